What follows belongs to an exercise in optimizing a design on an open flow for small area, a short achievable clock period and few clock cycles per item; a production flow would make more cautious choices.
The RTL was checked by simulation tests, not by an equivalence proof against the original design.
The runs stand in the order in which they began. Some may have run side by side, so a run need not build on the results above it, and the first need not be the original design.
Some runs may be left out. An edit can pass the tests and still lose a function that they never use.
Power and IR drop assume default switching activity.

`design/flow/run.sh`:
```
#!/bin/bash
# synth_recipe.tcl (not shown) runs the flow's synth.tcl, then flattens the netlist and writes it again
# the make line also repeats each setting of config.mk as NAME=value (left out here)
make -C /OpenROAD-flow-scripts/flow DESIGN_CONFIG=/design/flow/config.mk WORK_HOME=/design/flow/orfs CLKGATE_MAP_FILE= SYNTH_SCRIPT=/design/flow/synth_recipe.tcl finish
```
`design/flow/config.mk`:
```
export PLATFORM = sky130hd
export DESIGN_NAME = bcc_block
export DESIGN_NICKNAME = bcc_block
export VERILOG_FILES = /design/flow/design.v
export SDC_FILE = /design/flow/constraint.sdc
export NUM_CORES = 4
export LEC_CHECK = 0
export CAP_MARGIN = 20
export CORE_MARGIN = 2
export CORE_UTILIZATION = 40
export SLEW_MARGIN = 20
```
`design/flow/constraint.sdc`:
```
create_clock -name core_clock -period 12.0 [get_ports {clk}]
set_input_delay 2.4000 -clock core_clock [delete_from_list [all_inputs] [get_ports {clk}]]
set_output_delay 2.4000 -clock core_clock [all_outputs]
set_load 0.01 [all_outputs]
```
`design/flow/design.v`:
```
module bcc_block (
  input  wire         clk,
  input  wire         rst,           
  input  wire         in_valid,
  output wire         in_ready,
  input  wire         in_decrypt,    
  input  wire [4:0]   in_keylen,     
  input  wire [127:0] in_key,
  input  wire [63:0]  in_block,
  output wire         out_valid,
  input  wire         out_ready,
  output wire [63:0]  out_block
);
  localparam [1:0] S_IDLE = 2'd0,
                   S_RUN  = 2'd1,
                   S_DONE = 2'd2;
  reg [1:0]   state;
  reg [2:0]   rnd;       
  reg         dec;
  reg [4:0]   klen;
  reg [127:0] key;
  reg [63:0]  x;         
  wire [7:0] r = dec ? (8'd4 - {5'd0, rnd}) : {5'd0, rnd};
  reg [7:0] sk [0:7];
  integer i;
  reg [4:0] kidx;
  always @* begin
    for (i = 0; i < 8; i = i + 1) begin
      kidx  = i[4:0] % klen;
      sk[i] = r + key[8*kidx +: 8] + i * i;
    end
  end
  reg [7:0] c [0:7];     
  reg [7:0] ro [0:7];    
  reg [7:0] cx [0:7];    
  reg [63:0] enc_next;
  always @* begin
    for (i = 0; i < 8; i = i + 1)
      c[i] = (x[8*i +: 8] ^ sk[i]) + i * i + r * 7;
    for (i = 0; i < 8; i = i + 1)
      ro[i] = (i == 7) ? c[i] : ((c[i] << (i + 1)) | (c[i] >> (7 - i)));
    cx[0] = ro[0];
    for (i = 1; i < 8; i = i + 1)
      cx[i] = ro[i] ^ cx[i-1];
    enc_next = {cx[0], cx[2], cx[4], cx[6], cx[7], cx[5], cx[3], cx[1]};
  end
  reg [7:0] p [0:7];     
  reg [7:0] u [0:7];     
  reg [7:0] t [0:7];     
  reg [63:0] dec_next;
  always @* begin
    p[0] = x[8*7 +: 8];
    p[1] = x[8*0 +: 8];
    p[2] = x[8*6 +: 8];
    p[3] = x[8*1 +: 8];
    p[4] = x[8*5 +: 8];
    p[5] = x[8*2 +: 8];
    p[6] = x[8*4 +: 8];
    p[7] = x[8*3 +: 8];
    u[0] = p[0];
    for (i = 1; i < 8; i = i + 1)
      u[i] = p[i] ^ p[i-1];
    for (i = 0; i < 8; i = i + 1)
      t[i] = (i == 7) ? u[i] : ((u[i] >> (i + 1)) | (u[i] << (7 - i)));
    for (i = 0; i < 8; i = i + 1)
      dec_next[8*i +: 8] = (t[i] - i * i - r * 7) ^ sk[i];
  end
  always @(posedge clk) begin
    if (rst) begin
      state <= S_IDLE;
      rnd   <= 3'd0;
    end else begin
      case (state)
        S_IDLE: if (in_valid) begin
          x     <= in_block;
          key   <= in_key;
          klen  <= in_keylen;
          dec   <= in_decrypt;
          rnd   <= 3'd0;
          state <= S_RUN;
        end
        S_RUN: begin
          x <= dec ? dec_next : enc_next;
          if (rnd == 3'd4)
            state <= S_DONE;
          else
            rnd <= rnd + 3'd1;
        end
        S_DONE: if (out_ready)
          state <= S_IDLE;
        default: state <= S_IDLE;
      endcase
    end
  end
  assign in_ready  = (state == S_IDLE);
  assign out_valid = (state == S_DONE);
  assign out_block = x;
endmodule
```
==> results.txt, run 1 <==
Remaining DRCs 0; HP Start state[0]; Pre-antenna DRT Iters 6; Finish-stage setup viols 0; YS warnings 8; Setup Skew 0.0326 ns; global-route wire length before repair 177000 µm; cts bufs inserted 25; Starting Density 40.5%; Via Count 29.1k; Setup crit start kind register; final non-filler cell total 4685; grt ovf 0; CTS H-tree depth 1; Syn Area/Cell 8.64 µm²; CTS tree done; asr flop ratio synth 0%; WS Path Type reg2reg; Worst path slowest cell edfxtp_1; met3 GRT Util 4.89%; fmax 87.0 MHz; most common library cells after synthesis 508 x nand2_1, 346 x ha_1, 291 x xnor2_1, 231 x a21oi_1, 216 x inv_1; critical path's largest stage delay 0.56 ns; Worst-Margin Slew 1.04 ns; largest net degree at the start of global routing 77; fin util 47.4%; RSZ-0062 raised after global routing yes; Leak 14.7 nW; die area 77600 µm²; most frequent cell after synthesis nand2_1; R2R setup slack 0.51 ns; Routed WL 122000 µm; CORE AREA 74600 µm²; Core Rows 100; met1 global-route usage 40.3%; Rel. slew slack 29.0%; sequential area share after synthesis 20.0%; CTS Hold Bufs 0; vias per inst 6.20; DIE WIDTH 279 µm; vias in the first global route 27.0k; Slew Limit Fails 0; crit end category register; Max IR drop VDD 0.424 mV; HPWL after DPL 92300 µm; post-route design area 35400 µm²; initial antenna violation count 0; Post-Syn Area 30200 µm²; WP data required 12.35 ns; die height 279 µm; Synthesized Nets 4068; CTS sink count 203; crit path time final 11.49 ns; 1st-iter DRT viols 3692; ANT nets after route 0; max-cap violation count 0; WL per Instance 26.1 µm; clock slew at reported path FFs 0.08 ns; Nets 4275; Ant. Diodes 0; Synth Register Bits 203; Yosys top cell area share 19.7%; period utilization 95.8%; Root Driver clkbuf_16; outcome timing/DRC/antenna clean; Post-Place Cells 4628; worst min-delay path class reg2reg; setup_tns 0 ns; power density of the placed cells 307 nW/µm²; CP startpoint klen[1]; GRT Util Overall 30.2%; most used routing layer met2; area leader, netlist edfxtp_1; Placed Instance Area 34300 µm²; CP max FO 11; Hold Violations, Final 0; area delta synth->final 17.2%; Distinct cells, synth 90; M2 GR Usage 48.4%; Worst-Skew Late Latency 0.60 ns; GPL Wtd Cong 0.996; Worst R2R Start klen[1]; most used flip-flop cell after synthesis edfxtp_1; # IOs 268; worst path arrival time 11.84 ns; top post-synthesis cells by area edfxtp_1 20%, ha_1 14%, xnor2_1 8.4%, mux4_2 6.9%, nand2_1 6.3%; number of I/O port buffers 267; most frequent CP cell ha_1; buffer depth of the longest clock path 3; Cells after Synth 3493; layout cell share with drive strength beyond 1 9.26%; Post-synth EDFFs 198
-- area by class of cell --
cell class | count | area [µm²]
clock inverter | 14 | 179
clock buffer | 29 | 641
fill | 7149 | 39200
inverter | 218 | 818
timing repair buffer | 383 | 3620
multi-input combinational | 2869 | 22800
tap | 969 | 1210
sequential | 203 | 6050
-- final timing paths --
kind / to / cells past startpoint
worst max-delay path: x[26] / 46
worst min-delay path: state[0] / 2
worst max register to register: x[26] / 46
worst min register to register: state[0] / 2
-- what timing repair did --
action,CTS,global route
endpoints found under the hold margin,0,0
gates resized for setup,0,23
setup endpoints to repair,0,25
setup buffers,0,9
-- power breakdown --
group	switching [mW]	total (mW)	internal (mW)
combinational	4.85	8.81	3.95
clock	0.335	0.785	0.450
sequential	0.300	1.26	0.964
total	5.49	10.9	5.37
-- per-stage QoR --
step | power (mW) | setup slack, ns | hold slack [ns]
2_1_floorplan | 7.38 | 1.14 | 0.529
3_3_place_gp | 9.75 | 0.335 | 0.600
3_5_place_dp | 9.81 | 0.240 | 0.599
4_1_cts | 10.7 | 0.151 | 0.614
5_1_grt | 11.5 | -0.128 | 0.645
6_report | 10.9 | 0.509 | 0.616
-- logic make-up after synthesis --
group,share of synthesized area (%)
compound gates,21.5
xor+xnor,13.1
fa+ha+maj,16.1
buf+inv,5.44
flops,20.0
mux,9.80
other cells,0.0124
simple gates,14.0
-- cell usage in the layout, fill, tap and decap left out, types with 24 or more instances in the layout --
| cell type | instances |
|---|---|
| clkdlybuf4s50_1 | 267 |
| nor2_1 | 106 |
| a211oi_1 | 164 |
| nand2_1 | 506 |
| and2_1 | 111 |
| o21ai_0 | 99 |
| and3_1 | 37 |
| mux4_2 | 92 |
| edfxtp_1 | 198 |
| o21a_1 | 32 |
| nor2b_1 | 24 |
| xnor2_1 | 289 |
| mux2i_1 | 62 |
| inv_1 | 216 |
| a21oi_1 | 223 |
| a31oi_1 | 68 |
| buf_4 | 110 |
| ha_1 | 346 |
| nand2b_1 | 26 |
| nand3_1 | 28 |
| o21bai_1 | 37 |
| a21o_1 | 76 |
| a311oi_1 | 77 |
| fa_1 | 27 |
| clkbuf_16 | 25 |
| xor2_1 | 130 |
-- worst max-delay path, delay by kind of cell (launching register included) --
| kind | cells | cell delay [ns] |
|---|---|---|
| AOI/OAI and AO/OA | 17 | 3.40 |
| adders and majority gates | 9 | 3.21 |
| xor gates and xnor gates | 5 | 1.53 |
| and+or+nand+nor | 8 | 1.51 |
| buffers and inverters | 6 | 0.72 |
| DFF | 1 | 0.56 |
| muxes | 1 | 0.28 |
-- registers in the layout, summed over array words and instances (netlist names) --
register,cells
key,128
x,64
klen,5
rnd,3
state,2
dec,1
-- routing by layer --
metal	vias to the layer above	wire length, µm	share of wire (%)
li1	13200	-	-
met1	13700	49000	40
met2	1780	54400	44
met3	347	12200	10
met4	0	6710	5.5
met5	-	0	0
Testbench counts, summed over its fixed seeds: cycles 11,200, items 1,600.
==> inputs of run 2 (changes only) <==
==> design/flow/design.v (replaced) <==
module bcc_block (
  input  wire         clk,
  input  wire         rst,
  input  wire         in_valid,
  output wire         in_ready,
  input  wire         in_decrypt,
  input  wire [4:0]   in_keylen,
  input  wire [127:0] in_key,
  input  wire [63:0]  in_block,
  output wire         out_valid,
  input  wire         out_ready,
  output wire [63:0]  out_block
);
  reg        v0;
  reg        d0;
  reg [63:0] x0;
  reg [63:0] b0;
  reg        v1;
  reg        d1;
  reg [63:0] x1;
  reg [63:0] b1;
  reg        v2;
  reg        d2;
  reg [63:0] x2;
  reg [63:0] b2;
  wire stall = v2 & ~out_ready;
  assign in_ready  = ~stall;
  assign out_valid = v2;
  reg [63:0] kk;
  wire [63:0] kb;
  always @* begin
    kk[7:0] = in_key[7:0];
    case (in_keylen)
      5'd1: kk[15:8] = in_key[7:0];
      default: kk[15:8] = in_key[15:8];
    endcase
    case (in_keylen)
      5'd1, 5'd2: kk[23:16] = in_key[7:0];
      default: kk[23:16] = in_key[23:16];
    endcase
    case (in_keylen)
      5'd1, 5'd3: kk[31:24] = in_key[7:0];
      5'd2: kk[31:24] = in_key[15:8];
      default: kk[31:24] = in_key[31:24];
    endcase
    case (in_keylen)
      5'd1, 5'd2, 5'd4: kk[39:32] = in_key[7:0];
      5'd3: kk[39:32] = in_key[15:8];
      default: kk[39:32] = in_key[39:32];
    endcase
    case (in_keylen)
      5'd1, 5'd5: kk[47:40] = in_key[7:0];
      5'd2, 5'd4: kk[47:40] = in_key[15:8];
      5'd3: kk[47:40] = in_key[23:16];
      default: kk[47:40] = in_key[47:40];
    endcase
    case (in_keylen)
      5'd1, 5'd2, 5'd3, 5'd6: kk[55:48] = in_key[7:0];
      5'd5: kk[55:48] = in_key[15:8];
      5'd4: kk[55:48] = in_key[23:16];
      default: kk[55:48] = in_key[55:48];
    endcase
    case (in_keylen)
      5'd1, 5'd7: kk[63:56] = in_key[7:0];
      5'd2, 5'd3, 5'd6: kk[63:56] = in_key[15:8];
      5'd5: kk[63:56] = in_key[23:16];
      5'd4: kk[63:56] = in_key[31:24];
      default: kk[63:56] = in_key[63:56];
    endcase
  end
  assign kb[7:0] = kk[7:0] + 8'd0;
  assign kb[15:8] = kk[15:8] + 8'd1;
  assign kb[23:16] = kk[23:16] + 8'd4;
  assign kb[31:24] = kk[31:24] + 8'd9;
  assign kb[39:32] = kk[39:32] + 8'd16;
  assign kb[47:40] = kk[47:40] + 8'd25;
  assign kb[55:48] = kk[55:48] + 8'd36;
  assign kb[63:56] = kk[63:56] + 8'd49;
  always @(posedge clk) begin
    if (rst) v0 <= 1'b0;
    else if (~stall) v0 <= in_valid;
    if (~stall) begin
      d0 <= in_decrypt;
      x0 <= in_block;
      b0 <= kb;
    end
  end
  wire [63:0] e1, q2;
  assign e1[7:0] = (x0[7:0] ^ b0[7:0]) + 8'd0;
  assign e1[15:8] = (x0[15:8] ^ b0[15:8]) + 8'd1;
  assign e1[23:16] = (x0[23:16] ^ b0[23:16]) + 8'd4;
  assign e1[31:24] = (x0[31:24] ^ b0[31:24]) + 8'd9;
  assign e1[39:32] = (x0[39:32] ^ b0[39:32]) + 8'd16;
  assign e1[47:40] = (x0[47:40] ^ b0[47:40]) + 8'd25;
  assign e1[55:48] = (x0[55:48] ^ b0[55:48]) + 8'd36;
  assign e1[63:56] = (x0[63:56] ^ b0[63:56]) + 8'd49;
  wire [7:0] u3 = x0[63:56];
  assign q2[7:0] = {u3[0:0], u3[7:1]};
  wire [7:0] u4 = (x0[7:0] ^ x0[63:56]);
  assign q2[15:8] = {u4[1:0], u4[7:2]};
  wire [7:0] u5 = (x0[55:48] ^ x0[7:0]);
  assign q2[23:16] = {u5[2:0], u5[7:3]};
  wire [7:0] u6 = (x0[15:8] ^ x0[55:48]);
  assign q2[31:24] = {u6[3:0], u6[7:4]};
  wire [7:0] u7 = (x0[47:40] ^ x0[15:8]);
  assign q2[39:32] = {u7[4:0], u7[7:5]};
  wire [7:0] u8 = (x0[23:16] ^ x0[47:40]);
  assign q2[47:40] = {u8[5:0], u8[7:6]};
  wire [7:0] u9 = (x0[39:32] ^ x0[23:16]);
  assign q2[55:48] = {u9[6:0], u9[7:7]};
  wire [7:0] u10 = (x0[31:24] ^ x0[39:32]);
  assign q2[63:56] = u10;
  wire [63:0] e11, q12;
  wire [7:0] y14 = e1[7:0];
  wire [7:0] r13 = {y14[6:0], y14[7:7]};
  wire [7:0] y16 = e1[15:8];
  wire [7:0] r15 = {y16[5:0], y16[7:6]};
  wire [7:0] y18 = e1[23:16];
  wire [7:0] r17 = {y18[4:0], y18[7:5]};
  wire [7:0] y20 = e1[31:24];
  wire [7:0] r19 = {y20[3:0], y20[7:4]};
  wire [7:0] y22 = e1[39:32];
  wire [7:0] r21 = {y22[2:0], y22[7:3]};
  wire [7:0] y24 = e1[47:40];
  wire [7:0] r23 = {y24[1:0], y24[7:2]};
  wire [7:0] y26 = e1[55:48];
  wire [7:0] r25 = {y26[0:0], y26[7:1]};
  wire [7:0] y28 = e1[63:56];
  wire [7:0] r27 = y28;
  wire [7:0] c29 = r13;
  wire [7:0] c30 = r13 ^ r15;
  wire [7:0] c31 = r13 ^ r15 ^ r17;
  wire [7:0] c32 = r13 ^ r15 ^ r17 ^ r19;
  wire [7:0] c33 = r13 ^ r15 ^ r17 ^ r19 ^ r21;
  wire [7:0] c34 = r13 ^ r15 ^ r17 ^ r19 ^ r21 ^ r23;
  wire [7:0] c35 = r13 ^ r15 ^ r17 ^ r19 ^ r21 ^ r23 ^ r25;
  wire [7:0] c36 = r13 ^ r15 ^ r17 ^ r19 ^ r21 ^ r23 ^ r25 ^ r27;
  assign e11 = {c29, c31, c33, c35, c36, c34, c32, c30};
  assign q12[7:0] = (q2[7:0] - 8'd28) ^ (b0[7:0] + 8'd4);
  assign q12[15:8] = (q2[15:8] - 8'd29) ^ (b0[15:8] + 8'd4);
  assign q12[23:16] = (q2[23:16] - 8'd32) ^ (b0[23:16] + 8'd4);
  assign q12[31:24] = (q2[31:24] - 8'd37) ^ (b0[31:24] + 8'd4);
  assign q12[39:32] = (q2[39:32] - 8'd44) ^ (b0[39:32] + 8'd4);
  assign q12[47:40] = (q2[47:40] - 8'd53) ^ (b0[47:40] + 8'd4);
  assign q12[55:48] = (q2[55:48] - 8'd64) ^ (b0[55:48] + 8'd4);
  assign q12[63:56] = (q2[63:56] - 8'd77) ^ (b0[63:56] + 8'd4);
  wire [63:0] e37, q38;
  assign e37[7:0] = (e11[7:0] ^ (b0[7:0] + 8'd1)) + 8'd7;
  assign e37[15:8] = (e11[15:8] ^ (b0[15:8] + 8'd1)) + 8'd8;
  assign e37[23:16] = (e11[23:16] ^ (b0[23:16] + 8'd1)) + 8'd11;
  assign e37[31:24] = (e11[31:24] ^ (b0[31:24] + 8'd1)) + 8'd16;
  assign e37[39:32] = (e11[39:32] ^ (b0[39:32] + 8'd1)) + 8'd23;
  assign e37[47:40] = (e11[47:40] ^ (b0[47:40] + 8'd1)) + 8'd32;
  assign e37[55:48] = (e11[55:48] ^ (b0[55:48] + 8'd1)) + 8'd43;
  assign e37[63:56] = (e11[63:56] ^ (b0[63:56] + 8'd1)) + 8'd56;
  wire [7:0] u39 = q12[63:56];
  assign q38[7:0] = {u39[0:0], u39[7:1]};
  wire [7:0] u40 = (q12[7:0] ^ q12[63:56]);
  assign q38[15:8] = {u40[1:0], u40[7:2]};
  wire [7:0] u41 = (q12[55:48] ^ q12[7:0]);
  assign q38[23:16] = {u41[2:0], u41[7:3]};
  wire [7:0] u42 = (q12[15:8] ^ q12[55:48]);
  assign q38[31:24] = {u42[3:0], u42[7:4]};
  wire [7:0] u43 = (q12[47:40] ^ q12[15:8]);
  assign q38[39:32] = {u43[4:0], u43[7:5]};
  wire [7:0] u44 = (q12[23:16] ^ q12[47:40]);
  assign q38[47:40] = {u44[5:0], u44[7:6]};
  wire [7:0] u45 = (q12[39:32] ^ q12[23:16]);
  assign q38[55:48] = {u45[6:0], u45[7:7]};
  wire [7:0] u46 = (q12[31:24] ^ q12[39:32]);
  assign q38[63:56] = u46;
  wire [63:0] e47, q48;
  wire [7:0] y50 = e37[7:0];
  wire [7:0] r49 = {y50[6:0], y50[7:7]};
  wire [7:0] y52 = e37[15:8];
  wire [7:0] r51 = {y52[5:0], y52[7:6]};
  wire [7:0] y54 = e37[23:16];
  wire [7:0] r53 = {y54[4:0], y54[7:5]};
  wire [7:0] y56 = e37[31:24];
  wire [7:0] r55 = {y56[3:0], y56[7:4]};
  wire [7:0] y58 = e37[39:32];
  wire [7:0] r57 = {y58[2:0], y58[7:3]};
  wire [7:0] y60 = e37[47:40];
  wire [7:0] r59 = {y60[1:0], y60[7:2]};
  wire [7:0] y62 = e37[55:48];
  wire [7:0] r61 = {y62[0:0], y62[7:1]};
  wire [7:0] y64 = e37[63:56];
  wire [7:0] r63 = y64;
  wire [7:0] c65 = r49;
  wire [7:0] c66 = r49 ^ r51;
  wire [7:0] c67 = r49 ^ r51 ^ r53;
  wire [7:0] c68 = r49 ^ r51 ^ r53 ^ r55;
  wire [7:0] c69 = r49 ^ r51 ^ r53 ^ r55 ^ r57;
  wire [7:0] c70 = r49 ^ r51 ^ r53 ^ r55 ^ r57 ^ r59;
  wire [7:0] c71 = r49 ^ r51 ^ r53 ^ r55 ^ r57 ^ r59 ^ r61;
  wire [7:0] c72 = r49 ^ r51 ^ r53 ^ r55 ^ r57 ^ r59 ^ r61 ^ r63;
  assign e47 = {c65, c67, c69, c71, c72, c70, c68, c66};
  assign q48[7:0] = (q38[7:0] - 8'd21) ^ (b0[7:0] + 8'd3);
  assign q48[15:8] = (q38[15:8] - 8'd22) ^ (b0[15:8] + 8'd3);
  assign q48[23:16] = (q38[23:16] - 8'd25) ^ (b0[23:16] + 8'd3);
  assign q48[31:24] = (q38[31:24] - 8'd30) ^ (b0[31:24] + 8'd3);
  assign q48[39:32] = (q38[39:32] - 8'd37) ^ (b0[39:32] + 8'd3);
  assign q48[47:40] = (q38[47:40] - 8'd46) ^ (b0[47:40] + 8'd3);
  assign q48[55:48] = (q38[55:48] - 8'd57) ^ (b0[55:48] + 8'd3);
  assign q48[63:56] = (q38[63:56] - 8'd70) ^ (b0[63:56] + 8'd3);
  always @(posedge clk) begin
    if (rst) v1 <= 1'b0;
    else if (~stall) v1 <= v0;
    if (~stall) begin
      d1 <= d0;
      x1 <= (d0 ? q48 : e47);
      b1 <= b0;
    end
  end
  wire [63:0] e73, q74;
  assign e73[7:0] = (x1[7:0] ^ (b1[7:0] + 8'd2)) + 8'd14;
  assign e73[15:8] = (x1[15:8] ^ (b1[15:8] + 8'd2)) + 8'd15;
  assign e73[23:16] = (x1[23:16] ^ (b1[23:16] + 8'd2)) + 8'd18;
  assign e73[31:24] = (x1[31:24] ^ (b1[31:24] + 8'd2)) + 8'd23;
  assign e73[39:32] = (x1[39:32] ^ (b1[39:32] + 8'd2)) + 8'd30;
  assign e73[47:40] = (x1[47:40] ^ (b1[47:40] + 8'd2)) + 8'd39;
  assign e73[55:48] = (x1[55:48] ^ (b1[55:48] + 8'd2)) + 8'd50;
  assign e73[63:56] = (x1[63:56] ^ (b1[63:56] + 8'd2)) + 8'd63;
  wire [7:0] u75 = x1[63:56];
  assign q74[7:0] = {u75[0:0], u75[7:1]};
  wire [7:0] u76 = (x1[7:0] ^ x1[63:56]);
  assign q74[15:8] = {u76[1:0], u76[7:2]};
  wire [7:0] u77 = (x1[55:48] ^ x1[7:0]);
  assign q74[23:16] = {u77[2:0], u77[7:3]};
  wire [7:0] u78 = (x1[15:8] ^ x1[55:48]);
  assign q74[31:24] = {u78[3:0], u78[7:4]};
  wire [7:0] u79 = (x1[47:40] ^ x1[15:8]);
  assign q74[39:32] = {u79[4:0], u79[7:5]};
  wire [7:0] u80 = (x1[23:16] ^ x1[47:40]);
  assign q74[47:40] = {u80[5:0], u80[7:6]};
  wire [7:0] u81 = (x1[39:32] ^ x1[23:16]);
  assign q74[55:48] = {u81[6:0], u81[7:7]};
  wire [7:0] u82 = (x1[31:24] ^ x1[39:32]);
  assign q74[63:56] = u82;
  wire [63:0] e83, q84;
  wire [7:0] y86 = e73[7:0];
  wire [7:0] r85 = {y86[6:0], y86[7:7]};
  wire [7:0] y88 = e73[15:8];
  wire [7:0] r87 = {y88[5:0], y88[7:6]};
  wire [7:0] y90 = e73[23:16];
  wire [7:0] r89 = {y90[4:0], y90[7:5]};
  wire [7:0] y92 = e73[31:24];
  wire [7:0] r91 = {y92[3:0], y92[7:4]};
  wire [7:0] y94 = e73[39:32];
  wire [7:0] r93 = {y94[2:0], y94[7:3]};
  wire [7:0] y96 = e73[47:40];
  wire [7:0] r95 = {y96[1:0], y96[7:2]};
  wire [7:0] y98 = e73[55:48];
  wire [7:0] r97 = {y98[0:0], y98[7:1]};
  wire [7:0] y100 = e73[63:56];
  wire [7:0] r99 = y100;
  wire [7:0] c101 = r85;
  wire [7:0] c102 = r85 ^ r87;
  wire [7:0] c103 = r85 ^ r87 ^ r89;
  wire [7:0] c104 = r85 ^ r87 ^ r89 ^ r91;
  wire [7:0] c105 = r85 ^ r87 ^ r89 ^ r91 ^ r93;
  wire [7:0] c106 = r85 ^ r87 ^ r89 ^ r91 ^ r93 ^ r95;
  wire [7:0] c107 = r85 ^ r87 ^ r89 ^ r91 ^ r93 ^ r95 ^ r97;
  wire [7:0] c108 = r85 ^ r87 ^ r89 ^ r91 ^ r93 ^ r95 ^ r97 ^ r99;
  assign e83 = {c101, c103, c105, c107, c108, c106, c104, c102};
  assign q84[7:0] = (q74[7:0] - 8'd14) ^ (b1[7:0] + 8'd2);
  assign q84[15:8] = (q74[15:8] - 8'd15) ^ (b1[15:8] + 8'd2);
  assign q84[23:16] = (q74[23:16] - 8'd18) ^ (b1[23:16] + 8'd2);
  assign q84[31:24] = (q74[31:24] - 8'd23) ^ (b1[31:24] + 8'd2);
  assign q84[39:32] = (q74[39:32] - 8'd30) ^ (b1[39:32] + 8'd2);
  assign q84[47:40] = (q74[47:40] - 8'd39) ^ (b1[47:40] + 8'd2);
  assign q84[55:48] = (q74[55:48] - 8'd50) ^ (b1[55:48] + 8'd2);
  assign q84[63:56] = (q74[63:56] - 8'd63) ^ (b1[63:56] + 8'd2);
  wire [63:0] e109, q110;
  assign e109[7:0] = (e83[7:0] ^ (b1[7:0] + 8'd3)) + 8'd21;
  assign e109[15:8] = (e83[15:8] ^ (b1[15:8] + 8'd3)) + 8'd22;
  assign e109[23:16] = (e83[23:16] ^ (b1[23:16] + 8'd3)) + 8'd25;
  assign e109[31:24] = (e83[31:24] ^ (b1[31:24] + 8'd3)) + 8'd30;
  assign e109[39:32] = (e83[39:32] ^ (b1[39:32] + 8'd3)) + 8'd37;
  assign e109[47:40] = (e83[47:40] ^ (b1[47:40] + 8'd3)) + 8'd46;
  assign e109[55:48] = (e83[55:48] ^ (b1[55:48] + 8'd3)) + 8'd57;
  assign e109[63:56] = (e83[63:56] ^ (b1[63:56] + 8'd3)) + 8'd70;
  wire [7:0] u111 = q84[63:56];
  assign q110[7:0] = {u111[0:0], u111[7:1]};
  wire [7:0] u112 = (q84[7:0] ^ q84[63:56]);
  assign q110[15:8] = {u112[1:0], u112[7:2]};
  wire [7:0] u113 = (q84[55:48] ^ q84[7:0]);
  assign q110[23:16] = {u113[2:0], u113[7:3]};
  wire [7:0] u114 = (q84[15:8] ^ q84[55:48]);
  assign q110[31:24] = {u114[3:0], u114[7:4]};
  wire [7:0] u115 = (q84[47:40] ^ q84[15:8]);
  assign q110[39:32] = {u115[4:0], u115[7:5]};
  wire [7:0] u116 = (q84[23:16] ^ q84[47:40]);
  assign q110[47:40] = {u116[5:0], u116[7:6]};
  wire [7:0] u117 = (q84[39:32] ^ q84[23:16]);
  assign q110[55:48] = {u117[6:0], u117[7:7]};
  wire [7:0] u118 = (q84[31:24] ^ q84[39:32]);
  assign q110[63:56] = u118;
  wire [63:0] e119, q120;
  wire [7:0] y122 = e109[7:0];
  wire [7:0] r121 = {y122[6:0], y122[7:7]};
  wire [7:0] y124 = e109[15:8];
  wire [7:0] r123 = {y124[5:0], y124[7:6]};
  wire [7:0] y126 = e109[23:16];
  wire [7:0] r125 = {y126[4:0], y126[7:5]};
  wire [7:0] y128 = e109[31:24];
  wire [7:0] r127 = {y128[3:0], y128[7:4]};
  wire [7:0] y130 = e109[39:32];
  wire [7:0] r129 = {y130[2:0], y130[7:3]};
  wire [7:0] y132 = e109[47:40];
  wire [7:0] r131 = {y132[1:0], y132[7:2]};
  wire [7:0] y134 = e109[55:48];
  wire [7:0] r133 = {y134[0:0], y134[7:1]};
  wire [7:0] y136 = e109[63:56];
  wire [7:0] r135 = y136;
  wire [7:0] c137 = r121;
  wire [7:0] c138 = r121 ^ r123;
  wire [7:0] c139 = r121 ^ r123 ^ r125;
  wire [7:0] c140 = r121 ^ r123 ^ r125 ^ r127;
  wire [7:0] c141 = r121 ^ r123 ^ r125 ^ r127 ^ r129;
  wire [7:0] c142 = r121 ^ r123 ^ r125 ^ r127 ^ r129 ^ r131;
  wire [7:0] c143 = r121 ^ r123 ^ r125 ^ r127 ^ r129 ^ r131 ^ r133;
  wire [7:0] c144 = r121 ^ r123 ^ r125 ^ r127 ^ r129 ^ r131 ^ r133 ^ r135;
  assign e119 = {c137, c139, c141, c143, c144, c142, c140, c138};
  assign q120[7:0] = (q110[7:0] - 8'd7) ^ (b1[7:0] + 8'd1);
  assign q120[15:8] = (q110[15:8] - 8'd8) ^ (b1[15:8] + 8'd1);
  assign q120[23:16] = (q110[23:16] - 8'd11) ^ (b1[23:16] + 8'd1);
  assign q120[31:24] = (q110[31:24] - 8'd16) ^ (b1[31:24] + 8'd1);
  assign q120[39:32] = (q110[39:32] - 8'd23) ^ (b1[39:32] + 8'd1);
  assign q120[47:40] = (q110[47:40] - 8'd32) ^ (b1[47:40] + 8'd1);
  assign q120[55:48] = (q110[55:48] - 8'd43) ^ (b1[55:48] + 8'd1);
  assign q120[63:56] = (q110[63:56] - 8'd56) ^ (b1[63:56] + 8'd1);
  always @(posedge clk) begin
    if (rst) v2 <= 1'b0;
    else if (~stall) v2 <= v1;
    if (~stall) begin
      d2 <= d1;
      x2 <= (d1 ? q120 : e119);
      b2 <= b1;
    end
  end
  wire [63:0] e145, q146;
  assign e145[7:0] = (x2[7:0] ^ (b2[7:0] + 8'd4)) + 8'd28;
  assign e145[15:8] = (x2[15:8] ^ (b2[15:8] + 8'd4)) + 8'd29;
  assign e145[23:16] = (x2[23:16] ^ (b2[23:16] + 8'd4)) + 8'd32;
  assign e145[31:24] = (x2[31:24] ^ (b2[31:24] + 8'd4)) + 8'd37;
  assign e145[39:32] = (x2[39:32] ^ (b2[39:32] + 8'd4)) + 8'd44;
  assign e145[47:40] = (x2[47:40] ^ (b2[47:40] + 8'd4)) + 8'd53;
  assign e145[55:48] = (x2[55:48] ^ (b2[55:48] + 8'd4)) + 8'd64;
  assign e145[63:56] = (x2[63:56] ^ (b2[63:56] + 8'd4)) + 8'd77;
  wire [7:0] u147 = x2[63:56];
  assign q146[7:0] = {u147[0:0], u147[7:1]};
  wire [7:0] u148 = (x2[7:0] ^ x2[63:56]);
  assign q146[15:8] = {u148[1:0], u148[7:2]};
  wire [7:0] u149 = (x2[55:48] ^ x2[7:0]);
  assign q146[23:16] = {u149[2:0], u149[7:3]};
  wire [7:0] u150 = (x2[15:8] ^ x2[55:48]);
  assign q146[31:24] = {u150[3:0], u150[7:4]};
  wire [7:0] u151 = (x2[47:40] ^ x2[15:8]);
  assign q146[39:32] = {u151[4:0], u151[7:5]};
  wire [7:0] u152 = (x2[23:16] ^ x2[47:40]);
  assign q146[47:40] = {u152[5:0], u152[7:6]};
  wire [7:0] u153 = (x2[39:32] ^ x2[23:16]);
  assign q146[55:48] = {u153[6:0], u153[7:7]};
  wire [7:0] u154 = (x2[31:24] ^ x2[39:32]);
  assign q146[63:56] = u154;
  wire [63:0] e155, q156;
  wire [7:0] y158 = e145[7:0];
  wire [7:0] r157 = {y158[6:0], y158[7:7]};
  wire [7:0] y160 = e145[15:8];
  wire [7:0] r159 = {y160[5:0], y160[7:6]};
  wire [7:0] y162 = e145[23:16];
  wire [7:0] r161 = {y162[4:0], y162[7:5]};
  wire [7:0] y164 = e145[31:24];
  wire [7:0] r163 = {y164[3:0], y164[7:4]};
  wire [7:0] y166 = e145[39:32];
  wire [7:0] r165 = {y166[2:0], y166[7:3]};
  wire [7:0] y168 = e145[47:40];
  wire [7:0] r167 = {y168[1:0], y168[7:2]};
  wire [7:0] y170 = e145[55:48];
  wire [7:0] r169 = {y170[0:0], y170[7:1]};
  wire [7:0] y172 = e145[63:56];
  wire [7:0] r171 = y172;
  wire [7:0] c173 = r157;
  wire [7:0] c174 = r157 ^ r159;
  wire [7:0] c175 = r157 ^ r159 ^ r161;
  wire [7:0] c176 = r157 ^ r159 ^ r161 ^ r163;
  wire [7:0] c177 = r157 ^ r159 ^ r161 ^ r163 ^ r165;
  wire [7:0] c178 = r157 ^ r159 ^ r161 ^ r163 ^ r165 ^ r167;
  wire [7:0] c179 = r157 ^ r159 ^ r161 ^ r163 ^ r165 ^ r167 ^ r169;
  wire [7:0] c180 = r157 ^ r159 ^ r161 ^ r163 ^ r165 ^ r167 ^ r169 ^ r171;
  assign e155 = {c173, c175, c177, c179, c180, c178, c176, c174};
  assign q156[7:0] = (q146[7:0] - 8'd0) ^ b2[7:0];
  assign q156[15:8] = (q146[15:8] - 8'd1) ^ b2[15:8];
  assign q156[23:16] = (q146[23:16] - 8'd4) ^ b2[23:16];
  assign q156[31:24] = (q146[31:24] - 8'd9) ^ b2[31:24];
  assign q156[39:32] = (q146[39:32] - 8'd16) ^ b2[39:32];
  assign q156[47:40] = (q146[47:40] - 8'd25) ^ b2[47:40];
  assign q156[55:48] = (q146[55:48] - 8'd36) ^ b2[55:48];
  assign q156[63:56] = (q146[63:56] - 8'd49) ^ b2[63:56];
  assign out_block = d2 ? q156 : e155;
endmodule
==> results.txt, run 2 <==
GPL Wtd Cong 1.03 (+3.0%); Pre-antenna DRT Iters 7 (+1); Setup crit start kind register; Finish-stage setup viols 0 (unchanged); period utilization 62.2% (-34 points); YS warnings 1 (-7); Root Driver clkbuf_16; # IOs 268 (unchanged); Routed WL 155000 µm (+27%); CTS H-tree depth 2 (+1); clock slew at reported path FFs 0.06 ns (-0.02 ns); HP Start v0; R2R setup slack 4.80 ns (+4.29 ns); Hold Crit Endpoint v0; Via Count 29.6k (+2.0%); Worst-Skew Late Latency 0.61 ns (about the same); largest net degree at the start of global routing 159 (+110%); area leader, netlist edfxtp_1; number of I/O port buffers 203 (-24%); most used flip-flop cell after synthesis edfxtp_1; cts bufs inserted 43 (+72%); r2r endpoint x2[31]; Starting Density 40.2% (-0.25 points); FILL cells 9768 (+37%); global-route wire length before repair 214000 µm (+21%); ordered cell list for the critical path xor2_1 -> ha_1 -> nor3_1 -> a21oi_1 -> xnor2_1 -> xnor2_1 -> xnor2_1 -> xnor2_1 -> xnor2_1 -> xnor2_1 -> xnor2_1 -> nor2_1 -> nand2_1 -> o21ai_0 -> clkdlybuf4s50_1; Cells after Synth 4043 (+16%); most common cell after layout, fill and taps aside xnor2_1; max-cap violation count 0 (unchanged); CTS resizes 0 (unchanged); DIE WIDTH 321 µm (+15%); CTS Hold Bufs 0 (unchanged); Worst-Margin Slew 1.18 ns (+0.142 ns); worst path arrival time 5.07 ns (-6.77 ns); post-CTS setup buffer count 0 (unchanged); grt ovf 0 (unchanged); top post-synthesis cells by area edfxtp_1 29%, xnor2_1 29%, xor2_1 11%, xnor3_1 4.7%, ha_1 4.6%; GRT Util Overall 29.6% (-0.62 points); Synthesized Nets 4392 (+8.0%); Post-Syn Area 40200 µm² (+33%); Post-synth EDFFs 387 (+95%); R2R depth 17 (-63%); ANT nets after route 0 (unchanged); outcome timing/DRC/antenna clean; HPWL after DPL 132000 µm (+43%); Ant. Diodes 0 (unchanged); Worst path slowest cell edfxtp_1; setup_tns 0 ns (unchanged); area delta synth->final 11.3%; vias in the first global route 28.8k (+6.7%); initial antenna violation count 1 (+1); Distinct cells, synth 76 (-16%); fmax 134 MHz (+54%); buffer depth of the longest clock path 3 (unchanged); Core Rows 116 (+16%); Slew Limit Fails 0 (unchanged); CTS tree done; fin util 44.8% (-2.7 points); Hold Violations, Final 0 (unchanged); register area 11700 µm² (+93%); Yosys top cell area share 28.9% (+9.2 points); Rel. slew slack 20.5% (-8.5 points); Buf+Inv Stages, Crit Path 1 (-5); most common library cells after synthesis 1315 x xnor2_1, 491 x xor2_1, 387 x edfxtp_1, 237 x nand2_1, 219 x nor2_1; most frequent CP cell xnor2_1; asr flop ratio synth 0% (unchanged); most frequent cells in the layout 1315 x xnor2_1, 491 x xor2_1, 387 x edfxtp_1, 237 x nand2_1, 219 x nor2_1; most frequent cell after synthesis xnor2_1; Nets 4496 (+5.2%); 1st-iter DRT viols 2892 (-22%); Worst R2R Start b1[1]; worst min-delay path class reg2reg; crit end category output pin; RSZ-0062 raised after global routing no; CORE AREA 99900 µm² (+34%); CP max FO 3 (-8); Syn Area/Cell 9.93 µm² (+15%); Synth Register Bits 390 (+92%); WL per Instance 28.4 µm (+8.7%); vias per inst 5.41 (-13%); critical path's largest stage delay 0.58 ns (+0.02 ns); Setup Skew 0.0287 ns (-0.00388 ns); die area 103000 µm² (+33%); CTS sink count 390 (+92%); hold path cells 2 (unchanged); sequential area share after synthesis 29.1% (+9.1 points); WP data required 9.60 ns (-2.75 ns); crit path time final 7.47 ns (-4.02 ns); layout cell share with drive strength beyond 1 3.40% (-5.9 points); CP delay by family, top XOR/XNOR gates; die height 321 µm (+15%); Remaining DRCs 0 (unchanged); multi-input logic area 27500 µm² (+20%); WS Path Type reg2out
[run 2: cell types whose count changed after synthesis, moves of 62 or more]
cell      previous run  this run
xnor2_1            291      1315
inv_1              216        83
nand3_1             29       156
ha_1               346       147
mux4_2              92         0
xnor3_1              7        84
a211oi_1           167         3
a21o_1              77        15
a311oi_1            77         4
nor2_1             109       219
xor2_1             131       491
and2_1             112        11
nand2_1            508       237
edfxtp_1           198       387
[run 2: layer usage]
| metal | wire length [µm] | share of wire [%] | GRT usage [%] | up-vias |
|---|---|---|---|---|
| li1 | - | - | - | 13800 |
| met1 | 61000 | 39 | 35.9 | 14100 |
| met2 | 72800 | 47 | 49.3 | 1318 |
| met3 | 8480 | 5.5 | 2.78 | 394 |
| met4 | 13300 | 8.5 | 21.2 | 0 |
| met5 | 0 | 0 | 0 | - |
[run 2: worst min-delay path, cell delays in order (launching register included)]
cell	delay [ns]
dfxtp_1	0.31
nand2_1	0.05
a21oi_1	0.05
[run 2: cell type report]
class	instances	area share [%]
Inverter	84	0.714
Sequential cell	390	26.1
Timing Repair Buffer	226	4.96
Clock inverter	27	0.605
Clock buffer	49	2.46
Tap cell	1298	3.63
Multi-Input combinational cell	3402	61.5
[run 2: cell families (layout without fill, tap and decap cells)]
family          after synthesis  in the layout  share of synthesized area (%)
mux                          49             49                           1.26
simple gates                814            814                           9.51
fa+ha+maj                   147            147                           4.58
xor+xnor                   1934           1934                           46.5
flops                       390            390                           29.1
compound gates              458            458                           6.61
buf+inv                     251            386                           2.48
[run 2: stage by stage]
| stage | worst slack (ns) | cell area (µm²) | instances | hold WS [ns] |
|---|---|---|---|---|
| after CTS | 4.54 | 44700 | 5476 | 0.455 |
| after global routing | 4.31 | 44700 | 5476 | 0.474 |
| after detailed placement | 4.90 | 43300 | 5400 | 0.447 |
| after global placement | 5.02 | 43300 | 5400 | 0.445 |
| after floorplan | 2.57 | 40200 | 4043 | 0.421 |
| final | 4.53 | 44700 | 5476 | 0.454 |
[run 2: worst max path at each step]
stage	cells after the start	endpoint	start	slack, ns
2_1_floorplan	2	in_ready	out_ready	2.57
3_5_place_dp	17	x2[31]	b1[1]	4.90
4_1_cts	15	out_block[24]	x2[8]	4.54
3_3_place_gp	17	x2[31]	b1[1]	5.02
5_1_grt	15	out_block[24]	x2[9]	4.31
6_report	15	out_block[24]	x2[9]	4.53
Testbench counts for the RTL of run 2, summed over its fixed seeds: cycles 1,624, items 1,600.
Power of run 2 is left out: the tool's default activity adds up to more than one toggle a clock period on the data nets, which glitch-free logic cannot reach.
==> inputs of run 3 (changes only) <==
==> design/flow/design.v (replaced) <==
module bcc_block (
  input  wire         clk,
  input  wire         rst,
  input  wire         in_valid,
  output wire         in_ready,
  input  wire         in_decrypt,
  input  wire [4:0]   in_keylen,
  input  wire [127:0] in_key,
  input  wire [63:0]  in_block,
  output wire         out_valid,
  input  wire         out_ready,
  output wire [63:0]  out_block
);
  function [7:0] add8(input [7:0] a, input [7:0] c);
    integer k;
    reg cy;
    begin
      cy = 1'b0;
      for (k = 0; k < 8; k = k + 1) begin
        add8[k] = a[k] ^ c[k] ^ cy;
        cy = (a[k] & c[k]) | (cy & (a[k] | c[k]));
      end
    end
  endfunction
  reg        v0;
  reg        d0;
  reg [63:0] x0;
  reg [63:0] b0;
  reg        v1;
  reg        d1;
  reg [63:0] x1;
  reg [63:0] b1;
  reg        v2;
  reg        d2;
  reg [63:0] x2;
  reg [63:0] b2;
  reg        v3;
  reg        d3;
  reg [63:0] x3;
  reg [63:0] b3;
  wire stall = v3 & ~out_ready;
  assign in_ready  = ~stall;
  assign out_valid = v3;
  reg [63:0] kk;
  wire [63:0] kb;
  always @* begin
    kk[7:0] = in_key[7:0];
    case (in_keylen)
      5'd1: kk[15:8] = in_key[7:0];
      default: kk[15:8] = in_key[15:8];
    endcase
    case (in_keylen)
      5'd1, 5'd2: kk[23:16] = in_key[7:0];
      default: kk[23:16] = in_key[23:16];
    endcase
    case (in_keylen)
      5'd1, 5'd3: kk[31:24] = in_key[7:0];
      5'd2: kk[31:24] = in_key[15:8];
      default: kk[31:24] = in_key[31:24];
    endcase
    case (in_keylen)
      5'd1, 5'd2, 5'd4: kk[39:32] = in_key[7:0];
      5'd3: kk[39:32] = in_key[15:8];
      default: kk[39:32] = in_key[39:32];
    endcase
    case (in_keylen)
      5'd1, 5'd5: kk[47:40] = in_key[7:0];
      5'd2, 5'd4: kk[47:40] = in_key[15:8];
      5'd3: kk[47:40] = in_key[23:16];
      default: kk[47:40] = in_key[47:40];
    endcase
    case (in_keylen)
      5'd1, 5'd2, 5'd3, 5'd6: kk[55:48] = in_key[7:0];
      5'd5: kk[55:48] = in_key[15:8];
      5'd4: kk[55:48] = in_key[23:16];
      default: kk[55:48] = in_key[55:48];
    endcase
    case (in_keylen)
      5'd1, 5'd7: kk[63:56] = in_key[7:0];
      5'd2, 5'd3, 5'd6: kk[63:56] = in_key[15:8];
      5'd5: kk[63:56] = in_key[23:16];
      5'd4: kk[63:56] = in_key[31:24];
      default: kk[63:56] = in_key[63:56];
    endcase
  end
  assign kb[7:0] = add8(kk[7:0], 8'd0);
  assign kb[15:8] = add8(kk[15:8], 8'd1);
  assign kb[23:16] = add8(kk[23:16], 8'd4);
  assign kb[31:24] = add8(kk[31:24], 8'd9);
  assign kb[39:32] = add8(kk[39:32], 8'd16);
  assign kb[47:40] = add8(kk[47:40], 8'd25);
  assign kb[55:48] = add8(kk[55:48], 8'd36);
  assign kb[63:56] = add8(kk[63:56], 8'd49);
  wire [63:0] e1, q2;
  wire [63:0] s0_kb;
  assign s0_kb[7:0] = add8(kb[7:0], (in_decrypt ? 8'd4 : 8'd0));
  assign s0_kb[15:8] = add8(kb[15:8], (in_decrypt ? 8'd4 : 8'd0));
  assign s0_kb[23:16] = add8(kb[23:16], (in_decrypt ? 8'd4 : 8'd0));
  assign s0_kb[31:24] = add8(kb[31:24], (in_decrypt ? 8'd4 : 8'd0));
  assign s0_kb[39:32] = add8(kb[39:32], (in_decrypt ? 8'd4 : 8'd0));
  assign s0_kb[47:40] = add8(kb[47:40], (in_decrypt ? 8'd4 : 8'd0));
  assign s0_kb[55:48] = add8(kb[55:48], (in_decrypt ? 8'd4 : 8'd0));
  assign s0_kb[63:56] = add8(kb[63:56], (in_decrypt ? 8'd4 : 8'd0));
  assign e1[7:0] = add8((in_block[7:0] ^ s0_kb[7:0]), 8'd0);
  assign e1[15:8] = add8((in_block[15:8] ^ s0_kb[15:8]), 8'd1);
  assign e1[23:16] = add8((in_block[23:16] ^ s0_kb[23:16]), 8'd4);
  assign e1[31:24] = add8((in_block[31:24] ^ s0_kb[31:24]), 8'd9);
  assign e1[39:32] = add8((in_block[39:32] ^ s0_kb[39:32]), 8'd16);
  assign e1[47:40] = add8((in_block[47:40] ^ s0_kb[47:40]), 8'd25);
  assign e1[55:48] = add8((in_block[55:48] ^ s0_kb[55:48]), 8'd36);
  assign e1[63:56] = add8((in_block[63:56] ^ s0_kb[63:56]), 8'd49);
  wire [7:0] u3 = in_block[63:56];
  assign q2[7:0] = {u3[0:0], u3[7:1]};
  wire [7:0] u4 = (in_block[7:0] ^ in_block[63:56]);
  assign q2[15:8] = {u4[1:0], u4[7:2]};
  wire [7:0] u5 = (in_block[55:48] ^ in_block[7:0]);
  assign q2[23:16] = {u5[2:0], u5[7:3]};
  wire [7:0] u6 = (in_block[15:8] ^ in_block[55:48]);
  assign q2[31:24] = {u6[3:0], u6[7:4]};
  wire [7:0] u7 = (in_block[47:40] ^ in_block[15:8]);
  assign q2[39:32] = {u7[4:0], u7[7:5]};
  wire [7:0] u8 = (in_block[23:16] ^ in_block[47:40]);
  assign q2[47:40] = {u8[5:0], u8[7:6]};
  wire [7:0] u9 = (in_block[39:32] ^ in_block[23:16]);
  assign q2[55:48] = {u9[6:0], u9[7:7]};
  wire [7:0] u10 = (in_block[31:24] ^ in_block[39:32]);
  assign q2[63:56] = u10;
  wire [63:0] e11, q12;
  wire [7:0] y14 = e1[7:0];
  wire [7:0] r13 = {y14[6:0], y14[7:7]};
  wire [7:0] y16 = e1[15:8];
  wire [7:0] r15 = {y16[5:0], y16[7:6]};
  wire [7:0] y18 = e1[23:16];
  wire [7:0] r17 = {y18[4:0], y18[7:5]};
  wire [7:0] y20 = e1[31:24];
  wire [7:0] r19 = {y20[3:0], y20[7:4]};
  wire [7:0] y22 = e1[39:32];
  wire [7:0] r21 = {y22[2:0], y22[7:3]};
  wire [7:0] y24 = e1[47:40];
  wire [7:0] r23 = {y24[1:0], y24[7:2]};
  wire [7:0] y26 = e1[55:48];
  wire [7:0] r25 = {y26[0:0], y26[7:1]};
  wire [7:0] y28 = e1[63:56];
  wire [7:0] r27 = y28;
  wire [7:0] c29 = r13;
  wire [7:0] c30 = r13 ^ r15;
  wire [7:0] c31 = r13 ^ r15 ^ r17;
  wire [7:0] c32 = r13 ^ r15 ^ r17 ^ r19;
  wire [7:0] c33 = r13 ^ r15 ^ r17 ^ r19 ^ r21;
  wire [7:0] c34 = r13 ^ r15 ^ r17 ^ r19 ^ r21 ^ r23;
  wire [7:0] c35 = r13 ^ r15 ^ r17 ^ r19 ^ r21 ^ r23 ^ r25;
  wire [7:0] c36 = r13 ^ r15 ^ r17 ^ r19 ^ r21 ^ r23 ^ r25 ^ r27;
  assign e11 = {c29, c31, c33, c35, c36, c34, c32, c30};
  assign q12[7:0] = add8(q2[7:0], 8'd228) ^ s0_kb[7:0];
  assign q12[15:8] = add8(q2[15:8], 8'd227) ^ s0_kb[15:8];
  assign q12[23:16] = add8(q2[23:16], 8'd224) ^ s0_kb[23:16];
  assign q12[31:24] = add8(q2[31:24], 8'd219) ^ s0_kb[31:24];
  assign q12[39:32] = add8(q2[39:32], 8'd212) ^ s0_kb[39:32];
  assign q12[47:40] = add8(q2[47:40], 8'd203) ^ s0_kb[47:40];
  assign q12[55:48] = add8(q2[55:48], 8'd192) ^ s0_kb[55:48];
  assign q12[63:56] = add8(q2[63:56], 8'd179) ^ s0_kb[63:56];
  always @(posedge clk) begin
    if (rst) v0 <= 1'b0;
    else if (~stall) v0 <= in_valid;
    if (~stall) begin
      d0 <= in_decrypt;
      x0 <= (in_decrypt ? q12 : e11);
      b0 <= kb;
    end
  end
  wire [63:0] e37, q38;
  wire [63:0] s1_b0;
  assign s1_b0[7:0] = add8(b0[7:0], (d0 ? 8'd3 : 8'd1));
  assign s1_b0[15:8] = add8(b0[15:8], (d0 ? 8'd3 : 8'd1));
  assign s1_b0[23:16] = add8(b0[23:16], (d0 ? 8'd3 : 8'd1));
  assign s1_b0[31:24] = add8(b0[31:24], (d0 ? 8'd3 : 8'd1));
  assign s1_b0[39:32] = add8(b0[39:32], (d0 ? 8'd3 : 8'd1));
  assign s1_b0[47:40] = add8(b0[47:40], (d0 ? 8'd3 : 8'd1));
  assign s1_b0[55:48] = add8(b0[55:48], (d0 ? 8'd3 : 8'd1));
  assign s1_b0[63:56] = add8(b0[63:56], (d0 ? 8'd3 : 8'd1));
  assign e37[7:0] = add8((x0[7:0] ^ s1_b0[7:0]), 8'd7);
  assign e37[15:8] = add8((x0[15:8] ^ s1_b0[15:8]), 8'd8);
  assign e37[23:16] = add8((x0[23:16] ^ s1_b0[23:16]), 8'd11);
  assign e37[31:24] = add8((x0[31:24] ^ s1_b0[31:24]), 8'd16);
  assign e37[39:32] = add8((x0[39:32] ^ s1_b0[39:32]), 8'd23);
  assign e37[47:40] = add8((x0[47:40] ^ s1_b0[47:40]), 8'd32);
  assign e37[55:48] = add8((x0[55:48] ^ s1_b0[55:48]), 8'd43);
  assign e37[63:56] = add8((x0[63:56] ^ s1_b0[63:56]), 8'd56);
  wire [7:0] u39 = x0[63:56];
  assign q38[7:0] = {u39[0:0], u39[7:1]};
  wire [7:0] u40 = (x0[7:0] ^ x0[63:56]);
  assign q38[15:8] = {u40[1:0], u40[7:2]};
  wire [7:0] u41 = (x0[55:48] ^ x0[7:0]);
  assign q38[23:16] = {u41[2:0], u41[7:3]};
  wire [7:0] u42 = (x0[15:8] ^ x0[55:48]);
  assign q38[31:24] = {u42[3:0], u42[7:4]};
  wire [7:0] u43 = (x0[47:40] ^ x0[15:8]);
  assign q38[39:32] = {u43[4:0], u43[7:5]};
  wire [7:0] u44 = (x0[23:16] ^ x0[47:40]);
  assign q38[47:40] = {u44[5:0], u44[7:6]};
  wire [7:0] u45 = (x0[39:32] ^ x0[23:16]);
  assign q38[55:48] = {u45[6:0], u45[7:7]};
  wire [7:0] u46 = (x0[31:24] ^ x0[39:32]);
  assign q38[63:56] = u46;
  wire [63:0] e47, q48;
  wire [7:0] y50 = e37[7:0];
  wire [7:0] r49 = {y50[6:0], y50[7:7]};
  wire [7:0] y52 = e37[15:8];
  wire [7:0] r51 = {y52[5:0], y52[7:6]};
  wire [7:0] y54 = e37[23:16];
  wire [7:0] r53 = {y54[4:0], y54[7:5]};
  wire [7:0] y56 = e37[31:24];
  wire [7:0] r55 = {y56[3:0], y56[7:4]};
  wire [7:0] y58 = e37[39:32];
  wire [7:0] r57 = {y58[2:0], y58[7:3]};
  wire [7:0] y60 = e37[47:40];
  wire [7:0] r59 = {y60[1:0], y60[7:2]};
  wire [7:0] y62 = e37[55:48];
  wire [7:0] r61 = {y62[0:0], y62[7:1]};
  wire [7:0] y64 = e37[63:56];
  wire [7:0] r63 = y64;
  wire [7:0] c65 = r49;
  wire [7:0] c66 = r49 ^ r51;
  wire [7:0] c67 = r49 ^ r51 ^ r53;
  wire [7:0] c68 = r49 ^ r51 ^ r53 ^ r55;
  wire [7:0] c69 = r49 ^ r51 ^ r53 ^ r55 ^ r57;
  wire [7:0] c70 = r49 ^ r51 ^ r53 ^ r55 ^ r57 ^ r59;
  wire [7:0] c71 = r49 ^ r51 ^ r53 ^ r55 ^ r57 ^ r59 ^ r61;
  wire [7:0] c72 = r49 ^ r51 ^ r53 ^ r55 ^ r57 ^ r59 ^ r61 ^ r63;
  assign e47 = {c65, c67, c69, c71, c72, c70, c68, c66};
  assign q48[7:0] = add8(q38[7:0], 8'd235) ^ s1_b0[7:0];
  assign q48[15:8] = add8(q38[15:8], 8'd234) ^ s1_b0[15:8];
  assign q48[23:16] = add8(q38[23:16], 8'd231) ^ s1_b0[23:16];
  assign q48[31:24] = add8(q38[31:24], 8'd226) ^ s1_b0[31:24];
  assign q48[39:32] = add8(q38[39:32], 8'd219) ^ s1_b0[39:32];
  assign q48[47:40] = add8(q38[47:40], 8'd210) ^ s1_b0[47:40];
  assign q48[55:48] = add8(q38[55:48], 8'd199) ^ s1_b0[55:48];
  assign q48[63:56] = add8(q38[63:56], 8'd186) ^ s1_b0[63:56];
  wire [63:0] e73, q74;
  assign e73[7:0] = add8((e47[7:0] ^ add8(b0[7:0], 8'd2)), 8'd14);
  assign e73[15:8] = add8((e47[15:8] ^ add8(b0[15:8], 8'd2)), 8'd15);
  assign e73[23:16] = add8((e47[23:16] ^ add8(b0[23:16], 8'd2)), 8'd18);
  assign e73[31:24] = add8((e47[31:24] ^ add8(b0[31:24], 8'd2)), 8'd23);
  assign e73[39:32] = add8((e47[39:32] ^ add8(b0[39:32], 8'd2)), 8'd30);
  assign e73[47:40] = add8((e47[47:40] ^ add8(b0[47:40], 8'd2)), 8'd39);
  assign e73[55:48] = add8((e47[55:48] ^ add8(b0[55:48], 8'd2)), 8'd50);
  assign e73[63:56] = add8((e47[63:56] ^ add8(b0[63:56], 8'd2)), 8'd63);
  wire [7:0] u75 = q48[63:56];
  assign q74[7:0] = {u75[0:0], u75[7:1]};
  wire [7:0] u76 = (q48[7:0] ^ q48[63:56]);
  assign q74[15:8] = {u76[1:0], u76[7:2]};
  wire [7:0] u77 = (q48[55:48] ^ q48[7:0]);
  assign q74[23:16] = {u77[2:0], u77[7:3]};
  wire [7:0] u78 = (q48[15:8] ^ q48[55:48]);
  assign q74[31:24] = {u78[3:0], u78[7:4]};
  wire [7:0] u79 = (q48[47:40] ^ q48[15:8]);
  assign q74[39:32] = {u79[4:0], u79[7:5]};
  wire [7:0] u80 = (q48[23:16] ^ q48[47:40]);
  assign q74[47:40] = {u80[5:0], u80[7:6]};
  wire [7:0] u81 = (q48[39:32] ^ q48[23:16]);
  assign q74[55:48] = {u81[6:0], u81[7:7]};
  wire [7:0] u82 = (q48[31:24] ^ q48[39:32]);
  assign q74[63:56] = u82;
  always @(posedge clk) begin
    if (rst) v1 <= 1'b0;
    else if (~stall) v1 <= v0;
    if (~stall) begin
      d1 <= d0;
      x1 <= (d0 ? q74 : e73);
      b1 <= b0;
    end
  end
  wire [63:0] e83, q84;
  wire [7:0] y86 = x1[7:0];
  wire [7:0] r85 = {y86[6:0], y86[7:7]};
  wire [7:0] y88 = x1[15:8];
  wire [7:0] r87 = {y88[5:0], y88[7:6]};
  wire [7:0] y90 = x1[23:16];
  wire [7:0] r89 = {y90[4:0], y90[7:5]};
  wire [7:0] y92 = x1[31:24];
  wire [7:0] r91 = {y92[3:0], y92[7:4]};
  wire [7:0] y94 = x1[39:32];
  wire [7:0] r93 = {y94[2:0], y94[7:3]};
  wire [7:0] y96 = x1[47:40];
  wire [7:0] r95 = {y96[1:0], y96[7:2]};
  wire [7:0] y98 = x1[55:48];
  wire [7:0] r97 = {y98[0:0], y98[7:1]};
  wire [7:0] y100 = x1[63:56];
  wire [7:0] r99 = y100;
  wire [7:0] c101 = r85;
  wire [7:0] c102 = r85 ^ r87;
  wire [7:0] c103 = r85 ^ r87 ^ r89;
  wire [7:0] c104 = r85 ^ r87 ^ r89 ^ r91;
  wire [7:0] c105 = r85 ^ r87 ^ r89 ^ r91 ^ r93;
  wire [7:0] c106 = r85 ^ r87 ^ r89 ^ r91 ^ r93 ^ r95;
  wire [7:0] c107 = r85 ^ r87 ^ r89 ^ r91 ^ r93 ^ r95 ^ r97;
  wire [7:0] c108 = r85 ^ r87 ^ r89 ^ r91 ^ r93 ^ r95 ^ r97 ^ r99;
  assign e83 = {c101, c103, c105, c107, c108, c106, c104, c102};
  assign q84[7:0] = add8(x1[7:0], 8'd242) ^ add8(b1[7:0], 8'd2);
  assign q84[15:8] = add8(x1[15:8], 8'd241) ^ add8(b1[15:8], 8'd2);
  assign q84[23:16] = add8(x1[23:16], 8'd238) ^ add8(b1[23:16], 8'd2);
  assign q84[31:24] = add8(x1[31:24], 8'd233) ^ add8(b1[31:24], 8'd2);
  assign q84[39:32] = add8(x1[39:32], 8'd226) ^ add8(b1[39:32], 8'd2);
  assign q84[47:40] = add8(x1[47:40], 8'd217) ^ add8(b1[47:40], 8'd2);
  assign q84[55:48] = add8(x1[55:48], 8'd206) ^ add8(b1[55:48], 8'd2);
  assign q84[63:56] = add8(x1[63:56], 8'd193) ^ add8(b1[63:56], 8'd2);
  wire [63:0] e109, q110;
  wire [63:0] s3_b1;
  assign s3_b1[7:0] = add8(b1[7:0], (d1 ? 8'd1 : 8'd3));
  assign s3_b1[15:8] = add8(b1[15:8], (d1 ? 8'd1 : 8'd3));
  assign s3_b1[23:16] = add8(b1[23:16], (d1 ? 8'd1 : 8'd3));
  assign s3_b1[31:24] = add8(b1[31:24], (d1 ? 8'd1 : 8'd3));
  assign s3_b1[39:32] = add8(b1[39:32], (d1 ? 8'd1 : 8'd3));
  assign s3_b1[47:40] = add8(b1[47:40], (d1 ? 8'd1 : 8'd3));
  assign s3_b1[55:48] = add8(b1[55:48], (d1 ? 8'd1 : 8'd3));
  assign s3_b1[63:56] = add8(b1[63:56], (d1 ? 8'd1 : 8'd3));
  assign e109[7:0] = add8((e83[7:0] ^ s3_b1[7:0]), 8'd21);
  assign e109[15:8] = add8((e83[15:8] ^ s3_b1[15:8]), 8'd22);
  assign e109[23:16] = add8((e83[23:16] ^ s3_b1[23:16]), 8'd25);
  assign e109[31:24] = add8((e83[31:24] ^ s3_b1[31:24]), 8'd30);
  assign e109[39:32] = add8((e83[39:32] ^ s3_b1[39:32]), 8'd37);
  assign e109[47:40] = add8((e83[47:40] ^ s3_b1[47:40]), 8'd46);
  assign e109[55:48] = add8((e83[55:48] ^ s3_b1[55:48]), 8'd57);
  assign e109[63:56] = add8((e83[63:56] ^ s3_b1[63:56]), 8'd70);
  wire [7:0] u111 = q84[63:56];
  assign q110[7:0] = {u111[0:0], u111[7:1]};
  wire [7:0] u112 = (q84[7:0] ^ q84[63:56]);
  assign q110[15:8] = {u112[1:0], u112[7:2]};
  wire [7:0] u113 = (q84[55:48] ^ q84[7:0]);
  assign q110[23:16] = {u113[2:0], u113[7:3]};
  wire [7:0] u114 = (q84[15:8] ^ q84[55:48]);
  assign q110[31:24] = {u114[3:0], u114[7:4]};
  wire [7:0] u115 = (q84[47:40] ^ q84[15:8]);
  assign q110[39:32] = {u115[4:0], u115[7:5]};
  wire [7:0] u116 = (q84[23:16] ^ q84[47:40]);
  assign q110[47:40] = {u116[5:0], u116[7:6]};
  wire [7:0] u117 = (q84[39:32] ^ q84[23:16]);
  assign q110[55:48] = {u117[6:0], u117[7:7]};
  wire [7:0] u118 = (q84[31:24] ^ q84[39:32]);
  assign q110[63:56] = u118;
  wire [63:0] e119, q120;
  wire [7:0] y122 = e109[7:0];
  wire [7:0] r121 = {y122[6:0], y122[7:7]};
  wire [7:0] y124 = e109[15:8];
  wire [7:0] r123 = {y124[5:0], y124[7:6]};
  wire [7:0] y126 = e109[23:16];
  wire [7:0] r125 = {y126[4:0], y126[7:5]};
  wire [7:0] y128 = e109[31:24];
  wire [7:0] r127 = {y128[3:0], y128[7:4]};
  wire [7:0] y130 = e109[39:32];
  wire [7:0] r129 = {y130[2:0], y130[7:3]};
  wire [7:0] y132 = e109[47:40];
  wire [7:0] r131 = {y132[1:0], y132[7:2]};
  wire [7:0] y134 = e109[55:48];
  wire [7:0] r133 = {y134[0:0], y134[7:1]};
  wire [7:0] y136 = e109[63:56];
  wire [7:0] r135 = y136;
  wire [7:0] c137 = r121;
  wire [7:0] c138 = r121 ^ r123;
  wire [7:0] c139 = r121 ^ r123 ^ r125;
  wire [7:0] c140 = r121 ^ r123 ^ r125 ^ r127;
  wire [7:0] c141 = r121 ^ r123 ^ r125 ^ r127 ^ r129;
  wire [7:0] c142 = r121 ^ r123 ^ r125 ^ r127 ^ r129 ^ r131;
  wire [7:0] c143 = r121 ^ r123 ^ r125 ^ r127 ^ r129 ^ r131 ^ r133;
  wire [7:0] c144 = r121 ^ r123 ^ r125 ^ r127 ^ r129 ^ r131 ^ r133 ^ r135;
  assign e119 = {c137, c139, c141, c143, c144, c142, c140, c138};
  assign q120[7:0] = add8(q110[7:0], 8'd249) ^ s3_b1[7:0];
  assign q120[15:8] = add8(q110[15:8], 8'd248) ^ s3_b1[15:8];
  assign q120[23:16] = add8(q110[23:16], 8'd245) ^ s3_b1[23:16];
  assign q120[31:24] = add8(q110[31:24], 8'd240) ^ s3_b1[31:24];
  assign q120[39:32] = add8(q110[39:32], 8'd233) ^ s3_b1[39:32];
  assign q120[47:40] = add8(q110[47:40], 8'd224) ^ s3_b1[47:40];
  assign q120[55:48] = add8(q110[55:48], 8'd213) ^ s3_b1[55:48];
  assign q120[63:56] = add8(q110[63:56], 8'd200) ^ s3_b1[63:56];
  always @(posedge clk) begin
    if (rst) v2 <= 1'b0;
    else if (~stall) v2 <= v1;
    if (~stall) begin
      d2 <= d1;
      x2 <= (d1 ? q120 : e119);
      b2 <= b1;
    end
  end
  wire [63:0] e145, q146;
  wire [63:0] s4_b2;
  assign s4_b2[7:0] = add8(b2[7:0], (d2 ? 8'd0 : 8'd4));
  assign s4_b2[15:8] = add8(b2[15:8], (d2 ? 8'd0 : 8'd4));
  assign s4_b2[23:16] = add8(b2[23:16], (d2 ? 8'd0 : 8'd4));
  assign s4_b2[31:24] = add8(b2[31:24], (d2 ? 8'd0 : 8'd4));
  assign s4_b2[39:32] = add8(b2[39:32], (d2 ? 8'd0 : 8'd4));
  assign s4_b2[47:40] = add8(b2[47:40], (d2 ? 8'd0 : 8'd4));
  assign s4_b2[55:48] = add8(b2[55:48], (d2 ? 8'd0 : 8'd4));
  assign s4_b2[63:56] = add8(b2[63:56], (d2 ? 8'd0 : 8'd4));
  assign e145[7:0] = add8((x2[7:0] ^ s4_b2[7:0]), 8'd28);
  assign e145[15:8] = add8((x2[15:8] ^ s4_b2[15:8]), 8'd29);
  assign e145[23:16] = add8((x2[23:16] ^ s4_b2[23:16]), 8'd32);
  assign e145[31:24] = add8((x2[31:24] ^ s4_b2[31:24]), 8'd37);
  assign e145[39:32] = add8((x2[39:32] ^ s4_b2[39:32]), 8'd44);
  assign e145[47:40] = add8((x2[47:40] ^ s4_b2[47:40]), 8'd53);
  assign e145[55:48] = add8((x2[55:48] ^ s4_b2[55:48]), 8'd64);
  assign e145[63:56] = add8((x2[63:56] ^ s4_b2[63:56]), 8'd77);
  wire [7:0] u147 = x2[63:56];
  assign q146[7:0] = {u147[0:0], u147[7:1]};
  wire [7:0] u148 = (x2[7:0] ^ x2[63:56]);
  assign q146[15:8] = {u148[1:0], u148[7:2]};
  wire [7:0] u149 = (x2[55:48] ^ x2[7:0]);
  assign q146[23:16] = {u149[2:0], u149[7:3]};
  wire [7:0] u150 = (x2[15:8] ^ x2[55:48]);
  assign q146[31:24] = {u150[3:0], u150[7:4]};
  wire [7:0] u151 = (x2[47:40] ^ x2[15:8]);
  assign q146[39:32] = {u151[4:0], u151[7:5]};
  wire [7:0] u152 = (x2[23:16] ^ x2[47:40]);
  assign q146[47:40] = {u152[5:0], u152[7:6]};
  wire [7:0] u153 = (x2[39:32] ^ x2[23:16]);
  assign q146[55:48] = {u153[6:0], u153[7:7]};
  wire [7:0] u154 = (x2[31:24] ^ x2[39:32]);
  assign q146[63:56] = u154;
  wire [63:0] e155, q156;
  wire [7:0] y158 = e145[7:0];
  wire [7:0] r157 = {y158[6:0], y158[7:7]};
  wire [7:0] y160 = e145[15:8];
  wire [7:0] r159 = {y160[5:0], y160[7:6]};
  wire [7:0] y162 = e145[23:16];
  wire [7:0] r161 = {y162[4:0], y162[7:5]};
  wire [7:0] y164 = e145[31:24];
  wire [7:0] r163 = {y164[3:0], y164[7:4]};
  wire [7:0] y166 = e145[39:32];
  wire [7:0] r165 = {y166[2:0], y166[7:3]};
  wire [7:0] y168 = e145[47:40];
  wire [7:0] r167 = {y168[1:0], y168[7:2]};
  wire [7:0] y170 = e145[55:48];
  wire [7:0] r169 = {y170[0:0], y170[7:1]};
  wire [7:0] y172 = e145[63:56];
  wire [7:0] r171 = y172;
  wire [7:0] c173 = r157;
  wire [7:0] c174 = r157 ^ r159;
  wire [7:0] c175 = r157 ^ r159 ^ r161;
  wire [7:0] c176 = r157 ^ r159 ^ r161 ^ r163;
  wire [7:0] c177 = r157 ^ r159 ^ r161 ^ r163 ^ r165;
  wire [7:0] c178 = r157 ^ r159 ^ r161 ^ r163 ^ r165 ^ r167;
  wire [7:0] c179 = r157 ^ r159 ^ r161 ^ r163 ^ r165 ^ r167 ^ r169;
  wire [7:0] c180 = r157 ^ r159 ^ r161 ^ r163 ^ r165 ^ r167 ^ r169 ^ r171;
  assign e155 = {c173, c175, c177, c179, c180, c178, c176, c174};
  assign q156[7:0] = add8(q146[7:0], 8'd0) ^ s4_b2[7:0];
  assign q156[15:8] = add8(q146[15:8], 8'd255) ^ s4_b2[15:8];
  assign q156[23:16] = add8(q146[23:16], 8'd252) ^ s4_b2[23:16];
  assign q156[31:24] = add8(q146[31:24], 8'd247) ^ s4_b2[31:24];
  assign q156[39:32] = add8(q146[39:32], 8'd240) ^ s4_b2[39:32];
  assign q156[47:40] = add8(q146[47:40], 8'd231) ^ s4_b2[47:40];
  assign q156[55:48] = add8(q146[55:48], 8'd220) ^ s4_b2[55:48];
  assign q156[63:56] = add8(q146[63:56], 8'd207) ^ s4_b2[63:56];
  always @(posedge clk) begin
    if (rst) v3 <= 1'b0;
    else if (~stall) v3 <= v2;
    if (~stall) begin
      d3 <= d2;
      x3 <= (d2 ? q156 : e155);
      b3 <= b2;
    end
  end
  assign out_block = d3 ? x3 : x3;
endmodule
--- a/design/flow/config.mk
+++ b/design/flow/config.mk
@@ -9,3 +9,4 @@
 export CORE_MARGIN = 2
 export CORE_UTILIZATION = 40
+export SETUP_SLACK_MARGIN = 5
 export SLEW_MARGIN = 20
==> results.txt, run 3 <==
Worst-Margin Slew 1.29 ns (+0.104 ns); Slew Limit Fails 0 (unchanged); Starting Density 40.3% (+0.087 points); most used flip-flop cell after synthesis edfxtp_1; max-cap violation count 0 (unchanged); Post-synth EDFFs 451 (+17%); period utilization 57.2% (-5.1 points); buffer depth of the longest clock path 3 (unchanged); GPL Wtd Cong 0.975 (-4.9%); largest net degree at the start of global routing 82 (-48%); area delta synth->final 14.6%; WS Path Type in2reg; Post-Syn Area 40300 µm² (+0.36%); Cells after Synth 3533 (-13%); initial antenna violation count 1 (unchanged); Remaining DRCs 0 (unchanged); Worst-Skew Late Latency 0.63 ns (+0.02 ns); die area 103000 µm² (+0.36%); critical path's largest stage delay 0.40 ns (-0.18 ns); GRT Util Overall 27.7% (-1.8 points); HPWL after DPL 124000 µm (-6.0%); Worst path slowest cell ha_1; Root Driver clkbuf_16; Rel. slew slack 13.2% (-7.3 points); YS warnings 1 (unchanged); Post-Place Cells 4979 (-7.8%); vias per inst 5.12 (-5.5%); Finish-stage setup viols 0 (unchanged); global-route wire length before repair 199000 µm (-6.9%); Routed WL 143000 µm (-8.0%); Setup Skew 0.0322 ns (+0.00356 ns); Syn Area/Cell 11.4 µm² (+15%); DIE WIDTH 321 µm (+0.18%); cts bufs inserted 49 (+14%); Distinct cells, synth 71 (-6.6%); grt ovf 0 (unchanged); Setup crit start kind input pin; RSZ-0062 raised after global routing yes; most common library cells after synthesis 886 x xnor2_1, 650 x ha_1, 451 x edfxtp_1, 412 x xor2_1, 241 x inv_1; CTS tree done; layout cell share with drive strength beyond 1 6.56% (+3.2 points); CP max FO 14 (+11); CTS H-tree depth 2 (unchanged); # IOs 268 (unchanged); CTS sink count 455 (+17%); Hold Violations, Final 0 (unchanged); register area 13600 µm² (+17%); outcome timing/DRC/antenna clean; number of I/O port buffers 203 (unchanged); vias in the first global route 27.1k (-6.0%); CP delay by family, top XOR/XNOR gates; WL per Instance 28.1 µm (-1.1%); area leader, netlist edfxtp_1; most frequent cells in the layout 875 x xnor2_1, 642 x ha_1, 451 x edfxtp_1, 407 x xor2_1, 240 x inv_1; Core Rows 116 (unchanged); Via Count 26.1k (-12%); final non-filler cell total 5093 (-7.0%); fmax 146 MHz (+8.9%); top post-synthesis cells by area edfxtp_1 34%, ha_1 20%, xnor2_1 19%, xor2_1 9.0%, inv_1 2.2%; ANT nets after route 0 (unchanged); Synth Register Bits 455 (+17%); Nets 4621 (+2.8%); worst path arrival time 7.22 ns (+2.15 ns); worst min-delay path class reg2reg; FILL cells 9339 (-4.4%); crit path time final 6.86 ns (-0.610 ns); clock slew at reported path FFs 0.07 ns (about the same); asr flop ratio synth 0% (unchanged); setup_tns 0 ns (unchanged); Pre-antenna DRT Iters 9 (+2); CORE AREA 100000 µm² (+0.15%); Synthesized Nets 4401 (+0.20%); 1st-iter DRT viols 2007 (-31%); multi-input logic area 25700 µm² (-6.4%); WP data required 12.36 ns (+2.76 ns); Buf+Inv Stages, Crit Path 5 (+4); Yosys top cell area share 33.6% (+4.7 points); most common cell after layout, fill and taps aside xnor2_1; crit end category register; most frequent cell after synthesis xnor2_1; most frequent CP cell ha_1; ordered cell list for the critical path dlygate4sd2_1 -> nor3_4 -> buf_4 -> buf_4 -> and2_1 -> a22oi_1 -> o21ai_2 -> ha_1 -> ha_1 -> ha_1 -> xor2_1 -> ha_1 -> inv_1 -> ha_1 -> inv_1 -> ha_1 -> xor2_1 -> xnor3_2 -> xnor2_2 -> xnor2_2 -> xnor3_1 -> xnor2_1 -> o21ai_0; die height 321 µm (+0.18%); sequential area share after synthesis 33.8% (+4.7 points)
-- run 3: cell types whose count changed after synthesis, sizes merged, moves of 38 or more --
cell    change
nor3       -38
xnor2     -433
nor2       -76
a21oi      -70
xnor3      -51
ha        +503
inv       +160
clkbuf     -51
nand3     -150
xor2       -80
nand2     -109
edfxtp     +64
-- run 3: cell families after synthesis --
family,after synthesis,share of synthesized area (%)
AOI/OAI and AO/OA,322,4.69
xor gates and xnor gates,1370,32.3
and+or+nand+nor,327,3.46
muxes,61,1.66
DFF,455,33.8
adders and majority gates,666,21.0
buffers and inverters,332,3.15
-- run 3: stage by stage --
stage	instance area [µm²]	utilization, %	hold WS [ns]	setup WS [ns]
4_1_cts	45800	45.8	0.475	5.00
2_1_floorplan	40300	-	0.440	2.01
5_1_grt	46200	46.2	0.517	4.95
6_report	46200	46.2	0.467	5.14
3_3_place_gp	43900	43.9	0.459	2.98
3_5_place_dp	43900	43.9	0.472	2.88
-- run 3: metal layers --
metal	vias up	track usage, %	wire [µm]
li1	12500	-	-
met1	12300	31.0	54500
met2	840	48.3	69500
met3	361	2.54	4790
met4	0	22.3	14200
met5	-	0	0
-- run 3: area by class of cell --
| type | count | share of cell area [%] |
|---|---|---|
| Sequential cell | 455 | 29.5 |
| Timing Repair Buffer | 257 | 5.50 |
| Tap cell | 1298 | 3.52 |
| Clock inverter | 37 | 1.05 |
| Clock buffer | 55 | 2.75 |
| Multi-Input combinational cell | 2746 | 55.7 |
| Antenna cell | 1 | 0.00542 |
| Inverter | 244 | 1.99 |
-- run 3: worst register-to-register path, delay by kind of cell, from the launching register on --
family	cells	cell delay [ns]
adder cells (fa/ha/maj)	13	3.03
XOR/XNOR	11	2.72
buffers and inverters	4	0.38
flip-flops	1	0.36
AO/OA/AOI/OAI	1	0.08
-- run 3: final timing paths --
| kind | cells past startpoint | to | slack (ns) | from |
|---|---|---|---|---|
| worst min register to register | 2 | v3 | 0.47 | v2 |
| worst max-delay path | 23 | x0[24] | 5.14 | in_keylen[3] |
| worst max register to register | 29 | x1[31] | 5.16 | d0 |
| worst min-delay path | 2 | v3 | 0.47 | v2 |
-- run 3: timing repair --
action / CTS / global route
resized for setup: 41 / 34
pin swaps: 4 / 14
setup buffers: 5 / 12
gates cloned: 2 / 2
endpoints found under the setup margin: 49 / 18
hold buffers: 0 / 0
Testbench counts for the RTL of run 3, summed over its fixed seeds: cycles 1,632, items 1,600.
Power of run 3 is left out for the same reason.
==> inputs of run 4 (changes only) <==
--- a/design/flow/design.v
+++ b/design/flow/design.v
@@ -35,11 +35,7 @@
   reg [63:0] x2;
   reg [63:0] b2;
-  reg        v3;
-  reg        d3;
-  reg [63:0] x3;
-  reg [63:0] b3;
-  wire stall = v3 & ~out_ready;
+  wire stall = v2 & ~out_ready;
   assign in_ready  = ~stall;
-  assign out_valid = v3;
+  assign out_valid = v2;
   reg [63:0] kk;
   wire [63:0] kb;
@@ -262,29 +258,20 @@
   wire [7:0] u82 = (q48[31:24] ^ q48[39:32]);
   assign q74[63:56] = u82;
-  always @(posedge clk) begin
-    if (rst) v1 <= 1'b0;
-    else if (~stall) v1 <= v0;
-    if (~stall) begin
-      d1 <= d0;
-      x1 <= (d0 ? q74 : e73);
-      b1 <= b0;
-    end
-  end
   wire [63:0] e83, q84;
-  wire [7:0] y86 = x1[7:0];
+  wire [7:0] y86 = e73[7:0];
   wire [7:0] r85 = {y86[6:0], y86[7:7]};
-  wire [7:0] y88 = x1[15:8];
+  wire [7:0] y88 = e73[15:8];
   wire [7:0] r87 = {y88[5:0], y88[7:6]};
-  wire [7:0] y90 = x1[23:16];
+  wire [7:0] y90 = e73[23:16];
   wire [7:0] r89 = {y90[4:0], y90[7:5]};
-  wire [7:0] y92 = x1[31:24];
+  wire [7:0] y92 = e73[31:24];
   wire [7:0] r91 = {y92[3:0], y92[7:4]};
-  wire [7:0] y94 = x1[39:32];
+  wire [7:0] y94 = e73[39:32];
   wire [7:0] r93 = {y94[2:0], y94[7:3]};
-  wire [7:0] y96 = x1[47:40];
+  wire [7:0] y96 = e73[47:40];
   wire [7:0] r95 = {y96[1:0], y96[7:2]};
-  wire [7:0] y98 = x1[55:48];
+  wire [7:0] y98 = e73[55:48];
   wire [7:0] r97 = {y98[0:0], y98[7:1]};
-  wire [7:0] y100 = x1[63:56];
+  wire [7:0] y100 = e73[63:56];
   wire [7:0] r99 = y100;
   wire [7:0] c101 = r85;
@@ -297,12 +284,21 @@
   wire [7:0] c108 = r85 ^ r87 ^ r89 ^ r91 ^ r93 ^ r95 ^ r97 ^ r99;
   assign e83 = {c101, c103, c105, c107, c108, c106, c104, c102};
-  assign q84[7:0] = add8(x1[7:0], 8'd242) ^ add8(b1[7:0], 8'd2);
-  assign q84[15:8] = add8(x1[15:8], 8'd241) ^ add8(b1[15:8], 8'd2);
-  assign q84[23:16] = add8(x1[23:16], 8'd238) ^ add8(b1[23:16], 8'd2);
-  assign q84[31:24] = add8(x1[31:24], 8'd233) ^ add8(b1[31:24], 8'd2);
-  assign q84[39:32] = add8(x1[39:32], 8'd226) ^ add8(b1[39:32], 8'd2);
-  assign q84[47:40] = add8(x1[47:40], 8'd217) ^ add8(b1[47:40], 8'd2);
-  assign q84[55:48] = add8(x1[55:48], 8'd206) ^ add8(b1[55:48], 8'd2);
-  assign q84[63:56] = add8(x1[63:56], 8'd193) ^ add8(b1[63:56], 8'd2);
+  assign q84[7:0] = add8(q74[7:0], 8'd242) ^ add8(b0[7:0], 8'd2);
+  assign q84[15:8] = add8(q74[15:8], 8'd241) ^ add8(b0[15:8], 8'd2);
+  assign q84[23:16] = add8(q74[23:16], 8'd238) ^ add8(b0[23:16], 8'd2);
+  assign q84[31:24] = add8(q74[31:24], 8'd233) ^ add8(b0[31:24], 8'd2);
+  assign q84[39:32] = add8(q74[39:32], 8'd226) ^ add8(b0[39:32], 8'd2);
+  assign q84[47:40] = add8(q74[47:40], 8'd217) ^ add8(b0[47:40], 8'd2);
+  assign q84[55:48] = add8(q74[55:48], 8'd206) ^ add8(b0[55:48], 8'd2);
+  assign q84[63:56] = add8(q74[63:56], 8'd193) ^ add8(b0[63:56], 8'd2);
+  always @(posedge clk) begin
+    if (rst) v1 <= 1'b0;
+    else if (~stall) v1 <= v0;
+    if (~stall) begin
+      d1 <= d0;
+      x1 <= (d0 ? q84 : e83);
+      b1 <= b0;
+    end
+  end
   wire [63:0] e109, q110;
   wire [63:0] s3_b1;
@@ -315,27 +311,27 @@
   assign s3_b1[55:48] = add8(b1[55:48], (d1 ? 8'd1 : 8'd3));
   assign s3_b1[63:56] = add8(b1[63:56], (d1 ? 8'd1 : 8'd3));
-  assign e109[7:0] = add8((e83[7:0] ^ s3_b1[7:0]), 8'd21);
-  assign e109[15:8] = add8((e83[15:8] ^ s3_b1[15:8]), 8'd22);
-  assign e109[23:16] = add8((e83[23:16] ^ s3_b1[23:16]), 8'd25);
-  assign e109[31:24] = add8((e83[31:24] ^ s3_b1[31:24]), 8'd30);
-  assign e109[39:32] = add8((e83[39:32] ^ s3_b1[39:32]), 8'd37);
-  assign e109[47:40] = add8((e83[47:40] ^ s3_b1[47:40]), 8'd46);
-  assign e109[55:48] = add8((e83[55:48] ^ s3_b1[55:48]), 8'd57);
-  assign e109[63:56] = add8((e83[63:56] ^ s3_b1[63:56]), 8'd70);
-  wire [7:0] u111 = q84[63:56];
+  assign e109[7:0] = add8((x1[7:0] ^ s3_b1[7:0]), 8'd21);
+  assign e109[15:8] = add8((x1[15:8] ^ s3_b1[15:8]), 8'd22);
+  assign e109[23:16] = add8((x1[23:16] ^ s3_b1[23:16]), 8'd25);
+  assign e109[31:24] = add8((x1[31:24] ^ s3_b1[31:24]), 8'd30);
+  assign e109[39:32] = add8((x1[39:32] ^ s3_b1[39:32]), 8'd37);
+  assign e109[47:40] = add8((x1[47:40] ^ s3_b1[47:40]), 8'd46);
+  assign e109[55:48] = add8((x1[55:48] ^ s3_b1[55:48]), 8'd57);
+  assign e109[63:56] = add8((x1[63:56] ^ s3_b1[63:56]), 8'd70);
+  wire [7:0] u111 = x1[63:56];
   assign q110[7:0] = {u111[0:0], u111[7:1]};
-  wire [7:0] u112 = (q84[7:0] ^ q84[63:56]);
+  wire [7:0] u112 = (x1[7:0] ^ x1[63:56]);
   assign q110[15:8] = {u112[1:0], u112[7:2]};
-  wire [7:0] u113 = (q84[55:48] ^ q84[7:0]);
+  wire [7:0] u113 = (x1[55:48] ^ x1[7:0]);
   assign q110[23:16] = {u113[2:0], u113[7:3]};
-  wire [7:0] u114 = (q84[15:8] ^ q84[55:48]);
+  wire [7:0] u114 = (x1[15:8] ^ x1[55:48]);
   assign q110[31:24] = {u114[3:0], u114[7:4]};
-  wire [7:0] u115 = (q84[47:40] ^ q84[15:8]);
+  wire [7:0] u115 = (x1[47:40] ^ x1[15:8]);
   assign q110[39:32] = {u115[4:0], u115[7:5]};
-  wire [7:0] u116 = (q84[23:16] ^ q84[47:40]);
+  wire [7:0] u116 = (x1[23:16] ^ x1[47:40]);
   assign q110[47:40] = {u116[5:0], u116[7:6]};
-  wire [7:0] u117 = (q84[39:32] ^ q84[23:16]);
+  wire [7:0] u117 = (x1[39:32] ^ x1[23:16]);
   assign q110[55:48] = {u117[6:0], u117[7:7]};
-  wire [7:0] u118 = (q84[31:24] ^ q84[39:32]);
+  wire [7:0] u118 = (x1[31:24] ^ x1[39:32]);
   assign q110[63:56] = u118;
   wire [63:0] e119, q120;
@@ -373,46 +369,37 @@
   assign q120[55:48] = add8(q110[55:48], 8'd213) ^ s3_b1[55:48];
   assign q120[63:56] = add8(q110[63:56], 8'd200) ^ s3_b1[63:56];
-  always @(posedge clk) begin
-    if (rst) v2 <= 1'b0;
-    else if (~stall) v2 <= v1;
-    if (~stall) begin
-      d2 <= d1;
-      x2 <= (d1 ? q120 : e119);
-      b2 <= b1;
-    end
-  end
   wire [63:0] e145, q146;
-  wire [63:0] s4_b2;
-  assign s4_b2[7:0] = add8(b2[7:0], (d2 ? 8'd0 : 8'd4));
-  assign s4_b2[15:8] = add8(b2[15:8], (d2 ? 8'd0 : 8'd4));
-  assign s4_b2[23:16] = add8(b2[23:16], (d2 ? 8'd0 : 8'd4));
-  assign s4_b2[31:24] = add8(b2[31:24], (d2 ? 8'd0 : 8'd4));
-  assign s4_b2[39:32] = add8(b2[39:32], (d2 ? 8'd0 : 8'd4));
-  assign s4_b2[47:40] = add8(b2[47:40], (d2 ? 8'd0 : 8'd4));
-  assign s4_b2[55:48] = add8(b2[55:48], (d2 ? 8'd0 : 8'd4));
-  assign s4_b2[63:56] = add8(b2[63:56], (d2 ? 8'd0 : 8'd4));
-  assign e145[7:0] = add8((x2[7:0] ^ s4_b2[7:0]), 8'd28);
-  assign e145[15:8] = add8((x2[15:8] ^ s4_b2[15:8]), 8'd29);
-  assign e145[23:16] = add8((x2[23:16] ^ s4_b2[23:16]), 8'd32);
-  assign e145[31:24] = add8((x2[31:24] ^ s4_b2[31:24]), 8'd37);
-  assign e145[39:32] = add8((x2[39:32] ^ s4_b2[39:32]), 8'd44);
-  assign e145[47:40] = add8((x2[47:40] ^ s4_b2[47:40]), 8'd53);
-  assign e145[55:48] = add8((x2[55:48] ^ s4_b2[55:48]), 8'd64);
-  assign e145[63:56] = add8((x2[63:56] ^ s4_b2[63:56]), 8'd77);
-  wire [7:0] u147 = x2[63:56];
+  wire [63:0] s4_b1;
+  assign s4_b1[7:0] = add8(b1[7:0], (d1 ? 8'd0 : 8'd4));
+  assign s4_b1[15:8] = add8(b1[15:8], (d1 ? 8'd0 : 8'd4));
+  assign s4_b1[23:16] = add8(b1[23:16], (d1 ? 8'd0 : 8'd4));
+  assign s4_b1[31:24] = add8(b1[31:24], (d1 ? 8'd0 : 8'd4));
+  assign s4_b1[39:32] = add8(b1[39:32], (d1 ? 8'd0 : 8'd4));
+  assign s4_b1[47:40] = add8(b1[47:40], (d1 ? 8'd0 : 8'd4));
+  assign s4_b1[55:48] = add8(b1[55:48], (d1 ? 8'd0 : 8'd4));
+  assign s4_b1[63:56] = add8(b1[63:56], (d1 ? 8'd0 : 8'd4));
+  assign e145[7:0] = add8((e119[7:0] ^ s4_b1[7:0]), 8'd28);
+  assign e145[15:8] = add8((e119[15:8] ^ s4_b1[15:8]), 8'd29);
+  assign e145[23:16] = add8((e119[23:16] ^ s4_b1[23:16]), 8'd32);
+  assign e145[31:24] = add8((e119[31:24] ^ s4_b1[31:24]), 8'd37);
+  assign e145[39:32] = add8((e119[39:32] ^ s4_b1[39:32]), 8'd44);
+  assign e145[47:40] = add8((e119[47:40] ^ s4_b1[47:40]), 8'd53);
+  assign e145[55:48] = add8((e119[55:48] ^ s4_b1[55:48]), 8'd64);
+  assign e145[63:56] = add8((e119[63:56] ^ s4_b1[63:56]), 8'd77);
+  wire [7:0] u147 = q120[63:56];
   assign q146[7:0] = {u147[0:0], u147[7:1]};
-  wire [7:0] u148 = (x2[7:0] ^ x2[63:56]);
+  wire [7:0] u148 = (q120[7:0] ^ q120[63:56]);
   assign q146[15:8] = {u148[1:0], u148[7:2]};
-  wire [7:0] u149 = (x2[55:48] ^ x2[7:0]);
+  wire [7:0] u149 = (q120[55:48] ^ q120[7:0]);
   assign q146[23:16] = {u149[2:0], u149[7:3]};
-  wire [7:0] u150 = (x2[15:8] ^ x2[55:48]);
+  wire [7:0] u150 = (q120[15:8] ^ q120[55:48]);
   assign q146[31:24] = {u150[3:0], u150[7:4]};
-  wire [7:0] u151 = (x2[47:40] ^ x2[15:8]);
+  wire [7:0] u151 = (q120[47:40] ^ q120[15:8]);
   assign q146[39:32] = {u151[4:0], u151[7:5]};
-  wire [7:0] u152 = (x2[23:16] ^ x2[47:40]);
+  wire [7:0] u152 = (q120[23:16] ^ q120[47:40]);
   assign q146[47:40] = {u152[5:0], u152[7:6]};
-  wire [7:0] u153 = (x2[39:32] ^ x2[23:16]);
+  wire [7:0] u153 = (q120[39:32] ^ q120[23:16]);
   assign q146[55:48] = {u153[6:0], u153[7:7]};
-  wire [7:0] u154 = (x2[31:24] ^ x2[39:32]);
+  wire [7:0] u154 = (q120[31:24] ^ q120[39:32]);
   assign q146[63:56] = u154;
   wire [63:0] e155, q156;
@@ -442,21 +429,21 @@
   wire [7:0] c180 = r157 ^ r159 ^ r161 ^ r163 ^ r165 ^ r167 ^ r169 ^ r171;
   assign e155 = {c173, c175, c177, c179, c180, c178, c176, c174};
-  assign q156[7:0] = add8(q146[7:0], 8'd0) ^ s4_b2[7:0];
-  assign q156[15:8] = add8(q146[15:8], 8'd255) ^ s4_b2[15:8];
-  assign q156[23:16] = add8(q146[23:16], 8'd252) ^ s4_b2[23:16];
-  assign q156[31:24] = add8(q146[31:24], 8'd247) ^ s4_b2[31:24];
-  assign q156[39:32] = add8(q146[39:32], 8'd240) ^ s4_b2[39:32];
-  assign q156[47:40] = add8(q146[47:40], 8'd231) ^ s4_b2[47:40];
-  assign q156[55:48] = add8(q146[55:48], 8'd220) ^ s4_b2[55:48];
-  assign q156[63:56] = add8(q146[63:56], 8'd207) ^ s4_b2[63:56];
+  assign q156[7:0] = add8(q146[7:0], 8'd0) ^ s4_b1[7:0];
+  assign q156[15:8] = add8(q146[15:8], 8'd255) ^ s4_b1[15:8];
+  assign q156[23:16] = add8(q146[23:16], 8'd252) ^ s4_b1[23:16];
+  assign q156[31:24] = add8(q146[31:24], 8'd247) ^ s4_b1[31:24];
+  assign q156[39:32] = add8(q146[39:32], 8'd240) ^ s4_b1[39:32];
+  assign q156[47:40] = add8(q146[47:40], 8'd231) ^ s4_b1[47:40];
+  assign q156[55:48] = add8(q146[55:48], 8'd220) ^ s4_b1[55:48];
+  assign q156[63:56] = add8(q146[63:56], 8'd207) ^ s4_b1[63:56];
   always @(posedge clk) begin
-    if (rst) v3 <= 1'b0;
-    else if (~stall) v3 <= v2;
+    if (rst) v2 <= 1'b0;
+    else if (~stall) v2 <= v1;
     if (~stall) begin
-      d3 <= d2;
-      x3 <= (d2 ? q156 : e155);
-      b3 <= b2;
+      d2 <= d1;
+      x2 <= (d1 ? q156 : e155);
+      b2 <= b1;
     end
   end
-  assign out_block = d3 ? x3 : x3;
+  assign out_block = d2 ? x2 : x2;
 endmodule
--- a/design/flow/config.mk
+++ b/design/flow/config.mk
@@ -6,4 +6,5 @@
 export NUM_CORES = 4
 export LEC_CHECK = 0
+export ABC_CLOCK_PERIOD_IN_PS = 5000
 export CAP_MARGIN = 20
 export CORE_MARGIN = 2
==> results.txt, run 4 <==
Setup Skew 0.0341 ns (+0.00191 ns); # IOs 268 (unchanged); Remaining DRCs 0 (unchanged); Worst-Skew Late Latency 0.58 ns (-0.05 ns); Setup crit start kind register; vias per inst 5.23 (+2.2%); WL per Instance 28.1 µm (about the same); Syn Area/Cell 10.9 µm² (-4.6%); WP data required 12.31 ns (-0.05 ns); CTS sink count 325 (-29%); HPWL after DPL 115000 µm (-7.1%); GRT Util Overall 29.3% (+1.5 points); Root Driver clkbuf_16; Yosys top cell area share 27.1% (-6.5 points); setup_tns 0 ns (unchanged); ANT nets after route 0 (unchanged); area leader, netlist edfxtp_1; DIE WIDTH 303 µm (-5.9%); 1st-iter DRT viols 1908 (-4.9%); M2 GR Usage 50.0% (+1.6 points); Distinct cells, synth 68 (-4.2%); max-cap violation count 0 (unchanged); Placed Instance Area 39100 µm² (-11%); pre-CTS setup slack 3.14 ns (+0.259 ns); sequential area share after synthesis 27.3% (-6.5 points); crit path time final 6.98 ns (+0.125 ns); RSZ-0062 raised after global routing yes; largest net degree at the start of global routing 110 (+34%); period utilization 58.2% (+1.0 points); post-route design area 42900 µm² (-7.1%); met3 GRT Util 2.41% (-0.13 points); most common cell after layout, fill and taps aside xnor2_1; Post-Place Cells 4588 (-7.9%); Nets 4398 (-4.8%); outcome timing/DRC/antenna clean; die height 303 µm (-5.9%); area delta synth->final 20.3%; Synthesized Nets 4104 (-6.7%); CORE AREA 88400 µm² (-12%); clock slew at reported path FFs 0.06 ns (about the same); Via Count 24.9k (-4.4%); Hold Violations, Final 0 (unchanged); CTS Hold Bufs 0 (unchanged); Starting Density 40.4% (+0.056 points); grt ovf 0 (unchanged); Post-synth EDFFs 322 (-29%); most frequent cells in the layout 754 x xnor2_1, 570 x ha_1, 393 x xor2_1, 322 x edfxtp_1, 210 x inv_1; fmax 143 MHz (-1.8%); CP max FO 5 (-9); GPL Wtd Cong 0.996 (+2.1%); number of I/O port buffers 203 (unchanged); final non-filler cell total 4765 (-6.4%); most used flip-flop cell after synthesis edfxtp_1; critical path's largest stage delay 0.49 ns (+0.09 ns); vias in the first global route 25.0k (-7.7%); worst min-delay path class reg2reg; global-route wire length before repair 185000 µm (-7.3%); met1 global-route usage 34.7% (+3.8 points); CTS tree done; YS warnings 1 (unchanged); crit end category register; most used routing layer met2; Pre-antenna DRT Iters 6 (-3); asr flop ratio synth 0% (unchanged); die area 91600 µm² (-11%); initial antenna violation count 0 (-1); layout cell share with drive strength beyond 1 12.8% (+6.2 points); Rel. slew slack 28.9% (+16 points); Slew Limit Fails 0 (unchanged); CTS H-tree depth 2 (unchanged); most common library cells after synthesis 838 x xnor2_1, 610 x ha_1, 426 x xor2_1, 322 x edfxtp_1, 224 x inv_1; Finish-stage setup viols 0 (unchanged); Core Rows 109 (-6.0%); Post-Syn Area 35700 µm² (-12%); cts bufs inserted 38 (-22%); most frequent cell after synthesis xnor2_1; Worst-Margin Slew 1.07 ns (-0.221 ns); WS Path Type reg2reg; buffer depth of the longest clock path 3 (unchanged); Cells after Synth 3276 (-7.3%); Routed WL 134000 µm (-6.4%); Synth Register Bits 325 (-29%); Final WS setup 5.02 ns (-0.125 ns); top post-synthesis cells by area edfxtp_1 27%, ha_1 21%, xnor2_1 21%, xor2_1 10%, xnor3_1 4.0%; worst path arrival time 7.30 ns (+0.08 ns); Worst path slowest cell edfxtp_1
## run 4: changes by cell type after synthesis, sizes merged, moves of 13 or more
cell and change:
ha -40, edfxtp -129, xnor2 -51, xor2 +15, inv -19, mux2 -13
a21oi -38, nor2 -42, xnor3 +22
## run 4: kinds of logic after synthesis
logic type,after synthesis,synth area share (%)
simple gates,306,3.75
flops,325,27.3
buf+inv,308,3.26
compound gates,309,5.21
xor+xnor,1356,36.8
mux,46,1.38
fa+ha+maj,626,22.3
## run 4: path summary, 6_finish.rpt
kind              start     end  slack (ns)  cells past startpoint
hold / removal       v1      v2        0.47                      2
hold reg to reg      v1      v2        0.47                      2
setup reg to reg     d0  x1[27]        5.02                     30
setup / recovery     d0  x1[27]        5.02                     30
## run 4: layout make-up
type                            instances  area (µm²)
Inverter                              225         852
Multi-Input combinational cell       2644       26300
Clock inverter                         29         344
Sequential cell                       325        9730
Fill cell                            8261       45500
Timing Repair Buffer                  336        3190
Antenna cell                            1        2.50
Tap cell                             1165        1460
Clock buffer                           40         980
## run 4: routing by layer
layer	wire length [µm]	part of all wire, %
met1	52600	39
met2	63400	47
met3	5800	4.3
met4	12000	9.0
met5	0	0
## run 4: critical path: cells and delay by family, from the launching register on
family                   cells  cell delay, ns
adder cells (fa/ha/maj)     13            2.80
flip-flops                   1            0.49
XOR/XNOR                    11            2.65
AND/OR/NAND/NOR              1            0.15
buffers and inverters        4            0.34
AO/OA/AOI/OAI                1            0.29
## run 4: metrics by stage
| step | util [%] | hold WS (ns) |
|---|---|---|
| 2_1_floorplan | - | 0.440 |
| 3_3_place_gp | 44.3 | 0.457 |
| 3_5_place_dp | 44.3 | 0.461 |
| 4_1_cts | 47.3 | 0.476 |
| 5_1_grt | 48.5 | 0.530 |
| 6_report | 48.5 | 0.469 |
## run 4: what timing repair did
| item | CTS | global route |
|---|---|---|
| pin swaps | 43 | 74 |
| setup buffers | 51 | 52 |
| hold endpoints to repair | 0 | 0 |
| gates resized for setup | 157 | 128 |
| cloned | 3 | 1 |
| setup endpoints to repair | 108 | 50 |
Testbench counts for the RTL of run 4, summed over its fixed seeds: cycles 1,624, items 1,600.
Power of run 4 is left out for the same reason.
==> inputs of run 5 (changes only) <==
==> design/flow/design.v (replaced) <==
module bcc_block (
  input  wire         clk,
  input  wire         rst,           
  input  wire         in_valid,
  output wire         in_ready,
  input  wire         in_decrypt,    
  input  wire [4:0]   in_keylen,     
  input  wire [127:0] in_key,
  input  wire [63:0]  in_block,
  output wire         out_valid,
  input  wire         out_ready,
  output wire [63:0]  out_block
);
  function [7:0] add8(input [7:0] a, input [7:0] c);
    integer k;
    reg cy;
    begin
      cy = 1'b0;
      for (k = 0; k < 8; k = k + 1) begin
        add8[k] = a[k] ^ c[k] ^ cy;
        cy = (a[k] & c[k]) | (cy & (a[k] | c[k]));
      end
    end
  endfunction
  reg        v0;
  reg        d0;
  reg [63:0] x0;
  reg [63:0] k0;
  reg        v1;
  reg        d1;
  reg [63:0] x1;
  reg [63:0] k1;
  reg        v2;
  reg        d2;
  reg [63:0] x2;
  reg [63:0] k2;
  wire stall = v2 & ~out_ready;
  assign in_ready  = ~stall;
  assign out_valid = v2;
  reg [63:0] ek;
  always @* begin
    ek[7:0] = in_key[7:0];
    case (in_keylen)
      5'd1: ek[15:8] = in_key[7:0];
      default: ek[15:8] = in_key[15:8];
    endcase
    case (in_keylen)
      5'd1, 5'd2: ek[23:16] = in_key[7:0];
      default: ek[23:16] = in_key[23:16];
    endcase
    case (in_keylen)
      5'd1, 5'd3: ek[31:24] = in_key[7:0];
      5'd2: ek[31:24] = in_key[15:8];
      default: ek[31:24] = in_key[31:24];
    endcase
    case (in_keylen)
      5'd1, 5'd2, 5'd4: ek[39:32] = in_key[7:0];
      5'd3: ek[39:32] = in_key[15:8];
      default: ek[39:32] = in_key[39:32];
    endcase
    case (in_keylen)
      5'd1, 5'd5: ek[47:40] = in_key[7:0];
      5'd2, 5'd4: ek[47:40] = in_key[15:8];
      5'd3: ek[47:40] = in_key[23:16];
      default: ek[47:40] = in_key[47:40];
    endcase
    case (in_keylen)
      5'd1, 5'd2, 5'd3, 5'd6: ek[55:48] = in_key[7:0];
      5'd5: ek[55:48] = in_key[15:8];
      5'd4: ek[55:48] = in_key[23:16];
      default: ek[55:48] = in_key[55:48];
    endcase
    case (in_keylen)
      5'd1, 5'd7: ek[63:56] = in_key[7:0];
      5'd2, 5'd3, 5'd6: ek[63:56] = in_key[15:8];
      5'd5: ek[63:56] = in_key[23:16];
      5'd4: ek[63:56] = in_key[31:24];
      default: ek[63:56] = in_key[63:56];
    endcase
  end
  wire [63:0] kb;
  assign kb[7:0] = ek[7:0];
  assign kb[15:8] = add8(ek[15:8], 8'd1);
  assign kb[23:16] = add8(ek[23:16], 8'd4);
  assign kb[31:24] = add8(ek[31:24], 8'd9);
  assign kb[39:32] = add8(ek[39:32], 8'd16);
  assign kb[47:40] = add8(ek[47:40], 8'd25);
  assign kb[55:48] = add8(ek[55:48], 8'd36);
  assign kb[63:56] = add8(ek[63:56], 8'd49);
  wire [63:0] w1;
  assign w1[7:0] = in_block[7:0] ^ kb[7:0];
  assign w1[15:8] = in_block[15:8] ^ kb[15:8];
  assign w1[23:16] = in_block[23:16] ^ kb[23:16];
  assign w1[31:24] = in_block[31:24] ^ kb[31:24];
  assign w1[39:32] = in_block[39:32] ^ kb[39:32];
  assign w1[47:40] = in_block[47:40] ^ kb[47:40];
  assign w1[55:48] = in_block[55:48] ^ kb[55:48];
  assign w1[63:56] = in_block[63:56] ^ kb[63:56];
  wire [63:0] w2;
  assign w2[7:0] = add8(w1[7:0], 8'd0);
  assign w2[15:8] = add8(w1[15:8], 8'd1);
  assign w2[23:16] = add8(w1[23:16], 8'd4);
  assign w2[31:24] = add8(w1[31:24], 8'd9);
  assign w2[39:32] = add8(w1[39:32], 8'd16);
  assign w2[47:40] = add8(w1[47:40], 8'd25);
  assign w2[55:48] = add8(w1[55:48], 8'd36);
  assign w2[63:56] = add8(w1[63:56], 8'd49);
  wire [63:0] u3;
  wire [7:0] p4 = in_block[63:56];
  assign u3[7:0] = {p4[0:0], p4[7:1]};
  wire [7:0] p5 = (in_block[7:0] ^ in_block[63:56]);
  assign u3[15:8] = {p5[1:0], p5[7:2]};
  wire [7:0] p6 = (in_block[55:48] ^ in_block[7:0]);
  assign u3[23:16] = {p6[2:0], p6[7:3]};
  wire [7:0] p7 = (in_block[15:8] ^ in_block[55:48]);
  assign u3[31:24] = {p7[3:0], p7[7:4]};
  wire [7:0] p8 = (in_block[47:40] ^ in_block[15:8]);
  assign u3[39:32] = {p8[4:0], p8[7:5]};
  wire [7:0] p9 = (in_block[23:16] ^ in_block[47:40]);
  assign u3[47:40] = {p9[5:0], p9[7:6]};
  wire [7:0] p10 = (in_block[39:32] ^ in_block[23:16]);
  assign u3[55:48] = {p10[6:0], p10[7:7]};
  wire [7:0] p11 = (in_block[31:24] ^ in_block[39:32]);
  assign u3[63:56] = p11;
  wire [7:0] y12 = w2[7:0];
  wire [7:0] r13 = {y12[6:0], y12[7:7]};
  wire [7:0] y14 = w2[15:8];
  wire [7:0] r15 = {y14[5:0], y14[7:6]};
  wire [7:0] y16 = w2[23:16];
  wire [7:0] r17 = {y16[4:0], y16[7:5]};
  wire [7:0] y18 = w2[31:24];
  wire [7:0] r19 = {y18[3:0], y18[7:4]};
  wire [7:0] y20 = w2[39:32];
  wire [7:0] r21 = {y20[2:0], y20[7:3]};
  wire [7:0] y22 = w2[47:40];
  wire [7:0] r23 = {y22[1:0], y22[7:2]};
  wire [7:0] y24 = w2[55:48];
  wire [7:0] r25 = {y24[0:0], y24[7:1]};
  wire [7:0] y26 = w2[63:56];
  wire [7:0] r27 = y26;
  wire [7:0] c28 = r13;
  wire [7:0] c29 = c28 ^ r15;
  wire [7:0] c30 = c29 ^ r17;
  wire [7:0] c31 = c30 ^ r19;
  wire [7:0] c32 = c31 ^ r21;
  wire [7:0] c33 = c32 ^ r23;
  wire [7:0] c34 = c33 ^ r25;
  wire [7:0] c35 = c34 ^ r27;
  wire [63:0] m36 = {c28, c30, c32, c34, c35, c33, c31, c29};
  wire [63:0] w37;
  assign w37[7:0] = add8(u3[7:0], 8'd228);
  assign w37[15:8] = add8(u3[15:8], 8'd227);
  assign w37[23:16] = add8(u3[23:16], 8'd224);
  assign w37[31:24] = add8(u3[31:24], 8'd219);
  assign w37[39:32] = add8(u3[39:32], 8'd212);
  assign w37[47:40] = add8(u3[47:40], 8'd203);
  assign w37[55:48] = add8(u3[55:48], 8'd192);
  assign w37[63:56] = add8(u3[63:56], 8'd179);
  wire [63:0] s38;
  assign s38[7:0] = add8(kb[7:0], (in_decrypt ? 8'd4 : 8'd1));
  assign s38[15:8] = add8(kb[15:8], (in_decrypt ? 8'd4 : 8'd1));
  assign s38[23:16] = add8(kb[23:16], (in_decrypt ? 8'd4 : 8'd1));
  assign s38[31:24] = add8(kb[31:24], (in_decrypt ? 8'd4 : 8'd1));
  assign s38[39:32] = add8(kb[39:32], (in_decrypt ? 8'd4 : 8'd1));
  assign s38[47:40] = add8(kb[47:40], (in_decrypt ? 8'd4 : 8'd1));
  assign s38[55:48] = add8(kb[55:48], (in_decrypt ? 8'd4 : 8'd1));
  assign s38[63:56] = add8(kb[63:56], (in_decrypt ? 8'd4 : 8'd1));
  wire [63:0] x39 = in_decrypt ? w37 : m36;
  wire [63:0] w40;
  assign w40[7:0] = x39[7:0] ^ s38[7:0];
  assign w40[15:8] = x39[15:8] ^ s38[15:8];
  assign w40[23:16] = x39[23:16] ^ s38[23:16];
  assign w40[31:24] = x39[31:24] ^ s38[31:24];
  assign w40[39:32] = x39[39:32] ^ s38[39:32];
  assign w40[47:40] = x39[47:40] ^ s38[47:40];
  assign w40[55:48] = x39[55:48] ^ s38[55:48];
  assign w40[63:56] = x39[63:56] ^ s38[63:56];
  always @(posedge clk) begin
    if (rst) v0 <= 1'b0;
    else if (~stall) v0 <= in_valid;
    if (~stall) begin
      d0 <= in_decrypt;
      x0 <= w40;
      k0 <= kb;
    end
  end
  wire [63:0] w41;
  assign w41[7:0] = add8(x0[7:0], 8'd7);
  assign w41[15:8] = add8(x0[15:8], 8'd8);
  assign w41[23:16] = add8(x0[23:16], 8'd11);
  assign w41[31:24] = add8(x0[31:24], 8'd16);
  assign w41[39:32] = add8(x0[39:32], 8'd23);
  assign w41[47:40] = add8(x0[47:40], 8'd32);
  assign w41[55:48] = add8(x0[55:48], 8'd43);
  assign w41[63:56] = add8(x0[63:56], 8'd56);
  wire [63:0] u42;
  wire [7:0] p43 = x0[63:56];
  assign u42[7:0] = {p43[0:0], p43[7:1]};
  wire [7:0] p44 = (x0[7:0] ^ x0[63:56]);
  assign u42[15:8] = {p44[1:0], p44[7:2]};
  wire [7:0] p45 = (x0[55:48] ^ x0[7:0]);
  assign u42[23:16] = {p45[2:0], p45[7:3]};
  wire [7:0] p46 = (x0[15:8] ^ x0[55:48]);
  assign u42[31:24] = {p46[3:0], p46[7:4]};
  wire [7:0] p47 = (x0[47:40] ^ x0[15:8]);
  assign u42[39:32] = {p47[4:0], p47[7:5]};
  wire [7:0] p48 = (x0[23:16] ^ x0[47:40]);
  assign u42[47:40] = {p48[5:0], p48[7:6]};
  wire [7:0] p49 = (x0[39:32] ^ x0[23:16]);
  assign u42[55:48] = {p49[6:0], p49[7:7]};
  wire [7:0] p50 = (x0[31:24] ^ x0[39:32]);
  assign u42[63:56] = p50;
  wire [7:0] y51 = w41[7:0];
  wire [7:0] r52 = {y51[6:0], y51[7:7]};
  wire [7:0] y53 = w41[15:8];
  wire [7:0] r54 = {y53[5:0], y53[7:6]};
  wire [7:0] y55 = w41[23:16];
  wire [7:0] r56 = {y55[4:0], y55[7:5]};
  wire [7:0] y57 = w41[31:24];
  wire [7:0] r58 = {y57[3:0], y57[7:4]};
  wire [7:0] y59 = w41[39:32];
  wire [7:0] r60 = {y59[2:0], y59[7:3]};
  wire [7:0] y61 = w41[47:40];
  wire [7:0] r62 = {y61[1:0], y61[7:2]};
  wire [7:0] y63 = w41[55:48];
  wire [7:0] r64 = {y63[0:0], y63[7:1]};
  wire [7:0] y65 = w41[63:56];
  wire [7:0] r66 = y65;
  wire [7:0] c67 = r52;
  wire [7:0] c68 = c67 ^ r54;
  wire [7:0] c69 = c68 ^ r56;
  wire [7:0] c70 = c69 ^ r58;
  wire [7:0] c71 = c70 ^ r60;
  wire [7:0] c72 = c71 ^ r62;
  wire [7:0] c73 = c72 ^ r64;
  wire [7:0] c74 = c73 ^ r66;
  wire [63:0] m75 = {c67, c69, c71, c73, c74, c72, c70, c68};
  wire [63:0] w76;
  assign w76[7:0] = add8(u42[7:0], 8'd235);
  assign w76[15:8] = add8(u42[15:8], 8'd234);
  assign w76[23:16] = add8(u42[23:16], 8'd231);
  assign w76[31:24] = add8(u42[31:24], 8'd226);
  assign w76[39:32] = add8(u42[39:32], 8'd219);
  assign w76[47:40] = add8(u42[47:40], 8'd210);
  assign w76[55:48] = add8(u42[55:48], 8'd199);
  assign w76[63:56] = add8(u42[63:56], 8'd186);
  wire [63:0] s77;
  assign s77[7:0] = add8(k0[7:0], (d0 ? 8'd3 : 8'd2));
  assign s77[15:8] = add8(k0[15:8], (d0 ? 8'd3 : 8'd2));
  assign s77[23:16] = add8(k0[23:16], (d0 ? 8'd3 : 8'd2));
  assign s77[31:24] = add8(k0[31:24], (d0 ? 8'd3 : 8'd2));
  assign s77[39:32] = add8(k0[39:32], (d0 ? 8'd3 : 8'd2));
  assign s77[47:40] = add8(k0[47:40], (d0 ? 8'd3 : 8'd2));
  assign s77[55:48] = add8(k0[55:48], (d0 ? 8'd3 : 8'd2));
  assign s77[63:56] = add8(k0[63:56], (d0 ? 8'd3 : 8'd2));
  wire [63:0] w78;
  assign w78[7:0] = m75[7:0] ^ s77[7:0];
  assign w78[15:8] = m75[15:8] ^ s77[15:8];
  assign w78[23:16] = m75[23:16] ^ s77[23:16];
  assign w78[31:24] = m75[31:24] ^ s77[31:24];
  assign w78[39:32] = m75[39:32] ^ s77[39:32];
  assign w78[47:40] = m75[47:40] ^ s77[47:40];
  assign w78[55:48] = m75[55:48] ^ s77[55:48];
  assign w78[63:56] = m75[63:56] ^ s77[63:56];
  wire [63:0] w79;
  assign w79[7:0] = w76[7:0] ^ s77[7:0];
  assign w79[15:8] = w76[15:8] ^ s77[15:8];
  assign w79[23:16] = w76[23:16] ^ s77[23:16];
  assign w79[31:24] = w76[31:24] ^ s77[31:24];
  assign w79[39:32] = w76[39:32] ^ s77[39:32];
  assign w79[47:40] = w76[47:40] ^ s77[47:40];
  assign w79[55:48] = w76[55:48] ^ s77[55:48];
  assign w79[63:56] = w76[63:56] ^ s77[63:56];
  wire [63:0] w80;
  assign w80[7:0] = add8(w78[7:0], 8'd14);
  assign w80[15:8] = add8(w78[15:8], 8'd15);
  assign w80[23:16] = add8(w78[23:16], 8'd18);
  assign w80[31:24] = add8(w78[31:24], 8'd23);
  assign w80[39:32] = add8(w78[39:32], 8'd30);
  assign w80[47:40] = add8(w78[47:40], 8'd39);
  assign w80[55:48] = add8(w78[55:48], 8'd50);
  assign w80[63:56] = add8(w78[63:56], 8'd63);
  wire [63:0] u81;
  wire [7:0] p82 = w79[63:56];
  assign u81[7:0] = {p82[0:0], p82[7:1]};
  wire [7:0] p83 = (w79[7:0] ^ w79[63:56]);
  assign u81[15:8] = {p83[1:0], p83[7:2]};
  wire [7:0] p84 = (w79[55:48] ^ w79[7:0]);
  assign u81[23:16] = {p84[2:0], p84[7:3]};
  wire [7:0] p85 = (w79[15:8] ^ w79[55:48]);
  assign u81[31:24] = {p85[3:0], p85[7:4]};
  wire [7:0] p86 = (w79[47:40] ^ w79[15:8]);
  assign u81[39:32] = {p86[4:0], p86[7:5]};
  wire [7:0] p87 = (w79[23:16] ^ w79[47:40]);
  assign u81[47:40] = {p87[5:0], p87[7:6]};
  wire [7:0] p88 = (w79[39:32] ^ w79[23:16]);
  assign u81[55:48] = {p88[6:0], p88[7:7]};
  wire [7:0] p89 = (w79[31:24] ^ w79[39:32]);
  assign u81[63:56] = p89;
  wire [7:0] y90 = w80[7:0];
  wire [7:0] r91 = {y90[6:0], y90[7:7]};
  wire [7:0] y92 = w80[15:8];
  wire [7:0] r93 = {y92[5:0], y92[7:6]};
  wire [7:0] y94 = w80[23:16];
  wire [7:0] r95 = {y94[4:0], y94[7:5]};
  wire [7:0] y96 = w80[31:24];
  wire [7:0] r97 = {y96[3:0], y96[7:4]};
  wire [7:0] y98 = w80[39:32];
  wire [7:0] r99 = {y98[2:0], y98[7:3]};
  wire [7:0] y100 = w80[47:40];
  wire [7:0] r101 = {y100[1:0], y100[7:2]};
  wire [7:0] y102 = w80[55:48];
  wire [7:0] r103 = {y102[0:0], y102[7:1]};
  wire [7:0] y104 = w80[63:56];
  wire [7:0] r105 = y104;
  wire [7:0] c106 = r91;
  wire [7:0] c107 = c106 ^ r93;
  wire [7:0] c108 = c107 ^ r95;
  wire [7:0] c109 = c108 ^ r97;
  wire [7:0] c110 = c109 ^ r99;
  wire [7:0] c111 = c110 ^ r101;
  wire [7:0] c112 = c111 ^ r103;
  wire [7:0] c113 = c112 ^ r105;
  wire [63:0] m114 = {c106, c108, c110, c112, c113, c111, c109, c107};
  wire [63:0] w115;
  assign w115[7:0] = add8(u81[7:0], 8'd242);
  assign w115[15:8] = add8(u81[15:8], 8'd241);
  assign w115[23:16] = add8(u81[23:16], 8'd238);
  assign w115[31:24] = add8(u81[31:24], 8'd233);
  assign w115[39:32] = add8(u81[39:32], 8'd226);
  assign w115[47:40] = add8(u81[47:40], 8'd217);
  assign w115[55:48] = add8(u81[55:48], 8'd206);
  assign w115[63:56] = add8(u81[63:56], 8'd193);
  wire [63:0] s116;
  assign s116[7:0] = add8(k0[7:0], (d0 ? 8'd2 : 8'd3));
  assign s116[15:8] = add8(k0[15:8], (d0 ? 8'd2 : 8'd3));
  assign s116[23:16] = add8(k0[23:16], (d0 ? 8'd2 : 8'd3));
  assign s116[31:24] = add8(k0[31:24], (d0 ? 8'd2 : 8'd3));
  assign s116[39:32] = add8(k0[39:32], (d0 ? 8'd2 : 8'd3));
  assign s116[47:40] = add8(k0[47:40], (d0 ? 8'd2 : 8'd3));
  assign s116[55:48] = add8(k0[55:48], (d0 ? 8'd2 : 8'd3));
  assign s116[63:56] = add8(k0[63:56], (d0 ? 8'd2 : 8'd3));
  wire [63:0] x117 = d0 ? w115 : m114;
  wire [63:0] w118;
  assign w118[7:0] = x117[7:0] ^ s116[7:0];
  assign w118[15:8] = x117[15:8] ^ s116[15:8];
  assign w118[23:16] = x117[23:16] ^ s116[23:16];
  assign w118[31:24] = x117[31:24] ^ s116[31:24];
  assign w118[39:32] = x117[39:32] ^ s116[39:32];
  assign w118[47:40] = x117[47:40] ^ s116[47:40];
  assign w118[55:48] = x117[55:48] ^ s116[55:48];
  assign w118[63:56] = x117[63:56] ^ s116[63:56];
  always @(posedge clk) begin
    if (rst) v1 <= 1'b0;
    else if (~stall) v1 <= v0;
    if (~stall) begin
      d1 <= d0;
      x1 <= w118;
      k1 <= k0;
    end
  end
  wire [63:0] w119;
  assign w119[7:0] = add8(x1[7:0], 8'd21);
  assign w119[15:8] = add8(x1[15:8], 8'd22);
  assign w119[23:16] = add8(x1[23:16], 8'd25);
  assign w119[31:24] = add8(x1[31:24], 8'd30);
  assign w119[39:32] = add8(x1[39:32], 8'd37);
  assign w119[47:40] = add8(x1[47:40], 8'd46);
  assign w119[55:48] = add8(x1[55:48], 8'd57);
  assign w119[63:56] = add8(x1[63:56], 8'd70);
  wire [63:0] u120;
  wire [7:0] p121 = x1[63:56];
  assign u120[7:0] = {p121[0:0], p121[7:1]};
  wire [7:0] p122 = (x1[7:0] ^ x1[63:56]);
  assign u120[15:8] = {p122[1:0], p122[7:2]};
  wire [7:0] p123 = (x1[55:48] ^ x1[7:0]);
  assign u120[23:16] = {p123[2:0], p123[7:3]};
  wire [7:0] p124 = (x1[15:8] ^ x1[55:48]);
  assign u120[31:24] = {p124[3:0], p124[7:4]};
  wire [7:0] p125 = (x1[47:40] ^ x1[15:8]);
  assign u120[39:32] = {p125[4:0], p125[7:5]};
  wire [7:0] p126 = (x1[23:16] ^ x1[47:40]);
  assign u120[47:40] = {p126[5:0], p126[7:6]};
  wire [7:0] p127 = (x1[39:32] ^ x1[23:16]);
  assign u120[55:48] = {p127[6:0], p127[7:7]};
  wire [7:0] p128 = (x1[31:24] ^ x1[39:32]);
  assign u120[63:56] = p128;
  wire [7:0] y129 = w119[7:0];
  wire [7:0] r130 = {y129[6:0], y129[7:7]};
  wire [7:0] y131 = w119[15:8];
  wire [7:0] r132 = {y131[5:0], y131[7:6]};
  wire [7:0] y133 = w119[23:16];
  wire [7:0] r134 = {y133[4:0], y133[7:5]};
  wire [7:0] y135 = w119[31:24];
  wire [7:0] r136 = {y135[3:0], y135[7:4]};
  wire [7:0] y137 = w119[39:32];
  wire [7:0] r138 = {y137[2:0], y137[7:3]};
  wire [7:0] y139 = w119[47:40];
  wire [7:0] r140 = {y139[1:0], y139[7:2]};
  wire [7:0] y141 = w119[55:48];
  wire [7:0] r142 = {y141[0:0], y141[7:1]};
  wire [7:0] y143 = w119[63:56];
  wire [7:0] r144 = y143;
  wire [7:0] c145 = r130;
  wire [7:0] c146 = c145 ^ r132;
  wire [7:0] c147 = c146 ^ r134;
  wire [7:0] c148 = c147 ^ r136;
  wire [7:0] c149 = c148 ^ r138;
  wire [7:0] c150 = c149 ^ r140;
  wire [7:0] c151 = c150 ^ r142;
  wire [7:0] c152 = c151 ^ r144;
  wire [63:0] m153 = {c145, c147, c149, c151, c152, c150, c148, c146};
  wire [63:0] w154;
  assign w154[7:0] = add8(u120[7:0], 8'd249);
  assign w154[15:8] = add8(u120[15:8], 8'd248);
  assign w154[23:16] = add8(u120[23:16], 8'd245);
  assign w154[31:24] = add8(u120[31:24], 8'd240);
  assign w154[39:32] = add8(u120[39:32], 8'd233);
  assign w154[47:40] = add8(u120[47:40], 8'd224);
  assign w154[55:48] = add8(u120[55:48], 8'd213);
  assign w154[63:56] = add8(u120[63:56], 8'd200);
  wire [63:0] s155;
  assign s155[7:0] = add8(k1[7:0], (d1 ? 8'd1 : 8'd4));
  assign s155[15:8] = add8(k1[15:8], (d1 ? 8'd1 : 8'd4));
  assign s155[23:16] = add8(k1[23:16], (d1 ? 8'd1 : 8'd4));
  assign s155[31:24] = add8(k1[31:24], (d1 ? 8'd1 : 8'd4));
  assign s155[39:32] = add8(k1[39:32], (d1 ? 8'd1 : 8'd4));
  assign s155[47:40] = add8(k1[47:40], (d1 ? 8'd1 : 8'd4));
  assign s155[55:48] = add8(k1[55:48], (d1 ? 8'd1 : 8'd4));
  assign s155[63:56] = add8(k1[63:56], (d1 ? 8'd1 : 8'd4));
  wire [63:0] w156;
  assign w156[7:0] = m153[7:0] ^ s155[7:0];
  assign w156[15:8] = m153[15:8] ^ s155[15:8];
  assign w156[23:16] = m153[23:16] ^ s155[23:16];
  assign w156[31:24] = m153[31:24] ^ s155[31:24];
  assign w156[39:32] = m153[39:32] ^ s155[39:32];
  assign w156[47:40] = m153[47:40] ^ s155[47:40];
  assign w156[55:48] = m153[55:48] ^ s155[55:48];
  assign w156[63:56] = m153[63:56] ^ s155[63:56];
  wire [63:0] w157;
  assign w157[7:0] = w154[7:0] ^ s155[7:0];
  assign w157[15:8] = w154[15:8] ^ s155[15:8];
  assign w157[23:16] = w154[23:16] ^ s155[23:16];
  assign w157[31:24] = w154[31:24] ^ s155[31:24];
  assign w157[39:32] = w154[39:32] ^ s155[39:32];
  assign w157[47:40] = w154[47:40] ^ s155[47:40];
  assign w157[55:48] = w154[55:48] ^ s155[55:48];
  assign w157[63:56] = w154[63:56] ^ s155[63:56];
  wire [63:0] w158;
  assign w158[7:0] = add8(w156[7:0], 8'd28);
  assign w158[15:8] = add8(w156[15:8], 8'd29);
  assign w158[23:16] = add8(w156[23:16], 8'd32);
  assign w158[31:24] = add8(w156[31:24], 8'd37);
  assign w158[39:32] = add8(w156[39:32], 8'd44);
  assign w158[47:40] = add8(w156[47:40], 8'd53);
  assign w158[55:48] = add8(w156[55:48], 8'd64);
  assign w158[63:56] = add8(w156[63:56], 8'd77);
  wire [63:0] u159;
  wire [7:0] p160 = w157[63:56];
  assign u159[7:0] = {p160[0:0], p160[7:1]};
  wire [7:0] p161 = (w157[7:0] ^ w157[63:56]);
  assign u159[15:8] = {p161[1:0], p161[7:2]};
  wire [7:0] p162 = (w157[55:48] ^ w157[7:0]);
  assign u159[23:16] = {p162[2:0], p162[7:3]};
  wire [7:0] p163 = (w157[15:8] ^ w157[55:48]);
  assign u159[31:24] = {p163[3:0], p163[7:4]};
  wire [7:0] p164 = (w157[47:40] ^ w157[15:8]);
  assign u159[39:32] = {p164[4:0], p164[7:5]};
  wire [7:0] p165 = (w157[23:16] ^ w157[47:40]);
  assign u159[47:40] = {p165[5:0], p165[7:6]};
  wire [7:0] p166 = (w157[39:32] ^ w157[23:16]);
  assign u159[55:48] = {p166[6:0], p166[7:7]};
  wire [7:0] p167 = (w157[31:24] ^ w157[39:32]);
  assign u159[63:56] = p167;
  wire [7:0] y168 = w158[7:0];
  wire [7:0] r169 = {y168[6:0], y168[7:7]};
  wire [7:0] y170 = w158[15:8];
  wire [7:0] r171 = {y170[5:0], y170[7:6]};
  wire [7:0] y172 = w158[23:16];
  wire [7:0] r173 = {y172[4:0], y172[7:5]};
  wire [7:0] y174 = w158[31:24];
  wire [7:0] r175 = {y174[3:0], y174[7:4]};
  wire [7:0] y176 = w158[39:32];
  wire [7:0] r177 = {y176[2:0], y176[7:3]};
  wire [7:0] y178 = w158[47:40];
  wire [7:0] r179 = {y178[1:0], y178[7:2]};
  wire [7:0] y180 = w158[55:48];
  wire [7:0] r181 = {y180[0:0], y180[7:1]};
  wire [7:0] y182 = w158[63:56];
  wire [7:0] r183 = y182;
  wire [7:0] c184 = r169;
  wire [7:0] c185 = c184 ^ r171;
  wire [7:0] c186 = c185 ^ r173;
  wire [7:0] c187 = c186 ^ r175;
  wire [7:0] c188 = c187 ^ r177;
  wire [7:0] c189 = c188 ^ r179;
  wire [7:0] c190 = c189 ^ r181;
  wire [7:0] c191 = c190 ^ r183;
  wire [63:0] m192 = {c184, c186, c188, c190, c191, c189, c187, c185};
  wire [63:0] w193;
  assign w193[7:0] = add8(u159[7:0], 8'd0);
  assign w193[15:8] = add8(u159[15:8], 8'd255);
  assign w193[23:16] = add8(u159[23:16], 8'd252);
  assign w193[31:24] = add8(u159[31:24], 8'd247);
  assign w193[39:32] = add8(u159[39:32], 8'd240);
  assign w193[47:40] = add8(u159[47:40], 8'd231);
  assign w193[55:48] = add8(u159[55:48], 8'd220);
  assign w193[63:56] = add8(u159[63:56], 8'd207);
  wire [63:0] w194;
  assign w194[7:0] = w193[7:0] ^ k1[7:0];
  assign w194[15:8] = w193[15:8] ^ k1[15:8];
  assign w194[23:16] = w193[23:16] ^ k1[23:16];
  assign w194[31:24] = w193[31:24] ^ k1[31:24];
  assign w194[39:32] = w193[39:32] ^ k1[39:32];
  assign w194[47:40] = w193[47:40] ^ k1[47:40];
  assign w194[55:48] = w193[55:48] ^ k1[55:48];
  assign w194[63:56] = w193[63:56] ^ k1[63:56];
  wire [63:0] o195 = d1 ? w194 : m192;
  always @(posedge clk) begin
    if (rst) v2 <= 1'b0;
    else if (~stall) v2 <= v1;
    if (~stall) begin
      d2 <= d1;
      x2 <= o195;
      k2 <= k1;
    end
  end
  assign out_block = x2;
endmodule
--- a/design/flow/config.mk
+++ b/design/flow/config.mk
@@ -6,5 +6,4 @@
 export NUM_CORES = 4
 export LEC_CHECK = 0
-export ABC_CLOCK_PERIOD_IN_PS = 5000
 export CAP_MARGIN = 20
 export CORE_MARGIN = 2
==> results.txt, run 5 <==
Setup Skew 0.0611 ns (+0.0270 ns); HP Start k0[49]; Hold Crit Endpoint k1[49]; fmax 143 MHz (-0.40%); ordered cell list for the critical path clkdlybuf4s50_1 -> buf_4 -> inv_1 -> o21ai_0 -> ha_4 -> ha_1 -> xor2_1 -> ha_1 -> ha_1 -> xnor2_2 -> xnor3_1 -> xor2_1 -> xnor3_2 -> xnor2_2 -> xnor3_2 -> o22ai_1 -> or3b_1; number of I/O port buffers 203 (unchanged); Worst-Skew Late Latency 0.60 ns (+0.02 ns); Synthesized Nets 4001 (-2.5%); max-cap violation count 0 (unchanged); RSZ-0062 raised after global routing no; largest net degree at the start of global routing 151 (+37%); r2r endpoint x1[26]; sequential area share after synthesis 28.1% (+0.83 points); vias in the first global route 24.0k (-3.8%); main combinational cell family by area after synthesis XOR/XNOR gates; most used routing layer met2; Adder-Cell Fraction of Synth Area 23.3% (+0.96 points); grt ovf 0 (unchanged); clock slew at reported path FFs 0.06 ns (about the same); die area 88900 µm² (-2.9%); ANT nets after route 0 (unchanged); Slew Limit Fails 0 (unchanged); initial antenna violation count 1 (+1); R2R setup slack 5.02 ns (about the same); CORE AREA 85400 µm² (-3.3%); Yosys top cell area share 27.9% (+0.82 points); area leader, netlist edfxtp_1; Rel. slew slack 30.6% (+1.7 points); Via Count 23.9k (-4.1%); post-synthesis xor/xnor area fraction 34.6% (-2.3 points); R2R depth 23 (-23%); layout cell share with drive strength beyond 1 6.02% (-6.8 points); critical path's largest stage delay 0.78 ns (+0.29 ns); WS Path Type in2reg; asr flop ratio synth 0% (unchanged); setup_tns 0 ns (unchanged); GPL Wtd Cong 1.02 (+2.5%); Root Driver clkbuf_16; buffer depth of the longest clock path 3 (unchanged); met3 GRT Util 3.22% (+0.80 points); Worst path slowest cell o21ai_0; Nets 4225 (-3.9%); crit end category register; Routed WL 134000 µm (+0.24%); WP data required 12.32 ns (about the same); Core Rows 107 (-1.8%); worst min-delay path class reg2reg; CP max FO 11 (+6); CTS H-tree depth 2 (unchanged); Synth Register Bits 325 (unchanged); Post-Syn Area 34600 µm² (-2.9%); Worst R2R Start x0[0]; HPWL after DPL 116000 µm (+0.10%); CTS sink count 325 (unchanged); Distinct cells, synth 70 (+2.9%); hold path cells 0 (-2); mux cell area share after synthesis 1.80% (+0.43 points); Compound-Gate Fraction of Synth Area 4.79% (-0.42 points); CTS Hold Bufs 0 (unchanged); Pre-antenna DRT Iters 8 (+2); met1 global-route usage 35.9% (+1.2 points); vias per inst 5.23 (about the same); Worst-Margin Slew 1.04 ns (-0.0257 ns); Post-synth EDFFs 322 (unchanged); most common cell after layout, fill and taps aside xnor2_1; WL per Instance 29.4 µm (+4.6%); most used flip-flop cell after synthesis edfxtp_1; simple-gate share of the synthesized area 3.14% (-0.61 points); GRT Util Overall 29.8% (+0.55 points); outcome timing/DRC/antenna clean; global-route wire length before repair 183000 µm (-1.0%); worst path arrival time 7.34 ns (+0.04 ns); 1st-iter DRT viols 1861 (-2.5%); top post-synthesis cells by area edfxtp_1 28%, ha_1 22%, xnor2_1 19%, xor2_1 10%, xnor3_1 3.4%; Hold Violations, Final 0 (unchanged); Finish-stage setup viols 0 (unchanged); Starting Density 40.5% (+0.17 points); Remaining DRCs 0 (unchanged); cts bufs inserted 40 (+5.3%); Setup crit start kind input pin; most frequent CP cell ha_1; most common library cells after synthesis 747 x xnor2_1, 618 x ha_1, 409 x xor2_1, 322 x edfxtp_1, 311 x inv_1; DIE WIDTH 298 µm (-1.5%); Syn Area/Cell 10.9 µm² (+0.46%); die height 298 µm (-1.5%); period utilization 58.4% (+0.23 points); crit path time final 7.01 ns (+0.0280 ns); Cells after Synth 3165 (-3.4%); most frequent cell after synthesis xnor2_1; most frequent cells in the layout 731 x xnor2_1, 611 x ha_1, 401 x xor2_1, 322 x edfxtp_1, 310 x inv_1; YS warnings 1 (unchanged); area delta synth->final 15.5%; M2 GR Usage 49.2% (-0.78 points); CTS tree done; # IOs 268 (unchanged)
## run 5: layout make-up
class,instances,area [µm²]
repair buffers,260,2580
diodes,1,2.50
clock buffers,48,1050
well taps,1144,1430
fillers,8180,45400
flip-flops and latches,325,9730
multi-input cells,2448,23700
inverters,314,1180
clock inverters,25,275
## run 5: worst max-delay path by stage
stage | start | endpoint | cells after the start
floorplan | out_ready | in_ready | 1
global placement | in_keylen[2] | x0[31] | 20
detailed placement | in_keylen[2] | x0[31] | 20
CTS | x0[16] | x1[27] | 33
global route | in_keylen[4] | x0[25] | 20
finish | in_key[4] | x0[25] | 17
## run 5: what timing repair did
item                                    in CTS  in global routing
pin swaps                                    6                  8
endpoints found under the setup margin      62                 30
gates resized for setup                     41                 41
setup buffers                               14                 13
gates cloned                                 4                  0
## run 5: through the flow
| step | cell area (µm²) | util [%] | std cells | hold slack (ns) | worst slack, ns |
|---|---|---|---|---|---|
| 6_report | 40000 | 46.8 | 4565 | 0.434 | 4.99 |
| 5_1_grt | 40000 | 46.8 | 4564 | 0.446 | 4.99 |
| 4_1_cts | 39700 | 46.5 | 4551 | 0.417 | 5.01 |
| 3_5_place_dp | 38000 | 44.5 | 4460 | 0.438 | 2.07 |
| 3_3_place_gp | 38000 | 44.5 | 4460 | 0.435 | 2.13 |
| 2_1_floorplan | 34600 | - | 3165 | 0.419 | 4.92 |
## run 5: worst max-delay path, delay by kind of cell
kind | cells | cell delay, ns
xor gates and xnor gates | 7 | 1.79
adders and majority gates | 4 | 0.95
AOI/OAI and AO/OA | 2 | 0.93
buffers and inverters | 3 | 0.86
and+or+nand+nor | 1 | 0.35
## run 5: metal layers
metal	wire length [µm]	vias up	part of all wire (%)
li1	-	11200	-
met1	53200	11400	40
met2	62200	986	46
met3	6610	353	4.9
met4	12100	0	9.0
met5	0	-	0
## run 5: cell families after synthesis
| group | Yosys count |
|---|---|
| xor+xnor | 1237 |
| fa+ha+maj | 634 |
| buf+inv | 392 |
| flops | 325 |
| compound gates | 272 |
| simple gates | 245 |
| mux | 60 |
Testbench counts for the RTL of run 5, summed over its fixed seeds: cycles 1,624, items 1,600.
Power of run 5 is left out for the same reason.
==> inputs of run 6 (changes only) <==
==> design/flow/flow/run.sh (new file) <==
#!/bin/bash
bash standard.sh SETUP_SLACK_MARGIN=7 finish > flow_make.log 2>&1
==> design/flow/standard.sh (new file) <==
#!/bin/bash
# synth_recipe.tcl (not shown) runs the flow's synth.tcl, then flattens the netlist and writes it again
# the make line also repeats each setting of config.mk as NAME=value (left out here)
make -C /OpenROAD-flow-scripts/flow DESIGN_CONFIG=/design/flow/config.mk WORK_HOME=/design/flow/orfs CLKGATE_MAP_FILE= SYNTH_SCRIPT=/design/flow/synth_recipe.tcl "${@:-finish}"
--- a/design/flow/config.mk
+++ b/design/flow/config.mk
@@ -9,4 +9,3 @@
 export CORE_MARGIN = 2
 export CORE_UTILIZATION = 40
-export SETUP_SLACK_MARGIN = 5
 export SLEW_MARGIN = 20
removed: design/flow/run.sh
==> results.txt, run 6 <==
global-route wire length before repair 195000 µm (+6.7%); Remaining DRCs 0 (unchanged); most frequent CP cell ha_4; most used flip-flop cell after synthesis edfxtp_1; Distinct cells, synth 70 (unchanged); CTS sink count 325 (unchanged); worst min-delay path class reg2reg; layout cell share with drive strength beyond 1 26.6% (+21 points); HP Start k0[1]; vias per inst 5.30 (+1.3%); asr flop ratio synth 0% (unchanged); die height 298 µm (unchanged); area delta synth->final 35.7%; Setup crit start kind input pin; Worst path slowest cell a21oi_2; Worst-Skew Late Latency 0.58 ns (-0.02 ns); Starting Density 40.5% (unchanged); most used routing layer met2; period utilization 54.2% (-4.2 points); GRT Util Overall 31.8% (+2.0 points); vias in the first global route 25.6k (+6.3%); # IOs 268 (unchanged); cts bufs inserted 38 (-5.0%); Post-synth EDFFs 322 (unchanged); Slew Limit Fails 0 (unchanged); most frequent cells in the layout 604 x xnor2_1, 475 x ha_1, 325 x xor2_1, 322 x edfxtp_1, 263 x inv_1; largest net degree at the start of global routing 75 (-50%); most common library cells after synthesis 747 x xnor2_1, 618 x ha_1, 409 x xor2_1, 322 x edfxtp_1, 311 x inv_1; DIE WIDTH 298 µm (unchanged); Rel. slew slack 12.1% (-18 points); Pre-antenna DRT Iters 7 (-1); 1st-iter DRT viols 2042 (+9.7%); main combinational cell family by area after synthesis XOR/XNOR gates; Compound-Gate Fraction of Synth Area 4.79% (unchanged); fmax 154 MHz (+7.8%); clock slew at reported path FFs 0.07 ns (about the same); Core Rows 107 (unchanged); most frequent cell after synthesis xnor2_1; CTS tree done; sequential area share after synthesis 28.1% (unchanged); WP data required 12.30 ns (-0.02 ns); die area 88900 µm² (unchanged); WS Path Type in2reg; max-cap violation count 0 (unchanged); Synthesized Nets 4001 (unchanged); buffer depth of the longest clock path 3 (unchanged); Nets 4452 (+5.4%); grt ovf 0 (unchanged); crit path time final 6.51 ns (-0.506 ns); top post-synthesis cells by area edfxtp_1 28%, ha_1 22%, xnor2_1 19%, xor2_1 10%, xnor3_1 3.4%; GPL Wtd Cong 0.988 (-3.1%); outcome timing/DRC/antenna clean; worst path arrival time 6.81 ns (-0.53 ns); hold_ws 0.429 ns (-0.00523 ns); Setup Skew 0.0395 ns (-0.0216 ns); CORE AREA 85400 µm² (unchanged); WL per Instance 30.3 µm (+3.0%); Post-Syn Area 34600 µm² (unchanged); met1 global-route usage 36.9% (+0.94 points); mux cell area share after synthesis 1.80% (unchanged); post-synthesis xor/xnor area fraction 34.6% (unchanged); Routed WL 145000 µm (+8.0%); area leader, netlist edfxtp_1; ANT nets after route 0 (unchanged); Syn Area/Cell 10.9 µm² (unchanged); setup_tns 0 ns (unchanged); YS warnings 1 (unchanged); Cells after Synth 3165 (unchanged); crit end category register; Root Driver clkbuf_16; Hold Violations, Final 0 (unchanged); simple-gate share of the synthesized area 3.14% (unchanged); M2 GR Usage 54.0% (+4.8 points); CP startpoint in_keylen[2]; fin util 55.0% (+8.2 points); HPWL after DPL 118000 µm (+2.2%); FILL cells 7385 (-9.7%); Finish-stage setup viols 0 (unchanged); RSZ-0062 raised after global routing yes; Yosys top cell area share 27.9% (unchanged); Synth Register Bits 325 (unchanged); Worst R2R Start x0[17]; most common cell after layout, fill and taps aside xnor2_1; CTS Hold Bufs 0 (unchanged); Ant. Diodes 0 (-1); Adder-Cell Fraction of Synth Area 23.3% (unchanged); CP max FO 4 (-7); critical path's largest stage delay 0.44 ns (-0.34 ns); number of I/O port buffers 203 (unchanged); CTS H-tree depth 2 (unchanged); Via Count 25.4k (+6.2%); Worst-Margin Slew 1.30 ns (+0.263 ns); initial antenna violation count 0 (-1); ordered cell list for the critical path buf_8 -> buf_12 -> buf_8 -> buf_6 -> a211o_4 -> buf_4 -> buf_4 -> a22oi_1 -> o21ai_0 -> a21oi_2 -> ha_4 -> ha_4 -> inv_2 -> ha_4 -> ha_4 -> xor2_2 -> ha_4 -> xnor2_4 -> xnor2_2 -> xnor3_2 -> xor3_1 -> mux2i_2 -> xor2_1; met3 GRT Util 3.18% (-0.036 points)
[run 6: cells by family after synthesis]
family	Yosys count
flip-flops	325
buffers and inverters	392
adder cells (fa/ha/maj)	634
XOR/XNOR	1237
AND/OR/NAND/NOR	245
multiplexers	60
AO/OA/AOI/OAI	272
[run 6: area by class of cell]
type / count / area (µm²) / area share (%)
well taps: 1144 / 1430 / 3.05
flip-flops and latches: 325 / 9730 / 20.7
clock inverters: 23 / 198 / 0.421
inverters: 314 / 1210 / 2.57
clock buffers: 46 / 1030 / 2.20
multi-input cells: 2450 / 28400 / 60.5
repair buffers: 487 / 4970 / 10.6
[run 6: repair_timing]
item / in CTS / in global routing
setup buffers: 168 / 84
setup endpoints to repair: 385 / 140
gates resized for setup: 497 / 287
gates cloned: 8 / 5
pin swaps: 179 / 189
[run 6: routing by layer]
layer	vias to the layer above	part of all wire [%]
li1	11600	-
met1	12300	38
met2	1090	47
met3	412	4.8
met4	0	10
met5	-	0
[run 6: worst max-delay path, delay by kind of cell]
family,cells,cell delay (ns)
muxes,1,0.25
xor gates and xnor gates,6,1.23
buffers and inverters,7,0.77
AOI/OAI and AO/OA,4,1.08
adders and majority gates,5,1.06
[run 6: final timing paths]
path | to | slack (ns) | cells after the start
setup / recovery | x0[28] | 5.49 | 23
hold / removal | k1[1] | 0.43 | 0
setup reg to reg | x1[27] | 6.13 | 34
hold reg to reg | k1[1] | 0.43 | 0
[run 6: metrics by stage]
| step | setup slack [ns] | area [µm²] | instances |
|---|---|---|---|
| after CTS | 5.44 | 44700 | 4700 |
| final | 5.49 | 47000 | 4789 |
| after global placement | 3.63 | 39300 | 4455 |
| after global routing | 5.43 | 47000 | 4789 |
| after floorplan | 4.92 | 36100 | 3165 |
| after detailed placement | 3.60 | 39300 | 4455 |
Power of run 6 is left out for the same reason.
==> run 7: too many edits to list; what changed since run 6 <==
design/flow/design.v: 529 -> 552 lines; modules unchanged: 0
  bcc_block: edited, 529 -> 552 lines, shown in part
==> module bcc_block, changes in run 7, first 53 of 818 lines <==
@@ -35,7 +35,11 @@
   reg [63:0] x2;
   reg [63:0] k2;
-  wire stall = v2 & ~out_ready;
+  reg        v3;
+  reg        d3;
+  reg [63:0] x3;
+  reg [63:0] k3;
+  wire stall = v3 & ~out_ready;
   assign in_ready  = ~stall;
-  assign out_valid = v2;
+  assign out_valid = v3;
   reg [63:0] ek;
   always @* begin
@@ -123,57 +127,5 @@
   wire [7:0] p11 = (in_block[31:24] ^ in_block[39:32]);
   assign u3[63:56] = p11;
-  wire [7:0] y12 = w2[7:0];
-  wire [7:0] r13 = {y12[6:0], y12[7:7]};
-  wire [7:0] y14 = w2[15:8];
-  wire [7:0] r15 = {y14[5:0], y14[7:6]};
-  wire [7:0] y16 = w2[23:16];
-  wire [7:0] r17 = {y16[4:0], y16[7:5]};
-  wire [7:0] y18 = w2[31:24];
-  wire [7:0] r19 = {y18[3:0], y18[7:4]};
-  wire [7:0] y20 = w2[39:32];
-  wire [7:0] r21 = {y20[2:0], y20[7:3]};
-  wire [7:0] y22 = w2[47:40];
-  wire [7:0] r23 = {y22[1:0], y22[7:2]};
-  wire [7:0] y24 = w2[55:48];
-  wire [7:0] r25 = {y24[0:0], y24[7:1]};
-  wire [7:0] y26 = w2[63:56];
-  wire [7:0] r27 = y26;
-  wire [7:0] c28 = r13;
-  wire [7:0] c29 = c28 ^ r15;
-  wire [7:0] c30 = c29 ^ r17;
-  wire [7:0] c31 = c30 ^ r19;
-  wire [7:0] c32 = c31 ^ r21;
-  wire [7:0] c33 = c32 ^ r23;
-  wire [7:0] c34 = c33 ^ r25;
-  wire [7:0] c35 = c34 ^ r27;
-  wire [63:0] m36 = {c28, c30, c32, c34, c35, c33, c31, c29};
-  wire [63:0] w37;
-  assign w37[7:0] = add8(u3[7:0], 8'd228);
-  assign w37[15:8] = add8(u3[15:8], 8'd227);
-  assign w37[23:16] = add8(u3[23:16], 8'd224);
-  assign w37[31:24] = add8(u3[31:24], 8'd219);
-  assign w37[39:32] = add8(u3[39:32], 8'd212);
-  assign w37[47:40] = add8(u3[47:40], 8'd203);
-  assign w37[55:48] = add8(u3[55:48], 8'd192);
-  assign w37[63:56] = add8(u3[63:56], 8'd179);
-  wire [63:0] s38;
-  assign s38[7:0] = add8(kb[7:0], (in_decrypt ? 8'd4 : 8'd1));
removed: design/flow/flow/run.sh
removed: design/flow/standard.sh
==> design/flow/run.sh (new file) <==
#!/bin/bash
# synth_recipe.tcl (not shown) runs the flow's synth.tcl, then flattens the netlist and writes it again
# the make line also repeats each setting of config.mk as NAME=value (left out here)
make -C /OpenROAD-flow-scripts/flow DESIGN_CONFIG=/design/flow/config.mk WORK_HOME=/design/flow/orfs CLKGATE_MAP_FILE= SYNTH_SCRIPT=/design/flow/synth_recipe.tcl finish
--- a/design/flow/config.mk
+++ b/design/flow/config.mk
@@ -9,3 +9,4 @@
 export CORE_MARGIN = 2
 export CORE_UTILIZATION = 40
+export SETUP_SLACK_MARGIN = 5
 export SLEW_MARGIN = 20
==> results.txt, run 7 <==
met3 GRT Util 2.52% (-0.66 points); WS Path Type in2reg; Final WS setup 5.50 ns (+0.00435 ns); 1st-iter DRT viols 1699 (-17%); Nets 4493 (+0.92%); r2r endpoint x2[39]; post-route design area 44800 µm² (-4.6%); Buf+Inv Stages, Crit Path 4 (-3); Cells after Synth 3456 (+9.2%); YS warnings 1 (unchanged); CORE AREA 98100 µm² (+15%); CTS tree done; DIE WIDTH 318 µm (+6.7%); WP data required 12.34 ns (+0.04 ns); Setup crit start kind input pin; Post-synth EDFFs 451 (+40%); cts bufs inserted 52 (+37%); Syn Area/Cell 11.4 µm² (+4.4%); Pre-antenna DRT Iters 12 (+5); clock slew at reported path FFs 0.06 ns (about the same); CP delay by family, top adder cells; CP startpoint in_keylen[0]; max-cap violation count 0 (unchanged); Setup Skew 0.0195 ns (-0.0200 ns); Worst-Margin Slew 1.23 ns (-0.0742 ns); sequential area share after synthesis 34.5% (+6.4 points); R2R setup slack 5.78 ns (-0.35 ns); critical path endpoint x0[47]; Worst R2R Start x1[1]; crit path time final 6.50 ns (-0.00435 ns); most common cell after layout, fill and taps aside xnor2_1; Placed Instance Area 43000 µm² (+9.5%); Distinct cells, synth 55 (-21%); most used routing layer met2; fmax 154 MHz (about the same); period utilization 54.2% (about the same); Hold Violations, Final 0 (unchanged); met1 global-route usage 31.3% (-5.5 points); critical path's largest stage delay 0.60 ns (+0.16 ns); CTS sink count 455 (+40%); CTS H-tree depth 2 (unchanged); WL per Instance 28.7 µm (-5.2%); die area 101000 µm² (+14%); Ant. Diodes 0 (unchanged); outcome timing/DRC/antenna clean; HPWL after DPL 125000 µm (+6.2%); crit end category register; buffer depth of the longest clock path 3 (unchanged); top post-synthesis cells by area edfxtp_1 34%, ha_1 20%, xnor2_1 19%, xor2_1 8.1%, xnor3_1 3.2%; worst min-delay path class reg2reg; Slew Limit Fails 0 (unchanged); CP max FO 15 (+11); Worst path slowest cell clkdlybuf4s50_1; Starting Density 40.2% (-0.30 points); area leader, netlist edfxtp_1; worst path arrival time 6.84 ns (+0.03 ns); global-route wire length before repair 198000 µm (+1.2%); # IOs 268 (unchanged); die height 318 µm (+6.7%); Rel. slew slack 17.7% (+5.6 points); Worst-Skew Late Latency 0.63 ns (+0.05 ns); Synth Register Bits 455 (+40%); Root Driver clkbuf_16; ANT nets after route 0 (unchanged); GPL Wtd Cong 1.02 (+2.8%); initial antenna violation count 1 (+1); RSZ-0062 raised after global routing no; vias in the first global route 26.3k (+2.7%); Finish-stage setup viols 0 (unchanged); Post-Syn Area 39500 µm² (+14%); Routed WL 143000 µm (-1.3%); setup_tns 0 ns (unchanged); layout cell share with drive strength beyond 1 4.38% (-22 points); most frequent cells in the layout 848 x xnor2_1, 618 x ha_1, 451 x edfxtp_1, 367 x xor2_1, 332 x inv_1; most used flip-flop cell after synthesis edfxtp_1; M2 GR Usage 49.6% (-4.4 points); Core Rows 115 (+7.5%); Via Count 25.2k (-0.81%); GRT Util Overall 28.2% (-3.7 points); largest net degree at the start of global routing 171 (+130%); number of I/O port buffers 203 (unchanged); Remaining DRCs 0 (unchanged); pre-CTS setup slack 4.71 ns (+1.11 ns); ordered cell list for the critical path clkdlybuf4s50_1 -> or3_1 -> nand3_1 -> nand2b_1 -> o21ai_0 -> inv_1 -> ha_1 -> ha_1 -> inv_1 -> ha_1 -> ha_1 -> inv_1 -> ha_1 -> ha_1 -> xor2_1 -> ha_1 -> xor2_1 -> xnor2_1 -> mux2i_1; grt ovf 0 (unchanged); most common library cells after synthesis 848 x xnor2_1, 618 x ha_1, 451 x edfxtp_1, 367 x xor2_1, 333 x inv_1; Yosys top cell area share 34.3% (+6.4 points); most frequent CP cell ha_1; R2R depth 26 (-24%); fin util 45.7% (-9.3 points); asr flop ratio synth 0% (unchanged); most frequent cell after synthesis xnor2_1; Synthesized Nets 4292 (+7.3%); area delta synth->final 13.5%; stages on the worst setup path 19 (-17%); vias per inst 5.05 (-4.7%)
run 7: cell types whose count changed after synthesis, moves of 16 or more:
cell	change
xnor2_1	+101
nor2_1	+69
inv_1	+22
xor2_1	-42
mux2_2	+16
edfxtp_1	+129
a21oi_1	+55
o21ai_0	-37
run 7: what timing repair did:
action	CTS	global route
hold buffers	0	0
endpoints found under the setup margin	0	1
resized for setup	0	1
setup buffers	0	0
run 7: how the worst min path moves through the flow:
stage,start,to,depth (start not counted)
floorplan,v2,v3,2
global placement,v2,v3,2
detailed placement,v2,v3,2
CTS,v2,v3,2
global route,k1[61],k2[61],0
finish,v2,v3,2
run 7: cell families after synthesis:
logic type                 synth area share, %
xor gates and xnor gates                  32.1
adders and majority gates                 20.4
DFF                                       34.5
buffers and inverters                     3.96
and+or+nand+nor                           3.09
AOI/OAI and AO/OA                         4.01
muxes                                     1.97
run 7: layout make-up:
cell class | instances | area [µm²]
inverter | 334 | 1250
sequential | 455 | 13600
multi-input combinational | 2588 | 24300
clock buffer | 60 | 1370
fill | 9323 | 53300
timing repair buffer | 226 | 2220
clock inverter | 36 | 425
tap | 1287 | 1610
run 7: metal layers:
metal / vias to the layer above / routed length [µm]
li1: 12100 / -
met1: 11800 / 54700
met2: 858 / 69700
met3: 365 / 4680
met4: 2 / 13900
met5: - / 11
run 7: stage by stage:
| step | hold WS, ns | instances |
|---|---|---|
| 6_report | 0.449 | 4986 |
| 5_1_grt | 0.468 | 4986 |
| 4_1_cts | 0.452 | 4985 |
| 3_5_place_dp | 0.443 | 4889 |
| 3_3_place_gp | 0.435 | 4889 |
| 2_1_floorplan | 0.419 | 3456 |
run 7: worst reg2reg max path: cells and delay by family (launching register included):
family	cells	cell delay, ns
XOR/XNOR	8	2.97
multiplexers	1	0.09
flip-flops	1	0.61
buffers and inverters	6	0.41
adder cells (fa/ha/maj)	11	1.88
Testbench counts for the RTL of run 7, summed over its fixed seeds: cycles 1,632, items 1,600.
Power of run 7 is left out for the same reason.
==> inputs of run 8 (changes only) <==
==> design/flow/flow/run.sh (new file) <==
#!/bin/bash
bash standard.sh SETUP_SLACK_MARGIN=6.7 finish > flow_make.log 2>&1
==> design/flow/standard.sh (new file) <==
#!/bin/bash
# synth_recipe.tcl (not shown) runs the flow's synth.tcl, then flattens the netlist and writes it again
# the make line also repeats each setting of config.mk as NAME=value (left out here)
make -C /OpenROAD-flow-scripts/flow DESIGN_CONFIG=/design/flow/config.mk WORK_HOME=/design/flow/orfs CLKGATE_MAP_FILE= SYNTH_SCRIPT=/design/flow/synth_recipe.tcl "${@:-finish}"
--- a/design/flow/config.mk
+++ b/design/flow/config.mk
@@ -9,4 +9,3 @@
 export CORE_MARGIN = 2
 export CORE_UTILIZATION = 40
-export SETUP_SLACK_MARGIN = 5
 export SLEW_MARGIN = 20
removed: design/flow/run.sh
==> results.txt, run 8 <==
outcome timing/DRC/antenna clean; Setup crit start kind register; Worst-Margin Slew 1.15 ns (-0.0853 ns); WS Path Type reg2reg; Yosys top cell area share 34.3% (unchanged); setup_tns 0 ns (unchanged); area leader, netlist edfxtp_1; GRT Util Overall 28.3% (+0.13 points); Rel. slew slack 23.4% (+5.7 points); Remaining DRCs 0 (unchanged); number of I/O port buffers 203 (unchanged); asr flop ratio synth 0% (unchanged); RSZ-0062 raised after global routing yes; Setup Skew 0.0302 ns (+0.0107 ns); clock slew at reported path FFs 0.06 ns (about the same); top post-synthesis cells by area edfxtp_1 34%, ha_1 20%, xnor2_1 19%, xor2_1 8.1%, xnor3_1 3.2%; buffer depth of the longest clock path 3 (unchanged); Cells after Synth 3456 (unchanged); Core Rows 115 (unchanged); register area 13600 µm² (unchanged); crit path time final 5.31 ns (-1.19 ns); GPL Wtd Cong 1.02 (+0.32%); Starting Density 40.2% (unchanged); final non-filler cell total 5030 (+0.88%); fmax 188 MHz (+22%); Post-Place Cells 4887 (-0.041%); Slew Limit Fails 0 (unchanged); Finish-stage setup viols 0 (unchanged); WP data required 12.35 ns (about the same); Worst-Skew Late Latency 0.62 ns (about the same); worst path arrival time 5.66 ns (-1.18 ns); most frequent cell after synthesis xnor2_1; most common library cells after synthesis 848 x xnor2_1, 618 x ha_1, 451 x edfxtp_1, 367 x xor2_1, 333 x inv_1; HPWL after DPL 124000 µm (-1.3%); die height 318 µm (unchanged); CORE AREA 98100 µm² (unchanged); Nets 4541 (+1.1%); grt ovf 0 (unchanged); CTS Hold Bufs 0 (unchanged); Root Driver clkbuf_16; Synth Register Bits 455 (unchanged); largest net degree at the start of global routing 85 (-50%); most common cell after layout, fill and taps aside xnor2_1; max-cap violation count 0 (unchanged); CP max FO 44 (+29); global-route wire length before repair 198000 µm (+0.42%); 1st-iter DRT viols 2140 (+26%); Post-Syn Area 39500 µm² (unchanged); worst min-delay path class reg2reg; CTS sink count 455 (unchanged); ANT nets after route 0 (unchanged); CTS H-tree depth 2 (unchanged); period utilization 44.3% (-9.9 points); WL per Instance 28.8 µm (+0.31%); Pre-antenna DRT Iters 9 (-3); FILL cells 9165 (-1.7%); YS warnings 1 (unchanged); Syn Area/Cell 11.4 µm² (unchanged); Synthesized Nets 4292 (unchanged); most used flip-flop cell after synthesis edfxtp_1; Ant. Diodes 0 (unchanged); # IOs 268 (unchanged); Hold Violations, Final 0 (unchanged); area delta synth->final 17.1%; CTS tree done; Distinct cells, synth 55 (unchanged); die area 101000 µm² (unchanged); most frequent cells in the layout 807 x xnor2_1, 578 x ha_1, 451 x edfxtp_1, 351 x xor2_1, 328 x inv_1; vias in the first global route 26.6k (+1.1%); Post-synth EDFFs 451 (unchanged); multi-input logic area 25400 µm² (+4.7%); vias per inst 5.16 (+2.2%); cts bufs inserted 52 (unchanged); crit end category register; DIE WIDTH 318 µm (unchanged); sequential area share after synthesis 34.5% (unchanged); Routed WL 145000 µm (+1.2%); Via Count 25.9k (+3.1%); initial antenna violation count 1 (unchanged); layout cell share with drive strength beyond 1 9.64% (+5.3 points)
run 8: changes by cell type in the layout (fill, tap and decap cells not counted), moves of 8 or more:
| cell | change |
|---|---|
| buf_4 | +38 |
| clkdlybuf4s50_1 | -15 |
| ha_1 | -40 |
| ha_2 | +21 |
| ha_4 | +19 |
| o21ai_0 | -8 |
| xnor2_1 | -41 |
| xnor2_2 | +31 |
| xnor2_4 | +10 |
| xnor3_1 | -13 |
| xnor3_2 | +13 |
| xor2_1 | -16 |
| xor2_2 | +12 |
run 8: what timing repair did:
action,CTS,global route
pin swaps,10,34
setup buffers,23,23
endpoints found under the hold margin,0,0
gates resized for setup,107,80
endpoints found under the setup margin,174,131
cloned,4,1
run 8: final timing paths:
kind | from | endpoint | slack [ns] | cells after the start
max | d0 | x1[25] | 6.69 | 19
min | k1[17] | k2[17] | 0.46 | 0
max reg2reg | d0 | x1[25] | 6.69 | 19
min reg2reg | k1[17] | k2[17] | 0.46 | 0
run 8: cell families after synthesis:
logic type	synth area share, %
fa+ha+maj	20.4
buf+inv	3.96
flops	34.5
mux	1.97
xor+xnor	32.1
simple gates	3.09
compound gates	4.01
run 8: per-stage QoR:
stage | utilization (%) | area [µm²] | hold slack, ns | worst slack, ns
global placement | 44.2 | 43400 | 0.437 | 4.99
CTS | 46.6 | 45700 | 0.457 | 6.63
detailed placement | 44.2 | 43400 | 0.440 | 4.93
global route | 47.1 | 46200 | 0.469 | 6.53
floorplan | - | 40000 | 0.419 | 5.92
finish | 47.1 | 46200 | 0.455 | 6.69
run 8: area by class of cell:
class                   instances  share of cell area [%]
clock inverters                32                   0.620
repair buffers                272                    5.78
multi-input cells            2590                    55.0
flip-flops and latches        455                    29.5
clock buffers                  60                    2.93
well taps                    1287                    3.48
inverters                     334                    2.71
run 8: critical path, stage by stage, from the launching register on:
cell and delay [ns]:
edfxtp_1 0.37, buf_12 0.22, inv_2 0.07, buf_12 0.19
ha_1 0.24, ha_1 0.19, fa_1 0.37, ha_1 0.19
ha_1 0.18, ha_1 0.18, ha_1 0.34, xnor2_1 0.51
ha_1 0.40, xnor2_2 0.21, xor2_1 0.19, xnor3_2 0.39
xnor2_2 0.27, xnor2_1 0.15, o21ai_0 0.14, xor2_1 0.20
run 8: routing by layer:
| metal | vias to the layer above | wire length (µm) | GRT usage, % |
|---|---|---|---|
| met5 | - | 0 | 0 |
| met4 | 0 | 15000 | 23.8 |
| met3 | 430 | 5980 | 2.79 |
| met2 | 1000 | 68500 | 48.0 |
| met1 | 12300 | 55100 | 32.4 |
| li1 | 12200 | - | - |
Power of run 8 is left out for the same reason.
==> inputs of run 9 (changes only) <==
==> design/flow/flow/run.sh (replaced) <==
#!/bin/bash
bash standard.sh SETUP_SLACK_MARGIN=6.0 finish > flow_make.log 2>&1
==> results.txt, run 9 <==
most frequent cell after synthesis xnor2_1; Starting Density 40.2% (unchanged); period utilization 49.2% (+4.9 points); grt ovf 0 (unchanged); number of I/O port buffers 203 (unchanged); WS Path Type in2out; vias in the first global route 26.1k (-1.6%); setup_tns 0 ns (unchanged); Syn Area/Cell 11.4 µm² (unchanged); WL per Instance 29.4 µm (+2.3%); Nets 4498 (-0.95%); post-route design area 45000 µm² (-2.7%); Routed WL 147000 µm (+1.7%); CTS Hold Bufs 0 (unchanged); Rel. slew slack 23.9% (+0.52 points); HP Start v2; Hold Violations, Final 0 (unchanged); ANT nets after route 0 (unchanged); CTS sink count 455 (unchanged); CTS H-tree depth 2 (unchanged); most used flip-flop cell after synthesis edfxtp_1; HPWL after DPL 129000 µm (+4.3%); Worst-Skew Late Latency 0.65 ns (+0.03 ns); buffer depth of the longest clock path 3 (unchanged); layout cell share with drive strength beyond 1 5.05% (-4.6 points); crit path time final 5.90 ns (+0.589 ns); CORE AREA 98100 µm² (unchanged); Hold Crit Endpoint v3; area leader, netlist edfxtp_1; Finish-stage setup viols 0 (unchanged); most common cell after layout, fill and taps aside xnor2_1; # IOs 268 (unchanged); Cells after Synth 3456 (unchanged); DIE WIDTH 318 µm (unchanged); RSZ-0062 raised after global routing yes; Placed Instance Area 43000 µm² (-0.85%); GPL Wtd Cong 0.993 (-2.5%); sequential area share after synthesis 34.5% (unchanged); Worst R2R Start x1[1]; YS warnings 1 (unchanged); clock slew at reported path FFs 0.06 ns (about the same); GRT Util Overall 28.9% (+0.62 points); Setup crit start kind input pin; die height 318 µm (unchanged); vias per inst 5.02 (-2.5%); asr flop ratio synth 0% (unchanged); cts bufs inserted 53 (+1.9%); most frequent cells in the layout 838 x xnor2_1, 618 x ha_1, 451 x edfxtp_1, 364 x xor2_1, 332 x inv_1; Remaining DRCs 0 (unchanged); outcome timing/DRC/antenna clean; Synth Register Bits 455 (unchanged); Post-Syn Area 39500 µm² (unchanged); hold path cells 2 (+2); die area 101000 µm² (unchanged); R2R depth 18 (-1); global-route wire length before repair 201000 µm (+1.2%); Core Rows 115 (unchanged); CTS tree done; 1st-iter DRT viols 1718 (-20%); R2R setup slack 6.11 ns (-0.58 ns); Synthesized Nets 4292 (unchanged); Pre-antenna DRT Iters 7 (-2); worst path arrival time 3.50 ns (-2.16 ns); Setup Skew 0.0196 ns (-0.0106 ns); Post-synth EDFFs 451 (unchanged); Worst-Margin Slew 1.14 ns (-0.00779 ns); crit end category output pin; Slew Limit Fails 0 (unchanged); Distinct cells, synth 55 (unchanged); Root Driver clkbuf_16; WP data required 9.60 ns (-2.75 ns); largest net degree at the start of global routing 111 (+31%); max-cap violation count 0 (unchanged); initial antenna violation count 0 (-1); area delta synth->final 14.0%; most common library cells after synthesis 848 x xnor2_1, 618 x ha_1, 451 x edfxtp_1, 367 x xor2_1, 333 x inv_1; fmax 169 MHz (-10%); CP max FO 7 (-84%); Via Count 25.1k (-3.1%); Yosys top cell area share 34.3% (unchanged); r2r endpoint x2[31]; top post-synthesis cells by area edfxtp_1 34%, ha_1 20%, xnor2_1 19%, xor2_1 8.1%, xnor3_1 3.2%; worst min-delay path class reg2reg
## run 9: final cells by class
cell class	instances	area [µm²]
fillers	9262	53100
multi-input cells	2588	24400
flip-flops and latches	455	13600
repair buffers	230	2260
well taps	1287	1610
clock buffers	59	1370
inverters	334	1260
clock inverters	40	433
diodes	6	15.0
## run 9: cell families after synthesis
family / share of synthesized area (%)
and+or+nand+nor: 3.09
buffers and inverters: 3.96
adders and majority gates: 20.4
xor gates and xnor gates: 32.1
AOI/OAI and AO/OA: 4.01
DFF: 34.5
muxes: 1.97
## run 9: per-stage QoR
stage	setup slack, ns	util [%]	std cells	hold WS [ns]
6_report	6.10	45.9	4999	0.458
5_1_grt	5.93	45.8	4993	0.486
4_1_cts	5.82	45.8	4993	0.459
3_5_place_dp	4.80	43.8	4891	0.448
3_3_place_gp	4.82	43.8	4891	0.434
2_1_floorplan	5.92	-	3456	0.419
## run 9: per-layer routing
metal,GRT usage [%],share of wire (%),routed length (µm),vias to the layer above
li1,-,-,-,12100
met1,30.8,37,54100,11800
met2,51.9,49,72800,857
met3,2.59,3.4,5070,379
met4,24.4,10,15200,0
met5,0,0,0,-
## run 9: worst max-delay path by stage
stage	start	end	slack [ns]
after floorplan	out_ready	in_ready	5.92
after global placement	in_keylen[0]	x0[47]	4.82
after detailed placement	in_keylen[0]	x0[47]	4.80
after CTS	in_keylen[0]	x0[47]	5.82
after global routing	in_keylen[2]	x0[47]	5.93
final	out_ready	in_ready	6.10
## run 9: critical path: stages
cell and delay, ns:
clkdlybuf4s50_1 0.46, nand2b_4 0.31, dlygate4sd2_1 0.31
## run 9: what timing repair did
item                                    in CTS  in global routing
resized for setup                           15                 21
pin swaps                                    0                  1
endpoints found under the setup margin      25                 18
cloned                                       0                  0
setup buffers                                3                  0
Power of run 9 is left out for the same reason.
==> inputs of run 10 (changes only) <==
==> design/flow/flow/run.sh (replaced) <==
#!/bin/bash
bash standard.sh "BUFFER_PORTS_ARGS=-buffer_cell sky130_fd_sc_hd__buf_1" SETUP_SLACK_MARGIN=6.7 finish > flow_make.log 2>&1
--- a/design/flow/config.mk
+++ b/design/flow/config.mk
@@ -8,4 +8,5 @@
 export CAP_MARGIN = 20
 export CORE_MARGIN = 2
-export CORE_UTILIZATION = 40
+export CORE_UTILIZATION = 70
+export CTS_BUF_LIST = sky130_fd_sc_hd__clkbuf_4 sky130_fd_sc_hd__clkbuf_8
 export SLEW_MARGIN = 20
==> results.txt, run 10 <==
max-cap violation count 0 (unchanged); asr flop ratio synth 0% (unchanged); vias in the first global route 28.3k (+8.1%); most frequent cells in the layout 812 x xnor2_1, 583 x ha_1, 451 x edfxtp_1, 348 x xor2_1, 329 x inv_1; Worst-Margin Slew 1.19 ns (+0.0537 ns); GPL Wtd Cong 1.12 (+13%); CP max FO 22 (+15); area delta synth->final 11.5%; Distinct cells, synth 55 (unchanged); # IOs 268 (unchanged); WP data required 12.45 ns (+2.85 ns); CTS Hold Bufs 0 (unchanged); Yosys top cell area share 34.3% (unchanged); period utilization 44.0% (-5.2 points); Pre-antenna DRT Iters 11 (+4); WS Path Type reg2reg; YS warnings 1 (unchanged); cts bufs inserted 75 (+42%); hold path cells 0 (-2); Routed WL 146000 µm (-0.77%); Via Count 29.0k (+15%); Post-synth EDFFs 451 (unchanged); CTS sink count 455 (unchanged); Syn Area/Cell 11.4 µm² (unchanged); GRT Util Overall 50.0% (+21 points); most frequent CP cell ha_1; CTS tree done; area leader, netlist edfxtp_1; Worst path slowest cell xor2_1; CTS H-tree depth 3 (+1); global-route wire length before repair 197000 µm (-1.7%); Starting Density 70.4% (+30 points); clock slew at reported path FFs 0.06 ns (about the same); sequential area share after synthesis 34.5% (unchanged); worst min-delay path class reg2reg; Buf+Inv Stages, Crit Path 7 (+5); Finish-stage setup viols 0 (unchanged); initial antenna violation count 8 (+8); ANT nets after route 0 (unchanged); Slew Limit Fails 0 (unchanged); DIE WIDTH 241 µm (-24%); Rel. slew slack 20.0% (-3.9 points); 1st-iter DRT viols 4323 (+150%); critical path's largest stage delay 0.65 ns (+0.19 ns); FILL cells 3519 (-62%); most used flip-flop cell after synthesis edfxtp_1; worst path arrival time 5.73 ns (+2.23 ns); crit end category register; Cells after Synth 3456 (unchanged); HPWL after DPL 116000 µm (-9.8%); setup_tns 0 ns (unchanged); RSZ-0062 raised after global routing yes; most common library cells after synthesis 848 x xnor2_1, 618 x ha_1, 451 x edfxtp_1, 367 x xor2_1, 333 x inv_1; fmax 189 MHz (+12%); Setup crit start kind register; number of I/O port buffers 203 (unchanged); CORE AREA 56100 µm² (-43%); Root Driver clkbuf_8; Hold Violations, Final 0 (unchanged); CP delay by family, top adder cells; Setup Skew 0.0637 ns (+0.0441 ns); Remaining DRCs 0 (unchanged); die height 241 µm (-24%); Post-Syn Area 39500 µm² (unchanged); buffer depth of the longest clock path 3 (unchanged); Synthesized Nets 4292 (unchanged); stages on the worst setup path 25 (+22); outcome timing/DRC/antenna clean; Nets 4552 (+1.2%); most frequent cell after synthesis xnor2_1; top post-synthesis cells by area edfxtp_1 34%, ha_1 20%, xnor2_1 19%, xor2_1 8.1%, xnor3_1 3.2%; WL per Instance 32.2 µm (+9.3%); most common cell after layout, fill and taps aside xnor2_1; Core Rows 87 (-24%); Synth Register Bits 455 (unchanged); vias per inst 6.38 (+27%); layout cell share with drive strength beyond 1 9.83% (+4.8 points); die area 58300 µm² (-42%); Worst-Skew Late Latency 0.72 ns (+0.07 ns); crit path time final 5.28 ns (-0.625 ns); R2R depth 25 (+7); largest net degree at the start of global routing 122 (+9.9%); grt ovf 0 (unchanged)
==> run 10: cell counts after synthesis <==
Identical to the previous run, type by type.
==> run 10: layer usage <==
metal,track usage (%),wire [µm],vias up
li1,-,-,12200
met1,57.1,48300,13700
met2,75.4,63300,2245
met3,12.9,16400,809
met4,49.4,17900,6
met5,0.253,41,-
==> run 10: worst reg2reg max path: cells and delay by family (launching register included) <==
family / cells / cell delay [ns]
adders and majority gates: 12 / 2.53
AOI/OAI and AO/OA: 1 / 0.17
xor gates and xnor gates: 4 / 1.11
and+or+nand+nor: 1 / 0.05
DFF: 1 / 0.40
buffers and inverters: 7 / 0.72
==> run 10: path summary, 6_finish.rpt <==
kind                from     end  slack (ns)
setup / recovery      d0  x1[39]        6.72
hold / removal    k1[40]  k2[40]        0.46
setup reg to reg      d0  x1[39]        6.72
hold reg to reg   k1[40]  k2[40]        0.46
==> run 10: stage by stage <==
| stage | hold WS, ns | worst slack (ns) | cell area, µm² | std cells | utilization [%] |
|---|---|---|---|---|---|
| after floorplan | 0.419 | 5.92 | 40000 | 3456 | - |
| after global placement | 0.439 | 5.39 | 41400 | 4356 | 73.9 |
| after detailed placement | 0.446 | 5.20 | 41400 | 4356 | 73.9 |
| after CTS | 0.459 | 6.58 | 43300 | 4498 | 77.3 |
| after global routing | 0.470 | 6.61 | 44000 | 4532 | 78.5 |
| final | 0.455 | 6.72 | 44000 | 4537 | 78.5 |
==> run 10: what timing repair did <==
| action | in CTS | in global routing |
|---|---|---|
| endpoints found under the setup margin | 62 | 35 |
| setup buffers | 5 | 29 |
| gates resized for setup | 42 | 70 |
| pin swaps | 3 | 21 |
| gates cloned | 2 | 2 |
| hold endpoints to repair | 0 | 0 |
==> run 10: kinds of logic (layout without fill, tap and decap cells) <==
family | after synthesis | after routing | synth area share, %
XOR/XNOR | 1306 | 1306 | 32.1
adder cells (fa/ha/maj) | 634 | 634 | 20.4
flip-flops | 455 | 455 | 34.5
buffers and inverters | 413 | 729 | 3.96
AND/OR/NAND/NOR | 304 | 306 | 3.09
AO/OA/AOI/OAI | 270 | 270 | 4.01
multiplexers | 74 | 74 | 1.97
other | 0 | 7 | 0
==> run 10: final cells by class <==
cell class	count	area [µm²]	share of cell area, %
Timing Repair Buffer	260	1310	2.97
Clock inverter	45	458	1.04
Inverter	334	1250	2.85
Tap cell	756	946	2.15
Clock buffer	90	1140	2.60
Antenna cell	7	17.5	0.0398
Multi-Input combinational cell	2590	25300	57.4
Sequential cell	455	13600	30.9
Power of run 10 is left out for the same reason.
==> inputs of run 11 (changes only) <==
--- a/design/flow/config.mk
+++ b/design/flow/config.mk
@@ -9,4 +9,3 @@
 export CORE_MARGIN = 2
 export CORE_UTILIZATION = 70
-export CTS_BUF_LIST = sky130_fd_sc_hd__clkbuf_4 sky130_fd_sc_hd__clkbuf_8
 export SLEW_MARGIN = 20
==> results.txt, run 11 <==
cts bufs inserted 48 (-36%); Post-synth EDFFs 451 (unchanged); asr flop ratio synth 0% (unchanged); Setup Skew 0.0447 ns (-0.0190 ns); Worst path slowest cell mux2i_2; ordered cell list for the critical path buf_2 -> nor3_4 -> nand2_4 -> mux2i_2 -> inv_1 -> ha_4 -> ha_4 -> ha_1 -> ha_1 -> ha_1 -> ha_1 -> xor2_1 -> ha_2 -> xor2_1 -> xnor2_1 -> o21ai_0; most common library cells after synthesis 848 x xnor2_1, 618 x ha_1, 451 x edfxtp_1, 367 x xor2_1, 333 x inv_1; CTS H-tree depth 2 (-1); Distinct cells, synth 55 (unchanged); max-cap violation count 0 (unchanged); ANT nets after route 0 (unchanged); WS Path Type in2reg; Setup crit start kind input pin; Post-Syn Area 39500 µm² (unchanged); WL per Instance 32.4 µm (+0.74%); crit path time final 5.37 ns (+0.0887 ns); outcome timing/DRC/antenna clean; HP Start k1[41]; initial antenna violation count 2 (-6); CORE AREA 56100 µm² (unchanged); GPL Wtd Cong 1.12 (unchanged); YS warnings 1 (unchanged); CTS tree done; Worst-Margin Slew 1.26 ns (+0.0664 ns); worst min-delay path class reg2reg; top post-synthesis cells by area edfxtp_1 34%, ha_1 20%, xnor2_1 19%, xor2_1 8.1%, xnor3_1 3.2%; Pre-antenna DRT Iters 13 (+2); CTS sink count 455 (unchanged); HPWL after DPL 116000 µm (unchanged); global-route wire length before repair 197000 µm (-0.33%); most used flip-flop cell after synthesis edfxtp_1; die height 241 µm (unchanged); Cells after Synth 3456 (unchanged); Slew Limit Fails 0 (unchanged); layout cell share with drive strength beyond 1 8.90% (-0.93 points); largest net degree at the start of global routing 122 (unchanged); RSZ-0062 raised after global routing yes; vias in the first global route 28.1k (-0.58%); most frequent cells in the layout 809 x xnor2_1, 582 x ha_1, 451 x edfxtp_1, 347 x xor2_1, 328 x inv_1; most frequent CP cell ha_1; grt ovf 0 (unchanged); Rel. slew slack 15.9% (-4.1 points); critical path's largest stage delay 0.39 ns (-0.26 ns); Remaining DRCs 0 (unchanged); Starting Density 70.4% (unchanged); Routed WL 145000 µm (-0.42%); setup_tns 0 ns (unchanged); Via Count 28.8k (-0.65%); Synthesized Nets 4292 (unchanged); period utilization 44.7% (+0.74 points); Worst-Skew Late Latency 0.64 ns (-0.08 ns); sequential area share after synthesis 34.5% (unchanged); FILL cells 3521 (+0.057%); 1st-iter DRT viols 4018 (-7.1%); fmax 186 MHz (-1.7%); vias per inst 6.41 (+0.51%); Finish-stage setup viols 0 (unchanged); Core Rows 87 (unchanged); Synth Register Bits 455 (unchanged); Syn Area/Cell 11.4 µm² (unchanged); buffer depth of the longest clock path 3 (unchanged); pre-CTS setup slack 5.20 ns (unchanged); DIE WIDTH 241 µm (unchanged); clock slew at reported path FFs 0.06 ns (about the same); Worst R2R Start d0; Nets 4525 (-0.59%); most frequent cell after synthesis xnor2_1; die area 58300 µm² (unchanged); Yosys top cell area share 34.3% (unchanged); Final WS setup 6.63 ns (-0.0887 ns); Root Driver clkbuf_16; CP startpoint in_keylen[4]; number of I/O port buffers 203 (unchanged); most common cell after layout, fill and taps aside xnor2_1; area delta synth->final 11.5% (about the same); WP data required 12.33 ns (-0.12 ns); GRT Util Overall 49.6% (-0.34 points); worst path arrival time 5.70 ns (-0.03 ns); crit end category register; CP max FO 8 (-64%); Hold Violations, Final 0 (unchanged); CTS Hold Bufs 0 (unchanged); area leader, netlist edfxtp_1; # IOs 268 (unchanged)
[run 11: layout make-up]
cell class | instances | area, µm² | area share, %
Sequential cell | 455 | 13600 | 31.0
Tap cell | 756 | 946 | 2.15
Timing Repair Buffer | 259 | 1310 | 2.97
Clock buffer | 53 | 1220 | 2.77
Clock inverter | 29 | 290 | 0.660
Antenna cell | 8 | 20.0 | 0.0455
Multi-Input combinational cell | 2591 | 25300 | 57.6
Inverter | 334 | 1260 | 2.86
[run 11: metal layers]
metal / vias to the layer above / GRT usage, % / share of wire (%)
met5: - / 0.253 / 0
met2: 2202 / 75.8 / 44
li1: 12200 / - / -
met3: 747 / 13.4 / 12
met4: 0 / 47.0 / 12
met1: 13600 / 56.4 / 32
[run 11: worst paths after layout]
kind | endpoint | slack (ns) | cells past startpoint
max | x0[15] | 6.63 | 16
min | k2[41] | 0.46 | 0
max reg2reg | x1[31] | 6.80 | 20
min reg2reg | k2[41] | 0.46 | 0
[run 11: critical path, delay by kind of cell]
family          cells  cell delay, ns
compound gates      1            0.09
xor+xnor            3            0.56
fa+ha+maj           7            1.45
buf+inv             2            0.32
mux                 1            0.39
simple gates        2            0.49
[run 11: metrics by stage]
stage | hold slack, ns | cell area, µm² | instances | utilization (%)
finish | 0.459 | 44000 | 4485 | 78.5
global route | 0.480 | 44000 | 4477 | 78.4
CTS | 0.459 | 43300 | 4446 | 77.2
detailed placement | 0.446 | 41400 | 4356 | 73.9
global placement | 0.439 | 41400 | 4356 | 73.9
floorplan | 0.419 | 40000 | 3456 | -
[run 11: kinds of logic (layout without fill, tap and decap cells)]
| logic type | Yosys count | after routing | share of synthesized area, % |
|---|---|---|---|
| xor gates and xnor gates | 1306 | 1306 | 32.1 |
| adders and majority gates | 634 | 634 | 20.4 |
| DFF | 455 | 455 | 34.5 |
| buffers and inverters | 413 | 675 | 3.96 |
| and+or+nand+nor | 304 | 307 | 3.09 |
| AOI/OAI and AO/OA | 270 | 270 | 4.01 |
| muxes | 74 | 74 | 1.97 |
| other | 0 | 8 | 0 |
[run 11: what timing repair did]
| action | 4_1_cts | 5_1_grt |
|---|---|---|
| resized for setup | 51 | 79 |
| setup buffers | 6 | 27 |
| setup endpoints to repair | 65 | 39 |
| gates cloned | 2 | 4 |
| pin swaps | 4 | 26 |
Power of run 11 is left out for the same reason.
==> inputs of run 12 (changes only) <==
==> design/flow/design.v (replaced) <==
module bcc_block (
  input  wire         clk,
  input  wire         rst,           
  input  wire         in_valid,
  output wire         in_ready,
  input  wire         in_decrypt,    
  input  wire [4:0]   in_keylen,     
  input  wire [127:0] in_key,
  input  wire [63:0]  in_block,
  output wire         out_valid,
  input  wire         out_ready,
  output wire [63:0]  out_block
);
  function [7:0] add8(input [7:0] a, input [7:0] c);
    integer k;
    reg cy;
    begin
      cy = 1'b0;
      for (k = 0; k < 8; k = k + 1) begin
        add8[k] = a[k] ^ c[k] ^ cy;
        cy = (a[k] & c[k]) | (cy & (a[k] | c[k]));
      end
    end
  endfunction
  reg        v0;
  reg        d0;
  reg [63:0] x0;
  reg [63:0] k0;
  reg        v1;
  reg        d1;
  reg [63:0] x1;
  reg [63:0] k1;
  reg        v2;
  reg        d2;
  reg [63:0] x2;
  reg [63:0] k2;
  reg        v3;
  reg        d3;
  reg [63:0] x3;
  reg [63:0] k3;
  reg        v4;
  reg        d4;
  reg [63:0] x4;
  reg [63:0] k4;
  reg        v5;
  reg        d5;
  reg [63:0] x5;
  reg [63:0] k5;
  reg        sk_v;
  reg [63:0] sk;
  wire stall = sk_v;
  assign in_ready  = ~sk_v;
  assign out_valid = sk_v | v5;
  always @(posedge clk) begin
    if (rst) sk_v <= 1'b0;
    else if (sk_v) begin
      if (out_ready) sk_v <= 1'b0;
    end else if (v5 & ~out_ready) sk_v <= 1'b1;
    if (~sk_v) sk <= x5;
  end
  reg [63:0] ek;
  always @* begin
    ek[7:0] = in_key[7:0];
    case (in_keylen)
      5'd1: ek[15:8] = in_key[7:0];
      default: ek[15:8] = in_key[15:8];
    endcase
    case (in_keylen)
      5'd1, 5'd2: ek[23:16] = in_key[7:0];
      default: ek[23:16] = in_key[23:16];
    endcase
    case (in_keylen)
      5'd1, 5'd3: ek[31:24] = in_key[7:0];
      5'd2: ek[31:24] = in_key[15:8];
      default: ek[31:24] = in_key[31:24];
    endcase
    case (in_keylen)
      5'd1, 5'd2, 5'd4: ek[39:32] = in_key[7:0];
      5'd3: ek[39:32] = in_key[15:8];
      default: ek[39:32] = in_key[39:32];
    endcase
    case (in_keylen)
      5'd1, 5'd5: ek[47:40] = in_key[7:0];
      5'd2, 5'd4: ek[47:40] = in_key[15:8];
      5'd3: ek[47:40] = in_key[23:16];
      default: ek[47:40] = in_key[47:40];
    endcase
    case (in_keylen)
      5'd1, 5'd2, 5'd3, 5'd6: ek[55:48] = in_key[7:0];
      5'd5: ek[55:48] = in_key[15:8];
      5'd4: ek[55:48] = in_key[23:16];
      default: ek[55:48] = in_key[55:48];
    endcase
    case (in_keylen)
      5'd1, 5'd7: ek[63:56] = in_key[7:0];
      5'd2, 5'd3, 5'd6: ek[63:56] = in_key[15:8];
      5'd5: ek[63:56] = in_key[23:16];
      5'd4: ek[63:56] = in_key[31:24];
      default: ek[63:56] = in_key[63:56];
    endcase
  end
  wire [63:0] kb;
  assign kb[7:0] = ek[7:0];
  assign kb[15:8] = add8(ek[15:8], 8'd1);
  assign kb[23:16] = add8(ek[23:16], 8'd4);
  assign kb[31:24] = add8(ek[31:24], 8'd9);
  assign kb[39:32] = add8(ek[39:32], 8'd16);
  assign kb[47:40] = add8(ek[47:40], 8'd25);
  assign kb[55:48] = add8(ek[55:48], 8'd36);
  assign kb[63:56] = add8(ek[63:56], 8'd49);
  always @(posedge clk) begin
    if (rst) v0 <= 1'b0;
    else if (~stall) v0 <= in_valid;
    if (~stall) begin
      d0 <= in_decrypt;
      x0 <= in_block;
      k0 <= kb;
    end
  end
  wire [63:0] w1;
  assign w1[7:0] = x0[7:0] ^ k0[7:0];
  assign w1[15:8] = x0[15:8] ^ k0[15:8];
  assign w1[23:16] = x0[23:16] ^ k0[23:16];
  assign w1[31:24] = x0[31:24] ^ k0[31:24];
  assign w1[39:32] = x0[39:32] ^ k0[39:32];
  assign w1[47:40] = x0[47:40] ^ k0[47:40];
  assign w1[55:48] = x0[55:48] ^ k0[55:48];
  assign w1[63:56] = x0[63:56] ^ k0[63:56];
  wire [63:0] w2;
  assign w2[7:0] = add8(w1[7:0], 8'd0);
  assign w2[15:8] = add8(w1[15:8], 8'd1);
  assign w2[23:16] = add8(w1[23:16], 8'd4);
  assign w2[31:24] = add8(w1[31:24], 8'd9);
  assign w2[39:32] = add8(w1[39:32], 8'd16);
  assign w2[47:40] = add8(w1[47:40], 8'd25);
  assign w2[55:48] = add8(w1[55:48], 8'd36);
  assign w2[63:56] = add8(w1[63:56], 8'd49);
  wire [63:0] u3;
  wire [7:0] p4 = x0[63:56];
  assign u3[7:0] = {p4[0:0], p4[7:1]};
  wire [7:0] p5 = (x0[7:0] ^ x0[63:56]);
  assign u3[15:8] = {p5[1:0], p5[7:2]};
  wire [7:0] p6 = (x0[55:48] ^ x0[7:0]);
  assign u3[23:16] = {p6[2:0], p6[7:3]};
  wire [7:0] p7 = (x0[15:8] ^ x0[55:48]);
  assign u3[31:24] = {p7[3:0], p7[7:4]};
  wire [7:0] p8 = (x0[47:40] ^ x0[15:8]);
  assign u3[39:32] = {p8[4:0], p8[7:5]};
  wire [7:0] p9 = (x0[23:16] ^ x0[47:40]);
  assign u3[47:40] = {p9[5:0], p9[7:6]};
  wire [7:0] p10 = (x0[39:32] ^ x0[23:16]);
  assign u3[55:48] = {p10[6:0], p10[7:7]};
  wire [7:0] p11 = (x0[31:24] ^ x0[39:32]);
  assign u3[63:56] = p11;
  wire [7:0] y12 = w2[7:0];
  wire [7:0] r13 = {y12[6:0], y12[7:7]};
  wire [7:0] y14 = w2[15:8];
  wire [7:0] r15 = {y14[5:0], y14[7:6]};
  wire [7:0] y16 = w2[23:16];
  wire [7:0] r17 = {y16[4:0], y16[7:5]};
  wire [7:0] y18 = w2[31:24];
  wire [7:0] r19 = {y18[3:0], y18[7:4]};
  wire [7:0] y20 = w2[39:32];
  wire [7:0] r21 = {y20[2:0], y20[7:3]};
  wire [7:0] y22 = w2[47:40];
  wire [7:0] r23 = {y22[1:0], y22[7:2]};
  wire [7:0] y24 = w2[55:48];
  wire [7:0] r25 = {y24[0:0], y24[7:1]};
  wire [7:0] y26 = w2[63:56];
  wire [7:0] r27 = y26;
  wire [7:0] c28 = r13;
  wire [7:0] c29 = c28 ^ r15;
  wire [7:0] c30 = c29 ^ r17;
  wire [7:0] c31 = c30 ^ r19;
  wire [7:0] c32 = c31 ^ r21;
  wire [7:0] c33 = c32 ^ r23;
  wire [7:0] c34 = c33 ^ r25;
  wire [7:0] c35 = c34 ^ r27;
  wire [63:0] m36 = {c28, c30, c32, c34, c35, c33, c31, c29};
  wire [63:0] w37;
  assign w37[7:0] = add8(u3[7:0], 8'd228);
  assign w37[15:8] = add8(u3[15:8], 8'd227);
  assign w37[23:16] = add8(u3[23:16], 8'd224);
  assign w37[31:24] = add8(u3[31:24], 8'd219);
  assign w37[39:32] = add8(u3[39:32], 8'd212);
  assign w37[47:40] = add8(u3[47:40], 8'd203);
  assign w37[55:48] = add8(u3[55:48], 8'd192);
  assign w37[63:56] = add8(u3[63:56], 8'd179);
  wire [63:0] s38;
  assign s38[7:0] = add8(k0[7:0], (d0 ? 8'd4 : 8'd1));
  assign s38[15:8] = add8(k0[15:8], (d0 ? 8'd4 : 8'd1));
  assign s38[23:16] = add8(k0[23:16], (d0 ? 8'd4 : 8'd1));
  assign s38[31:24] = add8(k0[31:24], (d0 ? 8'd4 : 8'd1));
  assign s38[39:32] = add8(k0[39:32], (d0 ? 8'd4 : 8'd1));
  assign s38[47:40] = add8(k0[47:40], (d0 ? 8'd4 : 8'd1));
  assign s38[55:48] = add8(k0[55:48], (d0 ? 8'd4 : 8'd1));
  assign s38[63:56] = add8(k0[63:56], (d0 ? 8'd4 : 8'd1));
  wire [63:0] x39 = d0 ? w37 : m36;
  wire [63:0] w40;
  assign w40[7:0] = x39[7:0] ^ s38[7:0];
  assign w40[15:8] = x39[15:8] ^ s38[15:8];
  assign w40[23:16] = x39[23:16] ^ s38[23:16];
  assign w40[31:24] = x39[31:24] ^ s38[31:24];
  assign w40[39:32] = x39[39:32] ^ s38[39:32];
  assign w40[47:40] = x39[47:40] ^ s38[47:40];
  assign w40[55:48] = x39[55:48] ^ s38[55:48];
  assign w40[63:56] = x39[63:56] ^ s38[63:56];
  always @(posedge clk) begin
    if (rst) v1 <= 1'b0;
    else if (~stall) v1 <= v0;
    if (~stall) begin
      d1 <= d0;
      x1 <= w40;
      k1 <= k0;
    end
  end
  wire [63:0] w41;
  assign w41[7:0] = add8(x1[7:0], 8'd7);
  assign w41[15:8] = add8(x1[15:8], 8'd8);
  assign w41[23:16] = add8(x1[23:16], 8'd11);
  assign w41[31:24] = add8(x1[31:24], 8'd16);
  assign w41[39:32] = add8(x1[39:32], 8'd23);
  assign w41[47:40] = add8(x1[47:40], 8'd32);
  assign w41[55:48] = add8(x1[55:48], 8'd43);
  assign w41[63:56] = add8(x1[63:56], 8'd56);
  wire [63:0] u42;
  wire [7:0] p43 = x1[63:56];
  assign u42[7:0] = {p43[0:0], p43[7:1]};
  wire [7:0] p44 = (x1[7:0] ^ x1[63:56]);
  assign u42[15:8] = {p44[1:0], p44[7:2]};
  wire [7:0] p45 = (x1[55:48] ^ x1[7:0]);
  assign u42[23:16] = {p45[2:0], p45[7:3]};
  wire [7:0] p46 = (x1[15:8] ^ x1[55:48]);
  assign u42[31:24] = {p46[3:0], p46[7:4]};
  wire [7:0] p47 = (x1[47:40] ^ x1[15:8]);
  assign u42[39:32] = {p47[4:0], p47[7:5]};
  wire [7:0] p48 = (x1[23:16] ^ x1[47:40]);
  assign u42[47:40] = {p48[5:0], p48[7:6]};
  wire [7:0] p49 = (x1[39:32] ^ x1[23:16]);
  assign u42[55:48] = {p49[6:0], p49[7:7]};
  wire [7:0] p50 = (x1[31:24] ^ x1[39:32]);
  assign u42[63:56] = p50;
  wire [7:0] y51 = w41[7:0];
  wire [7:0] r52 = {y51[6:0], y51[7:7]};
  wire [7:0] y53 = w41[15:8];
  wire [7:0] r54 = {y53[5:0], y53[7:6]};
  wire [7:0] y55 = w41[23:16];
  wire [7:0] r56 = {y55[4:0], y55[7:5]};
  wire [7:0] y57 = w41[31:24];
  wire [7:0] r58 = {y57[3:0], y57[7:4]};
  wire [7:0] y59 = w41[39:32];
  wire [7:0] r60 = {y59[2:0], y59[7:3]};
  wire [7:0] y61 = w41[47:40];
  wire [7:0] r62 = {y61[1:0], y61[7:2]};
  wire [7:0] y63 = w41[55:48];
  wire [7:0] r64 = {y63[0:0], y63[7:1]};
  wire [7:0] y65 = w41[63:56];
  wire [7:0] r66 = y65;
  wire [7:0] c67 = r52;
  wire [7:0] c68 = c67 ^ r54;
  wire [7:0] c69 = c68 ^ r56;
  wire [7:0] c70 = c69 ^ r58;
  wire [7:0] c71 = c70 ^ r60;
  wire [7:0] c72 = c71 ^ r62;
  wire [7:0] c73 = c72 ^ r64;
  wire [7:0] c74 = c73 ^ r66;
  wire [63:0] m75 = {c67, c69, c71, c73, c74, c72, c70, c68};
  wire [63:0] w76;
  assign w76[7:0] = add8(u42[7:0], 8'd235);
  assign w76[15:8] = add8(u42[15:8], 8'd234);
  assign w76[23:16] = add8(u42[23:16], 8'd231);
  assign w76[31:24] = add8(u42[31:24], 8'd226);
  assign w76[39:32] = add8(u42[39:32], 8'd219);
  assign w76[47:40] = add8(u42[47:40], 8'd210);
  assign w76[55:48] = add8(u42[55:48], 8'd199);
  assign w76[63:56] = add8(u42[63:56], 8'd186);
  wire [63:0] s77;
  assign s77[7:0] = add8(k1[7:0], (d1 ? 8'd3 : 8'd2));
  assign s77[15:8] = add8(k1[15:8], (d1 ? 8'd3 : 8'd2));
  assign s77[23:16] = add8(k1[23:16], (d1 ? 8'd3 : 8'd2));
  assign s77[31:24] = add8(k1[31:24], (d1 ? 8'd3 : 8'd2));
  assign s77[39:32] = add8(k1[39:32], (d1 ? 8'd3 : 8'd2));
  assign s77[47:40] = add8(k1[47:40], (d1 ? 8'd3 : 8'd2));
  assign s77[55:48] = add8(k1[55:48], (d1 ? 8'd3 : 8'd2));
  assign s77[63:56] = add8(k1[63:56], (d1 ? 8'd3 : 8'd2));
  wire [63:0] x78 = d1 ? w76 : m75;
  wire [63:0] w79;
  assign w79[7:0] = x78[7:0] ^ s77[7:0];
  assign w79[15:8] = x78[15:8] ^ s77[15:8];
  assign w79[23:16] = x78[23:16] ^ s77[23:16];
  assign w79[31:24] = x78[31:24] ^ s77[31:24];
  assign w79[39:32] = x78[39:32] ^ s77[39:32];
  assign w79[47:40] = x78[47:40] ^ s77[47:40];
  assign w79[55:48] = x78[55:48] ^ s77[55:48];
  assign w79[63:56] = x78[63:56] ^ s77[63:56];
  always @(posedge clk) begin
    if (rst) v2 <= 1'b0;
    else if (~stall) v2 <= v1;
    if (~stall) begin
      d2 <= d1;
      x2 <= w79;
      k2 <= k1;
    end
  end
  wire [63:0] w80;
  assign w80[7:0] = add8(x2[7:0], 8'd14);
  assign w80[15:8] = add8(x2[15:8], 8'd15);
  assign w80[23:16] = add8(x2[23:16], 8'd18);
  assign w80[31:24] = add8(x2[31:24], 8'd23);
  assign w80[39:32] = add8(x2[39:32], 8'd30);
  assign w80[47:40] = add8(x2[47:40], 8'd39);
  assign w80[55:48] = add8(x2[55:48], 8'd50);
  assign w80[63:56] = add8(x2[63:56], 8'd63);
  wire [63:0] u81;
  wire [7:0] p82 = x2[63:56];
  assign u81[7:0] = {p82[0:0], p82[7:1]};
  wire [7:0] p83 = (x2[7:0] ^ x2[63:56]);
  assign u81[15:8] = {p83[1:0], p83[7:2]};
  wire [7:0] p84 = (x2[55:48] ^ x2[7:0]);
  assign u81[23:16] = {p84[2:0], p84[7:3]};
  wire [7:0] p85 = (x2[15:8] ^ x2[55:48]);
  assign u81[31:24] = {p85[3:0], p85[7:4]};
  wire [7:0] p86 = (x2[47:40] ^ x2[15:8]);
  assign u81[39:32] = {p86[4:0], p86[7:5]};
  wire [7:0] p87 = (x2[23:16] ^ x2[47:40]);
  assign u81[47:40] = {p87[5:0], p87[7:6]};
  wire [7:0] p88 = (x2[39:32] ^ x2[23:16]);
  assign u81[55:48] = {p88[6:0], p88[7:7]};
  wire [7:0] p89 = (x2[31:24] ^ x2[39:32]);
  assign u81[63:56] = p89;
  wire [7:0] y90 = w80[7:0];
  wire [7:0] r91 = {y90[6:0], y90[7:7]};
  wire [7:0] y92 = w80[15:8];
  wire [7:0] r93 = {y92[5:0], y92[7:6]};
  wire [7:0] y94 = w80[23:16];
  wire [7:0] r95 = {y94[4:0], y94[7:5]};
  wire [7:0] y96 = w80[31:24];
  wire [7:0] r97 = {y96[3:0], y96[7:4]};
  wire [7:0] y98 = w80[39:32];
  wire [7:0] r99 = {y98[2:0], y98[7:3]};
  wire [7:0] y100 = w80[47:40];
  wire [7:0] r101 = {y100[1:0], y100[7:2]};
  wire [7:0] y102 = w80[55:48];
  wire [7:0] r103 = {y102[0:0], y102[7:1]};
  wire [7:0] y104 = w80[63:56];
  wire [7:0] r105 = y104;
  wire [7:0] c106 = r91;
  wire [7:0] c107 = c106 ^ r93;
  wire [7:0] c108 = c107 ^ r95;
  wire [7:0] c109 = c108 ^ r97;
  wire [7:0] c110 = c109 ^ r99;
  wire [7:0] c111 = c110 ^ r101;
  wire [7:0] c112 = c111 ^ r103;
  wire [7:0] c113 = c112 ^ r105;
  wire [63:0] m114 = {c106, c108, c110, c112, c113, c111, c109, c107};
  wire [63:0] w115;
  assign w115[7:0] = add8(u81[7:0], 8'd242);
  assign w115[15:8] = add8(u81[15:8], 8'd241);
  assign w115[23:16] = add8(u81[23:16], 8'd238);
  assign w115[31:24] = add8(u81[31:24], 8'd233);
  assign w115[39:32] = add8(u81[39:32], 8'd226);
  assign w115[47:40] = add8(u81[47:40], 8'd217);
  assign w115[55:48] = add8(u81[55:48], 8'd206);
  assign w115[63:56] = add8(u81[63:56], 8'd193);
  wire [63:0] s116;
  assign s116[7:0] = add8(k2[7:0], (d2 ? 8'd2 : 8'd3));
  assign s116[15:8] = add8(k2[15:8], (d2 ? 8'd2 : 8'd3));
  assign s116[23:16] = add8(k2[23:16], (d2 ? 8'd2 : 8'd3));
  assign s116[31:24] = add8(k2[31:24], (d2 ? 8'd2 : 8'd3));
  assign s116[39:32] = add8(k2[39:32], (d2 ? 8'd2 : 8'd3));
  assign s116[47:40] = add8(k2[47:40], (d2 ? 8'd2 : 8'd3));
  assign s116[55:48] = add8(k2[55:48], (d2 ? 8'd2 : 8'd3));
  assign s116[63:56] = add8(k2[63:56], (d2 ? 8'd2 : 8'd3));
  wire [63:0] x117 = d2 ? w115 : m114;
  wire [63:0] w118;
  assign w118[7:0] = x117[7:0] ^ s116[7:0];
  assign w118[15:8] = x117[15:8] ^ s116[15:8];
  assign w118[23:16] = x117[23:16] ^ s116[23:16];
  assign w118[31:24] = x117[31:24] ^ s116[31:24];
  assign w118[39:32] = x117[39:32] ^ s116[39:32];
  assign w118[47:40] = x117[47:40] ^ s116[47:40];
  assign w118[55:48] = x117[55:48] ^ s116[55:48];
  assign w118[63:56] = x117[63:56] ^ s116[63:56];
  always @(posedge clk) begin
    if (rst) v3 <= 1'b0;
    else if (~stall) v3 <= v2;
    if (~stall) begin
      d3 <= d2;
      x3 <= w118;
      k3 <= k2;
    end
  end
  wire [63:0] w119;
  assign w119[7:0] = add8(x3[7:0], 8'd21);
  assign w119[15:8] = add8(x3[15:8], 8'd22);
  assign w119[23:16] = add8(x3[23:16], 8'd25);
  assign w119[31:24] = add8(x3[31:24], 8'd30);
  assign w119[39:32] = add8(x3[39:32], 8'd37);
  assign w119[47:40] = add8(x3[47:40], 8'd46);
  assign w119[55:48] = add8(x3[55:48], 8'd57);
  assign w119[63:56] = add8(x3[63:56], 8'd70);
  wire [63:0] u120;
  wire [7:0] p121 = x3[63:56];
  assign u120[7:0] = {p121[0:0], p121[7:1]};
  wire [7:0] p122 = (x3[7:0] ^ x3[63:56]);
  assign u120[15:8] = {p122[1:0], p122[7:2]};
  wire [7:0] p123 = (x3[55:48] ^ x3[7:0]);
  assign u120[23:16] = {p123[2:0], p123[7:3]};
  wire [7:0] p124 = (x3[15:8] ^ x3[55:48]);
  assign u120[31:24] = {p124[3:0], p124[7:4]};
  wire [7:0] p125 = (x3[47:40] ^ x3[15:8]);
  assign u120[39:32] = {p125[4:0], p125[7:5]};
  wire [7:0] p126 = (x3[23:16] ^ x3[47:40]);
  assign u120[47:40] = {p126[5:0], p126[7:6]};
  wire [7:0] p127 = (x3[39:32] ^ x3[23:16]);
  assign u120[55:48] = {p127[6:0], p127[7:7]};
  wire [7:0] p128 = (x3[31:24] ^ x3[39:32]);
  assign u120[63:56] = p128;
  wire [7:0] y129 = w119[7:0];
  wire [7:0] r130 = {y129[6:0], y129[7:7]};
  wire [7:0] y131 = w119[15:8];
  wire [7:0] r132 = {y131[5:0], y131[7:6]};
  wire [7:0] y133 = w119[23:16];
  wire [7:0] r134 = {y133[4:0], y133[7:5]};
  wire [7:0] y135 = w119[31:24];
  wire [7:0] r136 = {y135[3:0], y135[7:4]};
  wire [7:0] y137 = w119[39:32];
  wire [7:0] r138 = {y137[2:0], y137[7:3]};
  wire [7:0] y139 = w119[47:40];
  wire [7:0] r140 = {y139[1:0], y139[7:2]};
  wire [7:0] y141 = w119[55:48];
  wire [7:0] r142 = {y141[0:0], y141[7:1]};
  wire [7:0] y143 = w119[63:56];
  wire [7:0] r144 = y143;
  wire [7:0] c145 = r130;
  wire [7:0] c146 = c145 ^ r132;
  wire [7:0] c147 = c146 ^ r134;
  wire [7:0] c148 = c147 ^ r136;
  wire [7:0] c149 = c148 ^ r138;
  wire [7:0] c150 = c149 ^ r140;
  wire [7:0] c151 = c150 ^ r142;
  wire [7:0] c152 = c151 ^ r144;
  wire [63:0] m153 = {c145, c147, c149, c151, c152, c150, c148, c146};
  wire [63:0] w154;
  assign w154[7:0] = add8(u120[7:0], 8'd249);
  assign w154[15:8] = add8(u120[15:8], 8'd248);
  assign w154[23:16] = add8(u120[23:16], 8'd245);
  assign w154[31:24] = add8(u120[31:24], 8'd240);
  assign w154[39:32] = add8(u120[39:32], 8'd233);
  assign w154[47:40] = add8(u120[47:40], 8'd224);
  assign w154[55:48] = add8(u120[55:48], 8'd213);
  assign w154[63:56] = add8(u120[63:56], 8'd200);
  wire [63:0] s155;
  assign s155[7:0] = add8(k3[7:0], (d3 ? 8'd1 : 8'd4));
  assign s155[15:8] = add8(k3[15:8], (d3 ? 8'd1 : 8'd4));
  assign s155[23:16] = add8(k3[23:16], (d3 ? 8'd1 : 8'd4));
  assign s155[31:24] = add8(k3[31:24], (d3 ? 8'd1 : 8'd4));
  assign s155[39:32] = add8(k3[39:32], (d3 ? 8'd1 : 8'd4));
  assign s155[47:40] = add8(k3[47:40], (d3 ? 8'd1 : 8'd4));
  assign s155[55:48] = add8(k3[55:48], (d3 ? 8'd1 : 8'd4));
  assign s155[63:56] = add8(k3[63:56], (d3 ? 8'd1 : 8'd4));
  wire [63:0] x156 = d3 ? w154 : m153;
  wire [63:0] w157;
  assign w157[7:0] = x156[7:0] ^ s155[7:0];
  assign w157[15:8] = x156[15:8] ^ s155[15:8];
  assign w157[23:16] = x156[23:16] ^ s155[23:16];
  assign w157[31:24] = x156[31:24] ^ s155[31:24];
  assign w157[39:32] = x156[39:32] ^ s155[39:32];
  assign w157[47:40] = x156[47:40] ^ s155[47:40];
  assign w157[55:48] = x156[55:48] ^ s155[55:48];
  assign w157[63:56] = x156[63:56] ^ s155[63:56];
  always @(posedge clk) begin
    if (rst) v4 <= 1'b0;
    else if (~stall) v4 <= v3;
    if (~stall) begin
      d4 <= d3;
      x4 <= w157;
      k4 <= k3;
    end
  end
  wire [63:0] w158;
  assign w158[7:0] = add8(x4[7:0], 8'd28);
  assign w158[15:8] = add8(x4[15:8], 8'd29);
  assign w158[23:16] = add8(x4[23:16], 8'd32);
  assign w158[31:24] = add8(x4[31:24], 8'd37);
  assign w158[39:32] = add8(x4[39:32], 8'd44);
  assign w158[47:40] = add8(x4[47:40], 8'd53);
  assign w158[55:48] = add8(x4[55:48], 8'd64);
  assign w158[63:56] = add8(x4[63:56], 8'd77);
  wire [63:0] u159;
  wire [7:0] p160 = x4[63:56];
  assign u159[7:0] = {p160[0:0], p160[7:1]};
  wire [7:0] p161 = (x4[7:0] ^ x4[63:56]);
  assign u159[15:8] = {p161[1:0], p161[7:2]};
  wire [7:0] p162 = (x4[55:48] ^ x4[7:0]);
  assign u159[23:16] = {p162[2:0], p162[7:3]};
  wire [7:0] p163 = (x4[15:8] ^ x4[55:48]);
  assign u159[31:24] = {p163[3:0], p163[7:4]};
  wire [7:0] p164 = (x4[47:40] ^ x4[15:8]);
  assign u159[39:32] = {p164[4:0], p164[7:5]};
  wire [7:0] p165 = (x4[23:16] ^ x4[47:40]);
  assign u159[47:40] = {p165[5:0], p165[7:6]};
  wire [7:0] p166 = (x4[39:32] ^ x4[23:16]);
  assign u159[55:48] = {p166[6:0], p166[7:7]};
  wire [7:0] p167 = (x4[31:24] ^ x4[39:32]);
  assign u159[63:56] = p167;
  wire [7:0] y168 = w158[7:0];
  wire [7:0] r169 = {y168[6:0], y168[7:7]};
  wire [7:0] y170 = w158[15:8];
  wire [7:0] r171 = {y170[5:0], y170[7:6]};
  wire [7:0] y172 = w158[23:16];
  wire [7:0] r173 = {y172[4:0], y172[7:5]};
  wire [7:0] y174 = w158[31:24];
  wire [7:0] r175 = {y174[3:0], y174[7:4]};
  wire [7:0] y176 = w158[39:32];
  wire [7:0] r177 = {y176[2:0], y176[7:3]};
  wire [7:0] y178 = w158[47:40];
  wire [7:0] r179 = {y178[1:0], y178[7:2]};
  wire [7:0] y180 = w158[55:48];
  wire [7:0] r181 = {y180[0:0], y180[7:1]};
  wire [7:0] y182 = w158[63:56];
  wire [7:0] r183 = y182;
  wire [7:0] c184 = r169;
  wire [7:0] c185 = c184 ^ r171;
  wire [7:0] c186 = c185 ^ r173;
  wire [7:0] c187 = c186 ^ r175;
  wire [7:0] c188 = c187 ^ r177;
  wire [7:0] c189 = c188 ^ r179;
  wire [7:0] c190 = c189 ^ r181;
  wire [7:0] c191 = c190 ^ r183;
  wire [63:0] m192 = {c184, c186, c188, c190, c191, c189, c187, c185};
  wire [63:0] w193;
  assign w193[7:0] = add8(u159[7:0], 8'd0);
  assign w193[15:8] = add8(u159[15:8], 8'd255);
  assign w193[23:16] = add8(u159[23:16], 8'd252);
  assign w193[31:24] = add8(u159[31:24], 8'd247);
  assign w193[39:32] = add8(u159[39:32], 8'd240);
  assign w193[47:40] = add8(u159[47:40], 8'd231);
  assign w193[55:48] = add8(u159[55:48], 8'd220);
  assign w193[63:56] = add8(u159[63:56], 8'd207);
  wire [63:0] w194;
  assign w194[7:0] = w193[7:0] ^ k4[7:0];
  assign w194[15:8] = w193[15:8] ^ k4[15:8];
  assign w194[23:16] = w193[23:16] ^ k4[23:16];
  assign w194[31:24] = w193[31:24] ^ k4[31:24];
  assign w194[39:32] = w193[39:32] ^ k4[39:32];
  assign w194[47:40] = w193[47:40] ^ k4[47:40];
  assign w194[55:48] = w193[55:48] ^ k4[55:48];
  assign w194[63:56] = w193[63:56] ^ k4[63:56];
  wire [63:0] o195 = d4 ? w194 : m192;
  always @(posedge clk) begin
    if (rst) v5 <= 1'b0;
    else if (~stall) v5 <= v4;
    if (~stall) begin
      d5 <= d4;
      x5 <= o195;
      k5 <= k4;
    end
  end
  assign out_block = sk_v ? sk : x5;
endmodule
==> design/flow/flow/run.sh (replaced) <==
#!/bin/bash
bash standard.sh "BUFFER_PORTS_ARGS=-buffer_cell sky130_fd_sc_hd__buf_1" SETUP_SLACK_MARGIN=7.8 finish > flow_make.log 2>&1
--- a/design/flow/config.mk
+++ b/design/flow/config.mk
@@ -9,3 +9,4 @@
 export CORE_MARGIN = 2
 export CORE_UTILIZATION = 70
+export CTS_BUF_LIST = sky130_fd_sc_hd__clkbuf_4 sky130_fd_sc_hd__clkbuf_8
 export SLEW_MARGIN = 20
==> results.txt, run 12 <==
largest net degree at the start of global routing 178 (+46%); die height 267 µm (+11%); most frequent cell after synthesis edfxtp_1; Worst-Margin Slew 1.46 ns (+0.204 ns); worst path arrival time 2.12 ns (-3.58 ns); Synth Register Bits 780 (+71%); initial antenna violation count 9 (+7); outcome timing/DRC/antenna clean; number of I/O port buffers 203 (unchanged); Distinct cells, synth 50 (-9.1%); GPL Wtd Cong 1.05 (-6.3%); Starting Density 70.7% (+0.30 points); period utilization 37.7% (-7.1 points); Syn Area/Cell 12.7 µm² (+11%); CTS sink count 780 (+71%); max-cap violation count 0 (unchanged); DIE WIDTH 267 µm (+11%); buffer depth of the longest clock path 3 (unchanged); Worst-Skew Late Latency 0.85 ns (+0.21 ns); Via Count 32.8k (+14%); FILL cells 3837 (+9.0%); most used flip-flop cell after synthesis edfxtp_1; vias per inst 6.36 (-0.85%); grt ovf 0 (unchanged); CTS H-tree depth 3 (+1); Slew Limit Fails 0 (unchanged); ANT nets after route 0 (unchanged); Setup Skew 0.0800 ns (+0.0353 ns); area leader, netlist edfxtp_1; Core Rows 96 (+10%); crit end category output pin; GRT Util Overall 45.0% (-4.6 points); 1st-iter DRT viols 4107 (+2.2%); worst min-delay path class reg2reg; Synthesized Nets 4647 (+8.3%); Pre-antenna DRT Iters 7 (-6); asr flop ratio synth 0% (unchanged); WP data required 9.60 ns (-2.73 ns); multi-input logic area 24800 µm² (-2.0%); Hold Violations, Final 0 (unchanged); Post-synth EDFFs 709 (+57%); sequential area share after synthesis 46.8% (+12 points); WS Path Type reg2out; die area 71400 µm² (+22%); vias in the first global route 33.2k (+18%); cts bufs inserted 118 (+150%); Yosys top cell area share 43.9% (+9.6 points); HP Start k2[58]; Nets 4959 (+9.6%); area delta synth->final 12.7%; top post-synthesis cells by area edfxtp_1 44%, ha_1 16%, xnor2_1 11%, xor2_1 6.8%, dfxtp_1 2.9%; Worst R2R Start x3[0]; Remaining DRCs 0 (unchanged); layout cell share with drive strength beyond 1 12.2% (+3.3 points); Finish-stage setup viols 0 (unchanged); CTS tree done; global-route wire length before repair 225000 µm (+14%); clock slew at reported path FFs 0.08 ns (+0.02 ns); Post-Syn Area 48500 µm² (+23%); Rel. slew slack 2.22% (-14 points); setup_tns 0 ns (unchanged); WL per Instance 31.8 µm (-1.8%); most common library cells after synthesis 709 x edfxtp_1, 627 x xnor2_1, 618 x ha_1, 376 x xor2_1, 357 x inv_1; # IOs 268 (unchanged); YS warnings 1 (unchanged); Root Driver clkbuf_8; Cells after Synth 3811 (+10%); most common cell after layout, fill and taps aside edfxtp_1; CP max FO 12 (+4); Setup crit start kind register; fmax 221 MHz (+19%); RSZ-0062 raised after global routing yes; HPWL after DPL 119000 µm (+2.2%); CP startpoint sk_v; register area 22700 µm² (+67%); Routed WL 164000 µm (+13%); CORE AREA 68600 µm² (+22%); most frequent cells in the layout 709 x edfxtp_1, 622 x xnor2_1, 584 x ha_1, 375 x xor2_1, 347 x inv_1; crit path time final 4.52 ns (-0.846 ns)
[run 12: area by class of cell]
| class | instances | share of cell area (%) |
|---|---|---|
| diodes | 3 | 0.0137 |
| clock inverters | 62 | 1.03 |
| inverters | 358 | 2.48 |
| clock buffers | 157 | 3.61 |
| multi-input cells | 2579 | 45.4 |
| repair buffers | 286 | 3.80 |
| flip-flops and latches | 780 | 41.5 |
| well taps | 931 | 2.13 |
[run 12: cell families after synthesis]
| logic type | count (synthesis) | share of synthesized area, % |
|---|---|---|
| compound gates | 359 | 4.08 |
| xor+xnor | 1101 | 22.6 |
| fa+ha+maj | 634 | 16.6 |
| buf+inv | 454 | 3.55 |
| flops | 780 | 46.8 |
| mux | 176 | 3.84 |
| simple gates | 307 | 2.46 |
[run 12: final timing paths]
check                       end  depth (start not counted)  slack [ns]
setup / recovery  out_block[43]                          4        7.48
hold / removal           k3[58]                          0        0.42
setup reg to reg         x4[24]                         16        7.82
hold reg to reg          k3[58]                          0        0.42
[run 12: critical path: stages, from the launching register on]
cell and delay [ns]:
dfxtp_4 0.40, buf_12 0.17, buf_12 0.20, mux2_2 0.37, buf_1 0.13
[run 12: per-layer routing]
metal / track usage [%] / part of all wire [%]
met1: 47.9 / 32
met2: 73.3 / 46
met3: 11.3 / 10
met4: 42.3 / 12
met5: 1.46 / 0.14
[run 12: timing repair]
item,CTS,global route
pin swaps,6,15
resized for setup,83,119
setup buffers,14,35
gates cloned,5,9
endpoints found under the setup margin,166,164
hold buffers,0,0
[run 12: through the flow]
stage	worst slack (ns)	util, %	instance area [µm²]	std cells	hold WS, ns
after detailed placement	6.67	74.0	50700	4871	0.435
after floorplan	0.312	-	49200	3811	0.424
after global placement	6.69	74.0	50700	4871	0.436
final	7.48	79.7	54700	5156	0.417
after CTS	7.50	78.5	53800	5109	0.424
after global routing	7.42	79.7	54700	5156	0.439
Testbench counts for the RTL of run 12, summed over its fixed seeds: cycles 1,648, items 1,600.
Power of run 12 is left out for the same reason.
==> inputs of run 13 (changes only) <==
==> design/flow/design.v (replaced) <==
module bcc_block (
  input  wire         clk,
  input  wire         rst,           
  input  wire         in_valid,
  output wire         in_ready,
  input  wire         in_decrypt,    
  input  wire [4:0]   in_keylen,     
  input  wire [127:0] in_key,
  input  wire [63:0]  in_block,
  output wire         out_valid,
  input  wire         out_ready,
  output wire [63:0]  out_block
);
  function [7:0] add8(input [7:0] a, input [7:0] c);
    integer k;
    reg cy;
    begin
      cy = 1'b0;
      for (k = 0; k < 8; k = k + 1) begin
        add8[k] = a[k] ^ c[k] ^ cy;
        cy = (a[k] & c[k]) | (cy & (a[k] | c[k]));
      end
    end
  endfunction
  reg        v0;
  reg        d0;
  reg [63:0] x0;
  reg [63:0] k0;
  reg        v1;
  reg        d1;
  reg [63:0] x1;
  reg [63:0] k1;
  reg        v2;
  reg        d2;
  reg [63:0] x2;
  reg [63:0] k2;
  reg        v3;
  reg        d3;
  reg [63:0] x3;
  reg [63:0] k3;
  reg        sk_v;
  reg [63:0] sk;
  wire stall = sk_v;
  assign in_ready  = ~sk_v;
  assign out_valid = sk_v | v3;
  always @(posedge clk) begin
    if (rst) sk_v <= 1'b0;
    else if (sk_v) begin
      if (out_ready) sk_v <= 1'b0;
    end else if (v3 & ~out_ready) sk_v <= 1'b1;
    if (~sk_v) sk <= x3;
  end
  reg [63:0] ek;
  always @* begin
    ek[7:0] = in_key[7:0];
    case (in_keylen)
      5'd1: ek[15:8] = in_key[7:0];
      default: ek[15:8] = in_key[15:8];
    endcase
    case (in_keylen)
      5'd1, 5'd2: ek[23:16] = in_key[7:0];
      default: ek[23:16] = in_key[23:16];
    endcase
    case (in_keylen)
      5'd1, 5'd3: ek[31:24] = in_key[7:0];
      5'd2: ek[31:24] = in_key[15:8];
      default: ek[31:24] = in_key[31:24];
    endcase
    case (in_keylen)
      5'd1, 5'd2, 5'd4: ek[39:32] = in_key[7:0];
      5'd3: ek[39:32] = in_key[15:8];
      default: ek[39:32] = in_key[39:32];
    endcase
    case (in_keylen)
      5'd1, 5'd5: ek[47:40] = in_key[7:0];
      5'd2, 5'd4: ek[47:40] = in_key[15:8];
      5'd3: ek[47:40] = in_key[23:16];
      default: ek[47:40] = in_key[47:40];
    endcase
    case (in_keylen)
      5'd1, 5'd2, 5'd3, 5'd6: ek[55:48] = in_key[7:0];
      5'd5: ek[55:48] = in_key[15:8];
      5'd4: ek[55:48] = in_key[23:16];
      default: ek[55:48] = in_key[55:48];
    endcase
    case (in_keylen)
      5'd1, 5'd7: ek[63:56] = in_key[7:0];
      5'd2, 5'd3, 5'd6: ek[63:56] = in_key[15:8];
      5'd5: ek[63:56] = in_key[23:16];
      5'd4: ek[63:56] = in_key[31:24];
      default: ek[63:56] = in_key[63:56];
    endcase
  end
  wire [63:0] kb;
  assign kb[7:0] = ek[7:0];
  assign kb[15:8] = add8(ek[15:8], 8'd1);
  assign kb[23:16] = add8(ek[23:16], 8'd4);
  assign kb[31:24] = add8(ek[31:24], 8'd9);
  assign kb[39:32] = add8(ek[39:32], 8'd16);
  assign kb[47:40] = add8(ek[47:40], 8'd25);
  assign kb[55:48] = add8(ek[55:48], 8'd36);
  assign kb[63:56] = add8(ek[63:56], 8'd49);
  wire [63:0] w1;
  assign w1[7:0] = in_block[7:0] ^ kb[7:0];
  assign w1[15:8] = in_block[15:8] ^ kb[15:8];
  assign w1[23:16] = in_block[23:16] ^ kb[23:16];
  assign w1[31:24] = in_block[31:24] ^ kb[31:24];
  assign w1[39:32] = in_block[39:32] ^ kb[39:32];
  assign w1[47:40] = in_block[47:40] ^ kb[47:40];
  assign w1[55:48] = in_block[55:48] ^ kb[55:48];
  assign w1[63:56] = in_block[63:56] ^ kb[63:56];
  wire [63:0] w2;
  assign w2[7:0] = add8(w1[7:0], 8'd0);
  assign w2[15:8] = add8(w1[15:8], 8'd1);
  assign w2[23:16] = add8(w1[23:16], 8'd4);
  assign w2[31:24] = add8(w1[31:24], 8'd9);
  assign w2[39:32] = add8(w1[39:32], 8'd16);
  assign w2[47:40] = add8(w1[47:40], 8'd25);
  assign w2[55:48] = add8(w1[55:48], 8'd36);
  assign w2[63:56] = add8(w1[63:56], 8'd49);
  wire [63:0] u3;
  wire [7:0] p4 = in_block[63:56];
  assign u3[7:0] = {p4[0:0], p4[7:1]};
  wire [7:0] p5 = (in_block[7:0] ^ in_block[63:56]);
  assign u3[15:8] = {p5[1:0], p5[7:2]};
  wire [7:0] p6 = (in_block[55:48] ^ in_block[7:0]);
  assign u3[23:16] = {p6[2:0], p6[7:3]};
  wire [7:0] p7 = (in_block[15:8] ^ in_block[55:48]);
  assign u3[31:24] = {p7[3:0], p7[7:4]};
  wire [7:0] p8 = (in_block[47:40] ^ in_block[15:8]);
  assign u3[39:32] = {p8[4:0], p8[7:5]};
  wire [7:0] p9 = (in_block[23:16] ^ in_block[47:40]);
  assign u3[47:40] = {p9[5:0], p9[7:6]};
  wire [7:0] p10 = (in_block[39:32] ^ in_block[23:16]);
  assign u3[55:48] = {p10[6:0], p10[7:7]};
  wire [7:0] p11 = (in_block[31:24] ^ in_block[39:32]);
  assign u3[63:56] = p11;
  wire [63:0] x12 = in_decrypt ? u3 : w2;
  always @(posedge clk) begin
    if (rst) v0 <= 1'b0;
    else if (~stall) v0 <= in_valid;
    if (~stall) begin
      d0 <= in_decrypt;
      x0 <= x12;
      k0 <= kb;
    end
  end
  wire [7:0] y13 = x0[7:0];
  wire [7:0] r14 = {y13[6:0], y13[7:7]};
  wire [7:0] y15 = x0[15:8];
  wire [7:0] r16 = {y15[5:0], y15[7:6]};
  wire [7:0] y17 = x0[23:16];
  wire [7:0] r18 = {y17[4:0], y17[7:5]};
  wire [7:0] y19 = x0[31:24];
  wire [7:0] r20 = {y19[3:0], y19[7:4]};
  wire [7:0] y21 = x0[39:32];
  wire [7:0] r22 = {y21[2:0], y21[7:3]};
  wire [7:0] y23 = x0[47:40];
  wire [7:0] r24 = {y23[1:0], y23[7:2]};
  wire [7:0] y25 = x0[55:48];
  wire [7:0] r26 = {y25[0:0], y25[7:1]};
  wire [7:0] y27 = x0[63:56];
  wire [7:0] r28 = y27;
  wire [7:0] c29 = r14;
  wire [7:0] c30 = c29 ^ r16;
  wire [7:0] c31 = c30 ^ r18;
  wire [7:0] c32 = c31 ^ r20;
  wire [7:0] c33 = c32 ^ r22;
  wire [7:0] c34 = c33 ^ r24;
  wire [7:0] c35 = c34 ^ r26;
  wire [7:0] c36 = c35 ^ r28;
  wire [63:0] m37 = {c29, c31, c33, c35, c36, c34, c32, c30};
  wire [63:0] w38;
  assign w38[7:0] = add8(x0[7:0], 8'd228);
  assign w38[15:8] = add8(x0[15:8], 8'd227);
  assign w38[23:16] = add8(x0[23:16], 8'd224);
  assign w38[31:24] = add8(x0[31:24], 8'd219);
  assign w38[39:32] = add8(x0[39:32], 8'd212);
  assign w38[47:40] = add8(x0[47:40], 8'd203);
  assign w38[55:48] = add8(x0[55:48], 8'd192);
  assign w38[63:56] = add8(x0[63:56], 8'd179);
  wire [63:0] s39;
  assign s39[7:0] = add8(k0[7:0], (d0 ? 8'd4 : 8'd1));
  assign s39[15:8] = add8(k0[15:8], (d0 ? 8'd4 : 8'd1));
  assign s39[23:16] = add8(k0[23:16], (d0 ? 8'd4 : 8'd1));
  assign s39[31:24] = add8(k0[31:24], (d0 ? 8'd4 : 8'd1));
  assign s39[39:32] = add8(k0[39:32], (d0 ? 8'd4 : 8'd1));
  assign s39[47:40] = add8(k0[47:40], (d0 ? 8'd4 : 8'd1));
  assign s39[55:48] = add8(k0[55:48], (d0 ? 8'd4 : 8'd1));
  assign s39[63:56] = add8(k0[63:56], (d0 ? 8'd4 : 8'd1));
  wire [63:0] w40;
  assign w40[7:0] = m37[7:0] ^ s39[7:0];
  assign w40[15:8] = m37[15:8] ^ s39[15:8];
  assign w40[23:16] = m37[23:16] ^ s39[23:16];
  assign w40[31:24] = m37[31:24] ^ s39[31:24];
  assign w40[39:32] = m37[39:32] ^ s39[39:32];
  assign w40[47:40] = m37[47:40] ^ s39[47:40];
  assign w40[55:48] = m37[55:48] ^ s39[55:48];
  assign w40[63:56] = m37[63:56] ^ s39[63:56];
  wire [63:0] w41;
  assign w41[7:0] = w38[7:0] ^ s39[7:0];
  assign w41[15:8] = w38[15:8] ^ s39[15:8];
  assign w41[23:16] = w38[23:16] ^ s39[23:16];
  assign w41[31:24] = w38[31:24] ^ s39[31:24];
  assign w41[39:32] = w38[39:32] ^ s39[39:32];
  assign w41[47:40] = w38[47:40] ^ s39[47:40];
  assign w41[55:48] = w38[55:48] ^ s39[55:48];
  assign w41[63:56] = w38[63:56] ^ s39[63:56];
  wire [63:0] w42;
  assign w42[7:0] = add8(w40[7:0], 8'd7);
  assign w42[15:8] = add8(w40[15:8], 8'd8);
  assign w42[23:16] = add8(w40[23:16], 8'd11);
  assign w42[31:24] = add8(w40[31:24], 8'd16);
  assign w42[39:32] = add8(w40[39:32], 8'd23);
  assign w42[47:40] = add8(w40[47:40], 8'd32);
  assign w42[55:48] = add8(w40[55:48], 8'd43);
  assign w42[63:56] = add8(w40[63:56], 8'd56);
  wire [63:0] u43;
  wire [7:0] p44 = w41[63:56];
  assign u43[7:0] = {p44[0:0], p44[7:1]};
  wire [7:0] p45 = (w41[7:0] ^ w41[63:56]);
  assign u43[15:8] = {p45[1:0], p45[7:2]};
  wire [7:0] p46 = (w41[55:48] ^ w41[7:0]);
  assign u43[23:16] = {p46[2:0], p46[7:3]};
  wire [7:0] p47 = (w41[15:8] ^ w41[55:48]);
  assign u43[31:24] = {p47[3:0], p47[7:4]};
  wire [7:0] p48 = (w41[47:40] ^ w41[15:8]);
  assign u43[39:32] = {p48[4:0], p48[7:5]};
  wire [7:0] p49 = (w41[23:16] ^ w41[47:40]);
  assign u43[47:40] = {p49[5:0], p49[7:6]};
  wire [7:0] p50 = (w41[39:32] ^ w41[23:16]);
  assign u43[55:48] = {p50[6:0], p50[7:7]};
  wire [7:0] p51 = (w41[31:24] ^ w41[39:32]);
  assign u43[63:56] = p51;
  wire [7:0] y52 = w42[7:0];
  wire [7:0] r53 = {y52[6:0], y52[7:7]};
  wire [7:0] y54 = w42[15:8];
  wire [7:0] r55 = {y54[5:0], y54[7:6]};
  wire [7:0] y56 = w42[23:16];
  wire [7:0] r57 = {y56[4:0], y56[7:5]};
  wire [7:0] y58 = w42[31:24];
  wire [7:0] r59 = {y58[3:0], y58[7:4]};
  wire [7:0] y60 = w42[39:32];
  wire [7:0] r61 = {y60[2:0], y60[7:3]};
  wire [7:0] y62 = w42[47:40];
  wire [7:0] r63 = {y62[1:0], y62[7:2]};
  wire [7:0] y64 = w42[55:48];
  wire [7:0] r65 = {y64[0:0], y64[7:1]};
  wire [7:0] y66 = w42[63:56];
  wire [7:0] r67 = y66;
  wire [7:0] c68 = r53;
  wire [7:0] c69 = c68 ^ r55;
  wire [7:0] c70 = c69 ^ r57;
  wire [7:0] c71 = c70 ^ r59;
  wire [7:0] c72 = c71 ^ r61;
  wire [7:0] c73 = c72 ^ r63;
  wire [7:0] c74 = c73 ^ r65;
  wire [7:0] c75 = c74 ^ r67;
  wire [63:0] m76 = {c68, c70, c72, c74, c75, c73, c71, c69};
  wire [63:0] w77;
  assign w77[7:0] = add8(u43[7:0], 8'd235);
  assign w77[15:8] = add8(u43[15:8], 8'd234);
  assign w77[23:16] = add8(u43[23:16], 8'd231);
  assign w77[31:24] = add8(u43[31:24], 8'd226);
  assign w77[39:32] = add8(u43[39:32], 8'd219);
  assign w77[47:40] = add8(u43[47:40], 8'd210);
  assign w77[55:48] = add8(u43[55:48], 8'd199);
  assign w77[63:56] = add8(u43[63:56], 8'd186);
  wire [63:0] s78;
  assign s78[7:0] = add8(k0[7:0], (d0 ? 8'd3 : 8'd2));
  assign s78[15:8] = add8(k0[15:8], (d0 ? 8'd3 : 8'd2));
  assign s78[23:16] = add8(k0[23:16], (d0 ? 8'd3 : 8'd2));
  assign s78[31:24] = add8(k0[31:24], (d0 ? 8'd3 : 8'd2));
  assign s78[39:32] = add8(k0[39:32], (d0 ? 8'd3 : 8'd2));
  assign s78[47:40] = add8(k0[47:40], (d0 ? 8'd3 : 8'd2));
  assign s78[55:48] = add8(k0[55:48], (d0 ? 8'd3 : 8'd2));
  assign s78[63:56] = add8(k0[63:56], (d0 ? 8'd3 : 8'd2));
  wire [63:0] x79 = d0 ? w77 : m76;
  wire [63:0] w80;
  assign w80[7:0] = x79[7:0] ^ s78[7:0];
  assign w80[15:8] = x79[15:8] ^ s78[15:8];
  assign w80[23:16] = x79[23:16] ^ s78[23:16];
  assign w80[31:24] = x79[31:24] ^ s78[31:24];
  assign w80[39:32] = x79[39:32] ^ s78[39:32];
  assign w80[47:40] = x79[47:40] ^ s78[47:40];
  assign w80[55:48] = x79[55:48] ^ s78[55:48];
  assign w80[63:56] = x79[63:56] ^ s78[63:56];
  always @(posedge clk) begin
    if (rst) v1 <= 1'b0;
    else if (~stall) v1 <= v0;
    if (~stall) begin
      d1 <= d0;
      x1 <= w80;
      k1 <= k0;
    end
  end
  wire [63:0] w81;
  assign w81[7:0] = add8(x1[7:0], 8'd14);
  assign w81[15:8] = add8(x1[15:8], 8'd15);
  assign w81[23:16] = add8(x1[23:16], 8'd18);
  assign w81[31:24] = add8(x1[31:24], 8'd23);
  assign w81[39:32] = add8(x1[39:32], 8'd30);
  assign w81[47:40] = add8(x1[47:40], 8'd39);
  assign w81[55:48] = add8(x1[55:48], 8'd50);
  assign w81[63:56] = add8(x1[63:56], 8'd63);
  wire [63:0] u82;
  wire [7:0] p83 = x1[63:56];
  assign u82[7:0] = {p83[0:0], p83[7:1]};
  wire [7:0] p84 = (x1[7:0] ^ x1[63:56]);
  assign u82[15:8] = {p84[1:0], p84[7:2]};
  wire [7:0] p85 = (x1[55:48] ^ x1[7:0]);
  assign u82[23:16] = {p85[2:0], p85[7:3]};
  wire [7:0] p86 = (x1[15:8] ^ x1[55:48]);
  assign u82[31:24] = {p86[3:0], p86[7:4]};
  wire [7:0] p87 = (x1[47:40] ^ x1[15:8]);
  assign u82[39:32] = {p87[4:0], p87[7:5]};
  wire [7:0] p88 = (x1[23:16] ^ x1[47:40]);
  assign u82[47:40] = {p88[5:0], p88[7:6]};
  wire [7:0] p89 = (x1[39:32] ^ x1[23:16]);
  assign u82[55:48] = {p89[6:0], p89[7:7]};
  wire [7:0] p90 = (x1[31:24] ^ x1[39:32]);
  assign u82[63:56] = p90;
  wire [7:0] y91 = w81[7:0];
  wire [7:0] r92 = {y91[6:0], y91[7:7]};
  wire [7:0] y93 = w81[15:8];
  wire [7:0] r94 = {y93[5:0], y93[7:6]};
  wire [7:0] y95 = w81[23:16];
  wire [7:0] r96 = {y95[4:0], y95[7:5]};
  wire [7:0] y97 = w81[31:24];
  wire [7:0] r98 = {y97[3:0], y97[7:4]};
  wire [7:0] y99 = w81[39:32];
  wire [7:0] r100 = {y99[2:0], y99[7:3]};
  wire [7:0] y101 = w81[47:40];
  wire [7:0] r102 = {y101[1:0], y101[7:2]};
  wire [7:0] y103 = w81[55:48];
  wire [7:0] r104 = {y103[0:0], y103[7:1]};
  wire [7:0] y105 = w81[63:56];
  wire [7:0] r106 = y105;
  wire [7:0] c107 = r92;
  wire [7:0] c108 = c107 ^ r94;
  wire [7:0] c109 = c108 ^ r96;
  wire [7:0] c110 = c109 ^ r98;
  wire [7:0] c111 = c110 ^ r100;
  wire [7:0] c112 = c111 ^ r102;
  wire [7:0] c113 = c112 ^ r104;
  wire [7:0] c114 = c113 ^ r106;
  wire [63:0] m115 = {c107, c109, c111, c113, c114, c112, c110, c108};
  wire [63:0] w116;
  assign w116[7:0] = add8(u82[7:0], 8'd242);
  assign w116[15:8] = add8(u82[15:8], 8'd241);
  assign w116[23:16] = add8(u82[23:16], 8'd238);
  assign w116[31:24] = add8(u82[31:24], 8'd233);
  assign w116[39:32] = add8(u82[39:32], 8'd226);
  assign w116[47:40] = add8(u82[47:40], 8'd217);
  assign w116[55:48] = add8(u82[55:48], 8'd206);
  assign w116[63:56] = add8(u82[63:56], 8'd193);
  wire [63:0] s117;
  assign s117[7:0] = add8(k1[7:0], (d1 ? 8'd2 : 8'd3));
  assign s117[15:8] = add8(k1[15:8], (d1 ? 8'd2 : 8'd3));
  assign s117[23:16] = add8(k1[23:16], (d1 ? 8'd2 : 8'd3));
  assign s117[31:24] = add8(k1[31:24], (d1 ? 8'd2 : 8'd3));
  assign s117[39:32] = add8(k1[39:32], (d1 ? 8'd2 : 8'd3));
  assign s117[47:40] = add8(k1[47:40], (d1 ? 8'd2 : 8'd3));
  assign s117[55:48] = add8(k1[55:48], (d1 ? 8'd2 : 8'd3));
  assign s117[63:56] = add8(k1[63:56], (d1 ? 8'd2 : 8'd3));
  wire [63:0] w118;
  assign w118[7:0] = m115[7:0] ^ s117[7:0];
  assign w118[15:8] = m115[15:8] ^ s117[15:8];
  assign w118[23:16] = m115[23:16] ^ s117[23:16];
  assign w118[31:24] = m115[31:24] ^ s117[31:24];
  assign w118[39:32] = m115[39:32] ^ s117[39:32];
  assign w118[47:40] = m115[47:40] ^ s117[47:40];
  assign w118[55:48] = m115[55:48] ^ s117[55:48];
  assign w118[63:56] = m115[63:56] ^ s117[63:56];
  wire [63:0] w119;
  assign w119[7:0] = w116[7:0] ^ s117[7:0];
  assign w119[15:8] = w116[15:8] ^ s117[15:8];
  assign w119[23:16] = w116[23:16] ^ s117[23:16];
  assign w119[31:24] = w116[31:24] ^ s117[31:24];
  assign w119[39:32] = w116[39:32] ^ s117[39:32];
  assign w119[47:40] = w116[47:40] ^ s117[47:40];
  assign w119[55:48] = w116[55:48] ^ s117[55:48];
  assign w119[63:56] = w116[63:56] ^ s117[63:56];
  wire [63:0] w120;
  assign w120[7:0] = add8(w118[7:0], 8'd21);
  assign w120[15:8] = add8(w118[15:8], 8'd22);
  assign w120[23:16] = add8(w118[23:16], 8'd25);
  assign w120[31:24] = add8(w118[31:24], 8'd30);
  assign w120[39:32] = add8(w118[39:32], 8'd37);
  assign w120[47:40] = add8(w118[47:40], 8'd46);
  assign w120[55:48] = add8(w118[55:48], 8'd57);
  assign w120[63:56] = add8(w118[63:56], 8'd70);
  wire [63:0] u121;
  wire [7:0] p122 = w119[63:56];
  assign u121[7:0] = {p122[0:0], p122[7:1]};
  wire [7:0] p123 = (w119[7:0] ^ w119[63:56]);
  assign u121[15:8] = {p123[1:0], p123[7:2]};
  wire [7:0] p124 = (w119[55:48] ^ w119[7:0]);
  assign u121[23:16] = {p124[2:0], p124[7:3]};
  wire [7:0] p125 = (w119[15:8] ^ w119[55:48]);
  assign u121[31:24] = {p125[3:0], p125[7:4]};
  wire [7:0] p126 = (w119[47:40] ^ w119[15:8]);
  assign u121[39:32] = {p126[4:0], p126[7:5]};
  wire [7:0] p127 = (w119[23:16] ^ w119[47:40]);
  assign u121[47:40] = {p127[5:0], p127[7:6]};
  wire [7:0] p128 = (w119[39:32] ^ w119[23:16]);
  assign u121[55:48] = {p128[6:0], p128[7:7]};
  wire [7:0] p129 = (w119[31:24] ^ w119[39:32]);
  assign u121[63:56] = p129;
  wire [63:0] x130 = d1 ? u121 : w120;
  always @(posedge clk) begin
    if (rst) v2 <= 1'b0;
    else if (~stall) v2 <= v1;
    if (~stall) begin
      d2 <= d1;
      x2 <= x130;
      k2 <= k1;
    end
  end
  wire [7:0] y131 = x2[7:0];
  wire [7:0] r132 = {y131[6:0], y131[7:7]};
  wire [7:0] y133 = x2[15:8];
  wire [7:0] r134 = {y133[5:0], y133[7:6]};
  wire [7:0] y135 = x2[23:16];
  wire [7:0] r136 = {y135[4:0], y135[7:5]};
  wire [7:0] y137 = x2[31:24];
  wire [7:0] r138 = {y137[3:0], y137[7:4]};
  wire [7:0] y139 = x2[39:32];
  wire [7:0] r140 = {y139[2:0], y139[7:3]};
  wire [7:0] y141 = x2[47:40];
  wire [7:0] r142 = {y141[1:0], y141[7:2]};
  wire [7:0] y143 = x2[55:48];
  wire [7:0] r144 = {y143[0:0], y143[7:1]};
  wire [7:0] y145 = x2[63:56];
  wire [7:0] r146 = y145;
  wire [7:0] c147 = r132;
  wire [7:0] c148 = c147 ^ r134;
  wire [7:0] c149 = c148 ^ r136;
  wire [7:0] c150 = c149 ^ r138;
  wire [7:0] c151 = c150 ^ r140;
  wire [7:0] c152 = c151 ^ r142;
  wire [7:0] c153 = c152 ^ r144;
  wire [7:0] c154 = c153 ^ r146;
  wire [63:0] m155 = {c147, c149, c151, c153, c154, c152, c150, c148};
  wire [63:0] w156;
  assign w156[7:0] = add8(x2[7:0], 8'd249);
  assign w156[15:8] = add8(x2[15:8], 8'd248);
  assign w156[23:16] = add8(x2[23:16], 8'd245);
  assign w156[31:24] = add8(x2[31:24], 8'd240);
  assign w156[39:32] = add8(x2[39:32], 8'd233);
  assign w156[47:40] = add8(x2[47:40], 8'd224);
  assign w156[55:48] = add8(x2[55:48], 8'd213);
  assign w156[63:56] = add8(x2[63:56], 8'd200);
  wire [63:0] s157;
  assign s157[7:0] = add8(k2[7:0], (d2 ? 8'd1 : 8'd4));
  assign s157[15:8] = add8(k2[15:8], (d2 ? 8'd1 : 8'd4));
  assign s157[23:16] = add8(k2[23:16], (d2 ? 8'd1 : 8'd4));
  assign s157[31:24] = add8(k2[31:24], (d2 ? 8'd1 : 8'd4));
  assign s157[39:32] = add8(k2[39:32], (d2 ? 8'd1 : 8'd4));
  assign s157[47:40] = add8(k2[47:40], (d2 ? 8'd1 : 8'd4));
  assign s157[55:48] = add8(k2[55:48], (d2 ? 8'd1 : 8'd4));
  assign s157[63:56] = add8(k2[63:56], (d2 ? 8'd1 : 8'd4));
  wire [63:0] w158;
  assign w158[7:0] = m155[7:0] ^ s157[7:0];
  assign w158[15:8] = m155[15:8] ^ s157[15:8];
  assign w158[23:16] = m155[23:16] ^ s157[23:16];
  assign w158[31:24] = m155[31:24] ^ s157[31:24];
  assign w158[39:32] = m155[39:32] ^ s157[39:32];
  assign w158[47:40] = m155[47:40] ^ s157[47:40];
  assign w158[55:48] = m155[55:48] ^ s157[55:48];
  assign w158[63:56] = m155[63:56] ^ s157[63:56];
  wire [63:0] w159;
  assign w159[7:0] = w156[7:0] ^ s157[7:0];
  assign w159[15:8] = w156[15:8] ^ s157[15:8];
  assign w159[23:16] = w156[23:16] ^ s157[23:16];
  assign w159[31:24] = w156[31:24] ^ s157[31:24];
  assign w159[39:32] = w156[39:32] ^ s157[39:32];
  assign w159[47:40] = w156[47:40] ^ s157[47:40];
  assign w159[55:48] = w156[55:48] ^ s157[55:48];
  assign w159[63:56] = w156[63:56] ^ s157[63:56];
  wire [63:0] w160;
  assign w160[7:0] = add8(w158[7:0], 8'd28);
  assign w160[15:8] = add8(w158[15:8], 8'd29);
  assign w160[23:16] = add8(w158[23:16], 8'd32);
  assign w160[31:24] = add8(w158[31:24], 8'd37);
  assign w160[39:32] = add8(w158[39:32], 8'd44);
  assign w160[47:40] = add8(w158[47:40], 8'd53);
  assign w160[55:48] = add8(w158[55:48], 8'd64);
  assign w160[63:56] = add8(w158[63:56], 8'd77);
  wire [63:0] u161;
  wire [7:0] p162 = w159[63:56];
  assign u161[7:0] = {p162[0:0], p162[7:1]};
  wire [7:0] p163 = (w159[7:0] ^ w159[63:56]);
  assign u161[15:8] = {p163[1:0], p163[7:2]};
  wire [7:0] p164 = (w159[55:48] ^ w159[7:0]);
  assign u161[23:16] = {p164[2:0], p164[7:3]};
  wire [7:0] p165 = (w159[15:8] ^ w159[55:48]);
  assign u161[31:24] = {p165[3:0], p165[7:4]};
  wire [7:0] p166 = (w159[47:40] ^ w159[15:8]);
  assign u161[39:32] = {p166[4:0], p166[7:5]};
  wire [7:0] p167 = (w159[23:16] ^ w159[47:40]);
  assign u161[47:40] = {p167[5:0], p167[7:6]};
  wire [7:0] p168 = (w159[39:32] ^ w159[23:16]);
  assign u161[55:48] = {p168[6:0], p168[7:7]};
  wire [7:0] p169 = (w159[31:24] ^ w159[39:32]);
  assign u161[63:56] = p169;
  wire [7:0] y170 = w160[7:0];
  wire [7:0] r171 = {y170[6:0], y170[7:7]};
  wire [7:0] y172 = w160[15:8];
  wire [7:0] r173 = {y172[5:0], y172[7:6]};
  wire [7:0] y174 = w160[23:16];
  wire [7:0] r175 = {y174[4:0], y174[7:5]};
  wire [7:0] y176 = w160[31:24];
  wire [7:0] r177 = {y176[3:0], y176[7:4]};
  wire [7:0] y178 = w160[39:32];
  wire [7:0] r179 = {y178[2:0], y178[7:3]};
  wire [7:0] y180 = w160[47:40];
  wire [7:0] r181 = {y180[1:0], y180[7:2]};
  wire [7:0] y182 = w160[55:48];
  wire [7:0] r183 = {y182[0:0], y182[7:1]};
  wire [7:0] y184 = w160[63:56];
  wire [7:0] r185 = y184;
  wire [7:0] c186 = r171;
  wire [7:0] c187 = c186 ^ r173;
  wire [7:0] c188 = c187 ^ r175;
  wire [7:0] c189 = c188 ^ r177;
  wire [7:0] c190 = c189 ^ r179;
  wire [7:0] c191 = c190 ^ r181;
  wire [7:0] c192 = c191 ^ r183;
  wire [7:0] c193 = c192 ^ r185;
  wire [63:0] m194 = {c186, c188, c190, c192, c193, c191, c189, c187};
  wire [63:0] w195;
  assign w195[7:0] = add8(u161[7:0], 8'd0);
  assign w195[15:8] = add8(u161[15:8], 8'd255);
  assign w195[23:16] = add8(u161[23:16], 8'd252);
  assign w195[31:24] = add8(u161[31:24], 8'd247);
  assign w195[39:32] = add8(u161[39:32], 8'd240);
  assign w195[47:40] = add8(u161[47:40], 8'd231);
  assign w195[55:48] = add8(u161[55:48], 8'd220);
  assign w195[63:56] = add8(u161[63:56], 8'd207);
  wire [63:0] w196;
  assign w196[7:0] = w195[7:0] ^ k2[7:0];
  assign w196[15:8] = w195[15:8] ^ k2[15:8];
  assign w196[23:16] = w195[23:16] ^ k2[23:16];
  assign w196[31:24] = w195[31:24] ^ k2[31:24];
  assign w196[39:32] = w195[39:32] ^ k2[39:32];
  assign w196[47:40] = w195[47:40] ^ k2[47:40];
  assign w196[55:48] = w195[55:48] ^ k2[55:48];
  assign w196[63:56] = w195[63:56] ^ k2[63:56];
  wire [63:0] o197 = d2 ? w196 : m194;
  always @(posedge clk) begin
    if (rst) v3 <= 1'b0;
    else if (~stall) v3 <= v2;
    if (~stall) begin
      d3 <= d2;
      x3 <= o197;
      k3 <= k2;
    end
  end
  assign out_block = sk_v ? sk : x3;
endmodule
==> design/flow/flow/run.sh (replaced) <==
#!/bin/bash
bash standard.sh "BUFFER_PORTS_ARGS=-buffer_cell sky130_fd_sc_hd__buf_1" SETUP_SLACK_MARGIN=7.2 finish > flow_make.log 2>&1
==> results.txt, run 13 <==
outcome timing/DRC/antenna clean; CTS H-tree depth 3 (unchanged); Setup crit start kind input pin; ANT nets after route 0 (unchanged); critical path's largest stage delay 0.49 ns (+0.09 ns); crit end category register; WL per Instance 31.3 µm (-1.8%); Finish-stage setup viols 0 (unchanged); global-route wire length before repair 206000 µm (-8.4%); Setup Skew 0.0513 ns (-0.0287 ns); vias per inst 6.34 (-0.32%); Post-Syn Area 41500 µm² (-14%); top post-synthesis cells by area edfxtp_1 33%, ha_1 19%, xnor2_1 18%, xor2_1 7.7%, xnor3_1 3.6%; RSZ-0062 raised after global routing yes; period utilization 43.5% (+5.8 points); most used flip-flop cell after synthesis edfxtp_1; Hold Violations, Final 0 (unchanged); most frequent cell after synthesis xnor2_1; sequential area share after synthesis 35.9% (-11 points); HPWL after DPL 114000 µm (-4.3%); WP data required 12.45 ns (+2.85 ns); CTS tree done; Core Rows 89 (-7.3%); most frequent cells in the layout 753 x xnor2_1, 451 x edfxtp_1, 435 x ha_1, 299 x xor2_1, 286 x inv_1; asr flop ratio synth 0% (unchanged); GRT Util Overall 48.3% (+3.2 points); Worst-Margin Slew 1.41 ns (-0.0479 ns); crit path time final 5.22 ns (+0.695 ns); Starting Density 70.7% (about the same); Pre-antenna DRT Iters 12 (+5); worst min-delay path class reg2reg; die height 248 µm (-7.3%); GPL Wtd Cong 1.16 (+9.9%); Worst path slowest cell a222oi_1; Cells after Synth 3594 (-5.7%); most common cell after layout, fill and taps aside xnor2_1; buffer depth of the longest clock path 3 (unchanged); Routed WL 151000 µm (-8.2%); Synth Register Bits 520 (-33%); Distinct cells, synth 53 (+6.0%); setup_tns 0 ns (unchanged); clock slew at reported path FFs 0.06 ns (-0.02 ns); fin util 86.1% (+6.4 points); pre-CTS setup slack 5.27 ns (-1.40 ns); Final WS setup 6.78 ns (-0.695 ns); CTS sink count 520 (-33%); die area 61300 µm² (-14%); fmax 192 MHz (-13%); Post-synth EDFFs 451 (-36%); largest net degree at the start of global routing 124 (-30%); area leader, netlist edfxtp_1; worst path arrival time 5.67 ns (+3.55 ns); CTS Hold Bufs 0 (unchanged); R2R setup slack 6.99 ns (-0.83 ns); ordered cell list for the critical path buf_12 -> nor2_4 -> nand2_4 -> a21o_4 -> a222oi_1 -> nand2_4 -> ha_4 -> ha_4 -> inv_4 -> ha_4 -> ha_4 -> inv_2 -> ha_4 -> xor2_4 -> ha_4 -> ha_4 -> xor2_4 -> xnor2_2 -> o21ai_1; DIE WIDTH 248 µm (-7.3%); Syn Area/Cell 11.6 µm² (-9.2%); Yosys top cell area share 32.6% (-11 points); CORE AREA 58800 µm² (-14%); Slew Limit Fails 0 (unchanged); CP delay by family, top adder cells; layout cell share with drive strength beyond 1 22.5% (+10 points); Synthesized Nets 4430 (-4.7%); number of I/O port buffers 203 (unchanged); most frequent CP cell ha_4; area delta synth->final 21.8%; 1st-iter DRT viols 3499 (-15%); Root Driver clkbuf_8; Remaining DRCs 0 (unchanged); CP max FO 4 (-8); initial antenna violation count 2 (-7); Buf+Inv Stages, Crit Path 3 (unchanged); WS Path Type in2reg; Nets 4816 (-2.9%); max-cap violation count 0 (unchanged); # IOs 268 (unchanged); Via Count 30.6k (-6.8%); YS warnings 1 (unchanged); hold_ws 0.471 ns (+0.0535 ns); grt ovf 0 (unchanged); Worst-Skew Late Latency 0.77 ns (-0.08 ns); vias in the first global route 30.5k (-8.1%); Rel. slew slack 5.06% (+2.8 points); cts bufs inserted 84 (-29%); most common library cells after synthesis 854 x xnor2_1, 618 x ha_1, 451 x edfxtp_1, 365 x xor2_1, 331 x inv_1
==> run 13: changes by cell type after synthesis, sizes merged, moves of 10 or more <==
cell,before,now
mux2,78,88
nor2,79,110
o21ai,218,112
xnor2,635,863
edfxtp,709,451
xor2,379,367
a222oi,9,24
mux2i,98,50
inv,358,331
nand2,212,166
==> run 13: routing by layer <==
metal | GRT usage, % | vias to the layer above | routed length [µm]
met2 | 79.2 | 2247 | 69800
met4 | 52.5 | 0 | 21300
li1 | - | 12900 | -
met1 | 49.2 | 14400 | 47000
met3 | 10.3 | 1024 | 12700
met5 | 0 | - | 0
==> run 13: worst paths after layout <==
kind                     start  endpoint  cells after the start
setup / recovery  in_keylen[4]    x0[47]                     19
hold / removal          sk[58]    sk[58]                      1
setup reg to reg            d2    x3[63]                     20
hold reg to reg         sk[58]    sk[58]                      1
==> run 13: area by class of cell <==
cell class / count / area, µm²
Timing Repair inverter: 1 / 11.3
Inverter: 332 / 1290
Tap cell: 773 / 967
Clock inverter: 40 / 384
Antenna cell: 1 / 2.50
Clock buffer: 113 / 1400
Fill cell: 2885 / 8190
Sequential cell: 520 / 14900
Multi-Input combinational cell: 2651 / 29100
Timing Repair Buffer: 390 / 2580
==> run 13: stage by stage <==
step           instances  cell area, µm²
2_1_floorplan       3594           43200
6_report            4821           50600
4_1_cts             4736           48500
5_1_grt             4821           50600
3_3_place_gp        4504           44600
3_5_place_dp        4504           44600
==> run 13: timing repair <==
item / 4_1_cts / 5_1_grt
gates cloned: 5 / 2
gates resized for setup: 227 / 245
endpoints found under the setup margin: 204 / 68
setup buffers: 74 / 82
pin swaps: 88 / 122
endpoints found under the hold margin: 0 / 0
==> run 13: cell families after synthesis <==
kind of cell / share of synthesized area (%)
xor+xnor: 30.6
fa+ha+maj: 19.4
flops: 35.9
buf+inv: 3.85
simple gates: 2.98
compound gates: 3.70
mux: 3.59
Testbench counts for the RTL of run 13, summed over its fixed seeds: cycles 1,632, items 1,600.
Power of run 13 is left out for the same reason.
==> inputs of run 14 (changes only) <==
--- a/design/flow/design.v
+++ b/design/flow/design.v
@@ -39,16 +39,7 @@
   reg [63:0] x3;
   reg [63:0] k3;
-  reg        sk_v;
-  reg [63:0] sk;
-  wire stall = sk_v;
-  assign in_ready  = ~sk_v;
-  assign out_valid = sk_v | v3;
-  always @(posedge clk) begin
-    if (rst) sk_v <= 1'b0;
-    else if (sk_v) begin
-      if (out_ready) sk_v <= 1'b0;
-    end else if (v3 & ~out_ready) sk_v <= 1'b1;
-    if (~sk_v) sk <= x3;
-  end
+  wire stall = v3 & ~out_ready;
+  assign in_ready  = ~stall;
+  assign out_valid = v3;
   reg [63:0] ek;
   always @* begin
@@ -558,4 +549,4 @@
     end
   end
-  assign out_block = sk_v ? sk : x3;
+  assign out_block = x3;
 endmodule
==> design/flow/flow/run.sh (replaced) <==
#!/bin/bash
bash standard.sh "BUFFER_PORTS_ARGS=-buffer_cell sky130_fd_sc_hd__buf_1" SETUP_SLACK_MARGIN=6.7 finish > flow_make.log 2>&1
--- a/design/flow/config.mk
+++ b/design/flow/config.mk
@@ -8,5 +8,5 @@
 export CAP_MARGIN = 20
 export CORE_MARGIN = 2
-export CORE_UTILIZATION = 70
+export CORE_UTILIZATION = 80
 export CTS_BUF_LIST = sky130_fd_sc_hd__clkbuf_4 sky130_fd_sc_hd__clkbuf_8
 export SLEW_MARGIN = 20
==> results.txt, run 14 <==
CTS H-tree depth 3 (unchanged); grt ovf 18; mux cell area share after synthesis 1.97% (-1.6 points); Synthesized Nets 4292 (-3.1%); top post-synthesis cells by area edfxtp_1 34%, ha_1 20%, xnor2_1 19%, xor2_1 8.1%, xnor3_1 3.2%; main combinational cell family by area after synthesis XOR/XNOR gates; sequential area share after synthesis 34.5% (-1.4 points); number of I/O port buffers 203 (unchanged); asr flop ratio synth 0% (unchanged); GRT Util Overall 65.0%; Starting Density 80.8% (+10 points); Yosys top cell area share 34.3% (+1.7 points); grt repair worst endpoint x3[27]$_DFFE_PN_/D; Cells after Synth 3456 (-3.8%); last flow stage reached global routing (5_1_grt); outcome aborted with a tool error; Placed Instance Area 41300 µm² (-7.4%); cts bufs inserted 74 (-12%); worst endpoint pin kind register data pin; Distinct cells, synth 55 (+3.8%); YS warnings 1 (unchanged); Root Driver clkbuf_8; Adder-Cell Fraction of Synth Area 20.4% (+1.0 points); Core Rows 81 (-9.0%); Post-synth EDFFs 451 (unchanged); Synth Register Bits 455 (-13%); most frequent cell after synthesis xnor2_1; largest net degree at the start of global routing 167; pre-CTS setup slack 5.25 ns (-0.0188 ns); post-synthesis xor/xnor area fraction 32.1% (+1.5 points); # IOs 268 (unchanged); CTS sink count 455 (-13%); HPWL after DPL 109000 µm (-4.0%); GPL Wtd Cong 1.22 (+5.5%); simple-gate share of the synthesized area 3.09% (+0.11 points); Post-Syn Area 39500 µm² (-5.0%); DIE WIDTH 226 µm (-8.7%); most common library cells after synthesis 848 x xnor2_1, 618 x ha_1, 451 x edfxtp_1, 367 x xor2_1, 333 x inv_1; buffer depth of the longest clock path 3 (unchanged); Syn Area/Cell 11.4 µm² (-1.2%); Compound-Gate Fraction of Synth Area 4.01% (+0.31 points); die height 226 µm (-8.7%); First Err [ERROR GRT-0232] Routing congestion too high. Check the congestion heatmap in the GUI.; area leader, netlist edfxtp_1; most used flip-flop cell after synthesis edfxtp_1
## run 14: per-layer routing
metal / track usage [%] / overflow
met1: 67.4 / 0
met2: 86.6 / 12
met3: 40.5 / 0
met4: 65.2 / 6
met5: 7.62 / 0
## run 14: kinds of logic after synthesis
kind of cell	count (synthesis)
AO/OA/AOI/OAI	270
buffers and inverters	413
XOR/XNOR	1306
multiplexers	74
adder cells (fa/ha/maj)	634
AND/OR/NAND/NOR	304
flip-flops	455
## run 14: metrics by stage
step           cells  util (%)
2_1_floorplan   3456         -
3_3_place_gp    4264      84.6
3_5_place_dp    4264      84.6
4_1_cts         4408      88.3
## run 14: how the worst max path moves through the flow
stage | startpoint | to | slack, ns | depth (start not counted)
floorplan | out_ready | in_ready | 5.92 | 2
global placement | in_keylen[0] | x0[47] | 5.49 | 20
detailed placement | in_keylen[0] | x0[47] | 5.25 | 20
CTS | in_keylen[0] | x0[47] | 6.61 | 20
## run 14: what timing repair did
item / 4_1_cts
hold buffers: 0
gates resized for setup: 43
pin swaps: 6
setup buffers: 8
gates cloned: 2
hold endpoints to repair: 0
endpoints found under the setup margin: 69
Testbench counts for the RTL of run 14, summed over its fixed seeds: cycles 1,632, items 1,600.
==> inputs of run 15 (changes only) <==
--- a/design/flow/config.mk
+++ b/design/flow/config.mk
@@ -8,5 +8,6 @@
 export CAP_MARGIN = 20
 export CORE_MARGIN = 2
-export CORE_UTILIZATION = 80
+export CORE_UTILIZATION = 70
 export CTS_BUF_LIST = sky130_fd_sc_hd__clkbuf_4 sky130_fd_sc_hd__clkbuf_8
+export PLACE_DENSITY = 0.75
 export SLEW_MARGIN = 20
==> results.txt, run 15 <==
RSZ-0062 raised after global routing yes; outcome timing/DRC/antenna clean; Rel. slew slack 20.0%; WS Path Type reg2reg; most common cell after layout, fill and taps aside xnor2_1; Setup crit start kind register; WP data required 12.45 ns; period utilization 44.0%; Pre-antenna DRT Iters 11; Starting Density 70.4% (-10 points); cts bufs inserted 75 (+1.4%); Synth Register Bits 455 (unchanged); stages on the worst setup path 25; FILL cells 3519; clock slew at reported path FFs 0.06 ns; met3 WL post-DR 16400 µm; GRT Util Overall 50.0%; Final WS setup 6.72 ns; Routed WL 146000 µm; R2R setup slack 6.72 ns; vias in the first global route 28.3k; Yosys top cell area share 34.3% (unchanged); initial antenna violation count 8; die height 241 µm (+6.8%); worst path arrival time 5.73 ns; grt ovf 0; DIE WIDTH 241 µm (+6.8%); Buf+Inv Stages, Crit Path 7; WL per Instance 32.2 µm; Remaining DRCs 0; crit path time final 5.28 ns; CTS sink count 455 (unchanged); hold path cells 0; crit end category register; sequential area share after synthesis 34.5% (unchanged); R2R depth 25; Finish-stage setup viols 0; critical path's largest stage delay 0.65 ns; most frequent cell after synthesis xnor2_1; Root Driver clkbuf_8; wire length on met2 63300 µm; Metal-1 WL 48300 µm; ANT nets after route 0; area leader, netlist edfxtp_1; largest net degree at the start of global routing 122; die area 58300 µm²; CTS tree done; buffer depth of the longest clock path 3 (unchanged); CP max FO 22; Core Rows 87 (+7.4%); Syn Area/Cell 11.4 µm² (unchanged); CTS H-tree depth 3 (unchanged); layout cell share with drive strength beyond 1 9.83%; CTS Hold Bufs 0 (unchanged); uppermost layer routed met5; most used flip-flop cell after synthesis edfxtp_1; fmax 189 MHz; Distinct cells, synth 55 (unchanged); CP delay by family, top adder cells; Via Count 29.0k; number of I/O port buffers 203 (unchanged); Worst-Skew Late Latency 0.72 ns; Post-Syn Area 39500 µm² (unchanged); most frequent CP cell ha_1; Slew Limit Fails 0; most frequent cells in the layout 812 x xnor2_1, 583 x ha_1, 451 x edfxtp_1, 348 x xor2_1, 329 x inv_1; # IOs 268 (unchanged); Worst path slowest cell xor2_1; GPL Wtd Cong 1.12 (-8.0%); setup_tns 0 ns; Synthesized Nets 4292 (unchanged); global-route wire length before repair 197000 µm; Hold Violations, Final 0; Cells after Synth 3456 (unchanged); Worst-Margin Slew 1.19 ns; max-cap violation count 0; most common library cells after synthesis 848 x xnor2_1, 618 x ha_1, 451 x edfxtp_1, 367 x xor2_1, 333 x inv_1; vias per inst 6.38; pre-CTS setup slack 5.20 ns (-0.0513 ns); 1st-iter DRT viols 4323; Setup Skew 0.0637 ns; top post-synthesis cells by area edfxtp_1 34%, ha_1 20%, xnor2_1 19%, xor2_1 8.1%, xnor3_1 3.2%; CORE AREA 56100 µm²; HPWL after DPL 116000 µm (+6.5%); area delta synth->final 11.5%; asr flop ratio synth 0% (unchanged); Nets 4552; YS warnings 1 (unchanged); Post-synth EDFFs 451 (unchanged); worst min-delay path class reg2reg
-- run 15: cell counts after synthesis --
Identical to the previous run, type by type.
-- run 15: repair_timing --
item,4_1_cts,5_1_grt
gates resized for setup,42,70
pin swaps,3,21
setup endpoints to repair,62,35
setup buffers,5,29
cloned,2,2
endpoints found under the hold margin,0,0
-- run 15: layer usage --
metal / vias up / GRT usage, %
li1: 12200 / -
met1: 13700 / 57.1
met2: 2245 / 75.4
met3: 809 / 12.9
met4: 6 / 49.4
met5: - / 0.253
-- run 15: cell families (layout without fill, tap and decap cells) --
family / count (synthesis) / in the layout / share of synthesized area (%)
AO/OA/AOI/OAI: 270 / 270 / 4.01
AND/OR/NAND/NOR: 304 / 306 / 3.09
adder cells (fa/ha/maj): 634 / 634 / 20.4
flip-flops: 455 / 455 / 34.5
XOR/XNOR: 1306 / 1306 / 32.1
other: 0 / 7 / 0
multiplexers: 74 / 74 / 1.97
buffers and inverters: 413 / 729 / 3.96
-- run 15: worst paths after layout --
| kind | startpoint | endpoint |
|---|---|---|
| setup reg to reg | d0 | x1[39] |
| setup / recovery | d0 | x1[39] |
| hold / removal | k1[40] | k2[40] |
| hold reg to reg | k1[40] | k2[40] |
-- run 15: worst register-to-register path, delay by kind of cell, from the launching register on --
kind | cells | cell delay, ns
AO/OA/AOI/OAI | 1 | 0.17
XOR/XNOR | 4 | 1.11
adder cells (fa/ha/maj) | 12 | 2.53
buffers and inverters | 7 | 0.72
flip-flops | 1 | 0.40
AND/OR/NAND/NOR | 1 | 0.05
-- run 15: layout make-up --
cell class,count,area (µm²),area share (%)
Multi-Input combinational cell,2590,25300,57.4
Sequential cell,455,13600,30.9
Timing Repair Buffer,260,1310,2.97
Inverter,334,1250,2.85
Clock buffer,90,1140,2.60
Tap cell,756,946,2.15
Clock inverter,45,458,1.04
Antenna cell,7,17.5,0.0398
-- run 15: metrics by stage --
step	instances	utilization [%]	hold WS, ns	cell area, µm²
after CTS	4498	77.3	0.459	43300
after global routing	4532	78.5	0.470	44000
after global placement	4356	73.9	0.439	41400
after floorplan	3456	-	0.419	40000
final	4537	78.5	0.455	44000
after detailed placement	4356	73.9	0.446	41400
Power of run 15 is left out for the same reason.
==> inputs of run 16 (changes only) <==
==> design/flow/flow/run.sh (replaced) <==
#!/bin/bash
bash standard.sh "BUFFER_PORTS_ARGS=-buffer_cell sky130_fd_sc_hd__buf_1" SETUP_SLACK_MARGIN=6.8 finish > flow_make.log 2>&1
--- a/design/flow/config.mk
+++ b/design/flow/config.mk
@@ -8,6 +8,5 @@
 export CAP_MARGIN = 20
 export CORE_MARGIN = 2
-export CORE_UTILIZATION = 70
+export CORE_UTILIZATION = 65
 export CTS_BUF_LIST = sky130_fd_sc_hd__clkbuf_4 sky130_fd_sc_hd__clkbuf_8
-export PLACE_DENSITY = 0.75
 export SLEW_MARGIN = 20
==> results.txt, run 16 <==
Slew Limit Fails 0 (unchanged); most frequent cells in the layout 801 x xnor2_1, 559 x ha_1, 451 x edfxtp_1, 348 x xor2_1, 322 x inv_1; Rel. slew slack 11.6% (-8.4 points); most common cell after layout, fill and taps aside xnor2_1; crit path time final 5.20 ns (-0.0764 ns); worst path arrival time 5.60 ns (-0.13 ns); Cells after Synth 3456 (unchanged); die area 62700 µm² (+7.6%); global-route wire length before repair 201000 µm (+1.7%); largest net degree at the start of global routing 189 (+55%); die height 250 µm (+3.7%); Post-synth EDFFs 451 (unchanged); Routed WL 148000 µm (+1.3%); period utilization 43.3% (-0.64 points); most common library cells after synthesis 848 x xnor2_1, 618 x ha_1, 451 x edfxtp_1, 367 x xor2_1, 333 x inv_1; YS warnings 1 (unchanged); layout cell share with drive strength beyond 1 11.9% (+2.1 points); Syn Area/Cell 11.4 µm² (unchanged); Root Driver clkbuf_8; Pre-antenna DRT Iters 17 (+6); Worst path slowest cell buf_1; most used flip-flop cell after synthesis edfxtp_1; R2R depth 18 (-28%); ANT nets after route 0 (unchanged); Setup crit start kind input pin; DIE WIDTH 250 µm (+3.7%); sequential area share after synthesis 34.5% (unchanged); Worst R2R Start x0[14]; vias in the first global route 28.6k (+1.1%); CTS sink count 455 (unchanged); top post-synthesis cells by area edfxtp_1 34%, ha_1 20%, xnor2_1 19%, xor2_1 8.1%, xnor3_1 3.2%; Yosys top cell area share 34.3% (unchanged); cts bufs inserted 77 (+2.7%); Setup Skew 0.0370 ns (-0.0267 ns); Worst-Skew Late Latency 0.71 ns (about the same); WL per Instance 32.2 µm (about the same); ordered cell list for the critical path buf_1 -> a222oi_1 -> nand2_2 -> o21ai_4 -> inv_2 -> ha_4 -> ha_4 -> inv_1 -> ha_4 -> ha_4 -> xor2_1 -> ha_2 -> inv_2 -> ha_4 -> ha_4 -> xor2_2 -> xnor2_1 -> mux2i_1; buffer depth of the longest clock path 3 (unchanged); Hold Crit Endpoint k2[41]; GRT Util Overall 46.3% (-3.7 points); setup_tns 0 ns (unchanged); Hold Violations, Final 0 (unchanged); hold path cells 0 (unchanged); HPWL after DPL 120000 µm (+3.0%); area delta synth->final 13.5%; asr flop ratio synth 0% (unchanged); Worst-Margin Slew 1.32 ns (+0.125 ns); most frequent cell after synthesis xnor2_1; max-cap violation count 0 (unchanged); vias per inst 6.20 (-2.8%); critical path's largest stage delay 0.70 ns (+0.05 ns); fmax 192 MHz (+1.5%); CTS H-tree depth 3 (unchanged); RSZ-0062 raised after global routing yes; WP data required 12.40 ns (-0.05 ns); CP max FO 9 (-59%); outcome timing/DRC/antenna clean; Nets 4583 (+0.68%); worst min-delay path class reg2reg; Synth Register Bits 455 (unchanged); CTS tree done; CTS Hold Bufs 0 (unchanged); Via Count 28.5k (-1.6%); R2R setup slack 6.86 ns (+0.14 ns); CORE AREA 60200 µm² (+7.5%); clock slew at reported path FFs 0.07 ns (about the same); Post-Syn Area 39500 µm² (unchanged); 1st-iter DRT viols 3752 (-13%); FILL cells 4048 (+15%); # IOs 268 (unchanged); grt ovf 0 (unchanged); number of I/O port buffers 203 (unchanged); Distinct cells, synth 55 (unchanged); WS Path Type in2reg; Synthesized Nets 4292 (unchanged); GPL Wtd Cong 1.10 (-2.2%); Finish-stage setup viols 0 (unchanged); r2r endpoint x1[18]; initial antenna violation count 7 (-1); Starting Density 65.5% (-4.9 points); Core Rows 90 (+3.4%); Remaining DRCs 0 (unchanged); most frequent CP cell ha_4; area leader, netlist edfxtp_1; crit end category register; HP Start k1[41]
run 16: cells by family after synthesis:
family | after synthesis | share of synthesized area (%)
AND/OR/NAND/NOR | 304 | 3.09
multiplexers | 74 | 1.97
buffers and inverters | 413 | 3.96
flip-flops | 455 | 34.5
adder cells (fa/ha/maj) | 634 | 20.4
AO/OA/AOI/OAI | 270 | 4.01
XOR/XNOR | 1306 | 32.1
run 16: worst max path at each step:
| stage | cells after the start | to | startpoint |
|---|---|---|---|
| 2_1_floorplan | 2 | in_ready | out_ready |
| 3_3_place_gp | 20 | x0[47] | in_keylen[0] |
| 3_5_place_dp | 20 | x0[47] | in_keylen[0] |
| 4_1_cts | 27 | x2[39] | x1[8] |
| 5_1_grt | 25 | x3[31] | d2 |
| 6_report | 18 | x0[47] | in_key[0] |
run 16: metal layers:
layer / GRT usage, % / routed length (µm) / vias to the layer above
li1: - / - / 12300
met1: 52.2 / 50000 / 13600
met2: 74.6 / 67300 / 1909
met3: 9.05 / 13800 / 712
met4: 42.2 / 16700 / 2
met5: 0 / 13 / -
run 16: what timing repair did:
action                                  4_1_cts  5_1_grt
endpoints found under the setup margin       77       47
resized for setup                            69       93
setup buffers                                13       47
endpoints found under the hold margin         0        0
gates cloned                                  2        5
pin swaps                                     6       38
run 16: layout make-up:
cell class	instances	area (µm²)	area share (%)
multi-input combinational	2591	25700	57.3
sequential	455	13600	30.4
timing repair buffer	288	1580	3.53
tap	782	978	2.18
inverter	334	1250	2.80
clock buffer	92	1170	2.62
antenna	8	20.0	0.0447
clock inverter	42	520	1.16
run 16: worst max-delay path: cells and delay by family:
kind	cells	cell delay, ns
mux	1	0.11
buf+inv	4	0.86
xor+xnor	3	0.55
compound gates	2	0.31
fa+ha+maj	7	1.21
simple gates	1	0.14
run 16: through the flow:
stage / instance area (µm²) / hold WS, ns / setup slack [ns] / std cells / utilization [%]
global route: 44800 / 0.465 / 6.65 / 4586 / 74.3
floorplan: 40200 / 0.419 / 5.92 / 3456 / -
detailed placement: 41700 / 0.447 / 5.39 / 4383 / 69.2
finish: 44800 / 0.459 / 6.80 / 4592 / 74.4
global placement: 41700 / 0.432 / 5.53 / 4383 / 69.2
CTS: 43800 / 0.462 / 6.77 / 4532 / 72.7
Power of run 16 is left out for the same reason.
==> inputs of run 17 (changes only) <==
--- a/design/flow/design.v
+++ b/design/flow/design.v
@@ -39,6 +39,6 @@
   reg [63:0] x3;
   reg [63:0] k3;
-  wire stall = v3 & ~out_ready;
-  assign in_ready  = ~stall;
+  wire stall = ~out_ready;
+  assign in_ready  = out_ready;
   assign out_valid = v3;
   reg [63:0] ek;
==> design/flow/flow/run.sh (replaced) <==
#!/bin/bash
bash standard.sh "BUFFER_PORTS_ARGS=-buffer_cell sky130_fd_sc_hd__buf_1" SETUP_SLACK_MARGIN=6.9 finish > flow_make.log 2>&1
--- a/design/flow/config.mk
+++ b/design/flow/config.mk
@@ -8,5 +8,5 @@
 export CAP_MARGIN = 20
 export CORE_MARGIN = 2
-export CORE_UTILIZATION = 65
+export CORE_UTILIZATION = 70
 export CTS_BUF_LIST = sky130_fd_sc_hd__clkbuf_4 sky130_fd_sc_hd__clkbuf_8
 export SLEW_MARGIN = 20
==> results.txt, run 17 <==
largest net degree at the start of global routing 149 (-21%); DIE WIDTH 242 µm (-3.3%); Root Driver clkbuf_8; WS Path Type in2reg; Finish-stage setup viols 0 (unchanged); GRT Util Overall 48.8% (+2.5 points); # IOs 268 (unchanged); 1st-iter DRT viols 3719 (-0.88%); R2R setup slack 6.87 ns (about the same); Post-Place Cells 4345 (-0.87%); fmax 192 MHz (-0.33%); simple-gate share of the synthesized area 3.02% (-0.072 points); YS warnings 1 (unchanged); post-synthesis xor/xnor area fraction 32.1% (+0.044 points); Slew Limit Fails 0 (unchanged); Pre-antenna DRT Iters 12 (-5); cts bufs inserted 75 (-2.6%); Distinct cells, synth 55 (unchanged); initial antenna violation count 7 (unchanged); r2r endpoint x1[39]; Nets 4594 (+0.24%); outcome timing/DRC/antenna clean; CTS H-tree depth 3 (unchanged); top post-synthesis cells by area edfxtp_1 34%, ha_1 19%, xnor2_1 19%, xor2_1 7.6%, xnor3_1 3.9%; Compound-Gate Fraction of Synth Area 3.82% (-0.19 points); clock slew at reported path FFs 0.07 ns (about the same); global-route wire length before repair 199000 µm (-0.93%); CTS sink count 455 (unchanged); most frequent cell after synthesis xnor2_1; Via Count 29.3k (+2.8%); final non-filler cell total 4579 (-0.28%); Post-synth EDFFs 451 (unchanged); Yosys top cell area share 34.1% (-0.17 points); most frequent cells in the layout 796 x xnor2_1, 544 x ha_1, 451 x edfxtp_1, 319 x inv_1, 314 x xor2_1; RSZ-0062 raised after global routing yes; GPL Wtd Cong 1.14 (+3.3%); area delta synth->final 14.5%; Cells after Synth 3446 (-0.29%); CP startpoint in_keylen[1]; ANT nets after route 0 (unchanged); wire length on met2 65500 µm (-2.6%); Hold Violations, Final 0 (unchanged); vias in the first global route 29.0k (+1.5%); die area 58600 µm² (-6.6%); Starting Density 70.6% (+5.1 points); WP data required 12.45 ns (+0.05 ns); CP max FO 11 (+2); Remaining DRCs 0 (unchanged); crit end category register; Worst R2R Start d0; area leader, netlist edfxtp_1; buffer depth of the longest clock path 3 (unchanged); most used flip-flop cell after synthesis edfxtp_1; period utilization 43.5% (+0.14 points); main combinational cell family by area after synthesis XOR/XNOR gates; Adder-Cell Fraction of Synth Area 20.3% (-0.10 points); Setup crit start kind input pin; asr flop ratio synth 0% (unchanged); setup_tns 0 ns (unchanged); worst min-delay path class reg2reg; layout cell share with drive strength beyond 1 13.8% (+1.9 points); CORE AREA 56200 µm² (-6.8%); R2R depth 26 (+8); die height 242 µm (-3.3%); number of I/O port buffers 203 (unchanged); crit path time final 5.22 ns (+0.0173 ns); grt ovf 0 (unchanged); sequential area share after synthesis 34.3% (-0.17 points); Setup Skew 0.0496 ns (+0.0126 ns); Worst-Margin Slew 1.22 ns (-0.0988 ns); most common cell after layout, fill and taps aside xnor2_1; Syn Area/Cell 11.5 µm² (+0.79%); Metal-1 WL 47200 µm (-5.5%); most common library cells after synthesis 850 x xnor2_1, 618 x ha_1, 451 x edfxtp_1, 345 x xor2_1, 331 x inv_1; Core Rows 87 (-3.3%); CTS Hold Bufs 0 (unchanged); WL per Instance 32.3 µm (+0.39%); met3 WL post-DR 15600 µm (+13%); critical path endpoint x0[47]; Routed WL 148000 µm (+0.10%); uppermost layer routed met5; Synth Register Bits 455 (unchanged); worst path arrival time 5.67 ns (+0.07 ns); Worst-Skew Late Latency 0.73 ns (+0.02 ns); vias per inst 6.40 (+3.1%); Post-Syn Area 39700 µm² (+0.49%); max-cap violation count 0 (unchanged); Synthesized Nets 4282 (-0.23%); Rel. slew slack 18.2% (+6.6 points); HPWL after DPL 116000 µm (-3.1%); CTS tree done; mux cell area share after synthesis 2.46% (+0.49 points)
==> run 17: through the flow <==
stage | hold slack (ns) | utilization, % | instance area, µm² | setup WS, ns
6_report | 0.461 | 80.9 | 45400 | 6.78
4_1_cts | 0.435 | 78.7 | 44200 | 6.78
3_3_place_gp | 0.437 | 74.4 | 41800 | 5.51
3_5_place_dp | 0.443 | 74.4 | 41800 | 5.40
5_1_grt | 0.459 | 80.9 | 45400 | 6.71
2_1_floorplan | 0.424 | - | 40400 | 6.49
==> run 17: logic make-up after synthesis <==
kind of cell,count (synthesis)
muxes,93
AOI/OAI and AO/OA,257
xor gates and xnor gates,1296
and+or+nand+nor,296
DFF,455
buffers and inverters,415
adders and majority gates,634
==> run 17: timing repair <==
action / in CTS / in global routing
cloned: 3 / 1
endpoints found under the hold margin: 0 / 0
resized for setup: 95 / 143
setup buffers: 35 / 53
pin swaps: 22 / 75
endpoints found under the setup margin: 170 / 122
==> run 17: worst max-delay path, stage by stage <==
cell and delay [ns]:
buf_6 0.13, xnor2_4 0.17, nor4_4 0.46, a222oi_1 0.19, a21oi_2 0.27, ha_4 0.19, ha_4 0.12, inv_1 0.05
ha_4 0.16, ha_4 0.28, xor2_2 0.20, ha_4 0.16, inv_2 0.04, ha_4 0.16, ha_4 0.16, xor2_2 0.17
xnor2_1 0.22, mux2i_1 0.11
==> run 17: how the worst min path moves through the flow <==
stage	start	end	slack (ns)	cells after the start
2_1_floorplan	d1	d2	0.42	0
3_3_place_gp	k1[41]	k2[41]	0.44	0
3_5_place_dp	k1[33]	k2[33]	0.44	0
4_1_cts	k1[33]	k2[33]	0.44	0
5_1_grt	k1[33]	k2[33]	0.46	0
6_report	k1[33]	k2[33]	0.46	0
==> run 17: area by class of cell <==
cell class | instances | area, µm²
tap | 756 | 946
sequential | 455 | 13600
inverter | 333 | 1250
fill | 3321 | 10700
clock inverter | 41 | 327
multi-input combinational | 2576 | 26200
antenna | 6 | 15.0
timing repair buffer | 317 | 1900
clock buffer | 95 | 1180
==> run 17: routing by layer <==
metal | track usage (%) | vias up
li1 | - | 12300
met1 | 52.7 | 13800
met2 | 76.9 | 2304
met3 | 11.0 | 922
met4 | 51.4 | 2
met5 | 0 | -
Testbench counts for the RTL of run 17, summed over its fixed seeds: cycles 1,632, items 1,600.
Power of run 17 is left out for the same reason.
==> inputs of run 18 (changes only) <==
--- a/design/flow/design.v
+++ b/design/flow/design.v
@@ -172,12 +172,12 @@
   assign w38[63:56] = add8(x0[63:56], 8'd179);
   wire [63:0] s39;
-  assign s39[7:0] = add8(k0[7:0], (d0 ? 8'd4 : 8'd1));
-  assign s39[15:8] = add8(k0[15:8], (d0 ? 8'd4 : 8'd1));
-  assign s39[23:16] = add8(k0[23:16], (d0 ? 8'd4 : 8'd1));
-  assign s39[31:24] = add8(k0[31:24], (d0 ? 8'd4 : 8'd1));
-  assign s39[39:32] = add8(k0[39:32], (d0 ? 8'd4 : 8'd1));
-  assign s39[47:40] = add8(k0[47:40], (d0 ? 8'd4 : 8'd1));
-  assign s39[55:48] = add8(k0[55:48], (d0 ? 8'd4 : 8'd1));
-  assign s39[63:56] = add8(k0[63:56], (d0 ? 8'd4 : 8'd1));
+  assign s39[7:0] = k0[7:0] + (d0 ? 8'd4 : 8'd1);
+  assign s39[15:8] = k0[15:8] + (d0 ? 8'd4 : 8'd1);
+  assign s39[23:16] = k0[23:16] + (d0 ? 8'd4 : 8'd1);
+  assign s39[31:24] = k0[31:24] + (d0 ? 8'd4 : 8'd1);
+  assign s39[39:32] = k0[39:32] + (d0 ? 8'd4 : 8'd1);
+  assign s39[47:40] = k0[47:40] + (d0 ? 8'd4 : 8'd1);
+  assign s39[55:48] = k0[55:48] + (d0 ? 8'd4 : 8'd1);
+  assign s39[63:56] = k0[63:56] + (d0 ? 8'd4 : 8'd1);
   wire [63:0] w40;
   assign w40[7:0] = m37[7:0] ^ s39[7:0];
@@ -259,12 +259,12 @@
   assign w77[63:56] = add8(u43[63:56], 8'd186);
   wire [63:0] s78;
-  assign s78[7:0] = add8(k0[7:0], (d0 ? 8'd3 : 8'd2));
-  assign s78[15:8] = add8(k0[15:8], (d0 ? 8'd3 : 8'd2));
-  assign s78[23:16] = add8(k0[23:16], (d0 ? 8'd3 : 8'd2));
-  assign s78[31:24] = add8(k0[31:24], (d0 ? 8'd3 : 8'd2));
-  assign s78[39:32] = add8(k0[39:32], (d0 ? 8'd3 : 8'd2));
-  assign s78[47:40] = add8(k0[47:40], (d0 ? 8'd3 : 8'd2));
-  assign s78[55:48] = add8(k0[55:48], (d0 ? 8'd3 : 8'd2));
-  assign s78[63:56] = add8(k0[63:56], (d0 ? 8'd3 : 8'd2));
+  assign s78[7:0] = k0[7:0] + (d0 ? 8'd3 : 8'd2);
+  assign s78[15:8] = k0[15:8] + (d0 ? 8'd3 : 8'd2);
+  assign s78[23:16] = k0[23:16] + (d0 ? 8'd3 : 8'd2);
+  assign s78[31:24] = k0[31:24] + (d0 ? 8'd3 : 8'd2);
+  assign s78[39:32] = k0[39:32] + (d0 ? 8'd3 : 8'd2);
+  assign s78[47:40] = k0[47:40] + (d0 ? 8'd3 : 8'd2);
+  assign s78[55:48] = k0[55:48] + (d0 ? 8'd3 : 8'd2);
+  assign s78[63:56] = k0[63:56] + (d0 ? 8'd3 : 8'd2);
   wire [63:0] x79 = d0 ? w77 : m76;
   wire [63:0] w80;
@@ -347,12 +347,12 @@
   assign w116[63:56] = add8(u82[63:56], 8'd193);
   wire [63:0] s117;
-  assign s117[7:0] = add8(k1[7:0], (d1 ? 8'd2 : 8'd3));
-  assign s117[15:8] = add8(k1[15:8], (d1 ? 8'd2 : 8'd3));
-  assign s117[23:16] = add8(k1[23:16], (d1 ? 8'd2 : 8'd3));
-  assign s117[31:24] = add8(k1[31:24], (d1 ? 8'd2 : 8'd3));
-  assign s117[39:32] = add8(k1[39:32], (d1 ? 8'd2 : 8'd3));
-  assign s117[47:40] = add8(k1[47:40], (d1 ? 8'd2 : 8'd3));
-  assign s117[55:48] = add8(k1[55:48], (d1 ? 8'd2 : 8'd3));
-  assign s117[63:56] = add8(k1[63:56], (d1 ? 8'd2 : 8'd3));
+  assign s117[7:0] = k1[7:0] + (d1 ? 8'd2 : 8'd3);
+  assign s117[15:8] = k1[15:8] + (d1 ? 8'd2 : 8'd3);
+  assign s117[23:16] = k1[23:16] + (d1 ? 8'd2 : 8'd3);
+  assign s117[31:24] = k1[31:24] + (d1 ? 8'd2 : 8'd3);
+  assign s117[39:32] = k1[39:32] + (d1 ? 8'd2 : 8'd3);
+  assign s117[47:40] = k1[47:40] + (d1 ? 8'd2 : 8'd3);
+  assign s117[55:48] = k1[55:48] + (d1 ? 8'd2 : 8'd3);
+  assign s117[63:56] = k1[63:56] + (d1 ? 8'd2 : 8'd3);
   wire [63:0] w118;
   assign w118[7:0] = m115[7:0] ^ s117[7:0];
@@ -444,12 +444,12 @@
   assign w156[63:56] = add8(x2[63:56], 8'd200);
   wire [63:0] s157;
-  assign s157[7:0] = add8(k2[7:0], (d2 ? 8'd1 : 8'd4));
-  assign s157[15:8] = add8(k2[15:8], (d2 ? 8'd1 : 8'd4));
-  assign s157[23:16] = add8(k2[23:16], (d2 ? 8'd1 : 8'd4));
-  assign s157[31:24] = add8(k2[31:24], (d2 ? 8'd1 : 8'd4));
-  assign s157[39:32] = add8(k2[39:32], (d2 ? 8'd1 : 8'd4));
-  assign s157[47:40] = add8(k2[47:40], (d2 ? 8'd1 : 8'd4));
-  assign s157[55:48] = add8(k2[55:48], (d2 ? 8'd1 : 8'd4));
-  assign s157[63:56] = add8(k2[63:56], (d2 ? 8'd1 : 8'd4));
+  assign s157[7:0] = k2[7:0] + (d2 ? 8'd1 : 8'd4);
+  assign s157[15:8] = k2[15:8] + (d2 ? 8'd1 : 8'd4);
+  assign s157[23:16] = k2[23:16] + (d2 ? 8'd1 : 8'd4);
+  assign s157[31:24] = k2[31:24] + (d2 ? 8'd1 : 8'd4);
+  assign s157[39:32] = k2[39:32] + (d2 ? 8'd1 : 8'd4);
+  assign s157[47:40] = k2[47:40] + (d2 ? 8'd1 : 8'd4);
+  assign s157[55:48] = k2[55:48] + (d2 ? 8'd1 : 8'd4);
+  assign s157[63:56] = k2[63:56] + (d2 ? 8'd1 : 8'd4);
   wire [63:0] w158;
   assign w158[7:0] = m155[7:0] ^ s157[7:0];
--- a/design/flow/config.mk
+++ b/design/flow/config.mk
@@ -8,5 +8,5 @@
 export CAP_MARGIN = 20
 export CORE_MARGIN = 2
-export CORE_UTILIZATION = 70
+export CORE_UTILIZATION = 60
 export CTS_BUF_LIST = sky130_fd_sc_hd__clkbuf_4 sky130_fd_sc_hd__clkbuf_8
 export SLEW_MARGIN = 20
==> results.txt, run 18 <==
HP Start k1[48]; Finish-stage setup viols 0 (unchanged); CP max FO 7 (-4); clock slew at reported path FFs 0.06 ns (about the same); Via Count 28.9k (-1.2%); hold path cells 0 (unchanged); met1 global-route usage 44.1% (-8.6 points); Syn Area/Cell 10.9 µm² (-5.3%); RSZ-0062 raised after global routing yes; outcome timing/DRC/antenna clean; area delta synth->final 15.5%; Core Rows 94 (+8.0%); Post-Syn Area 39700 µm² (+0.18%); Nets 4649 (+1.2%); sequential area share after synthesis 34.3% (-0.062 points); Cells after Synth 3645 (+5.8%); vias in the first global route 29.2k (+0.84%); # IOs 268 (unchanged); worst min-delay path class reg2reg; 1st-iter DRT viols 2645 (-29%); vias per inst 5.92 (-7.4%); crit path time final 5.37 ns (+0.147 ns); die height 261 µm (+8.0%); ANT nets after route 0 (unchanged); Rel. slew slack 25.1% (+6.9 points); CTS tree done; M2 GR Usage 72.1% (-4.8 points); most common cell after layout, fill and taps aside xnor2_1; Worst-Margin Slew 1.11 ns (-0.106 ns); Setup crit start kind input pin; r2r endpoint x2[31]; WP data required 12.41 ns (-0.04 ns); grt ovf 0 (unchanged); R2R depth 26 (unchanged); Setup Skew 0.0421 ns (-0.00751 ns); die area 68300 µm² (+17%); Root Driver clkbuf_8; Remaining DRCs 0 (unchanged); most frequent cells in the layout 781 x xnor2_1, 484 x xor2_1, 451 x edfxtp_1, 421 x ha_1, 267 x inv_1; YS warnings 1 (unchanged); most used routing layer met2; fmax 186 MHz (-2.7%); WL per Instance 30.0 µm (-7.3%); Post-synth EDFFs 451 (unchanged); WS Path Type in2reg; top post-synthesis cells by area edfxtp_1 34%, xnor2_1 18%, ha_1 15%, xor2_1 12%, xnor3_1 3.0%; DIE WIDTH 261 µm (+8.0%); most frequent cell after synthesis xnor2_1; most common library cells after synthesis 833 x xnor2_1, 537 x xor2_1, 490 x ha_1, 451 x edfxtp_1, 280 x inv_1; most used flip-flop cell after synthesis edfxtp_1; GPL Wtd Cong 1.09 (-3.8%); setup_tns 0 ns (unchanged); Hold Violations, Final 0 (unchanged); number of I/O port buffers 203 (unchanged); global-route wire length before repair 202000 µm (+1.7%); area leader, netlist edfxtp_1; crit end category register; largest net degree at the start of global routing 160 (+7.4%); met3 GRT Util 6.66% (-4.3 points); Routed WL 146000 µm (-1.0%); Yosys top cell area share 34.1% (-0.061 points); buffer depth of the longest clock path 3 (unchanged); CORE AREA 65600 µm² (+17%); Worst-Skew Late Latency 0.72 ns (about the same); CTS H-tree depth 3 (unchanged); HPWL after DPL 119000 µm (+2.8%); cts bufs inserted 77 (+2.7%); GRT Util Overall 42.7% (-6.1 points); R2R setup slack 6.77 ns (-0.10 ns); worst path arrival time 5.77 ns (+0.10 ns); Hold Crit Endpoint k2[48]; asr flop ratio synth 0% (unchanged); Pre-antenna DRT Iters 8 (-4); Starting Density 60.6% (-10 points); Slew Limit Fails 0 (unchanged); max-cap violation count 0 (unchanged); Distinct cells, synth 55 (unchanged); CTS sink count 455 (unchanged); initial antenna violation count 3 (-4); layout cell share with drive strength beyond 1 13.7% (-0.13 points); CTS Hold Bufs 0 (unchanged); Synth Register Bits 455 (unchanged); Worst R2R Start x1[24]; Synthesized Nets 4337 (+1.3%); period utilization 44.7% (+1.2 points)
run 18: worst max path at each step:
| stage | from | endpoint | slack (ns) | cells past startpoint |
|---|---|---|---|---|
| after floorplan | in_keylen[2] | x0[47] | 6.24 | 20 |
| after global placement | in_keylen[0] | x0[47] | 4.83 | 18 |
| after detailed placement | in_keylen[0] | x0[47] | 4.68 | 18 |
| after CTS | in_keylen[4] | x0[47] | 6.80 | 19 |
| after global routing | in_keylen[1] | x0[47] | 6.59 | 19 |
| final | in_keylen[1] | x0[47] | 6.63 | 19 |
run 18: kinds of logic (layout without fill, tap and decap cells):
family | Yosys count | after routing | share of synthesized area [%]
AO/OA/AOI/OAI | 333 | 333 | 4.81
adder cells (fa/ha/maj) | 490 | 490 | 15.4
other | 0 | 3 | 0
buffers and inverters | 371 | 745 | 3.54
XOR/XNOR | 1455 | 1455 | 35.0
flip-flops | 455 | 455 | 34.3
AND/OR/NAND/NOR | 469 | 471 | 5.01
multiplexers | 72 | 72 | 1.90
run 18: timing repair:
item                       in CTS  in global routing
setup buffers                  45                 51
setup endpoints to repair     126                 48
resized for setup             149                100
pin swaps                      31                 63
cloned                          2                  4
run 18: critical path: stages:
cell and delay (ns):
buf_12 0.12, nor4b_4 0.36, and2_4 0.24, nand2b_4 0.19
nor2_4 0.05, a21oi_4 0.35, ha_4 0.21, ha_4 0.12
inv_2 0.04, ha_4 0.15, ha_4 0.28, xor2_2 0.22
ha_4 0.17, inv_2 0.04, ha_4 0.16, ha_4 0.16
xor2_2 0.17, xnor2_1 0.23, mux2i_1 0.11
run 18: metal layers:
| metal | up-vias | routed length, µm |
|---|---|---|
| met1 | 13700 | 48600 |
| met4 | 0 | 18900 |
| met5 | - | 0 |
| met2 | 1649 | 69900 |
| met3 | 671 | 9040 |
| li1 | 12900 | - |
run 18: area by class of cell:
type	instances	area [µm²]
clock buffer	94	1190
multi-input combinational	2821	26600
inverter	282	1070
tap	864	1080
clock inverter	49	457
fill	4798	19700
sequential	455	13600
timing repair buffer	320	1860
antenna	3	7.51
run 18: stage by stage:
step	hold slack [ns]	std cells	util, %	setup WS [ns]	area [µm²]
6_report	0.488	4888	70.0	6.63	45900
5_1_grt	0.506	4886	70.0	6.59	45900
4_1_cts	0.492	4830	68.4	6.80	44900
3_5_place_dp	0.476	4640	64.1	4.68	42100
3_3_place_gp	0.470	4640	64.1	4.83	42100
2_1_floorplan	0.424	3645	-	6.24	40600
Testbench counts for the RTL of run 18, summed over its fixed seeds: cycles 1,632, items 1,600.
Power of run 18 is left out for the same reason.
==> inputs of run 19 (changes only) <==
--- a/design/flow/design.v
+++ b/design/flow/design.v
@@ -128,4 +128,6 @@
   assign u3[63:56] = p11;
   wire [63:0] x12 = in_decrypt ? u3 : w2;
+  reg        e0;    
+  always @(posedge clk) if (~stall) e0 <= ~in_decrypt;
   always @(posedge clk) begin
     if (rst) v0 <= 1'b0;
@@ -172,12 +174,12 @@
   assign w38[63:56] = add8(x0[63:56], 8'd179);
   wire [63:0] s39;
-  assign s39[7:0] = k0[7:0] + (d0 ? 8'd4 : 8'd1);
-  assign s39[15:8] = k0[15:8] + (d0 ? 8'd4 : 8'd1);
-  assign s39[23:16] = k0[23:16] + (d0 ? 8'd4 : 8'd1);
-  assign s39[31:24] = k0[31:24] + (d0 ? 8'd4 : 8'd1);
-  assign s39[39:32] = k0[39:32] + (d0 ? 8'd4 : 8'd1);
-  assign s39[47:40] = k0[47:40] + (d0 ? 8'd4 : 8'd1);
-  assign s39[55:48] = k0[55:48] + (d0 ? 8'd4 : 8'd1);
-  assign s39[63:56] = k0[63:56] + (d0 ? 8'd4 : 8'd1);
+  assign s39[7:0] = add8(k0[7:0], (e0 ? 8'd1 : 8'd4));
+  assign s39[15:8] = add8(k0[15:8], (e0 ? 8'd1 : 8'd4));
+  assign s39[23:16] = add8(k0[23:16], (e0 ? 8'd1 : 8'd4));
+  assign s39[31:24] = add8(k0[31:24], (e0 ? 8'd1 : 8'd4));
+  assign s39[39:32] = add8(k0[39:32], (e0 ? 8'd1 : 8'd4));
+  assign s39[47:40] = add8(k0[47:40], (e0 ? 8'd1 : 8'd4));
+  assign s39[55:48] = add8(k0[55:48], (e0 ? 8'd1 : 8'd4));
+  assign s39[63:56] = add8(k0[63:56], (e0 ? 8'd1 : 8'd4));
   wire [63:0] w40;
   assign w40[7:0] = m37[7:0] ^ s39[7:0];
@@ -259,12 +261,12 @@
   assign w77[63:56] = add8(u43[63:56], 8'd186);
   wire [63:0] s78;
-  assign s78[7:0] = k0[7:0] + (d0 ? 8'd3 : 8'd2);
-  assign s78[15:8] = k0[15:8] + (d0 ? 8'd3 : 8'd2);
-  assign s78[23:16] = k0[23:16] + (d0 ? 8'd3 : 8'd2);
-  assign s78[31:24] = k0[31:24] + (d0 ? 8'd3 : 8'd2);
-  assign s78[39:32] = k0[39:32] + (d0 ? 8'd3 : 8'd2);
-  assign s78[47:40] = k0[47:40] + (d0 ? 8'd3 : 8'd2);
-  assign s78[55:48] = k0[55:48] + (d0 ? 8'd3 : 8'd2);
-  assign s78[63:56] = k0[63:56] + (d0 ? 8'd3 : 8'd2);
+  assign s78[7:0] = add8(k0[7:0], (e0 ? 8'd2 : 8'd3));
+  assign s78[15:8] = add8(k0[15:8], (e0 ? 8'd2 : 8'd3));
+  assign s78[23:16] = add8(k0[23:16], (e0 ? 8'd2 : 8'd3));
+  assign s78[31:24] = add8(k0[31:24], (e0 ? 8'd2 : 8'd3));
+  assign s78[39:32] = add8(k0[39:32], (e0 ? 8'd2 : 8'd3));
+  assign s78[47:40] = add8(k0[47:40], (e0 ? 8'd2 : 8'd3));
+  assign s78[55:48] = add8(k0[55:48], (e0 ? 8'd2 : 8'd3));
+  assign s78[63:56] = add8(k0[63:56], (e0 ? 8'd2 : 8'd3));
   wire [63:0] x79 = d0 ? w77 : m76;
   wire [63:0] w80;
@@ -277,4 +279,6 @@
   assign w80[55:48] = x79[55:48] ^ s78[55:48];
   assign w80[63:56] = x79[63:56] ^ s78[63:56];
+  reg        e1;    
+  always @(posedge clk) if (~stall) e1 <= ~d0;
   always @(posedge clk) begin
     if (rst) v1 <= 1'b0;
@@ -347,12 +351,12 @@
   assign w116[63:56] = add8(u82[63:56], 8'd193);
   wire [63:0] s117;
-  assign s117[7:0] = k1[7:0] + (d1 ? 8'd2 : 8'd3);
-  assign s117[15:8] = k1[15:8] + (d1 ? 8'd2 : 8'd3);
-  assign s117[23:16] = k1[23:16] + (d1 ? 8'd2 : 8'd3);
-  assign s117[31:24] = k1[31:24] + (d1 ? 8'd2 : 8'd3);
-  assign s117[39:32] = k1[39:32] + (d1 ? 8'd2 : 8'd3);
-  assign s117[47:40] = k1[47:40] + (d1 ? 8'd2 : 8'd3);
-  assign s117[55:48] = k1[55:48] + (d1 ? 8'd2 : 8'd3);
-  assign s117[63:56] = k1[63:56] + (d1 ? 8'd2 : 8'd3);
+  assign s117[7:0] = add8(k1[7:0], (e1 ? 8'd3 : 8'd2));
+  assign s117[15:8] = add8(k1[15:8], (e1 ? 8'd3 : 8'd2));
+  assign s117[23:16] = add8(k1[23:16], (e1 ? 8'd3 : 8'd2));
+  assign s117[31:24] = add8(k1[31:24], (e1 ? 8'd3 : 8'd2));
+  assign s117[39:32] = add8(k1[39:32], (e1 ? 8'd3 : 8'd2));
+  assign s117[47:40] = add8(k1[47:40], (e1 ? 8'd3 : 8'd2));
+  assign s117[55:48] = add8(k1[55:48], (e1 ? 8'd3 : 8'd2));
+  assign s117[63:56] = add8(k1[63:56], (e1 ? 8'd3 : 8'd2));
   wire [63:0] w118;
   assign w118[7:0] = m115[7:0] ^ s117[7:0];
@@ -400,4 +404,6 @@
   assign u121[63:56] = p129;
   wire [63:0] x130 = d1 ? u121 : w120;
+  reg        e2;    
+  always @(posedge clk) if (~stall) e2 <= ~d1;
   always @(posedge clk) begin
     if (rst) v2 <= 1'b0;
@@ -444,12 +450,12 @@
   assign w156[63:56] = add8(x2[63:56], 8'd200);
   wire [63:0] s157;
-  assign s157[7:0] = k2[7:0] + (d2 ? 8'd1 : 8'd4);
-  assign s157[15:8] = k2[15:8] + (d2 ? 8'd1 : 8'd4);
-  assign s157[23:16] = k2[23:16] + (d2 ? 8'd1 : 8'd4);
-  assign s157[31:24] = k2[31:24] + (d2 ? 8'd1 : 8'd4);
-  assign s157[39:32] = k2[39:32] + (d2 ? 8'd1 : 8'd4);
-  assign s157[47:40] = k2[47:40] + (d2 ? 8'd1 : 8'd4);
-  assign s157[55:48] = k2[55:48] + (d2 ? 8'd1 : 8'd4);
-  assign s157[63:56] = k2[63:56] + (d2 ? 8'd1 : 8'd4);
+  assign s157[7:0] = add8(k2[7:0], (e2 ? 8'd4 : 8'd1));
+  assign s157[15:8] = add8(k2[15:8], (e2 ? 8'd4 : 8'd1));
+  assign s157[23:16] = add8(k2[23:16], (e2 ? 8'd4 : 8'd1));
+  assign s157[31:24] = add8(k2[31:24], (e2 ? 8'd4 : 8'd1));
+  assign s157[39:32] = add8(k2[39:32], (e2 ? 8'd4 : 8'd1));
+  assign s157[47:40] = add8(k2[47:40], (e2 ? 8'd4 : 8'd1));
+  assign s157[55:48] = add8(k2[55:48], (e2 ? 8'd4 : 8'd1));
+  assign s157[63:56] = add8(k2[63:56], (e2 ? 8'd4 : 8'd1));
   wire [63:0] w158;
   assign w158[7:0] = m155[7:0] ^ s157[7:0];
@@ -540,4 +546,6 @@
   assign w196[63:56] = w195[63:56] ^ k2[63:56];
   wire [63:0] o197 = d2 ? w196 : m194;
+  reg        e3;    
+  always @(posedge clk) if (~stall) e3 <= ~d2;
   always @(posedge clk) begin
     if (rst) v3 <= 1'b0;
--- a/design/flow/config.mk
+++ b/design/flow/config.mk
@@ -8,5 +8,5 @@
 export CAP_MARGIN = 20
 export CORE_MARGIN = 2
-export CORE_UTILIZATION = 60
+export CORE_UTILIZATION = 65
 export CTS_BUF_LIST = sky130_fd_sc_hd__clkbuf_4 sky130_fd_sc_hd__clkbuf_8
 export SLEW_MARGIN = 20
==> results.txt, run 19 <==
most common library cells after synthesis 823 x xnor2_1, 618 x ha_1, 454 x edfxtp_1, 385 x xor2_1, 332 x inv_1; crit end category register; initial antenna violation count 5 (+2); worst min-delay path class reg2reg; setup_tns 0 ns (unchanged); ANT nets after route 0 (unchanged); CTS Hold Bufs 0 (unchanged); WS Path Type in2reg; outcome timing/DRC/antenna clean; Via Count 29.1k (+0.48%); Buf+Inv Stages, Crit Path 3 (unchanged); Post-Syn Area 39400 µm² (-0.82%); Synthesized Nets 4322 (-0.35%); die area 62600 µm² (-8.3%); fmax 190 MHz (+2.0%); clock slew at reported path FFs 0.06 ns (about the same); Syn Area/Cell 11.3 µm² (+3.7%); Routed WL 146000 µm (-0.64%); Hold Violations, Final 0 (unchanged); HPWL after DPL 117000 µm (-1.7%); CTS H-tree depth 3 (unchanged); R2R depth 23 (-12%); # IOs 268 (unchanged); most frequent cells in the layout 773 x xnor2_1, 551 x ha_1, 454 x edfxtp_1, 346 x xor2_1, 316 x inv_1; Worst-Margin Slew 1.20 ns (+0.0884 ns); R2R setup slack 6.89 ns (+0.12 ns); Worst path slowest cell buf_1; ordered cell list for the critical path buf_1 -> a21oi_1 -> o21ai_2 -> ha_2 -> ha_4 -> inv_4 -> ha_4 -> ha_4 -> xor2_4 -> ha_4 -> inv_2 -> ha_4 -> ha_4 -> xor2_2 -> xnor2_1 -> o21ai_1; vias in the first global route 29.1k (-0.56%); Remaining DRCs 0 (unchanged); Cells after Synth 3486 (-4.4%); area delta synth->final 15.1%; YS warnings 1 (unchanged); most frequent CP cell ha_4; Setup crit start kind input pin; area leader, netlist edfxtp_1; Core Rows 90 (-4.3%); crit path time final 5.26 ns (-0.105 ns); top post-synthesis cells by area edfxtp_1 35%, ha_1 20%, xnor2_1 18%, xor2_1 8.6%, inv_1 3.2%; Setup Skew 0.0530 ns (+0.0109 ns); Yosys top cell area share 34.6% (+0.51 points); Starting Density 65.6% (+5.0 points); Root Driver clkbuf_8; cts bufs inserted 78 (+1.3%); global-route wire length before repair 200000 µm (-1.1%); layout cell share with drive strength beyond 1 13.8% (+0.076 points); most frequent cell after synthesis xnor2_1; 1st-iter DRT viols 3288 (+24%); Post-synth EDFFs 454 (+0.67%); Synth Register Bits 458 (+0.66%); GPL Wtd Cong 1.17 (+6.8%); Slew Limit Fails 0 (unchanged); RSZ-0062 raised after global routing yes; Nets 4644 (-0.11%); Finish-stage setup viols 0 (unchanged); grt ovf 0 (unchanged); Post-Place Cells 4409 (-5.0%); CP delay by family, top adder cells; largest net degree at the start of global routing 152 (-5.0%); GRT Util Overall 45.9% (+3.2 points); CTS tree done; period utilization 43.8% (-0.88 points); CTS sink count 458 (+0.66%); CP max FO 10 (+3); final non-filler cell total 4657 (-4.7%); buffer depth of the longest clock path 3 (unchanged); vias per inst 6.25 (+5.5%); WP data required 12.43 ns (+0.02 ns); critical path's largest stage delay 0.82 ns (+0.46 ns); most common cell after layout, fill and taps aside xnor2_1; Pre-antenna DRT Iters 10 (+2); Rel. slew slack 19.4% (-5.7 points); asr flop ratio synth 0% (unchanged); die height 250 µm (-4.3%); number of I/O port buffers 203 (unchanged); sequential area share after synthesis 34.8% (+0.51 points); hold path cells 0 (unchanged); stages on the worst setup path 16 (-3); Worst-Skew Late Latency 0.73 ns (about the same); DIE WIDTH 250 µm (-4.3%); CORE AREA 60100 µm² (-8.4%); most used flip-flop cell after synthesis edfxtp_1; worst path arrival time 5.69 ns (-0.08 ns); WL per Instance 31.2 µm (+4.3%); Distinct cells, synth 54 (-1.8%); max-cap violation count 0 (unchanged); hold_ws 0.451 ns (-0.0369 ns)
## run 19: cell count changes after synthesis, sizes merged, moves of 11 or more
| cell | delta |
|---|---|
| inv | +52 |
| ha | +128 |
| fa | +16 |
| xnor3 | -11 |
| a31oi | -15 |
| nand3 | -25 |
| nor2 | -34 |
| nand2 | -64 |
| xor2 | -152 |
## run 19: final cells by class
| class | instances | area (µm²) |
|---|---|---|
| fill | 4052 | 14800 |
| multi-input combinational | 2609 | 25900 |
| clock buffer | 92 | 1180 |
| tap | 782 | 978 |
| sequential | 458 | 13700 |
| inverter | 334 | 1260 |
| clock inverter | 48 | 444 |
| antenna | 7 | 17.5 |
| timing repair buffer | 327 | 1880 |
## run 19: what timing repair did
action,in CTS,in global routing
pin swaps,24,71
cloned,1,1
endpoints found under the setup margin,135,51
resized for setup,111,154
setup buffers,36,63
## run 19: logic make-up after synthesis
logic type | after synthesis | share of synthesized area, %
multiplexers | 66 | 1.76
adder cells (fa/ha/maj) | 634 | 20.4
flip-flops | 458 | 34.8
buffers and inverters | 419 | 4.02
XOR/XNOR | 1287 | 31.3
AND/OR/NAND/NOR | 307 | 3.12
AO/OA/AOI/OAI | 315 | 4.56
## run 19: path summary, 6_finish.rpt
kind / startpoint / end
worst min register to register: k1[17] / k2[17]
worst max-delay path: in_key[0] / x0[47]
worst min-delay path: k1[17] / k2[17]
worst max register to register: k0[32] / x1[55]
## run 19: stage by stage
stage	instance area, µm²	util, %	worst slack (ns)
floorplan	40000	-	6.39
global placement	41500	69.0	5.00
detailed placement	41500	69.0	4.77
CTS	44000	73.1	6.81
global route	45300	75.4	6.67
finish	45400	75.4	6.74
## run 19: layer usage
metal	share of wire, %	GRT usage (%)
met3	9.3	8.94
met5	0	0
met2	45	73.4
met4	13	46.6
met1	33	50.3
Testbench counts for the RTL of run 19, summed over its fixed seeds: cycles 1,632, items 1,600.
Power of run 19 is left out for the same reason.
==> inputs of run 20 (changes only) <==
--- a/design/flow/design.v
+++ b/design/flow/design.v
@@ -39,6 +39,6 @@
   reg [63:0] x3;
   reg [63:0] k3;
-  wire stall = ~out_ready;
-  assign in_ready  = out_ready;
+  wire stall = v3 & ~out_ready;
+  assign in_ready  = ~stall;
   assign out_valid = v3;
   reg [63:0] ek;
==> design/flow/flow/run.sh (replaced) <==
#!/bin/bash
bash standard.sh "BUFFER_PORTS_ARGS=-buffer_cell sky130_fd_sc_hd__buf_1" SETUP_SLACK_MARGIN=6.8 finish > flow_make.log 2>&1
==> results.txt, run 20 <==
initial antenna violation count 10 (+5); most common library cells after synthesis 840 x xnor2_1, 618 x ha_1, 454 x edfxtp_1, 378 x xor2_1, 336 x inv_1; Nets 4635 (-0.19%); Remaining DRCs 0 (unchanged); Starting Density 65.7% (+0.19 points); Worst path slowest cell or4b_4; max-cap violation count 0 (unchanged); Yosys top cell area share 34.4% (-0.23 points); Rel. slew slack 24.4% (+5.0 points); period utilization 43.8% (-0.052 points); met3 GRT Util 11.9% (+3.0 points); RSZ-0062 raised after global routing yes; M2 GR Usage 73.2% (-0.24 points); Worst-Skew Late Latency 0.73 ns (about the same); worst min-delay path class reg2reg; Buf+Inv Stages, Crit Path 4 (+1); cts bufs inserted 77 (-1.3%); Post-Syn Area 39700 µm² (+0.66%); Hold Violations, Final 0 (unchanged); critical path's largest stage delay 0.59 ns (-0.23 ns); Synthesized Nets 4318 (-0.093%); CTS H-tree depth 3 (unchanged); GPL Wtd Cong 1.13 (-3.3%); CTS sink count 458 (unchanged); most frequent CP cell ha_4; Core Rows 90 (unchanged); layout cell share with drive strength beyond 1 12.6% (-1.2 points); pre-CTS setup slack 5.12 ns (+0.358 ns); WP data required 12.39 ns (-0.04 ns); Root Driver clkbuf_8; CORE AREA 60400 µm² (+0.37%); fmax 190 MHz (+0.12%); mux cell area share after synthesis 1.92% (+0.17 points); simple-gate share of the synthesized area 3.06% (-0.062 points); worst path arrival time 5.64 ns (-0.05 ns); Slew Limit Fails 0 (unchanged); Via Count 29.6k (+1.8%); outcome timing/DRC/antenna clean; Adder-Cell Fraction of Synth Area 20.3% (-0.13 points); ANT nets after route 0 (unchanged); buffer depth of the longest clock path 3 (unchanged); WL per Instance 32.8 µm (+5.1%); Cells after Synth 3482 (-0.11%); most frequent cell after synthesis xnor2_1; most frequent cells in the layout 800 x xnor2_1, 555 x ha_1, 454 x edfxtp_1, 343 x xor2_1, 317 x inv_1; HPWL after DPL 124000 µm (+5.1%); global-route wire length before repair 207000 µm (+3.3%); Syn Area/Cell 11.4 µm² (+0.78%); area leader, netlist edfxtp_1; # IOs 268 (unchanged); 1st-iter DRT viols 4294 (+31%); R2R setup slack 6.84 ns (-0.05 ns); WS Path Type in2reg; YS warnings 1 (unchanged); largest net degree at the start of global routing 170 (+12%); Pre-antenna DRT Iters 14 (+4); setup_tns 0 ns (unchanged); CTS Hold Bufs 0 (unchanged); GRT Util Overall 47.8% (+2.0 points); vias in the first global route 28.8k (-0.76%); Post-synth EDFFs 454 (unchanged); clock slew at reported path FFs 0.06 ns (about the same); asr flop ratio synth 0% (unchanged); Worst-Margin Slew 1.13 ns (-0.0747 ns); grt ovf 0 (unchanged); main combinational cell family by area after synthesis XOR/XNOR gates; CP delay by family, top adder cells; top post-synthesis cells by area edfxtp_1 34%, ha_1 19%, xnor2_1 19%, xor2_1 8.3%, inv_1 3.2%; Distinct cells, synth 55 (+1.9%); ordered cell list for the critical path buf_6 -> or4b_4 -> buf_6 -> nor2_4 -> a22oi_2 -> o21ai_1 -> ha_2 -> ha_4 -> inv_2 -> ha_4 -> ha_4 -> xor2_4 -> ha_4 -> inv_2 -> ha_4 -> ha_4 -> xor2_2 -> xnor2_1 -> o21ai_1; sequential area share after synthesis 34.6% (-0.23 points); Final WS setup 6.75 ns (+0.00627 ns); area delta synth->final 14.0%; DIE WIDTH 251 µm (+0.33%); Setup Skew 0.0558 ns (+0.00273 ns); CP max FO 4 (-6); number of I/O port buffers 203 (unchanged); Finish-stage setup viols 0 (unchanged); post-synthesis xor/xnor area fraction 32.0% (+0.69 points); vias per inst 6.36 (+1.9%); met1 global-route usage 55.9% (+5.6 points); most common cell after layout, fill and taps aside xnor2_1; crit end category register; die height 251 µm (+0.33%); die area 63000 µm² (+0.65%); most used flip-flop cell after synthesis edfxtp_1; CTS tree done; Routed WL 153000 µm (+5.1%); Synth Register Bits 458 (unchanged); Compound-Gate Fraction of Synth Area 4.17% (-0.39 points); crit path time final 5.25 ns (-0.00627 ns); Setup crit start kind input pin; most used routing layer met2
run 20: final timing paths:
| kind | startpoint | end | cells after the start |
|---|---|---|---|
| worst max-delay path | in_keylen[4] | x0[47] | 19 |
| worst min-delay path | k1[38] | k2[38] | 0 |
| worst max register to register | e2 | x3[31] | 23 |
| worst min register to register | k1[38] | k2[38] | 0 |
run 20: per-layer routing:
metal  share of wire, %  vias to the layer above  routed length (µm)
met5             0.0098                        -                  15
met4                 11                        2               17300
met3                 11                      790               17100
met2                 44                     2309               67100
met1                 34                    14100               51400
li1                   -                    12400                   -
run 20: logic make-up after synthesis:
group           count (synthesis)
xor+xnor                     1308
fa+ha+maj                     634
flops                         458
buf+inv                       417
simple gates                  304
compound gates                288
mux                            73
run 20: layout make-up:
class	instances	area, µm²
sequential	458	13700
multi-input combinational	2609	25900
clock inverter	42	324
fill	3973	15100
tap	782	978
inverter	339	1280
antenna	16	40.0
timing repair buffer	314	1750
clock buffer	96	1200
run 20: stage by stage:
| stage | utilization (%) | std cells | cell area, µm² | hold slack (ns) |
|---|---|---|---|---|
| floorplan | - | 3482 | 40500 | 0.419 |
| global placement | 69.5 | 4409 | 41900 | 0.431 |
| detailed placement | 69.5 | 4409 | 41900 | 0.450 |
| CTS | 73.0 | 4570 | 44000 | 0.458 |
| global route | 74.9 | 4646 | 45200 | 0.470 |
| finish | 74.9 | 4656 | 45200 | 0.464 |
run 20: repair_timing:
action                                  in CTS  in global routing
cloned                                       2                  0
endpoints found under the setup margin     158                130
pin swaps                                   16                 57
setup buffers                               21                 70
gates resized for setup                     74                114
run 20: worst reg2reg max path, cell delays in order, from the launching register on:
cell and delay, ns:
edfxtp_1 0.37, buf_12 0.16, clkinvlp_4 0.12, buf_12 0.16
ha_1 0.19, ha_1 0.19, fa_1 0.39, ha_1 0.20
ha_1 0.19, ha_1 0.18, ha_1 0.18, xor2_1 0.18
xnor2_1 0.63, xor2_1 0.23, ha_1 0.19, inv_1 0.05
ha_1 0.17, ha_1 0.18, ha_1 0.19, xnor2_1 0.14
xnor2_1 0.15, xor2_1 0.19, a21oi_1 0.16, o211ai_1 0.11
Testbench counts for the RTL of run 20, summed over its fixed seeds: cycles 1,632, items 1,600.
Power of run 20 is left out for the same reason.
==> inputs of run 21 (changes only) <==
==> design/flow/design.v (replaced) <==
module bcc_block (
  input  wire         clk,
  input  wire         rst,           
  input  wire         in_valid,
  output wire         in_ready,
  input  wire         in_decrypt,    
  input  wire [4:0]   in_keylen,     
  input  wire [127:0] in_key,
  input  wire [63:0]  in_block,
  output wire         out_valid,
  input  wire         out_ready,
  output wire [63:0]  out_block
);
  function [7:0] add8(input [7:0] a, input [7:0] c);
    integer k;
    reg cy;
    begin
      cy = 1'b0;
      for (k = 0; k < 8; k = k + 1) begin
        add8[k] = a[k] ^ c[k] ^ cy;
        cy = (a[k] & c[k]) | (cy & (a[k] | c[k]));
      end
    end
  endfunction
  reg        v0;
  reg        d0;
  reg [63:0] x0;
  reg [63:0] k0;
  reg        v1;
  reg        d1;
  reg [63:0] x1;
  reg [63:0] k1;
  reg        v2;
  reg        d2;
  reg [63:0] x2;
  reg [63:0] k2;
  reg        v3;
  reg        d3;
  reg [63:0] x3;
  reg [63:0] k3;
  reg        v4;
  reg        d4;
  reg [63:0] x4;
  reg [63:0] k4;
  reg        v5;
  reg        d5;
  reg [63:0] x5;
  reg [63:0] k5;
  reg        sk_v;
  reg [63:0] sk;
  wire stall = sk_v;
  assign in_ready  = ~sk_v;
  assign out_valid = v5;
  assign out_block = x5;
  reg [63:0] ek;
  always @* begin
    ek[7:0] = in_key[7:0];
    case (in_keylen)
      5'd1: ek[15:8] = in_key[7:0];
      default: ek[15:8] = in_key[15:8];
    endcase
    case (in_keylen)
      5'd1, 5'd2: ek[23:16] = in_key[7:0];
      default: ek[23:16] = in_key[23:16];
    endcase
    case (in_keylen)
      5'd1, 5'd3: ek[31:24] = in_key[7:0];
      5'd2: ek[31:24] = in_key[15:8];
      default: ek[31:24] = in_key[31:24];
    endcase
    case (in_keylen)
      5'd1, 5'd2, 5'd4: ek[39:32] = in_key[7:0];
      5'd3: ek[39:32] = in_key[15:8];
      default: ek[39:32] = in_key[39:32];
    endcase
    case (in_keylen)
      5'd1, 5'd5: ek[47:40] = in_key[7:0];
      5'd2, 5'd4: ek[47:40] = in_key[15:8];
      5'd3: ek[47:40] = in_key[23:16];
      default: ek[47:40] = in_key[47:40];
    endcase
    case (in_keylen)
      5'd1, 5'd2, 5'd3, 5'd6: ek[55:48] = in_key[7:0];
      5'd5: ek[55:48] = in_key[15:8];
      5'd4: ek[55:48] = in_key[23:16];
      default: ek[55:48] = in_key[55:48];
    endcase
    case (in_keylen)
      5'd1, 5'd7: ek[63:56] = in_key[7:0];
      5'd2, 5'd3, 5'd6: ek[63:56] = in_key[15:8];
      5'd5: ek[63:56] = in_key[23:16];
      5'd4: ek[63:56] = in_key[31:24];
      default: ek[63:56] = in_key[63:56];
    endcase
  end
  wire [63:0] kb;
  assign kb[7:0] = ek[7:0];
  assign kb[15:8] = add8(ek[15:8], 8'd1);
  assign kb[23:16] = add8(ek[23:16], 8'd4);
  assign kb[31:24] = add8(ek[31:24], 8'd9);
  assign kb[39:32] = add8(ek[39:32], 8'd16);
  assign kb[47:40] = add8(ek[47:40], 8'd25);
  assign kb[55:48] = add8(ek[55:48], 8'd36);
  assign kb[63:56] = add8(ek[63:56], 8'd49);
  always @(posedge clk) begin
    if (rst) v0 <= 1'b0;
    else if (~stall) v0 <= in_valid;
    if (~stall) begin
      d0 <= in_decrypt;
      x0 <= in_block;
      k0 <= kb;
    end
  end
  wire [63:0] w1;
  assign w1[7:0] = x0[7:0] ^ k0[7:0];
  assign w1[15:8] = x0[15:8] ^ k0[15:8];
  assign w1[23:16] = x0[23:16] ^ k0[23:16];
  assign w1[31:24] = x0[31:24] ^ k0[31:24];
  assign w1[39:32] = x0[39:32] ^ k0[39:32];
  assign w1[47:40] = x0[47:40] ^ k0[47:40];
  assign w1[55:48] = x0[55:48] ^ k0[55:48];
  assign w1[63:56] = x0[63:56] ^ k0[63:56];
  wire [63:0] w2;
  assign w2[7:0] = add8(w1[7:0], 8'd0);
  assign w2[15:8] = add8(w1[15:8], 8'd1);
  assign w2[23:16] = add8(w1[23:16], 8'd4);
  assign w2[31:24] = add8(w1[31:24], 8'd9);
  assign w2[39:32] = add8(w1[39:32], 8'd16);
  assign w2[47:40] = add8(w1[47:40], 8'd25);
  assign w2[55:48] = add8(w1[55:48], 8'd36);
  assign w2[63:56] = add8(w1[63:56], 8'd49);
  wire [63:0] u3;
  wire [7:0] p4 = x0[63:56];
  assign u3[7:0] = {p4[0:0], p4[7:1]};
  wire [7:0] p5 = (x0[7:0] ^ x0[63:56]);
  assign u3[15:8] = {p5[1:0], p5[7:2]};
  wire [7:0] p6 = (x0[55:48] ^ x0[7:0]);
  assign u3[23:16] = {p6[2:0], p6[7:3]};
  wire [7:0] p7 = (x0[15:8] ^ x0[55:48]);
  assign u3[31:24] = {p7[3:0], p7[7:4]};
  wire [7:0] p8 = (x0[47:40] ^ x0[15:8]);
  assign u3[39:32] = {p8[4:0], p8[7:5]};
  wire [7:0] p9 = (x0[23:16] ^ x0[47:40]);
  assign u3[47:40] = {p9[5:0], p9[7:6]};
  wire [7:0] p10 = (x0[39:32] ^ x0[23:16]);
  assign u3[55:48] = {p10[6:0], p10[7:7]};
  wire [7:0] p11 = (x0[31:24] ^ x0[39:32]);
  assign u3[63:56] = p11;
  wire [7:0] y12 = w2[7:0];
  wire [7:0] r13 = {y12[6:0], y12[7:7]};
  wire [7:0] y14 = w2[15:8];
  wire [7:0] r15 = {y14[5:0], y14[7:6]};
  wire [7:0] y16 = w2[23:16];
  wire [7:0] r17 = {y16[4:0], y16[7:5]};
  wire [7:0] y18 = w2[31:24];
  wire [7:0] r19 = {y18[3:0], y18[7:4]};
  wire [7:0] y20 = w2[39:32];
  wire [7:0] r21 = {y20[2:0], y20[7:3]};
  wire [7:0] y22 = w2[47:40];
  wire [7:0] r23 = {y22[1:0], y22[7:2]};
  wire [7:0] y24 = w2[55:48];
  wire [7:0] r25 = {y24[0:0], y24[7:1]};
  wire [7:0] y26 = w2[63:56];
  wire [7:0] r27 = y26;
  wire [7:0] c28 = r13;
  wire [7:0] c29 = c28 ^ r15;
  wire [7:0] c30 = c29 ^ r17;
  wire [7:0] c31 = c30 ^ r19;
  wire [7:0] c32 = c31 ^ r21;
  wire [7:0] c33 = c32 ^ r23;
  wire [7:0] c34 = c33 ^ r25;
  wire [7:0] c35 = c34 ^ r27;
  wire [63:0] m36 = {c28, c30, c32, c34, c35, c33, c31, c29};
  wire [63:0] w37;
  assign w37[7:0] = add8(u3[7:0], 8'd228);
  assign w37[15:8] = add8(u3[15:8], 8'd227);
  assign w37[23:16] = add8(u3[23:16], 8'd224);
  assign w37[31:24] = add8(u3[31:24], 8'd219);
  assign w37[39:32] = add8(u3[39:32], 8'd212);
  assign w37[47:40] = add8(u3[47:40], 8'd203);
  assign w37[55:48] = add8(u3[55:48], 8'd192);
  assign w37[63:56] = add8(u3[63:56], 8'd179);
  wire [63:0] s38;
  assign s38[7:0] = add8(k0[7:0], (d0 ? 8'd4 : 8'd1));
  assign s38[15:8] = add8(k0[15:8], (d0 ? 8'd4 : 8'd1));
  assign s38[23:16] = add8(k0[23:16], (d0 ? 8'd4 : 8'd1));
  assign s38[31:24] = add8(k0[31:24], (d0 ? 8'd4 : 8'd1));
  assign s38[39:32] = add8(k0[39:32], (d0 ? 8'd4 : 8'd1));
  assign s38[47:40] = add8(k0[47:40], (d0 ? 8'd4 : 8'd1));
  assign s38[55:48] = add8(k0[55:48], (d0 ? 8'd4 : 8'd1));
  assign s38[63:56] = add8(k0[63:56], (d0 ? 8'd4 : 8'd1));
  wire [63:0] x39 = d0 ? w37 : m36;
  wire [63:0] w40;
  assign w40[7:0] = x39[7:0] ^ s38[7:0];
  assign w40[15:8] = x39[15:8] ^ s38[15:8];
  assign w40[23:16] = x39[23:16] ^ s38[23:16];
  assign w40[31:24] = x39[31:24] ^ s38[31:24];
  assign w40[39:32] = x39[39:32] ^ s38[39:32];
  assign w40[47:40] = x39[47:40] ^ s38[47:40];
  assign w40[55:48] = x39[55:48] ^ s38[55:48];
  assign w40[63:56] = x39[63:56] ^ s38[63:56];
  always @(posedge clk) begin
    if (rst) v1 <= 1'b0;
    else if (~stall) v1 <= v0;
    if (~stall) begin
      d1 <= d0;
      x1 <= w40;
      k1 <= k0;
    end
  end
  wire [63:0] w41;
  assign w41[7:0] = add8(x1[7:0], 8'd7);
  assign w41[15:8] = add8(x1[15:8], 8'd8);
  assign w41[23:16] = add8(x1[23:16], 8'd11);
  assign w41[31:24] = add8(x1[31:24], 8'd16);
  assign w41[39:32] = add8(x1[39:32], 8'd23);
  assign w41[47:40] = add8(x1[47:40], 8'd32);
  assign w41[55:48] = add8(x1[55:48], 8'd43);
  assign w41[63:56] = add8(x1[63:56], 8'd56);
  wire [63:0] u42;
  wire [7:0] p43 = x1[63:56];
  assign u42[7:0] = {p43[0:0], p43[7:1]};
  wire [7:0] p44 = (x1[7:0] ^ x1[63:56]);
  assign u42[15:8] = {p44[1:0], p44[7:2]};
  wire [7:0] p45 = (x1[55:48] ^ x1[7:0]);
  assign u42[23:16] = {p45[2:0], p45[7:3]};
  wire [7:0] p46 = (x1[15:8] ^ x1[55:48]);
  assign u42[31:24] = {p46[3:0], p46[7:4]};
  wire [7:0] p47 = (x1[47:40] ^ x1[15:8]);
  assign u42[39:32] = {p47[4:0], p47[7:5]};
  wire [7:0] p48 = (x1[23:16] ^ x1[47:40]);
  assign u42[47:40] = {p48[5:0], p48[7:6]};
  wire [7:0] p49 = (x1[39:32] ^ x1[23:16]);
  assign u42[55:48] = {p49[6:0], p49[7:7]};
  wire [7:0] p50 = (x1[31:24] ^ x1[39:32]);
  assign u42[63:56] = p50;
  wire [7:0] y51 = w41[7:0];
  wire [7:0] r52 = {y51[6:0], y51[7:7]};
  wire [7:0] y53 = w41[15:8];
  wire [7:0] r54 = {y53[5:0], y53[7:6]};
  wire [7:0] y55 = w41[23:16];
  wire [7:0] r56 = {y55[4:0], y55[7:5]};
  wire [7:0] y57 = w41[31:24];
  wire [7:0] r58 = {y57[3:0], y57[7:4]};
  wire [7:0] y59 = w41[39:32];
  wire [7:0] r60 = {y59[2:0], y59[7:3]};
  wire [7:0] y61 = w41[47:40];
  wire [7:0] r62 = {y61[1:0], y61[7:2]};
  wire [7:0] y63 = w41[55:48];
  wire [7:0] r64 = {y63[0:0], y63[7:1]};
  wire [7:0] y65 = w41[63:56];
  wire [7:0] r66 = y65;
  wire [7:0] c67 = r52;
  wire [7:0] c68 = c67 ^ r54;
  wire [7:0] c69 = c68 ^ r56;
  wire [7:0] c70 = c69 ^ r58;
  wire [7:0] c71 = c70 ^ r60;
  wire [7:0] c72 = c71 ^ r62;
  wire [7:0] c73 = c72 ^ r64;
  wire [7:0] c74 = c73 ^ r66;
  wire [63:0] m75 = {c67, c69, c71, c73, c74, c72, c70, c68};
  wire [63:0] w76;
  assign w76[7:0] = add8(u42[7:0], 8'd235);
  assign w76[15:8] = add8(u42[15:8], 8'd234);
  assign w76[23:16] = add8(u42[23:16], 8'd231);
  assign w76[31:24] = add8(u42[31:24], 8'd226);
  assign w76[39:32] = add8(u42[39:32], 8'd219);
  assign w76[47:40] = add8(u42[47:40], 8'd210);
  assign w76[55:48] = add8(u42[55:48], 8'd199);
  assign w76[63:56] = add8(u42[63:56], 8'd186);
  wire [63:0] s77;
  assign s77[7:0] = add8(k1[7:0], (d1 ? 8'd3 : 8'd2));
  assign s77[15:8] = add8(k1[15:8], (d1 ? 8'd3 : 8'd2));
  assign s77[23:16] = add8(k1[23:16], (d1 ? 8'd3 : 8'd2));
  assign s77[31:24] = add8(k1[31:24], (d1 ? 8'd3 : 8'd2));
  assign s77[39:32] = add8(k1[39:32], (d1 ? 8'd3 : 8'd2));
  assign s77[47:40] = add8(k1[47:40], (d1 ? 8'd3 : 8'd2));
  assign s77[55:48] = add8(k1[55:48], (d1 ? 8'd3 : 8'd2));
  assign s77[63:56] = add8(k1[63:56], (d1 ? 8'd3 : 8'd2));
  wire [63:0] x78 = d1 ? w76 : m75;
  wire [63:0] w79;
  assign w79[7:0] = x78[7:0] ^ s77[7:0];
  assign w79[15:8] = x78[15:8] ^ s77[15:8];
  assign w79[23:16] = x78[23:16] ^ s77[23:16];
  assign w79[31:24] = x78[31:24] ^ s77[31:24];
  assign w79[39:32] = x78[39:32] ^ s77[39:32];
  assign w79[47:40] = x78[47:40] ^ s77[47:40];
  assign w79[55:48] = x78[55:48] ^ s77[55:48];
  assign w79[63:56] = x78[63:56] ^ s77[63:56];
  always @(posedge clk) begin
    if (rst) v2 <= 1'b0;
    else if (~stall) v2 <= v1;
    if (~stall) begin
      d2 <= d1;
      x2 <= w79;
      k2 <= k1;
    end
  end
  wire [63:0] w80;
  assign w80[7:0] = add8(x2[7:0], 8'd14);
  assign w80[15:8] = add8(x2[15:8], 8'd15);
  assign w80[23:16] = add8(x2[23:16], 8'd18);
  assign w80[31:24] = add8(x2[31:24], 8'd23);
  assign w80[39:32] = add8(x2[39:32], 8'd30);
  assign w80[47:40] = add8(x2[47:40], 8'd39);
  assign w80[55:48] = add8(x2[55:48], 8'd50);
  assign w80[63:56] = add8(x2[63:56], 8'd63);
  wire [63:0] u81;
  wire [7:0] p82 = x2[63:56];
  assign u81[7:0] = {p82[0:0], p82[7:1]};
  wire [7:0] p83 = (x2[7:0] ^ x2[63:56]);
  assign u81[15:8] = {p83[1:0], p83[7:2]};
  wire [7:0] p84 = (x2[55:48] ^ x2[7:0]);
  assign u81[23:16] = {p84[2:0], p84[7:3]};
  wire [7:0] p85 = (x2[15:8] ^ x2[55:48]);
  assign u81[31:24] = {p85[3:0], p85[7:4]};
  wire [7:0] p86 = (x2[47:40] ^ x2[15:8]);
  assign u81[39:32] = {p86[4:0], p86[7:5]};
  wire [7:0] p87 = (x2[23:16] ^ x2[47:40]);
  assign u81[47:40] = {p87[5:0], p87[7:6]};
  wire [7:0] p88 = (x2[39:32] ^ x2[23:16]);
  assign u81[55:48] = {p88[6:0], p88[7:7]};
  wire [7:0] p89 = (x2[31:24] ^ x2[39:32]);
  assign u81[63:56] = p89;
  wire [7:0] y90 = w80[7:0];
  wire [7:0] r91 = {y90[6:0], y90[7:7]};
  wire [7:0] y92 = w80[15:8];
  wire [7:0] r93 = {y92[5:0], y92[7:6]};
  wire [7:0] y94 = w80[23:16];
  wire [7:0] r95 = {y94[4:0], y94[7:5]};
  wire [7:0] y96 = w80[31:24];
  wire [7:0] r97 = {y96[3:0], y96[7:4]};
  wire [7:0] y98 = w80[39:32];
  wire [7:0] r99 = {y98[2:0], y98[7:3]};
  wire [7:0] y100 = w80[47:40];
  wire [7:0] r101 = {y100[1:0], y100[7:2]};
  wire [7:0] y102 = w80[55:48];
  wire [7:0] r103 = {y102[0:0], y102[7:1]};
  wire [7:0] y104 = w80[63:56];
  wire [7:0] r105 = y104;
  wire [7:0] c106 = r91;
  wire [7:0] c107 = c106 ^ r93;
  wire [7:0] c108 = c107 ^ r95;
  wire [7:0] c109 = c108 ^ r97;
  wire [7:0] c110 = c109 ^ r99;
  wire [7:0] c111 = c110 ^ r101;
  wire [7:0] c112 = c111 ^ r103;
  wire [7:0] c113 = c112 ^ r105;
  wire [63:0] m114 = {c106, c108, c110, c112, c113, c111, c109, c107};
  wire [63:0] w115;
  assign w115[7:0] = add8(u81[7:0], 8'd242);
  assign w115[15:8] = add8(u81[15:8], 8'd241);
  assign w115[23:16] = add8(u81[23:16], 8'd238);
  assign w115[31:24] = add8(u81[31:24], 8'd233);
  assign w115[39:32] = add8(u81[39:32], 8'd226);
  assign w115[47:40] = add8(u81[47:40], 8'd217);
  assign w115[55:48] = add8(u81[55:48], 8'd206);
  assign w115[63:56] = add8(u81[63:56], 8'd193);
  wire [63:0] s116;
  assign s116[7:0] = add8(k2[7:0], (d2 ? 8'd2 : 8'd3));
  assign s116[15:8] = add8(k2[15:8], (d2 ? 8'd2 : 8'd3));
  assign s116[23:16] = add8(k2[23:16], (d2 ? 8'd2 : 8'd3));
  assign s116[31:24] = add8(k2[31:24], (d2 ? 8'd2 : 8'd3));
  assign s116[39:32] = add8(k2[39:32], (d2 ? 8'd2 : 8'd3));
  assign s116[47:40] = add8(k2[47:40], (d2 ? 8'd2 : 8'd3));
  assign s116[55:48] = add8(k2[55:48], (d2 ? 8'd2 : 8'd3));
  assign s116[63:56] = add8(k2[63:56], (d2 ? 8'd2 : 8'd3));
  wire [63:0] x117 = d2 ? w115 : m114;
  wire [63:0] w118;
  assign w118[7:0] = x117[7:0] ^ s116[7:0];
  assign w118[15:8] = x117[15:8] ^ s116[15:8];
  assign w118[23:16] = x117[23:16] ^ s116[23:16];
  assign w118[31:24] = x117[31:24] ^ s116[31:24];
  assign w118[39:32] = x117[39:32] ^ s116[39:32];
  assign w118[47:40] = x117[47:40] ^ s116[47:40];
  assign w118[55:48] = x117[55:48] ^ s116[55:48];
  assign w118[63:56] = x117[63:56] ^ s116[63:56];
  always @(posedge clk) begin
    if (rst) v3 <= 1'b0;
    else if (~stall) v3 <= v2;
    if (~stall) begin
      d3 <= d2;
      x3 <= w118;
      k3 <= k2;
    end
  end
  wire [63:0] w119;
  assign w119[7:0] = add8(x3[7:0], 8'd21);
  assign w119[15:8] = add8(x3[15:8], 8'd22);
  assign w119[23:16] = add8(x3[23:16], 8'd25);
  assign w119[31:24] = add8(x3[31:24], 8'd30);
  assign w119[39:32] = add8(x3[39:32], 8'd37);
  assign w119[47:40] = add8(x3[47:40], 8'd46);
  assign w119[55:48] = add8(x3[55:48], 8'd57);
  assign w119[63:56] = add8(x3[63:56], 8'd70);
  wire [63:0] u120;
  wire [7:0] p121 = x3[63:56];
  assign u120[7:0] = {p121[0:0], p121[7:1]};
  wire [7:0] p122 = (x3[7:0] ^ x3[63:56]);
  assign u120[15:8] = {p122[1:0], p122[7:2]};
  wire [7:0] p123 = (x3[55:48] ^ x3[7:0]);
  assign u120[23:16] = {p123[2:0], p123[7:3]};
  wire [7:0] p124 = (x3[15:8] ^ x3[55:48]);
  assign u120[31:24] = {p124[3:0], p124[7:4]};
  wire [7:0] p125 = (x3[47:40] ^ x3[15:8]);
  assign u120[39:32] = {p125[4:0], p125[7:5]};
  wire [7:0] p126 = (x3[23:16] ^ x3[47:40]);
  assign u120[47:40] = {p126[5:0], p126[7:6]};
  wire [7:0] p127 = (x3[39:32] ^ x3[23:16]);
  assign u120[55:48] = {p127[6:0], p127[7:7]};
  wire [7:0] p128 = (x3[31:24] ^ x3[39:32]);
  assign u120[63:56] = p128;
  wire [7:0] y129 = w119[7:0];
  wire [7:0] r130 = {y129[6:0], y129[7:7]};
  wire [7:0] y131 = w119[15:8];
  wire [7:0] r132 = {y131[5:0], y131[7:6]};
  wire [7:0] y133 = w119[23:16];
  wire [7:0] r134 = {y133[4:0], y133[7:5]};
  wire [7:0] y135 = w119[31:24];
  wire [7:0] r136 = {y135[3:0], y135[7:4]};
  wire [7:0] y137 = w119[39:32];
  wire [7:0] r138 = {y137[2:0], y137[7:3]};
  wire [7:0] y139 = w119[47:40];
  wire [7:0] r140 = {y139[1:0], y139[7:2]};
  wire [7:0] y141 = w119[55:48];
  wire [7:0] r142 = {y141[0:0], y141[7:1]};
  wire [7:0] y143 = w119[63:56];
  wire [7:0] r144 = y143;
  wire [7:0] c145 = r130;
  wire [7:0] c146 = c145 ^ r132;
  wire [7:0] c147 = c146 ^ r134;
  wire [7:0] c148 = c147 ^ r136;
  wire [7:0] c149 = c148 ^ r138;
  wire [7:0] c150 = c149 ^ r140;
  wire [7:0] c151 = c150 ^ r142;
  wire [7:0] c152 = c151 ^ r144;
  wire [63:0] m153 = {c145, c147, c149, c151, c152, c150, c148, c146};
  wire [63:0] w154;
  assign w154[7:0] = add8(u120[7:0], 8'd249);
  assign w154[15:8] = add8(u120[15:8], 8'd248);
  assign w154[23:16] = add8(u120[23:16], 8'd245);
  assign w154[31:24] = add8(u120[31:24], 8'd240);
  assign w154[39:32] = add8(u120[39:32], 8'd233);
  assign w154[47:40] = add8(u120[47:40], 8'd224);
  assign w154[55:48] = add8(u120[55:48], 8'd213);
  assign w154[63:56] = add8(u120[63:56], 8'd200);
  wire [63:0] s155;
  assign s155[7:0] = add8(k3[7:0], (d3 ? 8'd1 : 8'd4));
  assign s155[15:8] = add8(k3[15:8], (d3 ? 8'd1 : 8'd4));
  assign s155[23:16] = add8(k3[23:16], (d3 ? 8'd1 : 8'd4));
  assign s155[31:24] = add8(k3[31:24], (d3 ? 8'd1 : 8'd4));
  assign s155[39:32] = add8(k3[39:32], (d3 ? 8'd1 : 8'd4));
  assign s155[47:40] = add8(k3[47:40], (d3 ? 8'd1 : 8'd4));
  assign s155[55:48] = add8(k3[55:48], (d3 ? 8'd1 : 8'd4));
  assign s155[63:56] = add8(k3[63:56], (d3 ? 8'd1 : 8'd4));
  wire [63:0] x156 = d3 ? w154 : m153;
  wire [63:0] w157;
  assign w157[7:0] = x156[7:0] ^ s155[7:0];
  assign w157[15:8] = x156[15:8] ^ s155[15:8];
  assign w157[23:16] = x156[23:16] ^ s155[23:16];
  assign w157[31:24] = x156[31:24] ^ s155[31:24];
  assign w157[39:32] = x156[39:32] ^ s155[39:32];
  assign w157[47:40] = x156[47:40] ^ s155[47:40];
  assign w157[55:48] = x156[55:48] ^ s155[55:48];
  assign w157[63:56] = x156[63:56] ^ s155[63:56];
  always @(posedge clk) begin
    if (rst) v4 <= 1'b0;
    else if (~stall) v4 <= v3;
    if (~stall) begin
      d4 <= d3;
      x4 <= w157;
      k4 <= k3;
    end
  end
  wire [63:0] w158;
  assign w158[7:0] = add8(x4[7:0], 8'd28);
  assign w158[15:8] = add8(x4[15:8], 8'd29);
  assign w158[23:16] = add8(x4[23:16], 8'd32);
  assign w158[31:24] = add8(x4[31:24], 8'd37);
  assign w158[39:32] = add8(x4[39:32], 8'd44);
  assign w158[47:40] = add8(x4[47:40], 8'd53);
  assign w158[55:48] = add8(x4[55:48], 8'd64);
  assign w158[63:56] = add8(x4[63:56], 8'd77);
  wire [63:0] u159;
  wire [7:0] p160 = x4[63:56];
  assign u159[7:0] = {p160[0:0], p160[7:1]};
  wire [7:0] p161 = (x4[7:0] ^ x4[63:56]);
  assign u159[15:8] = {p161[1:0], p161[7:2]};
  wire [7:0] p162 = (x4[55:48] ^ x4[7:0]);
  assign u159[23:16] = {p162[2:0], p162[7:3]};
  wire [7:0] p163 = (x4[15:8] ^ x4[55:48]);
  assign u159[31:24] = {p163[3:0], p163[7:4]};
  wire [7:0] p164 = (x4[47:40] ^ x4[15:8]);
  assign u159[39:32] = {p164[4:0], p164[7:5]};
  wire [7:0] p165 = (x4[23:16] ^ x4[47:40]);
  assign u159[47:40] = {p165[5:0], p165[7:6]};
  wire [7:0] p166 = (x4[39:32] ^ x4[23:16]);
  assign u159[55:48] = {p166[6:0], p166[7:7]};
  wire [7:0] p167 = (x4[31:24] ^ x4[39:32]);
  assign u159[63:56] = p167;
  wire [7:0] y168 = w158[7:0];
  wire [7:0] r169 = {y168[6:0], y168[7:7]};
  wire [7:0] y170 = w158[15:8];
  wire [7:0] r171 = {y170[5:0], y170[7:6]};
  wire [7:0] y172 = w158[23:16];
  wire [7:0] r173 = {y172[4:0], y172[7:5]};
  wire [7:0] y174 = w158[31:24];
  wire [7:0] r175 = {y174[3:0], y174[7:4]};
  wire [7:0] y176 = w158[39:32];
  wire [7:0] r177 = {y176[2:0], y176[7:3]};
  wire [7:0] y178 = w158[47:40];
  wire [7:0] r179 = {y178[1:0], y178[7:2]};
  wire [7:0] y180 = w158[55:48];
  wire [7:0] r181 = {y180[0:0], y180[7:1]};
  wire [7:0] y182 = w158[63:56];
  wire [7:0] r183 = y182;
  wire [7:0] c184 = r169;
  wire [7:0] c185 = c184 ^ r171;
  wire [7:0] c186 = c185 ^ r173;
  wire [7:0] c187 = c186 ^ r175;
  wire [7:0] c188 = c187 ^ r177;
  wire [7:0] c189 = c188 ^ r179;
  wire [7:0] c190 = c189 ^ r181;
  wire [7:0] c191 = c190 ^ r183;
  wire [63:0] m192 = {c184, c186, c188, c190, c191, c189, c187, c185};
  wire [63:0] w193;
  assign w193[7:0] = add8(u159[7:0], 8'd0);
  assign w193[15:8] = add8(u159[15:8], 8'd255);
  assign w193[23:16] = add8(u159[23:16], 8'd252);
  assign w193[31:24] = add8(u159[31:24], 8'd247);
  assign w193[39:32] = add8(u159[39:32], 8'd240);
  assign w193[47:40] = add8(u159[47:40], 8'd231);
  assign w193[55:48] = add8(u159[55:48], 8'd220);
  assign w193[63:56] = add8(u159[63:56], 8'd207);
  wire [63:0] w194;
  assign w194[7:0] = w193[7:0] ^ k4[7:0];
  assign w194[15:8] = w193[15:8] ^ k4[15:8];
  assign w194[23:16] = w193[23:16] ^ k4[23:16];
  assign w194[31:24] = w193[31:24] ^ k4[31:24];
  assign w194[39:32] = w193[39:32] ^ k4[39:32];
  assign w194[47:40] = w193[47:40] ^ k4[47:40];
  assign w194[55:48] = w193[55:48] ^ k4[55:48];
  assign w194[63:56] = w193[63:56] ^ k4[63:56];
  wire [63:0] o195 = d4 ? w194 : m192;
  always @(posedge clk) begin
    if (rst) begin
      v5   <= 1'b0;
      sk_v <= 1'b0;
    end else if (sk_v) begin
      if (out_ready) begin
        v5   <= 1'b1;
        sk_v <= 1'b0;
      end
    end else if (~v5 | out_ready) begin
      v5 <= v4;
    end else if (v4) begin
      sk_v <= 1'b1;
    end
    if (sk_v ? out_ready : (~v5 | out_ready))
      x5 <= sk_v ? sk : o195;
    if (~sk_v)
      sk <= o195;
  end
endmodule
==> design/flow/flow/run.sh (replaced) <==
#!/bin/bash
bash standard.sh "BUFFER_PORTS_ARGS=-buffer_cell sky130_fd_sc_hd__buf_1" SETUP_SLACK_MARGIN=7.8 finish > flow_make.log 2>&1
==> results.txt, run 21 <==
CTS Hold Bufs 0 (unchanged); Remaining DRCs 0 (unchanged); # IOs 268 (unchanged); vias in the first global route 31.9k (+10%); cts bufs inserted 121 (+57%); Post-synth EDFFs 709 (+56%); Core Rows 99 (+10%); crit path time final 4.23 ns (-1.02 ns); largest net degree at the start of global routing 124 (-27%); WL per Instance 28.5 µm (-13%); 1st-iter DRT viols 2737 (-36%); Finish-stage setup viols 0 (unchanged); Slew Limit Fails 0 (unchanged); sequential area share after synthesis 47.0% (+12 points); number of I/O port buffers 203 (unchanged); fmax 236 MHz (+24%); YS warnings 1 (unchanged); most used flip-flop cell after synthesis edfxtp_1; setup_tns 0 ns (unchanged); area delta synth->final 10.6%; uppermost layer routed met4; die height 277 µm (+10%); Setup Skew 0.0552 ns (-0.000534 ns); max-cap violation count 0 (unchanged); Cells after Synth 3855 (+11%); Metal-1 WL 48000 µm (-6.6%); Buf+Inv Stages, Crit Path 3 (-1); initial antenna violation count 2 (-8); FILL cells 4882 (+23%); clock slew at reported path FFs 0.06 ns (about the same); Hold Violations, Final 0 (unchanged); Via Count 30.5k (+2.8%); asr flop ratio synth 0% (unchanged); die area 76500 µm² (+21%); worst path arrival time 4.71 ns (-0.93 ns); Rel. slew slack 15.7% (-8.7 points); CTS tree done; GRT Util Overall 39.1% (-8.7 points); crit end category register; critical path's largest stage delay 0.35 ns (-0.24 ns); multi-input logic area 24400 µm² (-5.8%); grt ovf 0 (unchanged); GPL Wtd Cong 1.08 (-4.4%); buffer depth of the longest clock path 3 (unchanged); vias per inst 5.86 (-7.9%); Distinct cells, synth 53 (-3.6%); HPWL after DPL 121000 µm (-2.2%); period utilization 35.3% (-8.5 points); Pre-antenna DRT Iters 6 (-8); area leader, netlist edfxtp_1; ordered cell list for the critical path buf_1 -> nor2_4 -> nand2_4 -> a21o_4 -> a221o_1 -> ha_2 -> ha_4 -> inv_4 -> ha_4 -> ha_4 -> inv_4 -> ha_4 -> ha_4 -> xor2_1; Post-Syn Area 48300 µm² (+22%); worst min-delay path class reg2reg; CP delay by family, top adder cells; most frequent CP cell ha_4; most frequent cells in the layout 709 x edfxtp_1, 659 x xnor2_1, 589 x ha_1, 352 x xor2_1, 332 x inv_1; Syn Area/Cell 12.5 µm² (+10%); ANT nets after route 0 (unchanged); top post-synthesis cells by area edfxtp_1 44%, ha_1 16%, xnor2_1 12%, xor2_1 6.4%, dfxtp_1 2.9%; Routed WL 148000 µm (-3.2%); Worst-Skew Late Latency 0.78 ns (+0.05 ns); WS Path Type in2reg; met3 WL post-DR 7340 µm (-57%); most frequent cell after synthesis edfxtp_1; wire length on met2 73800 µm (+10%); Synthesized Nets 4691 (+8.6%); Yosys top cell area share 44.1% (+9.7 points); Nets 4967 (+7.2%); RSZ-0062 raised after global routing yes; global-route wire length before repair 211000 µm (+2.2%); most common cell after layout, fill and taps aside edfxtp_1; CTS sink count 780 (+70%); DIE WIDTH 277 µm (+10%); most common library cells after synthesis 709 x edfxtp_1, 662 x xnor2_1, 618 x ha_1, 354 x xor2_1, 339 x inv_1; layout cell share with drive strength beyond 1 8.76% (-3.8 points); CORE AREA 73200 µm² (+21%); CP max FO 10 (+6); Setup crit start kind input pin; CTS H-tree depth 3 (unchanged); Synth Register Bits 780 (+70%); register area 22700 µm² (+66%); Worst-Margin Slew 1.25 ns (+0.130 ns); Starting Density 66.0% (+0.24 points); Worst path slowest cell a221o_1; outcome timing/DRC/antenna clean; Root Driver clkbuf_8; WP data required 12.48 ns (+0.09 ns)
==> run 21: cell count changes after synthesis, moves of 8 or more <==
| cell | delta |
|---|---|
| edfxtp_1 | +255 |
| clkbuf_1 | +9 |
| o21ai_1 | +46 |
| mux2i_1 | +36 |
| nor2_1 | -61 |
| a21oi_1 | -33 |
| buf_1 | +8 |
| nand2_1 | +144 |
| dfxtp_1 | +67 |
| o21a_1 | +9 |
| xor2_1 | -24 |
| xnor2_1 | -178 |
| a32oi_1 | -8 |
| o21ai_0 | +82 |
==> run 21: worst reg2reg max path, stage by stage, from the launching register on <==
cell and delay (ns):
edfxtp_1 0.43, inv_1 0.37, ha_1 0.24, ha_1 0.15, inv_1 0.05, ha_1 0.31, xnor2_1 0.99, xnor2_1 0.23
xnor2_1 0.62, nor2_1 0.13, a21oi_1 0.17, o21ai_0 0.14
==> run 21: timing repair <==
action | 4_1_cts | 5_1_grt
setup buffers | 14 | 8
cloned | 1 | 0
gates resized for setup | 16 | 17
endpoints found under the setup margin | 22 | 17
pin swaps | 8 | 9
==> run 21: area by class of cell <==
cell class / count / area share (%)
multi-input cells: 2633 / 45.7
flip-flops and latches: 780 / 42.5
clock buffers: 169 / 3.93
inverters: 343 / 2.46
repair buffers: 252 / 2.31
well taps: 959 / 2.25
clock inverters: 57 / 0.759
diodes: 3 / 0.0141
==> run 21: cells by family (layout without fill, tap and decap cells) <==
group,Yosys count,in the layout,share of synthesized area [%]
AO/OA/AOI/OAI,389,389,4.49
flip-flops,780,780,47.0
multiplexers,113,113,2.42
AND/OR/NAND/NOR,385,385,3.17
buffers and inverters,442,821,3.46
XOR/XNOR,1112,1112,22.8
adder cells (fa/ha/maj),634,634,16.7
other,0,3,0
==> run 21: per-stage QoR <==
stage / cells / util (%) / hold WS, ns / worst slack, ns / instance area, µm²
finish: 5196 / 72.9 / 0.445 / 7.77 / 53400
global route: 5196 / 72.9 / 0.471 / 7.71 / 53400
CTS: 5185 / 72.7 / 0.447 / 7.80 / 53200
detailed placement: 4944 / 69.1 / 0.434 / 6.43 / 50500
global placement: 4944 / 69.1 / 0.431 / 6.49 / 50500
floorplan: 3855 / - / 0.412 / 7.17 / 48800
==> run 21: path summary, 6_finish.rpt <==
check,cells after the start,end,slack [ns],start
worst max-delay path,14,k0[47],7.77,in_keylen[4]
worst min-delay path,0,k4[42],0.44,k3[42]
worst max register to register,11,x5[38],7.85,x4[3]
worst min register to register,0,k4[42],0.44,k3[42]
==> run 21: metal layers <==
metal / vias to the layer above / track usage, %
met1: 14600 / 39.0
met4: 0 / 40.0
li1: 13800 / -
met5: - / 0
met3: 608 / 5.56
met2: 1433 / 68.5
Testbench counts for the RTL of run 21, summed over its fixed seeds: cycles 1,648, items 1,600.
Power of run 21 is left out for the same reason.
==> inputs of run 22 (changes only) <==
==> design/flow/flow/run.sh (replaced) <==
#!/bin/bash
bash standard.sh "BUFFER_PORTS_ARGS=-buffer_cell sky130_fd_sc_hd__buf_1" SETUP_SLACK_MARGIN=8.0 finish > flow_make.log 2>&1
==> results.txt, run 22 <==
outcome timing/DRC/antenna clean; crit end category register; ordered cell list for the critical path buf_8 -> buf_12 -> nand2b_4 -> nor3_4 -> or2_4 -> a221o_1 -> ha_4 -> ha_4 -> inv_4 -> ha_4 -> ha_4 -> inv_4 -> ha_4 -> ha_4 -> xor2_1; worst min-delay path class reg2reg; YS warnings 1 (unchanged); WP data required 12.51 ns (+0.03 ns); stages on the worst setup path 15 (+1); 1st-iter DRT viols 2763 (+0.95%); RSZ-0062 raised after global routing yes; area delta synth->final 12.0%; most frequent cells in the layout 709 x edfxtp_1, 651 x xnor2_1, 586 x ha_1, 350 x xor2_1, 330 x inv_1; Root Driver clkbuf_8; GRT Util Overall 39.7% (+0.62 points); buffer depth of the longest clock path 3 (unchanged); CTS sink count 780 (unchanged); largest net degree at the start of global routing 192 (+55%); Rel. slew slack 19.2% (+3.5 points); layout cell share with drive strength beyond 1 10.4% (+1.6 points); most frequent cell after synthesis edfxtp_1; Distinct cells, synth 53 (unchanged); grt ovf 0 (unchanged); Worst-Margin Slew 1.20 ns (-0.0560 ns); Worst-Skew Late Latency 0.79 ns (about the same); top post-synthesis cells by area edfxtp_1 44%, ha_1 16%, xnor2_1 12%, xor2_1 6.4%, dfxtp_1 2.9%; vias per inst 5.88 (+0.25%); ANT nets after route 0 (unchanged); Post-synth EDFFs 709 (unchanged); FILL cells 4732 (-3.1%); hold_ws 0.429 ns (-0.0164 ns); R2R depth 14 (+3); Buf+Inv Stages, Crit Path 4 (+1); HPWL after DPL 120000 µm (-0.45%); Core Rows 99 (unchanged); Hold Violations, Final 0 (unchanged); CP delay by family, top adder cells; Pre-antenna DRT Iters 6 (unchanged); setup_tns 0 ns (unchanged); max-cap violation count 0 (unchanged); Yosys top cell area share 44.1% (unchanged); Nets 5011 (+0.89%); Post-Syn Area 48300 µm² (unchanged); Setup crit start kind input pin; initial antenna violation count 3 (+1); cts bufs inserted 120 (-0.83%); Starting Density 66.0% (unchanged); global-route wire length before repair 214000 µm (+1.4%); # IOs 268 (unchanged); most frequent CP cell ha_4; Slew Limit Fails 0 (unchanged); Placed Instance Area 50600 µm² (about the same); period utilization 34.3% (-0.96 points); most common cell after layout, fill and taps aside edfxtp_1; clock slew at reported path FFs 0.07 ns (about the same); Cells after Synth 3855 (unchanged); Worst path slowest cell a221o_1; post-route design area 54100 µm² (+1.3%); number of I/O port buffers 203 (unchanged); Remaining DRCs 0 (unchanged); die height 277 µm (unchanged); die area 76500 µm² (unchanged); CORE AREA 73200 µm² (unchanged); Setup Skew 0.0438 ns (-0.0114 ns); most common library cells after synthesis 709 x edfxtp_1, 662 x xnor2_1, 618 x ha_1, 354 x xor2_1, 339 x inv_1; Synthesized Nets 4691 (unchanged); final non-filler cell total 5236 (+0.77%); Finish-stage setup viols 0 (unchanged); worst path arrival time 4.63 ns (-0.08 ns); WL per Instance 28.7 µm (+0.80%); fmax 243 MHz (+2.8%); WS Path Type in2reg; vias in the first global route 31.9k (+0.019%); crit path time final 4.12 ns (-0.116 ns); CTS H-tree depth 3 (unchanged); Post-Place Cells 4945 (+0.020%); Syn Area/Cell 12.5 µm² (unchanged); area leader, netlist edfxtp_1; Via Count 30.8k (+1.0%); most used flip-flop cell after synthesis edfxtp_1; sequential area share after synthesis 47.0% (unchanged); GPL Wtd Cong 1.08 (+0.57%); asr flop ratio synth 0% (unchanged); Synth Register Bits 780 (unchanged); critical path's largest stage delay 0.37 ns (+0.02 ns); CP max FO 5 (-5); Routed WL 150000 µm (+1.6%); CTS tree done; DIE WIDTH 277 µm (unchanged); hold path cells 0 (unchanged)
## run 22: changes by cell type in the layout (fill, tap and decap cells not counted), moves of 4 or more
cell      delta
buf_4       +28
o21ai_0      -4
buf_8        +4
xnor2_2      +5
buf_6       +13
xnor2_1      -8
xnor3_2      +6
clkbuf_4     -4
xnor3_1      -6
## run 22: timing repair
| item | in CTS | in global routing |
|---|---|---|
| endpoints found under the setup margin | 49 | 39 |
| hold buffers | 0 | 0 |
| gates resized for setup | 57 | 45 |
| pin swaps | 33 | 28 |
| setup buffers | 48 | 17 |
| gates cloned | 2 | 0 |
## run 22: per-layer routing
metal / track usage, % / part of all wire [%] / up-vias
met5: 0 / 0.0073 / -
met4: 40.3 / 13 / 2
met3: 5.94 / 5.5 / 643
met2: 68.7 / 49 / 1563
met1: 40.3 / 32 / 14600
li1: - / - / 13900
## run 22: worst paths after layout
check                                  start  slack [ns]     end
worst max-delay path            in_keylen[1]        7.88  k0[47]
worst min-delay path                  k3[58]        0.43  k4[58]
worst min register to register        k3[58]        0.43  k4[58]
worst max register to register         x4[8]        8.03  x5[25]
## run 22: per-stage QoR
stage / utilization [%] / setup slack, ns
finish: 73.9 / 7.88
global route: 73.9 / 7.86
CTS: 73.4 / 7.90
detailed placement: 69.1 / 6.39
global placement: 69.1 / 6.48
floorplan: - / 7.17
## run 22: worst reg2reg max path, stage by stage, from the launching register on
cell      delay [ns]
edfxtp_1        0.54
ha_1            0.27
inv_1           0.07
ha_1            0.15
ha_1            0.16
ha_1            0.16
inv_1           0.04
ha_1            0.18
ha_1            0.20
xnor3_1         0.55
xor2_1          0.50
xor2_2          0.42
xnor3_1         0.28
o21ai_1         0.13
nand2_1         0.08
## run 22: cell families (layout without fill, tap and decap cells)
logic type,after synthesis,after routing,synth area share (%)
AO/OA/AOI/OAI,389,389,4.49
XOR/XNOR,1112,1112,22.8
adder cells (fa/ha/maj),634,634,16.7
buffers and inverters,442,862,3.46
flip-flops,780,780,47.0
multiplexers,113,113,2.42
other,0,2,0
AND/OR/NAND/NOR,385,385,3.17
## run 22: final cells by class
cell class / count / area, µm² / area share [%]
tap: 959 / 1200 / 2.22
timing repair inverter: 1 / 8.76 / 0.0162
inverter: 343 / 1320 / 2.45
timing repair buffer: 296 / 1660 / 3.08
clock inverter: 58 / 480 / 0.888
sequential: 780 / 22700 / 42.0
clock buffer: 164 / 2060 / 3.80
antenna: 2 / 5.00 / 0.00925
multi-input combinational: 2633 / 24600 / 45.5
Power of run 22 is left out for the same reason.
==> inputs of run 23 (changes only) <==
==> design/flow/flow/run.sh (replaced) <==
#!/bin/bash
bash standard.sh "BUFFER_PORTS_ARGS=-buffer_cell sky130_fd_sc_hd__buf_1" SETUP_SLACK_MARGIN=7.8 finish > flow_make.log 2>&1
--- a/design/flow/config.mk
+++ b/design/flow/config.mk
@@ -8,5 +8,5 @@
 export CAP_MARGIN = 20
 export CORE_MARGIN = 2
-export CORE_UTILIZATION = 65
+export CORE_UTILIZATION = 70
 export CTS_BUF_LIST = sky130_fd_sc_hd__clkbuf_4 sky130_fd_sc_hd__clkbuf_8
 export SLEW_MARGIN = 20
==> results.txt, run 23 <==
Syn Area/Cell 12.5 µm² (unchanged); Pre-antenna DRT Iters 9 (+3); wire length on met2 70000 µm (-5.4%); FILL cells 4196 (-11%); crit end category register; setup_tns 0 ns (unchanged); global-route wire length before repair 204000 µm (-4.6%); layout cell share with drive strength beyond 1 9.18% (-1.2 points); Slew Limit Fails 0 (unchanged); most frequent cells in the layout 709 x edfxtp_1, 655 x xnor2_1, 589 x ha_1, 351 x xor2_1, 332 x inv_1; CTS H-tree depth 3 (unchanged); ANT nets after route 0 (unchanged); RSZ-0062 raised after global routing yes; DIE WIDTH 267 µm (-3.6%); Setup Skew 0.0578 ns (+0.0140 ns); initial antenna violation count 3 (unchanged); worst path arrival time 4.74 ns (+0.11 ns); Yosys top cell area share 44.1% (unchanged); outcome timing/DRC/antenna clean; Hold Violations, Final 0 (unchanged); met3 WL post-DR 7900 µm (-4.3%); Synth Register Bits 780 (unchanged); Setup crit start kind input pin; Via Count 30.6k (-0.51%); Routed WL 144000 µm (-4.6%); Core Rows 96 (-3.0%); buffer depth of the longest clock path 3 (unchanged); Rel. slew slack 20.1% (+0.84 points); CP max FO 8 (+3); GPL Wtd Cong 1.14 (+4.7%); CTS sink count 780 (unchanged); crit path time final 4.22 ns (+0.101 ns); most common library cells after synthesis 709 x edfxtp_1, 662 x xnor2_1, 618 x ha_1, 354 x xor2_1, 339 x inv_1; number of I/O port buffers 203 (unchanged); WP data required 12.52 ns (about the same); Worst-Margin Slew 1.19 ns (-0.00850 ns); area leader, netlist edfxtp_1; CORE AREA 68500 µm² (-6.5%); YS warnings 1 (unchanged); cts bufs inserted 121 (+0.83%); fmax 237 MHz (-2.4%); WS Path Type in2reg; largest net degree at the start of global routing 100 (-48%); die height 267 µm (-3.6%); top post-synthesis cells by area edfxtp_1 44%, ha_1 16%, xnor2_1 12%, xor2_1 6.4%, dfxtp_1 2.9%; vias in the first global route 31.4k (-1.5%); vias per inst 5.97 (+1.5%); Distinct cells, synth 53 (unchanged); 1st-iter DRT viols 2883 (+4.3%); most frequent cell after synthesis edfxtp_1; Starting Density 70.6% (+4.6 points); most common cell after layout, fill and taps aside edfxtp_1; Post-synth EDFFs 709 (unchanged); Synthesized Nets 4691 (unchanged); die area 71100 µm² (-7.0%); sequential area share after synthesis 47.0% (unchanged); # IOs 268 (unchanged); period utilization 35.1% (+0.84 points); Metal-1 WL 46400 µm (-4.8%); Worst-Skew Late Latency 0.79 ns (about the same); WL per Instance 28.0 µm (-2.7%); Cells after Synth 3855 (unchanged); worst min-delay path class reg2reg; uppermost layer routed met5; clock slew at reported path FFs 0.07 ns (about the same); asr flop ratio synth 0% (unchanged); Post-Syn Area 48300 µm² (unchanged); area delta synth->final 10.8%; CTS tree done; most used flip-flop cell after synthesis edfxtp_1; HPWL after DPL 115000 µm (-4.1%); Nets 4982 (-0.58%); grt ovf 0 (unchanged); Root Driver clkbuf_8; Remaining DRCs 0 (unchanged); max-cap violation count 0 (unchanged); Finish-stage setup viols 0 (unchanged); GRT Util Overall 41.0% (+1.3 points)
## run 23: logic make-up (layout without fill, tap and decap cells)
family / count (synthesis) / in the layout / synth area share, %
AO/OA/AOI/OAI: 389 / 389 / 4.49
XOR/XNOR: 1112 / 1112 / 22.8
adder cells (fa/ha/maj): 634 / 634 / 16.7
buffers and inverters: 442 / 836 / 3.46
flip-flops: 780 / 780 / 47.0
multiplexers: 113 / 113 / 2.42
other: 0 / 1 / 0
AND/OR/NAND/NOR: 385 / 385 / 3.17
## run 23: area by class of cell
| type | count | area [µm²] | area share, % |
|---|---|---|---|
| Sequential cell | 780 | 22700 | 42.4 |
| Clock inverter | 71 | 629 | 1.18 |
| Antenna cell | 1 | 2.50 | 0.00467 |
| Clock buffer | 155 | 1930 | 3.61 |
| Timing Repair Buffer | 267 | 1350 | 2.53 |
| Multi-Input combinational cell | 2633 | 24500 | 45.7 |
| Inverter | 343 | 1320 | 2.47 |
| Tap cell | 882 | 1100 | 2.06 |
## run 23: per-stage QoR
stage,instances,cell area [µm²],util (%),hold slack [ns],setup WS (ns)
after floorplan,3855,48800,-,0.412,7.17
after global placement,4866,50400,73.7,0.428,6.56
after detailed placement,4866,50400,73.7,0.432,6.46
after CTS,5102,53200,77.7,0.431,7.72
after global routing,5132,53500,78.2,0.437,7.78
final,5132,53500,78.2,0.430,7.78
## run 23: worst max-delay path, stage by stage
cell and delay, ns:
buf_6 0.10, nor2_4 0.27, nand2_8 0.11, buf_4 0.16, nor3_4 0.25, mux2_4 0.37, ha_4 0.17, ha_4 0.16
ha_4 0.15, ha_4 0.15, ha_4 0.15, ha_4 0.15, xnor2_1 0.14
## run 23: worst paths after layout
check,start,cells past startpoint,to,slack [ns]
max reg2reg,x4[9],13,x5[31],7.86
min,k3[5],0,k4[5],0.43
max,in_keylen[4],13,k0[15],7.78
min reg2reg,k3[5],0,k4[5],0.43
## run 23: metal layers
metal	up-vias	global-route usage [%]
met3	707	6.94
li1	13900	-
met4	2	43.6
met2	1498	70.1
met1	14500	40.8
met5	-	0
## run 23: what timing repair did
action                                  4_1_cts  5_1_grt
resized for setup                            19       32
hold buffers                                  0        0
endpoints found under the setup margin       27       21
setup buffers                                 9       28
pin swaps                                     4       19
cloned                                        1        1
Power of run 23 is left out for the same reason.
==> inputs of run 24 (changes only) <==
--- a/design/flow/design.v
+++ b/design/flow/design.v
@@ -96,11 +96,11 @@
   wire [63:0] kb;
   assign kb[7:0] = ek[7:0];
-  assign kb[15:8] = add8(ek[15:8], 8'd1);
-  assign kb[23:16] = add8(ek[23:16], 8'd4);
-  assign kb[31:24] = add8(ek[31:24], 8'd9);
-  assign kb[39:32] = add8(ek[39:32], 8'd16);
-  assign kb[47:40] = add8(ek[47:40], 8'd25);
-  assign kb[55:48] = add8(ek[55:48], 8'd36);
-  assign kb[63:56] = add8(ek[63:56], 8'd49);
+  assign kb[15:8] = ek[15:8] + 8'd1;
+  assign kb[23:16] = ek[23:16] + 8'd4;
+  assign kb[31:24] = ek[31:24] + 8'd9;
+  assign kb[39:32] = ek[39:32] + 8'd16;
+  assign kb[47:40] = ek[47:40] + 8'd25;
+  assign kb[55:48] = ek[55:48] + 8'd36;
+  assign kb[63:56] = ek[63:56] + 8'd49;
   always @(posedge clk) begin
     if (rst) v0 <= 1'b0;
==> design/flow/flow/run.sh (replaced) <==
#!/bin/bash
bash standard.sh "BUFFER_PORTS_ARGS=-buffer_cell sky130_fd_sc_hd__buf_1" SETUP_SLACK_MARGIN=8.25 finish > flow_make.log 2>&1
--- a/design/flow/config.mk
+++ b/design/flow/config.mk
@@ -8,5 +8,5 @@
 export CAP_MARGIN = 20
 export CORE_MARGIN = 2
-export CORE_UTILIZATION = 70
+export CORE_UTILIZATION = 65
 export CTS_BUF_LIST = sky130_fd_sc_hd__clkbuf_4 sky130_fd_sc_hd__clkbuf_8
 export SLEW_MARGIN = 20
==> results.txt, run 24 <==
Root Driver clkbuf_8; WS Path Type reg2out; die height 276 µm (+3.5%); cts bufs inserted 131 (+8.3%); Core Rows 99 (+3.1%); Synth Register Bits 780 (unchanged); crit end category output pin; DIE WIDTH 276 µm (+3.5%); Remaining DRCs 0 (unchanged); Cells after Synth 3841 (-0.36%); setup_tns 0 ns (unchanged); top post-synthesis cells by area edfxtp_1 44%, ha_1 15%, xnor2_1 12%, xor2_1 6.6%, dfxtp_1 3.0%; CTS H-tree depth 4 (+1); fmax 261 MHz (+10%); CTS sink count 780 (unchanged); Via Count 31.5k (+2.9%); Post-synth EDFFs 709 (unchanged); worst path arrival time 1.43 ns (-3.31 ns); crit path time final 3.83 ns (-0.384 ns); Finish-stage setup viols 0 (unchanged); worst min-delay path class reg2reg; most used routing layer met2; grt ovf 0 (unchanged); die area 76200 µm² (+7.2%); global-route wire length before repair 217000 µm (+5.9%); Synthesized Nets 4650 (-0.87%); Slew Limit Fails 0 (unchanged); vias in the first global route 32.1k (+2.2%); Distinct cells, synth 61 (+15%); 1st-iter DRT viols 2971 (+3.1%); vias per inst 6.03 (+1.0%); ANT nets after route 0 (unchanged); met1 global-route usage 43.2% (+2.3 points); most common cell after layout, fill and taps aside edfxtp_1; largest net degree at the start of global routing 180 (+80%); max-cap violation count 0 (unchanged); initial antenna violation count 2 (-1); CORE AREA 73100 µm² (+6.7%); number of I/O port buffers 203 (unchanged); Post-Syn Area 48100 µm² (-0.36%); Rel. slew slack 19.1% (-0.98 points); Yosys top cell area share 44.2% (+0.16 points); sequential area share after synthesis 47.2% (+0.17 points); layout cell share with drive strength beyond 1 12.9% (+3.8 points); Setup crit start kind register; WP data required 9.60 ns (-2.92 ns); # IOs 268 (unchanged); most frequent cell after synthesis edfxtp_1; met3 GRT Util 6.81% (-0.13 points); clock slew at reported path FFs 0.07 ns (about the same); CTS tree done; Nets 4978 (-0.080%); Hold Violations, Final 0 (unchanged); Worst-Margin Slew 1.21 ns (+0.0233 ns); RSZ-0062 raised after global routing yes; Syn Area/Cell 12.5 µm² (about the same); period utilization 31.9% (-3.2 points); WL per Instance 29.3 µm (+4.8%); M2 GR Usage 68.7% (-1.5 points); outcome timing/DRC/antenna clean; asr flop ratio synth 0% (unchanged); most common library cells after synthesis 709 x edfxtp_1, 633 x xnor2_1, 591 x ha_1, 365 x xor2_1, 338 x inv_1; Placed Instance Area 50200 µm² (-0.47%); area delta synth->final 13.3%; FILL cells 4708 (+12%); Setup Skew 0.0647 ns (+0.00692 ns); Worst-Skew Late Latency 0.82 ns (+0.03 ns); Starting Density 65.9% (-4.7 points); CP max FO 2 (-6); YS warnings 1 (unchanged); Final WS setup 8.17 ns (+0.384 ns); GPL Wtd Cong 1.09 (-4.3%); area leader, netlist edfxtp_1; buffer depth of the longest clock path 3 (unchanged); post-route design area 54500 µm² (+1.8%); Pre-antenna DRT Iters 8 (-1); pre-CTS setup slack 6.93 ns (+0.466 ns); CTS Hold Bufs 0 (unchanged); Routed WL 153000 µm (+6.8%); most frequent cells in the layout 709 x edfxtp_1, 587 x xnor2_1, 572 x ha_1, 355 x xor2_1, 335 x inv_1; GRT Util Overall 40.3% (-0.67 points); most used flip-flop cell after synthesis edfxtp_1; HPWL after DPL 119000 µm (+3.3%)
run 24: changes by cell type in the layout (fill, tap and decap cells not counted), moves of 15 or more:
cell      delta
buf_4       +34
ha_1        -17
nand2_1     -41
mux2i_1     +26
buf_1       -50
o21ai_1     -26
xnor2_1     -68
clkbuf_2    +50
mux2_2      -15
xnor2_2     +21
run 24: worst paths after layout:
kind	start	to	slack, ns	depth (start not counted)
max reg2reg	x2[9]	x3[24]	8.31	15
min reg2reg	k1[29]	k2[29]	0.43	0
max	sk_v	in_ready	8.17	2
min	k1[29]	k2[29]	0.43	0
run 24: through the flow:
step                      cells  utilization (%)  hold WS, ns
after global routing       5228             74.6        0.446
after floorplan            3841                -        0.412
after CTS                  5188             73.5        0.427
final                      5228             74.6        0.431
after detailed placement   4906             68.7        0.435
after global placement     4906             68.7        0.423
run 24: kinds of logic after synthesis:
kind of cell / count (synthesis) / share of synthesized area, %
xor+xnor: 1091 / 22.5
simple gates: 398 / 3.48
fa+ha+maj: 607 / 16.0
buf+inv: 458 / 3.62
compound gates: 384 / 4.58
flops: 780 / 47.2
mux: 123 / 2.59
run 24: area by class of cell:
cell class / instances / area (µm²) / area share [%]
multi-input combinational: 2604 / 24800 / 45.6
sequential: 780 / 22700 / 41.7
timing repair inverter: 3 / 26.3 / 0.0482
timing repair buffer: 308 / 1770 / 3.25
clock buffer: 173 / 2160 / 3.95
inverter: 341 / 1300 / 2.38
antenna: 1 / 2.50 / 0.00459
tap: 959 / 1200 / 2.20
clock inverter: 59 / 512 / 0.938
run 24: metal layers:
layer,share of wire [%],up-vias
li1,-,14000
met1,34,15100
met2,48,1713
met3,6.4,669
met4,11,0
met5,0,-
run 24: worst max-delay path, stage by stage (launching register included):
cell and delay, ns:
dfxtp_4 0.42, inv_16 0.06, buf_6 0.12
run 24: timing repair:
action                     4_1_cts  5_1_grt
gates resized for setup         89      125
pin swaps                       24       30
gates cloned                     4        2
setup endpoints to repair      157      139
setup buffers                   46       37
Testbench counts for the RTL of run 24, summed over its fixed seeds: cycles 1,648, items 1,600.
Power of run 24 is left out for the same reason.
==> inputs of run 25 (changes only) <==
==> design/flow/flow/run.sh (replaced) <==
#!/bin/bash
bash standard.sh "BUFFER_PORTS_ARGS=-buffer_cell sky130_fd_sc_hd__buf_1" SETUP_SLACK_MARGIN=8.1 finish > flow_make.log 2>&1
==> results.txt, run 25 <==
outcome timing/DRC/antenna clean; buffer depth of the longest clock path 3 (unchanged); CORE AREA 73100 µm² (unchanged); most used flip-flop cell after synthesis edfxtp_1; clock slew at reported path FFs 0.06 ns (about the same); worst path arrival time 4.37 ns (+2.94 ns); CTS tree done; Distinct cells, synth 61 (unchanged); initial antenna violation count 2 (unchanged); vias in the first global route 31.4k (-2.1%); Cells after Synth 3841 (unchanged); Worst R2R Start x1[32]; Yosys top cell area share 44.2% (unchanged); Finish-stage setup viols 0 (unchanged); area delta synth->final 11.5%; WS Path Type reg2reg; Routed WL 149000 µm (-2.8%); number of I/O port buffers 203 (unchanged); Nets 4934 (-0.88%); Post-Syn Area 48100 µm² (unchanged); most frequent cells in the layout 709 x edfxtp_1, 604 x xnor2_1, 578 x ha_1, 358 x xor2_1, 336 x inv_1; CTS H-tree depth 3 (-1); Setup crit start kind register; fmax 257 MHz (-1.5%); YS warnings 1 (unchanged); area leader, netlist edfxtp_1; R2R depth 17 (+2); Pre-antenna DRT Iters 9 (+1); asr flop ratio synth 0% (unchanged); layout cell share with drive strength beyond 1 9.83% (-3.1 points); GPL Wtd Cong 1.10 (+0.76%); DIE WIDTH 276 µm (unchanged); multi-input logic area 24500 µm² (-1.4%); Hold Violations, Final 0 (unchanged); critical path endpoint x2[28]; CP startpoint x1[32]; CTS sink count 780 (unchanged); Worst-Margin Slew 1.10 ns (-0.118 ns); Synth Register Bits 780 (unchanged); Remaining DRCs 0 (unchanged); Rel. slew slack 27.0% (+7.9 points); crit end category register; crit path time final 3.89 ns (+0.0592 ns); worst min-delay path class reg2reg; Via Count 30.8k (-2.3%); GRT Util Overall 39.2% (-1.1 points); global-route wire length before repair 212000 µm (-2.2%); register area 22700 µm² (about the same); setup_tns 0 ns (unchanged); CP max FO 3 (+1); most common cell after layout, fill and taps aside edfxtp_1; die area 76200 µm² (unchanged); RSZ-0062 raised after global routing yes; most common library cells after synthesis 709 x edfxtp_1, 633 x xnor2_1, 591 x ha_1, 365 x xor2_1, 338 x inv_1; period utilization 32.4% (+0.49 points); top post-synthesis cells by area edfxtp_1 44%, ha_1 15%, xnor2_1 12%, xor2_1 6.6%, dfxtp_1 3.0%; Slew Limit Fails 0 (unchanged); Setup Skew 0.0604 ns (-0.00434 ns); HPWL after DPL 117000 µm (-1.3%); R2R setup slack 8.11 ns (-0.20 ns); max-cap violation count 0 (unchanged); Starting Density 65.9% (unchanged); Synthesized Nets 4650 (unchanged); WL per Instance 28.7 µm (-2.2%); vias per inst 5.93 (-1.6%); most frequent cell after synthesis edfxtp_1; die height 276 µm (unchanged); largest net degree at the start of global routing 107 (-41%); Core Rows 99 (unchanged); r2r endpoint x2[28]; # IOs 268 (unchanged); Post-synth EDFFs 709 (unchanged); WP data required 12.48 ns (+2.88 ns); ANT nets after route 0 (unchanged); grt ovf 0 (unchanged); Syn Area/Cell 12.5 µm² (unchanged); cts bufs inserted 121 (-7.6%); Worst-Skew Late Latency 0.79 ns (-0.03 ns); sequential area share after synthesis 47.2% (unchanged); Root Driver clkbuf_8; 1st-iter DRT viols 3086 (+3.9%); FILL cells 4859 (+3.2%)
-- run 25: repair_timing --
| item | in CTS | in global routing |
|---|---|---|
| hold buffers | 0 | 0 |
| hold endpoints to repair | 0 | 0 |
| cloned | 3 | 1 |
| endpoints found under the setup margin | 153 | 137 |
| gates resized for setup | 55 | 43 |
| setup buffers | 20 | 30 |
| pin swaps | 18 | 14 |
-- run 25: layer usage --
| metal | routed length [µm] | global-route usage, % | vias to the layer above |
|---|---|---|---|
| li1 | - | - | 13900 |
| met1 | 50300 | 41.9 | 14600 |
| met2 | 71500 | 65.9 | 1623 |
| met3 | 9180 | 5.91 | 618 |
| met4 | 17800 | 38.7 | 0 |
| met5 | 0 | 0 | - |
-- run 25: logic make-up (layout without fill, tap and decap cells) --
logic type                 Yosys count  after routing  synth area share, %
AOI/OAI and AO/OA                  384            384                 4.58
xor gates and xnor gates          1091           1091                 22.5
adders and majority gates          607            607                 16.0
buffers and inverters              458            847                 3.62
DFF                                780            780                 47.2
muxes                              123            123                 2.59
other                                0              2                    0
and+or+nand+nor                    398            399                 3.48
-- run 25: cell type report --
class	instances	share of cell area [%]
timing repair buffer	274	2.51
multi-input combinational	2604	45.6
clock inverter	58	0.928
sequential	780	42.3
inverter	341	2.42
tap	959	2.24
timing repair inverter	3	0.0489
clock buffer	171	3.92
antenna	2	0.00932
-- run 25: through the flow --
step / hold slack [ns] / setup slack, ns / instances / utilization [%] / cell area, µm²
after CTS: 0.419 / 8.10 / 5158 / 72.8 / 53200
final: 0.443 / 8.11 / 5192 / 73.5 / 53700
after global routing: 0.429 / 8.02 / 5191 / 73.5 / 53700
after floorplan: 0.412 / 7.50 / 3841 / - / 48600
after global placement: 0.427 / 6.98 / 4906 / 68.6 / 50100
after detailed placement: 0.438 / 6.92 / 4906 / 68.6 / 50100
-- run 25: worst min-delay path by stage --
stage          startpoint  endpoint  slack [ns]  depth (start not counted)
2_1_floorplan      sk[25]    sk[25]        0.41                          2
3_3_place_gp       sk[27]    sk[27]        0.43                          2
3_5_place_dp       sk[36]    sk[36]        0.44                          2
4_1_cts             k3[0]     k4[0]        0.42                          0
5_1_grt             k3[0]     k4[0]        0.43                          0
6_report            k3[0]     k4[0]        0.44                          0
-- run 25: worst max-delay path, cell delays in order, from the launching register on --
cell      delay [ns]
edfxtp_1        0.47
inv_1           0.15
ha_1            0.17
ha_1            0.14
inv_1           0.04
ha_1            0.17
inv_1           0.06
ha_1            0.14
inv_1           0.04
ha_1            0.18
ha_1            0.19
xor2_1          0.27
xnor3_1         0.32
xnor2_1         0.38
xnor2_1         0.21
xor2_1          0.18
o21ai_0         0.39
xor2_1          0.13
Power of run 25 is left out for the same reason.
==> inputs of run 26 (changes only) <==
--- a/design/flow/design.v
+++ b/design/flow/design.v
@@ -50,7 +50,8 @@
   reg [63:0] sk;
   wire stall = sk_v;
-  assign in_ready  = ~sk_v;
   assign out_valid = v5;
   assign out_block = x5;
+  reg        rdy_q;    
+  assign in_ready  = rdy_q;
   reg [63:0] ek;
   always @* begin
@@ -557,4 +558,8 @@
       sk_v <= 1'b1;
     end
+    if (rst) rdy_q <= 1'b1;
+    else if (sk_v) begin
+      if (out_ready) rdy_q <= 1'b1;
+    end else if (v5 & ~out_ready & v4) rdy_q <= 1'b0;
     if (sk_v ? out_ready : (~v5 | out_ready))
       x5 <= sk_v ? sk : o195;
==> design/flow/flow/run.sh (replaced) <==
#!/bin/bash
bash standard.sh "BUFFER_PORTS_ARGS=-buffer_cell sky130_fd_sc_hd__buf_1" SETUP_SLACK_MARGIN=8.35 finish > flow_make.log 2>&1
==> results.txt, run 26 <==
outcome timing/DRC/antenna clean; Post-Syn Area 48300 µm² (+0.45%); Setup crit start kind register; Nets 5030 (+1.9%); WS Path Type reg2reg; # IOs 268 (unchanged); setup_tns 0 ns (unchanged); Distinct cells, synth 69 (+13%); CP delay by family, top XOR/XNOR gates; Pre-antenna DRT Iters 9 (unchanged); hold_ws 0.413 ns (-0.0302 ns); Cells after Synth 3862 (+0.55%); max-cap violation count 0 (unchanged); most frequent cell after synthesis edfxtp_1; Core Rows 100 (+1.0%); WP data required 12.50 ns (+0.02 ns); most frequent cells in the layout 709 x edfxtp_1, 593 x xnor2_1, 563 x ha_1, 346 x xor2_1, 323 x inv_1; Root Driver clkbuf_8; crit path time final 3.88 ns (-0.0114 ns); DIE WIDTH 277 µm (+0.22%); GPL Wtd Cong 1.06 (-3.7%); initial antenna violation count 4 (+2); grt ovf 0 (unchanged); Post-synth EDFFs 709 (unchanged); cts bufs inserted 120 (-0.83%); HPWL after DPL 120000 µm (+2.4%); Hold Violations, Final 0 (unchanged); Slew Limit Fails 0 (unchanged); top post-synthesis cells by area edfxtp_1 44%, ha_1 15%, xnor2_1 11%, xor2_1 6.6%, dfxtp_1 3.0%; CP max FO 3 (unchanged); most common library cells after synthesis 709 x edfxtp_1, 633 x xnor2_1, 591 x ha_1, 364 x xor2_1, 332 x inv_1; CTS tree done; die area 76600 µm² (+0.45%); ANT nets after route 0 (unchanged); most common cell after layout, fill and taps aside edfxtp_1; RSZ-0062 raised after global routing yes; area leader, netlist edfxtp_1; wire length on met2 72100 µm (+0.71%); CORE AREA 74100 µm² (+1.4%); largest net degree at the start of global routing 157 (+47%); register area 22700 µm² (+0.11%); Setup Skew 0.0800 ns (+0.0197 ns); 1st-iter DRT viols 3331 (+7.9%); worst path arrival time 4.38 ns (about the same); Remaining DRCs 0 (unchanged); critical path's largest stage delay 0.51 ns (+0.04 ns); met3 WL post-DR 10200 µm (+11%); ordered cell list for the critical path xnor2_2 -> inv_1 -> ha_2 -> ha_4 -> ha_4 -> ha_4 -> ha_4 -> ha_4 -> xnor3_2 -> xor3_2 -> xor3_2 -> xnor2_2 -> xnor2_1 -> mux2i_1 -> xnor2_1; buffer depth of the longest clock path 3 (unchanged); Synth Register Bits 781 (+0.13%); fmax 258 MHz (+0.29%); asr flop ratio synth 0% (unchanged); multi-input logic area 25300 µm² (+3.4%); worst min-delay path class reg2reg; Yosys top cell area share 44.0% (-0.20 points); Via Count 31.8k (+3.3%); pre-CTS setup slack 6.51 ns (-0.415 ns); most frequent CP cell ha_4; Rel. slew slack 16.6% (-10 points); Synthesized Nets 4671 (+0.45%); YS warnings 1 (unchanged); Final WS setup 8.12 ns (+0.0114 ns); Buf+Inv Stages, Crit Path 1 (-3); period utilization 32.3% (-0.095 points); CTS sink count 781 (+0.13%); area delta synth->final 14.3%; Worst-Skew Late Latency 0.83 ns (+0.04 ns); uppermost layer routed met4; GRT Util Overall 40.0% (+0.78 points); Routed WL 154000 µm (+3.2%); Starting Density 65.3% (-0.58 points); CTS H-tree depth 3 (unchanged); Finish-stage setup viols 0 (unchanged); FILL cells 4861 (+0.041%); most used flip-flop cell after synthesis edfxtp_1; Worst path slowest cell edfxtp_1; clock slew at reported path FFs 0.07 ns (about the same); vias per inst 6.01 (+1.3%); crit end category register; vias in the first global route 32.1k (+2.3%); WL per Instance 29.0 µm (+1.3%); Worst-Margin Slew 1.24 ns (+0.143 ns); CTS Hold Bufs 0 (unchanged); Syn Area/Cell 12.5 µm² (about the same); Metal-1 WL 52400 µm (+4.0%); die height 277 µm (+0.22%); layout cell share with drive strength beyond 1 15.4% (+5.6 points); global-route wire length before repair 216000 µm (+2.2%); sequential area share after synthesis 47.0% (-0.17 points); number of I/O port buffers 203 (unchanged)
## run 26: changes by cell type in the layout (fill, tap and decap cells not counted), moves of 10 or more
cell      change
nand2_1      +10
buf_1        -63
xnor2_1      -11
buf_4        +73
a21oi_1      -11
clkbuf_2     +55
clkinv_2     +10
xnor3_2      +10
o21ai_0      -12
xor2_1       -12
xnor3_1      -12
ha_1         -15
inv_1        -13
## run 26: layout make-up
cell class / instances / share of cell area, %
tap: 969 / 2.19
inverter: 335 / 2.31
clock buffer: 163 / 3.69
clock inverter: 59 / 0.908
antenna: 2 / 0.00906
multi-input combinational: 2629 / 45.8
sequential: 781 / 41.2
timing repair buffer: 354 / 3.92
## run 26: final timing paths
path	startpoint	to	slack, ns	depth (start not counted)
max	k0[8]	x1[24]	8.12	15
min reg2reg	k3[18]	k4[18]	0.41	0
min	k3[18]	k4[18]	0.41	0
max reg2reg	k0[8]	x1[24]	8.12	15
## run 26: cells by family (layout without fill, tap and decap cells)
| family | after synthesis | count (layout) | synth area share (%) |
|---|---|---|---|
| compound gates | 388 | 388 | 4.69 |
| buf+inv | 454 | 911 | 3.57 |
| flops | 781 | 781 | 47.0 |
| xor+xnor | 1090 | 1090 | 22.4 |
| mux | 139 | 139 | 2.92 |
| fa+ha+maj | 607 | 607 | 16.0 |
| simple gates | 403 | 405 | 3.46 |
| other cells | 0 | 2 | 0 |
## run 26: timing repair
action,4_1_cts,5_1_grt
gates resized for setup,179,177
pin swaps,52,64
cloned,2,2
setup endpoints to repair,232,167
setup buffers,64,64
## run 26: stage by stage
step,util [%],cell area (µm²),std cells
global placement,67.7,50200,4936
detailed placement,67.7,50200,4936
finish,74.6,55300,5292
CTS,73.0,54100,5224
floorplan,-,48600,3862
global route,74.6,55300,5291
## run 26: layer usage
metal	vias to the layer above	track usage, %
li1	14100	-
met1	15300	44.4
met2	1750	65.9
met3	660	5.71
met4	0	38.7
met5	-	0
## run 26: worst register-to-register path: cells and delay by family (launching register included)
kind	cells	cell delay [ns]
adder cells (fa/ha/maj)	6	1.11
XOR/XNOR	7	1.82
multiplexers	1	0.11
flip-flops	1	0.51
buffers and inverters	1	0.07
Testbench counts for the RTL of run 26, summed over its fixed seeds: cycles 1,648, items 1,600.
Power of run 26 is left out for the same reason.
==> inputs of run 27 (changes only) <==
==> design/flow/design.v (replaced) <==
module bcc_block (
  input  wire         clk,
  input  wire         rst,           
  input  wire         in_valid,
  output wire         in_ready,
  input  wire         in_decrypt,    
  input  wire [4:0]   in_keylen,     
  input  wire [127:0] in_key,
  input  wire [63:0]  in_block,
  output wire         out_valid,
  input  wire         out_ready,
  output wire [63:0]  out_block
);
  function [7:0] add8(input [7:0] a, input [7:0] c);
    integer k;
    reg cy;
    begin
      cy = 1'b0;
      for (k = 0; k < 8; k = k + 1) begin
        add8[k] = a[k] ^ c[k] ^ cy;
        cy = (a[k] & c[k]) | (cy & (a[k] | c[k]));
      end
    end
  endfunction
  reg        v0;
  reg [63:0] x0;
  reg        d0;
  reg [63:0] k0;
  reg        v1;
  reg [63:0] x1;
  reg        d1;
  reg [63:0] k1;
  reg        v2;
  reg [63:0] x2;
  reg        d2;
  reg [63:0] k2;
  reg        v3;
  reg [63:0] x3;
  reg        d3;
  reg [63:0] k3;
  reg        v4;
  reg [63:0] x4;
  reg        d4;
  reg        v5;
  reg [63:0] x5;
  reg        sk_v;
  reg [63:0] sk;
  wire stall = sk_v;
  assign out_valid = v5;
  assign out_block = x5;
  assign in_ready  = ~sk_v;
  reg [63:0] ek;
  always @* begin
    ek[7:0] = in_key[7:0];
    case (in_keylen)
      5'd1: ek[15:8] = in_key[7:0];
      default: ek[15:8] = in_key[15:8];
    endcase
    case (in_keylen)
      5'd1, 5'd2: ek[23:16] = in_key[7:0];
      default: ek[23:16] = in_key[23:16];
    endcase
    case (in_keylen)
      5'd1, 5'd3: ek[31:24] = in_key[7:0];
      5'd2: ek[31:24] = in_key[15:8];
      default: ek[31:24] = in_key[31:24];
    endcase
    case (in_keylen)
      5'd1, 5'd2, 5'd4: ek[39:32] = in_key[7:0];
      5'd3: ek[39:32] = in_key[15:8];
      default: ek[39:32] = in_key[39:32];
    endcase
    case (in_keylen)
      5'd1, 5'd5: ek[47:40] = in_key[7:0];
      5'd2, 5'd4: ek[47:40] = in_key[15:8];
      5'd3: ek[47:40] = in_key[23:16];
      default: ek[47:40] = in_key[47:40];
    endcase
    case (in_keylen)
      5'd1, 5'd2, 5'd3, 5'd6: ek[55:48] = in_key[7:0];
      5'd5: ek[55:48] = in_key[15:8];
      5'd4: ek[55:48] = in_key[23:16];
      default: ek[55:48] = in_key[55:48];
    endcase
    case (in_keylen)
      5'd1, 5'd7: ek[63:56] = in_key[7:0];
      5'd2, 5'd3, 5'd6: ek[63:56] = in_key[15:8];
      5'd5: ek[63:56] = in_key[23:16];
      5'd4: ek[63:56] = in_key[31:24];
      default: ek[63:56] = in_key[63:56];
    endcase
  end
  wire [63:0] kb;
  assign kb[7:0] = ek[7:0];
  assign kb[15:8] = ek[15:8] + 8'd1;
  assign kb[23:16] = ek[23:16] + 8'd4;
  assign kb[31:24] = ek[31:24] + 8'd9;
  assign kb[39:32] = ek[39:32] + 8'd16;
  assign kb[47:40] = ek[47:40] + 8'd25;
  assign kb[55:48] = ek[55:48] + 8'd36;
  assign kb[63:56] = ek[63:56] + 8'd49;
  always @(posedge clk) begin
    if (rst) v0 <= 1'b0;
    else if (~stall) v0 <= in_valid;
    if (~stall) begin
      d0 <= in_decrypt;
      x0 <= in_block;
      k0 <= kb;
    end
  end
  wire [63:0] w1;
  assign w1[7:0] = x0[7:0] ^ k0[7:0];
  assign w1[15:8] = x0[15:8] ^ k0[15:8];
  assign w1[23:16] = x0[23:16] ^ k0[23:16];
  assign w1[31:24] = x0[31:24] ^ k0[31:24];
  assign w1[39:32] = x0[39:32] ^ k0[39:32];
  assign w1[47:40] = x0[47:40] ^ k0[47:40];
  assign w1[55:48] = x0[55:48] ^ k0[55:48];
  assign w1[63:56] = x0[63:56] ^ k0[63:56];
  wire [63:0] w2;
  assign w2[7:0] = add8(w1[7:0], 8'd0);
  assign w2[15:8] = add8(w1[15:8], 8'd1);
  assign w2[23:16] = add8(w1[23:16], 8'd4);
  assign w2[31:24] = add8(w1[31:24], 8'd9);
  assign w2[39:32] = add8(w1[39:32], 8'd16);
  assign w2[47:40] = add8(w1[47:40], 8'd25);
  assign w2[55:48] = add8(w1[55:48], 8'd36);
  assign w2[63:56] = add8(w1[63:56], 8'd49);
  wire [7:0] y3 = w2[7:0];
  wire [7:0] r4 = {y3[6:0], y3[7:7]};
  wire [7:0] y5 = w2[15:8];
  wire [7:0] r6 = {y5[5:0], y5[7:6]};
  wire [7:0] y7 = w2[23:16];
  wire [7:0] r8 = {y7[4:0], y7[7:5]};
  wire [7:0] y9 = w2[31:24];
  wire [7:0] r10 = {y9[3:0], y9[7:4]};
  wire [7:0] y11 = w2[39:32];
  wire [7:0] r12 = {y11[2:0], y11[7:3]};
  wire [7:0] y13 = w2[47:40];
  wire [7:0] r14 = {y13[1:0], y13[7:2]};
  wire [7:0] y15 = w2[55:48];
  wire [7:0] r16 = {y15[0:0], y15[7:1]};
  wire [7:0] y17 = w2[63:56];
  wire [7:0] r18 = y17;
  wire [7:0] c19 = r4;
  wire [7:0] c20 = c19 ^ r6;
  wire [7:0] c21 = c20 ^ r8;
  wire [7:0] c22 = c21 ^ r10;
  wire [7:0] c23 = c22 ^ r12;
  wire [7:0] c24 = c23 ^ r14;
  wire [7:0] c25 = c24 ^ r16;
  wire [7:0] c26 = c25 ^ r18;
  wire [63:0] m27 = {c19, c21, c23, c25, c26, c24, c22, c20};
  wire [63:0] u28;
  wire [7:0] p29 = x0[63:56];
  assign u28[7:0] = {p29[0:0], p29[7:1]};
  wire [7:0] p30 = (x0[7:0] ^ x0[63:56]);
  assign u28[15:8] = {p30[1:0], p30[7:2]};
  wire [7:0] p31 = (x0[55:48] ^ x0[7:0]);
  assign u28[23:16] = {p31[2:0], p31[7:3]};
  wire [7:0] p32 = (x0[15:8] ^ x0[55:48]);
  assign u28[31:24] = {p32[3:0], p32[7:4]};
  wire [7:0] p33 = (x0[47:40] ^ x0[15:8]);
  assign u28[39:32] = {p33[4:0], p33[7:5]};
  wire [7:0] p34 = (x0[23:16] ^ x0[47:40]);
  assign u28[47:40] = {p34[5:0], p34[7:6]};
  wire [7:0] p35 = (x0[39:32] ^ x0[23:16]);
  assign u28[55:48] = {p35[6:0], p35[7:7]};
  wire [7:0] p36 = (x0[31:24] ^ x0[39:32]);
  assign u28[63:56] = p36;
  wire [63:0] w37;
  assign w37[7:0] = add8(u28[7:0], 8'd228);
  assign w37[15:8] = add8(u28[15:8], 8'd227);
  assign w37[23:16] = add8(u28[23:16], 8'd224);
  assign w37[31:24] = add8(u28[31:24], 8'd219);
  assign w37[39:32] = add8(u28[39:32], 8'd212);
  assign w37[47:40] = add8(u28[47:40], 8'd203);
  assign w37[55:48] = add8(u28[55:48], 8'd192);
  assign w37[63:56] = add8(u28[63:56], 8'd179);
  wire [63:0] x38 = d0 ? w37 : m27;
  wire [63:0] w39;
  assign w39[7:0] = add8(k0[7:0], (d0 ? 8'd4 : 8'd1));
  assign w39[15:8] = add8(k0[15:8], (d0 ? 8'd4 : 8'd1));
  assign w39[23:16] = add8(k0[23:16], (d0 ? 8'd4 : 8'd1));
  assign w39[31:24] = add8(k0[31:24], (d0 ? 8'd4 : 8'd1));
  assign w39[39:32] = add8(k0[39:32], (d0 ? 8'd4 : 8'd1));
  assign w39[47:40] = add8(k0[47:40], (d0 ? 8'd4 : 8'd1));
  assign w39[55:48] = add8(k0[55:48], (d0 ? 8'd4 : 8'd1));
  assign w39[63:56] = add8(k0[63:56], (d0 ? 8'd4 : 8'd1));
  wire [63:0] w40;
  assign w40[7:0] = x38[7:0] ^ w39[7:0];
  assign w40[15:8] = x38[15:8] ^ w39[15:8];
  assign w40[23:16] = x38[23:16] ^ w39[23:16];
  assign w40[31:24] = x38[31:24] ^ w39[31:24];
  assign w40[39:32] = x38[39:32] ^ w39[39:32];
  assign w40[47:40] = x38[47:40] ^ w39[47:40];
  assign w40[55:48] = x38[55:48] ^ w39[55:48];
  assign w40[63:56] = x38[63:56] ^ w39[63:56];
  always @(posedge clk) begin
    if (rst) v1 <= 1'b0;
    else if (~stall) v1 <= v0;
    if (~stall) begin
      d1 <= d0;
      x1 <= w40;
      k1 <= k0;
    end
  end
  wire [63:0] w41;
  assign w41[7:0] = add8(x1[7:0], 8'd7);
  assign w41[15:8] = add8(x1[15:8], 8'd8);
  assign w41[23:16] = add8(x1[23:16], 8'd11);
  assign w41[31:24] = add8(x1[31:24], 8'd16);
  assign w41[39:32] = add8(x1[39:32], 8'd23);
  assign w41[47:40] = add8(x1[47:40], 8'd32);
  assign w41[55:48] = add8(x1[55:48], 8'd43);
  assign w41[63:56] = add8(x1[63:56], 8'd56);
  wire [7:0] y42 = w41[7:0];
  wire [7:0] r43 = {y42[6:0], y42[7:7]};
  wire [7:0] y44 = w41[15:8];
  wire [7:0] r45 = {y44[5:0], y44[7:6]};
  wire [7:0] y46 = w41[23:16];
  wire [7:0] r47 = {y46[4:0], y46[7:5]};
  wire [7:0] y48 = w41[31:24];
  wire [7:0] r49 = {y48[3:0], y48[7:4]};
  wire [7:0] y50 = w41[39:32];
  wire [7:0] r51 = {y50[2:0], y50[7:3]};
  wire [7:0] y52 = w41[47:40];
  wire [7:0] r53 = {y52[1:0], y52[7:2]};
  wire [7:0] y54 = w41[55:48];
  wire [7:0] r55 = {y54[0:0], y54[7:1]};
  wire [7:0] y56 = w41[63:56];
  wire [7:0] r57 = y56;
  wire [7:0] c58 = r43;
  wire [7:0] c59 = c58 ^ r45;
  wire [7:0] c60 = c59 ^ r47;
  wire [7:0] c61 = c60 ^ r49;
  wire [7:0] c62 = c61 ^ r51;
  wire [7:0] c63 = c62 ^ r53;
  wire [7:0] c64 = c63 ^ r55;
  wire [7:0] c65 = c64 ^ r57;
  wire [63:0] m66 = {c58, c60, c62, c64, c65, c63, c61, c59};
  wire [63:0] u67;
  wire [7:0] p68 = x1[63:56];
  assign u67[7:0] = {p68[0:0], p68[7:1]};
  wire [7:0] p69 = (x1[7:0] ^ x1[63:56]);
  assign u67[15:8] = {p69[1:0], p69[7:2]};
  wire [7:0] p70 = (x1[55:48] ^ x1[7:0]);
  assign u67[23:16] = {p70[2:0], p70[7:3]};
  wire [7:0] p71 = (x1[15:8] ^ x1[55:48]);
  assign u67[31:24] = {p71[3:0], p71[7:4]};
  wire [7:0] p72 = (x1[47:40] ^ x1[15:8]);
  assign u67[39:32] = {p72[4:0], p72[7:5]};
  wire [7:0] p73 = (x1[23:16] ^ x1[47:40]);
  assign u67[47:40] = {p73[5:0], p73[7:6]};
  wire [7:0] p74 = (x1[39:32] ^ x1[23:16]);
  assign u67[55:48] = {p74[6:0], p74[7:7]};
  wire [7:0] p75 = (x1[31:24] ^ x1[39:32]);
  assign u67[63:56] = p75;
  wire [63:0] w76;
  assign w76[7:0] = add8(u67[7:0], 8'd235);
  assign w76[15:8] = add8(u67[15:8], 8'd234);
  assign w76[23:16] = add8(u67[23:16], 8'd231);
  assign w76[31:24] = add8(u67[31:24], 8'd226);
  assign w76[39:32] = add8(u67[39:32], 8'd219);
  assign w76[47:40] = add8(u67[47:40], 8'd210);
  assign w76[55:48] = add8(u67[55:48], 8'd199);
  assign w76[63:56] = add8(u67[63:56], 8'd186);
  wire [63:0] x77 = d1 ? w76 : m66;
  wire [63:0] w78;
  assign w78[7:0] = add8(k1[7:0], (d1 ? 8'd3 : 8'd2));
  assign w78[15:8] = add8(k1[15:8], (d1 ? 8'd3 : 8'd2));
  assign w78[23:16] = add8(k1[23:16], (d1 ? 8'd3 : 8'd2));
  assign w78[31:24] = add8(k1[31:24], (d1 ? 8'd3 : 8'd2));
  assign w78[39:32] = add8(k1[39:32], (d1 ? 8'd3 : 8'd2));
  assign w78[47:40] = add8(k1[47:40], (d1 ? 8'd3 : 8'd2));
  assign w78[55:48] = add8(k1[55:48], (d1 ? 8'd3 : 8'd2));
  assign w78[63:56] = add8(k1[63:56], (d1 ? 8'd3 : 8'd2));
  wire [63:0] w79;
  assign w79[7:0] = x77[7:0] ^ w78[7:0];
  assign w79[15:8] = x77[15:8] ^ w78[15:8];
  assign w79[23:16] = x77[23:16] ^ w78[23:16];
  assign w79[31:24] = x77[31:24] ^ w78[31:24];
  assign w79[39:32] = x77[39:32] ^ w78[39:32];
  assign w79[47:40] = x77[47:40] ^ w78[47:40];
  assign w79[55:48] = x77[55:48] ^ w78[55:48];
  assign w79[63:56] = x77[63:56] ^ w78[63:56];
  always @(posedge clk) begin
    if (rst) v2 <= 1'b0;
    else if (~stall) v2 <= v1;
    if (~stall) begin
      d2 <= d1;
      x2 <= w79;
      k2 <= k1;
    end
  end
  wire [63:0] w80;
  assign w80[7:0] = add8(x2[7:0], 8'd14);
  assign w80[15:8] = add8(x2[15:8], 8'd15);
  assign w80[23:16] = add8(x2[23:16], 8'd18);
  assign w80[31:24] = add8(x2[31:24], 8'd23);
  assign w80[39:32] = add8(x2[39:32], 8'd30);
  assign w80[47:40] = add8(x2[47:40], 8'd39);
  assign w80[55:48] = add8(x2[55:48], 8'd50);
  assign w80[63:56] = add8(x2[63:56], 8'd63);
  wire [7:0] y81 = w80[7:0];
  wire [7:0] r82 = {y81[6:0], y81[7:7]};
  wire [7:0] y83 = w80[15:8];
  wire [7:0] r84 = {y83[5:0], y83[7:6]};
  wire [7:0] y85 = w80[23:16];
  wire [7:0] r86 = {y85[4:0], y85[7:5]};
  wire [7:0] y87 = w80[31:24];
  wire [7:0] r88 = {y87[3:0], y87[7:4]};
  wire [7:0] y89 = w80[39:32];
  wire [7:0] r90 = {y89[2:0], y89[7:3]};
  wire [7:0] y91 = w80[47:40];
  wire [7:0] r92 = {y91[1:0], y91[7:2]};
  wire [7:0] y93 = w80[55:48];
  wire [7:0] r94 = {y93[0:0], y93[7:1]};
  wire [7:0] y95 = w80[63:56];
  wire [7:0] r96 = y95;
  wire [7:0] c97 = r82;
  wire [7:0] c98 = c97 ^ r84;
  wire [7:0] c99 = c98 ^ r86;
  wire [7:0] c100 = c99 ^ r88;
  wire [7:0] c101 = c100 ^ r90;
  wire [7:0] c102 = c101 ^ r92;
  wire [7:0] c103 = c102 ^ r94;
  wire [7:0] c104 = c103 ^ r96;
  wire [63:0] m105 = {c97, c99, c101, c103, c104, c102, c100, c98};
  wire [63:0] u106;
  wire [7:0] p107 = x2[63:56];
  assign u106[7:0] = {p107[0:0], p107[7:1]};
  wire [7:0] p108 = (x2[7:0] ^ x2[63:56]);
  assign u106[15:8] = {p108[1:0], p108[7:2]};
  wire [7:0] p109 = (x2[55:48] ^ x2[7:0]);
  assign u106[23:16] = {p109[2:0], p109[7:3]};
  wire [7:0] p110 = (x2[15:8] ^ x2[55:48]);
  assign u106[31:24] = {p110[3:0], p110[7:4]};
  wire [7:0] p111 = (x2[47:40] ^ x2[15:8]);
  assign u106[39:32] = {p111[4:0], p111[7:5]};
  wire [7:0] p112 = (x2[23:16] ^ x2[47:40]);
  assign u106[47:40] = {p112[5:0], p112[7:6]};
  wire [7:0] p113 = (x2[39:32] ^ x2[23:16]);
  assign u106[55:48] = {p113[6:0], p113[7:7]};
  wire [7:0] p114 = (x2[31:24] ^ x2[39:32]);
  assign u106[63:56] = p114;
  wire [63:0] w115;
  assign w115[7:0] = add8(u106[7:0], 8'd242);
  assign w115[15:8] = add8(u106[15:8], 8'd241);
  assign w115[23:16] = add8(u106[23:16], 8'd238);
  assign w115[31:24] = add8(u106[31:24], 8'd233);
  assign w115[39:32] = add8(u106[39:32], 8'd226);
  assign w115[47:40] = add8(u106[47:40], 8'd217);
  assign w115[55:48] = add8(u106[55:48], 8'd206);
  assign w115[63:56] = add8(u106[63:56], 8'd193);
  wire [63:0] x116 = d2 ? w115 : m105;
  wire [63:0] w117;
  assign w117[7:0] = add8(k2[7:0], (d2 ? 8'd2 : 8'd3));
  assign w117[15:8] = add8(k2[15:8], (d2 ? 8'd2 : 8'd3));
  assign w117[23:16] = add8(k2[23:16], (d2 ? 8'd2 : 8'd3));
  assign w117[31:24] = add8(k2[31:24], (d2 ? 8'd2 : 8'd3));
  assign w117[39:32] = add8(k2[39:32], (d2 ? 8'd2 : 8'd3));
  assign w117[47:40] = add8(k2[47:40], (d2 ? 8'd2 : 8'd3));
  assign w117[55:48] = add8(k2[55:48], (d2 ? 8'd2 : 8'd3));
  assign w117[63:56] = add8(k2[63:56], (d2 ? 8'd2 : 8'd3));
  wire [63:0] w118;
  assign w118[7:0] = x116[7:0] ^ w117[7:0];
  assign w118[15:8] = x116[15:8] ^ w117[15:8];
  assign w118[23:16] = x116[23:16] ^ w117[23:16];
  assign w118[31:24] = x116[31:24] ^ w117[31:24];
  assign w118[39:32] = x116[39:32] ^ w117[39:32];
  assign w118[47:40] = x116[47:40] ^ w117[47:40];
  assign w118[55:48] = x116[55:48] ^ w117[55:48];
  assign w118[63:56] = x116[63:56] ^ w117[63:56];
  always @(posedge clk) begin
    if (rst) v3 <= 1'b0;
    else if (~stall) v3 <= v2;
    if (~stall) begin
      d3 <= d2;
      x3 <= w118;
      k3 <= k2;
    end
  end
  wire [63:0] w119;
  assign w119[7:0] = add8(x3[7:0], 8'd21);
  assign w119[15:8] = add8(x3[15:8], 8'd22);
  assign w119[23:16] = add8(x3[23:16], 8'd25);
  assign w119[31:24] = add8(x3[31:24], 8'd30);
  assign w119[39:32] = add8(x3[39:32], 8'd37);
  assign w119[47:40] = add8(x3[47:40], 8'd46);
  assign w119[55:48] = add8(x3[55:48], 8'd57);
  assign w119[63:56] = add8(x3[63:56], 8'd70);
  wire [7:0] y120 = w119[7:0];
  wire [7:0] r121 = {y120[6:0], y120[7:7]};
  wire [7:0] y122 = w119[15:8];
  wire [7:0] r123 = {y122[5:0], y122[7:6]};
  wire [7:0] y124 = w119[23:16];
  wire [7:0] r125 = {y124[4:0], y124[7:5]};
  wire [7:0] y126 = w119[31:24];
  wire [7:0] r127 = {y126[3:0], y126[7:4]};
  wire [7:0] y128 = w119[39:32];
  wire [7:0] r129 = {y128[2:0], y128[7:3]};
  wire [7:0] y130 = w119[47:40];
  wire [7:0] r131 = {y130[1:0], y130[7:2]};
  wire [7:0] y132 = w119[55:48];
  wire [7:0] r133 = {y132[0:0], y132[7:1]};
  wire [7:0] y134 = w119[63:56];
  wire [7:0] r135 = y134;
  wire [7:0] c136 = r121;
  wire [7:0] c137 = c136 ^ r123;
  wire [7:0] c138 = c137 ^ r125;
  wire [7:0] c139 = c138 ^ r127;
  wire [7:0] c140 = c139 ^ r129;
  wire [7:0] c141 = c140 ^ r131;
  wire [7:0] c142 = c141 ^ r133;
  wire [7:0] c143 = c142 ^ r135;
  wire [63:0] m144 = {c136, c138, c140, c142, c143, c141, c139, c137};
  wire [63:0] w145;
  assign w145[7:0] = add8(k3[7:0], 8'd4);
  assign w145[15:8] = add8(k3[15:8], 8'd4);
  assign w145[23:16] = add8(k3[23:16], 8'd4);
  assign w145[31:24] = add8(k3[31:24], 8'd4);
  assign w145[39:32] = add8(k3[39:32], 8'd4);
  assign w145[47:40] = add8(k3[47:40], 8'd4);
  assign w145[55:48] = add8(k3[55:48], 8'd4);
  assign w145[63:56] = add8(k3[63:56], 8'd4);
  wire [63:0] w146;
  assign w146[7:0] = m144[7:0] ^ w145[7:0];
  assign w146[15:8] = m144[15:8] ^ w145[15:8];
  assign w146[23:16] = m144[23:16] ^ w145[23:16];
  assign w146[31:24] = m144[31:24] ^ w145[31:24];
  assign w146[39:32] = m144[39:32] ^ w145[39:32];
  assign w146[47:40] = m144[47:40] ^ w145[47:40];
  assign w146[55:48] = m144[55:48] ^ w145[55:48];
  assign w146[63:56] = m144[63:56] ^ w145[63:56];
  wire [63:0] u147;
  wire [7:0] p148 = x3[63:56];
  assign u147[7:0] = {p148[0:0], p148[7:1]};
  wire [7:0] p149 = (x3[7:0] ^ x3[63:56]);
  assign u147[15:8] = {p149[1:0], p149[7:2]};
  wire [7:0] p150 = (x3[55:48] ^ x3[7:0]);
  assign u147[23:16] = {p150[2:0], p150[7:3]};
  wire [7:0] p151 = (x3[15:8] ^ x3[55:48]);
  assign u147[31:24] = {p151[3:0], p151[7:4]};
  wire [7:0] p152 = (x3[47:40] ^ x3[15:8]);
  assign u147[39:32] = {p152[4:0], p152[7:5]};
  wire [7:0] p153 = (x3[23:16] ^ x3[47:40]);
  assign u147[47:40] = {p153[5:0], p153[7:6]};
  wire [7:0] p154 = (x3[39:32] ^ x3[23:16]);
  assign u147[55:48] = {p154[6:0], p154[7:7]};
  wire [7:0] p155 = (x3[31:24] ^ x3[39:32]);
  assign u147[63:56] = p155;
  wire [63:0] w156;
  assign w156[7:0] = add8(u147[7:0], 8'd249);
  assign w156[15:8] = add8(u147[15:8], 8'd248);
  assign w156[23:16] = add8(u147[23:16], 8'd245);
  assign w156[31:24] = add8(u147[31:24], 8'd240);
  assign w156[39:32] = add8(u147[39:32], 8'd233);
  assign w156[47:40] = add8(u147[47:40], 8'd224);
  assign w156[55:48] = add8(u147[55:48], 8'd213);
  assign w156[63:56] = add8(u147[63:56], 8'd200);
  wire [63:0] w157;
  assign w157[7:0] = add8(k3[7:0], 8'd1);
  assign w157[15:8] = add8(k3[15:8], 8'd1);
  assign w157[23:16] = add8(k3[23:16], 8'd1);
  assign w157[31:24] = add8(k3[31:24], 8'd1);
  assign w157[39:32] = add8(k3[39:32], 8'd1);
  assign w157[47:40] = add8(k3[47:40], 8'd1);
  assign w157[55:48] = add8(k3[55:48], 8'd1);
  assign w157[63:56] = add8(k3[63:56], 8'd1);
  wire [63:0] w158;
  assign w158[7:0] = w156[7:0] ^ w157[7:0];
  assign w158[15:8] = w156[15:8] ^ w157[15:8];
  assign w158[23:16] = w156[23:16] ^ w157[23:16];
  assign w158[31:24] = w156[31:24] ^ w157[31:24];
  assign w158[39:32] = w156[39:32] ^ w157[39:32];
  assign w158[47:40] = w156[47:40] ^ w157[47:40];
  assign w158[55:48] = w156[55:48] ^ w157[55:48];
  assign w158[63:56] = w156[63:56] ^ w157[63:56];
  wire [63:0] u159;
  wire [7:0] p160 = w158[63:56];
  assign u159[7:0] = {p160[0:0], p160[7:1]};
  wire [7:0] p161 = (w158[7:0] ^ w158[63:56]);
  assign u159[15:8] = {p161[1:0], p161[7:2]};
  wire [7:0] p162 = (w158[55:48] ^ w158[7:0]);
  assign u159[23:16] = {p162[2:0], p162[7:3]};
  wire [7:0] p163 = (w158[15:8] ^ w158[55:48]);
  assign u159[31:24] = {p163[3:0], p163[7:4]};
  wire [7:0] p164 = (w158[47:40] ^ w158[15:8]);
  assign u159[39:32] = {p164[4:0], p164[7:5]};
  wire [7:0] p165 = (w158[23:16] ^ w158[47:40]);
  assign u159[47:40] = {p165[5:0], p165[7:6]};
  wire [7:0] p166 = (w158[39:32] ^ w158[23:16]);
  assign u159[55:48] = {p166[6:0], p166[7:7]};
  wire [7:0] p167 = (w158[31:24] ^ w158[39:32]);
  assign u159[63:56] = p167;
  wire [63:0] w168;
  assign w168[7:0] = add8(u159[7:0], 8'd0);
  assign w168[15:8] = add8(u159[15:8], 8'd255);
  assign w168[23:16] = add8(u159[23:16], 8'd252);
  assign w168[31:24] = add8(u159[31:24], 8'd247);
  assign w168[39:32] = add8(u159[39:32], 8'd240);
  assign w168[47:40] = add8(u159[47:40], 8'd231);
  assign w168[55:48] = add8(u159[55:48], 8'd220);
  assign w168[63:56] = add8(u159[63:56], 8'd207);
  wire [63:0] w169;
  assign w169[7:0] = w168[7:0] ^ k3[7:0];
  assign w169[15:8] = w168[15:8] ^ k3[15:8];
  assign w169[23:16] = w168[23:16] ^ k3[23:16];
  assign w169[31:24] = w168[31:24] ^ k3[31:24];
  assign w169[39:32] = w168[39:32] ^ k3[39:32];
  assign w169[47:40] = w168[47:40] ^ k3[47:40];
  assign w169[55:48] = w168[55:48] ^ k3[55:48];
  assign w169[63:56] = w168[63:56] ^ k3[63:56];
  wire [63:0] x170 = d3 ? w169 : w146;
  always @(posedge clk) begin
    if (rst) v4 <= 1'b0;
    else if (~stall) v4 <= v3;
    if (~stall) begin
      d4 <= d3;
      x4 <= x170;
    end
  end
  wire [63:0] w171;
  assign w171[7:0] = add8(x4[7:0], 8'd28);
  assign w171[15:8] = add8(x4[15:8], 8'd29);
  assign w171[23:16] = add8(x4[23:16], 8'd32);
  assign w171[31:24] = add8(x4[31:24], 8'd37);
  assign w171[39:32] = add8(x4[39:32], 8'd44);
  assign w171[47:40] = add8(x4[47:40], 8'd53);
  assign w171[55:48] = add8(x4[55:48], 8'd64);
  assign w171[63:56] = add8(x4[63:56], 8'd77);
  wire [7:0] y172 = w171[7:0];
  wire [7:0] r173 = {y172[6:0], y172[7:7]};
  wire [7:0] y174 = w171[15:8];
  wire [7:0] r175 = {y174[5:0], y174[7:6]};
  wire [7:0] y176 = w171[23:16];
  wire [7:0] r177 = {y176[4:0], y176[7:5]};
  wire [7:0] y178 = w171[31:24];
  wire [7:0] r179 = {y178[3:0], y178[7:4]};
  wire [7:0] y180 = w171[39:32];
  wire [7:0] r181 = {y180[2:0], y180[7:3]};
  wire [7:0] y182 = w171[47:40];
  wire [7:0] r183 = {y182[1:0], y182[7:2]};
  wire [7:0] y184 = w171[55:48];
  wire [7:0] r185 = {y184[0:0], y184[7:1]};
  wire [7:0] y186 = w171[63:56];
  wire [7:0] r187 = y186;
  wire [7:0] c188 = r173;
  wire [7:0] c189 = c188 ^ r175;
  wire [7:0] c190 = c189 ^ r177;
  wire [7:0] c191 = c190 ^ r179;
  wire [7:0] c192 = c191 ^ r181;
  wire [7:0] c193 = c192 ^ r183;
  wire [7:0] c194 = c193 ^ r185;
  wire [7:0] c195 = c194 ^ r187;
  wire [63:0] m196 = {c188, c190, c192, c194, c195, c193, c191, c189};
  wire [63:0] x197 = d4 ? x4 : m196;
  always @(posedge clk) begin
    if (rst) begin
      v5   <= 1'b0;
      sk_v <= 1'b0;
    end else if (sk_v) begin
      if (out_ready) begin
        v5   <= 1'b1;
        sk_v <= 1'b0;
      end
    end else if (~v5 | out_ready) begin
      v5 <= v4;
    end else if (v4) begin
      sk_v <= 1'b1;
    end
    if (sk_v ? out_ready : (~v5 | out_ready))
      x5 <= sk_v ? sk : x197;
    if (~sk_v)
      sk <= x197;
  end
endmodule
==> design/flow/flow/run.sh (replaced) <==
#!/bin/bash
bash standard.sh "BUFFER_PORTS_ARGS=-buffer_cell sky130_fd_sc_hd__buf_1" SETUP_SLACK_MARGIN=8.25 finish > flow_make.log 2>&1
==> results.txt, run 27 <==
GRT Util Overall 42.2% (+2.2 points); r2r endpoint x4[47]; clock slew at reported path FFs 0.08 ns (about the same); WL per Instance 30.7 µm (+5.8%); Hold Crit Endpoint k2[57]; WP data required 12.47 ns (-0.03 ns); CP delay by family, top adder cells; ordered cell list for the critical path ha_1 -> ha_1 -> ha_1 -> ha_1 -> ha_1 -> ha_1 -> xnor2_1 -> xnor2_1 -> ha_2 -> ha_4 -> inv_2 -> ha_4 -> ha_4 -> inv_2 -> ha_4 -> ha_4 -> xnor2_4 -> xnor2_2 -> xnor2_1 -> a21oi_1; max-cap violation count 0 (unchanged); Worst-Skew Late Latency 0.78 ns (-0.05 ns); vias per inst 6.14 (+2.3%); crit path time final 4.35 ns (+0.465 ns); CORE AREA 71400 µm² (-3.7%); R2R setup slack 7.65 ns (-0.46 ns); number of I/O port buffers 203 (unchanged); CTS H-tree depth 3 (unchanged); Routed WL 160000 µm (+4.3%); most frequent cell after synthesis xnor2_1; hold path cells 0 (unchanged); CP max FO 3 (unchanged); Distinct cells, synth 58 (-16%); buffer depth of the longest clock path 3 (unchanged); Slew Limit Fails 0 (unchanged); Cells after Synth 3798 (-1.7%); Pre-antenna DRT Iters 8 (-1); Syn Area/Cell 12.3 µm² (-1.8%); CTS Hold Bufs 0 (unchanged); RSZ-0062 raised after global routing yes; most common cell after layout, fill and taps aside edfxtp_1; most frequent CP cell ha_1; Core Rows 98 (-2.0%); Hold Violations, Final 0 (unchanged); largest net degree at the start of global routing 195 (+24%); DIE WIDTH 272 µm (-1.7%); Yosys top cell area share 41.5% (-2.6 points); CTS sink count 716 (-8.3%); fin util 75.6% (+0.99 points); Synthesized Nets 4631 (-0.86%); vias in the first global route 31.3k (-2.6%); Worst R2R Start k3[40]; Starting Density 65.5% (+0.18 points); initial antenna violation count 5 (+1); asr flop ratio synth 0% (unchanged); Worst path slowest cell xnor2_1; GPL Wtd Cong 1.09 (+2.8%); area delta synth->final 15.5%; outcome timing/DRC/antenna clean; worst path arrival time 4.81 ns (+0.43 ns); area leader, netlist edfxtp_1; die area 74000 µm² (-3.3%); layout cell share with drive strength beyond 1 14.7% (-0.69 points); HP Start k1[57]; WS Path Type reg2reg; sequential area share after synthesis 44.5% (-2.5 points); most used flip-flop cell after synthesis edfxtp_1; Post-Syn Area 46700 µm² (-3.4%); Finish-stage setup viols 0 (unchanged); Remaining DRCs 0 (unchanged); ANT nets after route 0 (unchanged); fmax 230 MHz (-11%); R2R depth 20 (+5); worst min-delay path class reg2reg; most frequent cells in the layout 645 x edfxtp_1, 612 x xnor2_1, 585 x ha_1, 354 x xor2_1, 293 x inv_1; HPWL after DPL 121000 µm (+0.89%); CTS tree done; Rel. slew slack 19.8% (+3.2 points); top post-synthesis cells by area edfxtp_1 41%, ha_1 17%, xnor2_1 13%, xor2_1 7.1%, dfxtp_1 3.0%; # IOs 268 (unchanged); critical path's largest stage delay 0.54 ns (+0.03 ns); Setup crit start kind register; Nets 5013 (-0.34%); cts bufs inserted 112 (-6.7%); Post-synth EDFFs 645 (-9.0%); most common library cells after synthesis 671 x xnor2_1, 645 x edfxtp_1, 623 x ha_1, 379 x xor2_1, 308 x inv_1; Synth Register Bits 716 (-8.3%); crit end category register; die height 272 µm (-1.7%); Via Count 32.1k (+0.87%); 1st-iter DRT viols 3804 (+14%); YS warnings 1 (unchanged); period utilization 36.2% (+3.9 points); Setup Skew 0.0689 ns (-0.0112 ns); grt ovf 0 (unchanged); global-route wire length before repair 218000 µm (+0.65%); Buf+Inv Stages, Crit Path 2 (+1); Worst-Margin Slew 1.19 ns (-0.0481 ns); Root Driver clkbuf_8; setup_tns 0 ns (unchanged)
-- run 27: cell types whose count changed in the layout (fill, tap and decap cells not counted), sizes merged, moves of 10 or more --
cell / change
clkbuf: -65
xor2: +16
nand3: -10
buf: +68
clkinv: -12
ha: +32
nand2: -11
inv: -18
xnor2: +36
edfxtp: -64
-- run 27: kinds of logic (layout without fill, tap and decap cells) --
group	count (synthesis)	count (layout)	share of synthesized area (%)
AOI/OAI and AO/OA	367	367	4.52
xor gates and xnor gates	1141	1141	24.1
adders and majority gates	631	631	17.0
buffers and inverters	419	886	3.43
DFF	716	716	44.5
muxes	138	138	2.98
other	0	3	0
and+or+nand+nor	386	386	3.47
-- run 27: layer usage --
| metal | routed length, µm | track usage, % | part of all wire, % |
|---|---|---|---|
| met5 | 10 | 0 | 0.0062 |
| met1 | 56000 | 50.4 | 35 |
| met3 | 13400 | 6.49 | 8.3 |
| met4 | 17900 | 36.5 | 11 |
| met2 | 73100 | 67.2 | 46 |
-- run 27: worst max-delay path by stage --
stage	end	depth (start not counted)	from	slack, ns
floorplan	k0[22]	10	in_keylen[4]	7.64
global placement	k0[54]	7	in_keylen[3]	7.03
detailed placement	k0[22]	10	in_keylen[3]	6.90
CTS	in_ready	2	sk_v	7.68
global route	x4[47]	26	x3[4]	7.53
finish	x4[47]	20	k3[40]	7.65
-- run 27: area by class of cell --
class                           instances  area [µm²]
Multi-Input combinational cell       2663       26000
Sequential cell                       716       20800
Fill cell                            4518       17400
Timing Repair Buffer                  372        2300
Clock buffer                          148        1850
Inverter                              311        1200
Tap cell                              950        1190
Clock inverter                         51         513
Timing Repair inverter                  4        42.5
Antenna cell                            3        7.51
-- run 27: metrics by stage --
stage                     setup WS, ns  hold WS [ns]  std cells  instance area, µm²
final                             7.65         0.452       5218               53900
after global placement            7.03         0.438       4864               48700
after detailed placement          6.90         0.437       4864               48700
after global routing              7.53         0.452       5217               53900
after CTS                         7.68         0.444       5136               52700
after floorplan                   7.64         0.412       3798               47200
-- run 27: worst register-to-register path, delay by kind of cell (launching register included) --
kind,cells,cell delay [ns]
flip-flops,1,0.47
XOR/XNOR,5,1.19
buffers and inverters,2,0.10
AO/OA/AOI/OAI,1,0.08
adder cells (fa/ha/maj),12,2.25
-- run 27: what timing repair did --
| action | CTS | global route |
|---|---|---|
| setup buffers | 69 | 73 |
| endpoints found under the setup margin | 132 | 97 |
| resized for setup | 190 | 111 |
| pin swaps | 67 | 70 |
| gates cloned | 4 | 5 |
Testbench counts for the RTL of run 27, summed over its fixed seeds: cycles 1,648, items 1,600.
Power of run 27 is left out for the same reason.
==> inputs of run 28 (changes only) <==
==> design/flow/flow/run.sh (replaced) <==
#!/bin/bash
bash standard.sh "BUFFER_PORTS_ARGS=-buffer_cell sky130_fd_sc_hd__buf_1" SETUP_SLACK_MARGIN=8.1 finish > flow_make.log 2>&1
==> results.txt, run 28 <==
Yosys top cell area share 41.5% (unchanged); RSZ-0062 raised after global routing yes; Pre-antenna DRT Iters 7 (-1); area delta synth->final 14.0%; Synthesized Nets 4631 (unchanged); crit path time final 4.40 ns (+0.0592 ns); CORE AREA 71400 µm² (unchanged); WL per Instance 30.6 µm (-0.32%); Starting Density 65.5% (unchanged); global-route wire length before repair 218000 µm (+0.20%); # IOs 268 (unchanged); outcome timing/DRC/antenna clean; period utilization 36.7% (+0.49 points); Root Driver clkbuf_8; fmax 227 MHz (-1.3%); YS warnings 1 (unchanged); CP max FO 2 (-1); vias per inst 6.13 (-0.18%); most frequent cell after synthesis xnor2_1; most frequent cells in the layout 645 x edfxtp_1, 619 x xnor2_1, 583 x ha_1, 356 x xor2_1, 290 x inv_1; Slew Limit Fails 0 (unchanged); largest net degree at the start of global routing 106 (-46%); number of I/O port buffers 203 (unchanged); Setup crit start kind register; WS Path Type reg2reg; Rel. slew slack 18.2% (-1.6 points); cts bufs inserted 113 (+0.89%); Post-synth EDFFs 645 (unchanged); Worst-Skew Late Latency 0.75 ns (-0.03 ns); most common library cells after synthesis 671 x xnor2_1, 645 x edfxtp_1, 623 x ha_1, 379 x xor2_1, 308 x inv_1; top post-synthesis cells by area edfxtp_1 41%, ha_1 17%, xnor2_1 13%, xor2_1 7.1%, dfxtp_1 3.0%; Worst-Margin Slew 1.21 ns (+0.0241 ns); sequential area share after synthesis 44.5% (unchanged); worst min-delay path class reg2reg; max-cap violation count 0 (unchanged); 1st-iter DRT viols 3663 (-3.7%); Syn Area/Cell 12.3 µm² (unchanged); Finish-stage setup viols 0 (unchanged); WP data required 12.42 ns (-0.05 ns); initial antenna violation count 6 (+1); Routed WL 159000 µm (-1.2%); final non-filler cell total 5174 (-0.84%); area leader, netlist edfxtp_1; Post-Place Cells 4865 (+0.021%); asr flop ratio synth 0% (unchanged); Synth Register Bits 716 (unchanged); Post-Syn Area 46700 µm² (unchanged); ANT nets after route 0 (unchanged); Remaining DRCs 0 (unchanged); HPWL after DPL 122000 µm (+0.85%); buffer depth of the longest clock path 3 (unchanged); DIE WIDTH 272 µm (unchanged); clock slew at reported path FFs 0.07 ns (about the same); worst path arrival time 4.83 ns (+0.02 ns); CTS tree done; die area 74000 µm² (unchanged); Setup Skew 0.0491 ns (-0.0198 ns); die height 272 µm (unchanged); vias in the first global route 31.2k (-0.14%); setup_tns 0 ns (unchanged); Nets 4959 (-1.1%); most common cell after layout, fill and taps aside edfxtp_1; layout cell share with drive strength beyond 1 12.6% (-2.1 points); Core Rows 98 (unchanged); grt ovf 0 (unchanged); Distinct cells, synth 58 (unchanged); Hold Violations, Final 0 (unchanged); Via Count 31.7k (-1.0%); GPL Wtd Cong 1.03 (-5.4%); most used flip-flop cell after synthesis edfxtp_1; Cells after Synth 3798 (unchanged); crit end category register; CTS sink count 716 (unchanged); GRT Util Overall 42.3% (+0.14 points); CTS H-tree depth 3 (unchanged)
run 28: through the flow:
stage,hold slack [ns],instance area (µm²),setup WS [ns],util [%]
finish,0.447,53200,7.60,74.6
global route,0.441,53200,7.44,74.6
CTS,0.425,52200,7.57,73.1
detailed placement,0.433,48700,6.86,68.2
global placement,0.438,48700,6.99,68.2
floorplan,0.412,47100,7.64,-
run 28: layer usage:
| metal | part of all wire [%] | wire length, µm | GRT usage (%) | vias to the layer above |
|---|---|---|---|---|
| met5 | 0.042 | 67 | 0 | - |
| li1 | - | - | - | 13800 |
| met1 | 35 | 55700 | 50.2 | 15400 |
| met2 | 47 | 74200 | 68.8 | 1883 |
| met4 | 9.3 | 14800 | 31.7 | 8 |
| met3 | 8.7 | 13800 | 8.32 | 598 |
run 28: logic make-up after synthesis:
logic type / after synthesis / share of synthesized area (%)
compound gates: 367 / 4.52
buf+inv: 419 / 3.43
xor+xnor: 1141 / 24.1
flops: 716 / 44.5
fa+ha+maj: 631 / 17.0
mux: 138 / 2.98
simple gates: 386 / 3.47
run 28: worst paths after layout:
kind	start	endpoint	slack, ns	depth (start not counted)
max	x3[51]	x4[47]	7.60	26
max reg2reg	x3[51]	x4[47]	7.60	26
min	k2[33]	k3[33]	0.45	0
min reg2reg	k2[33]	k3[33]	0.45	0
run 28: layout make-up:
type                            count  area (µm²)
Antenna cell                        3        7.51
Clock buffer                      147        1870
Clock inverter                     63         564
Fill cell                        4665       18100
Inverter                          311        1190
Multi-Input combinational cell   2663       25800
Sequential cell                   716       20800
Tap cell                          950        1190
Timing Repair Buffer              318        1820
Timing Repair inverter              3        26.3
run 28: timing repair:
item | 4_1_cts | 5_1_grt
setup buffers | 42 | 46
cloned | 3 | 5
hold buffers | 0 | 0
endpoints found under the setup margin | 169 | 69
resized for setup | 112 | 131
pin swaps | 51 | 57
run 28: critical path: stages, from the launching register on:
cell      delay, ns
edfxtp_1       0.50
xor2_4         0.29
ha_2           0.22
inv_2          0.04
ha_4           0.15
inv_4          0.05
ha_4           0.12
inv_2          0.04
ha_4           0.15
ha_4           0.15
ha_4           0.15
xor2_2         0.15
xnor2_2        0.15
xnor2_2        0.21
xnor2_1        0.11
ha_2           0.23
ha_4           0.17
inv_4          0.06
ha_4           0.13
ha_4           0.13
inv_4          0.04
ha_4           0.15
ha_4           0.15
xnor2_2        0.13
xnor2_1        0.17
xnor2_1        0.14
a21oi_1        0.08
Power of run 28 is left out for the same reason.
==> inputs of run 29 (changes only) <==
--- a/design/flow/design.v
+++ b/design/flow/design.v
@@ -180,12 +180,12 @@
   wire [63:0] x38 = d0 ? w37 : m27;
   wire [63:0] w39;
-  assign w39[7:0] = add8(k0[7:0], (d0 ? 8'd4 : 8'd1));
-  assign w39[15:8] = add8(k0[15:8], (d0 ? 8'd4 : 8'd1));
-  assign w39[23:16] = add8(k0[23:16], (d0 ? 8'd4 : 8'd1));
-  assign w39[31:24] = add8(k0[31:24], (d0 ? 8'd4 : 8'd1));
-  assign w39[39:32] = add8(k0[39:32], (d0 ? 8'd4 : 8'd1));
-  assign w39[47:40] = add8(k0[47:40], (d0 ? 8'd4 : 8'd1));
-  assign w39[55:48] = add8(k0[55:48], (d0 ? 8'd4 : 8'd1));
-  assign w39[63:56] = add8(k0[63:56], (d0 ? 8'd4 : 8'd1));
+  assign w39[7:0] = k0[7:0] + (d0 ? 8'd4 : 8'd1);
+  assign w39[15:8] = k0[15:8] + (d0 ? 8'd4 : 8'd1);
+  assign w39[23:16] = k0[23:16] + (d0 ? 8'd4 : 8'd1);
+  assign w39[31:24] = k0[31:24] + (d0 ? 8'd4 : 8'd1);
+  assign w39[39:32] = k0[39:32] + (d0 ? 8'd4 : 8'd1);
+  assign w39[47:40] = k0[47:40] + (d0 ? 8'd4 : 8'd1);
+  assign w39[55:48] = k0[55:48] + (d0 ? 8'd4 : 8'd1);
+  assign w39[63:56] = k0[63:56] + (d0 ? 8'd4 : 8'd1);
   wire [63:0] w40;
   assign w40[7:0] = x38[7:0] ^ w39[7:0];
@@ -268,12 +268,12 @@
   wire [63:0] x77 = d1 ? w76 : m66;
   wire [63:0] w78;
-  assign w78[7:0] = add8(k1[7:0], (d1 ? 8'd3 : 8'd2));
-  assign w78[15:8] = add8(k1[15:8], (d1 ? 8'd3 : 8'd2));
-  assign w78[23:16] = add8(k1[23:16], (d1 ? 8'd3 : 8'd2));
-  assign w78[31:24] = add8(k1[31:24], (d1 ? 8'd3 : 8'd2));
-  assign w78[39:32] = add8(k1[39:32], (d1 ? 8'd3 : 8'd2));
-  assign w78[47:40] = add8(k1[47:40], (d1 ? 8'd3 : 8'd2));
-  assign w78[55:48] = add8(k1[55:48], (d1 ? 8'd3 : 8'd2));
-  assign w78[63:56] = add8(k1[63:56], (d1 ? 8'd3 : 8'd2));
+  assign w78[7:0] = k1[7:0] + (d1 ? 8'd3 : 8'd2);
+  assign w78[15:8] = k1[15:8] + (d1 ? 8'd3 : 8'd2);
+  assign w78[23:16] = k1[23:16] + (d1 ? 8'd3 : 8'd2);
+  assign w78[31:24] = k1[31:24] + (d1 ? 8'd3 : 8'd2);
+  assign w78[39:32] = k1[39:32] + (d1 ? 8'd3 : 8'd2);
+  assign w78[47:40] = k1[47:40] + (d1 ? 8'd3 : 8'd2);
+  assign w78[55:48] = k1[55:48] + (d1 ? 8'd3 : 8'd2);
+  assign w78[63:56] = k1[63:56] + (d1 ? 8'd3 : 8'd2);
   wire [63:0] w79;
   assign w79[7:0] = x77[7:0] ^ w78[7:0];
@@ -356,12 +356,12 @@
   wire [63:0] x116 = d2 ? w115 : m105;
   wire [63:0] w117;
-  assign w117[7:0] = add8(k2[7:0], (d2 ? 8'd2 : 8'd3));
-  assign w117[15:8] = add8(k2[15:8], (d2 ? 8'd2 : 8'd3));
-  assign w117[23:16] = add8(k2[23:16], (d2 ? 8'd2 : 8'd3));
-  assign w117[31:24] = add8(k2[31:24], (d2 ? 8'd2 : 8'd3));
-  assign w117[39:32] = add8(k2[39:32], (d2 ? 8'd2 : 8'd3));
-  assign w117[47:40] = add8(k2[47:40], (d2 ? 8'd2 : 8'd3));
-  assign w117[55:48] = add8(k2[55:48], (d2 ? 8'd2 : 8'd3));
-  assign w117[63:56] = add8(k2[63:56], (d2 ? 8'd2 : 8'd3));
+  assign w117[7:0] = k2[7:0] + (d2 ? 8'd2 : 8'd3);
+  assign w117[15:8] = k2[15:8] + (d2 ? 8'd2 : 8'd3);
+  assign w117[23:16] = k2[23:16] + (d2 ? 8'd2 : 8'd3);
+  assign w117[31:24] = k2[31:24] + (d2 ? 8'd2 : 8'd3);
+  assign w117[39:32] = k2[39:32] + (d2 ? 8'd2 : 8'd3);
+  assign w117[47:40] = k2[47:40] + (d2 ? 8'd2 : 8'd3);
+  assign w117[55:48] = k2[55:48] + (d2 ? 8'd2 : 8'd3);
+  assign w117[63:56] = k2[63:56] + (d2 ? 8'd2 : 8'd3);
   wire [63:0] w118;
   assign w118[7:0] = x116[7:0] ^ w117[7:0];
@@ -417,12 +417,12 @@
   wire [63:0] m144 = {c136, c138, c140, c142, c143, c141, c139, c137};
   wire [63:0] w145;
-  assign w145[7:0] = add8(k3[7:0], 8'd4);
-  assign w145[15:8] = add8(k3[15:8], 8'd4);
-  assign w145[23:16] = add8(k3[23:16], 8'd4);
-  assign w145[31:24] = add8(k3[31:24], 8'd4);
-  assign w145[39:32] = add8(k3[39:32], 8'd4);
-  assign w145[47:40] = add8(k3[47:40], 8'd4);
-  assign w145[55:48] = add8(k3[55:48], 8'd4);
-  assign w145[63:56] = add8(k3[63:56], 8'd4);
+  assign w145[7:0] = k3[7:0] + 8'd4;
+  assign w145[15:8] = k3[15:8] + 8'd4;
+  assign w145[23:16] = k3[23:16] + 8'd4;
+  assign w145[31:24] = k3[31:24] + 8'd4;
+  assign w145[39:32] = k3[39:32] + 8'd4;
+  assign w145[47:40] = k3[47:40] + 8'd4;
+  assign w145[55:48] = k3[55:48] + 8'd4;
+  assign w145[63:56] = k3[63:56] + 8'd4;
   wire [63:0] w146;
   assign w146[7:0] = m144[7:0] ^ w145[7:0];
@@ -461,12 +461,12 @@
   assign w156[63:56] = add8(u147[63:56], 8'd200);
   wire [63:0] w157;
-  assign w157[7:0] = add8(k3[7:0], 8'd1);
-  assign w157[15:8] = add8(k3[15:8], 8'd1);
-  assign w157[23:16] = add8(k3[23:16], 8'd1);
-  assign w157[31:24] = add8(k3[31:24], 8'd1);
-  assign w157[39:32] = add8(k3[39:32], 8'd1);
-  assign w157[47:40] = add8(k3[47:40], 8'd1);
-  assign w157[55:48] = add8(k3[55:48], 8'd1);
-  assign w157[63:56] = add8(k3[63:56], 8'd1);
+  assign w157[7:0] = k3[7:0] + 8'd1;
+  assign w157[15:8] = k3[15:8] + 8'd1;
+  assign w157[23:16] = k3[23:16] + 8'd1;
+  assign w157[31:24] = k3[31:24] + 8'd1;
+  assign w157[39:32] = k3[39:32] + 8'd1;
+  assign w157[47:40] = k3[47:40] + 8'd1;
+  assign w157[55:48] = k3[55:48] + 8'd1;
+  assign w157[63:56] = k3[63:56] + 8'd1;
   wire [63:0] w158;
   assign w158[7:0] = w156[7:0] ^ w157[7:0];
==> design/flow/flow/run.sh (replaced) <==
#!/bin/bash
bash standard.sh "BUFFER_PORTS_ARGS=-buffer_cell sky130_fd_sc_hd__buf_1" SETUP_SLACK_MARGIN=8.25 finish > flow_make.log 2>&1
==> results.txt, run 29 <==
WP data required 12.48 ns (+0.06 ns); FILL cells 4740 (+1.6%); CTS tree done; asr flop ratio synth 0% (unchanged); HPWL after DPL 119000 µm (-2.5%); largest net degree at the start of global routing 191 (+80%); number of I/O port buffers 203 (unchanged); Remaining DRCs 0 (unchanged); top post-synthesis cells by area edfxtp_1 41%, xnor2_1 16%, ha_1 12%, xor2_1 6.7%, dfxtp_1 3.0%; Post-Syn Area 47000 µm² (+0.57%); most frequent cells in the layout 774 x xnor2_1, 645 x edfxtp_1, 397 x ha_1, 336 x xor2_1, 319 x nand2_1; grt ovf 0 (unchanged); RSZ-0062 raised after global routing yes; Metal-1 WL 49500 µm (-11%); vias in the first global route 32.2k (+3.2%); YS warnings 1 (unchanged); CP max FO 3 (+1); Worst-Skew Late Latency 0.77 ns (+0.02 ns); crit path time final 4.19 ns (-0.216 ns); Synthesized Nets 4699 (+1.5%); Root Driver clkbuf_8; most common library cells after synthesis 863 x xnor2_1, 645 x edfxtp_1, 455 x ha_1, 359 x xor2_1, 322 x nand2_1; most frequent cell after synthesis xnor2_1; ANT nets after route 0 (unchanged); CTS Hold Bufs 0 (unchanged); Nets 5080 (+2.4%); initial antenna violation count 4 (-2); Post-synth EDFFs 645 (unchanged); Slew Limit Fails 0 (unchanged); sequential area share after synthesis 44.3% (-0.25 points); Pre-antenna DRT Iters 6 (-1); uppermost layer routed met4; most common cell after layout, fill and taps aside xnor2_1; DIE WIDTH 273 µm (+0.28%); most used flip-flop cell after synthesis edfxtp_1; # IOs 268 (unchanged); outcome timing/DRC/antenna clean; global-route wire length before repair 213000 µm (-2.4%); Routed WL 153000 µm (-3.8%); post-route design area 54600 µm² (+2.4%); CTS sink count 716 (unchanged); Distinct cells, synth 57 (-1.7%); Yosys top cell area share 41.2% (-0.23 points); die height 273 µm (+0.28%); clock slew at reported path FFs 0.07 ns (about the same); Via Count 32.5k (+2.4%); max-cap violation count 0 (unchanged); WL per Instance 27.9 µm (-9.0%); GPL Wtd Cong 1.05 (+2.6%); area leader, netlist edfxtp_1; Starting Density 65.7% (+0.26 points); vias per inst 5.94 (-3.2%); setup_tns 0 ns (unchanged); worst min-delay path class reg2reg; period utilization 34.9% (-1.8 points); fmax 239 MHz (+5.2%); worst path arrival time 4.66 ns (-0.17 ns); Placed Instance Area 48800 µm² (+0.23%); 1st-iter DRT viols 3181 (-13%); Synth Register Bits 716 (unchanged); Rel. slew slack 26.8% (+8.6 points); Syn Area/Cell 11.6 µm² (-5.5%); cts bufs inserted 111 (-1.8%); GRT Util Overall 40.7% (-1.7 points); CTS H-tree depth 3 (unchanged); met3 WL post-DR 9820 µm (-29%); Worst-Margin Slew 1.10 ns (-0.116 ns); area delta synth->final 16.1%; layout cell share with drive strength beyond 1 14.9% (+2.3 points); die area 74400 µm² (+0.56%); Setup crit start kind register; Cells after Synth 4042 (+6.4%); wire length on met2 73900 µm (-0.40%); Core Rows 98 (unchanged); CORE AREA 71500 µm² (+0.17%); Hold Violations, Final 0 (unchanged); Setup Skew 0.0428 ns (-0.00627 ns); buffer depth of the longest clock path 3 (unchanged); crit end category register; Finish-stage setup viols 0 (unchanged); WS Path Type reg2reg
==> run 29: cell types whose count changed after synthesis, sizes merged, moves of 24 or more <==
| cell | previous run | this run |
|---|---|---|
| xnor2 | 674 | 865 |
| ha | 623 | 455 |
| xor2 | 383 | 359 |
| nand2 | 231 | 322 |
| nor2 | 96 | 142 |
| o21ai | 207 | 232 |
| nand3 | 12 | 67 |
==> run 29: per-layer routing <==
| layer | GRT usage [%] | up-vias |
|---|---|---|
| li1 | - | 14700 |
| met1 | 41.5 | 15400 |
| met2 | 69.1 | 1699 |
| met3 | 6.84 | 705 |
| met4 | 42.0 | 0 |
| met5 | 0 | - |
==> run 29: final cells by class <==
type | instances | area (µm²) | share of cell area [%]
flip-flops and latches | 716 | 20800 | 38.1
diodes | 4 | 10.0 | 0.0183
clock buffers | 152 | 1890 | 3.47
repair buffers | 372 | 2270 | 4.16
multi-input cells | 2921 | 26700 | 49.0
inverters | 299 | 1150 | 2.11
clock inverters | 54 | 523 | 0.959
well taps | 950 | 1190 | 2.18
repair inverters | 2 | 17.5 | 0.0321
==> run 29: per-stage QoR <==
step / cells / hold WS, ns / setup slack [ns] / util [%]
floorplan: 4042 / 0.412 / 7.52 / -
global placement: 5109 / 0.423 / 6.82 / 68.3
detailed placement: 5109 / 0.433 / 6.79 / 68.3
CTS: 5401 / 0.450 / 7.81 / 74.6
global route: 5469 / 0.465 / 7.68 / 76.3
finish: 5470 / 0.452 / 7.81 / 76.3
==> run 29: what timing repair did <==
item | CTS | global route
gates cloned | 3 | 5
setup buffers | 83 | 60
pin swaps | 79 | 93
resized for setup | 267 | 142
setup endpoints to repair | 144 | 96
==> run 29: kinds of logic (layout without fill, tap and decap cells) <==
kind of cell	count (synthesis)	in the layout	share of synthesized area, %
flops	716	716	44.3
compound gates	418	418	5.19
simple gates	608	608	5.47
mux	134	134	2.88
other cells	0	4	0
xor+xnor	1306	1306	26.8
buf+inv	405	879	3.25
fa+ha+maj	455	455	12.1
==> run 29: path summary, 6_finish.rpt <==
kind / slack, ns / depth (start not counted) / startpoint / endpoint
max: 7.81 / 18 / x3[5] / x4[31]
min: 0.45 / 2 / sk[35] / sk[35]
max reg2reg: 7.81 / 18 / x3[5] / x4[31]
min reg2reg: 0.45 / 2 / sk[35] / sk[35]
==> run 29: worst max-delay path, cell delays in order (launching register included) <==
cell and delay, ns:
edfxtp_1 0.62, xnor2_1 0.37, ha_1 0.31, xnor2_1 0.16, xnor2_2 0.55, xnor2_1 0.21
ha_2 0.21, ha_2 0.18, inv_2 0.06, ha_4 0.12, inv_2 0.04, ha_4 0.15
ha_4 0.15, ha_4 0.15, xor2_1 0.14, xnor2_1 0.15, xnor2_1 0.13, nand2_1 0.13
o21ai_2 0.08
Testbench counts for the RTL of run 29, summed over its fixed seeds: cycles 1,648, items 1,600.
Power of run 29 is left out for the same reason.
==> inputs of run 30 (changes only) <==
--- a/design/flow/design.v
+++ b/design/flow/design.v
@@ -42,4 +42,5 @@
   reg [63:0] x4;
   reg        d4;
+  reg [63:0] k4;
   reg        v5;
   reg [63:0] x5;
@@ -416,102 +417,49 @@
   wire [7:0] c143 = c142 ^ r135;
   wire [63:0] m144 = {c136, c138, c140, c142, c143, c141, c139, c137};
-  wire [63:0] w145;
-  assign w145[7:0] = k3[7:0] + 8'd4;
-  assign w145[15:8] = k3[15:8] + 8'd4;
-  assign w145[23:16] = k3[23:16] + 8'd4;
-  assign w145[31:24] = k3[31:24] + 8'd4;
-  assign w145[39:32] = k3[39:32] + 8'd4;
-  assign w145[47:40] = k3[47:40] + 8'd4;
-  assign w145[55:48] = k3[55:48] + 8'd4;
-  assign w145[63:56] = k3[63:56] + 8'd4;
-  wire [63:0] w146;
-  assign w146[7:0] = m144[7:0] ^ w145[7:0];
-  assign w146[15:8] = m144[15:8] ^ w145[15:8];
-  assign w146[23:16] = m144[23:16] ^ w145[23:16];
-  assign w146[31:24] = m144[31:24] ^ w145[31:24];
-  assign w146[39:32] = m144[39:32] ^ w145[39:32];
-  assign w146[47:40] = m144[47:40] ^ w145[47:40];
-  assign w146[55:48] = m144[55:48] ^ w145[55:48];
-  assign w146[63:56] = m144[63:56] ^ w145[63:56];
-  wire [63:0] u147;
-  wire [7:0] p148 = x3[63:56];
-  assign u147[7:0] = {p148[0:0], p148[7:1]};
-  wire [7:0] p149 = (x3[7:0] ^ x3[63:56]);
-  assign u147[15:8] = {p149[1:0], p149[7:2]};
-  wire [7:0] p150 = (x3[55:48] ^ x3[7:0]);
-  assign u147[23:16] = {p150[2:0], p150[7:3]};
-  wire [7:0] p151 = (x3[15:8] ^ x3[55:48]);
-  assign u147[31:24] = {p151[3:0], p151[7:4]};
-  wire [7:0] p152 = (x3[47:40] ^ x3[15:8]);
-  assign u147[39:32] = {p152[4:0], p152[7:5]};
-  wire [7:0] p153 = (x3[23:16] ^ x3[47:40]);
-  assign u147[47:40] = {p153[5:0], p153[7:6]};
-  wire [7:0] p154 = (x3[39:32] ^ x3[23:16]);
-  assign u147[55:48] = {p154[6:0], p154[7:7]};
-  wire [7:0] p155 = (x3[31:24] ^ x3[39:32]);
-  assign u147[63:56] = p155;
+  wire [63:0] u145;
+  wire [7:0] p146 = x3[63:56];
+  assign u145[7:0] = {p146[0:0], p146[7:1]};
+  wire [7:0] p147 = (x3[7:0] ^ x3[63:56]);
+  assign u145[15:8] = {p147[1:0], p147[7:2]};
+  wire [7:0] p148 = (x3[55:48] ^ x3[7:0]);
+  assign u145[23:16] = {p148[2:0], p148[7:3]};
+  wire [7:0] p149 = (x3[15:8] ^ x3[55:48]);
+  assign u145[31:24] = {p149[3:0], p149[7:4]};
+  wire [7:0] p150 = (x3[47:40] ^ x3[15:8]);
+  assign u145[39:32] = {p150[4:0], p150[7:5]};
+  wire [7:0] p151 = (x3[23:16] ^ x3[47:40]);
+  assign u145[47:40] = {p151[5:0], p151[7:6]};
+  wire [7:0] p152 = (x3[39:32] ^ x3[23:16]);
+  assign u145[55:48] = {p152[6:0], p152[7:7]};
+  wire [7:0] p153 = (x3[31:24] ^ x3[39:32]);
+  assign u145[63:56] = p153;
+  wire [63:0] w154;
+  assign w154[7:0] = add8(u145[7:0], 8'd249);
+  assign w154[15:8] = add8(u145[15:8], 8'd248);
+  assign w154[23:16] = add8(u145[23:16], 8'd245);
+  assign w154[31:24] = add8(u145[31:24], 8'd240);
+  assign w154[39:32] = add8(u145[39:32], 8'd233);
+  assign w154[47:40] = add8(u145[47:40], 8'd224);
+  assign w154[55:48] = add8(u145[55:48], 8'd213);
+  assign w154[63:56] = add8(u145[63:56], 8'd200);
+  wire [63:0] x155 = d3 ? w154 : m144;
   wire [63:0] w156;
-  assign w156[7:0] = add8(u147[7:0], 8'd249);
-  assign w156[15:8] = add8(u147[15:8], 8'd248);
-  assign w156[23:16] = add8(u147[23:16], 8'd245);
-  assign w156[31:24] = add8(u147[31:24], 8'd240);
-  assign w156[39:32] = add8(u147[39:32], 8'd233);
-  assign w156[47:40] = add8(u147[47:40], 8'd224);
-  assign w156[55:48] = add8(u147[55:48], 8'd213);
-  assign w156[63:56] = add8(u147[63:56], 8'd200);
+  assign w156[7:0] = k3[7:0] + (d3 ? 8'd1 : 8'd4);
+  assign w156[15:8] = k3[15:8] + (d3 ? 8'd1 : 8'd4);
+  assign w156[23:16] = k3[23:16] + (d3 ? 8'd1 : 8'd4);
+  assign w156[31:24] = k3[31:24] + (d3 ? 8'd1 : 8'd4);
+  assign w156[39:32] = k3[39:32] + (d3 ? 8'd1 : 8'd4);
+  assign w156[47:40] = k3[47:40] + (d3 ? 8'd1 : 8'd4);
+  assign w156[55:48] = k3[55:48] + (d3 ? 8'd1 : 8'd4);
+  assign w156[63:56] = k3[63:56] + (d3 ? 8'd1 : 8'd4);
   wire [63:0] w157;
-  assign w157[7:0] = k3[7:0] + 8'd1;
-  assign w157[15:8] = k3[15:8] + 8'd1;
-  assign w157[23:16] = k3[23:16] + 8'd1;
-  assign w157[31:24] = k3[31:24] + 8'd1;
-  assign w157[39:32] = k3[39:32] + 8'd1;
-  assign w157[47:40] = k3[47:40] + 8'd1;
-  assign w157[55:48] = k3[55:48] + 8'd1;
-  assign w157[63:56] = k3[63:56] + 8'd1;
-  wire [63:0] w158;
-  assign w158[7:0] = w156[7:0] ^ w157[7:0];
-  assign w158[15:8] = w156[15:8] ^ w157[15:8];
-  assign w158[23:16] = w156[23:16] ^ w157[23:16];
-  assign w158[31:24] = w156[31:24] ^ w157[31:24];
-  assign w158[39:32] = w156[39:32] ^ w157[39:32];
-  assign w158[47:40] = w156[47:40] ^ w157[47:40];
-  assign w158[55:48] = w156[55:48] ^ w157[55:48];
-  assign w158[63:56] = w156[63:56] ^ w157[63:56];
-  wire [63:0] u159;
-  wire [7:0] p160 = w158[63:56];
-  assign u159[7:0] = {p160[0:0], p160[7:1]};
-  wire [7:0] p161 = (w158[7:0] ^ w158[63:56]);
-  assign u159[15:8] = {p161[1:0], p161[7:2]};
-  wire [7:0] p162 = (w158[55:48] ^ w158[7:0]);
-  assign u159[23:16] = {p162[2:0], p162[7:3]};
-  wire [7:0] p163 = (w158[15:8] ^ w158[55:48]);
-  assign u159[31:24] = {p163[3:0], p163[7:4]};
-  wire [7:0] p164 = (w158[47:40] ^ w158[15:8]);
-  assign u159[39:32] = {p164[4:0], p164[7:5]};
-  wire [7:0] p165 = (w158[23:16] ^ w158[47:40]);
-  assign u159[47:40] = {p165[5:0], p165[7:6]};
-  wire [7:0] p166 = (w158[39:32] ^ w158[23:16]);
-  assign u159[55:48] = {p166[6:0], p166[7:7]};
-  wire [7:0] p167 = (w158[31:24] ^ w158[39:32]);
-  assign u159[63:56] = p167;
-  wire [63:0] w168;
-  assign w168[7:0] = add8(u159[7:0], 8'd0);
-  assign w168[15:8] = add8(u159[15:8], 8'd255);
-  assign w168[23:16] = add8(u159[23:16], 8'd252);
-  assign w168[31:24] = add8(u159[31:24], 8'd247);
-  assign w168[39:32] = add8(u159[39:32], 8'd240);
-  assign w168[47:40] = add8(u159[47:40], 8'd231);
-  assign w168[55:48] = add8(u159[55:48], 8'd220);
-  assign w168[63:56] = add8(u159[63:56], 8'd207);
-  wire [63:0] w169;
-  assign w169[7:0] = w168[7:0] ^ k3[7:0];
-  assign w169[15:8] = w168[15:8] ^ k3[15:8];
-  assign w169[23:16] = w168[23:16] ^ k3[23:16];
-  assign w169[31:24] = w168[31:24] ^ k3[31:24];
-  assign w169[39:32] = w168[39:32] ^ k3[39:32];
-  assign w169[47:40] = w168[47:40] ^ k3[47:40];
-  assign w169[55:48] = w168[55:48] ^ k3[55:48];
-  assign w169[63:56] = w168[63:56] ^ k3[63:56];
-  wire [63:0] x170 = d3 ? w169 : w146;
+  assign w157[7:0] = x155[7:0] ^ w156[7:0];
+  assign w157[15:8] = x155[15:8] ^ w156[15:8];
+  assign w157[23:16] = x155[23:16] ^ w156[23:16];
+  assign w157[31:24] = x155[31:24] ^ w156[31:24];
+  assign w157[39:32] = x155[39:32] ^ w156[39:32];
+  assign w157[47:40] = x155[47:40] ^ w156[47:40];
+  assign w157[55:48] = x155[55:48] ^ w156[55:48];
+  assign w157[63:56] = x155[63:56] ^ w156[63:56];
   always @(posedge clk) begin
     if (rst) v4 <= 1'b0;
@@ -519,42 +467,78 @@
     if (~stall) begin
       d4 <= d3;
-      x4 <= x170;
+      x4 <= w157;
+      k4 <= k3;
     end
   end
-  wire [63:0] w171;
-  assign w171[7:0] = add8(x4[7:0], 8'd28);
-  assign w171[15:8] = add8(x4[15:8], 8'd29);
-  assign w171[23:16] = add8(x4[23:16], 8'd32);
-  assign w171[31:24] = add8(x4[31:24], 8'd37);
-  assign w171[39:32] = add8(x4[39:32], 8'd44);
-  assign w171[47:40] = add8(x4[47:40], 8'd53);
-  assign w171[55:48] = add8(x4[55:48], 8'd64);
-  assign w171[63:56] = add8(x4[63:56], 8'd77);
-  wire [7:0] y172 = w171[7:0];
-  wire [7:0] r173 = {y172[6:0], y172[7:7]};
-  wire [7:0] y174 = w171[15:8];
-  wire [7:0] r175 = {y174[5:0], y174[7:6]};
-  wire [7:0] y176 = w171[23:16];
-  wire [7:0] r177 = {y176[4:0], y176[7:5]};
-  wire [7:0] y178 = w171[31:24];
-  wire [7:0] r179 = {y178[3:0], y178[7:4]};
-  wire [7:0] y180 = w171[39:32];
-  wire [7:0] r181 = {y180[2:0], y180[7:3]};
-  wire [7:0] y182 = w171[47:40];
-  wire [7:0] r183 = {y182[1:0], y182[7:2]};
-  wire [7:0] y184 = w171[55:48];
-  wire [7:0] r185 = {y184[0:0], y184[7:1]};
-  wire [7:0] y186 = w171[63:56];
-  wire [7:0] r187 = y186;
-  wire [7:0] c188 = r173;
-  wire [7:0] c189 = c188 ^ r175;
-  wire [7:0] c190 = c189 ^ r177;
-  wire [7:0] c191 = c190 ^ r179;
-  wire [7:0] c192 = c191 ^ r181;
-  wire [7:0] c193 = c192 ^ r183;
-  wire [7:0] c194 = c193 ^ r185;
-  wire [7:0] c195 = c194 ^ r187;
-  wire [63:0] m196 = {c188, c190, c192, c194, c195, c193, c191, c189};
-  wire [63:0] x197 = d4 ? x4 : m196;
+  wire [63:0] w158;
+  assign w158[7:0] = add8(x4[7:0], 8'd28);
+  assign w158[15:8] = add8(x4[15:8], 8'd29);
+  assign w158[23:16] = add8(x4[23:16], 8'd32);
+  assign w158[31:24] = add8(x4[31:24], 8'd37);
+  assign w158[39:32] = add8(x4[39:32], 8'd44);
+  assign w158[47:40] = add8(x4[47:40], 8'd53);
+  assign w158[55:48] = add8(x4[55:48], 8'd64);
+  assign w158[63:56] = add8(x4[63:56], 8'd77);
+  wire [7:0] y159 = w158[7:0];
+  wire [7:0] r160 = {y159[6:0], y159[7:7]};
+  wire [7:0] y161 = w158[15:8];
+  wire [7:0] r162 = {y161[5:0], y161[7:6]};
+  wire [7:0] y163 = w158[23:16];
+  wire [7:0] r164 = {y163[4:0], y163[7:5]};
+  wire [7:0] y165 = w158[31:24];
+  wire [7:0] r166 = {y165[3:0], y165[7:4]};
+  wire [7:0] y167 = w158[39:32];
+  wire [7:0] r168 = {y167[2:0], y167[7:3]};
+  wire [7:0] y169 = w158[47:40];
+  wire [7:0] r170 = {y169[1:0], y169[7:2]};
+  wire [7:0] y171 = w158[55:48];
+  wire [7:0] r172 = {y171[0:0], y171[7:1]};
+  wire [7:0] y173 = w158[63:56];
+  wire [7:0] r174 = y173;
+  wire [7:0] c175 = r160;
+  wire [7:0] c176 = c175 ^ r162;
+  wire [7:0] c177 = c176 ^ r164;
+  wire [7:0] c178 = c177 ^ r166;
+  wire [7:0] c179 = c178 ^ r168;
+  wire [7:0] c180 = c179 ^ r170;
+  wire [7:0] c181 = c180 ^ r172;
+  wire [7:0] c182 = c181 ^ r174;
+  wire [63:0] m183 = {c175, c177, c179, c181, c182, c180, c178, c176};
+  wire [63:0] u184;
+  wire [7:0] p185 = x4[63:56];
+  assign u184[7:0] = {p185[0:0], p185[7:1]};
+  wire [7:0] p186 = (x4[7:0] ^ x4[63:56]);
+  assign u184[15:8] = {p186[1:0], p186[7:2]};
+  wire [7:0] p187 = (x4[55:48] ^ x4[7:0]);
+  assign u184[23:16] = {p187[2:0], p187[7:3]};
+  wire [7:0] p188 = (x4[15:8] ^ x4[55:48]);
+  assign u184[31:24] = {p188[3:0], p188[7:4]};
+  wire [7:0] p189 = (x4[47:40] ^ x4[15:8]);
+  assign u184[39:32] = {p189[4:0], p189[7:5]};
+  wire [7:0] p190 = (x4[23:16] ^ x4[47:40]);
+  assign u184[47:40] = {p190[5:0], p190[7:6]};
+  wire [7:0] p191 = (x4[39:32] ^ x4[23:16]);
+  assign u184[55:48] = {p191[6:0], p191[7:7]};
+  wire [7:0] p192 = (x4[31:24] ^ x4[39:32]);
+  assign u184[63:56] = p192;
+  wire [63:0] w193;
+  assign w193[7:0] = add8(u184[7:0], 8'd0);
+  assign w193[15:8] = add8(u184[15:8], 8'd255);
+  assign w193[23:16] = add8(u184[23:16], 8'd252);
+  assign w193[31:24] = add8(u184[31:24], 8'd247);
+  assign w193[39:32] = add8(u184[39:32], 8'd240);
+  assign w193[47:40] = add8(u184[47:40], 8'd231);
+  assign w193[55:48] = add8(u184[55:48], 8'd220);
+  assign w193[63:56] = add8(u184[63:56], 8'd207);
+  wire [63:0] w194;
+  assign w194[7:0] = w193[7:0] ^ k4[7:0];
+  assign w194[15:8] = w193[15:8] ^ k4[15:8];
+  assign w194[23:16] = w193[23:16] ^ k4[23:16];
+  assign w194[31:24] = w193[31:24] ^ k4[31:24];
+  assign w194[39:32] = w193[39:32] ^ k4[39:32];
+  assign w194[47:40] = w193[47:40] ^ k4[47:40];
+  assign w194[55:48] = w193[55:48] ^ k4[55:48];
+  assign w194[63:56] = w193[63:56] ^ k4[63:56];
+  wire [63:0] x195 = d4 ? w194 : m183;
   always @(posedge clk) begin
     if (rst) begin
@@ -572,7 +556,7 @@
     end
     if (sk_v ? out_ready : (~v5 | out_ready))
-      x5 <= sk_v ? sk : x197;
+      x5 <= sk_v ? sk : x195;
     if (~sk_v)
-      sk <= x197;
+      sk <= x195;
   end
 endmodule
==> design/flow/flow/run.sh (replaced) <==
#!/bin/bash
bash standard.sh "BUFFER_PORTS_ARGS=-buffer_cell sky130_fd_sc_hd__buf_1" SETUP_SLACK_MARGIN=8.3 finish > flow_make.log 2>&1
==> results.txt, run 30 <==
ANT nets after route 0 (unchanged); Distinct cells, synth 62 (+8.8%); Slew Limit Fails 0 (unchanged); Worst-Skew Late Latency 0.78 ns (about the same); setup_tns 0 ns (unchanged); R2R setup slack 8.23 ns (+0.42 ns); R2R depth 11 (-7); WL per Instance 27.7 µm (-0.57%); vias in the first global route 32.0k (-0.74%); CTS H-tree depth 3 (unchanged); FILL cells 5107 (+7.7%); Synth Register Bits 780 (+8.9%); Worst-Margin Slew 1.02 ns (-0.0802 ns); ordered cell list for the critical path clkinv_16 -> buf_6; HP Start sk[42]; vias per inst 5.90 (-0.64%); grt ovf 0 (unchanged); crit path time final 3.83 ns (-0.363 ns); largest net degree at the start of global routing 176 (-7.9%); # IOs 268 (unchanged); outcome timing/DRC/antenna clean; top post-synthesis cells by area edfxtp_1 43%, xnor2_1 14%, ha_1 12%, xor2_1 6.7%, xnor3_1 3.9%; HPWL after DPL 120000 µm (+0.78%); Finish-stage setup viols 0 (unchanged); Setup crit start kind register; 1st-iter DRT viols 2886 (-9.3%); cts bufs inserted 119 (+7.2%); layout cell share with drive strength beyond 1 11.8% (-3.2 points); Hold Crit Endpoint sk[42]; Worst R2R Start k0[8]; area leader, netlist edfxtp_1; WS Path Type reg2out; YS warnings 1 (unchanged); crit end category output pin; Routed WL 152000 µm (-0.65%); Yosys top cell area share 43.3% (+2.0 points); most common library cells after synthesis 768 x xnor2_1, 709 x edfxtp_1, 463 x ha_1, 376 x xor2_1, 296 x nand2_1; fmax 261 MHz (+9.5%); most used flip-flop cell after synthesis edfxtp_1; Hold Violations, Final 0 (unchanged); Worst path slowest cell dfxtp_4; RSZ-0062 raised after global routing yes; worst min-delay path class reg2reg; Post-synth EDFFs 709 (+9.9%); worst path arrival time 1.43 ns (-3.23 ns); CP max FO 2 (-1); global-route wire length before repair 214000 µm (+0.46%); CTS tree done; Synthesized Nets 4734 (+0.74%); Remaining DRCs 0 (unchanged); CTS sink count 780 (+8.9%); number of I/O port buffers 203 (unchanged); most common cell after layout, fill and taps aside xnor2_1; Cells after Synth 4069 (+0.67%); Nets 5061 (-0.37%); critical path's largest stage delay 0.42 ns (-0.20 ns); Post-Syn Area 49200 µm² (+4.8%); Core Rows 100 (+2.0%); Rel. slew slack 32.1% (+5.3 points); r2r endpoint x1[29]; Syn Area/Cell 12.1 µm² (+4.1%); initial antenna violation count 1 (-3); clock slew at reported path FFs 0.07 ns (about the same); Setup Skew 0.0583 ns (+0.0155 ns); GPL Wtd Cong 1.03 (-2.1%); DIE WIDTH 279 µm (+2.3%); most frequent cell after synthesis xnor2_1; max-cap violation count 0 (unchanged); die area 77900 µm² (+4.7%); Via Count 32.3k (-0.72%); Pre-antenna DRT Iters 8 (+2); CORE AREA 74700 µm² (+4.5%); WP data required 9.60 ns (-2.88 ns); die height 279 µm (+2.3%); buffer depth of the longest clock path 3 (unchanged); period utilization 31.9% (-3.0 points); Starting Density 65.9% (+0.19 points); GRT Util Overall 39.1% (-1.6 points); Root Driver clkbuf_8; asr flop ratio synth 0% (unchanged); area delta synth->final 12.2%; sequential area share after synthesis 46.1% (+1.9 points); most frequent cells in the layout 750 x xnor2_1, 709 x edfxtp_1, 451 x ha_1, 374 x xor2_1, 293 x nand2_1; hold path cells 1 (-1)
[run 30: cell types whose count changed in the layout (fill, tap and decap cells not counted), moves of 17 or more]
cell	delta
ha_4	-27
xnor3_1	+35
xor2_1	+38
xnor2_2	-48
xnor2_1	-24
edfxtp_1	+64
xnor2_4	-24
nand2_1	-26
ha_1	+54
buf_4	-60
buf_1	-45
xor2_2	-17
clkbuf_2	+39
ha_2	-19
[run 30: how the worst max path moves through the flow]
stage                            start        to
after floorplan                   sk_v  in_ready
final                             sk_v  in_ready
after global routing              sk_v  in_ready
after CTS                         sk_v  in_ready
after global placement    in_keylen[3]    k0[30]
after detailed placement  in_keylen[3]    k0[30]
[run 30: kinds of logic (layout without fill, tap and decap cells)]
| family | Yosys count | count (layout) | share of synthesized area [%] |
|---|---|---|---|
| AND/OR/NAND/NOR | 583 | 583 | 5.10 |
| buffers and inverters | 406 | 833 | 3.11 |
| other | 0 | 1 | 0 |
| flip-flops | 780 | 780 | 46.1 |
| adder cells (fa/ha/maj) | 463 | 463 | 11.8 |
| multiplexers | 140 | 140 | 2.90 |
| XOR/XNOR | 1261 | 1261 | 25.8 |
| AO/OA/AOI/OAI | 436 | 436 | 5.20 |
[run 30: routing by layer]
metal | GRT usage [%] | wire, µm | vias to the layer above
met3 | 4.25 | 8200 | 650
met4 | 38.4 | 18600 | 0
met2 | 67.5 | 74300 | 1580
met5 | 0 | 0 | -
li1 | - | - | 14800
met1 | 41.4 | 50400 | 15200
[run 30: worst max-delay path, delay by kind of cell (launching register included)]
| kind | cells | cell delay (ns) |
|---|---|---|
| DFF | 1 | 0.42 |
| buffers and inverters | 2 | 0.21 |
[run 30: layout make-up]
class	count	area (µm²)	share of cell area, %
inverter	298	1140	2.07
timing repair buffer	311	1870	3.38
sequential	780	22700	41.2
multi-input combinational	2883	25800	46.7
timing repair inverter	3	48.8	0.0884
tap	969	1210	2.20
clock inverter	59	443	0.802
antenna	1	2.50	0.00453
clock buffer	162	2000	3.62
[run 30: per-stage QoR]
step	instances	area [µm²]	utilization, %	hold WS, ns	setup slack [ns]
floorplan	4069	49800	-	0.412	7.49
global placement	5158	51400	68.9	0.430	6.95
detailed placement	5158	51400	68.9	0.441	6.92
CTS	5425	54600	73.1	0.439	8.13
global route	5466	55200	73.9	0.451	8.14
finish	5466	55200	73.9	0.458	8.17
[run 30: repair_timing]
| item | in CTS | in global routing |
|---|---|---|
| gates resized for setup | 86 | 106 |
| gates cloned | 5 | 3 |
| pin swaps | 20 | 35 |
| setup buffers | 41 | 37 |
| endpoints found under the setup margin | 151 | 110 |
| hold buffers | 0 | 0 |
| endpoints found under the hold margin | 0 | 0 |
Testbench counts for the RTL of run 30, summed over its fixed seeds: cycles 1,648, items 1,600.
Power of run 30 is left out for the same reason.

static timing again, ports no longer ideal:
In the flow no input, the clock included, has a driving cell. The finished layouts below were timed again as built, in two steps.
Step 1 assumes that a clkbuf_16 drives the clock port and a buf_2 every other input.
Step 2 moves the port delays by t, midway between the first and last clock arrival at a register: inputs arrive t later, outputs are due t later. That takes back most of the time a late clock gives input paths.
a / b / c = no drivers / after step 1 / after step 2; a / b = the first two.
run	shift t [ns]	slack for setup (ns)	latest minus earliest clock arrival (ns)	cell pins on the clock port's net
run 1	0.655	0.509 / 0.509 / 0.509	0.033 / 0.033	1
run 2	0.665	4.530 / 4.464 / 4.797	0.029 / 0.029	1
run 3	0.684	5.140 / 5.127 / 4.505	0.032 / 0.032	1
run 4	0.626	5.015 / 5.015 / 4.503	0.034 / 0.034	1
run 5	0.643	4.987 / 5.021 / 4.394	0.061 / 0.061	1
run 6	0.633	5.493 / 5.523 / 4.889	0.042 / 0.043	1
run 7	0.689	5.498 / 5.542 / 4.853	0.023 / 0.024	1
run 8	0.674	6.686 / 6.686 / 6.121	0.030 / 0.030	1
run 9	0.710	6.097 / 6.072 / 5.585	0.019 / 0.019	1
run 10	0.754	6.722 / 6.697 / 6.024	0.063 / 0.063	1
run 11	0.684	6.634 / 6.666 / 5.982	0.045 / 0.045	1
run 12	0.871	7.480 / 7.414 / 6.965	0.080 / 0.080	1
run 13	0.805	6.785 / 6.775 / 5.970	0.052 / 0.052	1
run 15	0.754	6.722 / 6.697 / 6.024	0.063 / 0.063	1
run 16	0.761	6.799 / 6.776 / 6.077	0.039 / 0.040	1
run 17	0.773	6.781 / 6.816 / 6.043	0.057 / 0.058	1
run 18	0.764	6.634 / 6.639 / 5.875	0.042 / 0.042	1
run 19	0.767	6.740 / 6.776 / 6.009	0.055 / 0.056	1
run 20	0.764	6.746 / 6.759 / 5.994	0.057 / 0.057	1
run 21	0.816	7.769 / 7.793 / 6.991	0.060 / 0.060	1
run 22	0.834	7.884 / 7.898 / 7.064	0.052 / 0.051	1
run 23	0.825	7.783 / 7.817 / 6.992	0.058 / 0.058	1
run 24	0.861	8.167 / 8.099 / 7.419	0.065 / 0.065	1
run 25	0.829	8.108 / 8.108 / 7.346	0.066 / 0.065	1
run 26	0.859	8.120 / 8.120 / 7.444	0.088 / 0.088	1
run 27	0.817	7.655 / 7.655 / 7.285	0.074 / 0.074	1
run 28	0.808	7.596 / 7.596 / 7.288	0.068 / 0.068	1
run 29	0.824	7.812 / 7.812 / 7.326	0.044 / 0.044	1
run 30	0.809	8.175 / 8.118 / 7.476	0.062 / 0.062	1
After both steps setup and hold are still met in every run listed. For run 22, which loses most, drivers alone change the setup slack by +0.014 ns; drivers and shift together by -0.820 ns.
